This design comes from an exercise in tuning for small area, a short achievable clock period and few clock cycles per item on the open sky130 flow, not from production work. Where RTL was checked, it was by simulation tests only, not by an equivalence proof against the original. Runs are listed by start time; runs that overlapped did not see each other's results, and the first one shown may already differ from the original design. The series may have gaps, and a smaller design here may also do less where the tests do not look. The RTL of runs 3 to 9, 12 to 17, 22, 29 to 35, 50, 51, 56, 57 and 62 was laid out without a check of its function.

**flow/config.mk**
```make
export PLATFORM = sky130hd
export DESIGN_NAME = crsf_parser
export DESIGN_NICKNAME = crsf_parser
export VERILOG_FILES = /design/flow/design.v
export SDC_FILE = /design/flow/constraint.sdc
export NUM_CORES = 4
export LEC_CHECK = 0
export CAP_MARGIN = 20
export CORE_MARGIN = 2
export CORE_UTILIZATION = 40
export SLEW_MARGIN = 20
```
**flow/design.v**
```verilog
module crsf_parser (
    input  wire       clk,
    input  wire       rst,         
    input  wire       in_valid,
    output wire       in_ready,
    input  wire [7:0] in_data,
    input  wire       in_last,     
    output wire       out_valid,
    input  wire       out_ready,
    output wire [7:0] out_data,
    output wire       out_last,    
    output wire       st_valid,
    output wire [7:0] st_aux,      
    output wire [5:0] st_level     
);
    localparam [1:0] S_RX = 2'd0,    
                     S_TX = 2'd1,    
                     S_ST = 2'd2;    
    function automatic [7:0] crc8_step(input [7:0] c, input [7:0] b);
        integer i;
        reg [7:0] v;
        begin
            v = c ^ b;
            for (i = 0; i < 8; i = i + 1)
                v = v[7] ? ((v << 1) ^ 8'hD5) : (v << 1);
            crc8_step = v;
        end
    endfunction
    function automatic is_sync(input [7:0] b);
        is_sync = (b == 8'hC8) || (b == 8'hEA) || (b == 8'hEC) || (b == 8'hEE);
    endfunction
    reg  [1:0] state;
    reg  [7:0] buffer [0:63];
    reg  [6:0] level;        
    reg  [5:0] frm_len;      
    reg  [7:0] crc;          
    reg        ext;          
    reg  [5:0] tx_idx;
    reg  [5:0] tx_end;       
    reg        tx_then_st;   
    reg        chunk_open;   
    reg        sync_seen;
    reg        dropped;
    reg  [5:0] nframes;
    wire       take     = in_valid && in_ready;
    wire       x_sync   = is_sync(in_data);
    wire       x_len_ok = (in_data >= 8'd2) && (in_data <= 8'd62);
    wire [7:0] crc_next = crc8_step(crc, in_data);
    wire       complete = (level >= 7'd2) && (level + 7'd1 == {1'b0, frm_len} + 7'd2);
    wire       frm_ok   = (crc_next == 8'h00) && !(ext && frm_len < 6'd4);
    assign in_ready  = (state == S_RX);
    assign out_valid = (state == S_TX);
    assign out_data  = buffer[tx_idx];
    assign out_last  = (tx_idx == tx_end);
    assign st_valid  = (state == S_ST);
    assign st_aux    = {~sync_seen, dropped, nframes};
    assign st_level  = level[5:0];
    always @(posedge clk) begin
        if (rst) begin
            state      <= S_RX;
            level      <= 7'd0;
            frm_len    <= 6'd0;
            crc        <= 8'h00;
            ext        <= 1'b0;
            tx_idx     <= 6'd0;
            tx_end     <= 6'd0;
            tx_then_st <= 1'b0;
            chunk_open <= 1'b0;
            sync_seen  <= 1'b0;
            dropped    <= 1'b0;
            nframes    <= 6'd0;
        end else begin
            case (state)
            S_RX: if (take) begin
                chunk_open <= 1'b1;
                if (!chunk_open)
                    sync_seen <= (level != 7'd0) || x_sync;
                else if (x_sync)
                    sync_seen <= 1'b1;
                if (level == 7'd0) begin
                    if (x_sync) begin
                        buffer[0] <= in_data;
                        level     <= 7'd1;
                    end else begin
                        dropped   <= 1'b1;
                    end
                end else if (level == 7'd1) begin
                    if (x_len_ok) begin
                        buffer[1] <= in_data;
                        frm_len   <= in_data[5:0];
                        crc       <= 8'h00;
                        level     <= 7'd2;
                    end else begin
                        dropped <= 1'b1;
                        if (x_sync) begin
                            buffer[0] <= in_data;
                            level     <= 7'd1;
                        end else begin
                            level     <= 7'd0;
                        end
                    end
                end else begin
                    buffer[level[5:0]] <= in_data;
                    crc   <= crc_next;
                    level <= level + 7'd1;
                    if (level == 7'd2)
                        ext <= (in_data >= 8'h28);
                    if (complete) begin
                        level <= 7'd0;
                        if (frm_ok) begin
                            if (nframes != 6'd63)
                                nframes <= nframes + 6'd1;
                            tx_idx <= 6'd0;
                            tx_end <= level[5:0];
                        end else begin
                            dropped <= 1'b1;
                        end
                    end
                end
                if (complete && frm_ok) begin
                    state      <= S_TX;
                    tx_then_st <= in_last;
                end else if (in_last) begin
                    state <= S_ST;
                end
            end
            S_TX: if (out_ready) begin
                tx_idx <= tx_idx + 6'd1;
                if (tx_idx == tx_end)
                    state <= tx_then_st ? S_ST : S_RX;
            end
            S_ST: begin
                chunk_open <= 1'b0;
                sync_seen  <= 1'b0;
                dropped    <= 1'b0;
                nframes    <= 6'd0;
                state      <= S_RX;
            end
            default: state <= S_RX;
            endcase
        end
    end
endmodule
```
**flow/constraint.sdc**
```tcl
create_clock -name core_clock -period 5.0 [get_ports {clk}]
set_input_delay 1.0000 -clock core_clock [delete_from_list [all_inputs] [get_ports {clk}]]
set_output_delay 1.0000 -clock core_clock [all_outputs]
set_load 0.01 [all_outputs]
```
**flow/run.sh**
```bash
#!/bin/bash
# synth_recipe.tcl (not shown) runs the flow's synth.tcl, then flattens the netlist and writes it again
# the make line also repeats each setting of config.mk as NAME=value (left out here)
make -C /OpenROAD-flow-scripts/flow DESIGN_CONFIG=/design/flow/config.mk WORK_HOME=/design/flow/orfs CLKGATE_MAP_FILE= SYNTH_SCRIPT=/design/flow/synth_recipe.tcl finish
```
==> results by group, run 1 <==
Yosys
  – Ys flop type: edfxtp_1
  – Post-synthesis sequential area ratio: 0.717
  – Library cells used by synthesis: 61
  – Cell taking the most area after synthesis: edfxtp_1
  – Syn nets: 1210
  – Ys Warns: 1
  – Post-synth top area share: 0.672
  – Top post-synthesis cells by area: edfxtp_1 (67%), mux4_2 (17%), dfxtp_1 (4.5%), nor2_1 (1.6%), xnor2_1 (1.2%)
  – FF+latch count, synth: 564
  – Post-synth ARST share: 0
  – Number of enable flip-flop cells after synthesis: 512
  – Mapped Cells: 1190
  – Cell Area, Synth: 22900 µm²
  – Mean post-synth cell area: 19.2 µm²

Die
  – Die footprint: 59100 µm²
  – IO Count: 39
  – Starting density of the core: 0.405
  – Die W: 243 µm
  – Die Ht: 243 µm
  – Core Area: 56500 µm²
  – Standard-cell rows: 87

Setup path
  – CP Cell Sequence: buf_12 > buf_4 > mux4_2 > mux4_2 > mux4_2 > clkdlybuf4s50_1
  – Startpoint Class: flop
  – Crit-path max cell delay: 0.52 ns
  – Setup Crit Path Kind: reg -> out
  – Crit-path most repeated cell: mux4_2
  – Max FO, Critical Path: 21
  – Crit path DAT: 3.67 ns
  – WP buf/inv: 3
  – Top delay family on crit path: multiplexers
  – Crit path capture type: output pin
  – Critical path's slowest cell: dfxtp_4
  – CP required: 4.00 ns

Global routing
  – First-pass GRT wire length: 80000 µm
  – Gr ovfl total: 0
  – Initial antenna violation count: 6
  – Largest net degree at the start of global routing: 66
  – Vias in the first global route: 11738
  – GRT Util Overall: 0.185

Routing
  – Post-route ant nets: 0
  – DRC: 0
  – Wire length per cell: 25.9 µm
  – Via Count: 11557
  – Drt via density: 5.58
  – DRT Wirelength: 53600 µm
  – Drt pass-1 iters: 5
  – DRT iter0 DRCs: 1255

STA
  – Period utilisation layout: 0.934
  – Setup violators final: 0
  – Fin. max-slew vios: 0
  – Setup TNS: 0 ns
  – Endpoints failing hold: 0
  – Peak Freq: 0.214 GHz
  – Max Clock Skew: 0.0137 ns
  – Worst Max-Slew Pin Slew: 1.05 ns
  – Final min period: 4.67 ns
  – Relative slew margins: 0.298
  – Unrepaired setup endpoints after global routing: no

Finish
  – Syn-to-layout area delta: 14.5%
  – Final nets: 1286
  – Antenna cells: 0
  – Share of cells above drive strength 1: 0.243
  – Commonest non-fill, non-tap cells in the layout: edfxtp_1 (512), mux4_2 (168), nor2_1 (97)
  – Leading cell type in the layout, fill and taps excluded: edfxtp_1
  – Fillers: 4720

Clocking
  – # hold bufs at CTS: 0
  – Clk sinks: 564
  – Max clock buf depth: 3
  – Clock Pin Slew Worst Setup and Hold Paths: 0.06 ns
  – CTS tree: built
  – Setup Buffers After CTS: 0
  – Total CTS buffers: 57
  – # resized after CTS: 0
  – Worst skew pair latency: 0.61 ns
  – Root buffer cell: clkbuf_16
  – Htree depth: 2

Placed design
  – RePlAce Congestion: 0.783
  – Detail Placement HPWL: 33900 µm
  – IO Port Bufs: 38

Status
  – Outcome: finished clean

Run
  – Maxcap violations: 0

Worst hold path
  – Hold crit path type: reg -> reg
cells in the mapped netlist, drive strengths merged (2+ instances only):
| master | number |
|---|---|
| nor4 | 5 |
| or4b | 2 |
| and3 | 3 |
| nor4b | 2 |
| ha | 7 |
| nor3b | 2 |
| nand4 | 11 |
| a21oi | 16 |
| nand4b | 3 |
| or2 | 2 |
| o21ai | 20 |
| nor2b | 8 |
| clkbuf | 41 |
| or3 | 9 |
| nor3 | 16 |
| edfxtp | 512 |
| o211ai | 3 |
| nor2 | 97 |
| nand3b | 6 |
| a31oi | 12 |
| xnor2 | 32 |
| or3b | 3 |
| nand2 | 40 |
| and2 | 5 |
| inv | 6 |
| xnor3 | 3 |
| mux2i | 14 |
| a211oi | 4 |
| mux4 | 168 |
| xor2 | 13 |
| buf | 28 |
| a21o | 2 |
| nand2b | 5 |
| nand3 | 21 |
| dfxtp | 52 |
| a211o | 2 |
cell families (layout without fill, tap and decap cells):
family / count (synthesis) / in the layout / synth area share
AO/OA/AOI/OAI: 69 / 69 / 0.0188
XOR/XNOR: 49 / 49 / 0.0216
adder cells (fa/ha/maj): 7 / 7 / 0.00383
buffers and inverters: 75 / 200 / 0.0136
flip-flops: 564 / 564 / 0.717
multiplexers: 183 / 183 / 0.172
AND/OR/NAND/NOR: 243 / 243 / 0.0528
worst register-to-register path, stage by stage, from the launching register on:
cell	delay [ns]
dfxtp_1	0.68
inv_1	0.29
ha_1	0.31
o21ba_1	0.18
nand2_1	0.14
nand2_1	0.13
nor2_1	0.27
nand3b_1	0.31
nor2_1	0.82
per-stage QoR:
stage / util / setup slack, ns / instances / hold WS (ns) / instance area (µm²)
after global routing: 0.464 / 0.177 / 2071 / 0.491 / 26200
after detailed placement: 0.431 / 0.836 / 1963 / 0.451 / 24400
final: 0.464 / 0.330 / 2071 / 0.455 / 26200
after floorplan: - / 1.36 / 1190 / 0.438 / 22900
after global placement: 0.431 / 0.885 / 1963 / 0.450 / 24400
after CTS: 0.464 / 0.247 / 2071 / 0.458 / 26200
per-layer routing:
layer / wire [µm] / global-route usage
met1: 23300 / 0.259
met2: 25600 / 0.292
met3: 3580 / 0.0407
met4: 1140 / 0.0543
met5: 8 / 0
state kept, by name (all words and copies together) (netlist names), named ones only:
register,count
tx_then_st,1
dropped,1
tx_idx,6
crc,8
state,2
buffer,512
frm_len,6
nframes,6
level,7
tx_end,6
ext,1
sync_seen,1
chunk_open,1
area by class of cell:
cell class	instances	area, µm²	area share
Multi-Input combinational cell	551	6160	0.235
Tap cell	756	946	0.0361
Clock inverter	31	284	0.0108
Clock buffer	77	1550	0.0593
Timing Repair Buffer	86	808	0.0309
Inverter	6	22.5	0.000860
Sequential cell	564	16400	0.627
final timing paths:
path | start | end | slack (ns) | cells after the start
min reg2reg | crc[7] | crc[7] | 0.46 | 2
max | flop | out_data[1] | 0.33 | 6
max reg2reg | level[0] | buffer[34][2] | 1.48 | 8
min | crc[7] | crc[7] | 0.46 | 2
Testbench counts, summed over its fixed seeds: cycles 99,162, bytes 52,098.
Power of run 1 is not shown: the default activity estimate is doubtful for this run.
==> inputs of run 2 (changes only) <==
==> flow/design.v (replaced) <==
module crsf_parser (
    input  wire       clk,
    input  wire       rst,         
    input  wire       in_valid,
    output wire       in_ready,
    input  wire [7:0] in_data,
    input  wire       in_last,     
    output wire       out_valid,
    input  wire       out_ready,
    output wire [7:0] out_data,
    output wire       out_last,    
    output wire       st_valid,
    output wire [7:0] st_aux,      
    output wire [5:0] st_level     
);
    function automatic [7:0] crc8_step(input [7:0] c, input [7:0] b);
        integer i;
        reg [7:0] v;
        begin
            v = c ^ b;
            for (i = 0; i < 8; i = i + 1)
                v = v[7] ? ((v << 1) ^ 8'hD5) : (v << 1);
            crc8_step = v;
        end
    endfunction
    function automatic is_sync(input [7:0] b);
        is_sync = (b == 8'hC8) || (b == 8'hEA) || (b == 8'hEC) || (b == 8'hEE);
    endfunction
    reg  [7:0] mem [0:63];
    reg        rdy;
    reg        x_v;
    reg  [7:0] x_d;
    reg        x_l;
    reg  [6:0] wptr;         
    reg  [6:0] cptr;         
    reg  [6:0] rptr;         
    reg  [5:0] lvl;          
    reg  [5:0] flen;         
    reg  [7:0] crc;          
    reg        ext;          
    reg        cmp;          
    reg        c_open;
    reg        c_seen;
    reg        c_drop;
    reg  [5:0] c_nf;
    localparam QD = 4;
    reg  [3:0] qn;
    reg  [7:0] q_aux [0:QD-1];
    reg  [5:0] q_lvl [0:QD-1];
    reg  [6:0] q_mrk [0:QD-1];
    wire [7:0] q0_aux = q_aux[0];
    wire [5:0] q0_lvl = q_lvl[0];
    wire [6:0] q0_mrk = q_mrk[0];
    integer qi;
    reg        ov;
    reg  [7:0] od;
    reg        ol;
    reg  [1:0] o_ph;         
    reg  [5:0] o_rem;        
    wire       x_sync  = is_sync(x_d);
    wire       x_lenok = (x_d >= 8'd2) && (x_d <= 8'd62);
    wire       x_ok    = (x_d == crc) && !(ext && flen < 6'd4);
    wire       lvl0    = (lvl == 6'd0);
    wire       lvl1    = (lvl == 6'd1);
    reg        wr;           
    reg  [6:0] waddr;
    reg  [6:0] wptr_n, cptr_n;
    reg  [5:0] lvl_n;
    reg        drop_n;       
    reg        good_n;       
    always @(*) begin
        wr     = 1'b0;
        waddr  = wptr;
        wptr_n = wptr;
        cptr_n = cptr;
        lvl_n  = lvl;
        drop_n = 1'b0;
        good_n = 1'b0;
        if (lvl0) begin
            if (x_sync) begin
                wr     = 1'b1;
                wptr_n = wptr + 7'd1;
                lvl_n  = 6'd1;
            end else
                drop_n = 1'b1;
        end else if (lvl1) begin
            if (x_lenok) begin
                wr     = 1'b1;
                wptr_n = wptr + 7'd1;
                lvl_n  = 6'd2;
            end else begin
                drop_n = 1'b1;
                if (x_sync) begin
                    wr    = 1'b1;
                    waddr = cptr;
                end else begin
                    wptr_n = cptr;
                    lvl_n  = 6'd0;
                end
            end
        end else begin
            wr     = 1'b1;
            wptr_n = wptr + 7'd1;
            lvl_n  = lvl + 6'd1;
            if (cmp) begin
                lvl_n = 6'd0;
                if (x_ok) begin
                    good_n = 1'b1;
                    cptr_n = wptr + 7'd1;
                end else begin
                    drop_n = 1'b1;
                    wptr_n = cptr;
                end
            end
        end
    end
    wire       seen_n = c_open ? (c_seen | x_sync) : (!lvl0 | x_sync);
    wire       cdrop_n = c_drop | drop_n;
    wire [5:0] cnf_n  = (good_n && c_nf != 6'd63) ? c_nf + 6'd1 : c_nf;
    wire       q_blk  = (qn != 4'd0) && (rptr == q0_mrk);
    wire       q_blk1 = (qn > 4'd1) && (rptr == q_mrk[1]);
    wire       st_go  = q_blk && (!ov || out_ready);
    wire       avail  = (rptr != cptr) && !(q_blk && (!st_go || q_blk1));
    wire       load   = (!ov || out_ready) && avail;
    wire [7:0] rd     = mem[rptr[5:0]];
    wire       push   = x_v && x_l;
    wire [6:0] occ    = wptr - rptr;
    assign in_ready  = rdy;
    assign out_valid = ov;
    assign out_data  = od;
    assign out_last  = ol;
    assign st_valid  = st_go;
    assign st_aux    = q0_aux;
    assign st_level  = q0_lvl;
    always @(posedge clk) begin
        x_d <= in_data;
        x_l <= in_last;
        if (x_v && wr)
            mem[waddr[5:0]] <= x_d;
        if (load) begin
            od <= rd;
            case (o_ph)
            2'd0: ol <= 1'b0;
            2'd1: begin ol <= 1'b0; o_rem <= rd[5:0]; end
            default: begin ol <= (o_rem == 6'd1); o_rem <= o_rem - 6'd1; end
            endcase
        end
        if (rst) begin
            rdy    <= 1'b0;
            x_v    <= 1'b0;
            wptr   <= 7'd0;
            cptr   <= 7'd0;
            rptr   <= 7'd0;
            lvl    <= 6'd0;
            flen   <= 6'd0;
            crc    <= 8'h00;
            ext    <= 1'b0;
            cmp    <= 1'b0;
            c_open <= 1'b0;
            c_seen <= 1'b0;
            c_drop <= 1'b0;
            c_nf   <= 6'd0;
            qn     <= 4'd0;
            ov     <= 1'b0;
            o_ph   <= 2'd0;
        end else begin
            x_v <= in_valid && rdy;
            rdy <= (occ + {6'd0, x_v} + {6'd0, in_valid && rdy} <= 7'd63) &&
                   (qn + {3'd0, push} + {3'd0, in_valid && rdy && in_last} < QD);
            if (x_v) begin
                wptr <= wptr_n;
                cptr <= cptr_n;
                lvl  <= lvl_n;
                if (lvl1) begin
                    flen <= x_d[5:0];
                    crc  <= 8'h00;
                    cmp  <= 1'b0;
                end else if (!lvl0) begin
                    crc <= crc8_step(crc, x_d);
                    cmp <= (lvl == flen);
                end
                if (lvl == 6'd2)
                    ext <= (x_d >= 8'h28);
                if (x_l) begin
                    c_open <= 1'b0;
                    c_seen <= 1'b0;
                    c_drop <= 1'b0;
                    c_nf   <= 6'd0;
                end else begin
                    c_open <= 1'b1;
                    c_seen <= seen_n;
                    c_drop <= cdrop_n;
                    c_nf   <= cnf_n;
                end
            end
            for (qi = 0; qi < QD; qi = qi + 1) begin
                if (st_go && qi < QD - 1) begin
                    q_aux[qi] <= q_aux[qi+1];
                    q_lvl[qi] <= q_lvl[qi+1];
                    q_mrk[qi] <= q_mrk[qi+1];
                end
                if (push && qi == qn - {3'd0, st_go}) begin
                    q_aux[qi] <= {~seen_n, cdrop_n, cnf_n};
                    q_lvl[qi] <= lvl_n;
                    q_mrk[qi] <= cptr_n;
                end
            end
            qn <= qn + {3'd0, push} - {3'd0, st_go};
            if (load) begin
                ov   <= 1'b1;
                rptr <= rptr + 7'd1;
                o_ph <= (o_ph == 2'd0) ? 2'd1 :
                        (o_ph == 2'd1) ? 2'd2 :
                        (o_rem == 6'd1) ? 2'd0 : 2'd2;
            end else if (out_ready)
                ov <= 1'b0;
        end
    end
endmodule
==> results by group, run 2 <==
Status
  – Outcome: finished clean

Setup path
  – Critical path's slowest cell: clkdlybuf4s50_1
  – Crit-path most repeated cell: inv_1
  – Top delay family on crit path: buffers and inverters
  – WP buf/inv: 3
  – Max FO, Critical Path: 6
  – Crit path capture type: output pin
  – Crit-path max cell delay: 0.59 ns
  – Crit path DAT: 2.91 ns
  – CP Cell Sequence: inv_1 > ha_1 > a31oi_1 > nand4_1 > nand2b_1 > inv_1 > clkdlybuf4s50_1
  – Setup Crit Path Kind: reg -> out
  – CP required: 4.00 ns
  – Startpoint Class: flop

Routing
  – DRT Wirelength: 64700 µm
  – Wire length per cell: 23.1 µm
  – DRC: 0
  – DRT iter0 DRCs: 1325
  – Drt via density: 5.49
  – Via Count: 15372
  – Drt pass-1 iters: 5
  – Post-route ant nets: 0

Yosys
  – Synth cell count leaders: edfxtp_1 (611), mux4_2 (142), nor2_1 (112)
  – Mean post-synth cell area: 16.6 µm²
  – Post-synth top area share: 0.635
  – Number of enable flip-flop cells after synthesis: 611
  – Cell taking the most area after synthesis: edfxtp_1
  – Post-synth ARST share: 0
  – Ys flop type: edfxtp_1
  – Top post-synthesis cells by area: edfxtp_1 (63%), mux4_2 (11%), dfxtp_1 (5.3%), mux2_2 (1.9%), xnor2_1 (1.5%)
  – Cell Area, Synth: 28900 µm²
  – Syn nets: 1786
  – Largest family of logic cells by synthesized area: multiplexers
  – Post-synthesis simple-gate area fraction: 0.0643
  – Post-synthesis sequential area ratio: 0.687
  – Library cells used by synthesis: 81
  – Xor and xnor fraction of the mapped netlist area: 0.0232
  – Ys Warns: 4
  – Most common cell in the netlist: edfxtp_1
  – Mux share of post-synthesis cell area: 0.141
  – Adder-Cell Fraction of Synth Area: 0.0164
  – Mapped Cells: 1737
  – Complex-gate fraction of the synthesized area: 0.0465
  – FF+latch count, synth: 687

Placed design
  – IO Port Bufs: 38
  – Pre-CTS setup slack: 0.737 ns
  – Detail Placement HPWL: 40600 µm
  – RePlAce Congestion: 0.800
  – DP Cell Count: 2666

STA
  – Setup TNS: 0 ns
  – Setup violators final: 0
  – Relative slew margins: 0.320
  – Period utilisation layout: 0.782
  – Final min period: 3.91 ns
  – Max Clock Skew: 0.0223 ns
  – Fin. max-slew vios: 0
  – Setup WS post-layout: 1.09 ns
  – Worst Max-Slew Pin Slew: 0.992 ns
  – Unrepaired setup endpoints after global routing: no
  – Peak Freq: 0.256 GHz
  – Endpoints failing hold: 0

Die
  – Starting density of the core: 0.404
  – IO Count: 39
  – Core Area: 71500 µm²
  – Standard-cell rows: 98
  – Die W: 273 µm
  – Die footprint: 74500 µm²
  – Die Ht: 273 µm

Run
  – Maxcap violations: 0

Global routing
  – First-pass GRT wire length: 98700 µm
  – GRT Util Overall: 0.177
  – Initial antenna violation count: 0
  – Vias in the first global route: 15888
  – Largest net degree at the start of global routing: 70
  – Gr ovfl total: 0

Worst hold path
  – Hold crit path type: reg -> reg

Clocking
  – Clk sinks: 687
  – CTS tree: built
  – Htree depth: 3
  – Max clock buf depth: 3
  – Clock Pin Slew Worst Setup and Hold Paths: 0.05 ns
  – # hold bufs at CTS: 0
  – Root buffer cell: clkbuf_16
  – # resized after CTS: 0
  – Setup Buffers After CTS: 0
  – Worst skew pair latency: 0.61 ns
  – Total CTS buffers: 73

Finish
  – Final nets: 1840
  – Fillers: 6157
  – Commonest non-fill, non-tap cells in the layout: edfxtp_1 (611), mux4_2 (142), nor2_1 (111)
  – Flip-flop and latch area: 19900 µm²
  – Share of cells above drive strength 1: 0.209
  – Multi-input logic area: 8450 µm²
  – Leading cell type in the layout, fill and taps excluded: edfxtp_1
  – Final Util: 0.460
  – Syn-to-layout area delta: 13.6%
  – Non-filler cells in the finished layout: 2799
  – Number of flip-flops in the largest register: 512
run 2: cell count changes in the layout (fill, tap and decap cells not counted), sizes merged, moves of 24 or more:
| cell | previous run | this run |
|---|---|---|
| ha | 7 | 33 |
| mux4 | 168 | 142 |
| o21ai | 20 | 56 |
| inv | 7 | 42 |
| mux2 | 1 | 49 |
| dfxtp | 52 | 76 |
| nand2 | 40 | 102 |
| edfxtp | 512 | 611 |
| a21oi | 16 | 42 |
run 2: through the flow:
stage / hold WS (ns) / instance area (µm²)
global placement: 0.457 / 30400
floorplan: 0.444 / 28900
CTS: 0.480 / 32900
detailed placement: 0.469 / 30400
finish: 0.476 / 32900
global route: 0.495 / 32900
run 2: worst paths after layout:
path | from | slack (ns) | endpoint | cells after the start
worst max-delay path | qn[2] | 1.09 | st_valid | 7
worst min-delay path | crc[2] | 0.48 | crc[2] | 2
worst max register to register | x_d[3] | 1.15 | mem[16][4] | 6
worst min register to register | crc[2] | 0.48 | crc[2] | 2
run 2: cell families (layout without fill, tap and decap cells):
| logic type | Yosys count | count (layout) |
|---|---|---|
| AO/OA/AOI/OAI | 201 | 201 |
| XOR/XNOR | 75 | 75 |
| multiplexers | 223 | 223 |
| adder cells (fa/ha/maj) | 36 | 36 |
| AND/OR/NAND/NOR | 375 | 375 |
| buffers and inverters | 140 | 251 |
| other | 0 | 1 |
| flip-flops | 687 | 687 |
run 2: layout make-up:
cell class / instances / share of cell area
Antenna cell: 1 / 0.0000762
Tap cell: 950 / 0.0362
Sequential cell: 687 / 0.605
Inverter: 41 / 0.00468
Clock buffer: 94 / 0.0611
Clock inverter: 38 / 0.0134
Multi-Input combinational cell: 910 / 0.257
Timing Repair Buffer: 78 / 0.0217
run 2: layer usage:
| layer | GRT usage | up-vias | part of all wire |
|---|---|---|---|
| met5 | 0 | - | 0 |
| met4 | 0.0505 | 0 | 0.025 |
| met3 | 0.0308 | 93 | 0.057 |
| met2 | 0.294 | 412 | 0.49 |
| met1 | 0.239 | 7962 | 0.42 |
| li1 | - | 6905 | - |
Testbench counts for the RTL of run 2, summed over its fixed seeds: cycles 52,712, bytes 52,098.
Power of run 2 is not shown: the default activity estimate is doubtful for this run.
==> inputs of run 3 (changes only) <==
==> flow/design.v (replaced) <==
module crsf_parser (
    input  wire       clk,
    input  wire       rst,         
    input  wire       in_valid,
    output wire       in_ready,
    input  wire [7:0] in_data,
    input  wire       in_last,     
    output wire       out_valid,
    input  wire       out_ready,
    output wire [7:0] out_data,
    output wire       out_last,    
    output wire       st_valid,
    output wire [7:0] st_aux,      
    output wire [5:0] st_level     
);
    localparam QD = 4;             
    function automatic [7:0] crc8_step(input [7:0] c, input [7:0] b);
        integer i;
        reg [7:0] v;
        begin
            v = c ^ b;
            for (i = 0; i < 8; i = i + 1)
                v = v[7] ? ((v << 1) ^ 8'hD5) : (v << 1);
            crc8_step = v;
        end
    endfunction
    function automatic is_sync(input [7:0] b);
        is_sync = (b == 8'hC8) || (b == 8'hEA) || (b == 8'hEC) || (b == 8'hEE);
    endfunction
    function automatic [7:0] sync_byte(input [1:0] code);
        sync_byte = {2'b11, code != 2'd0, 2'b01, code, 1'b0};
    endfunction
    reg  [7:0] mem [0:63];
    reg        rdy;
    reg  [5:0] wptr;         
    reg  [5:0] cptr;         
    reg  [5:0] rptr;         
    reg  [5:0] lvl;          
    reg  [1:0] scode;        
    reg  [5:0] flen;         
    reg  [7:0] crc;          
    reg        ext;          
    reg        cmp;          
    reg        c_open;
    reg        c_seen;
    reg        c_drop;
    reg  [5:0] c_nf;
    reg  [2:0] qn;
    reg  [7:0] q_aux [0:QD-1];
    reg  [5:0] q_lvl [0:QD-1];
    reg  [5:0] q_mrk [0:QD-1];
    reg        st_q;
    integer    qi;
    reg        ov;
    reg  [7:0] od;
    reg        ol;
    reg  [1:0] o_ph;         
    reg  [5:0] o_rem;        
    wire       take    = in_valid && rdy;
    wire       x_sync  = is_sync(in_data);
    wire       x_lenok = (in_data >= 8'd2) && (in_data <= 8'd62);
    wire       x_ok    = (in_data == crc) && !(ext && flen < 6'd4);
    wire       lvl0    = (lvl == 6'd0);
    wire       lvl1    = (lvl == 6'd1);
    reg  [5:0] wptr_n, cptr_n;
    reg  [5:0] lvl_n;
    reg        drop_n;       
    reg        good_n;       
    always @(*) begin
        wptr_n = wptr;
        cptr_n = cptr;
        lvl_n  = lvl;
        drop_n = 1'b0;
        good_n = 1'b0;
        if (lvl0) begin
            if (x_sync)
                lvl_n  = 6'd1;
            else
                drop_n = 1'b1;
        end else if (lvl1) begin
            if (x_lenok) begin
                wptr_n = wptr + 6'd1;
                lvl_n  = 6'd2;
            end else begin
                drop_n = 1'b1;
                if (!x_sync)
                    lvl_n = 6'd0;
            end
        end else begin
            wptr_n = wptr + 6'd1;
            lvl_n  = lvl + 6'd1;
            if (cmp) begin
                lvl_n = 6'd0;
                if (x_ok) begin
                    good_n = 1'b1;
                    cptr_n = wptr + 6'd1;
                end else begin
                    drop_n = 1'b1;
                    wptr_n = cptr;
                end
            end
        end
    end
    wire       seen_n  = c_open ? (c_seen | x_sync) : (!lvl0 | x_sync);
    wire       cdrop_n = c_drop | drop_n;
    wire [5:0] cnf_n   = (good_n && c_nf != 6'd63) ? c_nf + 6'd1 : c_nf;
    wire       push    = take && in_last;
    wire       q_has  = (qn > {2'd0, st_q});
    wire [5:0] q_hmrk = st_q ? q_mrk[1] : q_mrk[0];
    wire       q_blk  = q_has && (rptr == q_hmrk);
    wire       avail  = (rptr != cptr) && !q_blk;
    wire       have   = (o_ph == 2'd1) || avail;
    wire       load   = (!ov || out_ready) && have;
    wire       st_set = q_blk && (o_ph == 2'd0) && (!ov || out_ready);
    wire [7:0] rd     = mem[rptr];
    wire [5:0] occ    = wptr - rptr;
    assign in_ready  = rdy;
    assign out_valid = ov;
    assign out_data  = od;
    assign out_last  = ol;
    assign st_valid  = st_q;
    assign st_aux    = q_aux[0];
    assign st_level  = q_lvl[0];
    always @(posedge clk) begin
        if (take)
            mem[wptr] <= lvl1 ? {scode, in_data[5:0]} : in_data;
        if (load) begin
            case (o_ph)
            2'd0: begin
                od    <= sync_byte(rd[7:6]);
                ol    <= 1'b0;
                o_rem <= rd[5:0];
            end
            2'd1: begin
                od    <= {2'b00, o_rem};
                ol    <= 1'b0;
            end
            default: begin
                od    <= rd;
                ol    <= (o_rem == 6'd1);
                o_rem <= o_rem - 6'd1;
            end
            endcase
        end
        if (take) begin
            if (lvl1) begin
                flen <= in_data[5:0];
                crc  <= 8'h00;
            end else
                crc  <= crc8_step(crc, in_data);
            if (lvl == 6'd2)
                ext <= (in_data >= 8'h28);
            if (lvl0 || x_sync)
                scode <= in_data[2:1];
        end
        for (qi = 0; qi < QD; qi = qi + 1) begin
            if (st_q && qi < QD - 1) begin
                q_aux[qi] <= q_aux[qi+1];
                q_lvl[qi] <= q_lvl[qi+1];
                q_mrk[qi] <= q_mrk[qi+1];
            end
            if (push && qi == qn - {2'd0, st_q}) begin
                q_aux[qi] <= {~seen_n, cdrop_n, cnf_n};
                q_lvl[qi] <= lvl_n;
                q_mrk[qi] <= cptr_n;
            end
        end
        if (rst) begin
            rdy    <= 1'b0;
            wptr   <= 6'd0;
            cptr   <= 6'd0;
            rptr   <= 6'd0;
            lvl    <= 6'd0;
            cmp    <= 1'b0;
            c_open <= 1'b0;
            c_seen <= 1'b0;
            c_drop <= 1'b0;
            c_nf   <= 6'd0;
            qn     <= 3'd0;
            st_q   <= 1'b0;
            ov     <= 1'b0;
            o_ph   <= 2'd0;
        end else begin
            rdy <= ({1'b0, occ} + {6'd0, take} <= 7'd62) &&
                   (qn + {2'd0, push} - {2'd0, st_q} < QD);
            if (take) begin
                wptr <= wptr_n;
                cptr <= cptr_n;
                lvl  <= lvl_n;
                cmp  <= !lvl1 && (lvl == flen);
                if (in_last) begin
                    c_open <= 1'b0;
                    c_seen <= 1'b0;
                    c_drop <= 1'b0;
                    c_nf   <= 6'd0;
                end else begin
                    c_open <= 1'b1;
                    c_seen <= seen_n;
                    c_drop <= cdrop_n;
                    c_nf   <= cnf_n;
                end
            end
            qn   <= qn + {2'd0, push} - {2'd0, st_q};
            st_q <= st_set;
            if (load) begin
                ov <= 1'b1;
                if (o_ph != 2'd1)
                    rptr <= rptr + 6'd1;
                o_ph <= (o_ph == 2'd0) ? 2'd1 :
                        (o_ph == 2'd1) ? 2'd2 :
                        (o_rem == 6'd1) ? 2'd0 : 2'd2;
            end else if (out_ready)
                ov <= 1'b0;
        end
    end
endmodule
==> results by group, run 3 <==
Global routing
  – Initial antenna violation count: 3
  – First-pass GRT wire length: 93600 µm
  – GRT Util Overall: 0.177
  – Vias in the first global route: 14523
  – Largest net degree at the start of global routing: 70
  – Gr ovfl total: 0

Yosys
  – Adder-Cell Fraction of Synth Area: 0.0127
  – Ys Warns: 4
  – Synth cell count leaders: edfxtp_1 (618), mux4_2 (143), nor2_1 (122)
  – Ys flop type: edfxtp_1
  – Mux share of post-synthesis cell area: 0.138
  – Number of enable flip-flop cells after synthesis: 618
  – Largest family of logic cells by synthesized area: multiplexers
  – Post-synth top area share: 0.669
  – Mapped Cells: 1613
  – Post-synthesis simple-gate area fraction: 0.0592
  – Syn nets: 1653
  – Library cells used by synthesis: 68
  – Cell taking the most area after synthesis: edfxtp_1
  – FF+latch count, synth: 672
  – Most common cell in the netlist: edfxtp_1
  – Complex-gate fraction of the synthesized area: 0.0388
  – Post-synthesis sequential area ratio: 0.708
  – Xor and xnor fraction of the mapped netlist area: 0.0214
  – Mean post-synth cell area: 17.2 µm²
  – Cell Area, Synth: 27700 µm²
  – Post-synth ARST share: 0
  – Top post-synthesis cells by area: edfxtp_1 (67%), mux4_2 (12%), dfxtp_1 (3.9%), nor2_1 (1.7%), xnor2_1 (1.3%)

STA
  – Worst Max-Slew Pin Slew: 1.06 ns
  – Period utilisation layout: 0.716
  – Worst hold margin: 0.499 ns
  – Final min period: 3.58 ns
  – Max Clock Skew: 0.0292 ns
  – Setup WS post-layout: 1.42 ns
  – Unrepaired setup endpoints after global routing: no
  – Setup TNS: 0 ns
  – Relative slew margins: 0.292
  – Setup violators final: 0
  – Endpoints failing hold: 0
  – Peak Freq: 0.279 GHz
  – Fin. max-slew vios: 0

Finish
  – Syn-to-layout area delta: 13.1%
  – Number of flip-flops in the largest register: 512
  – Finished Cell Area: 31400 µm²
  – Leading cell type in the layout, fill and taps excluded: edfxtp_1
  – Antenna cells: 0
  – Final nets: 1708
  – Share of cells above drive strength 1: 0.197
  – Commonest non-fill, non-tap cells in the layout: edfxtp_1 (618), mux4_2 (143), nor2_1 (122)
  – Fillers: 5877

Setup path
  – Crit path DAT: 3.95 ns
  – CP Cell Sequence: buf_4 > inv_2 > or3_1 > and4_1 > nor3_1 > nand3b_1 > or3_1 > a22o_1
  – Crit path capture type: flop
  – Setup Crit Path Kind: reg -> reg
  – CP required: 5.37 ns
  – Crit-path most repeated cell: or3_1
  – Critical path's slowest cell: dfxtp_4
  – Max FO, Critical Path: 34
  – Crit-path max cell delay: 0.78 ns
  – Top delay family on crit path: simple AND/OR/NAND/NOR gates
  – WP buf/inv: 2
  – Startpoint Class: flop
  – R2r setup slk: 1.42 ns

Clocking
  – # resized after CTS: 0
  – Worst skew pair latency: 0.62 ns
  – Setup Buffers After CTS: 0
  – Htree depth: 3
  – # hold bufs at CTS: 0
  – Total CTS buffers: 71
  – Clk sinks: 672
  – CTS tree: built
  – Root buffer cell: clkbuf_16
  – Max clock buf depth: 3
  – Clock Pin Slew Worst Setup and Hold Paths: 0.06 ns

Worst hold path
  – Hold crit path type: reg -> reg

Status
  – Outcome: finished clean

Placed design
  – Detail Placement HPWL: 38900 µm
  – IO Port Bufs: 38
  – RePlAce Congestion: 0.796
  – Pre-CTS setup slack: 1.15 ns
  – Placed Area: 29100 µm²

Die
  – Standard-cell rows: 96
  – Die footprint: 71500 µm²
  – Core Area: 68600 µm²
  – Starting density of the core: 0.404
  – Die Ht: 267 µm
  – Die W: 267 µm
  – IO Count: 39

Routing
  – Post-route ant nets: 0
  – DRT iter0 DRCs: 1260
  – DRC: 0
  – Via Count: 14365
  – DRT Wirelength: 62100 µm
  – Drt pass-1 iters: 5
  – Drt via density: 5.40
  – Wire length per cell: 23.4 µm

Run
  – Maxcap violations: 0
[run 3: changes by cell type after synthesis, moves of 11 or more]
cell and change:
o21ai_1 +36, o21ai_0 -29, dfxtp_1 -22, buf_2 -15, nor3_2 -11, mux2_2 -19
[run 3: logic make-up (layout without fill, tap and decap cells)]
logic type	Yosys count	after routing
and+or+nand+nor	348	348
DFF	672	672
muxes	199	199
buffers and inverters	126	240
AOI/OAI and AO/OA	175	175
xor gates and xnor gates	66	66
adders and majority gates	27	27
[run 3: worst reg2reg max path, cell delays in order, from the launching register on]
cell	delay (ns)
dfxtp_4	0.78
buf_4	0.56
inv_2	0.13
or3_1	0.39
and4_1	0.18
nor3_1	0.42
nand3b_1	0.28
or3_1	0.38
a22o_1	0.22
[run 3: cell type report]
type	instances	area, µm²	share of cell area
clock buffer	87	1880	0.0599
timing repair buffer	66	593	0.0189
clock inverter	45	430	0.0137
inverter	42	158	0.00502
multi-input combinational	815	7500	0.239
sequential	672	19600	0.626
tap	931	1160	0.0371
[run 3: through the flow]
stage               utilization  instances
floorplan                     -       1613
global placement          0.423       2525
detailed placement        0.424       2526
CTS                       0.457       2658
global route              0.457       2658
finish                    0.457       2658
[run 3: routing by layer]
metal | up-vias | global-route usage | part of all wire
li1 | 6427 | - | -
met1 | 7433 | 0.243 | 0.43
met2 | 383 | 0.284 | 0.48
met3 | 120 | 0.0333 | 0.049
met4 | 2 | 0.0629 | 0.033
met5 | - | 0 | 0.00019
[run 3: worst paths after layout]
check | startpoint | endpoint | cells after the start
min reg2reg | c_open | c_open | 1
max | flop | od[5] | 8
min | c_open | c_open | 1
max reg2reg | flop | od[5] | 8
Power of run 3 is not shown: the default activity estimate is doubtful for this run.
==> inputs of run 4 (changes only) <==
--- a/flow/config.mk
+++ b/flow/config.mk
@@ -7,2 +7,3 @@
 export LEC_CHECK = 0
+export ABC_CLOCK_PERIOD_IN_PS = 2400
 export CAP_MARGIN = 20
@@ -10,2 +11,3 @@
 export CORE_UTILIZATION = 40
+export SETUP_SLACK_MARGIN = 2.6
 export SLEW_MARGIN = 20
==> results by group, run 4 <==
Status
  – Outcome: finished clean

STA
  – Relative slew margins: 0.361
  – Fin. max-slew vios: 0
  – Period utilisation layout: 0.578
  – Endpoints failing hold: 0
  – Setup violators final: 0
  – Unrepaired setup endpoints after global routing: yes
  – Peak Freq: 0.346 GHz
  – Worst Max-Slew Pin Slew: 0.955 ns
  – Max Clock Skew: 0.0376 ns
  – Worst hold margin: 0.487 ns
  – Final min period: 2.89 ns
  – Setup TNS: 0 ns

Yosys
  – FF+latch count, synth: 672
  – Post-synth ARST share: 0
  – Most common cell in the netlist: edfxtp_1
  – Ys Warns: 4
  – Cell taking the most area after synthesis: edfxtp_1
  – Post-synthesis sequential area ratio: 0.708
  – Mean post-synth cell area: 17.2 µm²
  – Ys flop type: edfxtp_1
  – Post-synth top area share: 0.669
  – Top post-synthesis cells by area: edfxtp_1 (67%), mux4_2 (12%), dfxtp_1 (3.9%), nor2_1 (1.7%), xnor2_1 (1.3%)
  – Number of enable flip-flop cells after synthesis: 618
  – Library cells used by synthesis: 68
  – Syn nets: 1653
  – Synth cell count leaders: edfxtp_1 (618), mux4_2 (143), nor2_1 (122)
  – Cell Area, Synth: 27700 µm²
  – Mapped Cells: 1613

Worst hold path
  – Hold crit path type: reg -> reg

Die
  – IO Count: 39
  – Standard-cell rows: 96
  – Die Ht: 267 µm
  – Die footprint: 71500 µm²
  – Core Area: 68600 µm²
  – Die W: 267 µm
  – Starting density of the core: 0.404

Finish
  – Syn-to-layout area delta: 20.4%
  – Number of flip-flops in the largest register: 512
  – Share of cells above drive strength 1: 0.320
  – Leading cell type in the layout, fill and taps excluded: edfxtp_1
  – Fillers: 5647
  – Antenna cells: 0
  – Finished Cell Area: 33400 µm²
  – Final nets: 1793
  – Commonest non-fill, non-tap cells in the layout: edfxtp_1 (618), mux4_2 (143), nand2_1 (82)

Clocking
  – Root buffer cell: clkbuf_16
  – Total CTS buffers: 70
  – Clk sinks: 672
  – # hold bufs at CTS: 0
  – CTS tree: built
  – Max clock buf depth: 3
  – Clock Pin Slew Worst Setup and Hold Paths: 0.06 ns
  – Worst skew pair latency: 0.62 ns
  – Htree depth: 3

Placed design
  – IO Port Bufs: 38
  – Detail Placement HPWL: 40200 µm
  – Placed Area: 29200 µm²
  – RePlAce Congestion: 0.802

Setup path
  – Critical path's slowest cell: mux4_2
  – Terminus of the critical flop-to-flop path: o_rem[1]
  – Startpoint Class: flop
  – R2r setup slk: 2.11 ns
  – Max FO, Critical Path: 8
  – Crit-path most repeated cell: buf_12
  – CP Capture Point: o_rem[1]
  – Crit path DAT: 3.22 ns
  – WP buf/inv: 4
  – CP Cell Sequence: buf_12 > buf_12 > buf_12 > buf_16 > mux4_2 > mux4_2 > a22o_4 > nor2_4 > mux2i_1
  – Crit path capture type: flop
  – Crit path depth: 9
  – Crit-path max cell delay: 0.49 ns
  – Setup Crit Path Kind: reg -> reg
  – CP required: 5.33 ns
  – Top delay family on crit path: multiplexers
  – R2R cell count: 9

Routing
  – Via Count: 15053
  – Drt via density: 5.50
  – DRT iter0 DRCs: 1594
  – DRT Wirelength: 67800 µm
  – Post-route ant nets: 0
  – Drt pass-1 iters: 5
  – DRC: 0
  – Wire length per cell: 24.8 µm

Global routing
  – Gr ovfl total: 0
  – GRT Util Overall: 0.191
  – Largest net degree at the start of global routing: 70
  – Vias in the first global route: 15164
  – Initial antenna violation count: 0
  – First-pass GRT wire length: 100000 µm

Run
  – Maxcap violations: 0
[run 4: cell type report]
class | count | area, µm² | area share
inverters | 42 | 184 | 0.00551
repair inverters | 1 | 8.76 | 0.000262
flip-flops and latches | 672 | 19700 | 0.589
well taps | 931 | 1160 | 0.0349
clock buffers | 90 | 1930 | 0.0578
clock inverters | 34 | 289 | 0.00865
repair buffers | 150 | 1630 | 0.0487
multi-input cells | 816 | 8530 | 0.255
[run 4: cell families (layout without fill, tap and decap cells)]
group	after synthesis	after routing	share of synthesized area
flops	672	672	0.708
xor+xnor	66	66	0.0214
fa+ha+maj	27	27	0.0127
mux	199	199	0.138
compound gates	175	175	0.0388
simple gates	348	349	0.0592
buf+inv	126	317	0.0222
[run 4: through the flow]
stage,util,worst slack (ns),cells
2_1_floorplan,-,2.16,1613
3_3_place_gp,0.426,1.20,2524
3_5_place_dp,0.426,1.13,2524
4_1_cts,0.482,2.11,2717
5_1_grt,0.487,2.07,2736
6_report,0.487,2.11,2736
[run 4: worst min-delay path by stage]
stage | slack [ns] | from | to | depth (start not counted)
3_3_place_gp | 0.47 | c_open | c_open | 1
3_5_place_dp | 0.48 | c_open | c_open | 1
5_1_grt | 0.53 | c_open | c_open | 1
2_1_floorplan | 0.46 | c_open | c_open | 1
4_1_cts | 0.49 | c_open | c_open | 1
6_report | 0.49 | c_open | c_open | 1
[run 4: what timing repair did]
item / in CTS / in global routing
resized for setup: 268 / 44
setup endpoints to repair: 886 / 229
pin swaps: 39 / 27
gates cloned: 7 / 1
setup buffers: 62 / 18
[run 4: metal layers]
| layer | share of wire | up-vias | GRT usage |
|---|---|---|---|
| met5 | 0 | - | 0 |
| met4 | 0.029 | 0 | 0.0685 |
| met3 | 0.046 | 104 | 0.0257 |
| met2 | 0.50 | 448 | 0.318 |
| met1 | 0.42 | 7869 | 0.258 |
| li1 | - | 6632 | - |
Power of run 4 is not shown: the default activity estimate is doubtful for this run.
==> inputs of run 5 (changes only) <==
--- a/flow/config.mk
+++ b/flow/config.mk
@@ -7,2 +7,3 @@
 export LEC_CHECK = 0
+export ABC_AREA = 1
 export ABC_CLOCK_PERIOD_IN_PS = 2400
==> results by group, run 5 <==
Clocking
  – # hold bufs at CTS: 0
  – Clk sinks: 672
  – Total CTS buffers: 73
  – Clock Pin Slew Worst Setup and Hold Paths: 0.06 ns
  – CTS tree: built
  – Htree depth: 3
  – Worst skew pair latency: 0.62 ns
  – Root buffer cell: clkbuf_16
  – Max clock buf depth: 3

Setup path
  – Worst r2r src: wptr[2]
  – Crit path capture type: flop
  – Startpoint Class: flop
  – Crit path DAT: 2.68 ns
  – CP Capture Point: mem[55][7]
  – Critical path startpoint: wptr[2]
  – CP required: 5.26 ns
  – R2r setup slk: 2.58 ns
  – Max FO, Critical Path: 10
  – R2R cell count: 4
  – Terminus of the critical flop-to-flop path: mem[55][7]
  – Setup Crit Path Kind: reg -> reg

STA
  – Worst hold margin: 0.469 ns
  – Relative slew margins: 0.384
  – Period utilisation layout: 0.484
  – Setup TNS: 0 ns
  – Fin. max-slew vios: 0
  – Worst Max-Slew Pin Slew: 0.924 ns
  – Unrepaired setup endpoints after global routing: yes
  – Max Clock Skew: 0.0233 ns
  – Peak Freq: 0.413 GHz
  – Setup violators final: 0
  – Endpoints failing hold: 0
  – Final min period: 2.42 ns

Yosys
  – FF+latch count, synth: 672
  – Mean post-synth cell area: 10.6 µm²
  – Number of enable flip-flop cells after synthesis: 618
  – Top post-synthesis cells by area: edfxtp_1 (63%), nand2_1 (11%), nand3_1 (5.0%), dfxtp_1 (3.7%), nor2_1 (2.9%)
  – Post-synth ARST share: 0
  – Synth cell count leaders: nand2_1 (836), edfxtp_1 (618), nand3_1 (295)
  – Most common cell in the netlist: nand2_1
  – Cell Area, Synth: 29300 µm²
  – Ys Warns: 4
  – Post-synthesis sequential area ratio: 0.671
  – Mapped Cells: 2756
  – Syn nets: 2796
  – Ys flop type: edfxtp_1
  – Library cells used by synthesis: 50
  – Post-synth top area share: 0.634
  – Cell taking the most area after synthesis: edfxtp_1

Routing
  – Via Count: 21084
  – DRT iter0 DRCs: 1956
  – Post-route ant nets: 0
  – Wire length per cell: 21.6 µm
  – DRT Wirelength: 83300 µm
  – Drt via density: 5.47
  – Drt pass-1 iters: 5
  – DRC: 0

Die
  – Core Area: 72700 µm²
  – Starting density of the core: 0.402
  – Die Ht: 274 µm
  – IO Count: 39
  – Die W: 274 µm
  – Die footprint: 75300 µm²
  – Standard-cell rows: 99

Finish
  – Finished Cell Area: 34600 µm²
  – Leading cell type in the layout, fill and taps excluded: nand2_1
  – Final Util: 0.475
  – Antenna cells: 0
  – Syn-to-layout area delta: 18.1%
  – Fillers: 6490
  – Final nets: 2873
  – Commonest non-fill, non-tap cells in the layout: nand2_1 (814), edfxtp_1 (618), nand3_1 (286)
  – Share of cells above drive strength 1: 0.143
  – Number of flip-flops in the largest register: 512

Global routing
  – Largest net degree at the start of global routing: 66
  – Gr ovfl total: 0
  – Initial antenna violation count: 0
  – Met1 usage: 0.287
  – GRT busiest layer: met2
  – GRT Util Overall: 0.217
  – M3 GR Usage: 0.0368
  – Vias in the first global route: 20668
  – First-pass GRT wire length: 124000 µm
  – Met2 global-route usage: 0.362

Status
  – Outcome: finished clean

Placed design
  – RePlAce Congestion: 0.872
  – Detail Placement HPWL: 45800 µm
  – IO Port Bufs: 38
  – Placed Area: 30800 µm²

Worst hold path
  – Hold crit path type: reg -> reg

Run
  – Maxcap violations: 0
-- run 5: final cells by class --
class                      instances  area (µm²)  area share
sequential                       672       19700       0.569
inverter                         127         638      0.0185
timing repair inverter            10        87.6     0.00253
tap                              959        1200      0.0347
multi-input combinational       1824        9140       0.264
clock buffer                      95        1990      0.0576
timing repair buffer             125        1470      0.0424
clock inverter                    39         384      0.0111
-- run 5: timing repair --
action                     in CTS  in global routing
pin swaps                      10                 16
gates resized for setup       150                 69
setup buffers                  21                 21
setup endpoints to repair     785                276
gates cloned                   13                 14
-- run 5: logic make-up (layout without fill, tap and decap cells) --
group / after synthesis / count (layout) / synth area share
buffers and inverters: 263 / 396 / 0.0374
adders and majority gates: 27 / 27 / 0.0121
DFF: 672 / 672 / 0.671
AOI/OAI and AO/OA: 327 / 327 / 0.0605
xor gates and xnor gates: 32 / 32 / 0.0105
and+or+nand+nor: 1435 / 1438 / 0.209
-- run 5: worst max-delay path, cell delays in order, from the launching register on --
cell	delay [ns]
dfxtp_1	0.60
nand2_1	0.15
nor2_2	0.19
nand2_1	0.54
nor2_2	0.57
-- run 5: how the worst min path moves through the flow --
stage | cells past startpoint | end | slack, ns | startpoint
floorplan | 2 | c_seen | 0.45 | c_seen
global placement | 2 | c_seen | 0.46 | c_seen
detailed placement | 2 | c_seen | 0.46 | c_seen
CTS | 2 | c_seen | 0.47 | c_seen
global route | 2 | c_seen | 0.51 | c_seen
finish | 2 | c_seen | 0.47 | c_seen
-- run 5: metal layers --
metal / wire, µm / up-vias
met1: 34600 / 10296
met2: 39600 / 882
met3: 6230 / 164
met5: 0 / -
li1: - / 9742
met4: 2960 / 0
-- run 5: through the flow --
step	setup WS, ns	std cells
final	2.58	3851
after global routing	2.49	3851
after CTS	2.60	3816
after detailed placement	1.09	3648
after global placement	1.14	3648
after floorplan	2.37	2756
Power of run 5 is not shown: the default activity estimate is doubtful for this run.
==> inputs of run 6 (changes only) <==
--- a/flow/config.mk
+++ b/flow/config.mk
@@ -7,3 +7,2 @@
 export LEC_CHECK = 0
-export ABC_AREA = 1
 export ABC_CLOCK_PERIOD_IN_PS = 2400
@@ -12,2 +11,4 @@
 export CORE_UTILIZATION = 40
+export CTS_BUF_LIST = sky130_fd_sc_hd__clkbuf_4 sky130_fd_sc_hd__clkbuf_8
+export CTS_CLUSTER_SIZE = 30
 export SETUP_SLACK_MARGIN = 2.6
==> results by group, run 6 <==
Worst hold path
  – Hold crit path type: reg -> reg

Yosys
  – Mean post-synth cell area: 17.2 µm²
  – FF+latch count, synth: 672
  – Post-synth top area share: 0.669
  – Top post-synthesis cells by area: edfxtp_1 (67%), mux4_2 (12%), dfxtp_1 (3.9%), nor2_1 (1.7%), xnor2_1 (1.3%)
  – Syn nets: 1653
  – Mapped Cells: 1613
  – Ys Warns: 4
  – Cell Area, Synth: 27700 µm²
  – Ys flop type: edfxtp_1
  – Most common cell in the netlist: edfxtp_1
  – Library cells used by synthesis: 68
  – Post-synthesis sequential area ratio: 0.708
  – Post-synth ARST share: 0
  – Number of enable flip-flop cells after synthesis: 618
  – Synth cell count leaders: edfxtp_1 (618), mux4_2 (143), nor2_1 (122)
  – Cell taking the most area after synthesis: edfxtp_1

STA
  – Max Clock Skew: 0.0480 ns
  – Unrepaired setup endpoints after global routing: yes
  – Relative slew margins: 0.394
  – Fin. max-slew vios: 0
  – Peak Freq: 0.358 GHz
  – Setup violators final: 0
  – Final min period: 2.80 ns
  – Endpoints failing hold: 0
  – Worst Max-Slew Pin Slew: 0.905 ns
  – Period utilisation layout: 0.559
  – Setup WS post-layout: 2.20 ns
  – Setup TNS: 0 ns

Setup path
  – CP Cell Sequence: buf_12 > buf_16 > mux4_2 > o32ai_4 > nor3_2 > nor3_2 > nand3b_1 > or3_1 > a22o_1
  – Max FO, Critical Path: 6
  – Startpoint Class: flop
  – CP required: 5.48 ns
  – Critical path's slowest cell: mux4_2
  – Crit-path max cell delay: 0.54 ns
  – Top delay family on crit path: simple AND/OR/NAND/NOR gates
  – Setup Crit Path Kind: reg -> reg
  – Crit path capture type: flop
  – Crit path DAT: 3.27 ns
  – Crit-path most repeated cell: nor3_2
  – R2r setup slk: 2.20 ns
  – WP buf/inv: 2

Finish
  – Commonest non-fill, non-tap cells in the layout: edfxtp_1 (618), mux4_2 (143), clkbuf_8 (113)
  – Leading cell type in the layout, fill and taps excluded: edfxtp_1
  – Final nets: 1847
  – Multi-input logic area: 8610 µm²
  – Share of cells above drive strength 1: 0.361
  – Number of flip-flops in the largest register: 512
  – Finished Cell Area: 33600 µm²
  – Fillers: 5636
  – Final Util: 0.490
  – Flip-flop and latch area: 19700 µm²
  – Syn-to-layout area delta: 21.1%

Clocking
  – Root buffer cell: clkbuf_8
  – Htree depth: 3
  – Total CTS buffers: 107
  – CTS tree: built
  – Clock Pin Slew Worst Setup and Hold Paths: 0.06 ns
  – Worst skew pair latency: 0.73 ns
  – Clk sinks: 672
  – Max clock buf depth: 3

Placed design
  – RePlAce Congestion: 0.802
  – IO Port Bufs: 38
  – Pre-CTS setup slack: 1.13 ns
  – Detail Placement HPWL: 40200 µm
  – Placed Area: 29200 µm²

Routing
  – Wire length on met3: 3500 µm
  – DRT Wirelength: 67800 µm
  – Wire length per cell: 24.0 µm
  – Wire length on met2: 33700 µm
  – Drt pass-1 iters: 7
  – Post-route ant nets: 0
  – Top routing layer used: met4
  – DRC: 0
  – Via Count: 15248
  – Metal-1 WL: 28500 µm
  – DRT iter0 DRCs: 1454
  – Drt via density: 5.39

Die
  – IO Count: 39
  – Die W: 267 µm
  – Core Area: 68600 µm²
  – Standard-cell rows: 96
  – Starting density of the core: 0.404
  – Die footprint: 71500 µm²
  – Die Ht: 267 µm

Run
  – Maxcap violations: 0

Global routing
  – GRT Util Overall: 0.190
  – Initial antenna violation count: 1
  – First-pass GRT wire length: 99900 µm
  – Gr ovfl total: 0
  – Largest net degree at the start of global routing: 70
  – Vias in the first global route: 15448

Status
  – Outcome: finished clean
-- run 6: cell count changes in the layout (fill, tap and decap cells not counted), sizes merged, moves of 18 or more --
cell,change
nand2,-770
nand3,-274
mux4,+143
o21ai,-128
nor2,-111
inv,-86
clkbuf,+59
buf,+56
o22ai,-54
xnor2,+34
mux2,+29
mux2i,+27
dlygate4sd2,-26
or3,+18
-- run 6: final timing paths --
| path | startpoint | to | depth (start not counted) |
|---|---|---|---|
| min reg2reg | c_seen | c_seen | 2 |
| max | flop | od[5] | 9 |
| max reg2reg | flop | od[5] | 9 |
| min | c_seen | c_seen | 2 |
-- run 6: through the flow --
stage	std cells	hold slack (ns)
global placement	2524	0.472
finish	2828	0.513
global route	2828	0.533
CTS	2791	0.514
floorplan	1613	0.463
detailed placement	2524	0.480
-- run 6: cell families after synthesis --
kind of cell    after synthesis  synth area share
xor+xnor                     66            0.0214
simple gates                348            0.0592
fa+ha+maj                    27            0.0127
flops                       672             0.708
buf+inv                     126            0.0222
compound gates              175            0.0388
mux                         199             0.138
-- run 6: area by class of cell --
type                            instances  share of cell area
Sequential cell                       672               0.586
Timing Repair inverter                  2            0.000521
Antenna cell                            1           0.0000745
Inverter                               42             0.00518
Tap cell                              931              0.0347
Timing Repair Buffer                  165              0.0514
Multi-Input combinational cell        817               0.256
Clock buffer                          158              0.0564
Clock inverter                         40             0.00994
-- run 6: layer usage --
| layer | GRT usage | vias up |
|---|---|---|
| met3 | 0.0336 | 116 |
| met4 | 0.0642 | 0 |
| met1 | 0.254 | 7921 |
| met2 | 0.316 | 481 |
| met5 | 0 | - |
| li1 | - | 6730 |
-- run 6: repair_timing --
item,in CTS,in global routing
gates cloned,7,1
pin swaps,24,41
setup buffers,62,35
setup endpoints to repair,877,315
hold buffers,0,0
gates resized for setup,293,76
Power of run 6 is not shown: the default activity estimate is doubtful for this run.
==> inputs of run 7 (changes only) <==
--- a/flow/design.v
+++ b/flow/design.v
@@ -53,8 +53,14 @@
     integer    qi;
-    reg        ov;
-    reg  [7:0] od;
-    reg        ol;
-    reg  [1:0] o_ph;         
-    reg  [5:0] o_rem;        
-    wire       take    = in_valid && rdy;
+    localparam K_SYNC = 2'd0, K_LEN = 2'd1, K_BODY = 2'd2;
+    reg  [1:0] i_ph;         
+    reg  [5:0] i_rem;        
+    reg  [7:0] g [0:3];      
+    reg  [1:0] gsel;
+    reg        gv;           
+    reg  [1:0] gk;           
+    reg        gl;           
+    reg        ov, sv;
+    reg  [7:0] od, sd;
+    reg        ol, sl;
+    wire       in_take = in_valid && rdy;
     wire       x_sync  = is_sync(in_data);
@@ -106,12 +112,19 @@
     wire [5:0] cnf_n   = (good_n && c_nf != 6'd63) ? c_nf + 6'd1 : c_nf;
-    wire       push    = take && in_last;
+    wire       push    = in_take && in_last;
     wire       q_has  = (qn > {2'd0, st_q});
     wire [5:0] q_hmrk = st_q ? q_mrk[1] : q_mrk[0];
-    wire       q_blk  = q_has && (rptr == q_hmrk);
-    wire       avail  = (rptr != cptr) && !q_blk;
-    wire       have   = (o_ph == 2'd1) || avail;
-    wire       load   = (!ov || out_ready) && have;
-    wire       st_set = q_blk && (o_ph == 2'd0) && (!ov || out_ready);
-    wire [7:0] rd     = mem[rptr];
+    wire       q_at   = q_has && (rptr == q_hmrk) && (i_ph == 2'd0);
+    wire       q_has2 = (qn > {2'd0, st_q} + 3'd1);
+    wire [5:0] q_hmrk2 = st_q ? q_mrk[2] : q_mrk[1];
+    wire       q_at2  = q_has2 && (rptr == q_hmrk2);
+    wire       take   = ov && out_ready;
+    wire       st_set = q_at && !gv && !sv && (!ov || out_ready);
+    wire       q_blk  = q_at && !(st_set && !q_at2);
+    wire       avail  = (i_ph != 2'd0) || ((rptr != cptr) && !q_blk);
+    wire       issue  = avail && ({1'b0, ov} + {1'b0, sv} + {1'b0, gv} - {1'b0, take} <= 2'd1);
+    wire [7:0] rd     = g[gsel];
+    wire [7:0] land   = (gk == K_SYNC) ? sync_byte(rd[7:6]) :
+                        (gk == K_LEN)  ? {2'b00, rd[5:0]} : rd;
     wire [5:0] occ    = wptr - rptr;
+    integer    gj;
     assign in_ready  = rdy;
@@ -124,23 +137,25 @@
     always @(posedge clk) begin
-        if (take)
+        if (in_take)
             mem[wptr] <= lvl1 ? {scode, in_data[5:0]} : in_data;
-        if (load) begin
-            case (o_ph)
-            2'd0: begin
-                od    <= sync_byte(rd[7:6]);
-                ol    <= 1'b0;
-                o_rem <= rd[5:0];
-            end
-            2'd1: begin
-                od    <= {2'b00, o_rem};
-                ol    <= 1'b0;
-            end
-            default: begin
-                od    <= rd;
-                ol    <= (o_rem == 6'd1);
-                o_rem <= o_rem - 6'd1;
-            end
-            endcase
-        end
-        if (take) begin
+        for (gj = 0; gj < 4; gj = gj + 1)
+            g[gj] <= mem[{gj[1:0], rptr[3:0]}];
+        gsel <= rptr[5:4];
+        gk   <= i_ph;
+        gl   <= (i_ph == K_BODY) && (i_rem == 6'd1);
+        if (issue && i_ph == K_LEN)
+            i_rem <= rd[5:0];
+        else if (issue && i_ph == K_BODY)
+            i_rem <= i_rem - 6'd1;
+        if (take && sv) begin
+            od <= sd;
+            ol <= sl;
+        end else if (!ov || take) begin
+            od <= land;
+            ol <= gl;
+        end
+        if (gv && ov && !(take && !sv)) begin
+            sd <= land;
+            sl <= gl;
+        end
+        if (in_take) begin
             if (lvl1) begin
@@ -181,7 +196,9 @@
             ov     <= 1'b0;
-            o_ph   <= 2'd0;
+            sv     <= 1'b0;
+            gv     <= 1'b0;
+            i_ph   <= 2'd0;
         end else begin
-            rdy <= ({1'b0, occ} + {6'd0, take} <= 7'd62) &&
+            rdy <= ({1'b0, occ} + {6'd0, in_take} <= 7'd62) &&
                    (qn + {2'd0, push} - {2'd0, st_q} < QD);
-            if (take) begin
+            if (in_take) begin
                 wptr <= wptr_n;
@@ -204,11 +221,16 @@
             st_q <= st_set;
-            if (load) begin
-                ov <= 1'b1;
-                if (o_ph != 2'd1)
+            gv <= issue;
+            if (issue) begin
+                if (i_ph != K_SYNC)
                     rptr <= rptr + 6'd1;
-                o_ph <= (o_ph == 2'd0) ? 2'd1 :
-                        (o_ph == 2'd1) ? 2'd2 :
-                        (o_rem == 6'd1) ? 2'd0 : 2'd2;
-            end else if (out_ready)
-                ov <= 1'b0;
+                i_ph <= (i_ph == K_SYNC) ? K_LEN :
+                        (i_ph == K_LEN)  ? K_BODY :
+                        (i_rem == 6'd1)  ? K_SYNC : K_BODY;
+            end
+            if (take && sv)
+                sv <= gv;
+            else if (!ov || take)
+                ov <= gv;
+            else if (gv)
+                sv <= 1'b1;
         end
==> results by group, run 7 <==
Die
  – Die W: 273 µm
  – Die Ht: 273 µm
  – IO Count: 39
  – Die footprint: 74500 µm²
  – Standard-cell rows: 98
  – Starting density of the core: 0.404
  – Core Area: 71600 µm²

Yosys
  – Post-synthesis sequential area ratio: 0.708
  – Ys flop type: edfxtp_1
  – Synth cell count leaders: edfxtp_1 (621), mux4_2 (168), nor2_1 (118)
  – Mux share of post-synthesis cell area: 0.157
  – FF+latch count, synth: 714
  – Cell Area, Synth: 28900 µm²
  – Largest family of logic cells by synthesized area: multiplexers
  – Mapped Cells: 1621
  – Xor and xnor fraction of the mapped netlist area: 0.0233
  – Number of enable flip-flop cells after synthesis: 621
  – Post-synth ARST share: 0
  – Ys Warns: 5
  – Post-synthesis simple-gate area fraction: 0.0543
  – Adder-Cell Fraction of Synth Area: 0.0139
  – Post-synth top area share: 0.644
  – Syn nets: 1665
  – Cell taking the most area after synthesis: edfxtp_1
  – Mean post-synth cell area: 17.9 µm²
  – Top post-synthesis cells by area: edfxtp_1 (64%), mux4_2 (13%), dfxtp_1 (6.4%), nor2_1 (1.5%), xnor2_1 (1.4%)
  – Complex-gate fraction of the synthesized area: 0.0259
  – Most common cell in the netlist: edfxtp_1
  – Library cells used by synthesis: 69

Run
  – Maxcap violations: 0

STA
  – Relative slew margins: 0.382
  – Final min period: 2.41 ns
  – Max Clock Skew: 0.0611 ns
  – Setup TNS: 0 ns
  – Setup WS post-layout: 2.59 ns
  – Endpoints failing hold: 0
  – Setup violators final: 0
  – Fin. max-slew vios: 0
  – Worst Max-Slew Pin Slew: 0.926 ns
  – Period utilisation layout: 0.482
  – Peak Freq: 0.415 GHz
  – Unrepaired setup endpoints after global routing: yes

Setup path
  – R2r setup slk: 2.59 ns
  – Crit-path max cell delay: 0.40 ns
  – Startpoint Class: flop
  – Crit path DAT: 2.86 ns
  – Setup Crit Path Kind: reg -> reg
  – Max FO, Critical Path: 9
  – CP required: 5.45 ns
  – CP Cell Sequence: buf_4 > ha_1 > ha_2 > ha_4 > o211ai_1 > or3_4 > buf_6 > mux2_2
  – Crit path capture type: flop
  – Critical path's slowest cell: or3_4

Placed design
  – RePlAce Congestion: 0.787
  – IO Port Bufs: 38
  – Detail Placement HPWL: 39600 µm
  – Placed Area: 31000 µm²
  – Pre-CTS setup slack: 1.17 ns

Finish
  – Fillers: 6009
  – Commonest non-fill, non-tap cells in the layout: edfxtp_1 (621), mux4_2 (168), clkbuf_8 (118)
  – Number of flip-flops in the largest register: 512
  – Final nets: 1825
  – Share of cells above drive strength 1: 0.330
  – Leading cell type in the layout, fill and taps excluded: edfxtp_1
  – Syn-to-layout area delta: 17.0%
  – Finished Cell Area: 33900 µm²

Routing
  – DRT iter0 DRCs: 1107
  – DRT Wirelength: 65500 µm
  – Via Count: 15064
  – Drt pass-1 iters: 5
  – Post-route ant nets: 0
  – DRC: 0
  – Wire length per cell: 23.2 µm
  – Drt via density: 5.33

Global routing
  – Largest net degree at the start of global routing: 69
  – First-pass GRT wire length: 98100 µm
  – Initial antenna violation count: 5
  – Vias in the first global route: 15478
  – GRT Util Overall: 0.177
  – Gr ovfl total: 0

Clocking
  – # hold bufs at CTS: 0
  – Max clock buf depth: 3
  – Worst skew pair latency: 0.73 ns
  – Clk sinks: 714
  – Total CTS buffers: 110
  – Htree depth: 3
  – Clock Pin Slew Worst Setup and Hold Paths: 0.06 ns
  – Root buffer cell: clkbuf_8
  – CTS tree: built

Status
  – Outcome: finished clean

Worst hold path
  – Hold crit path type: reg -> reg
-- run 7: timing repair --
| item | 4_1_cts | 5_1_grt |
|---|---|---|
| gates resized for setup | 138 | 29 |
| setup buffers | 23 | 14 |
| endpoints found under the setup margin | 673 | 174 |
| pin swaps | 5 | 8 |
| cloned | 1 | 1 |
-- run 7: logic make-up (layout without fill, tap and decap cells) --
kind of cell,Yosys count,in the layout
other,0,2
multiplexers,237,237
buffers and inverters,123,373
AO/OA/AOI/OAI,121,121
AND/OR/NAND/NOR,324,325
adder cells (fa/ha/maj),31,31
XOR/XNOR,71,71
flip-flops,714,714
-- run 7: path summary, 6_finish.rpt --
kind              from           to  depth (start not counted)
setup reg to reg  st_q  q_aux[0][6]                          8
hold reg to reg     gl           sl                          0
setup / recovery  st_q  q_aux[0][6]                          8
hold / removal      gl           sl                          0
-- run 7: layer usage --
layer | part of all wire | wire length (µm) | GRT usage | up-vias
met5 | 0.00038 | 25 | 0 | -
met4 | 0.024 | 1580 | 0.0590 | 4
met3 | 0.059 | 3850 | 0.0370 | 125
met2 | 0.49 | 32300 | 0.293 | 435
met1 | 0.42 | 27700 | 0.234 | 7783
li1 | - | - | - | 6717
-- run 7: cell type report --
type	instances	area [µm²]	share of cell area
flip-flops and latches	714	20500	0.606
multi-input cells	785	8630	0.255
clock buffers	167	1990	0.0588
well taps	950	1190	0.0351
repair buffers	127	1130	0.0335
clock inverters	36	196	0.00580
inverters	43	184	0.00543
diodes	2	5.00	0.000148
-- run 7: metrics by stage --
step,instances,utilization,hold WS (ns)
after floorplan,1621,-,0.329
after global placement,2580,0.433,0.426
after detailed placement,2580,0.433,0.427
after CTS,2807,0.470,0.445
after global routing,2824,0.473,0.474
final,2824,0.473,0.444
-- run 7: critical path: cells and delay by family, from the launching register on --
family	cells	cell delay, ns
AOI/OAI and AO/OA	1	0.16
adders and majority gates	3	0.67
buffers and inverters	2	0.31
DFF	1	0.35
muxes	1	0.27
and+or+nand+nor	1	0.40
Power of run 7 is not shown: the default activity estimate is doubtful for this run.
==> inputs of run 8 (changes only) <==
--- a/flow/config.mk
+++ b/flow/config.mk
@@ -7,2 +7,3 @@
 export LEC_CHECK = 0
+export ABC_AREA = 1
 export ABC_CLOCK_PERIOD_IN_PS = 2400
==> results by group, run 8 <==
Setup path
  – Setup Crit Path Kind: in -> reg
  – R2r setup slk: 2.52 ns
  – Terminus of the critical flop-to-flop path: mem[27][1]
  – Critical path's slowest cell: clkdlybuf4s50_1
  – Top delay family on crit path: buffers and inverters
  – Crit path capture type: flop
  – Worst r2r src: wptr[1]
  – Critical path startpoint: in_last
  – Max FO, Critical Path: 6
  – Crit path DAT: 3.19 ns
  – R2R cell count: 4
  – Startpoint Class: primary input
  – CP Cell Sequence: clkdlybuf4s50_1 > nand2_8 > ha_4 > inv_1 > ha_2 > inv_2 > fa_2 > xnor2_2 > nand2_1 > a211oi_2 > nand2_1 > inv_1
  – Crit-path max cell delay: 0.64 ns
  – WP buf/inv: 4
  – CP required: 5.65 ns

STA
  – Unrepaired setup endpoints after global routing: yes
  – Worst Max-Slew Pin Slew: 1.00 ns
  – Relative slew margins: 0.331
  – Setup WS post-layout: 2.46 ns
  – Fin. max-slew vios: 0
  – Max Clock Skew: 0.0399 ns
  – Setup TNS: 0 ns
  – Setup violators final: 0
  – Peak Freq: 0.394 GHz
  – Period utilisation layout: 0.507
  – Final min period: 2.54 ns
  – Endpoints failing hold: 0
  – Worst hold margin: 0.393 ns

Yosys
  – Ys Warns: 5
  – Syn nets: 2640
  – Number of enable flip-flop cells after synthesis: 621
  – Post-synth ARST share: 0
  – Mapped Cells: 2596
  – Ys flop type: edfxtp_1
  – Synth cell count leaders: edfxtp_1 (621), nor2_1 (402), nand2_1 (398)
  – Post-synthesis sequential area ratio: 0.689
  – Cell Area, Synth: 29800 µm²
  – Top post-synthesis cells by area: edfxtp_1 (63%), dfxtp_1 (6.3%), o21ai_0 (5.4%), nor2_1 (5.1%), nand2_1 (5.0%)
  – Post-synth top area share: 0.627
  – Most common cell in the netlist: edfxtp_1
  – Cell taking the most area after synthesis: edfxtp_1
  – FF+latch count, synth: 714
  – Library cells used by synthesis: 56
  – Mean post-synth cell area: 11.5 µm²

Placed design
  – DP Cell Count: 3498
  – Detail Placement HPWL: 46100 µm
  – Placed Area: 31400 µm²
  – Pre-CTS setup slack: 1.14 ns
  – IO Port Bufs: 38
  – RePlAce Congestion: 0.861

Routing
  – Drt pass-1 iters: 5
  – Wire length per cell: 20.8 µm
  – Drt via density: 5.45
  – Post-route ant nets: 0
  – DRT Wirelength: 77600 µm
  – DRT iter0 DRCs: 1802
  – DRC: 0
  – Via Count: 20333

Finish
  – Multi-input logic area: 8860 µm²
  – Share of cells above drive strength 1: 0.163
  – Final nets: 2711
  – Fillers: 6645
  – Commonest non-fill, non-tap cells in the layout: edfxtp_1 (621), nand2_1 (379), nor2_1 (337)
  – Non-filler cells in the finished layout: 3728
  – Finished Cell Area: 34400 µm²
  – Leading cell type in the layout, fill and taps excluded: edfxtp_1
  – Number of flip-flops in the largest register: 512
  – Syn-to-layout area delta: 15.7%
  – Flip-flop and latch area: 20500 µm²
  – Final Util: 0.465

Clocking
  – # hold bufs at CTS: 0
  – Clock Pin Slew Worst Setup and Hold Paths: 0.06 ns
  – Htree depth: 3
  – Total CTS buffers: 112
  – Max clock buf depth: 3
  – Worst skew pair latency: 0.74 ns
  – Root buffer cell: clkbuf_8
  – Clk sinks: 714
  – CTS tree: built

Die
  – Core Area: 74100 µm²
  – Starting density of the core: 0.402
  – Die W: 277 µm
  – Die footprint: 76600 µm²
  – Standard-cell rows: 100
  – Die Ht: 277 µm
  – IO Count: 39

Worst hold path
  – Hold path cells: 0
  – Worst Hold Launch: i_ph[0]
  – WHS Endpoint: gk[0]
  – Hold crit path type: reg -> reg

Status
  – Outcome: finished clean

Global routing
  – Initial antenna violation count: 4
  – Vias in the first global route: 20022
  – First-pass GRT wire length: 118000 µm
  – Largest net degree at the start of global routing: 129
  – GRT Util Overall: 0.199
  – Gr ovfl total: 0

Run
  – Maxcap violations: 0
==> run 8: changes by cell type after synthesis, sizes merged, moves of 37 or more <==
cell / delta
inv: +84
nand2: +338
nand3: +80
o221ai: +55
nor2: +285
o21ai: +298
mux4: -168
o22ai: +72
clkbuf: +50
xnor2: -37
==> run 8: layer usage <==
metal / share of wire / wire length [µm] / track usage
met1: 0.42 / 32200 / 0.262
met2: 0.49 / 38000 / 0.333
met3: 0.069 / 5380 / 0.0338
met4: 0.025 / 1930 / 0.0730
met5: 0 / 0 / 0
==> run 8: cells by family (layout without fill, tap and decap cells) <==
group,after synthesis,count (layout),synth area share
AO/OA/AOI/OAI,577,577,0.111
other,0,1,0
XOR/XNOR,34,34,0.0113
multiplexers,7,7,0.00261
flip-flops,714,714,0.689
adder cells (fa/ha/maj),31,31,0.0135
AND/OR/NAND/NOR,973,975,0.138
buffers and inverters,260,420,0.0344
==> run 8: final cells by class <==
class                           count  area share
Clock inverter                     36     0.00927
Clock buffer                      169      0.0603
Inverter                          126      0.0168
Antenna cell                        1   0.0000727
Tap cell                          969      0.0352
Multi-Input combinational cell   1624       0.257
Sequential cell                   714       0.596
Timing Repair inverter              1    0.000254
Timing Repair Buffer               88      0.0243
==> run 8: worst max path at each step <==
stage / endpoint / slack [ns] / cells past startpoint
3_3_place_gp: mem[62][6] / 1.20 / 5
3_5_place_dp: mem[62][6] / 1.14 / 5
6_report: rdy / 2.46 / 12
5_1_grt: rdy / 2.34 / 11
4_1_cts: rdy / 2.23 / 14
2_1_floorplan: mem[45][0] / 2.38 / 4
==> run 8: worst register-to-register path, cell delays in order, from the launching register on <==
cell and delay, ns:
dfxtp_2 0.49, inv_1 0.21, nor3_1 0.46, nand2_2 0.50
nor2_2 0.50
==> run 8: timing repair <==
item	4_1_cts	5_1_grt
gates resized for setup	137	46
pin swaps	5	4
cloned	2	1
setup buffers	19	2
endpoints found under the setup margin	800	389
Power of run 8 is not shown: the default activity estimate is doubtful for this run.
==> inputs of run 9 (changes only) <==
--- a/flow/design.v
+++ b/flow/design.v
@@ -110,5 +110,7 @@
     wire       seen_n  = c_open ? (c_seen | x_sync) : (!lvl0 | x_sync);
-    wire       cdrop_n = c_drop | drop_n;
-    wire [5:0] cnf_n   = (good_n && c_nf != 6'd63) ? c_nf + 6'd1 : c_nf;
+    wire       cdrop_n = (c_open && c_drop) | drop_n;
+    wire [5:0] cnf_b   = c_open ? c_nf : 6'd0;
+    wire [5:0] cnf_n   = (good_n && cnf_b != 6'd63) ? cnf_b + 6'd1 : cnf_b;
     wire       push    = in_take && in_last;
+    reg        push_d;       
     wire       q_has  = (qn > {2'd0, st_q});
@@ -128,2 +130,3 @@
     wire [5:0] occ    = wptr - rptr;
+    wire [2:0] q_cnt  = qn + {2'd0, push_d} - {2'd0, st_q};
     integer    gj;
@@ -176,6 +179,6 @@
             end
-            if (push && qi == qn - {2'd0, st_q}) begin
-                q_aux[qi] <= {~seen_n, cdrop_n, cnf_n};
-                q_lvl[qi] <= lvl_n;
-                q_mrk[qi] <= cptr_n;
+            if (push_d && qi == qn - {2'd0, st_q}) begin
+                q_aux[qi] <= {~c_seen, c_drop, c_nf};
+                q_lvl[qi] <= lvl;
+                q_mrk[qi] <= cptr;
             end
@@ -190,5 +193,3 @@
             c_open <= 1'b0;
-            c_seen <= 1'b0;
-            c_drop <= 1'b0;
-            c_nf   <= 6'd0;
+            push_d <= 1'b0;
             qn     <= 3'd0;
@@ -200,4 +201,5 @@
         end else begin
-            rdy <= ({1'b0, occ} + {6'd0, in_take} <= 7'd62) &&
-                   (qn + {2'd0, push} - {2'd0, st_q} < QD);
+            push_d <= push;
+            rdy <= (in_take ? (occ <= 6'd61) : (occ <= 6'd62)) &&
+                   (push ? (q_cnt < QD - 1) : (q_cnt < QD));
             if (in_take) begin
@@ -207,15 +209,8 @@
                 cmp  <= !lvl1 && (lvl == flen);
-                if (in_last) begin
-                    c_open <= 1'b0;
-                    c_seen <= 1'b0;
-                    c_drop <= 1'b0;
-                    c_nf   <= 6'd0;
-                end else begin
-                    c_open <= 1'b1;
-                    c_seen <= seen_n;
-                    c_drop <= cdrop_n;
-                    c_nf   <= cnf_n;
-                end
-            end
-            qn   <= qn + {2'd0, push} - {2'd0, st_q};
+                c_open <= !in_last;
+                c_seen <= seen_n;
+                c_drop <= cdrop_n;
+                c_nf   <= cnf_n;
+            end
+            qn   <= qn + {2'd0, push_d} - {2'd0, st_q};
             st_q <= st_set;
--- a/flow/config.mk
+++ b/flow/config.mk
@@ -7,3 +7,2 @@
 export LEC_CHECK = 0
-export ABC_AREA = 1
 export ABC_CLOCK_PERIOD_IN_PS = 2400
==> results by group, run 9 <==
Status
  – Outcome: finished clean

Global routing
  – GRT Util Overall: 0.174
  – First-pass GRT wire length: 96000 µm
  – Largest net degree at the start of global routing: 133
  – Vias in the first global route: 15177
  – Gr ovfl total: 0
  – Met2 global-route usage: 0.274
  – M3 GR Usage: 0.0377
  – Met1 usage: 0.230
  – Initial antenna violation count: 3
  – GRT busiest layer: met2

Die
  – Die footprint: 73900 µm²
  – Die Ht: 272 µm
  – Core Area: 71200 µm²
  – Starting density of the core: 0.403
  – Die W: 272 µm
  – Standard-cell rows: 98
  – IO Count: 39

Yosys
  – Mapped Cells: 1541
  – Library cells used by synthesis: 74
  – Cell taking the most area after synthesis: edfxtp_1
  – Mean post-synth cell area: 18.6 µm²
  – Cell Area, Synth: 28700 µm²
  – FF+latch count, synth: 715
  – Synth cell count leaders: edfxtp_1 (629), mux4_2 (168), nor2_1 (128)
  – Number of enable flip-flop cells after synthesis: 629
  – Most common cell in the netlist: edfxtp_1
  – Post-synth top area share: 0.658
  – Ys Warns: 5
  – Post-synthesis sequential area ratio: 0.718
  – Post-synth ARST share: 0
  – Top post-synthesis cells by area: edfxtp_1 (66%), mux4_2 (13%), dfxtp_1 (6.0%), mux2_2 (2.0%), nor2_1 (1.7%)
  – Ys flop type: edfxtp_1
  – Syn nets: 1581

Setup path
  – Critical path's slowest cell: clkdlybuf4s50_1
  – Crit path depth: 5
  – Crit-path max cell delay: 0.57 ns
  – Top delay family on crit path: simple AND/OR/NAND/NOR gates
  – Crit path capture type: flop
  – Terminus of the critical flop-to-flop path: q_aux[2][3]
  – R2r setup slk: 2.63 ns
  – Crit path DAT: 2.72 ns
  – Startpoint Class: primary input
  – Setup Crit Path Kind: in -> reg
  – Worst r2r src: qn[0]
  – Max FO, Critical Path: 23
  – CP required: 5.34 ns
  – CP Cell Sequence: clkdlybuf4s50_1 > nand2_8 > clkinv_8 > nand3_2 > nor2_2
  – R2R cell count: 10
  – WP buf/inv: 2

Finish
  – Share of cells above drive strength 1: 0.343
  – Number of flip-flops in the largest register: 512
  – Fillers: 5886
  – Leading cell type in the layout, fill and taps excluded: edfxtp_1
  – Commonest non-fill, non-tap cells in the layout: edfxtp_1 (629), mux4_2 (168), clkbuf_8 (126)
  – Final nets: 1713
  – Syn-to-layout area delta: 17.0%

Routing
  – DRT Wirelength: 64600 µm
  – Drt via density: 5.37
  – Drt pass-1 iters: 5
  – Post-route ant nets: 0
  – Wire length on met3: 4120 µm
  – DRC: 0
  – Top routing layer used: met5
  – DRT iter0 DRCs: 1157
  – Metal-1 WL: 27100 µm
  – Wire length on met2: 30500 µm
  – Wire length per cell: 23.8 µm
  – Via Count: 14578

STA
  – Final min period: 2.38 ns
  – Fin. max-slew vios: 0
  – Setup TNS: 0 ns
  – Peak Freq: 0.420 GHz
  – Relative slew margins: 0.437
  – Worst Max-Slew Pin Slew: 0.845 ns
  – Setup violators final: 0
  – Max Clock Skew: 0.0343 ns
  – Endpoints failing hold: 0
  – Unrepaired setup endpoints after global routing: yes
  – Period utilisation layout: 0.477

Placed design
  – Detail Placement HPWL: 39100 µm
  – IO Port Bufs: 38
  – RePlAce Congestion: 0.832

Worst hold path
  – WHS Endpoint: gsel[0]
  – Hold crit path type: reg -> reg
  – Worst Hold Launch: rptr[4]
  – Hold path cells: 0

Clocking
  – Htree depth: 3
  – CTS tree: built
  – Worst skew pair latency: 0.71 ns
  – Root buffer cell: clkbuf_8
  – Clock Pin Slew Worst Setup and Hold Paths: 0.06 ns
  – Total CTS buffers: 110
  – Max clock buf depth: 3
  – # resized after CTS: 133
  – # hold bufs at CTS: 0
  – Clk sinks: 715
  – Setup Buffers After CTS: 21

Run
  – Maxcap violations: 0
run 9: cell families (layout without fill, tap and decap cells):
kind of cell | after synthesis | in the layout | synth area share
compound gates | 103 | 103 | 0.0232
flops | 715 | 715 | 0.718
buf+inv | 104 | 325 | 0.0156
simple gates | 289 | 291 | 0.0492
other cells | 0 | 1 | 0
mux | 235 | 235 | 0.157
fa+ha+maj | 27 | 27 | 0.0123
xor+xnor | 68 | 68 | 0.0237
run 9: per-stage QoR:
step / hold slack (ns) / util / area (µm²) / instances / setup slack [ns]
2_1_floorplan: 0.329 / - / 28900 / 1541 / 2.36
3_3_place_gp: 0.419 / 0.424 / 30200 / 2469 / 1.44
3_5_place_dp: 0.414 / 0.424 / 30200 / 2469 / 1.37
4_1_cts: 0.404 / 0.464 / 33100 / 2695 / 2.30
5_1_grt: 0.417 / 0.471 / 33600 / 2715 / 2.52
6_report: 0.408 / 0.471 / 33600 / 2715 / 2.62
run 9: layout make-up:
class | count | area (µm²) | area share
flip-flops and latches | 715 | 20600 | 0.615
diodes | 1 | 2.50 | 0.0000745
repair buffers | 93 | 962 | 0.0287
inverters | 29 | 125 | 0.00373
clock inverters | 49 | 414 | 0.0123
clock buffers | 154 | 1940 | 0.0579
well taps | 950 | 1190 | 0.0354
multi-input cells | 724 | 8300 | 0.247
run 9: worst reg2reg max path: cells and delay by family, from the launching register on:
kind | cells | cell delay (ns)
and+or+nand+nor | 2 | 0.28
AOI/OAI and AO/OA | 1 | 0.14
muxes | 1 | 0.32
adders and majority gates | 3 | 0.63
buffers and inverters | 3 | 0.39
DFF | 1 | 0.33
run 9: worst max-delay path by stage:
| stage | start | end | slack [ns] |
|---|---|---|---|
| global placement | in_valid | mem[44][6] | 1.44 |
| CTS | in_valid | mem[2][7] | 2.30 |
| detailed placement | in_valid | mem[45][1] | 1.37 |
| global route | in_valid | mem[2][7] | 2.52 |
| floorplan | in_valid | mem[44][0] | 2.36 |
| finish | in_valid | mem[2][7] | 2.62 |
Power of run 9 is not shown: the default activity estimate is doubtful for this run.
==> inputs of run 10 (changes only) <==
--- a/flow/design.v
+++ b/flow/design.v
@@ -46,5 +46,6 @@
     reg        c_drop;
-    reg  [5:0] c_nf;
     reg  [2:0] qn;
-    reg  [7:0] q_aux [0:QD-1];
+    reg  [1:0] q_aux [0:QD-1];     
+    reg  [5:0] o_nf;         
+    reg  [5:0] st_nf;        
     reg  [5:0] q_lvl [0:QD-1];
@@ -111,4 +112,2 @@
     wire       cdrop_n = (c_open && c_drop) | drop_n;
-    wire [5:0] cnf_b   = c_open ? c_nf : 6'd0;
-    wire [5:0] cnf_n   = (good_n && cnf_b != 6'd63) ? cnf_b + 6'd1 : cnf_b;
     wire       push    = in_take && in_last;
@@ -137,3 +136,3 @@
     assign st_valid  = st_q;
-    assign st_aux    = q_aux[0];
+    assign st_aux    = {q_aux[0], st_nf};
     assign st_level  = q_lvl[0];
@@ -180,3 +179,3 @@
             if (push_d && qi == qn - {2'd0, st_q}) begin
-                q_aux[qi] <= {~c_seen, c_drop, c_nf};
+                q_aux[qi] <= {~c_seen, c_drop};
                 q_lvl[qi] <= lvl;
@@ -194,2 +193,3 @@
             push_d <= 1'b0;
+            o_nf   <= 6'd0;
             qn     <= 3'd0;
@@ -212,3 +212,2 @@
                 c_drop <= cdrop_n;
-                c_nf   <= cnf_n;
             end
@@ -217,2 +216,7 @@
             gv <= issue;
+            if (st_set) begin
+                st_nf <= o_nf;
+                o_nf  <= {5'd0, issue && i_ph == K_SYNC};
+            end else if (issue && i_ph == K_SYNC && o_nf != 6'd63)
+                o_nf <= o_nf + 6'd1;
             if (issue) begin
==> results by group, run 10 <==
STA
  – Peak Freq: 0.423 GHz
  – Setup violators final: 0
  – Endpoints failing hold: 0
  – Worst Max-Slew Pin Slew: 0.880 ns
  – Unrepaired setup endpoints after global routing: yes
  – Max Clock Skew: 0.0274 ns
  – Final min period: 2.36 ns
  – Setup TNS: 0 ns
  – Fin. max-slew vios: 0
  – Period utilisation layout: 0.473
  – Relative slew margins: 0.414

Finish
  – Non-filler cells in the finished layout: 2660
  – Multi-input logic area: 8240 µm²
  – Antenna cells: 0
  – Leading cell type in the layout, fill and taps excluded: edfxtp_1
  – Final Util: 0.476
  – Fillers: 5727
  – Flip-flop and latch area: 20000 µm²
  – Final nets: 1673
  – Share of cells above drive strength 1: 0.342
  – Finished Cell Area: 32700 µm²
  – Syn-to-layout area delta: 17.9%
  – Number of flip-flops in the largest register: 512
  – Commonest non-fill, non-tap cells in the layout: edfxtp_1 (605), mux4_2 (168), clkbuf_8 (125)

Global routing
  – Vias in the first global route: 14520
  – First-pass GRT wire length: 94700 µm
  – Gr ovfl total: 0
  – Largest net degree at the start of global routing: 121
  – GRT Util Overall: 0.182
  – Initial antenna violation count: 5

Placed design
  – Detail Placement HPWL: 38800 µm
  – RePlAce Congestion: 0.817
  – IO Port Bufs: 38
  – DP Cell Count: 2424
  – Placed Area: 29600 µm²

Setup path
  – Crit-path most repeated cell: mux4_2
  – Max FO, Critical Path: 120
  – Critical path's slowest cell: mux4_2
  – R2R cell count: 3
  – Critical path startpoint: rptr[1]
  – CP Cell Sequence: buf_16 > mux4_2 > mux4_2
  – CP required: 5.55 ns
  – Crit path DAT: 2.91 ns
  – Setup Crit Path Kind: reg -> reg
  – Worst r2r src: rptr[1]
  – Crit-path max cell delay: 0.57 ns
  – Startpoint Class: flop
  – Crit path capture type: flop

Routing
  – Drt via density: 5.35
  – DRT iter0 DRCs: 1382
  – DRT Wirelength: 63700 µm
  – Post-route ant nets: 0
  – Wire length per cell: 23.9 µm
  – Drt pass-1 iters: 6
  – Via Count: 14226
  – DRC: 0

Yosys
  – Cell Area, Synth: 27800 µm²
  – FF+latch count, synth: 697
  – Number of enable flip-flop cells after synthesis: 605
  – Mapped Cells: 1509
  – Most common cell in the netlist: edfxtp_1
  – Ys Warns: 5
  – Top post-synthesis cells by area: edfxtp_1 (65%), mux4_2 (14%), dfxtp_1 (6.6%), nor2_1 (1.9%), mux2_2 (1.3%)
  – Ys flop type: edfxtp_1
  – Library cells used by synthesis: 63
  – Post-synthesis sequential area ratio: 0.721
  – Cell taking the most area after synthesis: edfxtp_1
  – Mean post-synth cell area: 18.4 µm²
  – Syn nets: 1549
  – Post-synth ARST share: 0
  – Synth cell count leaders: edfxtp_1 (605), mux4_2 (168), nor2_1 (141)
  – Post-synth top area share: 0.654

Worst hold path
  – Worst Hold Launch: gl
  – Hold path cells: 0
  – Hold crit path type: reg -> reg

Clocking
  – CTS tree: built
  – Htree depth: 3
  – Worst skew pair latency: 0.71 ns
  – Clk sinks: 697
  – # hold bufs at CTS: 0
  – Clock Pin Slew Worst Setup and Hold Paths: 0.06 ns
  – Max clock buf depth: 3
  – Total CTS buffers: 109
  – Root buffer cell: clkbuf_8

Die
  – Core Area: 68700 µm²
  – Standard-cell rows: 96
  – Die W: 267 µm
  – Die Ht: 267 µm
  – Starting density of the core: 0.404
  – IO Count: 39
  – Die footprint: 71500 µm²

Status
  – Outcome: finished clean

Run
  – Maxcap violations: 0
run 10: worst paths after layout:
kind / slack [ns] / endpoint
max: 2.64 / g[2][1]
min: 0.44 / sl
max reg2reg: 2.64 / g[2][1]
min reg2reg: 0.44 / sl
run 10: logic make-up (layout without fill, tap and decap cells):
family                     Yosys count  after routing  synth area share
DFF                                697            697             0.721
AOI/OAI and AO/OA                  107            107            0.0238
and+or+nand+nor                    299            300            0.0507
muxes                              221            221             0.157
buffers and inverters               93            312            0.0133
adders and majority gates           27             27            0.0127
xor gates and xnor gates            65             65            0.0218
run 10: area by class of cell:
class	instances	share of cell area
Clock buffer	149	0.0581
Clock inverter	58	0.0154
Inverter	23	0.00275
Multi-Input combinational cell	720	0.252
Sequential cell	697	0.612
Tap cell	931	0.0356
Timing Repair Buffer	82	0.0245
run 10: critical path: cells and delay by family, from the launching register on:
kind	cells	cell delay, ns
multiplexers	2	1.04
buffers and inverters	1	0.48
flip-flops	1	0.52
run 10: metal layers:
metal  track usage  vias to the layer above  share of wire
met5             0                        -              0
met4        0.0527                        0          0.025
met3        0.0422                      118          0.067
met2         0.290                      464           0.48
met1         0.250                     7373           0.43
li1              -                     6271              -
run 10: timing repair:
action,4_1_cts,5_1_grt
cloned,2,1
resized for setup,107,44
setup buffers,20,6
pin swaps,7,12
endpoints found under the setup margin,731,422
run 10: metrics by stage:
| stage | hold slack, ns | setup WS [ns] |
|---|---|---|
| after detailed placement | 0.424 | 1.02 |
| after CTS | 0.440 | 2.48 |
| final | 0.438 | 2.64 |
| after global placement | 0.417 | 1.09 |
| after global routing | 0.455 | 2.51 |
| after floorplan | 0.329 | 2.36 |
Testbench counts for the RTL of run 10, summed over its fixed seeds: cycles 52,883, bytes 52,098.
Power of run 10 is not shown: the default activity estimate is doubtful for this run.
==> inputs of run 11 (changes only) <==
--- a/flow/config.mk
+++ b/flow/config.mk
@@ -11,4 +11,5 @@
 export CORE_UTILIZATION = 40
-export CTS_BUF_LIST = sky130_fd_sc_hd__clkbuf_4 sky130_fd_sc_hd__clkbuf_8
-export CTS_CLUSTER_SIZE = 30
+export CTS_BUF_LIST = sky130_fd_sc_hd__clkbuf_8 sky130_fd_sc_hd__clkbuf_16
+export CTS_CLUSTER_DIAMETER = 300
+export CTS_CLUSTER_SIZE = 28
 export SETUP_SLACK_MARGIN = 2.6
==> results by group, run 11 <==
Clocking
  – Max clock buf depth: 3
  – Clock Pin Slew Worst Setup and Hold Paths: 0.11 ns
  – Total CTS buffers: 28
  – # hold bufs at CTS: 0
  – Root buffer cell: clkbuf_16
  – Htree depth: 1
  – CTS tree: built
  – Clk sinks: 697
  – Worst skew pair latency: 0.62 ns

STA
  – Max Clock Skew: 0.0123 ns
  – Final min period: 2.54 ns
  – Unrepaired setup endpoints after global routing: yes
  – Endpoints failing hold: 0
  – Period utilisation layout: 0.507
  – Setup TNS: 0 ns
  – Worst Max-Slew Pin Slew: 0.912 ns
  – Relative slew margins: 0.391
  – Setup violators final: 0
  – Fin. max-slew vios: 0
  – Peak Freq: 0.394 GHz

Die
  – Starting density of the core: 0.404
  – Core Area: 68700 µm²
  – Die Ht: 267 µm
  – IO Count: 39
  – Die W: 267 µm
  – Standard-cell rows: 96
  – Die footprint: 71500 µm²

Routing
  – Wire length per cell: 24.8 µm
  – Via Count: 13761
  – DRC: 0
  – DRT iter0 DRCs: 1363
  – DRT Wirelength: 62100 µm
  – Drt via density: 5.49
  – Drt pass-1 iters: 5
  – Post-route ant nets: 0

Yosys
  – Syn nets: 1549
  – Largest family of logic cells by synthesized area: multiplexers
  – Cell Area, Synth: 27800 µm²
  – Ys Warns: 5
  – Most common cell in the netlist: edfxtp_1
  – Library cells used by synthesis: 63
  – Ys flop type: edfxtp_1
  – Number of enable flip-flop cells after synthesis: 605
  – Post-synth ARST share: 0
  – Mux share of post-synthesis cell area: 0.157
  – FF+latch count, synth: 697
  – Complex-gate fraction of the synthesized area: 0.0238
  – Mean post-synth cell area: 18.4 µm²
  – Post-synthesis sequential area ratio: 0.721
  – Adder-Cell Fraction of Synth Area: 0.0127
  – Mapped Cells: 1509
  – Xor and xnor fraction of the mapped netlist area: 0.0218
  – Cell taking the most area after synthesis: edfxtp_1
  – Post-synth top area share: 0.654
  – Post-synthesis simple-gate area fraction: 0.0507
  – Top post-synthesis cells by area: edfxtp_1 (65%), mux4_2 (14%), dfxtp_1 (6.6%), nor2_1 (1.9%), mux2_2 (1.3%)
  – Synth cell count leaders: edfxtp_1 (605), mux4_2 (168), nor2_1 (141)

Setup path
  – R2R cell count: 9
  – Startpoint Class: primary input
  – CP Capture Point: mem[47][0]
  – CP required: 5.26 ns
  – Setup Crit Path Kind: in -> reg
  – Critical path startpoint: in_valid
  – R2r setup slk: 2.64 ns
  – Crit path capture type: flop
  – Terminus of the critical flop-to-flop path: q_mrk[2][0]
  – Max FO, Critical Path: 11
  – Crit path DAT: 2.80 ns
  – Worst r2r src: st_q

Finish
  – Final nets: 1594
  – Share of cells above drive strength 1: 0.269
  – Commonest non-fill, non-tap cells in the layout: edfxtp_1 (605), mux4_2 (168), dfxtp_1 (85)
  – Syn-to-layout area delta: 12.4%
  – Number of flip-flops in the largest register: 512
  – Leading cell type in the layout, fill and taps excluded: edfxtp_1

Worst hold path
  – Worst Hold Launch: gl
  – Hold crit path type: reg -> reg
  – Hold path cells: 0
  – WHS Endpoint: sl

Placed design
  – Detail Placement HPWL: 38800 µm
  – RePlAce Congestion: 0.817
  – IO Port Bufs: 38

Global routing
  – Gr ovfl total: 0
  – Vias in the first global route: 13712
  – Initial antenna violation count: 5
  – Largest net degree at the start of global routing: 121
  – GRT Util Overall: 0.174
  – First-pass GRT wire length: 91700 µm

Run
  – Maxcap violations: 0

Status
  – Outcome: finished clean
[run 11: cell count changes in the layout (fill, tap and decap cells not counted), moves of 16 or more]
cell | before | now
dlygate4sd2_1 | 5 | 26
clkinv_2 | 25 | 1
clkinv_1 | 16 | 0
clkbuf_8 | 125 | 0
clkbuf_4 | 25 | 3
clkdlybuf4s15_1 | 17 | 1
inv_1 | 21 | 43
clkbuf_16 | 0 | 31
[run 11: cell families (layout without fill, tap and decap cells)]
family,after synthesis,count (layout)
other,0,1
adders and majority gates,27,27
DFF,697,697
AOI/OAI and AO/OA,107,107
buffers and inverters,93,159
and+or+nand+nor,299,300
muxes,221,221
xor gates and xnor gates,65,65
[run 11: critical path: stages]
cell and delay [ns]:
clkdlybuf4s50_1 0.45, nand2_1 0.05, buf_4 0.20, or2_2 0.57
nor2_2 0.50
[run 11: repair_timing]
item / in CTS / in global routing
pin swaps: 8 / 9
resized for setup: 104 / 31
setup endpoints to repair: 769 / 245
cloned: 1 / 3
setup buffers: 19 / 8
[run 11: metrics by stage]
stage	hold slack [ns]	setup slack, ns	std cells	area (µm²)	util
after floorplan	0.329	2.36	1509	28200	-
after global placement	0.417	1.09	2424	29600	0.431
after detailed placement	0.424	1.02	2424	29600	0.431
after CTS	0.454	2.49	2496	31000	0.451
after global routing	0.469	2.44	2507	31200	0.454
final	0.454	2.46	2508	31200	0.454
[run 11: metal layers]
metal	track usage	vias up	wire length [µm]
li1	-	6042	-
met1	0.249	7205	27400
met2	0.286	442	30100
met3	0.0233	72	3450
met4	0.0346	0	1250
met5	0	-	0
[run 11: final cells by class]
cell class | count | area [µm²]
fillers | 5853 | 37500
flip-flops and latches | 697 | 20000
multi-input cells | 720 | 8290
well taps | 931 | 1160
repair buffers | 84 | 816
clock buffers | 29 | 726
inverters | 23 | 90.1
clock inverters | 23 | 87.6
diodes | 1 | 2.50
Power of run 11 is not shown: the default activity estimate is doubtful for this run.
==> inputs of run 12 (changes only) <==
--- a/flow/design.v
+++ b/flow/design.v
@@ -139,3 +139,3 @@
     always @(posedge clk) begin
-        if (in_take)
+        if (rdy)
             mem[wptr] <= lvl1 ? {scode, in_data[5:0]} : in_data;
--- a/flow/config.mk
+++ b/flow/config.mk
@@ -7,3 +7,3 @@
 export LEC_CHECK = 0
-export ABC_CLOCK_PERIOD_IN_PS = 2400
+export ABC_CLOCK_PERIOD_IN_PS = 2000
 export CAP_MARGIN = 20
@@ -14,3 +14,3 @@
 export CTS_CLUSTER_SIZE = 28
-export SETUP_SLACK_MARGIN = 2.6
+export SETUP_SLACK_MARGIN = 3.0
 export SLEW_MARGIN = 20
==> results by group, run 12 <==
Status
  – Outcome: finished clean

Finish
  – Antenna cells: 0
  – Number of flip-flops in the largest register: 512
  – Finished Cell Area: 33500 µm²
  – Final Util: 0.489
  – Non-filler cells in the finished layout: 2604
  – Fillers: 5490
  – Final nets: 1691
  – Multi-input logic area: 8970 µm²
  – Share of cells above drive strength 1: 0.392
  – Leading cell type in the layout, fill and taps excluded: edfxtp_1
  – Flip-flop and latch area: 20100 µm²
  – Syn-to-layout area delta: 21.2%
  – Commonest non-fill, non-tap cells in the layout: edfxtp_1 (605), mux4_2 (168), nor2_4 (72), dfxtp_1 (72), nor2_1 (65)

Setup path
  – R2r setup slk: 2.59 ns
  – R2R cell count: 10
  – Setup Crit Path Kind: reg -> reg
  – Crit path capture type: flop
  – CP required: 5.57 ns
  – Crit-path max cell delay: 0.53 ns
  – Max FO, Critical Path: 4
  – Critical path's slowest cell: or4_1
  – Startpoint Class: flop
  – Crit path DAT: 2.98 ns
  – CP Cell Sequence: buf_8 > buf_6 > mux2i_4 > xnor2_1 > nor4_2 > buf_4 > a211oi_4 > nor2_4 > or4_1 > a21oi_2

STA
  – Unrepaired setup endpoints after global routing: yes
  – Period utilisation layout: 0.482
  – Worst Max-Slew Pin Slew: 0.883 ns
  – Setup violators final: 0
  – Worst hold margin: 0.458 ns
  – Setup WS post-layout: 2.59 ns
  – Max Clock Skew: 0.0266 ns
  – Final min period: 2.41 ns
  – Relative slew margins: 0.411
  – Fin. max-slew vios: 0
  – Endpoints failing hold: 0
  – Setup TNS: 0 ns
  – Peak Freq: 0.415 GHz

Clocking
  – Total CTS buffers: 28
  – Max clock buf depth: 3
  – Clk sinks: 697
  – CTS tree: built
  – Root buffer cell: clkbuf_16
  – # hold bufs at CTS: 0
  – Worst skew pair latency: 0.62 ns
  – Clock Pin Slew Worst Setup and Hold Paths: 0.11 ns
  – Htree depth: 1

Routing
  – Wire length per cell: 25.2 µm
  – Via Count: 14232
  – DRT Wirelength: 65700 µm
  – Drt via density: 5.47
  – DRT iter0 DRCs: 1440
  – Post-route ant nets: 0
  – Drt pass-1 iters: 5
  – DRC: 0

Yosys
  – Mean post-synth cell area: 18.5 µm²
  – Cell taking the most area after synthesis: edfxtp_1
  – Top post-synthesis cells by area: edfxtp_1 (66%), mux4_2 (14%), dfxtp_1 (6.7%), nor2_1 (2.0%), xnor2_1 (1.4%)
  – Library cells used by synthesis: 61
  – Syn nets: 1532
  – Ys Warns: 5
  – Post-synthesis sequential area ratio: 0.723
  – Most common cell in the netlist: edfxtp_1
  – Ys flop type: edfxtp_1
  – Cell Area, Synth: 27700 µm²
  – Mapped Cells: 1492
  – Synth cell count leaders: edfxtp_1 (605), mux4_2 (168), nor2_1 (147)
  – FF+latch count, synth: 697
  – Number of enable flip-flop cells after synthesis: 605
  – Post-synth top area share: 0.657
  – Post-synth ARST share: 0

Global routing
  – GRT Util Overall: 0.180
  – Initial antenna violation count: 2
  – Vias in the first global route: 13779
  – Gr ovfl total: 0
  – Largest net degree at the start of global routing: 68
  – First-pass GRT wire length: 93800 µm

Placed design
  – RePlAce Congestion: 0.783
  – Placed Area: 29500 µm²
  – Pre-CTS setup slack: 1.49 ns
  – DP Cell Count: 2406
  – IO Port Bufs: 38
  – Detail Placement HPWL: 36600 µm

Die
  – Starting density of the core: 0.403
  – Standard-cell rows: 96
  – IO Count: 39
  – Core Area: 68600 µm²
  – Die footprint: 71300 µm²
  – Die Ht: 267 µm
  – Die W: 267 µm

Worst hold path
  – Hold path cells: 0
  – Hold crit path type: reg -> reg

Run
  – Maxcap violations: 0
==> run 12: cell types whose count changed after synthesis, moves of 7 or more <==
cell | before | now
clkbuf_1 | 50 | 36
xnor2_1 | 33 | 45
a21oi_1 | 48 | 37
mux2_1 | 0 | 10
nand2_1 | 54 | 46
xor2_1 | 28 | 21
==> run 12: path summary, 6_finish.rpt <==
check | from | endpoint
worst max-delay path | st_q | o_nf[5]
worst min-delay path | gl | sl
worst max register to register | st_q | o_nf[5]
worst min register to register | gl | sl
==> run 12: area by class of cell <==
type                    count  area share
well taps                 931      0.0347
repair buffers            187      0.0719
flip-flops and latches    697       0.598
inverters                  28     0.00355
multi-input cells         709       0.267
clock buffers              29      0.0216
clock inverters            23     0.00261
==> run 12: what timing repair did <==
item / in CTS / in global routing
gates resized for setup: 391 / 121
setup endpoints to repair: 874 / 839
setup buffers: 72 / 46
pin swaps: 55 / 47
cloned: 20 / 8
==> run 12: layer usage <==
metal / GRT usage / part of all wire
met5: 0 / 0.00020
met4: 0.0305 / 0.016
met3: 0.0233 / 0.061
met2: 0.302 / 0.50
met1: 0.257 / 0.42
==> run 12: worst max-delay path: cells and delay by family (launching register included) <==
kind | cells | cell delay (ns)
xor gates and xnor gates | 1 | 0.16
and+or+nand+nor | 3 | 0.69
AOI/OAI and AO/OA | 2 | 0.40
muxes | 1 | 0.25
DFF | 1 | 0.42
buffers and inverters | 3 | 0.43
==> run 12: cells by family (layout without fill, tap and decap cells) <==
group	after synthesis	in the layout	synth area share
XOR/XNOR	66	66	0.0209
multiplexers	227	227	0.160
adder cells (fa/ha/maj)	27	27	0.0128
buffers and inverters	97	267	0.0149
AND/OR/NAND/NOR	291	301	0.0493
AO/OA/AOI/OAI	87	88	0.0188
flip-flops	697	697	0.723
Power of run 12 is not shown: the default activity estimate is doubtful for this run.
==> inputs of run 13 (changes only) <==
--- a/flow/config.mk
+++ b/flow/config.mk
@@ -7,3 +7,3 @@
 export LEC_CHECK = 0
-export ABC_CLOCK_PERIOD_IN_PS = 2000
+export ABC_CLOCK_PERIOD_IN_PS = 2400
 export CAP_MARGIN = 20
@@ -14,3 +14,3 @@
 export CTS_CLUSTER_SIZE = 28
-export SETUP_SLACK_MARGIN = 3.0
+export SETUP_SLACK_MARGIN = 2.6
 export SLEW_MARGIN = 20
==> results by group, run 13 <==
Finish
  – Final nets: 1591
  – Leading cell type in the layout, fill and taps excluded: edfxtp_1
  – Share of cells above drive strength 1: 0.283
  – Commonest non-fill, non-tap cells in the layout: edfxtp_1 (605), mux4_2 (168), dfxtp_1 (82)
  – Number of flip-flops in the largest register: 512
  – Multi-input logic area: 8010 µm²
  – Fillers: 5806
  – Syn-to-layout area delta: 12.2%
  – Antenna cells: 0
  – Flip-flop and latch area: 20000 µm²

Global routing
  – Gr ovfl total: 0
  – GRT Util Overall: 0.171
  – First-pass GRT wire length: 90500 µm
  – Initial antenna violation count: 0
  – Largest net degree at the start of global routing: 83
  – Vias in the first global route: 13735

Routing
  – Wire length per cell: 24.1 µm
  – Via Count: 13481
  – Drt via density: 5.38
  – Drt pass-1 iters: 5
  – DRC: 0
  – DRT iter0 DRCs: 1043
  – DRT Wirelength: 60300 µm
  – Post-route ant nets: 0

Placed design
  – Detail Placement HPWL: 37100 µm
  – IO Port Bufs: 38
  – RePlAce Congestion: 0.777

Clocking
  – Clock Pin Slew Worst Setup and Hold Paths: 0.11 ns
  – Max clock buf depth: 3
  – Total CTS buffers: 28
  – Root buffer cell: clkbuf_16
  – Clk sinks: 697
  – CTS tree: built
  – Htree depth: 1
  – Worst skew pair latency: 0.63 ns

Yosys
  – Post-synth top area share: 0.657
  – Mean post-synth cell area: 18.5 µm²
  – Post-synthesis sequential area ratio: 0.723
  – FF+latch count, synth: 697
  – Top post-synthesis cells by area: edfxtp_1 (66%), mux4_2 (14%), dfxtp_1 (6.7%), nor2_1 (2.0%), xnor2_1 (1.4%)
  – Cell Area, Synth: 27700 µm²
  – Ys flop type: edfxtp_1
  – Post-synth ARST share: 0
  – Synth cell count leaders: edfxtp_1 (605), mux4_2 (168), nor2_1 (147)
  – Syn nets: 1532
  – Library cells used by synthesis: 61
  – Mapped Cells: 1492
  – Most common cell in the netlist: edfxtp_1
  – Ys Warns: 5
  – Number of enable flip-flop cells after synthesis: 605
  – Cell taking the most area after synthesis: edfxtp_1

Setup path
  – WP buf/inv: 1
  – Startpoint Class: flop
  – Critical path's slowest cell: nor2_2
  – Crit path capture type: flop
  – Max FO, Critical Path: 8
  – Crit-path max cell delay: 0.63 ns
  – Top delay family on crit path: simple AND/OR/NAND/NOR gates
  – CP required: 5.26 ns
  – Crit path DAT: 2.71 ns
  – CP Cell Sequence: inv_1 > nor2_1 > nand2_1 > nor2_2
  – Setup Crit Path Kind: reg -> reg

STA
  – Worst hold margin: 0.458 ns
  – Peak Freq: 0.408 GHz
  – Relative slew margins: 0.396
  – Unrepaired setup endpoints after global routing: yes
  – Endpoints failing hold: 0
  – Setup TNS: 0 ns
  – Max Clock Skew: 0.0252 ns
  – Setup violators final: 0
  – Fin. max-slew vios: 0
  – Worst Max-Slew Pin Slew: 0.903 ns
  – Final min period: 2.45 ns
  – Period utilisation layout: 0.490

Run
  – Maxcap violations: 0

Die
  – IO Count: 39
  – Die Ht: 267 µm
  – Starting density of the core: 0.403
  – Standard-cell rows: 96
  – Die W: 267 µm
  – Die footprint: 71300 µm²
  – Core Area: 68600 µm²

Worst hold path
  – Hold crit path type: reg -> reg

Status
  – Outcome: finished clean
==> run 13: cell types whose count changed in the layout (fill, tap and decap cells not counted), sizes merged, moves of 3 or more <==
cell / previous run / this run
buf: 181 / 64
nand2: 52 / 46
dlygate4sd2: 0 / 25
nand3: 22 / 19
==> run 13: per-layer routing <==
metal,share of wire,track usage,up-vias,routed length (µm)
met1,0.44,0.240,7153,26500
li1,-,-,5957,-
met3,0.042,0.0168,55,2560
met2,0.50,0.293,316,30300
met4,0.016,0.0311,0,982
met5,0,0,-,0
==> run 13: final timing paths <==
| path | endpoint | start | slack [ns] | cells past startpoint |
|---|---|---|---|---|
| worst max-delay path | mem[33][7] | wptr[0] | 2.55 | 4 |
| worst min-delay path | sl | gl | 0.46 | 0 |
| worst max register to register | mem[33][7] | wptr[0] | 2.55 | 4 |
| worst min register to register | sl | gl | 0.46 | 0 |
==> run 13: kinds of logic after synthesis <==
| kind of cell | synth area share |
|---|---|
| compound gates | 0.0188 |
| xor+xnor | 0.0209 |
| fa+ha+maj | 0.0128 |
| buf+inv | 0.0149 |
| flops | 0.723 |
| mux | 0.160 |
| simple gates | 0.0493 |
==> run 13: layout make-up <==
class	count	share of cell area
inverter	28	0.00363
timing repair buffer	96	0.0288
clock buffer	28	0.0226
clock inverter	24	0.00379
tap	931	0.0375
multi-input combinational	700	0.258
sequential	697	0.645
==> run 13: per-stage QoR <==
stage	worst slack (ns)	util	cells	instance area, µm²
2_1_floorplan	2.26	-	1492	27900
3_3_place_gp	1.53	0.426	2409	29200
3_5_place_dp	1.53	0.427	2410	29300
4_1_cts	2.36	0.447	2488	30600
5_1_grt	2.42	0.452	2504	31000
6_report	2.55	0.452	2504	31000
==> run 13: timing repair <==
action / 4_1_cts / 5_1_grt
endpoints found under the hold margin: 0 / 0
resized for setup: 135 / 72
hold buffers: 0 / 0
setup buffers: 23 / 16
pin swaps: 8 / 11
endpoints found under the setup margin: 786 / 520
cloned: 3 / 0
Power of run 13 is not shown: the default activity estimate is doubtful for this run.
==> inputs of run 14 (changes only) <==
--- a/flow/design.v
+++ b/flow/design.v
@@ -41,3 +41,3 @@
     reg  [7:0] crc;          
-    reg        ext;          
+    reg        bad;          
     reg        cmp;          
@@ -46,10 +46,13 @@
     reg        c_drop;
+    reg        push_d;       
     reg  [2:0] qn;
-    reg  [1:0] q_aux [0:QD-1];     
-    reg  [5:0] o_nf;         
-    reg  [5:0] st_nf;        
+    reg  [1:0] q_fl  [0:QD-1];     
     reg  [5:0] q_lvl [0:QD-1];
     reg  [5:0] q_mrk [0:QD-1];
+    integer    qi;
     reg        st_q;
-    integer    qi;
+    reg  [1:0] st_fl;
+    reg  [5:0] st_lvl;
+    reg  [5:0] st_nf;
+    reg  [5:0] o_nf;         
     localparam K_SYNC = 2'd0, K_LEN = 2'd1, K_BODY = 2'd2;
@@ -65,2 +68,3 @@
     reg        ol, sl;
+    integer    gj;
     wire       in_take = in_valid && rdy;
@@ -68,5 +72,6 @@
     wire       x_lenok = (in_data >= 8'd2) && (in_data <= 8'd62);
-    wire       x_ok    = (in_data == crc) && !(ext && flen < 6'd4);
+    wire       x_ok    = (in_data == crc) && !bad;
     wire       lvl0    = (lvl == 6'd0);
     wire       lvl1    = (lvl == 6'd1);
+    wire [5:0] wptr_p1 = wptr + 6'd1;
     reg  [5:0] wptr_n, cptr_n;
@@ -74,3 +79,2 @@
     reg        drop_n;       
-    reg        good_n;       
     always @(*) begin
@@ -80,3 +84,2 @@
         drop_n = 1'b0;
-        good_n = 1'b0;
         if (lvl0) begin
@@ -88,3 +91,3 @@
             if (x_lenok) begin
-                wptr_n = wptr + 6'd1;
+                wptr_n = wptr_p1;
                 lvl_n  = 6'd2;
@@ -96,3 +99,3 @@
         end else begin
-            wptr_n = wptr + 6'd1;
+            wptr_n = wptr_p1;
             lvl_n  = lvl + 6'd1;
@@ -101,4 +104,3 @@
                 if (x_ok) begin
-                    good_n = 1'b1;
-                    cptr_n = wptr + 6'd1;
+                    cptr_n = wptr_p1;
                 end else begin
@@ -113,14 +115,10 @@
     wire       push    = in_take && in_last;
-    reg        push_d;       
-    wire       q_has  = (qn > {2'd0, st_q});
-    wire [5:0] q_hmrk = st_q ? q_mrk[1] : q_mrk[0];
-    wire       q_at   = q_has && (rptr == q_hmrk) && (i_ph == 2'd0);
-    wire       q_has2 = (qn > {2'd0, st_q} + 3'd1);
-    wire [5:0] q_hmrk2 = st_q ? q_mrk[2] : q_mrk[1];
-    wire       q_at2  = q_has2 && (rptr == q_hmrk2);
+    wire       q_at   = (qn != 3'd0) && (rptr == q_mrk[0]) && (i_ph == K_SYNC);
+    wire       q_at2  = (qn > 3'd1) && (rptr == q_mrk[1]);
+    wire       st_set = q_at && !gv && !sv && (!ov || out_ready);
+    wire       q_blk  = q_at && (!st_set || q_at2);
+    wire       avail  = (i_ph != K_SYNC) || ((rptr != cptr) && !q_blk);
+    wire       room   = !ov || (!sv && !gv) || (out_ready && !(sv && gv));
+    wire       issue  = avail && room;
     wire       take   = ov && out_ready;
-    wire       st_set = q_at && !gv && !sv && (!ov || out_ready);
-    wire       q_blk  = q_at && !(st_set && !q_at2);
-    wire       avail  = (i_ph != 2'd0) || ((rptr != cptr) && !q_blk);
-    wire       issue  = avail && ({1'b0, ov} + {1'b0, sv} + {1'b0, gv} - {1'b0, take} <= 2'd1);
     wire [7:0] rd     = g[gsel];
@@ -129,4 +127,3 @@
     wire [5:0] occ    = wptr - rptr;
-    wire [2:0] q_cnt  = qn + {2'd0, push_d} - {2'd0, st_q};
-    integer    gj;
+    wire [2:0] q_cnt  = qn + {2'd0, push_d} - {2'd0, st_set};
     assign in_ready  = rdy;
@@ -136,4 +133,4 @@
     assign st_valid  = st_q;
-    assign st_aux    = {q_aux[0], st_nf};
-    assign st_level  = q_lvl[0];
+    assign st_aux    = {st_fl, st_nf};
+    assign st_level  = st_lvl;
     always @(posedge clk) begin
@@ -141,2 +138,13 @@
             mem[wptr] <= lvl1 ? {scode, in_data[5:0]} : in_data;
+        if (in_take) begin
+            if (lvl1) begin
+                flen <= in_data[5:0];
+                crc  <= 8'h00;
+            end else
+                crc  <= crc8_step(crc, in_data);
+            if (lvl == 6'd2)
+                bad <= (in_data >= 8'h28) && (flen < 6'd4);
+            if (x_sync)
+                scode <= in_data[2:1];
+        end
         for (gj = 0; gj < 4; gj = gj + 1)
@@ -161,16 +169,5 @@
         end
-        if (in_take) begin
-            if (lvl1) begin
-                flen <= in_data[5:0];
-                crc  <= 8'h00;
-            end else
-                crc  <= crc8_step(crc, in_data);
-            if (lvl == 6'd2)
-                ext <= (in_data >= 8'h28);
-            if (lvl0 || x_sync)
-                scode <= in_data[2:1];
-        end
         for (qi = 0; qi < QD; qi = qi + 1) begin
-            if (st_q && qi < QD - 1) begin
-                q_aux[qi] <= q_aux[qi+1];
+            if (st_set && qi < QD - 1) begin
+                q_fl[qi]  <= q_fl[qi+1];
                 q_lvl[qi] <= q_lvl[qi+1];
@@ -178,4 +175,4 @@
             end
-            if (push_d && qi == qn - {2'd0, st_q}) begin
-                q_aux[qi] <= {~c_seen, c_drop};
+            if (push_d && qi == qn - {2'd0, st_set}) begin
+                q_fl[qi]  <= {~c_seen, c_drop};
                 q_lvl[qi] <= lvl;
@@ -183,2 +180,7 @@
             end
+        end
+        if (st_set) begin
+            st_fl  <= q_fl[0];
+            st_lvl <= q_lvl[0];
+            st_nf  <= o_nf;
         end
@@ -193,5 +195,5 @@
             push_d <= 1'b0;
-            o_nf   <= 6'd0;
             qn     <= 3'd0;
             st_q   <= 1'b0;
+            o_nf   <= 6'd0;
             ov     <= 1'b0;
@@ -199,3 +201,3 @@
             gv     <= 1'b0;
-            i_ph   <= 2'd0;
+            i_ph   <= K_SYNC;
         end else begin
@@ -205,6 +207,6 @@
             if (in_take) begin
-                wptr <= wptr_n;
-                cptr <= cptr_n;
-                lvl  <= lvl_n;
-                cmp  <= !lvl1 && (lvl == flen);
+                wptr   <= wptr_n;
+                cptr   <= cptr_n;
+                lvl    <= lvl_n;
+                cmp    <= !lvl1 && (lvl == flen);
                 c_open <= !in_last;
@@ -213,10 +215,5 @@
             end
-            qn   <= qn + {2'd0, push_d} - {2'd0, st_q};
+            qn   <= q_cnt;
             st_q <= st_set;
             gv <= issue;
-            if (st_set) begin
-                st_nf <= o_nf;
-                o_nf  <= {5'd0, issue && i_ph == K_SYNC};
-            end else if (issue && i_ph == K_SYNC && o_nf != 6'd63)
-                o_nf <= o_nf + 6'd1;
             if (issue) begin
@@ -228,2 +225,6 @@
             end
+            if (st_set)
+                o_nf <= {5'd0, issue && i_ph == K_SYNC};
+            else if (issue && i_ph == K_SYNC && o_nf != 6'd63)
+                o_nf <= o_nf + 6'd1;
             if (take && sv)
--- a/flow/config.mk
+++ b/flow/config.mk
@@ -7,3 +7,3 @@
 export LEC_CHECK = 0
-export ABC_CLOCK_PERIOD_IN_PS = 2400
+export ABC_CLOCK_PERIOD_IN_PS = 2100
 export CAP_MARGIN = 20
@@ -14,3 +14,3 @@
 export CTS_CLUSTER_SIZE = 28
-export SETUP_SLACK_MARGIN = 2.6
+export SETUP_SLACK_MARGIN = 2.9
 export SLEW_MARGIN = 20
==> results by group, run 14 <==
Setup path
  – Crit-path most repeated cell: ha_4
  – Setup Crit Path Kind: reg -> reg
  – Crit path DAT: 2.98 ns
  – Terminus of the critical flop-to-flop path: q_lvl[0][3]
  – Worst r2r src: q_mrk[0][5]
  – Max FO, Critical Path: 9
  – WP buf/inv: 2
  – Critical path startpoint: q_mrk[0][5]
  – Critical path's slowest cell: edfxtp_1
  – CP required: 5.37 ns
  – R2R cell count: 12
  – Crit path capture type: flop
  – CP Cell Sequence: xor2_1 > nor4_4 > nand3_4 > clkinvlp_4 > ha_4 > ha_4 > xnor2_2 > nand3_2 > nor2_4 > buf_12 > nand2_8 > mux2_2

Clocking
  – Root buffer cell: clkbuf_16
  – CTS tree: built
  – Max clock buf depth: 3
  – Total CTS buffers: 29
  – Clk sinks: 705

Die
  – Die footprint: 72000 µm²
  – Die W: 268 µm
  – Core Area: 68800 µm²
  – Die Ht: 268 µm
  – Starting density of the core: 0.406
  – IO Count: 39

Routing
  – Drt pass-1 iters: 7
  – Via Count: 14281
  – DRC: 0
  – Metal-1 WL: 28600 µm
  – Drt via density: 5.51
  – Wire length on met3: 3980 µm
  – DRT Wirelength: 66600 µm

Placed design
  – RePlAce Congestion: 0.748
  – IO Port Bufs: 38

Yosys
  – Adder-Cell Fraction of Synth Area: 0.0104
  – Mapped Cells: 1485
  – Post-synthesis simple-gate area fraction: 0.0485
  – Complex-gate fraction of the synthesized area: 0.0185
  – Synth cell count leaders: edfxtp_1 (625), mux4_2 (168), nor2_1 (125)
  – Post-synth ARST share: 0
  – Library cells used by synthesis: 55
  – Mean post-synth cell area: 18.8 µm²
  – Top post-synthesis cells by area: edfxtp_1 (67%), mux4_2 (14%), dfxtp_1 (5.7%), mux2_2 (1.7%), nor2_1 (1.7%)
  – Xor and xnor fraction of the mapped netlist area: 0.0219
  – Ys flop type: edfxtp_1
  – Post-synth top area share: 0.672
  – Most common cell in the netlist: edfxtp_1
  – FF+latch count, synth: 705
  – Number of enable flip-flop cells after synthesis: 625

Finish
  – Final nets: 1673
  – Share of cells above drive strength 1: 0.376
  – Antenna cells: 0
  – Leading cell type in the layout, fill and taps excluded: edfxtp_1
  – Syn-to-layout area delta: 19.1%

Run
  – Maxcap violations: 0

STA
  – Final min period: 2.61 ns
  – Endpoints failing hold: 0
  – Setup TNS: 0 ns
  – Max Clock Skew: 0.0314 ns
  – Period utilisation layout: 0.522
  – Worst Max-Slew Pin Slew: 0.883 ns
  – Unrepaired setup endpoints after global routing: yes

Global routing
  – GRT Util Overall: 0.180
  – Largest net degree at the start of global routing: 68
  – First-pass GRT wire length: 94600 µm
  – Met1 usage: 0.254
  – Met2 global-route usage: 0.298
  – GRT busiest layer: met2

Status
  – Outcome: finished clean

Worst hold path
  – Hold path cells: 0
  – Hold crit path type: reg -> reg
  – Worst Hold Launch: i_ph[1]
==> run 14: stage by stage <==
| stage | utilization | cells | cell area [µm²] | worst slack (ns) | hold slack (ns) |
|---|---|---|---|---|---|
| finish | 0.484 | 2592 | 33300 | 2.39 | 0.397 |
| global route | 0.484 | 2592 | 33300 | 2.27 | 0.407 |
| CTS | 0.473 | 2561 | 32600 | 2.41 | 0.399 |
| detailed placement | 0.432 | 2410 | 29800 | 0.784 | 0.402 |
| global placement | 0.432 | 2410 | 29800 | 0.837 | 0.398 |
| floorplan | - | 1485 | 28400 | 1.72 | 0.326 |
==> run 14: kinds of logic after synthesis <==
kind of cell / Yosys count
simple gates: 289
buf+inv: 96
xor+xnor: 70
fa+ha+maj: 22
mux: 223
flops: 705
compound gates: 80
==> run 14: worst max path at each step <==
stage | slack [ns] | endpoint | cells after the start
2_1_floorplan | 1.72 | q_fl[0][0] | 12
3_3_place_gp | 0.84 | q_fl[0][0] | 12
3_5_place_dp | 0.78 | q_fl[0][0] | 12
4_1_cts | 2.41 | q_lvl[0][4] | 12
5_1_grt | 2.27 | q_lvl[0][4] | 12
6_report | 2.39 | q_lvl[0][3] | 12
==> run 14: worst reg2reg max path, delay by kind of cell, from the launching register on <==
| kind | cells | cell delay [ns] |
|---|---|---|
| simple gates | 5 | 0.84 |
| flops | 1 | 0.39 |
| mux | 1 | 0.29 |
| xor+xnor | 2 | 0.28 |
| fa+ha+maj | 2 | 0.28 |
| buf+inv | 2 | 0.27 |
==> run 14: timing repair <==
| item | 4_1_cts | 5_1_grt |
|---|---|---|
| pin swaps | 42 | 25 |
| setup endpoints to repair | 808 | 679 |
| gates cloned | 21 | 9 |
| hold buffers | 0 | 0 |
| gates resized for setup | 370 | 72 |
| setup buffers | 76 | 22 |
==> run 14: area by class of cell <==
class | instances | area (µm²)
fillers | 5539 | 35500
flip-flops and latches | 705 | 20400
multi-input cells | 698 | 8640
repair buffers | 177 | 2100
well taps | 931 | 1160
clock buffers | 29 | 726
clock inverters | 25 | 125
inverters | 27 | 121
Power of run 14 is not shown: the default activity estimate is doubtful for this run.
==> inputs of run 15 (changes only) <==
--- a/flow/config.mk
+++ b/flow/config.mk
@@ -7,3 +7,3 @@
 export LEC_CHECK = 0
-export ABC_CLOCK_PERIOD_IN_PS = 2100
+export ABC_CLOCK_PERIOD_IN_PS = 2400
 export CAP_MARGIN = 20
@@ -14,3 +14,3 @@
 export CTS_CLUSTER_SIZE = 28
-export SETUP_SLACK_MARGIN = 2.9
+export SETUP_SLACK_MARGIN = 2.6
 export SLEW_MARGIN = 20
==> results by group, run 15 <==
STA
  – Relative slew margins: 0.531
  – Fin. max-slew vios: 0
  – Final min period: 2.74 ns
  – Setup WS post-layout: 2.26 ns
  – Setup TNS: 0 ns
  – Peak Freq: 0.365 GHz
  – Max Clock Skew: 0.0301 ns
  – Worst Max-Slew Pin Slew: 0.701 ns
  – Worst hold margin: 0.407 ns
  – Endpoints failing hold: 0
  – Setup violators final: 0
  – Period utilisation layout: 0.547
  – Unrepaired setup endpoints after global routing: yes

Clocking
  – Max clock buf depth: 3
  – Clock Pin Slew Worst Setup and Hold Paths: 0.11 ns
  – # hold bufs at CTS: 0
  – Total CTS buffers: 29
  – Htree depth: 1
  – Root buffer cell: clkbuf_16
  – CTS tree: built
  – Clk sinks: 705
  – Worst skew pair latency: 0.62 ns

Finish
  – Fraction of area in multi-input gates: 0.254
  – FFs & Latches: 705
  – Syn-to-layout area delta: 12.5%
  – Commonest non-fill, non-tap cells in the layout: edfxtp_1 (625), mux4_2 (168), nor2_1 (69)
  – #MultiIn Comb: 691
  – Share of cells above drive strength 1: 0.284
  – Final Util: 0.457
  – Antenna cells: 0
  – Count of non-CTS inverters in the layout: 27
  – Largest area class, layout: registers
  – Fraction of area in registers: 0.649
  – Leading cell type in the layout, fill and taps excluded: edfxtp_1
  – Non-filler cells in the finished layout: 2499
  – Final nets: 1580
  – Clkbuf count: 29
  – Number of flip-flops in the largest register: 512
  – Finished Cell Area: 31400 µm²
  – Fillers: 5844
  – Multi-input logic area: 7980 µm²
  – Flip-flop and latch area: 20400 µm²
  – ClkCell Share: 0.0271
  – Buffers excl. clock: 91
  – Buffering overhead: 0.0293

Setup path
  – CP required: 5.37 ns
  – Max FO, Critical Path: 8
  – Critical path startpoint: q_mrk[0][5]
  – Setup Crit Path Kind: reg -> reg
  – Crit path capture type: flop
  – R2r setup slk: 2.26 ns
  – Crit path DAT: 3.11 ns
  – Worst r2r src: q_mrk[0][5]
  – Startpoint Class: flop

Die
  – Die W: 268 µm
  – Die Ht: 268 µm
  – Starting density of the core: 0.406
  – Die footprint: 72000 µm²
  – IO Count: 39
  – Core Area: 68800 µm²
  – Standard-cell rows: 96
  – Tap cells: 931

Global routing
  – GRT Util Overall: 0.170
  – Largest net degree at the start of global routing: 67
  – Vias in the first global route: 13525
  – Initial antenna violation count: 2
  – Gr ovfl total: 0
  – First-pass GRT wire length: 90600 µm

Worst hold path
  – Worst Hold Launch: i_ph[1]
  – Hold crit path type: reg -> reg

Yosys
  – Cell taking the most area after synthesis: edfxtp_1
  – Mapped Cells: 1485
  – Library cells used by synthesis: 55
  – Post-synth ARST share: 0
  – Cell Area, Synth: 27900 µm²
  – Most common cell in the netlist: edfxtp_1
  – Mean post-synth cell area: 18.8 µm²
  – FF+latch count, synth: 705
  – Post-synth top area share: 0.672
  – Number of enable flip-flop cells after synthesis: 625
  – Top post-synthesis cells by area: edfxtp_1 (67%), mux4_2 (14%), dfxtp_1 (5.7%), mux2_2 (1.7%), nor2_1 (1.7%)
  – Ys Warns: 5
  – Ys flop type: edfxtp_1
  – Post-synthesis sequential area ratio: 0.729
  – Synth cell count leaders: edfxtp_1 (625), mux4_2 (168), nor2_1 (125)
  – Syn nets: 1520

Placed design
  – Pre-CTS setup slack: 0.816 ns
  – Detail Placement HPWL: 37500 µm
  – IO Port Bufs: 38
  – DP Cell Count: 2412
  – RePlAce Congestion: 0.777
  – Placed Area: 29600 µm²

Routing
  – Drt pass-1 iters: 8
  – DRT iter0 DRCs: 1132
  – Post-route ant nets: 0
  – DRC: 0
  – DRT Wirelength: 60900 µm
  – Via Count: 13453
  – Drt via density: 5.38
  – Wire length per cell: 24.4 µm

Run
  – Maxcap violations: 0

Status
  – Outcome: finished clean
run 15: changes by cell type in the layout (fill, tap and decap cells not counted), moves of 8 or more:
cell | previous run | this run
buf_2 | 24 | 3
buf_16 | 16 | 3
nor2_4 | 55 | 29
buf_4 | 81 | 39
buf_12 | 26 | 4
nand2_1 | 35 | 46
nor2_2 | 8 | 28
nand2_4 | 11 | 3
nand2_2 | 11 | 3
dlygate4sd2_1 | 0 | 26
buf_6 | 18 | 5
run 15: worst max-delay path, cell delays in order, from the launching register on:
cell and delay (ns):
edfxtp_1 0.45, xor2_2 0.18, nor4_4 0.40, nand3_4 0.13, clkinvlp_4 0.11, ha_4 0.15, ha_4 0.13, xnor2_2 0.11
nand3_2 0.12, nor2_4 0.15, buf_12 0.17, nand2_8 0.09, mux2_4 0.30
run 15: worst paths after layout:
| path | endpoint | cells after the start |
|---|---|---|
| max | q_fl[1][0] | 12 |
| min | gk[1] | 0 |
| max reg2reg | q_fl[1][0] | 12 |
| min reg2reg | gk[1] | 0 |
run 15: kinds of logic after synthesis:
family / count (synthesis) / synth area share
buf+inv: 96 / 0.0143
xor+xnor: 70 / 0.0219
flops: 705 / 0.729
simple gates: 289 / 0.0485
compound gates: 80 / 0.0185
mux: 223 / 0.157
fa+ha+maj: 22 / 0.0104
run 15: timing repair:
| action | CTS | global route |
|---|---|---|
| pin swaps | 16 | 14 |
| gates resized for setup | 131 | 70 |
| setup endpoints to repair | 708 | 497 |
| cloned | 7 | 4 |
| setup buffers | 13 | 9 |
run 15: layer usage:
metal,up-vias,wire [µm],part of all wire,global-route usage
met5,-,0,0,0
met4,0,739,0.012,0.0236
met3,46,2450,0.040,0.0188
met2,280,29900,0.49,0.282
met1,7137,27800,0.46,0.251
li1,5990,-,-,-
Power of run 15 is not shown: the default activity estimate is doubtful for this run.
==> inputs of run 16 (changes only) <==
--- a/flow/design.v
+++ b/flow/design.v
@@ -47,7 +47,10 @@
     reg        push_d;       
-    reg  [2:0] qn;
-    reg  [1:0] q_fl  [0:QD-1];     
-    reg  [5:0] q_lvl [0:QD-1];
-    reg  [5:0] q_mrk [0:QD-1];
-    integer    qi;
+    reg        hv;
+    reg  [1:0] h_fl;         
+    reg  [5:0] h_lvl;
+    reg  [5:0] h_mrk;
+    reg  [1:0] bn, br, bw;
+    reg  [1:0] b_fl  [0:QD-2];
+    reg  [5:0] b_lvl [0:QD-2];
+    reg  [5:0] b_mrk [0:QD-2];
     reg        st_q;
@@ -115,5 +118,5 @@
     wire       push    = in_take && in_last;
-    wire       q_at   = (qn != 3'd0) && (rptr == q_mrk[0]) && (i_ph == K_SYNC);
-    wire       q_at2  = (qn > 3'd1) && (rptr == q_mrk[1]);
+    wire       q_at   = hv && (rptr == h_mrk) && (i_ph == K_SYNC);
     wire       st_set = q_at && !gv && !sv && (!ov || out_ready);
+    wire       q_at2  = (bn != 2'd0) ? (rptr == b_mrk[br]) : (push_d && rptr == cptr);
     wire       q_blk  = q_at && (!st_set || q_at2);
@@ -127,3 +130,3 @@
     wire [5:0] occ    = wptr - rptr;
-    wire [2:0] q_cnt  = qn + {2'd0, push_d} - {2'd0, st_set};
+    wire [2:0] q_cnt  = {2'd0, hv} + {1'b0, bn} + {2'd0, push_d} - {2'd0, st_set};
     assign in_ready  = rdy;
@@ -169,12 +172,16 @@
         end
-        for (qi = 0; qi < QD; qi = qi + 1) begin
-            if (st_set && qi < QD - 1) begin
-                q_fl[qi]  <= q_fl[qi+1];
-                q_lvl[qi] <= q_lvl[qi+1];
-                q_mrk[qi] <= q_mrk[qi+1];
-            end
-            if (push_d && qi == qn - {2'd0, st_set}) begin
-                q_fl[qi]  <= {~c_seen, c_drop};
-                q_lvl[qi] <= lvl;
-                q_mrk[qi] <= cptr;
+        if (push_d && hv) begin
+            b_fl[bw]  <= {~c_seen, c_drop};
+            b_lvl[bw] <= lvl;
+            b_mrk[bw] <= cptr;
+        end
+        if (st_set || !hv) begin
+            if (bn != 2'd0) begin
+                h_fl  <= b_fl[br];
+                h_lvl <= b_lvl[br];
+                h_mrk <= b_mrk[br];
+            end else begin
+                h_fl  <= {~c_seen, c_drop};
+                h_lvl <= lvl;
+                h_mrk <= cptr;
             end
@@ -182,4 +189,4 @@
         if (st_set) begin
-            st_fl  <= q_fl[0];
-            st_lvl <= q_lvl[0];
+            st_fl  <= h_fl;
+            st_lvl <= h_lvl;
             st_nf  <= o_nf;
@@ -195,3 +202,6 @@
             push_d <= 1'b0;
-            qn     <= 3'd0;
+            hv     <= 1'b0;
+            bn     <= 2'd0;
+            br     <= 2'd0;
+            bw     <= 2'd0;
             st_q   <= 1'b0;
@@ -215,3 +225,10 @@
             end
-            qn   <= q_cnt;
+            if (st_set || !hv)
+                hv <= (bn != 2'd0) || push_d;
+            if (push_d && hv && !(st_set && bn == 2'd0))
+                bw <= (bw == QD - 2) ? 2'd0 : bw + 2'd1;
+            if ((st_set || !hv) && bn != 2'd0)
+                br <= (br == QD - 2) ? 2'd0 : br + 2'd1;
+            bn <= bn + {1'b0, push_d && hv && !(st_set && bn == 2'd0)}
+                     - {1'b0, (st_set || !hv) && bn != 2'd0};
             st_q <= st_set;
--- a/flow/config.mk
+++ b/flow/config.mk
@@ -7,3 +7,3 @@
 export LEC_CHECK = 0
-export ABC_CLOCK_PERIOD_IN_PS = 2400
+export ABC_CLOCK_PERIOD_IN_PS = 2100
 export CAP_MARGIN = 20
@@ -14,3 +14,3 @@
 export CTS_CLUSTER_SIZE = 28
-export SETUP_SLACK_MARGIN = 2.6
+export SETUP_SLACK_MARGIN = 2.9
 export SLEW_MARGIN = 20
==> results by group, run 16 <==
Status
  – Outcome: finished clean

Placed design
  – RePlAce Congestion: 0.748
  – IO Port Bufs: 38
  – Detail Placement HPWL: 37300 µm
  – Placed Area: 29900 µm²
  – Pre-CTS setup slack: 1.01 ns
  – DP Cell Count: 2472

Clocking
  – Htree depth: 1
  – Worst skew pair latency: 0.62 ns
  – Root buffer cell: clkbuf_16
  – CTS tree: built
  – Total CTS buffers: 29
  – Clk sinks: 711
  – Max clock buf depth: 3
  – # hold bufs at CTS: 0
  – Clock Pin Slew Worst Setup and Hold Paths: 0.11 ns

Die
  – Die W: 269 µm
  – IO Count: 39
  – Starting density of the core: 0.403
  – Die footprint: 72600 µm²
  – Die Ht: 269 µm
  – Core Area: 69900 µm²
  – Standard-cell rows: 97

Yosys
  – Mapped Cells: 1541
  – Cell Area, Synth: 28200 µm²
  – Ys flop type: edfxtp_1
  – Ys Warns: 2
  – Mean post-synth cell area: 18.3 µm²
  – Top post-synthesis cells by area: edfxtp_1 (67%), mux4_2 (13%), dfxtp_1 (6.1%), nor2_1 (1.8%), xnor2_1 (1.5%)
  – Synth cell count leaders: edfxtp_1 (625), mux4_2 (168), nor2_1 (137)
  – Post-synth ARST share: 0
  – Post-synthesis sequential area ratio: 0.727
  – Syn nets: 1576
  – FF+latch count, synth: 711
  – Number of enable flip-flop cells after synthesis: 625
  – Cell taking the most area after synthesis: edfxtp_1
  – Post-synth top area share: 0.666
  – Most common cell in the netlist: edfxtp_1
  – Library cells used by synthesis: 60

Routing
  – Post-route ant nets: 0
  – Wire length per cell: 25.1 µm
  – Drt via density: 5.47
  – DRT Wirelength: 65900 µm
  – DRT iter0 DRCs: 1205
  – Via Count: 14373
  – Drt pass-1 iters: 5
  – DRC: 0

Setup path
  – Startpoint Class: flop
  – Max FO, Critical Path: 2
  – R2r setup slk: 2.42 ns
  – Worst r2r src: h_mrk[3]
  – Critical path startpoint: h_mrk[3]
  – Crit path capture type: flop
  – Crit path DAT: 3.10 ns
  – CP Capture Point: rdy
  – Terminus of the critical flop-to-flop path: rdy
  – CP required: 5.52 ns
  – R2R cell count: 11
  – Setup Crit Path Kind: reg -> reg

STA
  – Worst Max-Slew Pin Slew: 0.855 ns
  – Peak Freq: 0.387 GHz
  – Period utilisation layout: 0.517
  – Unrepaired setup endpoints after global routing: yes
  – Setup violators final: 0
  – Endpoints failing hold: 0
  – Setup WS post-layout: 2.42 ns
  – Max Clock Skew: 0.0246 ns
  – Fin. max-slew vios: 0
  – Worst hold margin: 0.412 ns
  – Setup TNS: 0 ns
  – Relative slew margins: 0.430
  – Final min period: 2.58 ns

Worst hold path
  – Hold crit path type: reg -> reg
  – Worst Hold Launch: i_ph[1]
  – Hold path cells: 0

Global routing
  – Gr ovfl total: 0
  – Largest net degree at the start of global routing: 66
  – Vias in the first global route: 14468
  – First-pass GRT wire length: 97600 µm
  – Initial antenna violation count: 0
  – GRT Util Overall: 0.180

Finish
  – Finished Cell Area: 33100 µm²
  – Share of cells above drive strength 1: 0.326
  – Fillers: 5839
  – Commonest non-fill, non-tap cells in the layout: edfxtp_1 (625), mux4_2 (168), nor2_1 (75)
  – Number of flip-flops in the largest register: 512
  – Final Util: 0.474
  – Antenna cells: 0
  – Non-filler cells in the finished layout: 2630
  – Leading cell type in the layout, fill and taps excluded: edfxtp_1
  – Syn-to-layout area delta: 17.6%
  – Final nets: 1702

Run
  – Maxcap violations: 0
==> run 16: kinds of logic (layout without fill, tap and decap cells) <==
kind of cell / Yosys count / count (layout) / synth area share
buf+inv: 99 / 246 / 0.0146
xor+xnor: 66 / 66 / 0.0205
fa+ha+maj: 23 / 23 / 0.0109
flops: 711 / 711 / 0.727
mux: 198 / 198 / 0.145
simple gates: 327 / 329 / 0.0555
compound gates: 117 / 117 / 0.0263
==> run 16: metal layers <==
metal | track usage | vias up | wire [µm]
met5 | 0 | - | 0
met4 | 0.0345 | 0 | 1070
met3 | 0.0224 | 59 | 3410
met2 | 0.306 | 359 | 33600
met1 | 0.250 | 7635 | 27900
li1 | - | 6320 | -
==> run 16: worst min path at each step <==
stage / end / slack (ns)
after floorplan: gsel[1] / 0.33
after global placement: st_fl[1] / 0.41
after detailed placement: st_fl[0] / 0.40
after CTS: gk[1] / 0.41
after global routing: gk[1] / 0.42
final: gk[1] / 0.41
==> run 16: area by class of cell <==
| cell class | instances | area [µm²] | share of cell area |
|---|---|---|---|
| flip-flops and latches | 711 | 20500 | 0.620 |
| clock inverters | 25 | 115 | 0.00347 |
| multi-input cells | 733 | 8410 | 0.254 |
| clock buffers | 29 | 726 | 0.0219 |
| inverters | 27 | 113 | 0.00340 |
| well taps | 940 | 1180 | 0.0355 |
| repair buffers | 165 | 2060 | 0.0622 |
==> run 16: critical path, stage by stage (launching register included) <==
cell and delay, ns:
edfxtp_1 0.43, xor2_2 0.17, nor4_2 0.32, nand3_2 0.14, clkinvlp_4 0.12, ha_4 0.20, fa_2 0.33, inv_2 0.06
fa_1 0.41, nand2_1 0.07, nor3_1 0.04, nor4_1 0.17
==> run 16: timing repair <==
| action | 4_1_cts | 5_1_grt |
|---|---|---|
| resized for setup | 367 | 65 |
| setup buffers | 58 | 24 |
| cloned | 21 | 1 |
| hold endpoints to repair | 0 | 0 |
| pin swaps | 33 | 28 |
| endpoints found under the setup margin | 783 | 432 |
Power of run 16 is not shown: the default activity estimate is doubtful for this run.
==> inputs of run 17 (changes only) <==
--- a/flow/config.mk
+++ b/flow/config.mk
@@ -7,3 +7,3 @@
 export LEC_CHECK = 0
-export ABC_CLOCK_PERIOD_IN_PS = 2100
+export ABC_CLOCK_PERIOD_IN_PS = 2400
 export CAP_MARGIN = 20
@@ -14,3 +14,3 @@
 export CTS_CLUSTER_SIZE = 28
-export SETUP_SLACK_MARGIN = 2.9
+export SETUP_SLACK_MARGIN = 2.6
 export SLEW_MARGIN = 20
==> results by group, run 17 <==
Die
  – Die footprint: 72600 µm²
  – Die Ht: 269 µm
  – Core Area: 69900 µm²
  – Starting density of the core: 0.403
  – Die W: 269 µm
  – Standard-cell rows: 97
  – IO Count: 39

Yosys
  – Cell taking the most area after synthesis: edfxtp_1
  – Ys flop type: edfxtp_1
  – Post-synth top area share: 0.666
  – FF+latch count, synth: 711
  – Synth cell count leaders: edfxtp_1 (625), mux4_2 (168), nor2_1 (137)
  – Mapped Cells: 1541
  – Post-synth ARST share: 0
  – Syn nets: 1576
  – Most common cell in the netlist: edfxtp_1
  – Post-synthesis sequential area ratio: 0.727
  – Cell Area, Synth: 28200 µm²
  – Ys Warns: 2
  – Top post-synthesis cells by area: edfxtp_1 (67%), mux4_2 (13%), dfxtp_1 (6.1%), nor2_1 (1.8%), xnor2_1 (1.5%)
  – Library cells used by synthesis: 60
  – Mean post-synth cell area: 18.3 µm²
  – Number of enable flip-flop cells after synthesis: 625

Setup path
  – Crit path DAT: 3.10 ns
  – Critical path's slowest cell: dfxtp_4
  – Top delay family on crit path: adder cells
  – Startpoint Class: flop
  – Setup Crit Path Kind: reg -> reg
  – Crit path capture type: flop
  – CP Cell Sequence: xor2_1 > nor4_2 > nand3_2 > clkinvlp_4 > ha_4 > fa_2 > inv_2 > fa_1 > nand2_1 > nor3_1 > nor4_1
  – WP buf/inv: 2
  – Max FO, Critical Path: 4
  – CP required: 5.53 ns
  – Crit-path max cell delay: 0.48 ns

STA
  – Fin. max-slew vios: 0
  – Unrepaired setup endpoints after global routing: yes
  – Max Clock Skew: 0.0213 ns
  – Setup violators final: 0
  – Setup TNS: 0 ns
  – Worst Max-Slew Pin Slew: 0.815 ns
  – Peak Freq: 0.388 GHz
  – Endpoints failing hold: 0
  – Period utilisation layout: 0.515
  – Final min period: 2.57 ns
  – Relative slew margins: 0.455

Finish
  – Multi-input logic area: 7790 µm²
  – Leading cell type in the layout, fill and taps excluded: edfxtp_1
  – Flip-flop and latch area: 20500 µm²
  – Fillers: 6003
  – Number of flip-flops in the largest register: 512
  – Share of cells above drive strength 1: 0.248
  – Final nets: 1637
  – Commonest non-fill, non-tap cells in the layout: edfxtp_1 (625), mux4_2 (168), nor2_1 (78)
  – Syn-to-layout area delta: 11.3%

Worst hold path
  – Hold crit path type: reg -> reg

Clocking
  – Clk sinks: 711
  – Htree depth: 1
  – Worst skew pair latency: 0.62 ns
  – Total CTS buffers: 29
  – CTS tree: built
  – Clock Pin Slew Worst Setup and Hold Paths: 0.11 ns
  – Root buffer cell: clkbuf_16
  – Max clock buf depth: 3

Run
  – Maxcap violations: 0

Routing
  – Drt via density: 5.46
  – Drt pass-1 iters: 5
  – Post-route ant nets: 0
  – DRT iter0 DRCs: 1306
  – Wire length per cell: 24.2 µm
  – DRC: 0
  – DRT Wirelength: 62200 µm
  – Via Count: 14015

Global routing
  – First-pass GRT wire length: 92300 µm
  – GRT Util Overall: 0.169
  – Initial antenna violation count: 5
  – Gr ovfl total: 0
  – Vias in the first global route: 13853
  – Largest net degree at the start of global routing: 69

Status
  – Outcome: finished clean

Placed design
  – IO Port Bufs: 38
  – Detail Placement HPWL: 38100 µm
  – RePlAce Congestion: 0.750
## run 17: cell type report
class / count / share of cell area
Clock inverter: 24 / 0.00339
Inverter: 27 / 0.00347
Clock buffer: 29 / 0.0231
Timing Repair Buffer: 101 / 0.0299
Sequential cell: 711 / 0.654
Tap cell: 940 / 0.0375
Timing Repair inverter: 1 / 0.000159
Multi-Input combinational cell: 731 / 0.248
Antenna cell: 1 / 0.0000797
## run 17: worst paths after layout
kind            from     to  slack (ns)  cells past startpoint
min          i_ph[0]  gk[0]        0.40                      0
min reg2reg  i_ph[0]  gk[0]        0.40                      0
max          rptr[0]    rdy        2.43                     11
max reg2reg  rptr[0]    rdy        2.43                     11
## run 17: timing repair
action,in CTS,in global routing
hold buffers,0,0
endpoints found under the setup margin,696,468
gates cloned,3,2
setup buffers,8,22
pin swaps,7,5
resized for setup,131,42
endpoints found under the hold margin,0,0
## run 17: cells by family after synthesis
family / Yosys count / synth area share
DFF: 711 / 0.727
and+or+nand+nor: 327 / 0.0555
muxes: 198 / 0.145
AOI/OAI and AO/OA: 117 / 0.0263
buffers and inverters: 99 / 0.0146
xor gates and xnor gates: 66 / 0.0205
adders and majority gates: 23 / 0.0109
## run 17: metrics by stage
step                worst slack, ns  cell area (µm²)  hold slack [ns]   util  std cells
floorplan                      1.96            28300            0.326      -       1541
global placement               1.07            29800            0.401  0.426       2476
detailed placement             1.04            29800            0.404  0.426       2476
CTS                            2.41            31100            0.401  0.444       2540
global route                   2.24            31400            0.419  0.449       2564
finish                         2.43            31400            0.402  0.449       2565
## run 17: routing by layer
| metal | global-route usage | share of wire | up-vias |
|---|---|---|---|
| li1 | - | - | 6187 |
| met1 | 0.250 | 0.44 | 7383 |
| met2 | 0.270 | 0.47 | 381 |
| met3 | 0.0284 | 0.065 | 62 |
| met4 | 0.0276 | 0.016 | 2 |
| met5 | 0 | 0.00021 | - |
Power of run 17 is not shown: the default activity estimate is doubtful for this run.
==> inputs of run 18 (changes only) <==
--- a/flow/design.v
+++ b/flow/design.v
@@ -41,3 +41,3 @@
     reg  [7:0] crc;          
-    reg        bad;          
+    reg        ext;          
     reg        cmp;          
@@ -46,16 +46,10 @@
     reg        c_drop;
-    reg        push_d;       
-    reg        hv;
-    reg  [1:0] h_fl;         
-    reg  [5:0] h_lvl;
-    reg  [5:0] h_mrk;
-    reg  [1:0] bn, br, bw;
-    reg  [1:0] b_fl  [0:QD-2];
-    reg  [5:0] b_lvl [0:QD-2];
-    reg  [5:0] b_mrk [0:QD-2];
+    reg  [2:0] qn;
+    reg  [1:0] q_aux [0:QD-1];     
+    reg  [5:0] o_nf;         
+    reg  [5:0] st_nf;        
+    reg  [5:0] q_lvl [0:QD-1];
+    reg  [5:0] q_mrk [0:QD-1];
     reg        st_q;
-    reg  [1:0] st_fl;
-    reg  [5:0] st_lvl;
-    reg  [5:0] st_nf;
-    reg  [5:0] o_nf;         
+    integer    qi;
     localparam K_SYNC = 2'd0, K_LEN = 2'd1, K_BODY = 2'd2;
@@ -71,3 +65,2 @@
     reg        ol, sl;
-    integer    gj;
     wire       in_take = in_valid && rdy;
@@ -75,6 +68,5 @@
     wire       x_lenok = (in_data >= 8'd2) && (in_data <= 8'd62);
-    wire       x_ok    = (in_data == crc) && !bad;
+    wire       x_ok    = (in_data == crc) && !(ext && flen < 6'd4);
     wire       lvl0    = (lvl == 6'd0);
     wire       lvl1    = (lvl == 6'd1);
-    wire [5:0] wptr_p1 = wptr + 6'd1;
     reg  [5:0] wptr_n, cptr_n;
@@ -82,2 +74,3 @@
     reg        drop_n;       
+    reg        good_n;       
     always @(*) begin
@@ -87,2 +80,3 @@
         drop_n = 1'b0;
+        good_n = 1'b0;
         if (lvl0) begin
@@ -94,3 +88,3 @@
             if (x_lenok) begin
-                wptr_n = wptr_p1;
+                wptr_n = wptr + 6'd1;
                 lvl_n  = 6'd2;
@@ -102,3 +96,3 @@
         end else begin
-            wptr_n = wptr_p1;
+            wptr_n = wptr + 6'd1;
             lvl_n  = lvl + 6'd1;
@@ -107,3 +101,4 @@
                 if (x_ok) begin
-                    cptr_n = wptr_p1;
+                    good_n = 1'b1;
+                    cptr_n = wptr + 6'd1;
                 end else begin
@@ -118,10 +113,14 @@
     wire       push    = in_take && in_last;
-    wire       q_at   = hv && (rptr == h_mrk) && (i_ph == K_SYNC);
+    reg        push_d;       
+    wire       q_has  = (qn > {2'd0, st_q});
+    wire [5:0] q_hmrk = st_q ? q_mrk[1] : q_mrk[0];
+    wire       q_at   = q_has && (rptr == q_hmrk) && (i_ph == 2'd0);
+    wire       q_has2 = (qn > {2'd0, st_q} + 3'd1);
+    wire [5:0] q_hmrk2 = st_q ? q_mrk[2] : q_mrk[1];
+    wire       q_at2  = q_has2 && (rptr == q_hmrk2);
+    wire       take   = ov && out_ready;
     wire       st_set = q_at && !gv && !sv && (!ov || out_ready);
-    wire       q_at2  = (bn != 2'd0) ? (rptr == b_mrk[br]) : (push_d && rptr == cptr);
-    wire       q_blk  = q_at && (!st_set || q_at2);
-    wire       avail  = (i_ph != K_SYNC) || ((rptr != cptr) && !q_blk);
-    wire       room   = !ov || (!sv && !gv) || (out_ready && !(sv && gv));
-    wire       issue  = avail && room;
-    wire       take   = ov && out_ready;
+    wire       q_blk  = q_at && !(st_set && !q_at2);
+    wire       avail  = (i_ph != 2'd0) || ((rptr != cptr) && !q_blk);
+    wire       issue  = avail && ({1'b0, ov} + {1'b0, sv} + {1'b0, gv} - {1'b0, take} <= 2'd1);
     wire [7:0] rd     = g[gsel];
@@ -130,3 +129,6 @@
     wire [5:0] occ    = wptr - rptr;
-    wire [2:0] q_cnt  = {2'd0, hv} + {1'b0, bn} + {2'd0, push_d} - {2'd0, st_set};
+    wire [2:0] q_cnt  = qn + {2'd0, push_d} - {2'd0, st_q};
+    integer    gj, gk2;
+    reg  [7:0] gt;
+    wire [15:0] rsel = 16'd1 << rptr[3:0];
     assign in_ready  = rdy;
@@ -136,4 +138,4 @@
     assign st_valid  = st_q;
-    assign st_aux    = {st_fl, st_nf};
-    assign st_level  = st_lvl;
+    assign st_aux    = {q_aux[0], st_nf};
+    assign st_level  = q_lvl[0];
     always @(posedge clk) begin
@@ -141,15 +143,8 @@
             mem[wptr] <= lvl1 ? {scode, in_data[5:0]} : in_data;
-        if (in_take) begin
-            if (lvl1) begin
-                flen <= in_data[5:0];
-                crc  <= 8'h00;
-            end else
-                crc  <= crc8_step(crc, in_data);
-            if (lvl == 6'd2)
-                bad <= (in_data >= 8'h28) && (flen < 6'd4);
-            if (x_sync)
-                scode <= in_data[2:1];
-        end
-        for (gj = 0; gj < 4; gj = gj + 1)
-            g[gj] <= mem[{gj[1:0], rptr[3:0]}];
+        for (gj = 0; gj < 4; gj = gj + 1) begin
+            gt = 8'd0;
+            for (gk2 = 0; gk2 < 16; gk2 = gk2 + 1)
+                gt = gt | (mem[gj*16 + gk2] & {8{rsel[gk2]}});
+            g[gj] <= gt;
+        end
         gsel <= rptr[5:4];
@@ -172,22 +167,24 @@
         end
-        if (push_d && hv) begin
-            b_fl[bw]  <= {~c_seen, c_drop};
-            b_lvl[bw] <= lvl;
-            b_mrk[bw] <= cptr;
-        end
-        if (st_set || !hv) begin
-            if (bn != 2'd0) begin
-                h_fl  <= b_fl[br];
-                h_lvl <= b_lvl[br];
-                h_mrk <= b_mrk[br];
-            end else begin
-                h_fl  <= {~c_seen, c_drop};
-                h_lvl <= lvl;
-                h_mrk <= cptr;
-            end
-        end
-        if (st_set) begin
-            st_fl  <= h_fl;
-            st_lvl <= h_lvl;
-            st_nf  <= o_nf;
+        if (in_take) begin
+            if (lvl1) begin
+                flen <= in_data[5:0];
+                crc  <= 8'h00;
+            end else
+                crc  <= crc8_step(crc, in_data);
+            if (lvl == 6'd2)
+                ext <= (in_data >= 8'h28);
+            if (lvl0 || x_sync)
+                scode <= in_data[2:1];
+        end
+        for (qi = 0; qi < QD; qi = qi + 1) begin
+            if (st_q && qi < QD - 1) begin
+                q_aux[qi] <= q_aux[qi+1];
+                q_lvl[qi] <= q_lvl[qi+1];
+                q_mrk[qi] <= q_mrk[qi+1];
+            end
+            if (push_d && qi == qn - {2'd0, st_q}) begin
+                q_aux[qi] <= {~c_seen, c_drop};
+                q_lvl[qi] <= lvl;
+                q_mrk[qi] <= cptr;
+            end
         end
@@ -202,8 +199,5 @@
             push_d <= 1'b0;
-            hv     <= 1'b0;
-            bn     <= 2'd0;
-            br     <= 2'd0;
-            bw     <= 2'd0;
+            o_nf   <= 6'd0;
+            qn     <= 3'd0;
             st_q   <= 1'b0;
-            o_nf   <= 6'd0;
             ov     <= 1'b0;
@@ -211,3 +205,3 @@
             gv     <= 1'b0;
-            i_ph   <= K_SYNC;
+            i_ph   <= 2'd0;
         end else begin
@@ -217,6 +211,6 @@
             if (in_take) begin
-                wptr   <= wptr_n;
-                cptr   <= cptr_n;
-                lvl    <= lvl_n;
-                cmp    <= !lvl1 && (lvl == flen);
+                wptr <= wptr_n;
+                cptr <= cptr_n;
+                lvl  <= lvl_n;
+                cmp  <= !lvl1 && (lvl == flen);
                 c_open <= !in_last;
@@ -225,12 +219,10 @@
             end
-            if (st_set || !hv)
-                hv <= (bn != 2'd0) || push_d;
-            if (push_d && hv && !(st_set && bn == 2'd0))
-                bw <= (bw == QD - 2) ? 2'd0 : bw + 2'd1;
-            if ((st_set || !hv) && bn != 2'd0)
-                br <= (br == QD - 2) ? 2'd0 : br + 2'd1;
-            bn <= bn + {1'b0, push_d && hv && !(st_set && bn == 2'd0)}
-                     - {1'b0, (st_set || !hv) && bn != 2'd0};
+            qn   <= qn + {2'd0, push_d} - {2'd0, st_q};
             st_q <= st_set;
             gv <= issue;
+            if (st_set) begin
+                st_nf <= o_nf;
+                o_nf  <= {5'd0, issue && i_ph == K_SYNC};
+            end else if (issue && i_ph == K_SYNC && o_nf != 6'd63)
+                o_nf <= o_nf + 6'd1;
             if (issue) begin
@@ -242,6 +234,2 @@
             end
-            if (st_set)
-                o_nf <= {5'd0, issue && i_ph == K_SYNC};
-            else if (issue && i_ph == K_SYNC && o_nf != 6'd63)
-                o_nf <= o_nf + 6'd1;
             if (take && sv)
==> results by group, run 18 <==
STA
  – Worst Max-Slew Pin Slew: 0.925 ns
  – Endpoints failing hold: 0
  – Worst hold margin: 0.446 ns
  – Unrepaired setup endpoints after global routing: yes
  – Setup violators final: 0
  – Peak Freq: 0.408 GHz
  – Fin. max-slew vios: 0
  – Final min period: 2.45 ns
  – Period utilisation layout: 0.491
  – Relative slew margins: 0.381
  – Max Clock Skew: 0.0280 ns
  – Setup WS post-layout: 2.55 ns
  – Setup TNS: 0 ns

Global routing
  – First-pass GRT wire length: 101000 µm
  – Largest net degree at the start of global routing: 68
  – Vias in the first global route: 15219
  – Met2 global-route usage: 0.308
  – Gr ovfl total: 0
  – GRT Util Overall: 0.192
  – Initial antenna violation count: 3
  – M3 GR Usage: 0.0387
  – GRT busiest layer: met2
  – Met1 usage: 0.275

Routing
  – Drt pass-1 iters: 5
  – Wire length per cell: 25.8 µm
  – Drt via density: 5.79
  – DRT iter0 DRCs: 1747
  – DRT Wirelength: 69300 µm
  – Via Count: 15527
  – Post-route ant nets: 0
  – DRC: 0

Setup path
  – Critical path startpoint: wptr[2]
  – Terminus of the critical flop-to-flop path: mem[56][2]
  – CP Cell Sequence: nor2b_1 > nand2_1 > nor2_1
  – Crit path capture type: flop
  – Crit path DAT: 2.70 ns
  – Max FO, Critical Path: 24
  – R2R cell count: 3
  – Setup Crit Path Kind: reg -> reg
  – Worst r2r src: wptr[2]
  – R2r setup slk: 2.55 ns
  – Startpoint Class: flop
  – Critical path's slowest cell: nor2_1
  – Crit-path max cell delay: 0.80 ns
  – CP required: 5.25 ns

Finish
  – Finished Cell Area: 30900 µm²
  – Final nets: 1830
  – Number of flip-flops in the largest register: 512
  – Share of cells above drive strength 1: 0.225
  – Syn-to-layout area delta: 13.3%
  – Fillers: 5796
  – Commonest non-fill, non-tap cells in the layout: edfxtp_1 (605), mux2_2 (95), a22oi_1 (89)
  – Multi-input logic area: 7730 µm²
  – Final Util: 0.459
  – Leading cell type in the layout, fill and taps excluded: edfxtp_1
  – Flip-flop and latch area: 20100 µm²
  – Non-filler cells in the finished layout: 2681

Die
  – Core Area: 67300 µm²
  – Die footprint: 70200 µm²
  – IO Count: 39
  – Starting density of the core: 0.405
  – Standard-cell rows: 95
  – Die Ht: 265 µm
  – Die W: 265 µm

Clocking
  – CTS tree: built
  – Htree depth: 1
  – Clk sinks: 697
  – # hold bufs at CTS: 0
  – Total CTS buffers: 28
  – Worst skew pair latency: 0.63 ns
  – Max clock buf depth: 3
  – Clock Pin Slew Worst Setup and Hold Paths: 0.12 ns
  – Root buffer cell: clkbuf_16

Yosys
  – Number of enable flip-flop cells after synthesis: 605
  – Cell taking the most area after synthesis: edfxtp_1
  – Mean post-synth cell area: 15.7 µm²
  – Synth cell count leaders: edfxtp_1 (605), nor2_1 (138), mux2_2 (100)
  – Mapped Cells: 1740
  – Top post-synthesis cells by area: edfxtp_1 (67%), dfxtp_1 (6.8%), mux2_2 (4.1%), a22oi_1 (2.6%), a221oi_1 (2.2%)
  – Syn nets: 1785
  – Cell Area, Synth: 27300 µm²
  – Library cells used by synthesis: 64
  – Post-synth top area share: 0.667
  – Ys Warns: 5
  – Post-synthesis sequential area ratio: 0.734
  – Ys flop type: edfxtp_1
  – FF+latch count, synth: 697
  – Most common cell in the netlist: edfxtp_1
  – Post-synth ARST share: 0

Placed design
  – IO Port Bufs: 38
  – RePlAce Congestion: 0.809
  – DP Cell Count: 2589
  – Pre-CTS setup slack: 1.62 ns
  – Placed Area: 28800 µm²
  – Detail Placement HPWL: 43000 µm

Status
  – Outcome: finished clean

Worst hold path
  – WHS Endpoint: sl
  – Worst Hold Launch: gl
  – Hold path cells: 0
  – Hold crit path type: reg -> reg

Run
  – Maxcap violations: 0
[run 18: cell count changes in the layout (fill, tap and decap cells not counted), moves of 19 or more]
cell	previous run	this run
a22oi_1	2	89
a221oi_1	1	51
a221oi_2	0	19
a22o_1	0	57
mux2_2	9	95
nand4_1	11	38
mux4_2	168	8
edfxtp_1	625	605
[run 18: layout make-up]
type	instances	share of cell area
clock inverter	23	0.00284
inverter	30	0.00401
clock buffer	29	0.0235
multi-input combinational	914	0.250
antenna	1	0.0000811
tap	873	0.0354
timing repair buffer	114	0.0344
sequential	697	0.649
[run 18: per-layer routing]
layer  up-vias  part of all wire
met5         -           0.00039
met4         4             0.021
met3        97             0.070
met2       530              0.47
met1      8038              0.44
li1       6858                 -
[run 18: cells by family (layout without fill, tap and decap cells)]
family / Yosys count / in the layout / synth area share
AO/OA/AOI/OAI: 315 / 315 / 0.0882
flip-flops: 697 / 697 / 0.734
other: 0 / 1 / 0
buffers and inverters: 130 / 196 / 0.0191
adder cells (fa/ha/maj): 32 / 32 / 0.0152
multiplexers: 129 / 129 / 0.0556
AND/OR/NAND/NOR: 371 / 372 / 0.0661
XOR/XNOR: 66 / 66 / 0.0215
[run 18: worst max-delay path by stage]
stage	slack [ns]	endpoint	depth (start not counted)
global route	2.40	mem[60][2]	2
finish	2.55	mem[56][2]	3
global placement	1.71	cptr[1]	9
detailed placement	1.62	lvl[3]	7
floorplan	2.31	lvl[3]	7
CTS	2.43	mem[24][2]	3
[run 18: repair_timing]
| action | 4_1_cts | 5_1_grt |
|---|---|---|
| endpoints found under the hold margin | 0 | 0 |
| resized for setup | 174 | 96 |
| gates cloned | 2 | 1 |
| pin swaps | 16 | 16 |
| setup endpoints to repair | 707 | 505 |
| setup buffers | 14 | 22 |
[run 18: worst max-delay path, delay by kind of cell (launching register included)]
family	cells	cell delay (ns)
AND/OR/NAND/NOR	3	1.48
flip-flops	1	0.56
Testbench counts for the RTL of run 18, summed over its fixed seeds: cycles 52,883, bytes 52,098.
Power of run 18 is not shown: the default activity estimate is doubtful for this run.
==> inputs of run 19 (changes only) <==
--- a/flow/config.mk
+++ b/flow/config.mk
@@ -7,2 +7,3 @@
 export LEC_CHECK = 0
+export ABC_AREA = 1
 export ABC_CLOCK_PERIOD_IN_PS = 2400
==> results by group, run 19 <==
Global routing
  – Gr ovfl total: 0
  – GRT Util Overall: 0.197
  – Initial antenna violation count: 3
  – First-pass GRT wire length: 105000 µm
  – Largest net degree at the start of global routing: 65
  – Vias in the first global route: 16643

Yosys
  – Post-synth ARST share: 0
  – Most common cell in the netlist: edfxtp_1
  – Syn nets: 2207
  – Number of enable flip-flop cells after synthesis: 605
  – Mapped Cells: 2162
  – Post-synth top area share: 0.658
  – Ys flop type: edfxtp_1
  – Synth cell count leaders: edfxtp_1 (605), nand2_1 (496), nor2_1 (155)
  – Cell taking the most area after synthesis: edfxtp_1
  – Mean post-synth cell area: 12.8 µm²
  – Top post-synthesis cells by area: edfxtp_1 (66%), nand2_1 (6.7%), dfxtp_1 (6.7%), a22o_1 (2.1%), nor2_1 (2.1%)
  – Cell Area, Synth: 27600 µm²
  – FF+latch count, synth: 697
  – Ys Warns: 5
  – Post-synthesis sequential area ratio: 0.725
  – Library cells used by synthesis: 56

Setup path
  – Critical path's slowest cell: nor2_1
  – Startpoint Class: flop
  – Crit path capture type: flop
  – WP buf/inv: 1
  – Crit path DAT: 2.71 ns
  – CP required: 5.25 ns
  – Top delay family on crit path: simple AND/OR/NAND/NOR gates
  – Setup Crit Path Kind: reg -> reg
  – CP Cell Sequence: inv_1 > nand3_1 > nor2_1
  – Crit-path max cell delay: 0.83 ns
  – Max FO, Critical Path: 8
  – R2r setup slk: 2.54 ns

STA
  – Worst hold margin: 0.451 ns
  – Unrepaired setup endpoints after global routing: yes
  – Period utilisation layout: 0.492
  – Endpoints failing hold: 0
  – Setup TNS: 0 ns
  – Worst Max-Slew Pin Slew: 1.04 ns
  – Relative slew margins: 0.307
  – Setup violators final: 0
  – Peak Freq: 0.407 GHz
  – Max Clock Skew: 0.0141 ns
  – Final min period: 2.46 ns
  – Fin. max-slew vios: 0

Placed design
  – Detail Placement HPWL: 46300 µm
  – Placed Area: 29200 µm²
  – IO Port Bufs: 38
  – RePlAce Congestion: 0.830

Die
  – Die Ht: 267 µm
  – Standard-cell rows: 96
  – Starting density of the core: 0.403
  – Die footprint: 71100 µm²
  – IO Count: 39
  – Core Area: 68500 µm²
  – Die W: 267 µm

Routing
  – DRT Wirelength: 70800 µm
  – Via Count: 17392
  – Wire length per cell: 22.6 µm
  – DRT iter0 DRCs: 1692
  – Post-route ant nets: 0
  – DRC: 0
  – Drt pass-1 iters: 7
  – Drt via density: 5.54

Status
  – Outcome: finished clean

Clocking
  – Max clock buf depth: 3
  – CTS tree: built
  – Worst skew pair latency: 0.61 ns
  – Clk sinks: 697
  – Total CTS buffers: 28
  – Clock Pin Slew Worst Setup and Hold Paths: 0.11 ns
  – # hold bufs at CTS: 0
  – Root buffer cell: clkbuf_16
  – Htree depth: 1

Finish
  – Leading cell type in the layout, fill and taps excluded: edfxtp_1
  – Finished Cell Area: 30900 µm²
  – Number of flip-flops in the largest register: 512
  – Commonest non-fill, non-tap cells in the layout: edfxtp_1 (605), nand2_1 (478), inv_1 (127)
  – Share of cells above drive strength 1: 0.140
  – Antenna cells: 0
  – Final nets: 2278
  – Syn-to-layout area delta: 11.9%
  – Fillers: 6111

Run
  – Maxcap violations: 0

Worst hold path
  – Hold crit path type: reg -> reg
[run 19: cell types whose count changed after synthesis, moves of 34 or more]
cell     change
a22oi_1     -68
nand2_1    +419
mux2_2     -100
o21ai_0     +61
xnor2_1     -34
nand3_1     +56
inv_1       +92
[run 19: final cells by class]
cell class	count	area, µm²	share of cell area
tap	882	1100	0.0357
clock buffer	29	726	0.0235
inverter	134	581	0.0188
clock inverter	23	87.6	0.00284
sequential	697	20000	0.648
timing repair buffer	110	990	0.0320
multi-input combinational	1261	7360	0.238
timing repair inverter	1	7.51	0.000243
[run 19: what timing repair did]
| action | in CTS | in global routing |
|---|---|---|
| gates cloned | 4 | 0 |
| setup endpoints to repair | 474 | 474 |
| pin swaps | 12 | 20 |
| gates resized for setup | 130 | 85 |
| setup buffers | 27 | 12 |
[run 19: logic make-up after synthesis]
logic type | after synthesis | synth area share
xor gates and xnor gates | 25 | 0.00897
DFF | 697 | 0.725
and+or+nand+nor | 869 | 0.136
buffers and inverters | 206 | 0.0304
adders and majority gates | 32 | 0.0150
AOI/OAI and AO/OA | 333 | 0.0849
[run 19: path summary, 6_finish.rpt]
kind            endpoint     from  cells after the start
max            mem[9][0]  wptr[4]                      3
min          q_lvl[3][5]   lvl[5]                      0
max reg2reg    mem[9][0]  wptr[4]                      3
min reg2reg  q_lvl[3][5]   lvl[5]                      0
[run 19: metrics by stage]
stage	worst slack (ns)	util	cells
2_1_floorplan	2.45	-	2162
3_3_place_gp	1.30	0.426	3042
3_5_place_dp	1.38	0.426	3042
4_1_cts	2.42	0.447	3125
5_1_grt	2.46	0.451	3137
6_report	2.54	0.451	3137
[run 19: layer usage]
metal / share of wire / GRT usage / wire length [µm] / vias to the layer above
li1: - / - / - / 7960
met1: 0.43 / 0.273 / 30500 / 8759
met2: 0.48 / 0.326 / 33800 / 572
met3: 0.066 / 0.0271 / 4700 / 99
met4: 0.025 / 0.0506 / 1750 / 2
met5: 0.00018 / 0 / 13 / -
Power of run 19 is not shown: the default activity estimate is doubtful for this run.
==> inputs of run 20 (changes only) <==
--- a/flow/config.mk
+++ b/flow/config.mk
@@ -7,3 +7,2 @@
 export LEC_CHECK = 0
-export ABC_AREA = 1
 export ABC_CLOCK_PERIOD_IN_PS = 2400
@@ -11,3 +10,3 @@
 export CORE_MARGIN = 2
-export CORE_UTILIZATION = 40
+export CORE_UTILIZATION = 65
 export CTS_BUF_LIST = sky130_fd_sc_hd__clkbuf_8 sky130_fd_sc_hd__clkbuf_16
==> results by group, run 20 <==
Finish
  – Share of cells above drive strength 1: 0.223
  – Number of flip-flops in the largest register: 512
  – Fillers: 2645
  – Leading cell type in the layout, fill and taps excluded: edfxtp_1
  – Final nets: 1831
  – Commonest non-fill, non-tap cells in the layout: edfxtp_1 (605), a22oi_1 (93), nor2_1 (87)
  – Syn-to-layout area delta: 11.8%
  – Antenna cells: 0

Setup path
  – Startpoint Class: flop
  – Crit path capture type: flop
  – Setup Crit Path Kind: reg -> reg
  – Crit path DAT: 2.77 ns
  – CP required: 5.23 ns
  – Max FO, Critical Path: 13

Global routing
  – Gr ovfl total: 0
  – Initial antenna violation count: 0
  – Vias in the first global route: 15235
  – Largest net degree at the start of global routing: 65
  – GRT Util Overall: 0.296
  – First-pass GRT wire length: 95000 µm

STA
  – Final min period: 2.54 ns
  – Setup WS post-layout: 2.46 ns
  – Setup violators final: 0
  – Peak Freq: 0.394 GHz
  – Worst Max-Slew Pin Slew: 0.960 ns
  – Endpoints failing hold: 0
  – Relative slew margins: 0.356
  – Setup TNS: 0 ns
  – Unrepaired setup endpoints after global routing: yes
  – Max Clock Skew: 0.0238 ns
  – Fin. max-slew vios: 0
  – Period utilisation layout: 0.508

Die
  – Die Ht: 209 µm
  – IO Count: 39
  – Standard-cell rows: 75
  – Die W: 209 µm
  – Starting density of the core: 0.654
  – Die footprint: 43600 µm²
  – Core Area: 41700 µm²

Yosys
  – Post-synth ARST share: 0
  – Ys flop type: edfxtp_1
  – Number of enable flip-flop cells after synthesis: 605
  – Mean post-synth cell area: 15.7 µm²
  – Synth cell count leaders: edfxtp_1 (605), nor2_1 (138), mux2_2 (100)
  – Library cells used by synthesis: 64
  – Top post-synthesis cells by area: edfxtp_1 (67%), dfxtp_1 (6.8%), mux2_2 (4.1%), a22oi_1 (2.6%), a221oi_1 (2.2%)
  – Post-synth top area share: 0.667
  – FF+latch count, synth: 697
  – Post-synthesis sequential area ratio: 0.734
  – Syn nets: 1785
  – Most common cell in the netlist: edfxtp_1
  – Mapped Cells: 1740
  – Cell Area, Synth: 27300 µm²
  – Cell taking the most area after synthesis: edfxtp_1
  – Ys Warns: 5

Routing
  – Metal-1 WL: 25500 µm
  – Drt pass-1 iters: 5
  – Wire length per cell: 27.6 µm
  – Via Count: 15477
  – DRT Wirelength: 64900 µm
  – Top routing layer used: met4
  – DRT iter0 DRCs: 1527
  – DRC: 0
  – Wire length on met3: 5310 µm
  – Drt via density: 6.59
  – Post-route ant nets: 0
  – Wire length on met2: 32400 µm

Placed design
  – Detail Placement HPWL: 38700 µm
  – Pre-CTS setup slack: 1.49 ns
  – IO Port Bufs: 38
  – RePlAce Congestion: 0.812

Clocking
  – # hold bufs at CTS: 0
  – Htree depth: 1
  – CTS tree: built
  – Clk sinks: 697
  – Max clock buf depth: 3
  – Root buffer cell: clkbuf_16
  – Total CTS buffers: 28
  – Worst skew pair latency: 0.61 ns
  – Clock Pin Slew Worst Setup and Hold Paths: 0.11 ns

Run
  – Maxcap violations: 0

Status
  – Outcome: finished clean

Worst hold path
  – Hold crit path type: reg -> reg
[run 20: kinds of logic after synthesis]
kind of cell             Yosys count  share of synthesized area
flip-flops                       697                      0.734
AND/OR/NAND/NOR                  371                     0.0661
AO/OA/AOI/OAI                    315                     0.0882
buffers and inverters            130                     0.0191
multiplexers                     129                     0.0556
XOR/XNOR                          66                     0.0215
adder cells (fa/ha/maj)           32                     0.0152
[run 20: cell type report]
| cell class | instances | area, µm² | share of cell area |
|---|---|---|---|
| Sequential cell | 697 | 20000 | 0.658 |
| Multi-Input combinational cell | 914 | 7760 | 0.255 |
| Timing Repair Buffer | 115 | 1040 | 0.0342 |
| Clock buffer | 29 | 726 | 0.0238 |
| Tap cell | 539 | 674 | 0.0221 |
| Inverter | 30 | 124 | 0.00407 |
| Clock inverter | 23 | 87.6 | 0.00287 |
[run 20: final timing paths]
check | start | to | slack, ns | cells after the start
setup / recovery | wptr[5] | mem[34][5] | 2.46 | 2
hold / removal | gl | sl | 0.45 | 0
setup reg to reg | wptr[5] | mem[34][5] | 2.46 | 2
hold reg to reg | gl | sl | 0.45 | 0
[run 20: per-stage QoR]
stage	util	hold WS, ns	cells	area [µm²]
global route	0.731	0.468	2347	30500
CTS	0.718	0.454	2332	29900
global placement	0.680	0.427	2249	28300
detailed placement	0.680	0.426	2249	28300
floorplan	-	0.329	1740	27500
finish	0.731	0.455	2347	30500
[run 20: metal layers]
| layer | up-vias | global-route usage |
|---|---|---|
| met4 | 0 | 0.0892 |
| met3 | 97 | 0.0403 |
| met1 | 7855 | 0.406 |
| met5 | - | 0 |
| met2 | 680 | 0.502 |
| li1 | 6845 | - |
[run 20: critical path, cell delays in order (launching register included)]
cell and delay (ns):
dfxtp_1 0.80, nand4bb_1 0.50, nor3_2 0.87
[run 20: what timing repair did]
item,CTS,global route
setup endpoints to repair,657,412
cloned,3,0
pin swaps,11,29
setup buffers,28,15
gates resized for setup,169,108
Power of run 20 is not shown: the default activity estimate is doubtful for this run.
==> inputs of run 21 (changes only) <==
--- a/flow/config.mk
+++ b/flow/config.mk
@@ -10,3 +10,3 @@
 export CORE_MARGIN = 2
-export CORE_UTILIZATION = 65
+export CORE_UTILIZATION = 40
 export CTS_BUF_LIST = sky130_fd_sc_hd__clkbuf_8 sky130_fd_sc_hd__clkbuf_16
@@ -16 +16,2 @@
 export SLEW_MARGIN = 20
+export TNS_END_PERCENT = 100
==> results by group, run 21 <==
Yosys
  – Syn nets: 1785
  – Mapped Cells: 1740
  – Mean post-synth cell area: 15.7 µm²
  – Ys Warns: 5
  – Cell Area, Synth: 27300 µm²
  – FF+latch count, synth: 697
  – Post-synth top area share: 0.667
  – Most common cell in the netlist: edfxtp_1
  – Top post-synthesis cells by area: edfxtp_1 (67%), dfxtp_1 (6.8%), mux2_2 (4.1%), a22oi_1 (2.6%), a221oi_1 (2.2%)
  – Library cells used by synthesis: 64
  – Post-synth ARST share: 0
  – Synth cell count leaders: edfxtp_1 (605), nor2_1 (138), mux2_2 (100)
  – Ys flop type: edfxtp_1
  – Cell taking the most area after synthesis: edfxtp_1
  – Number of enable flip-flop cells after synthesis: 605
  – Post-synthesis sequential area ratio: 0.734

Global routing
  – First-pass GRT wire length: 101000 µm
  – GRT Util Overall: 0.192
  – Largest net degree at the start of global routing: 68
  – Initial antenna violation count: 3
  – Vias in the first global route: 15219
  – Gr ovfl total: 0

STA
  – Relative slew margins: 0.381
  – Unrepaired setup endpoints after global routing: yes
  – Worst Max-Slew Pin Slew: 0.925 ns
  – Period utilisation layout: 0.491
  – Max Clock Skew: 0.0280 ns
  – Setup violators final: 0
  – Setup TNS: 0 ns
  – Fin. max-slew vios: 0
  – Endpoints failing hold: 0
  – Final min period: 2.45 ns
  – Peak Freq: 0.408 GHz

Finish
  – Commonest non-fill, non-tap cells in the layout: edfxtp_1 (605), mux2_2 (95), a22oi_1 (89)
  – Flip-flop and latch area: 20100 µm²
  – Number of flip-flops in the largest register: 512
  – Final nets: 1830
  – Leading cell type in the layout, fill and taps excluded: edfxtp_1
  – Syn-to-layout area delta: 13.3%
  – Fillers: 5796
  – Multi-input logic area: 7730 µm²
  – Share of cells above drive strength 1: 0.225

Routing
  – DRC: 0
  – DRT iter0 DRCs: 1747
  – Post-route ant nets: 0
  – DRT Wirelength: 69300 µm
  – Drt pass-1 iters: 5
  – Drt via density: 5.79
  – Via Count: 15527
  – Wire length per cell: 25.8 µm

Die
  – Die Ht: 265 µm
  – Die footprint: 70200 µm²
  – IO Count: 39
  – Standard-cell rows: 95
  – Die W: 265 µm
  – Starting density of the core: 0.405
  – Core Area: 67300 µm²

Run
  – Maxcap violations: 0

Setup path
  – Crit-path max cell delay: 0.80 ns
  – Crit path capture type: flop
  – Critical path's slowest cell: nor2_1
  – Crit path DAT: 2.70 ns
  – CP Cell Sequence: nor2b_1 > nand2_1 > nor2_1
  – Startpoint Class: flop
  – Max FO, Critical Path: 24
  – Setup Crit Path Kind: reg -> reg
  – CP required: 5.25 ns

Clocking
  – # hold bufs at CTS: 0
  – Max clock buf depth: 3
  – Total CTS buffers: 28
  – CTS tree: built
  – Root buffer cell: clkbuf_16
  – Worst skew pair latency: 0.63 ns
  – Clk sinks: 697
  – Htree depth: 1
  – Clock Pin Slew Worst Setup and Hold Paths: 0.12 ns

Worst hold path
  – Hold crit path type: reg -> reg

Placed design
  – RePlAce Congestion: 0.809
  – Detail Placement HPWL: 43000 µm
  – IO Port Bufs: 38

Status
  – Outcome: finished clean
## run 21: cell count changes in the layout (fill, tap and decap cells not counted), sizes merged
cell	before	now
clkbuf	30	34
buf	83	78
diode	0	1
## run 21: through the flow
step	setup slack (ns)	hold slack (ns)	cells	cell area (µm²)	util
finish	2.55	0.446	2681	30900	0.459
global route	2.40	0.462	2680	30900	0.459
CTS	2.43	0.450	2657	30200	0.449
detailed placement	1.62	0.422	2589	28800	0.428
global placement	1.71	0.419	2589	28800	0.428
floorplan	2.31	0.329	1740	27500	-
## run 21: final cells by class
class                   count  area share
flip-flops and latches    697       0.649
diodes                      1   0.0000811
clock inverters            23     0.00284
inverters                  30     0.00401
repair buffers            114      0.0344
multi-input cells         914       0.250
clock buffers              29      0.0235
well taps                 873      0.0354
## run 21: worst max-delay path: cells and delay by family (launching register included)
kind | cells | cell delay (ns)
flops | 1 | 0.56
simple gates | 3 | 1.48
## run 21: kinds of logic after synthesis
logic type / synth area share
AO/OA/AOI/OAI: 0.0882
XOR/XNOR: 0.0215
adder cells (fa/ha/maj): 0.0152
buffers and inverters: 0.0191
flip-flops: 0.734
multiplexers: 0.0556
AND/OR/NAND/NOR: 0.0661
## run 21: timing repair
item,CTS,global route
pin swaps,16,16
setup endpoints to repair,707,505
gates resized for setup,174,96
setup buffers,14,22
cloned,2,1
## run 21: per-layer routing
metal / global-route usage / vias up / wire length (µm)
met2: 0.308 / 530 / 32200
li1: - / 6858 / -
met4: 0.0377 / 4 / 1460
met5: 0 / - / 27
met1: 0.275 / 8038 / 30700
met3: 0.0387 / 97 / 4840
## run 21: final timing paths
check / start / endpoint / slack (ns) / depth (start not counted)
setup / recovery: wptr[2] / mem[56][2] / 2.55 / 3
hold / removal: gl / sl / 0.45 / 0
setup reg to reg: wptr[2] / mem[56][2] / 2.55 / 3
hold reg to reg: gl / sl / 0.45 / 0
Power of run 21 is not shown: the default activity estimate is doubtful for this run.
==> inputs of run 22 (changes only) <==
--- a/flow/design.v
+++ b/flow/design.v
@@ -117,10 +117,8 @@
     wire       q_at   = q_has && (rptr == q_hmrk) && (i_ph == 2'd0);
-    wire       q_has2 = (qn > {2'd0, st_q} + 3'd1);
-    wire [5:0] q_hmrk2 = st_q ? q_mrk[2] : q_mrk[1];
-    wire       q_at2  = q_has2 && (rptr == q_hmrk2);
     wire       take   = ov && out_ready;
     wire       st_set = q_at && !gv && !sv && (!ov || out_ready);
-    wire       q_blk  = q_at && !(st_set && !q_at2);
+    wire       q_blk  = q_at;
     wire       avail  = (i_ph != 2'd0) || ((rptr != cptr) && !q_blk);
-    wire       issue  = avail && ({1'b0, ov} + {1'b0, sv} + {1'b0, gv} - {1'b0, take} <= 2'd1);
+    wire       room   = !ov || (!sv && !gv) || (out_ready && !(sv && gv));
+    wire       issue  = avail && room;
     wire [7:0] rd     = g[gsel];
@@ -132,3 +130,3 @@
     reg  [7:0] gt;
-    wire [15:0] rsel = 16'd1 << rptr[3:0];
+    reg  [15:0] rsel;        
     assign in_ready  = rdy;
@@ -195,2 +193,3 @@
             rptr   <= 6'd0;
+            rsel   <= 16'd1;
             lvl    <= 6'd0;
@@ -222,10 +221,13 @@
             gv <= issue;
-            if (st_set) begin
-                st_nf <= o_nf;
-                o_nf  <= {5'd0, issue && i_ph == K_SYNC};
-            end else if (issue && i_ph == K_SYNC && o_nf != 6'd63)
+            if (st_set)
+                st_nf <= st_q ? 6'd0 : o_nf;
+            if (st_q)
+                o_nf <= {5'd0, issue && i_ph == K_SYNC};
+            else if (issue && i_ph == K_SYNC && o_nf != 6'd63)
                 o_nf <= o_nf + 6'd1;
             if (issue) begin
-                if (i_ph != K_SYNC)
+                if (i_ph != K_SYNC) begin
                     rptr <= rptr + 6'd1;
+                    rsel <= {rsel[14:0], rsel[15]};
+                end
                 i_ph <= (i_ph == K_SYNC) ? K_LEN :
--- a/flow/config.mk
+++ b/flow/config.mk
@@ -7,3 +7,3 @@
 export LEC_CHECK = 0
-export ABC_CLOCK_PERIOD_IN_PS = 2400
+export ABC_CLOCK_PERIOD_IN_PS = 2200
 export CAP_MARGIN = 20
@@ -14,3 +14,3 @@
 export CTS_CLUSTER_SIZE = 28
-export SETUP_SLACK_MARGIN = 2.6
+export SETUP_SLACK_MARGIN = 2.8
 export SLEW_MARGIN = 20
==> results by group, run 22 <==
Routing
  – Wire length per cell: 27.1 µm
  – Wire length on met3: 6090 µm
  – Drt via density: 5.91
  – Top routing layer used: met4
  – Drt pass-1 iters: 5
  – Via Count: 15656
  – DRC: 0
  – DRT iter0 DRCs: 1808
  – DRT Wirelength: 71800 µm
  – Metal-1 WL: 30200 µm
  – Wire length on met2: 34300 µm
  – Post-route ant nets: 0

Yosys
  – Number of enable flip-flop cells after synthesis: 611
  – Most common cell in the netlist: edfxtp_1
  – Ys Warns: 5
  – Synth cell count leaders: edfxtp_1 (611), nor2_1 (134), a221oi_1 (128), a22o_1 (128), dfxtp_1 (102)
  – FF+latch count, synth: 713
  – Mean post-synth cell area: 16.2 µm²
  – Cell taking the most area after synthesis: edfxtp_1
  – Ys flop type: edfxtp_1
  – Syn nets: 1720
  – Top post-synthesis cells by area: edfxtp_1 (67%), dfxtp_1 (7.5%), a221oi_1 (4.1%), a22o_1 (4.1%), mux2_2 (1.9%)
  – Post-synth ARST share: 0
  – Cell Area, Synth: 27200 µm²
  – Post-synthesis sequential area ratio: 0.749
  – Library cells used by synthesis: 73
  – Mapped Cells: 1683
  – Post-synth top area share: 0.674

Clocking
  – CTS tree: built
  – Worst skew pair latency: 0.63 ns
  – # hold bufs at CTS: 0
  – Clock Pin Slew Worst Setup and Hold Paths: 0.11 ns
  – Htree depth: 1
  – Max clock buf depth: 3
  – Clk sinks: 713
  – Root buffer cell: clkbuf_16
  – Total CTS buffers: 29

Global routing
  – M3 GR Usage: 0.0345
  – Gr ovfl total: 0
  – GRT busiest layer: met2
  – First-pass GRT wire length: 104000 µm
  – Met1 usage: 0.280
  – GRT Util Overall: 0.198
  – Initial antenna violation count: 4
  – Vias in the first global route: 15232
  – Largest net degree at the start of global routing: 65
  – Met2 global-route usage: 0.328

Worst hold path
  – Hold crit path type: reg -> reg
  – Worst Hold Launch: gl
  – Hold path cells: 0

STA
  – Period utilisation layout: 0.501
  – Setup violators final: 0
  – Relative slew margins: 0.344
  – Unrepaired setup endpoints after global routing: yes
  – Peak Freq: 0.399 GHz
  – Worst Max-Slew Pin Slew: 0.983 ns
  – Endpoints failing hold: 0
  – Max Clock Skew: 0.0209 ns
  – Final min period: 2.51 ns
  – Setup TNS: 0 ns
  – Fin. max-slew vios: 0

Setup path
  – Crit path DAT: 2.85 ns
  – Startpoint Class: flop
  – R2R cell count: 9
  – CP Capture Point: st_nf[4]
  – Max FO, Critical Path: 6
  – Setup Crit Path Kind: reg -> reg
  – CP required: 5.34 ns
  – Crit path capture type: flop
  – Terminus of the critical flop-to-flop path: st_nf[4]
  – R2r setup slk: 2.49 ns
  – Worst r2r src: qn[0]
  – Critical path startpoint: qn[0]

Placed design
  – RePlAce Congestion: 0.787
  – IO Port Bufs: 38
  – Detail Placement HPWL: 42200 µm

Run
  – Maxcap violations: 0

Finish
  – Final nets: 1791
  – Antenna cells: 0
  – Commonest non-fill, non-tap cells in the layout: edfxtp_1 (611), a22o_1 (128), a221oi_1 (128)
  – Share of cells above drive strength 1: 0.214
  – Number of flip-flops in the largest register: 512
  – Syn-to-layout area delta: 14.1%
  – Final Util: 0.462
  – Leading cell type in the layout, fill and taps excluded: edfxtp_1

Status
  – Outcome: finished clean

Die
  – Die footprint: 70200 µm²
  – Standard-cell rows: 95
  – Die Ht: 265 µm
  – Starting density of the core: 0.405
  – Die W: 265 µm
  – Core Area: 67300 µm²
  – IO Count: 39
-- run 22: changes by cell type in the layout (fill, tap and decap cells not counted), moves of 13 or more --
cell	before	now
a22oi_1	89	1
a221oi_1	51	128
a22o_1	57	128
mux2_2	95	29
nand2_1	71	42
dlygate4sd2_1	28	0
buf_2	3	27
buf_4	57	78
a221oi_2	19	0
nor2_4	28	42
dfxtp_1	73	86
nor2_2	27	14
-- run 22: logic make-up (layout without fill, tap and decap cells) --
kind of cell    count (synthesis)  count (layout)  share of synthesized area
xor+xnor                       60              60                     0.0201
simple gates                  340             347                     0.0614
buf+inv                       125             212                     0.0182
compound gates                339             339                      0.104
mux                            81              81                     0.0357
fa+ha+maj                      25              25                     0.0120
flops                         713             713                      0.749
-- run 22: how the worst min path moves through the flow --
stage                       end  slack (ns)
final                        sl        0.45
after global routing         sl        0.45
after CTS                    sl        0.45
after detailed placement     sl        0.42
after global placement       sl        0.41
after floorplan           gk[0]        0.33
-- run 22: repair_timing --
action / CTS / global route
resized for setup: 244 / 74
setup buffers: 39 / 23
setup endpoints to repair: 811 / 502
gates cloned: 2 / 6
pin swaps: 17 / 32
-- run 22: area by class of cell --
type,instances,area (µm²)
Timing Repair Buffer,135,1190
Fill cell,5770,36200
Tap cell,873,1090
Inverter,23,109
Clock inverter,25,111
Multi-Input combinational cell,852,7410
Clock buffer,29,726
Sequential cell,713,20400
-- run 22: through the flow --
stage	hold WS, ns	instance area (µm²)	instances	setup WS (ns)
global placement	0.414	28800	2526	1.63
CTS	0.450	30400	2621	2.47
finish	0.448	31100	2650	2.49
floorplan	0.329	27600	1683	2.46
detailed placement	0.421	28800	2526	1.57
global route	0.453	31100	2650	2.43
-- run 22: worst max-delay path: stages (launching register included) --
cell      delay [ns]
dfxtp_2         0.35
inv_2           0.04
ha_4            0.16
ha_4            0.15
ha_4            0.15
a2111o_1        0.30
or4_4           0.44
or2_4           0.26
nor4_4          0.21
buf_6           0.16
Power of run 22 is not shown: the default activity estimate is doubtful for this run.
==> inputs of run 23 (changes only) <==
--- a/flow/design.v
+++ b/flow/design.v
@@ -117,8 +117,10 @@
     wire       q_at   = q_has && (rptr == q_hmrk) && (i_ph == 2'd0);
+    wire       q_has2 = (qn > {2'd0, st_q} + 3'd1);
+    wire [5:0] q_hmrk2 = st_q ? q_mrk[2] : q_mrk[1];
+    wire       q_at2  = q_has2 && (rptr == q_hmrk2);
     wire       take   = ov && out_ready;
     wire       st_set = q_at && !gv && !sv && (!ov || out_ready);
-    wire       q_blk  = q_at;
+    wire       q_blk  = q_at && !(st_set && !q_at2);
     wire       avail  = (i_ph != 2'd0) || ((rptr != cptr) && !q_blk);
-    wire       room   = !ov || (!sv && !gv) || (out_ready && !(sv && gv));
-    wire       issue  = avail && room;
+    wire       issue  = avail && ({1'b0, ov} + {1'b0, sv} + {1'b0, gv} - {1'b0, take} <= 2'd1);
     wire [7:0] rd     = g[gsel];
@@ -130,3 +132,3 @@
     reg  [7:0] gt;
-    reg  [15:0] rsel;        
+    wire [15:0] rsel = 16'd1 << rptr[3:0];
     assign in_ready  = rdy;
@@ -193,3 +195,2 @@
             rptr   <= 6'd0;
-            rsel   <= 16'd1;
             lvl    <= 6'd0;
@@ -221,13 +222,10 @@
             gv <= issue;
-            if (st_set)
-                st_nf <= st_q ? 6'd0 : o_nf;
-            if (st_q)
-                o_nf <= {5'd0, issue && i_ph == K_SYNC};
-            else if (issue && i_ph == K_SYNC && o_nf != 6'd63)
+            if (st_set) begin
+                st_nf <= o_nf;
+                o_nf  <= {5'd0, issue && i_ph == K_SYNC};
+            end else if (issue && i_ph == K_SYNC && o_nf != 6'd63)
                 o_nf <= o_nf + 6'd1;
             if (issue) begin
-                if (i_ph != K_SYNC) begin
+                if (i_ph != K_SYNC)
                     rptr <= rptr + 6'd1;
-                    rsel <= {rsel[14:0], rsel[15]};
-                end
                 i_ph <= (i_ph == K_SYNC) ? K_LEN :
==> results by group, run 23 <==
Yosys
  – Most common cell in the netlist: edfxtp_1
  – FF+latch count, synth: 697
  – Library cells used by synthesis: 64
  – Cell Area, Synth: 27300 µm²
  – Cell taking the most area after synthesis: edfxtp_1
  – Number of enable flip-flop cells after synthesis: 605
  – Mean post-synth cell area: 15.7 µm²
  – Ys Warns: 5
  – Post-synthesis sequential area ratio: 0.734
  – Top post-synthesis cells by area: edfxtp_1 (67%), dfxtp_1 (6.8%), mux2_2 (4.1%), a22oi_1 (2.6%), a221oi_1 (2.2%)
  – Post-synth top area share: 0.667
  – Post-synth ARST share: 0
  – Ys flop type: edfxtp_1
  – Mapped Cells: 1740
  – Syn nets: 1785
  – Synth cell count leaders: edfxtp_1 (605), nor2_1 (138), mux2_2 (100)

Finish
  – Antenna cells: 0
  – Number of flip-flops in the largest register: 512
  – Flip-flop and latch area: 20100 µm²
  – Commonest non-fill, non-tap cells in the layout: edfxtp_1 (605), buf_4 (118), a22oi_1 (90)
  – Share of cells above drive strength 1: 0.298
  – Non-filler cells in the finished layout: 2765
  – Finished Cell Area: 32100 µm²
  – Leading cell type in the layout, fill and taps excluded: edfxtp_1
  – Final nets: 1915
  – Syn-to-layout area delta: 17.6%
  – Multi-input logic area: 8160 µm²
  – Final Util: 0.476
  – Fillers: 5661

Setup path
  – R2R cell count: 4
  – CP required: 5.28 ns
  – CP Cell Sequence: buf_4 > nor2b_1 > nand2_1 > nor2_2
  – Max FO, Critical Path: 24
  – Critical path's slowest cell: nor2_2
  – Crit path DAT: 2.58 ns
  – Crit-path max cell delay: 0.58 ns
  – Worst r2r src: wptr[2]
  – Startpoint Class: flop
  – R2r setup slk: 2.70 ns
  – Setup Crit Path Kind: reg -> reg
  – Crit path capture type: flop
  – Terminus of the critical flop-to-flop path: mem[56][7]

Routing
  – DRC: 0
  – Drt via density: 5.75
  – Drt pass-1 iters: 5
  – Wire length per cell: 25.8 µm
  – Via Count: 15906
  – Post-route ant nets: 0
  – DRT iter0 DRCs: 1844
  – DRT Wirelength: 71300 µm

Run
  – Maxcap violations: 0

Global routing
  – GRT Util Overall: 0.197
  – First-pass GRT wire length: 103000 µm
  – Gr ovfl total: 0
  – Vias in the first global route: 15678
  – Initial antenna violation count: 4
  – Largest net degree at the start of global routing: 66

STA
  – Worst hold margin: 0.450 ns
  – Setup violators final: 0
  – Worst Max-Slew Pin Slew: 0.917 ns
  – Unrepaired setup endpoints after global routing: yes
  – Relative slew margins: 0.388
  – Setup TNS: 0 ns
  – Peak Freq: 0.435 GHz
  – Period utilisation layout: 0.460
  – Max Clock Skew: 0.0191 ns
  – Final min period: 2.30 ns
  – Endpoints failing hold: 0
  – Fin. max-slew vios: 0
  – Setup WS post-layout: 2.70 ns

Clocking
  – CTS tree: built
  – Clock Pin Slew Worst Setup and Hold Paths: 0.11 ns
  – # hold bufs at CTS: 0
  – Max clock buf depth: 3
  – Clk sinks: 697
  – Worst skew pair latency: 0.64 ns
  – Root buffer cell: clkbuf_16
  – Htree depth: 1
  – Total CTS buffers: 28

Die
  – IO Count: 39
  – Die Ht: 265 µm
  – Die W: 265 µm
  – Die footprint: 70200 µm²
  – Starting density of the core: 0.405
  – Core Area: 67300 µm²
  – Standard-cell rows: 95

Placed design
  – DP Cell Count: 2589
  – Placed Area: 28900 µm²
  – RePlAce Congestion: 0.813
  – IO Port Bufs: 38
  – Pre-CTS setup slack: 1.57 ns
  – Detail Placement HPWL: 43100 µm

Worst hold path
  – Hold crit path type: reg -> reg
  – WHS Endpoint: sl
  – Worst Hold Launch: gl
  – Hold path cells: 0

Status
  – Outcome: finished clean
## run 23: cell types whose count changed in the layout (fill, tap and decap cells not counted), moves of 7 or more
cell | before | now
a21oi_1 | 23 | 33
a221oi_1 | 128 | 45
a221oi_2 | 0 | 22
a22o_1 | 128 | 56
a22oi_1 | 1 | 90
and3_4 | 0 | 9
buf_4 | 78 | 118
buf_6 | 9 | 21
dfxtp_1 | 86 | 71
mux2_2 | 29 | 80
mux2i_1 | 27 | 19
nand2_1 | 42 | 64
o21ai_0 | 12 | 19
## run 23: how the worst max path moves through the flow
stage | from | endpoint | cells after the start
5_1_grt | st_q | o_nf[1] | 8
3_5_place_dp | in_data[7] | cptr[1] | 9
6_report | wptr[2] | mem[56][7] | 4
3_3_place_gp | in_data[7] | cptr[4] | 9
2_1_floorplan | in_data[5] | lvl[3] | 7
4_1_cts | rdy | mem[19][1] | 4
## run 23: critical path: cells and delay by family (launching register included)
family	cells	cell delay [ns]
simple gates	3	1.35
flops	1	0.33
buf+inv	1	0.24
## run 23: final cells by class
class                   instances  area share
flip-flops and latches        697       0.626
multi-input cells             917       0.254
repair buffers                196      0.0563
well taps                     873      0.0341
clock buffers                  28      0.0219
inverters                      30     0.00425
clock inverters                24     0.00324
## run 23: per-layer routing
layer  track usage  vias to the layer above  share of wire
li1              -                     7036              -
met1         0.275                     8117           0.42
met2         0.323                      647           0.47
met3        0.0392                      100          0.085
met4        0.0392                        6          0.022
met5             0                        -        0.00056
## run 23: cell families (layout without fill, tap and decap cells)
group	count (synthesis)	count (layout)	share of synthesized area
AND/OR/NAND/NOR	371	375	0.0661
AO/OA/AOI/OAI	315	315	0.0882
flip-flops	697	697	0.734
XOR/XNOR	66	66	0.0215
buffers and inverters	130	278	0.0191
adder cells (fa/ha/maj)	32	32	0.0152
multiplexers	129	129	0.0556
## run 23: repair_timing
item	4_1_cts	5_1_grt
setup buffers	54	61
hold endpoints to repair	0	0
pin swaps	39	41
resized for setup	348	102
gates cloned	5	4
endpoints found under the setup margin	786	428
Testbench counts for the RTL of run 23, summed over its fixed seeds: cycles 52,883, bytes 52,098.
Power of run 23 is not shown: the default activity estimate is doubtful for this run.
==> inputs of run 24 (changes only) <==
--- a/flow/design.v
+++ b/flow/design.v
@@ -46,3 +46,3 @@
     reg        c_drop;
-    reg  [2:0] qn;
+    reg  [QD-1:0] qv;        
     reg  [1:0] q_aux [0:QD-1];     
@@ -114,13 +114,11 @@
     reg        push_d;       
-    wire       q_has  = (qn > {2'd0, st_q});
+    wire       q_has  = st_q ? qv[1] : qv[0];
     wire [5:0] q_hmrk = st_q ? q_mrk[1] : q_mrk[0];
     wire       q_at   = q_has && (rptr == q_hmrk) && (i_ph == 2'd0);
-    wire       q_has2 = (qn > {2'd0, st_q} + 3'd1);
-    wire [5:0] q_hmrk2 = st_q ? q_mrk[2] : q_mrk[1];
-    wire       q_at2  = q_has2 && (rptr == q_hmrk2);
     wire       take   = ov && out_ready;
     wire       st_set = q_at && !gv && !sv && (!ov || out_ready);
-    wire       q_blk  = q_at && !(st_set && !q_at2);
+    wire       q_blk  = q_at;
     wire       avail  = (i_ph != 2'd0) || ((rptr != cptr) && !q_blk);
-    wire       issue  = avail && ({1'b0, ov} + {1'b0, sv} + {1'b0, gv} - {1'b0, take} <= 2'd1);
+    wire       room   = !ov || (!sv && !gv) || (out_ready && !(sv && gv));
+    wire       issue  = avail && room;
     wire [7:0] rd     = g[gsel];
@@ -129,6 +127,10 @@
     wire [5:0] occ    = wptr - rptr;
-    wire [2:0] q_cnt  = qn + {2'd0, push_d} - {2'd0, st_q};
+    wire       q_ok1  = !qv[QD-2] || (!qv[QD-1] && (!push_d || st_q)) ||
+                        (st_q && !push_d);
+    wire       q_ok2  = !qv[QD-3] || (!qv[QD-2] && (!push_d || st_q)) ||
+                        (!qv[QD-1] && st_q && !push_d);
+    wire [QD-1:0] q_wr = st_q ? ({1'b0, qv[QD-1:1]} ^ qv) : (qv ^ {qv[QD-2:0], 1'b1});
     integer    gj, gk2;
     reg  [7:0] gt;
-    wire [15:0] rsel = 16'd1 << rptr[3:0];
+    reg  [15:0] rsel;        
     assign in_ready  = rdy;
@@ -184,3 +186,3 @@
             end
-            if (push_d && qi == qn - {2'd0, st_q}) begin
+            if (push_d && q_wr[qi]) begin
                 q_aux[qi] <= {~c_seen, c_drop};
@@ -195,2 +197,3 @@
             rptr   <= 6'd0;
+            rsel   <= 16'd1;
             lvl    <= 6'd0;
@@ -200,3 +203,3 @@
             o_nf   <= 6'd0;
-            qn     <= 3'd0;
+            qv     <= {QD{1'b0}};
             st_q   <= 1'b0;
@@ -209,3 +212,3 @@
             rdy <= (in_take ? (occ <= 6'd61) : (occ <= 6'd62)) &&
-                   (push ? (q_cnt < QD - 1) : (q_cnt < QD));
+                   (push ? q_ok2 : q_ok1);
             if (in_take) begin
@@ -219,13 +222,16 @@
             end
-            qn   <= qn + {2'd0, push_d} - {2'd0, st_q};
+            qv   <= (st_q ? {1'b0, qv[QD-1:1]} : qv) | (push_d ? q_wr : {QD{1'b0}});
             st_q <= st_set;
             gv <= issue;
-            if (st_set) begin
-                st_nf <= o_nf;
-                o_nf  <= {5'd0, issue && i_ph == K_SYNC};
-            end else if (issue && i_ph == K_SYNC && o_nf != 6'd63)
+            if (st_set)
+                st_nf <= st_q ? 6'd0 : o_nf;
+            if (st_q)
+                o_nf <= {5'd0, issue && i_ph == K_SYNC};
+            else if (issue && i_ph == K_SYNC && o_nf != 6'd63)
                 o_nf <= o_nf + 6'd1;
             if (issue) begin
-                if (i_ph != K_SYNC)
+                if (i_ph != K_SYNC) begin
                     rptr <= rptr + 6'd1;
+                    rsel <= {rsel[14:0], rsel[15]};
+                end
                 i_ph <= (i_ph == K_SYNC) ? K_LEN :
==> results by group, run 24 <==
Yosys
  – Ys flop type: edfxtp_1
  – Most common cell in the netlist: edfxtp_1
  – Post-synth top area share: 0.676
  – Mapped Cells: 1699
  – FF+latch count, synth: 714
  – Post-synthesis sequential area ratio: 0.752
  – Library cells used by synthesis: 66
  – Mean post-synth cell area: 16.0 µm²
  – Synth cell count leaders: edfxtp_1 (611), nor2_1 (133), a221oi_1 (128), a22o_1 (128), dfxtp_1 (103)
  – Cell Area, Synth: 27200 µm²
  – Cell taking the most area after synthesis: edfxtp_1
  – Syn nets: 1728
  – Ys Warns: 5
  – Number of enable flip-flop cells after synthesis: 611
  – Top post-synthesis cells by area: edfxtp_1 (68%), dfxtp_1 (7.6%), a221oi_1 (4.1%), a22o_1 (4.1%), nor2_1 (1.8%)
  – Post-synth ARST share: 0

Finish
  – Commonest non-fill, non-tap cells in the layout: edfxtp_1 (611), a22o_1 (128), a221oi_1 (128)
  – Syn-to-layout area delta: 12.7%
  – Flip-flop and latch area: 20400 µm²
  – Share of cells above drive strength 1: 0.186
  – Multi-input logic area: 7130 µm²
  – Fillers: 5663
  – Antenna cells: 0
  – Final nets: 1767
  – Number of flip-flops in the largest register: 512
  – Leading cell type in the layout, fill and taps excluded: edfxtp_1

Global routing
  – Largest net degree at the start of global routing: 67
  – GRT busiest layer: met2
  – Met1 usage: 0.283
  – First-pass GRT wire length: 103000 µm
  – Gr ovfl total: 0
  – M3 GR Usage: 0.0421
  – Vias in the first global route: 14965
  – Met2 global-route usage: 0.321
  – GRT Util Overall: 0.200
  – Initial antenna violation count: 0

Routing
  – Drt pass-1 iters: 6
  – Via Count: 15655
  – DRT Wirelength: 70700 µm
  – Post-route ant nets: 0
  – DRC: 0
  – Wire length per cell: 26.9 µm
  – Drt via density: 5.94
  – DRT iter0 DRCs: 1881

Clocking
  – Worst skew pair latency: 0.65 ns
  – Htree depth: 1
  – Root buffer cell: clkbuf_16
  – Clk sinks: 714
  – CTS tree: built
  – Clock Pin Slew Worst Setup and Hold Paths: 0.11 ns
  – Total CTS buffers: 29
  – # hold bufs at CTS: 0
  – Max clock buf depth: 3

Setup path
  – WP buf/inv: 2
  – Critical path's slowest cell: dfxtp_4
  – Crit path DAT: 2.81 ns
  – Startpoint Class: flop
  – Crit-path max cell delay: 0.39 ns
  – Top delay family on crit path: adder cells
  – CP required: 5.54 ns
  – Crit path capture type: flop
  – CP Cell Sequence: clkinvlp_4 > buf_12 > ha_1 > fa_1 > xor2_1 > a2111oi_2 > nand3_1 > and3_1
  – Max FO, Critical Path: 3
  – Setup Crit Path Kind: reg -> reg

STA
  – Worst hold margin: 0.442 ns
  – Period utilisation layout: 0.454
  – Peak Freq: 0.440 GHz
  – Setup violators final: 0
  – Setup WS post-layout: 2.73 ns
  – Relative slew margins: 0.273
  – Worst Max-Slew Pin Slew: 1.09 ns
  – Max Clock Skew: 0.0245 ns
  – Endpoints failing hold: 0
  – Setup TNS: 0 ns
  – Unrepaired setup endpoints after global routing: yes
  – Fin. max-slew vios: 0
  – Final min period: 2.27 ns

Placed design
  – Pre-CTS setup slack: 1.43 ns
  – Detail Placement HPWL: 41300 µm
  – IO Port Bufs: 38
  – RePlAce Congestion: 0.780

Die
  – Starting density of the core: 0.404
  – IO Count: 39
  – Core Area: 67200 µm²
  – Die footprint: 70000 µm²
  – Die Ht: 265 µm
  – Standard-cell rows: 95
  – Die W: 265 µm

Run
  – Maxcap violations: 0

Status
  – Outcome: finished clean

Worst hold path
  – Hold crit path type: reg -> reg
[run 24: cell types whose count changed after synthesis, moves of 8 or more]
cell,before,now
mux2_2,100,34
a22o_1,57,128
inv_1,30,20
a22oi_1,93,1
o21ai_1,2,10
a221oi_1,70,128
dfxtp_1,92,103
clkbuf_1,80,90
ha_1,30,15
[run 24: worst paths after layout]
| check | end | startpoint | cells past startpoint | slack [ns] |
|---|---|---|---|---|
| min reg2reg | sl | gl | 0 | 0.44 |
| min | sl | gl | 0 | 0.44 |
| max reg2reg | rdy | wptr[0] | 8 | 2.73 |
| max | rdy | wptr[0] | 8 | 2.73 |
[run 24: area by class of cell]
| type | count | area share |
|---|---|---|
| Sequential cell | 714 | 0.668 |
| Multi-Input combinational cell | 860 | 0.233 |
| Tap cell | 873 | 0.0357 |
| Timing Repair Buffer | 111 | 0.0328 |
| Clock buffer | 29 | 0.0237 |
| Clock inverter | 25 | 0.00401 |
| Inverter | 22 | 0.00307 |
[run 24: cells by family after synthesis]
kind of cell / count (synthesis) / share of synthesized area
DFF: 714 / 0.752
and+or+nand+nor: 344 / 0.0604
buffers and inverters: 126 / 0.0192
xor gates and xnor gates: 64 / 0.0217
muxes: 71 / 0.0315
adders and majority gates: 18 / 0.00839
AOI/OAI and AO/OA: 362 / 0.107
[run 24: repair_timing]
item / 4_1_cts / 5_1_grt
setup buffers: 24 / 13
resized for setup: 234 / 57
setup endpoints to repair: 811 / 320
gates cloned: 0 / 2
endpoints found under the hold margin: 0 / 0
pin swaps: 11 / 16
[run 24: per-layer routing]
layer	wire length, µm	up-vias
met5	0	-
met4	1200	0
met3	6360	80
met2	33400	685
met1	29800	8085
li1	-	6805
[run 24: metrics by stage]
stage,instances,utilization,area [µm²]
final,2634,0.456,30600
after global routing,2634,0.456,30600
after CTS,2618,0.449,30200
after detailed placement,2540,0.428,28700
after global placement,2539,0.427,28700
after floorplan,1699,-,27400
Testbench counts for the RTL of run 24, summed over its fixed seeds: cycles 53,163, bytes 52,098.
Power of run 24 is not shown: the default activity estimate is doubtful for this run.
==> inputs of run 25 (changes only) <==
--- a/flow/config.mk
+++ b/flow/config.mk
@@ -7,3 +7,3 @@
 export LEC_CHECK = 0
-export ABC_CLOCK_PERIOD_IN_PS = 2200
+export ABC_CLOCK_PERIOD_IN_PS = 2000
 export CAP_MARGIN = 20
@@ -14,3 +14,3 @@
 export CTS_CLUSTER_SIZE = 28
-export SETUP_SLACK_MARGIN = 2.8
+export SETUP_SLACK_MARGIN = 2.95
 export SLEW_MARGIN = 20
==> results by group, run 25 <==
Yosys
  – FF+latch count, synth: 714
  – Ys Warns: 5
  – Post-synth top area share: 0.676
  – Ys flop type: edfxtp_1
  – Synth cell count leaders: edfxtp_1 (611), nor2_1 (133), a221oi_1 (128), a22o_1 (128), dfxtp_1 (103)
  – Mapped Cells: 1699
  – Syn nets: 1728
  – Cell Area, Synth: 27200 µm²
  – Most common cell in the netlist: edfxtp_1
  – Top post-synthesis cells by area: edfxtp_1 (68%), dfxtp_1 (7.6%), a221oi_1 (4.1%), a22o_1 (4.1%), nor2_1 (1.8%)
  – Cell taking the most area after synthesis: edfxtp_1
  – Mean post-synth cell area: 16.0 µm²
  – Post-synth ARST share: 0
  – Post-synthesis sequential area ratio: 0.752
  – Library cells used by synthesis: 66
  – Number of enable flip-flop cells after synthesis: 611

Clocking
  – CTS tree: built
  – # hold bufs at CTS: 0
  – Worst skew pair latency: 0.65 ns
  – Htree depth: 1
  – Clk sinks: 714
  – Root buffer cell: clkbuf_16
  – Total CTS buffers: 29
  – Clock Pin Slew Worst Setup and Hold Paths: 0.11 ns
  – Max clock buf depth: 3

Setup path
  – Critical path's slowest cell: or4b_1
  – Setup Crit Path Kind: reg -> reg
  – Critical path startpoint: flen[2]
  – R2r setup slk: 2.73 ns
  – Startpoint Class: flop
  – Crit-path max cell delay: 0.53 ns
  – Crit path capture type: flop
  – Max FO, Critical Path: 5
  – Crit path DAT: 2.81 ns
  – Worst r2r src: flen[2]
  – CP Cell Sequence: or4b_1 > o211ai_1 > o31ai_4 > buf_12 > buf_6 > or3_1 > a31oi_1
  – CP required: 5.54 ns

Die
  – Starting density of the core: 0.404
  – Core Area: 67200 µm²
  – Die Ht: 265 µm
  – Die footprint: 70000 µm²
  – Die W: 265 µm
  – Standard-cell rows: 95
  – IO Count: 39

Routing
  – DRC: 0
  – DRT iter0 DRCs: 2012
  – Drt pass-1 iters: 5
  – Post-route ant nets: 0
  – Drt via density: 6.02
  – Via Count: 16406
  – DRT Wirelength: 76000 µm
  – Wire length per cell: 27.9 µm

Global routing
  – Gr ovfl total: 0
  – Initial antenna violation count: 3
  – Largest net degree at the start of global routing: 65
  – GRT Util Overall: 0.207
  – First-pass GRT wire length: 107000 µm
  – Vias in the first global route: 15704

Placed design
  – RePlAce Congestion: 0.803
  – Pre-CTS setup slack: 1.36 ns
  – Detail Placement HPWL: 41100 µm
  – IO Port Bufs: 38

Finish
  – Final nets: 1857
  – Final Util: 0.482
  – Share of cells above drive strength 1: 0.251
  – Syn-to-layout area delta: 19.1%
  – Number of flip-flops in the largest register: 512
  – Commonest non-fill, non-tap cells in the layout: edfxtp_1 (611), a22o_1 (128), a221oi_1 (128)
  – Multi-input logic area: 7700 µm²
  – Fillers: 5561
  – Flip-flop and latch area: 20400 µm²
  – Leading cell type in the layout, fill and taps excluded: edfxtp_1

STA
  – Relative slew margins: 0.472
  – Peak Freq: 0.440 GHz
  – Worst Max-Slew Pin Slew: 0.789 ns
  – Endpoints failing hold: 0
  – Unrepaired setup endpoints after global routing: yes
  – Final min period: 2.27 ns
  – Setup TNS: 0 ns
  – Setup WS post-layout: 2.73 ns
  – Fin. max-slew vios: 0
  – Period utilisation layout: 0.454
  – Setup violators final: 0
  – Max Clock Skew: 0.0398 ns

Status
  – Outcome: finished clean

Run
  – Maxcap violations: 0

Worst hold path
  – Worst Hold Launch: gl
  – Hold crit path type: reg -> reg
-- run 25: cells by family (layout without fill, tap and decap cells) --
group | count (synthesis) | in the layout | synth area share
AND/OR/NAND/NOR | 344 | 352 | 0.0604
flip-flops | 714 | 714 | 0.752
multiplexers | 71 | 71 | 0.0315
adder cells (fa/ha/maj) | 18 | 18 | 0.00839
XOR/XNOR | 64 | 64 | 0.0217
buffers and inverters | 126 | 269 | 0.0192
AO/OA/AOI/OAI | 362 | 363 | 0.107
other | 0 | 1 | 0
-- run 25: stage by stage --
step / hold slack, ns / cells / cell area [µm²]
3_3_place_gp: 0.414 / 2535 / 28700
3_5_place_dp: 0.431 / 2535 / 28700
6_report: 0.457 / 2725 / 32400
5_1_grt: 0.470 / 2724 / 32400
2_1_floorplan: 0.398 / 1699 / 27500
4_1_cts: 0.459 / 2682 / 31400
-- run 25: area by class of cell --
type | count | share of cell area
multi-input cells | 868 | 0.238
diodes | 1 | 0.0000773
clock buffers | 29 | 0.0224
inverters | 22 | 0.00306
well taps | 873 | 0.0338
clock inverters | 25 | 0.00379
repair buffers | 193 | 0.0671
flip-flops and latches | 714 | 0.632
-- run 25: worst max-delay path: cells and delay by family (launching register included) --
kind,cells,cell delay [ns]
and+or+nand+nor,2,0.91
AOI/OAI and AO/OA,3,0.59
DFF,1,0.42
buffers and inverters,2,0.27
-- run 25: repair_timing --
item                                    in CTS  in global routing
setup buffers                               82                 35
resized for setup                          326                 99
endpoints found under the setup margin     822                652
pin swaps                                   65                 58
hold endpoints to repair                     0                  0
cloned                                      11                  7
-- run 25: final timing paths --
kind	end	cells after the start
setup / recovery	wptr[0]	7
setup reg to reg	wptr[0]	7
hold / removal	sl	0
hold reg to reg	sl	0
-- run 25: metal layers --
metal	part of all wire	track usage	up-vias
li1	-	-	7004
met1	0.41	0.290	8562
met2	0.48	0.344	718
met3	0.081	0.0354	118
met4	0.022	0.0390	4
met5	0.00030	0	-
Power of run 25 is not shown: the default activity estimate is doubtful for this run.
==> inputs of run 26 (changes only) <==
--- a/flow/design.v
+++ b/flow/design.v
@@ -41,4 +41,5 @@
     reg  [7:0] crc;          
-    reg        ext;          
-    reg        cmp;          
+    reg        bad;          
+    reg        s0, s1;       
+    reg        sb, sc;       
     reg        c_open;
@@ -68,44 +69,17 @@
     wire       x_lenok = (in_data >= 8'd2) && (in_data <= 8'd62);
-    wire       x_ok    = (in_data == crc) && !(ext && flen < 6'd4);
-    wire       lvl0    = (lvl == 6'd0);
-    wire       lvl1    = (lvl == 6'd1);
-    reg  [5:0] wptr_n, cptr_n;
-    reg  [5:0] lvl_n;
-    reg        drop_n;       
-    reg        good_n;       
-    always @(*) begin
-        wptr_n = wptr;
-        cptr_n = cptr;
-        lvl_n  = lvl;
-        drop_n = 1'b0;
-        good_n = 1'b0;
-        if (lvl0) begin
-            if (x_sync)
-                lvl_n  = 6'd1;
-            else
-                drop_n = 1'b1;
-        end else if (lvl1) begin
-            if (x_lenok) begin
-                wptr_n = wptr + 6'd1;
-                lvl_n  = 6'd2;
-            end else begin
-                drop_n = 1'b1;
-                if (!x_sync)
-                    lvl_n = 6'd0;
-            end
-        end else begin
-            wptr_n = wptr + 6'd1;
-            lvl_n  = lvl + 6'd1;
-            if (cmp) begin
-                lvl_n = 6'd0;
-                if (x_ok) begin
-                    good_n = 1'b1;
-                    cptr_n = wptr + 6'd1;
-                end else begin
-                    drop_n = 1'b1;
-                    wptr_n = cptr;
-                end
-            end
-        end
-    end
+    wire       x_ok    = (in_data == crc) && !bad;
+    wire       lvl0    = s0;
+    wire       lvl1    = s1;
+    wire [5:0] wptr_p1 = wptr + 6'd1;
+    wire       lvl_eq  = (lvl == flen);
+    wire       adv     = (s1 && x_lenok) || sb || (sc && x_ok);
+    wire [5:0] wptr_n  = (sc && !x_ok) ? cptr : adv ? wptr_p1 : wptr;
+    wire [5:0] cptr_n  = (sc && x_ok) ? wptr_p1 : cptr;
+    wire       n_s1    = (s0 || (s1 && !x_lenok)) && x_sync;
+    wire       n_s0    = sc || ((s0 || (s1 && !x_lenok)) && !x_sync);
+    wire       n_sb    = (s1 && x_lenok) || (sb && !lvl_eq);
+    wire       n_sc    = sb && lvl_eq;
+    wire [5:0] lvl_n   = (s1 && x_lenok) ? 6'd2 : sb ? lvl + 6'd1 :
+                         n_s1 ? 6'd1 : 6'd0;
+    wire       drop_n  = (s0 && !x_sync) || (s1 && !x_lenok) || (sc && !x_ok);
     wire       seen_n  = c_open ? (c_seen | x_sync) : (!lvl0 | x_sync);
@@ -176,3 +150,3 @@
             if (lvl == 6'd2)
-                ext <= (in_data >= 8'h28);
+                bad <= (in_data >= 8'h28) && (flen < 6'd4);
             if (lvl0 || x_sync)
@@ -199,3 +173,6 @@
             lvl    <= 6'd0;
-            cmp    <= 1'b0;
+            s0     <= 1'b1;
+            s1     <= 1'b0;
+            sb     <= 1'b0;
+            sc     <= 1'b0;
             c_open <= 1'b0;
@@ -217,3 +194,6 @@
                 lvl  <= lvl_n;
-                cmp  <= !lvl1 && (lvl == flen);
+                s0   <= n_s0;
+                s1   <= n_s1;
+                sb   <= n_sb;
+                sc   <= n_sc;
                 c_open <= !in_last;
--- a/flow/config.mk
+++ b/flow/config.mk
@@ -7,3 +7,4 @@
 export LEC_CHECK = 0
-export ABC_CLOCK_PERIOD_IN_PS = 2000
+export ABC_AREA = 1
+export ABC_CLOCK_PERIOD_IN_PS = 2200
 export CAP_MARGIN = 20
@@ -14,3 +15,3 @@
 export CTS_CLUSTER_SIZE = 28
-export SETUP_SLACK_MARGIN = 2.95
+export SETUP_SLACK_MARGIN = 2.8
 export SLEW_MARGIN = 20
==> results by group, run 26 <==
Routing
  – Drt via density: 5.49
  – Drt pass-1 iters: 5
  – DRT iter0 DRCs: 2034
  – Wire length per cell: 22.5 µm
  – DRT Wirelength: 71600 µm
  – DRC: 0
  – Post-route ant nets: 0
  – Via Count: 17502

STA
  – Worst hold margin: 0.465 ns
  – Unrepaired setup endpoints after global routing: yes
  – Relative slew margins: 0.340
  – Setup WS post-layout: 2.57 ns
  – Setup TNS: 0 ns
  – Setup violators final: 0
  – Final min period: 2.43 ns
  – Worst Max-Slew Pin Slew: 0.966 ns
  – Max Clock Skew: 0.0180 ns
  – Peak Freq: 0.411 GHz
  – Endpoints failing hold: 0
  – Fin. max-slew vios: 0
  – Period utilisation layout: 0.486

Worst hold path
  – WHS Endpoint: sl
  – Hold crit path type: reg -> reg
  – Hold path cells: 0
  – Worst Hold Launch: gl

Finish
  – Fillers: 6100
  – Final Util: 0.453
  – Antenna cells: 0
  – Share of cells above drive strength 1: 0.142
  – Number of flip-flops in the largest register: 512
  – Final nets: 2260
  – Non-filler cells in the finished layout: 3187
  – Flip-flop and latch area: 20500 µm²
  – Syn-to-layout area delta: 12.1%
  – Leading cell type in the layout, fill and taps excluded: edfxtp_1
  – Commonest non-fill, non-tap cells in the layout: edfxtp_1 (611), nand2_1 (511), inv_1 (112)
  – Multi-input logic area: 7420 µm²
  – Finished Cell Area: 31100 µm²

Yosys
  – Cell taking the most area after synthesis: edfxtp_1
  – Ys Warns: 5
  – Ys flop type: edfxtp_1
  – Library cells used by synthesis: 48
  – Top post-synthesis cells by area: edfxtp_1 (66%), dfxtp_1 (7.6%), nand2_1 (7.2%), a221oi_1 (2.4%), nor2_1 (2.3%)
  – Most common cell in the netlist: edfxtp_1
  – Cell Area, Synth: 27800 µm²
  – Number of enable flip-flop cells after synthesis: 611
  – Mean post-synth cell area: 12.7 µm²
  – Syn nets: 2222
  – Post-synth ARST share: 0
  – Synth cell count leaders: edfxtp_1 (611), nand2_1 (533), nor2_1 (170)
  – Post-synthesis sequential area ratio: 0.737
  – Post-synth top area share: 0.660
  – Mapped Cells: 2195
  – FF+latch count, synth: 717

Setup path
  – Crit path capture type: flop
  – R2r setup slk: 2.57 ns
  – Max FO, Critical Path: 8
  – WP buf/inv: 1
  – CP required: 5.27 ns
  – CP Cell Sequence: inv_1 > nand3_1 > nor2_2
  – Setup Crit Path Kind: reg -> reg
  – Critical path's slowest cell: nand3_1
  – Crit-path max cell delay: 0.70 ns
  – Worst r2r src: wptr[3]
  – R2R cell count: 3
  – Terminus of the critical flop-to-flop path: mem[18][6]
  – Crit path DAT: 2.70 ns
  – Top delay family on crit path: simple AND/OR/NAND/NOR gates
  – Startpoint Class: flop

Clocking
  – Root buffer cell: clkbuf_16
  – Clk sinks: 717
  – CTS tree: built
  – Htree depth: 1
  – Total CTS buffers: 29
  – Worst skew pair latency: 0.63 ns
  – Max clock buf depth: 3
  – Clock Pin Slew Worst Setup and Hold Paths: 0.11 ns
  – # hold bufs at CTS: 0

Die
  – Starting density of the core: 0.404
  – Core Area: 68700 µm²
  – Die W: 268 µm
  – Die footprint: 71600 µm²
  – Standard-cell rows: 96
  – IO Count: 39
  – Die Ht: 268 µm

Global routing
  – First-pass GRT wire length: 107000 µm
  – Gr ovfl total: 0
  – Largest net degree at the start of global routing: 66
  – GRT Util Overall: 0.199
  – Initial antenna violation count: 4
  – Vias in the first global route: 16759

Placed design
  – Placed Area: 29400 µm²
  – Detail Placement HPWL: 45100 µm
  – IO Port Bufs: 38
  – Pre-CTS setup slack: 1.39 ns
  – DP Cell Count: 3099
  – RePlAce Congestion: 0.881

Run
  – Maxcap violations: 0

Status
  – Outcome: finished clean
==> run 26: cell types whose count changed in the layout (fill, tap and decap cells not counted), sizes merged, moves of 11 or more <==
cell / delta
inv: +80
o21ai: +62
and3: -11
buf: -84
xnor2: -30
nor2: +40
a221oi: -53
nand2: +473
mux2: -32
nand3: +66
mux2i: -26
a22o: -75
a21oi: +30
nor2b: -16
==> run 26: metal layers <==
metal  wire length (µm)  global-route usage
met3               5950              0.0451
met2              33500               0.319
met5                 41                   0
met4               1620              0.0462
met1              30600               0.276
==> run 26: area by class of cell <==
cell class / instances / area share
Sequential cell: 717 / 0.658
Multi-Input combinational cell: 1277 / 0.238
Tap cell: 931 / 0.0374
Timing Repair Buffer: 102 / 0.0253
Clock buffer: 29 / 0.0233
Inverter: 105 / 0.0139
Clock inverter: 25 / 0.00358
Timing Repair inverter: 1 / 0.000161
==> run 26: what timing repair did <==
action                     in CTS  in global routing
pin swaps                      19                 15
setup buffers                  19                 13
cloned                          2                  0
setup endpoints to repair     645                474
gates resized for setup       268                 61
hold endpoints to repair        0                  0
==> run 26: kinds of logic after synthesis <==
| group | synth area share |
|---|---|
| DFF | 0.737 |
| and+or+nand+nor | 0.136 |
| AOI/OAI and AO/OA | 0.0799 |
| adders and majority gates | 0.00658 |
| xor gates and xnor gates | 0.0110 |
| muxes | 0.00198 |
| buffers and inverters | 0.0274 |
==> run 26: how the worst max path moves through the flow <==
stage / start / to / slack [ns] / depth (start not counted)
floorplan: in_data[7] / crc[5] / 2.36 / 17
global placement: in_data[7] / crc[5] / 1.46 / 17
detailed placement: in_data[7] / crc[2] / 1.39 / 16
CTS: wptr[3] / mem[16][6] / 2.62 / 3
global route: wptr[5] / mem[40][1] / 2.49 / 4
finish: wptr[3] / mem[18][6] / 2.57 / 3
==> run 26: worst register-to-register path: cells and delay by family, from the launching register on <==
kind / cells / cell delay (ns)
flip-flops: 1 / 0.44
buffers and inverters: 1 / 0.24
AND/OR/NAND/NOR: 2 / 1.39
Testbench counts for the RTL of run 26, summed over its fixed seeds: cycles 53,163, bytes 52,098.
Power of run 26 is not shown: the default activity estimate is doubtful for this run.
==> inputs of run 27 (changes only) <==
--- a/flow/config.mk
+++ b/flow/config.mk
@@ -7,3 +7,2 @@
 export LEC_CHECK = 0
-export ABC_AREA = 1
 export ABC_CLOCK_PERIOD_IN_PS = 2200
==> results by group, run 27 <==
Status
  – Outcome: finished clean

Finish
  – Antenna cells: 0
  – Number of flip-flops in the largest register: 512
  – Non-filler cells in the finished layout: 2644
  – Syn-to-layout area delta: 12.4%
  – Commonest non-fill, non-tap cells in the layout: edfxtp_1 (611), a22o_1 (128), a221oi_1 (128)
  – Final nets: 1775
  – Share of cells above drive strength 1: 0.185
  – Leading cell type in the layout, fill and taps excluded: edfxtp_1

Global routing
  – First-pass GRT wire length: 103000 µm
  – Initial antenna violation count: 6
  – Vias in the first global route: 15273
  – GRT Util Overall: 0.197
  – Largest net degree at the start of global routing: 65
  – Gr ovfl total: 0

Die
  – IO Count: 39
  – Die footprint: 69900 µm²
  – Core Area: 67200 µm²
  – Starting density of the core: 0.404
  – Standard-cell rows: 95
  – Die Ht: 264 µm
  – Die W: 264 µm

Yosys
  – Synth cell count leaders: edfxtp_1 (611), nor2_1 (129), a221oi_1 (128), a22o_1 (128), dfxtp_1 (106)
  – Syn nets: 1744
  – FF+latch count, synth: 717
  – Cell taking the most area after synthesis: edfxtp_1
  – Mean post-synth cell area: 15.8 µm²
  – Cell Area, Synth: 27100 µm²
  – Ys Warns: 5
  – Post-synth top area share: 0.677
  – Most common cell in the netlist: edfxtp_1
  – Number of enable flip-flop cells after synthesis: 611
  – Post-synth ARST share: 0
  – Mapped Cells: 1717
  – Post-synthesis sequential area ratio: 0.755
  – Ys flop type: edfxtp_1
  – Top post-synthesis cells by area: edfxtp_1 (68%), dfxtp_1 (7.8%), a221oi_1 (4.1%), a22o_1 (4.1%), mux2_2 (1.8%)
  – Library cells used by synthesis: 56

Placed design
  – RePlAce Congestion: 0.791
  – DP Cell Count: 2552
  – Detail Placement HPWL: 42000 µm
  – IO Port Bufs: 38

Setup path
  – CP required: 4.00 ns
  – Max FO, Critical Path: 2
  – Crit path DAT: 1.25 ns
  – Setup Crit Path Kind: reg -> out
  – Startpoint Class: flop
  – R2r setup slk: 2.79 ns
  – Crit path capture type: output pin
  – CP Cell Sequence: dlygate4sd2_1
  – Critical path's slowest cell: dfxtp_4
  – Top delay family on crit path: flip-flops
  – WP buf/inv: 1
  – Crit-path max cell delay: 0.36 ns

Clocking
  – Root buffer cell: clkbuf_16
  – Worst skew pair latency: 0.64 ns
  – Htree depth: 1
  – Clk sinks: 717
  – CTS tree: built
  – Max clock buf depth: 3
  – Total CTS buffers: 29
  – Clock Pin Slew Worst Setup and Hold Paths: 0.11 ns

STA
  – Peak Freq: 0.444 GHz
  – Endpoints failing hold: 0
  – Relative slew margins: 0.204
  – Unrepaired setup endpoints after global routing: yes
  – Worst Max-Slew Pin Slew: 1.19 ns
  – Setup violators final: 0
  – Setup TNS: 0 ns
  – Period utilisation layout: 0.451
  – Fin. max-slew vios: 0
  – Max Clock Skew: 0.0350 ns
  – Final min period: 2.25 ns

Routing
  – Post-route ant nets: 0
  – Drt pass-1 iters: 5
  – Drt via density: 5.93
  – DRC: 0
  – Wire length per cell: 26.4 µm
  – Via Count: 15681
  – DRT iter0 DRCs: 1863
  – DRT Wirelength: 69800 µm

Worst hold path
  – Hold crit path type: reg -> reg

Run
  – Maxcap violations: 0
run 27: cells by family (layout without fill, tap and decap cells):
logic type	count (synthesis)	count (layout)	share of synthesized area
AO/OA/AOI/OAI	376	376	0.110
XOR/XNOR	66	66	0.0213
buffers and inverters	128	182	0.0180
multiplexers	62	62	0.0286
flip-flops	717	717	0.755
adder cells (fa/ha/maj)	14	14	0.00674
AND/OR/NAND/NOR	354	354	0.0603
run 27: final timing paths:
kind                              start         end  cells after the start
worst max-delay path               st_q    st_valid                      1
worst min-delay path            rptr[5]     gsel[1]                      0
worst min register to register  rptr[5]     gsel[1]                      0
worst max register to register      rdy  mem[44][4]                      5
run 27: timing repair:
item	in CTS	in global routing
hold buffers	0	0
setup buffers	26	12
resized for setup	262	45
endpoints found under the setup margin	793	311
pin swaps	20	11
run 27: stage by stage:
| stage | utilization | worst slack (ns) | hold slack (ns) | area, µm² |
|---|---|---|---|---|
| floorplan | - | 2.49 | 0.329 | 27200 |
| global placement | 0.424 | 1.54 | 0.417 | 28500 |
| detailed placement | 0.424 | 1.52 | 0.427 | 28500 |
| CTS | 0.448 | 2.59 | 0.450 | 30100 |
| global route | 0.453 | 2.70 | 0.441 | 30500 |
| finish | 0.453 | 2.75 | 0.432 | 30500 |
run 27: metal layers:
layer,vias up,track usage,routed length (µm),share of wire
met5,-,0,27,0.00039
met4,4,0.0310,1140,0.016
met3,93,0.0270,5550,0.080
met2,626,0.323,33400,0.48
met1,8134,0.284,29700,0.43
li1,6824,-,-,-
run 27: layout make-up:
cell class | count | area [µm²]
clock buffer | 29 | 726
clock inverter | 25 | 123
fill | 5689 | 36700
inverter | 20 | 75.1
multi-input combinational | 872 | 6940
sequential | 717 | 20500
tap | 873 | 1090
timing repair buffer | 108 | 986
Power of run 27 is not shown: the default activity estimate is doubtful for this run.
==> inputs of run 28 (changes only) <==
--- a/flow/config.mk
+++ b/flow/config.mk
@@ -14,3 +14,3 @@
 export CTS_CLUSTER_SIZE = 28
-export SETUP_SLACK_MARGIN = 2.8
+export SETUP_SLACK_MARGIN = 2.9
 export SLEW_MARGIN = 20
==> results by group, run 28 <==
Status
  – Outcome: finished clean

Run
  – Maxcap violations: 0

Global routing
  – First-pass GRT wire length: 104000 µm
  – Largest net degree at the start of global routing: 65
  – Vias in the first global route: 15158
  – Gr ovfl total: 0
  – GRT Util Overall: 0.199
  – Initial antenna violation count: 3

Finish
  – Fillers: 5628
  – Share of cells above drive strength 1: 0.216
  – Antenna cells: 0
  – Leading cell type in the layout, fill and taps excluded: edfxtp_1
  – Syn-to-layout area delta: 15.0%
  – Commonest non-fill, non-tap cells in the layout: edfxtp_1 (611), a22o_1 (128), a221oi_1 (127)
  – Final nets: 1820
  – Number of flip-flops in the largest register: 512

Yosys
  – Post-synthesis sequential area ratio: 0.755
  – Cell taking the most area after synthesis: edfxtp_1
  – Most common cell in the netlist: edfxtp_1
  – Post-synth ARST share: 0
  – Synth cell count leaders: edfxtp_1 (611), nor2_1 (129), a221oi_1 (128), a22o_1 (128), dfxtp_1 (106)
  – Ys flop type: edfxtp_1
  – Syn nets: 1744
  – Number of enable flip-flop cells after synthesis: 611
  – Mapped Cells: 1717
  – FF+latch count, synth: 717
  – Top post-synthesis cells by area: edfxtp_1 (68%), dfxtp_1 (7.8%), a221oi_1 (4.1%), a22o_1 (4.1%), mux2_2 (1.8%)
  – Cell Area, Synth: 27100 µm²
  – Post-synth top area share: 0.677
  – Ys Warns: 5
  – Mean post-synth cell area: 15.8 µm²
  – Library cells used by synthesis: 56

Clocking
  – Clk sinks: 717
  – Htree depth: 1
  – Worst skew pair latency: 0.64 ns
  – CTS tree: built
  – Clock Pin Slew Worst Setup and Hold Paths: 0.12 ns
  – Root buffer cell: clkbuf_16
  – Total CTS buffers: 29
  – Max clock buf depth: 3
  – # hold bufs at CTS: 0

STA
  – Setup violators final: 0
  – Worst hold margin: 0.432 ns
  – Fin. max-slew vios: 0
  – Setup WS post-layout: 2.75 ns
  – Relative slew margins: 0.356
  – Unrepaired setup endpoints after global routing: yes
  – Setup TNS: 0 ns
  – Final min period: 2.25 ns
  – Worst Max-Slew Pin Slew: 0.961 ns
  – Period utilisation layout: 0.451
  – Max Clock Skew: 0.0142 ns
  – Endpoints failing hold: 0
  – Peak Freq: 0.444 GHz

Setup path
  – Max FO, Critical Path: 6
  – WP buf/inv: 2
  – CP Cell Sequence: clkbuf_4 > xor2_1 > nor4_4 > buf_4 > a31o_4 > mux2_4 > a22oi_2 > nor2_1
  – Crit path capture type: flop
  – Crit-path max cell delay: 0.43 ns
  – Startpoint Class: primary input
  – Critical path's slowest cell: nor4_4
  – Top delay family on crit path: simple AND/OR/NAND/NOR gates
  – Setup Crit Path Kind: in -> reg
  – CP required: 5.51 ns
  – Crit path DAT: 2.77 ns

Placed design
  – RePlAce Congestion: 0.819
  – Detail Placement HPWL: 41500 µm
  – Pre-CTS setup slack: 1.47 ns
  – IO Port Bufs: 38

Die
  – Die footprint: 69900 µm²
  – IO Count: 39
  – Standard-cell rows: 95
  – Die Ht: 264 µm
  – Die W: 264 µm
  – Starting density of the core: 0.404
  – Core Area: 67200 µm²

Routing
  – DRT Wirelength: 71300 µm
  – Drt via density: 5.94
  – Wire length per cell: 26.5 µm
  – Post-route ant nets: 0
  – Drt pass-1 iters: 5
  – DRC: 0
  – Via Count: 15963
  – DRT iter0 DRCs: 1882

Worst hold path
  – Hold crit path type: reg -> reg
[run 28: area by class of cell]
cell class	count	area (µm²)	area share
Inverter	20	75.1	0.00241
Clock buffer	29	726	0.0233
Clock inverter	25	123	0.00393
Tap cell	873	1090	0.0350
Multi-Input combinational cell	873	7120	0.228
Timing Repair Buffer	152	1530	0.0492
Sequential cell	717	20500	0.658
[run 28: repair_timing]
| action | CTS | global route |
|---|---|---|
| pin swaps | 43 | 20 |
| setup endpoints to repair | 801 | 456 |
| gates resized for setup | 300 | 43 |
| cloned | 1 | 2 |
| setup buffers | 65 | 18 |
[run 28: worst paths after layout]
check	startpoint	slack, ns	end	cells past startpoint
min reg2reg	rptr[5]	0.43	gsel[1]	0
max reg2reg	crc[7]	2.79	wptr[5]	9
max	in_data[4]	2.75	wptr[5]	8
min	rptr[5]	0.43	gsel[1]	0
[run 28: layer usage]
metal  vias to the layer above  wire length, µm  global-route usage
li1                       6916                -                   -
met1                      8267            30300               0.287
met2                       682            34200               0.325
met3                        96             5440              0.0268
met4                         2             1390              0.0372
met5                         -               12                   0
[run 28: stage by stage]
stage	utilization	instances	instance area [µm²]
finish	0.464	2689	31200
global route	0.464	2689	31200
CTS	0.457	2669	30700
detailed placement	0.425	2549	28500
global placement	0.425	2549	28500
floorplan	-	1717	27300
[run 28: cell families (layout without fill, tap and decap cells)]
kind of cell | after synthesis | in the layout | share of synthesized area
buffers and inverters | 128 | 226 | 0.0180
adder cells (fa/ha/maj) | 14 | 14 | 0.00674
AND/OR/NAND/NOR | 354 | 355 | 0.0603
multiplexers | 62 | 62 | 0.0286
flip-flops | 717 | 717 | 0.755
AO/OA/AOI/OAI | 376 | 376 | 0.110
XOR/XNOR | 66 | 66 | 0.0213
Power of run 28 is not shown: the default activity estimate is doubtful for this run.
==> inputs of run 29 (changes only) <==
--- a/flow/design.v
+++ b/flow/design.v
@@ -93,3 +93,4 @@
     wire       st_set = q_at && !gv && !sv && (!ov || out_ready);
-    wire       q_blk  = q_at;
+    wire       q_at2  = (st_q ? qv[2] : qv[1]) && (rptr == (st_q ? q_mrk[2] : q_mrk[1]));
+    wire       q_blk  = q_at && (gv || sv || (ov && !out_ready) || q_at2);
     wire       avail  = (i_ph != 2'd0) || ((rptr != cptr) && !q_blk);
@@ -208,3 +209,3 @@
             if (st_q)
-                o_nf <= {5'd0, issue && i_ph == K_SYNC};
+                o_nf <= {5'd0, (gv && gk == K_SYNC) || (issue && i_ph == K_SYNC)};
             else if (issue && i_ph == K_SYNC && o_nf != 6'd63)
--- a/flow/config.mk
+++ b/flow/config.mk
@@ -14,3 +14,3 @@
 export CTS_CLUSTER_SIZE = 28
-export SETUP_SLACK_MARGIN = 2.9
+export SETUP_SLACK_MARGIN = 2.8
 export SLEW_MARGIN = 20
==> results by group, run 29 <==
Global routing
  – GRT Util Overall: 0.198
  – Vias in the first global route: 15104
  – First-pass GRT wire length: 103000 µm
  – Gr ovfl total: 0
  – Initial antenna violation count: 6
  – Largest net degree at the start of global routing: 67

Finish
  – Syn-to-layout area delta: 12.6%
  – Flip-flop and latch area: 20400 µm²
  – Final Util: 0.456
  – Finished Cell Area: 30700 µm²
  – Share of cells above drive strength 1: 0.185
  – Final nets: 1803
  – Leading cell type in the layout, fill and taps excluded: edfxtp_1
  – Number of flip-flops in the largest register: 512
  – Multi-input logic area: 7180 µm²
  – Commonest non-fill, non-tap cells in the layout: edfxtp_1 (605), a22o_1 (128), a221oi_1 (128)
  – Fillers: 5748

Setup path
  – CP required: 5.29 ns
  – Crit path DAT: 2.61 ns
  – R2R cell count: 3
  – Critical path's slowest cell: nor2_2
  – Terminus of the critical flop-to-flop path: mem[23][5]
  – Crit-path max cell delay: 0.68 ns
  – WP buf/inv: 1
  – Worst r2r src: wptr[2]
  – CP Cell Sequence: buf_4 > nand4_1 > nor2_2
  – Top delay family on crit path: simple AND/OR/NAND/NOR gates
  – Crit path capture type: flop
  – Max FO, Critical Path: 24
  – Setup Crit Path Kind: reg -> reg
  – Startpoint Class: flop
  – CP Capture Point: mem[23][5]
  – Crit path depth: 3
  – Critical path startpoint: wptr[2]
  – R2r setup slk: 2.68 ns

Run
  – Maxcap violations: 0

Yosys
  – Ys flop type: edfxtp_1
  – Number of enable flip-flop cells after synthesis: 605
  – Post-synth top area share: 0.667
  – Post-synth ARST share: 0
  – Top post-synthesis cells by area: edfxtp_1 (67%), dfxtp_1 (8.2%), a221oi_1 (4.1%), a22o_1 (4.1%), nor2_1 (1.9%)
  – Synth cell count leaders: edfxtp_1 (605), nor2_1 (137), a221oi_1 (128), a22o_1 (128), dfxtp_1 (112)
  – Library cells used by synthesis: 64
  – Most common cell in the netlist: edfxtp_1
  – Mapped Cells: 1737
  – Syn nets: 1764
  – Cell Area, Synth: 27200 µm²
  – Mean post-synth cell area: 15.7 µm²
  – Cell taking the most area after synthesis: edfxtp_1
  – Post-synthesis sequential area ratio: 0.749
  – Ys Warns: 5
  – FF+latch count, synth: 717

Placed design
  – IO Port Bufs: 38
  – Detail Placement HPWL: 43000 µm
  – RePlAce Congestion: 0.814
  – Placed Area: 28700 µm²

Routing
  – Drt pass-1 iters: 5
  – Post-route ant nets: 0
  – Via Count: 15741
  – Drt via density: 5.89
  – Wire length per cell: 26.7 µm
  – DRT iter0 DRCs: 1845
  – DRC: 0
  – DRT Wirelength: 71400 µm

Status
  – Outcome: finished clean

STA
  – Endpoints failing hold: 0
  – Worst hold margin: 0.449 ns
  – Fin. max-slew vios: 0
  – Relative slew margins: 0.193
  – Unrepaired setup endpoints after global routing: yes
  – Period utilisation layout: 0.464
  – Worst Max-Slew Pin Slew: 1.21 ns
  – Setup TNS: 0 ns
  – Max Clock Skew: 0.0411 ns
  – Peak Freq: 0.431 GHz
  – Final min period: 2.32 ns
  – Setup violators final: 0

Clocking
  – Clk sinks: 717
  – Clock Pin Slew Worst Setup and Hold Paths: 0.11 ns
  – Htree depth: 1
  – Total CTS buffers: 29
  – Worst skew pair latency: 0.66 ns
  – Root buffer cell: clkbuf_16
  – Max clock buf depth: 3
  – # hold bufs at CTS: 0
  – CTS tree: built

Die
  – Die Ht: 265 µm
  – IO Count: 39
  – Standard-cell rows: 95
  – Die footprint: 70200 µm²
  – Core Area: 67300 µm²
  – Starting density of the core: 0.405
  – Die W: 265 µm

Worst hold path
  – Hold path cells: 0
  – Hold crit path type: reg -> reg
run 29: cell families (layout without fill, tap and decap cells):
logic type | after synthesis | in the layout | share of synthesized area
multiplexers | 64 | 64 | 0.0291
other | 0 | 2 | 0
XOR/XNOR | 74 | 74 | 0.0246
adder cells (fa/ha/maj) | 14 | 14 | 0.00671
AO/OA/AOI/OAI | 374 | 374 | 0.109
buffers and inverters | 131 | 193 | 0.0189
flip-flops | 717 | 717 | 0.749
AND/OR/NAND/NOR | 363 | 363 | 0.0626
run 29: layer usage:
metal  part of all wire  vias up  wire [µm]  GRT usage
met5            0.00018        -         13          0
met1               0.42     8059      29900      0.287
met3              0.086       98       6140     0.0227
met2               0.47      695      33500      0.321
met4              0.026        2       1880     0.0446
li1                   -     6887          -          -
run 29: worst reg2reg max path: cells and delay by family, from the launching register on:
kind	cells	cell delay (ns)
AND/OR/NAND/NOR	2	1.29
buffers and inverters	1	0.38
flip-flops	1	0.33
run 29: worst min-delay path by stage:
stage | from | end | slack, ns
finish | gl | sl | 0.45
global route | gl | sl | 0.46
CTS | gl | sl | 0.45
detailed placement | gl | sl | 0.42
global placement | gl | sl | 0.42
floorplan | rptr[5] | gsel[1] | 0.33
run 29: cell type report:
cell class | instances | area share
sequential | 717 | 0.666
clock inverter | 25 | 0.00400
clock buffer | 29 | 0.0237
timing repair buffer | 119 | 0.0332
inverter | 19 | 0.00257
tap | 873 | 0.0356
timing repair inverter | 1 | 0.000163
multi-input combinational | 889 | 0.234
antenna | 2 | 0.000163
run 29: what timing repair did:
item,4_1_cts,5_1_grt
setup buffers,23,21
pin swaps,17,18
gates cloned,1,1
gates resized for setup,228,69
setup endpoints to repair,788,321
run 29: stage by stage:
stage	cells	worst slack (ns)
after floorplan	1737	2.55
after global placement	2569	1.55
after detailed placement	2571	1.51
after CTS	2649	2.57
after global routing	2672	2.62
final	2674	2.68
Power of run 29 is not shown: the default activity estimate is doubtful for this run.
==> inputs of run 30 (changes only) <==
--- a/flow/config.mk
+++ b/flow/config.mk
@@ -14,3 +14,3 @@
 export CTS_CLUSTER_SIZE = 28
-export SETUP_SLACK_MARGIN = 2.8
+export SETUP_SLACK_MARGIN = 2.85
 export SLEW_MARGIN = 20
==> results by group, run 30 <==
Status
  – Outcome: finished clean

Routing
  – Drt via density: 5.91
  – DRT iter0 DRCs: 1860
  – Wire length per cell: 26.6 µm
  – DRC: 0
  – Post-route ant nets: 0
  – Drt pass-1 iters: 6
  – Via Count: 16000
  – DRT Wirelength: 72000 µm

Global routing
  – M3 GR Usage: 0.0375
  – Gr ovfl total: 0
  – Met1 usage: 0.277
  – Met2 global-route usage: 0.325
  – Initial antenna violation count: 3
  – GRT busiest layer: met2
  – Vias in the first global route: 15222
  – Largest net degree at the start of global routing: 68
  – First-pass GRT wire length: 103000 µm
  – GRT Util Overall: 0.198

Yosys
  – Library cells used by synthesis: 64
  – Adder-Cell Fraction of Synth Area: 0.00671
  – Mean post-synth cell area: 15.7 µm²
  – Complex-gate fraction of the synthesized area: 0.109
  – Xor and xnor fraction of the mapped netlist area: 0.0246
  – Post-synthesis simple-gate area fraction: 0.0626
  – Post-synth top area share: 0.667
  – Synth cell count leaders: edfxtp_1 (605), nor2_1 (137), a221oi_1 (128), a22o_1 (128), dfxtp_1 (112)
  – Ys Warns: 5
  – FF+latch count, synth: 717
  – Cell Area, Synth: 27200 µm²
  – Largest family of logic cells by synthesized area: compound AO/OA/AOI/OAI gates
  – Top post-synthesis cells by area: edfxtp_1 (67%), dfxtp_1 (8.2%), a221oi_1 (4.1%), a22o_1 (4.1%), nor2_1 (1.9%)
  – Most common cell in the netlist: edfxtp_1
  – Post-synth ARST share: 0
  – Ys flop type: edfxtp_1
  – Syn nets: 1764
  – Post-synthesis sequential area ratio: 0.749
  – Mapped Cells: 1737
  – Mux share of post-synthesis cell area: 0.0291
  – Cell taking the most area after synthesis: edfxtp_1
  – Number of enable flip-flop cells after synthesis: 605

Worst hold path
  – Hold crit path type: reg -> reg

Finish
  – Number of flip-flops in the largest register: 512
  – Share of cells above drive strength 1: 0.204
  – Non-filler cells in the finished layout: 2707
  – Finished Cell Area: 31200 µm²
  – Final nets: 1837
  – Leading cell type in the layout, fill and taps excluded: edfxtp_1
  – Fillers: 5691
  – Flip-flop and latch area: 20400 µm²
  – Commonest non-fill, non-tap cells in the layout: edfxtp_1 (605), a22o_1 (128), a221oi_1 (128)
  – Multi-input logic area: 7270 µm²
  – Syn-to-layout area delta: 14.5%

Die
  – Die W: 265 µm
  – Die Ht: 265 µm
  – Starting density of the core: 0.405
  – Core Area: 67300 µm²
  – IO Count: 39
  – Die footprint: 70200 µm²
  – Standard-cell rows: 95

Setup path
  – Max FO, Critical Path: 7
  – Startpoint Class: flop
  – Crit path capture type: flop
  – CP required: 5.36 ns
  – Crit path DAT: 2.64 ns
  – Setup Crit Path Kind: reg -> reg

Clocking
  – CTS tree: built
  – Clock Pin Slew Worst Setup and Hold Paths: 0.11 ns
  – # hold bufs at CTS: 0
  – Htree depth: 1
  – Max clock buf depth: 3
  – Setup Buffers After CTS: 34
  – Total CTS buffers: 29
  – Root buffer cell: clkbuf_16
  – Worst skew pair latency: 0.65 ns
  – Clk sinks: 717
  – # resized after CTS: 252

Placed design
  – RePlAce Congestion: 0.797
  – Detail Placement HPWL: 42000 µm
  – Placed Area: 28700 µm²
  – IO Port Bufs: 38
  – DP Cell Count: 2571

Run
  – Maxcap violations: 0

STA
  – Final min period: 2.28 ns
  – Setup violators final: 0
  – Worst Max-Slew Pin Slew: 1.15 ns
  – Worst hold margin: 0.443 ns
  – Unrepaired setup endpoints after global routing: yes
  – Max Clock Skew: 0.0273 ns
  – Peak Freq: 0.438 GHz
  – Endpoints failing hold: 0
  – Relative slew margins: 0.231
  – Period utilisation layout: 0.456
  – Setup TNS: 0 ns
  – Fin. max-slew vios: 0
run 30: cell counts after synthesis:
Identical to the previous run, type by type.
run 30: worst paths after layout:
| kind | startpoint | end | slack [ns] | depth (start not counted) |
|---|---|---|---|---|
| worst max register to register | rdy | mem[55][0] | 2.72 | 5 |
| worst max-delay path | rdy | mem[55][0] | 2.72 | 5 |
| worst min register to register | gl | sl | 0.44 | 0 |
| worst min-delay path | gl | sl | 0.44 | 0 |
run 30: layer usage:
layer / wire, µm / up-vias / share of wire
met2: 34000 / 733 / 0.47
li1: - / 6956 / -
met3: 6210 / 115 / 0.086
met4: 1770 / 2 / 0.025
met5: 14 / - / 0.00019
met1: 30000 / 8194 / 0.42
run 30: cell type report:
| class | instances | area share |
|---|---|---|
| Multi-Input combinational cell | 890 | 0.233 |
| Timing Repair inverter | 1 | 0.000241 |
| Sequential cell | 717 | 0.655 |
| Clock buffer | 29 | 0.0233 |
| Antenna cell | 1 | 0.0000802 |
| Clock inverter | 25 | 0.00393 |
| Timing Repair Buffer | 152 | 0.0466 |
| Tap cell | 873 | 0.0350 |
| Inverter | 19 | 0.00253 |
run 30: metrics by stage:
step / worst slack [ns] / utilization
4_1_cts: 2.68 / 0.450
3_3_place_gp: 1.55 / 0.426
6_report: 2.72 / 0.464
3_5_place_dp: 1.52 / 0.426
5_1_grt: 2.70 / 0.464
2_1_floorplan: 2.55 / -
run 30: critical path, cell delays in order, from the launching register on:
cell	delay, ns
dfxtp_4	0.36
buf_4	0.19
buf_4	0.19
nand4_1	0.54
nor2_2	0.46
buf_4	0.25
run 30: logic make-up (layout without fill, tap and decap cells):
kind of cell / count (synthesis) / count (layout)
AOI/OAI and AO/OA: 374 / 375
xor gates and xnor gates: 74 / 74
adders and majority gates: 14 / 14
buffers and inverters: 131 / 226
DFF: 717 / 717
muxes: 64 / 64
other: 0 / 1
and+or+nand+nor: 363 / 363
Power of run 30 is not shown: the default activity estimate is doubtful for this run.
==> inputs of run 31 (changes only) <==
--- a/flow/config.mk
+++ b/flow/config.mk
@@ -14,3 +14,3 @@
 export CTS_CLUSTER_SIZE = 28
-export SETUP_SLACK_MARGIN = 2.85
+export SETUP_SLACK_MARGIN = 2.75
 export SLEW_MARGIN = 20
==> results by group, run 31 <==
Setup path
  – Crit-path max cell delay: 0.83 ns
  – CP Cell Sequence: nand3_1 > nor2_4
  – WP buf/inv: 0
  – Startpoint Class: flop
  – Crit path capture type: flop
  – Critical path's slowest cell: dfxtp_2
  – Setup Crit Path Kind: reg -> reg
  – Top delay family on crit path: simple AND/OR/NAND/NOR gates
  – CP required: 5.29 ns
  – Crit path DAT: 2.69 ns
  – Max FO, Critical Path: 24

STA
  – Endpoints failing hold: 0
  – Peak Freq: 0.417 GHz
  – Setup violators final: 0
  – Worst Max-Slew Pin Slew: 1.14 ns
  – Final min period: 2.40 ns
  – Relative slew margins: 0.237
  – Setup WS post-layout: 2.60 ns
  – Fin. max-slew vios: 0
  – Setup TNS: 0 ns
  – Unrepaired setup endpoints after global routing: yes
  – Period utilisation layout: 0.480
  – Max Clock Skew: 0.0348 ns

Finish
  – Syn-to-layout area delta: 12.2%
  – Share of cells above drive strength 1: 0.178
  – Final nets: 1796
  – Commonest non-fill, non-tap cells in the layout: edfxtp_1 (605), a22o_1 (128), a221oi_1 (128)
  – Number of flip-flops in the largest register: 512
  – Leading cell type in the layout, fill and taps excluded: edfxtp_1
  – Final Util: 0.454
  – Non-filler cells in the finished layout: 2667

Placed design
  – Detail Placement HPWL: 42300 µm
  – DP Cell Count: 2568
  – IO Port Bufs: 38
  – RePlAce Congestion: 0.807
  – Pre-CTS setup slack: 1.51 ns

Global routing
  – Vias in the first global route: 15096
  – Gr ovfl total: 0
  – First-pass GRT wire length: 103000 µm
  – GRT Util Overall: 0.198
  – Initial antenna violation count: 5
  – Largest net degree at the start of global routing: 68

Yosys
  – Cell taking the most area after synthesis: edfxtp_1
  – Syn nets: 1764
  – Ys Warns: 5
  – Top post-synthesis cells by area: edfxtp_1 (67%), dfxtp_1 (8.2%), a221oi_1 (4.1%), a22o_1 (4.1%), nor2_1 (1.9%)
  – Library cells used by synthesis: 64
  – Mapped Cells: 1737
  – Post-synth ARST share: 0
  – Most common cell in the netlist: edfxtp_1
  – Post-synth top area share: 0.667
  – Post-synthesis sequential area ratio: 0.749
  – Mean post-synth cell area: 15.7 µm²
  – Cell Area, Synth: 27200 µm²
  – Number of enable flip-flop cells after synthesis: 605
  – Ys flop type: edfxtp_1
  – Synth cell count leaders: edfxtp_1 (605), nor2_1 (137), a221oi_1 (128), a22o_1 (128), dfxtp_1 (112)
  – FF+latch count, synth: 717

Status
  – Outcome: finished clean

Clocking
  – Worst skew pair latency: 0.65 ns
  – Clock Pin Slew Worst Setup and Hold Paths: 0.11 ns
  – Htree depth: 1
  – # hold bufs at CTS: 0
  – Total CTS buffers: 29
  – Setup Buffers After CTS: 25
  – Max clock buf depth: 3
  – Root buffer cell: clkbuf_16
  – CTS tree: built
  – Clk sinks: 717
  – # resized after CTS: 232

Die
  – IO Count: 39
  – Die W: 265 µm
  – Die Ht: 265 µm
  – Die footprint: 70200 µm²
  – Standard-cell rows: 95
  – Starting density of the core: 0.405
  – Core Area: 67300 µm²

Routing
  – Drt via density: 5.94
  – Drt pass-1 iters: 6
  – DRT Wirelength: 71200 µm
  – DRT iter0 DRCs: 1705
  – Via Count: 15837
  – Post-route ant nets: 0
  – Wire length per cell: 26.7 µm
  – DRC: 0

Run
  – Maxcap violations: 0

Worst hold path
  – Hold crit path type: reg -> reg
## run 31: changes by cell type in the layout (fill, tap and decap cells not counted), moves of 4 or more
cell and change:
dfxtp_2 +4, buf_12 -6, nor2_4 -9, buf_2 +5, nand2_2 -4, buf_4 -33, nor2_2 +7
## run 31: layer usage
metal | part of all wire | global-route usage | routed length, µm
met3 | 0.079 | 0.0325 | 5650
met4 | 0.023 | 0.0409 | 1650
met2 | 0.48 | 0.330 | 34400
met1 | 0.41 | 0.276 | 29500
met5 | 0.00032 | 0 | 23
## run 31: area by class of cell
| cell class | instances | area (µm²) |
|---|---|---|
| timing repair buffer | 111 | 993 |
| clock inverter | 25 | 123 |
| inverter | 19 | 75.1 |
| timing repair inverter | 1 | 7.51 |
| sequential | 717 | 20400 |
| antenna | 2 | 5.00 |
| multi-input combinational | 890 | 7110 |
| clock buffer | 29 | 726 |
| tap | 873 | 1090 |
| fill | 5807 | 36700 |
## run 31: through the flow
stage	hold WS [ns]	cell area (µm²)
final	0.445	30600
after global routing	0.461	30600
after CTS	0.451	30100
after detailed placement	0.424	28600
after global placement	0.417	28600
after floorplan	0.326	27400
## run 31: worst paths after layout
path | start | end | slack, ns | cells after the start
worst max-delay path | wptr[2] | mem[4][2] | 2.60 | 2
worst min-delay path | gl | sl | 0.45 | 0
worst max register to register | wptr[2] | mem[4][2] | 2.60 | 2
worst min register to register | gl | sl | 0.45 | 0
## run 31: worst reg2reg max path: cells and delay by family (launching register included)
kind             cells  cell delay, ns
flip-flops           1            0.83
AND/OR/NAND/NOR      2            1.23
## run 31: cells by family after synthesis
logic type,after synthesis,synth area share
flops,717,0.749
compound gates,374,0.109
simple gates,363,0.0626
buf+inv,131,0.0189
xor+xnor,74,0.0246
mux,64,0.0291
fa+ha+maj,14,0.00671
Power of run 31 is not shown: the default activity estimate is doubtful for this run.
==> inputs of run 32 (changes only) <==
--- a/flow/design.v
+++ b/flow/design.v
@@ -33,2 +33,4 @@
     reg  [7:0] mem [0:63];
+    integer    mi;
+    wire [7:0] w_lo, w_hi;   
     reg        rdy;
@@ -73,2 +75,4 @@
     wire [5:0] wptr_p1 = wptr + 6'd1;
+    assign     w_lo    = rdy ? (8'd1 << wptr[2:0]) : 8'd0;
+    assign     w_hi    = 8'd1 << wptr[5:3];
     wire       lvl_eq  = (lvl == flen);
@@ -118,4 +122,5 @@
     always @(posedge clk) begin
-        if (rdy)
-            mem[wptr] <= lvl1 ? {scode, in_data[5:0]} : in_data;
+        for (mi = 0; mi < 64; mi = mi + 1)
+            if (w_hi[mi / 8] && w_lo[mi % 8])
+                mem[mi] <= lvl1 ? {scode, in_data[5:0]} : in_data;
         for (gj = 0; gj < 4; gj = gj + 1) begin
--- a/flow/config.mk
+++ b/flow/config.mk
@@ -14,3 +14,3 @@
 export CTS_CLUSTER_SIZE = 28
-export SETUP_SLACK_MARGIN = 2.75
+export SETUP_SLACK_MARGIN = 2.85
 export SLEW_MARGIN = 20
==> results by group, run 32 <==
Status
  – Outcome: finished clean

Die
  – Die footprint: 70200 µm²
  – IO Count: 39
  – Core Area: 67300 µm²
  – Standard-cell rows: 95
  – Starting density of the core: 0.405
  – Die W: 265 µm
  – Die Ht: 265 µm

Routing
  – Wire length on met3: 5780 µm
  – Wire length on met2: 33600 µm
  – Drt via density: 5.83
  – Post-route ant nets: 0
  – DRC: 0
  – Metal-1 WL: 29200 µm
  – DRT iter0 DRCs: 1631
  – Top routing layer used: met5
  – DRT Wirelength: 70600 µm
  – Drt pass-1 iters: 5
  – Via Count: 15625
  – Wire length per cell: 26.3 µm

Placed design
  – IO Port Bufs: 38
  – Pre-CTS setup slack: 1.35 ns
  – RePlAce Congestion: 0.812
  – Detail Placement HPWL: 42300 µm

Setup path
  – Setup Crit Path Kind: reg -> reg
  – CP required: 5.54 ns
  – Crit path capture type: flop
  – R2r setup slk: 2.72 ns
  – Crit path DAT: 2.82 ns
  – Max FO, Critical Path: 8
  – Startpoint Class: flop

Yosys
  – Cell Area, Synth: 27200 µm²
  – FF+latch count, synth: 717
  – Ys Warns: 6
  – Post-synth top area share: 0.667
  – Top post-synthesis cells by area: edfxtp_1 (67%), dfxtp_1 (8.2%), a221oi_1 (4.1%), a22o_1 (4.1%), nor2_1 (2.0%)
  – Library cells used by synthesis: 65
  – Ys flop type: edfxtp_1
  – Most common cell in the netlist: edfxtp_1
  – Cell taking the most area after synthesis: edfxtp_1
  – Post-synthesis sequential area ratio: 0.749
  – Post-synth ARST share: 0
  – Mapped Cells: 1730
  – Synth cell count leaders: edfxtp_1 (605), nor2_1 (148), a221oi_1 (129)
  – Mean post-synth cell area: 15.7 µm²
  – Syn nets: 1762
  – Number of enable flip-flop cells after synthesis: 605

Clocking
  – CTS tree: built
  – # resized after CTS: 306
  – Max clock buf depth: 3
  – Clock Pin Slew Worst Setup and Hold Paths: 0.11 ns
  – Htree depth: 1
  – Root buffer cell: clkbuf_16
  – Clk sinks: 717
  – # hold bufs at CTS: 0
  – Total CTS buffers: 29
  – Setup Buffers After CTS: 34
  – Worst skew pair latency: 0.65 ns

Finish
  – Share of cells above drive strength 1: 0.201
  – Antenna cells: 0
  – Final nets: 1816
  – Fillers: 5732
  – Final Util: 0.463
  – Commonest non-fill, non-tap cells in the layout: edfxtp_1 (605), a221oi_1 (129), a22o_1 (128)
  – Multi-input logic area: 7300 µm²
  – Syn-to-layout area delta: 14.3%
  – Leading cell type in the layout, fill and taps excluded: edfxtp_1
  – Number of flip-flops in the largest register: 512
  – Flip-flop and latch area: 20400 µm²

Global routing
  – GRT Util Overall: 0.193
  – Vias in the first global route: 15049
  – First-pass GRT wire length: 101000 µm
  – Largest net degree at the start of global routing: 70
  – Initial antenna violation count: 2
  – Gr ovfl total: 0

STA
  – Worst Max-Slew Pin Slew: 1.14 ns
  – Max Clock Skew: 0.0274 ns
  – Setup violators final: 0
  – Final min period: 2.28 ns
  – Fin. max-slew vios: 0
  – Period utilisation layout: 0.457
  – Setup TNS: 0 ns
  – Setup WS post-layout: 2.72 ns
  – Relative slew margins: 0.236
  – Peak Freq: 0.438 GHz
  – Unrepaired setup endpoints after global routing: yes
  – Endpoints failing hold: 0

Run
  – Maxcap violations: 0

Worst hold path
  – Hold crit path type: reg -> reg
## run 32: cell count changes after synthesis, sizes merged, moves of 5 or more
cell,delta
nor3,-12
nor2,+11
a21oi,+8
clkbuf,-7
ha,+5
## run 32: cells by family (layout without fill, tap and decap cells)
family,Yosys count,in the layout,synth area share
XOR/XNOR,73,73,0.0235
AND/OR/NAND/NOR,354,355,0.0599
AO/OA/AOI/OAI,376,376,0.111
multiplexers,63,63,0.0285
flip-flops,717,717,0.749
buffers and inverters,127,203,0.0187
adder cells (fa/ha/maj),20,20,0.00942
## run 32: path summary, 6_finish.rpt
check                           start       to  depth (start not counted)
worst max-delay path             st_q  o_nf[0]                          9
worst min-delay path               gl       sl                          0
worst max register to register   st_q  o_nf[0]                          9
worst min register to register     gl       sl                          0
## run 32: layout make-up
class,instances,share of cell area
clock buffer,29,0.0233
clock inverter,25,0.00394
inverter,21,0.00277
multi-input combinational,887,0.235
sequential,717,0.657
tap,873,0.0351
timing repair buffer,128,0.0437
## run 32: routing by layer
| metal | GRT usage | vias to the layer above |
|---|---|---|
| li1 | - | 6887 |
| met1 | 0.264 | 7954 |
| met2 | 0.320 | 675 |
| met3 | 0.0334 | 107 |
| met4 | 0.0493 | 2 |
| met5 | 0 | - |
## run 32: worst max-delay path, stage by stage (launching register included)
cell and delay [ns]:
dfxtp_4 0.37, buf_12 0.13, buf_12 0.14, mux2i_4 0.19
xnor2_2 0.16, a2111oi_4 0.41, a41oi_4 0.21, o21ai_4 0.26
xnor2_2 0.10, o211a_1 0.22
## run 32: metrics by stage
| stage | instances | hold WS, ns | cell area [µm²] |
|---|---|---|---|
| floorplan | 1730 | 0.326 | 27400 |
| global placement | 2563 | 0.417 | 28600 |
| detailed placement | 2563 | 0.418 | 28600 |
| CTS | 2652 | 0.446 | 30500 |
| global route | 2680 | 0.456 | 31100 |
| finish | 2680 | 0.447 | 31100 |
Power of run 32 is not shown: the default activity estimate is doubtful for this run.
==> inputs of run 33 (changes only) <==
--- a/flow/config.mk
+++ b/flow/config.mk
@@ -14,3 +14,3 @@
 export CTS_CLUSTER_SIZE = 28
-export SETUP_SLACK_MARGIN = 2.85
+export SETUP_SLACK_MARGIN = 2.8
 export SLEW_MARGIN = 20
==> results by group, run 33 <==
Routing
  – Wire length per cell: 26.6 µm
  – Via Count: 15669
  – Drt pass-1 iters: 6
  – Drt via density: 5.88
  – DRT iter0 DRCs: 1589
  – Post-route ant nets: 0
  – DRT Wirelength: 70900 µm
  – DRC: 0

Setup path
  – CP required: 5.27 ns
  – Max FO, Critical Path: 8
  – Startpoint Class: flop
  – Crit path DAT: 2.58 ns
  – Crit-path max cell delay: 0.71 ns
  – CP Cell Sequence: inv_1 > ha_1 > nand3_2 > nor2_2
  – Crit path capture type: flop
  – Setup Crit Path Kind: reg -> reg
  – Critical path's slowest cell: nor2_2

Placed design
  – Detail Placement HPWL: 42100 µm
  – IO Port Bufs: 38
  – RePlAce Congestion: 0.810
  – Placed Area: 28600 µm²

Yosys
  – FF+latch count, synth: 717
  – Number of enable flip-flop cells after synthesis: 605
  – Most common cell in the netlist: edfxtp_1
  – Synth cell count leaders: edfxtp_1 (605), nor2_1 (148), a221oi_1 (129)
  – Ys Warns: 6
  – Ys flop type: edfxtp_1
  – Cell Area, Synth: 27200 µm²
  – Mapped Cells: 1730
  – Cell taking the most area after synthesis: edfxtp_1
  – Post-synth top area share: 0.667
  – Library cells used by synthesis: 65
  – Syn nets: 1762
  – Mean post-synth cell area: 15.7 µm²
  – Post-synthesis sequential area ratio: 0.749
  – Post-synth ARST share: 0
  – Top post-synthesis cells by area: edfxtp_1 (67%), dfxtp_1 (8.2%), a221oi_1 (4.1%), a22o_1 (4.1%), nor2_1 (2.0%)

Run
  – Maxcap violations: 0

Clocking
  – Root buffer cell: clkbuf_16
  – Worst skew pair latency: 0.64 ns
  – Htree depth: 1
  – Clock Pin Slew Worst Setup and Hold Paths: 0.12 ns
  – Max clock buf depth: 3
  – Total CTS buffers: 29
  – Clk sinks: 717
  – CTS tree: built
  – # hold bufs at CTS: 0

Die
  – Die Ht: 265 µm
  – Die W: 265 µm
  – Standard-cell rows: 95
  – IO Count: 39
  – Starting density of the core: 0.405
  – Core Area: 67300 µm²
  – Die footprint: 70200 µm²

STA
  – Max Clock Skew: 0.0334 ns
  – Period utilisation layout: 0.462
  – Final min period: 2.31 ns
  – Endpoints failing hold: 0
  – Worst Max-Slew Pin Slew: 1.11 ns
  – Setup TNS: 0 ns
  – Fin. max-slew vios: 0
  – Relative slew margins: 0.258
  – Setup violators final: 0
  – Peak Freq: 0.433 GHz
  – Unrepaired setup endpoints after global routing: yes

Global routing
  – First-pass GRT wire length: 101000 µm
  – Initial antenna violation count: 1
  – Gr ovfl total: 0
  – Largest net degree at the start of global routing: 70
  – Vias in the first global route: 14959
  – GRT Util Overall: 0.195

Finish
  – Final nets: 1803
  – Share of cells above drive strength 1: 0.192
  – Leading cell type in the layout, fill and taps excluded: edfxtp_1
  – Number of flip-flops in the largest register: 512
  – Commonest non-fill, non-tap cells in the layout: edfxtp_1 (605), a221oi_1 (129), a22o_1 (128)
  – Syn-to-layout area delta: 12.8%
  – Final Util: 0.457
  – Finished Cell Area: 30700 µm²
  – Fillers: 5792
  – Antenna cells: 0

Worst hold path
  – Hold crit path type: reg -> reg

Status
  – Outcome: finished clean
[run 33: cell counts after synthesis]
Identical to the previous run, type by type.
[run 33: path summary, 6_finish.rpt]
path	from	to	slack, ns	cells past startpoint
worst max-delay path	wptr[0]	mem[28][0]	2.69	4
worst min-delay path	gl	sl	0.45	0
worst max register to register	wptr[0]	mem[28][0]	2.69	4
worst min register to register	gl	sl	0.45	0
[run 33: cells by family (layout without fill, tap and decap cells)]
family | Yosys count | count (layout) | synth area share
flops | 717 | 717 | 0.749
xor+xnor | 73 | 73 | 0.0235
compound gates | 376 | 376 | 0.111
mux | 63 | 63 | 0.0285
simple gates | 354 | 356 | 0.0599
buf+inv | 127 | 189 | 0.0187
fa+ha+maj | 20 | 20 | 0.00942
[run 33: final cells by class]
cell class                      instances  area, µm²  area share
Clock buffer                           29        726      0.0236
Clock inverter                         25        123     0.00399
Inverter                               21       93.8     0.00306
Multi-Input combinational cell        888       7180       0.234
Sequential cell                       717      20400       0.665
Tap cell                              873       1090      0.0356
Timing Repair Buffer                  114       1070      0.0347
[run 33: what timing repair did]
item | CTS | global route
gates cloned | 2 | 7
setup endpoints to repair | 820 | 489
pin swaps | 15 | 15
gates resized for setup | 241 | 102
setup buffers | 21 | 21
[run 33: worst max-delay path, delay by kind of cell, from the launching register on]
kind	cells	cell delay, ns
fa+ha+maj	1	0.25
flops	1	0.37
simple gates	2	1.13
buf+inv	1	0.19
[run 33: per-layer routing]
| layer | track usage | wire (µm) |
|---|---|---|
| met5 | 0 | 16 |
| met3 | 0.0437 | 5970 |
| met2 | 0.317 | 33800 |
| met4 | 0.0521 | 1760 |
| met1 | 0.265 | 29400 |
[run 33: stage by stage]
stage	worst slack, ns	cells	hold WS, ns
2_1_floorplan	2.45	1730	0.326
3_3_place_gp	1.54	2561	0.417
3_5_place_dp	1.45	2562	0.420
4_1_cts	2.52	2639	0.449
5_1_grt	2.66	2667	0.456
6_report	2.69	2667	0.454
Power of run 33 is not shown: the default activity estimate is doubtful for this run.
==> inputs of run 34 (changes only) <==
--- a/flow/design.v
+++ b/flow/design.v
@@ -44,2 +44,3 @@
     reg        bad;          
+    reg        rew;          
     reg        s0, s1;       
@@ -78,4 +79,4 @@
     wire       lvl_eq  = (lvl == flen);
-    wire       adv     = (s1 && x_lenok) || sb || (sc && x_ok);
-    wire [5:0] wptr_n  = (sc && !x_ok) ? cptr : adv ? wptr_p1 : wptr;
+    wire       adv_w   = (s1 && x_lenok) || sb || sc;
+    wire [5:0] wptr_n  = adv_w ? wptr_p1 : wptr;
     wire [5:0] cptr_n  = (sc && x_ok) ? wptr_p1 : cptr;
@@ -175,2 +176,3 @@
             wptr   <= 6'd0;
+            rew    <= 1'b0;
             cptr   <= 6'd0;
@@ -196,4 +198,8 @@
                    (push ? q_ok2 : q_ok1);
+            rew <= in_take && sc && !x_ok;
+            if (rew)
+                wptr <= cptr;
+            else if (in_take)
+                wptr <= wptr_n;
             if (in_take) begin
-                wptr <= wptr_n;
                 cptr <= cptr_n;
==> results by group, run 34 <==
Yosys
  – Ys flop type: edfxtp_1
  – Library cells used by synthesis: 60
  – Cell Area, Synth: 27200 µm²
  – Synth cell count leaders: edfxtp_1 (605), nor2_1 (147), a221oi_1 (129)
  – Mapped Cells: 1729
  – Post-synthesis sequential area ratio: 0.751
  – Cell taking the most area after synthesis: edfxtp_1
  – Post-synth ARST share: 0
  – Number of enable flip-flop cells after synthesis: 605
  – Post-synth top area share: 0.668
  – FF+latch count, synth: 718
  – Syn nets: 1761
  – Top post-synthesis cells by area: edfxtp_1 (67%), dfxtp_1 (8.3%), a221oi_1 (4.2%), a22o_1 (4.1%), nor2_1 (2.0%)
  – Ys Warns: 6
  – Most common cell in the netlist: edfxtp_1
  – Mean post-synth cell area: 15.7 µm²

Clocking
  – # hold bufs at CTS: 0
  – Root buffer cell: clkbuf_16
  – CTS tree: built
  – Clk sinks: 718
  – Total CTS buffers: 29
  – Worst skew pair latency: 0.64 ns
  – Clock Pin Slew Worst Setup and Hold Paths: 0.11 ns
  – Max clock buf depth: 3
  – Htree depth: 1

Routing
  – DRT iter0 DRCs: 1644
  – Wire length per cell: 26.4 µm
  – DRC: 0
  – DRT Wirelength: 70100 µm
  – Via Count: 15574
  – Drt pass-1 iters: 5
  – Drt via density: 5.86
  – Post-route ant nets: 0

Global routing
  – Vias in the first global route: 15031
  – Gr ovfl total: 0
  – First-pass GRT wire length: 102000 µm
  – Largest net degree at the start of global routing: 65
  – Initial antenna violation count: 0
  – GRT Util Overall: 0.196

Placed design
  – DP Cell Count: 2566
  – IO Port Bufs: 38
  – Placed Area: 28600 µm²
  – Detail Placement HPWL: 42500 µm
  – RePlAce Congestion: 0.810

STA
  – Endpoints failing hold: 0
  – Setup TNS: 0 ns
  – Fin. max-slew vios: 0
  – Worst Max-Slew Pin Slew: 1.05 ns
  – Setup violators final: 0
  – Max Clock Skew: 0.0200 ns
  – Final min period: 2.45 ns
  – Period utilisation layout: 0.491
  – Peak Freq: 0.408 GHz
  – Relative slew margins: 0.300
  – Unrepaired setup endpoints after global routing: yes

Setup path
  – CP Cell Sequence: buf_4 > nor2b_1 > nand2_1 > nor2_2
  – Setup Crit Path Kind: reg -> reg
  – Startpoint Class: flop
  – Max FO, Critical Path: 8
  – Crit-path max cell delay: 0.72 ns
  – Crit path DAT: 2.73 ns
  – WP buf/inv: 1
  – Top delay family on crit path: simple AND/OR/NAND/NOR gates
  – Critical path's slowest cell: nor2_2
  – CP required: 5.27 ns
  – Crit path capture type: flop

Finish
  – Number of flip-flops in the largest register: 512
  – Share of cells above drive strength 1: 0.176
  – Fillers: 5814
  – Flip-flop and latch area: 20400 µm²
  – Multi-input logic area: 7090 µm²
  – Syn-to-layout area delta: 11.9%
  – Antenna cells: 0
  – Commonest non-fill, non-tap cells in the layout: edfxtp_1 (605), a221oi_1 (129), a22o_1 (128)
  – Final nets: 1793
  – Finished Cell Area: 30500 µm²
  – Non-filler cells in the finished layout: 2657
  – Leading cell type in the layout, fill and taps excluded: edfxtp_1

Die
  – Die W: 265 µm
  – Standard-cell rows: 95
  – Die Ht: 265 µm
  – Core Area: 67300 µm²
  – IO Count: 39
  – Starting density of the core: 0.404
  – Die footprint: 70100 µm²

Status
  – Outcome: finished clean

Run
  – Maxcap violations: 0

Worst hold path
  – Hold crit path type: reg -> reg
[run 34: layer usage]
metal / vias up / track usage / routed length [µm]
li1: 6811 / - / -
met1: 8061 / 0.279 / 29500
met2: 613 / 0.317 / 33200
met3: 89 / 0.0311 / 5730
met4: 0 / 0.0464 / 1640
met5: - / 0 / 0
[run 34: path summary, 6_finish.rpt]
| check | start | to | slack (ns) | cells after the start |
|---|---|---|---|---|
| setup reg to reg | rdy | mem[41][6] | 2.55 | 4 |
| hold / removal | gl | sl | 0.46 | 0 |
| setup / recovery | rdy | mem[41][6] | 2.55 | 4 |
| hold reg to reg | gl | sl | 0.46 | 0 |
[run 34: logic make-up (layout without fill, tap and decap cells)]
| group | count (synthesis) | in the layout | synth area share |
|---|---|---|---|
| XOR/XNOR | 77 | 77 | 0.0253 |
| AND/OR/NAND/NOR | 356 | 356 | 0.0604 |
| buffers and inverters | 132 | 187 | 0.0192 |
| flip-flops | 718 | 718 | 0.751 |
| adder cells (fa/ha/maj) | 20 | 20 | 0.00943 |
| multiplexers | 66 | 66 | 0.0295 |
| AO/OA/AOI/OAI | 360 | 360 | 0.105 |
[run 34: what timing repair did]
item	CTS	global route
setup buffers	14	21
gates resized for setup	257	79
setup endpoints to repair	820	468
pin swaps	7	17
gates cloned	0	2
[run 34: area by class of cell]
class,count,area share
clock buffers,29,0.0238
clock inverters,25,0.00386
inverters,24,0.00337
multi-input cells,879,0.233
flip-flops and latches,718,0.672
well taps,873,0.0359
repair buffers,109,0.0288
[run 34: stage by stage]
stage	hold WS, ns	utilization	worst slack [ns]
2_1_floorplan	0.329	-	2.37
3_3_place_gp	0.414	0.425	1.56
3_5_place_dp	0.422	0.425	1.55
4_1_cts	0.452	0.444	2.58
5_1_grt	0.474	0.453	2.49
6_report	0.456	0.453	2.55
Power of run 34 is not shown: the default activity estimate is doubtful for this run.
==> inputs of run 35 (changes only) <==
--- a/flow/config.mk
+++ b/flow/config.mk
@@ -14,3 +14,3 @@
 export CTS_CLUSTER_SIZE = 28
-export SETUP_SLACK_MARGIN = 2.8
+export SETUP_SLACK_MARGIN = 2.85
 export SLEW_MARGIN = 20
==> results by group, run 35 <==
Status
  – Outcome: finished clean

Yosys
  – Syn nets: 1761
  – Post-synth ARST share: 0
  – FF+latch count, synth: 718
  – Mean post-synth cell area: 15.7 µm²
  – Most common cell in the netlist: edfxtp_1
  – Post-synthesis sequential area ratio: 0.751
  – Ys Warns: 6
  – Synth cell count leaders: edfxtp_1 (605), nor2_1 (147), a221oi_1 (129)
  – Post-synth top area share: 0.668
  – Mapped Cells: 1729
  – Library cells used by synthesis: 60
  – Cell Area, Synth: 27200 µm²
  – Cell taking the most area after synthesis: edfxtp_1
  – Number of enable flip-flop cells after synthesis: 605
  – Ys flop type: edfxtp_1
  – Top post-synthesis cells by area: edfxtp_1 (67%), dfxtp_1 (8.3%), a221oi_1 (4.2%), a22o_1 (4.1%), nor2_1 (2.0%)

STA
  – Fin. max-slew vios: 0
  – Endpoints failing hold: 0
  – Setup TNS: 0 ns
  – Worst Max-Slew Pin Slew: 1.05 ns
  – Relative slew margins: 0.301
  – Setup WS post-layout: 2.64 ns
  – Period utilisation layout: 0.472
  – Final min period: 2.36 ns
  – Worst hold margin: 0.443 ns
  – Unrepaired setup endpoints after global routing: yes
  – Peak Freq: 0.424 GHz
  – Max Clock Skew: 0.0284 ns
  – Setup violators final: 0

Global routing
  – GRT Util Overall: 0.197
  – Gr ovfl total: 0
  – Largest net degree at the start of global routing: 65
  – Initial antenna violation count: 2
  – First-pass GRT wire length: 103000 µm
  – Vias in the first global route: 15194

Finish
  – Share of cells above drive strength 1: 0.190
  – Fillers: 5785
  – Flip-flop and latch area: 20500 µm²
  – Leading cell type in the layout, fill and taps excluded: edfxtp_1
  – Finished Cell Area: 30900 µm²
  – Non-filler cells in the finished layout: 2669
  – Number of flip-flops in the largest register: 512
  – Final Util: 0.460
  – Syn-to-layout area delta: 13.7%
  – Commonest non-fill, non-tap cells in the layout: edfxtp_1 (605), a22o_1 (128), a221oi_1 (125)
  – Multi-input logic area: 7240 µm²
  – Final nets: 1804

Clocking
  – Worst skew pair latency: 0.65 ns
  – Root buffer cell: clkbuf_16
  – Total CTS buffers: 29
  – # hold bufs at CTS: 0
  – Clk sinks: 718
  – CTS tree: built
  – Max clock buf depth: 3
  – Htree depth: 1
  – Clock Pin Slew Worst Setup and Hold Paths: 0.11 ns

Die
  – Die W: 265 µm
  – IO Count: 39
  – Standard-cell rows: 95
  – Core Area: 67300 µm²
  – Starting density of the core: 0.404
  – Die Ht: 265 µm
  – Die footprint: 70100 µm²

Routing
  – DRT Wirelength: 70100 µm
  – Drt pass-1 iters: 7
  – DRT iter0 DRCs: 1608
  – Drt via density: 5.83
  – Wire length per cell: 26.2 µm
  – DRC: 0
  – Via Count: 15566
  – Post-route ant nets: 0

Setup path
  – Crit path capture type: flop
  – CP Cell Sequence: buf_4 > nor2b_1 > nand2_1 > nor2_4
  – Setup Crit Path Kind: reg -> reg
  – Critical path startpoint: rdy
  – Startpoint Class: flop
  – Max FO, Critical Path: 8
  – Worst r2r src: rdy
  – Crit path DAT: 2.66 ns
  – Critical path's slowest cell: nand2_1
  – Crit-path max cell delay: 0.62 ns
  – CP required: 5.29 ns

Run
  – Maxcap violations: 0

Worst hold path
  – Hold crit path type: reg -> reg
  – Worst Hold Launch: gl

Placed design
  – Placed Area: 28600 µm²
  – IO Port Bufs: 38
  – Pre-CTS setup slack: 1.61 ns
  – RePlAce Congestion: 0.823
  – DP Cell Count: 2561
  – Detail Placement HPWL: 42100 µm
==> run 35: cell types whose count changed in the layout (fill, tap and decap cells not counted), sizes merged <==
| cell | change |
|---|---|
| clkbuf | -5 |
| dlymetal6s2s | +1 |
| clkdlybuf4s50 | -1 |
| diode | +1 |
| buf | +16 |
==> run 35: repair_timing <==
| item | 4_1_cts | 5_1_grt |
|---|---|---|
| resized for setup | 271 | 97 |
| setup buffers | 30 | 23 |
| hold endpoints to repair | 0 | 0 |
| pin swaps | 22 | 31 |
| endpoints found under the setup margin | 851 | 543 |
==> run 35: metal layers <==
layer	vias to the layer above	part of all wire	GRT usage
li1	6852	-	-
met3	74	0.071	0.0314
met5	-	0	0
met4	0	0.018	0.0406
met2	602	0.48	0.324
met1	8038	0.43	0.278
==> run 35: final cells by class <==
cell class / instances / share of cell area
Clock buffer: 29 / 0.0235
Timing Repair Buffer: 120 / 0.0386
Multi-Input combinational cell: 879 / 0.234
Tap cell: 873 / 0.0353
Inverter: 24 / 0.00324
Antenna cell: 1 / 0.0000809
Sequential cell: 718 / 0.661
Clock inverter: 25 / 0.00380
==> run 35: final timing paths <==
kind	end	slack, ns	cells past startpoint
max reg2reg	mem[1][5]	2.64	4
min reg2reg	sl	0.44	0
max	mem[1][5]	2.64	4
min	sl	0.44	0
==> run 35: cell families (layout without fill, tap and decap cells) <==
kind of cell             after synthesis  after routing  synth area share
flip-flops                           718            718             0.751
XOR/XNOR                              77             77            0.0253
multiplexers                          66             66            0.0295
other                                  0              1                 0
AND/OR/NAND/NOR                      356            356            0.0604
buffers and inverters                132            198            0.0192
AO/OA/AOI/OAI                        360            360             0.105
adder cells (fa/ha/maj)               20             20           0.00943
==> run 35: critical path, delay by kind of cell, from the launching register on <==
| family | cells | cell delay (ns) |
|---|---|---|
| DFF | 1 | 0.36 |
| buffers and inverters | 1 | 0.21 |
| and+or+nand+nor | 3 | 1.46 |
Power of run 35 is not shown: the default activity estimate is doubtful for this run.
==> inputs of run 36 (changes only) <==
--- a/flow/design.v
+++ b/flow/design.v
@@ -34,3 +34,3 @@
     integer    mi;
-    wire [7:0] w_lo, w_hi;   
+    reg  [7:0] w_lo, w_hi;   
     reg        rdy;
@@ -76,4 +76,2 @@
     wire [5:0] wptr_p1 = wptr + 6'd1;
-    assign     w_lo    = rdy ? (8'd1 << wptr[2:0]) : 8'd0;
-    assign     w_hi    = 8'd1 << wptr[5:3];
     wire       lvl_eq  = (lvl == flen);
@@ -124,3 +122,3 @@
         for (mi = 0; mi < 64; mi = mi + 1)
-            if (w_hi[mi / 8] && w_lo[mi % 8])
+            if (rdy && w_hi[mi / 8] && w_lo[mi % 8])
                 mem[mi] <= lvl1 ? {scode, in_data[5:0]} : in_data;
@@ -177,2 +175,4 @@
             rew    <= 1'b0;
+            w_lo   <= 8'd1;
+            w_hi   <= 8'd1;
             cptr   <= 6'd0;
@@ -199,2 +199,11 @@
             rew <= in_take && sc && !x_ok;
+            if (rew) begin
+                wptr <= cptr;
+                w_lo <= 8'd1 << cptr[2:0];
+                w_hi <= 8'd1 << cptr[5:3];
+            end else if (in_take && adv_w) begin
+                w_lo <= {w_lo[6:0], w_lo[7]};
+                if (w_lo[7])
+                    w_hi <= {w_hi[6:0], w_hi[7]};
+            end
             if (rew)
--- a/flow/config.mk
+++ b/flow/config.mk
@@ -14,3 +14,3 @@
 export CTS_CLUSTER_SIZE = 28
-export SETUP_SLACK_MARGIN = 2.85
+export SETUP_SLACK_MARGIN = 2.9
 export SLEW_MARGIN = 20
==> results by group, run 36 <==
Global routing
  – Gr ovfl total: 0
  – Initial antenna violation count: 1
  – Vias in the first global route: 15827
  – GRT busiest layer: met2
  – M3 GR Usage: 0.0210
  – Met1 usage: 0.284
  – Met2 global-route usage: 0.336
  – First-pass GRT wire length: 107000 µm
  – Largest net degree at the start of global routing: 68
  – GRT Util Overall: 0.201

Yosys
  – Cell Area, Synth: 28000 µm²
  – Synth cell count leaders: edfxtp_1 (605), a221oi_1 (130), dfxtp_1 (129)
  – Syn nets: 1826
  – Ys Warns: 6
  – Ys flop type: edfxtp_1
  – Cell taking the most area after synthesis: edfxtp_1
  – Mean post-synth cell area: 15.6 µm²
  – Most common cell in the netlist: edfxtp_1
  – Post-synth ARST share: 0
  – Post-synthesis sequential area ratio: 0.741
  – Library cells used by synthesis: 63
  – Top post-synthesis cells by area: edfxtp_1 (65%), dfxtp_1 (9.2%), a221oi_1 (4.1%), a22o_1 (4.0%), xnor2_1 (1.8%)
  – FF+latch count, synth: 734
  – Post-synth top area share: 0.649
  – Mapped Cells: 1799
  – Number of enable flip-flop cells after synthesis: 605

Die
  – Core Area: 69700 µm²
  – Die footprint: 72200 µm²
  – IO Count: 39
  – Starting density of the core: 0.402
  – Die W: 269 µm
  – Die Ht: 269 µm
  – Standard-cell rows: 97

STA
  – Period utilisation layout: 0.447
  – Final min period: 2.23 ns
  – Relative slew margins: 0.387
  – Fin. max-slew vios: 0
  – Setup WS post-layout: 2.77 ns
  – Worst hold margin: 0.470 ns
  – Endpoints failing hold: 0
  – Peak Freq: 0.448 GHz
  – Worst Max-Slew Pin Slew: 0.918 ns
  – Max Clock Skew: 0.0222 ns
  – Setup TNS: 0 ns
  – Unrepaired setup endpoints after global routing: yes
  – Setup violators final: 0

Placed design
  – RePlAce Congestion: 0.811
  – Detail Placement HPWL: 42900 µm
  – Pre-CTS setup slack: 1.36 ns
  – Placed Area: 29500 µm²
  – IO Port Bufs: 38
  – DP Cell Count: 2686

Setup path
  – Setup Crit Path Kind: reg -> out
  – Startpoint Class: flop
  – CP required: 4.00 ns
  – Max FO, Critical Path: 4
  – Crit path capture type: output pin
  – Crit path DAT: 1.23 ns

Finish
  – Non-filler cells in the finished layout: 2785
  – Final nets: 1848
  – Fillers: 6058
  – Syn-to-layout area delta: 11.1%
  – Commonest non-fill, non-tap cells in the layout: edfxtp_1 (605), a22o_1 (128), a221oi_1 (124)
  – Final Util: 0.447
  – Number of flip-flops in the largest register: 512
  – Share of cells above drive strength 1: 0.152
  – Leading cell type in the layout, fill and taps excluded: edfxtp_1
  – Finished Cell Area: 31100 µm²

Routing
  – DRC: 0
  – Drt pass-1 iters: 8
  – Drt via density: 5.85
  – DRT Wirelength: 73100 µm
  – DRT iter0 DRCs: 1960
  – Via Count: 16288
  – Wire length per cell: 26.2 µm
  – Post-route ant nets: 0

Clocking
  – Htree depth: 1
  – Root buffer cell: clkbuf_16
  – Worst skew pair latency: 0.65 ns
  – CTS tree: built
  – # hold bufs at CTS: 0
  – Total CTS buffers: 30
  – Clock Pin Slew Worst Setup and Hold Paths: 0.11 ns
  – Clk sinks: 734
  – Max clock buf depth: 3

Run
  – Maxcap violations: 0

Status
  – Outcome: finished clean

Worst hold path
  – Hold crit path type: reg -> reg
## run 36: path summary, 6_finish.rpt
path / depth (start not counted) / slack, ns / from / endpoint
worst max-delay path: 2 / 2.77 / st_q / st_valid
worst min-delay path: 0 / 0.47 / gl / sl
worst max register to register: 10 / 2.78 / st_q / o_nf[5]
worst min register to register: 0 / 0.47 / gl / sl
## run 36: layer usage
metal	vias to the layer above	part of all wire
met1	8440	0.42
met4	0	0.021
met2	620	0.49
met5	-	0
li1	7136	-
met3	92	0.068
## run 36: logic make-up (layout without fill, tap and decap cells)
logic type	Yosys count	count (layout)	synth area share
AO/OA/AOI/OAI	396	396	0.112
XOR/XNOR	82	82	0.0256
buffers and inverters	146	187	0.0208
flip-flops	734	734	0.741
AND/OR/NAND/NOR	358	362	0.0647
adder cells (fa/ha/maj)	15	15	0.00692
other	0	1	0
multiplexers	68	68	0.0295
## run 36: worst max-delay path, cell delays in order, from the launching register on
cell     delay, ns
dfxtp_4       0.36
buf_12        0.13
buf_6         0.11
## run 36: timing repair
action	4_1_cts	5_1_grt
gates cloned	3	3
setup buffers	29	8
resized for setup	194	56
endpoints found under the setup margin	404	114
pin swaps	25	18
## run 36: layout make-up
class,count,area [µm²],area share
Timing Repair Buffer,105,937,0.0301
Clock buffer,30,751,0.0241
Antenna cell,1,2.50,0.0000804
Clock inverter,25,133,0.00426
Sequential cell,734,20800,0.667
Timing Repair inverter,1,5.00,0.000161
Multi-Input combinational cell,923,7230,0.232
Inverter,26,113,0.00362
Tap cell,940,1180,0.0378
Testbench counts for the RTL of run 36, summed over its fixed seeds: cycles 52,887, bytes 52,098.
Power of run 36 is not shown: the default activity estimate is doubtful for this run.
==> inputs of run 37 (changes only) <==
--- a/flow/config.mk
+++ b/flow/config.mk
@@ -10,3 +10,3 @@
 export CORE_MARGIN = 2
-export CORE_UTILIZATION = 40
+export CORE_UTILIZATION = 50
 export CTS_BUF_LIST = sky130_fd_sc_hd__clkbuf_8 sky130_fd_sc_hd__clkbuf_16
@@ -14,3 +14,3 @@
 export CTS_CLUSTER_SIZE = 28
-export SETUP_SLACK_MARGIN = 2.9
+export SETUP_SLACK_MARGIN = 2.8
 export SLEW_MARGIN = 20
==> results by group, run 37 <==
Placed design
  – Detail Placement HPWL: 43400 µm
  – RePlAce Congestion: 0.787
  – IO Port Bufs: 38
  – DP Cell Count: 2496

Clocking
  – Worst skew pair latency: 0.63 ns
  – Root buffer cell: clkbuf_16
  – Total CTS buffers: 30
  – Max clock buf depth: 3
  – # hold bufs at CTS: 0
  – Clock Pin Slew Worst Setup and Hold Paths: 0.11 ns
  – Clk sinks: 734
  – CTS tree: built
  – Htree depth: 1

Yosys
  – Number of enable flip-flop cells after synthesis: 605
  – Cell taking the most area after synthesis: edfxtp_1
  – Synth cell count leaders: edfxtp_1 (605), a221oi_1 (130), dfxtp_1 (129)
  – Mean post-synth cell area: 15.6 µm²
  – Post-synth ARST share: 0
  – FF+latch count, synth: 734
  – Ys Warns: 6
  – Library cells used by synthesis: 63
  – Post-synthesis sequential area ratio: 0.741
  – Syn nets: 1826
  – Most common cell in the netlist: edfxtp_1
  – Post-synth top area share: 0.649
  – Top post-synthesis cells by area: edfxtp_1 (65%), dfxtp_1 (9.2%), a221oi_1 (4.1%), a22o_1 (4.0%), xnor2_1 (1.8%)
  – Mapped Cells: 1799
  – Cell Area, Synth: 28000 µm²
  – Ys flop type: edfxtp_1

Finish
  – Syn-to-layout area delta: 9.99%
  – Final nets: 1843
  – Non-filler cells in the finished layout: 2588
  – Share of cells above drive strength 1: 0.147
  – Antenna cells: 0
  – Commonest non-fill, non-tap cells in the layout: edfxtp_1 (605), a22o_1 (128), a221oi_1 (125)
  – Number of flip-flops in the largest register: 512
  – Leading cell type in the layout, fill and taps excluded: edfxtp_1

Worst hold path
  – WHS Endpoint: sl
  – Hold path cells: 0
  – Hold crit path type: reg -> reg
  – Worst Hold Launch: gl

Routing
  – Wire length on met3: 5130 µm
  – Via Count: 16275
  – Wire length on met2: 35000 µm
  – Post-route ant nets: 0
  – Drt via density: 6.29
  – Drt pass-1 iters: 5
  – Metal-1 WL: 32100 µm
  – DRC: 0
  – DRT iter0 DRCs: 1979
  – DRT Wirelength: 73500 µm
  – Top routing layer used: met4
  – Wire length per cell: 28.4 µm

Global routing
  – Initial antenna violation count: 3
  – Met2 global-route usage: 0.407
  – GRT busiest layer: met2
  – GRT Util Overall: 0.251
  – Met1 usage: 0.372
  – Gr ovfl total: 0
  – First-pass GRT wire length: 106000 µm
  – Vias in the first global route: 15516
  – M3 GR Usage: 0.0283
  – Largest net degree at the start of global routing: 69

Die
  – Starting density of the core: 0.507
  – IO Count: 39
  – Core Area: 55200 µm²
  – Die footprint: 57900 µm²
  – Standard-cell rows: 86
  – Die W: 241 µm
  – Die Ht: 241 µm

Setup path
  – Crit path capture type: flop
  – Crit-path most repeated cell: buf_12
  – R2r setup slk: 2.78 ns
  – Max FO, Critical Path: 6
  – R2R cell count: 9
  – Worst r2r src: st_q
  – Setup Crit Path Kind: reg -> reg
  – Top delay family on crit path: simple AND/OR/NAND/NOR gates
  – Critical path's slowest cell: or4_4
  – Crit path DAT: 2.78 ns
  – Crit-path max cell delay: 0.48 ns
  – CP Cell Sequence: buf_12 > buf_12 > mux2i_4 > xnor2_2 > nor3_2 > a31oi_4 > o21ai_4 > or4_4 > a21oi_2
  – WP buf/inv: 2
  – Terminus of the critical flop-to-flop path: o_nf[5]
  – CP required: 5.56 ns
  – Startpoint Class: flop

Run
  – Maxcap violations: 0

STA
  – Setup TNS: 0 ns
  – Relative slew margins: 0.372
  – Worst Max-Slew Pin Slew: 0.941 ns
  – Setup violators final: 0
  – Fin. max-slew vios: 0
  – Max Clock Skew: 0.0291 ns
  – Period utilisation layout: 0.443
  – Endpoints failing hold: 0
  – Final min period: 2.22 ns
  – Peak Freq: 0.451 GHz
  – Unrepaired setup endpoints after global routing: yes

Status
  – Outcome: finished clean
run 37: worst reg2reg max path: cells and delay by family, from the launching register on:
| family | cells | cell delay, ns |
|---|---|---|
| AND/OR/NAND/NOR | 2 | 0.56 |
| AO/OA/AOI/OAI | 3 | 0.51 |
| flip-flops | 1 | 0.41 |
| buffers and inverters | 2 | 0.27 |
| multiplexers | 1 | 0.27 |
| XOR/XNOR | 1 | 0.14 |
run 37: logic make-up (layout without fill, tap and decap cells):
logic type,Yosys count,in the layout,synth area share
flip-flops,734,734,0.741
AO/OA/AOI/OAI,396,396,0.112
AND/OR/NAND/NOR,358,359,0.0647
buffers and inverters,146,186,0.0208
XOR/XNOR,82,82,0.0256
multiplexers,68,68,0.0295
adder cells (fa/ha/maj),15,15,0.00692
run 37: worst max-delay path by stage:
| stage | endpoint | slack [ns] | cells after the start | startpoint |
|---|---|---|---|---|
| detailed placement | w_lo[0] | 1.28 | 8 | in_data[7] |
| finish | o_nf[5] | 2.78 | 9 | st_q |
| global placement | w_lo[0] | 1.36 | 8 | in_data[7] |
| CTS | in_ready | 2.65 | 1 | rdy |
| floorplan | w_hi[7] | 2.54 | 8 | in_data[3] |
| global route | q_lvl[0][2] | 2.67 | 7 | st_q |
run 37: what timing repair did:
action	in CTS	in global routing
resized for setup	161	86
endpoints found under the setup margin	238	69
hold endpoints to repair	0	0
setup buffers	18	16
pin swaps	9	18
cloned	0	2
run 37: final cells by class:
class	instances	area [µm²]
Clock buffer	31	776
Clock inverter	25	120
Fill cell	4356	24400
Inverter	26	113
Multi-Input combinational cell	920	7190
Sequential cell	734	20800
Tap cell	748	936
Timing Repair Buffer	103	892
Timing Repair inverter	1	5.00
run 37: stage by stage:
stage	hold WS [ns]	setup WS, ns	instance area [µm²]	utilization
CTS	0.465	2.65	30300	0.549
floorplan	0.326	2.54	28200	-
global placement	0.423	1.36	29200	0.528
global route	0.490	2.67	30800	0.558
finish	0.459	2.78	30800	0.558
detailed placement	0.441	1.28	29200	0.528
Power of run 37 is not shown: the default activity estimate is doubtful for this run.
==> inputs of run 38 (changes only) <==
--- a/flow/config.mk
+++ b/flow/config.mk
@@ -10,3 +10,3 @@
 export CORE_MARGIN = 2
-export CORE_UTILIZATION = 50
+export CORE_UTILIZATION = 40
 export CTS_BUF_LIST = sky130_fd_sc_hd__clkbuf_8 sky130_fd_sc_hd__clkbuf_16
@@ -14,2 +14,3 @@
 export CTS_CLUSTER_SIZE = 28
+export GPL_TIMING_DRIVEN = 1
 export SETUP_SLACK_MARGIN = 2.8
==> results by group, run 38 <==
Run
  – Maxcap violations: 0

Setup path
  – Crit-path most repeated cell: buf_6
  – CP Cell Sequence: buf_6 > buf_6
  – CP required: 4.00 ns
  – Startpoint Class: flop
  – Setup Crit Path Kind: reg -> out
  – Top delay family on crit path: flip-flops
  – Critical path's slowest cell: dfxtp_4
  – Max FO, Critical Path: 2
  – Crit path capture type: output pin
  – WP buf/inv: 2
  – Crit path DAT: 1.22 ns
  – Crit-path max cell delay: 0.37 ns

Yosys
  – Synth cell count leaders: edfxtp_1 (605), a221oi_1 (130), dfxtp_1 (129)
  – Post-synth top area share: 0.649
  – Number of enable flip-flop cells after synthesis: 605
  – FF+latch count, synth: 734
  – Post-synth ARST share: 0
  – Cell taking the most area after synthesis: edfxtp_1
  – Syn nets: 1826
  – Xor and xnor fraction of the mapped netlist area: 0.0256
  – Post-synthesis sequential area ratio: 0.741
  – Largest family of logic cells by synthesized area: compound AO/OA/AOI/OAI gates
  – Ys Warns: 6
  – Adder-Cell Fraction of Synth Area: 0.00692
  – Ys flop type: edfxtp_1
  – Post-synthesis simple-gate area fraction: 0.0647
  – Library cells used by synthesis: 63
  – Mux share of post-synthesis cell area: 0.0295
  – Mean post-synth cell area: 15.6 µm²
  – Complex-gate fraction of the synthesized area: 0.112
  – Mapped Cells: 1799
  – Top post-synthesis cells by area: edfxtp_1 (65%), dfxtp_1 (9.2%), a221oi_1 (4.1%), a22o_1 (4.0%), xnor2_1 (1.8%)
  – Most common cell in the netlist: edfxtp_1
  – Cell Area, Synth: 28000 µm²

Placed design
  – IO Port Bufs: 38
  – Detail Placement HPWL: 43100 µm
  – RePlAce Congestion: 0.805
  – DP Cell Count: 2685

Global routing
  – Largest net degree at the start of global routing: 68
  – GRT busiest layer: met2
  – GRT Util Overall: 0.200
  – Met2 global-route usage: 0.335
  – Vias in the first global route: 15789
  – First-pass GRT wire length: 106000 µm
  – M3 GR Usage: 0.0206
  – Initial antenna violation count: 5
  – Gr ovfl total: 0
  – Met1 usage: 0.281

Die
  – Standard-cell rows: 97
  – Die W: 269 µm
  – Starting density of the core: 0.402
  – Core Area: 69700 µm²
  – IO Count: 39
  – Die footprint: 72200 µm²
  – Die Ht: 269 µm

STA
  – Worst Max-Slew Pin Slew: 0.812 ns
  – Endpoints failing hold: 0
  – Worst hold margin: 0.447 ns
  – Unrepaired setup endpoints after global routing: yes
  – Setup violators final: 0
  – Setup TNS: 0 ns
  – Final min period: 2.22 ns
  – Max Clock Skew: 0.0259 ns
  – Relative slew margins: 0.459
  – Period utilisation layout: 0.443
  – Peak Freq: 0.451 GHz
  – Fin. max-slew vios: 0

Routing
  – DRT Wirelength: 73000 µm
  – Wire length per cell: 26.3 µm
  – Drt pass-1 iters: 5
  – Post-route ant nets: 0
  – DRC: 0
  – Via Count: 16326
  – Drt via density: 5.89
  – DRT iter0 DRCs: 1634

Finish
  – Fillers: 6155
  – Non-filler cells in the finished layout: 2772
  – Share of cells above drive strength 1: 0.134
  – Multi-input logic area: 7060 µm²
  – Final nets: 1836
  – Commonest non-fill, non-tap cells in the layout: edfxtp_1 (605), a221oi_1 (129), a22o_1 (128)
  – Antenna cells: 0
  – Number of flip-flops in the largest register: 512
  – Syn-to-layout area delta: 9.88%
  – Flip-flop and latch area: 20800 µm²
  – Leading cell type in the layout, fill and taps excluded: edfxtp_1

Clocking
  – Max clock buf depth: 3
  – Worst skew pair latency: 0.64 ns
  – Clock Pin Slew Worst Setup and Hold Paths: 0.11 ns
  – Total CTS buffers: 30
  – Root buffer cell: clkbuf_16
  – Htree depth: 1
  – Clk sinks: 734
  – CTS tree: built

Status
  – Outcome: finished clean

Worst hold path
  – Hold crit path type: reg -> reg
==> run 38: cell types whose count changed in the layout (fill, tap and decap cells not counted), moves of 3 or more <==
cell	previous run	this run
buf_8	5	2
xnor2_2	11	5
buf_6	12	7
a221oi_1	125	129
nor2_2	4	7
buf_4	46	42
mux2i_4	10	7
dfxtp_1	117	120
buf_2	28	32
dfxtp_2	9	6
xnor2_1	43	49
a221oi_2	5	1
==> run 38: cell families after synthesis <==
kind of cell / Yosys count
AO/OA/AOI/OAI: 396
XOR/XNOR: 82
adder cells (fa/ha/maj): 15
buffers and inverters: 146
flip-flops: 734
multiplexers: 68
AND/OR/NAND/NOR: 358
==> run 38: cell type report <==
type                    instances  area share
clock buffers                  30      0.0244
clock inverters                25     0.00431
inverters                      26     0.00366
multi-input cells             921       0.229
flip-flops and latches        734       0.675
well taps                     940      0.0382
repair buffers                 95      0.0252
repair inverters                1    0.000163
==> run 38: metal layers <==
layer,up-vias,wire length [µm]
li1,7107,-
met1,8479,30900
met2,654,35700
met3,86,4800
met4,0,1580
met5,-,0
==> run 38: what timing repair did <==
| item | CTS | global route |
|---|---|---|
| gates resized for setup | 170 | 32 |
| gates cloned | 2 | 2 |
| hold buffers | 0 | 0 |
| setup buffers | 22 | 6 |
| setup endpoints to repair | 344 | 85 |
| pin swaps | 6 | 16 |
==> run 38: worst paths after layout <==
check | slack, ns | start | cells after the start | endpoint
max | 2.78 | st_q | 2 | st_valid
min | 0.45 | rptr[4] | 0 | gsel[0]
max reg2reg | 2.81 | rsel[4] | 4 | g[2][2]
min reg2reg | 0.45 | rptr[4] | 0 | gsel[0]
==> run 38: stage by stage <==
step	instance area, µm²	utilization	setup slack [ns]
after detailed placement	29400	0.422	1.34
after global routing	30800	0.442	2.74
after CTS	30600	0.440	2.66
after floorplan	28200	-	2.54
after global placement	29400	0.422	1.38
final	30800	0.442	2.78
Power of run 38 is not shown: the default activity estimate is doubtful for this run.
==> inputs of run 39 (changes only) <==
--- a/flow/config.mk
+++ b/flow/config.mk
@@ -14,3 +14,2 @@
 export CTS_CLUSTER_SIZE = 28
-export GPL_TIMING_DRIVEN = 1
 export SETUP_SLACK_MARGIN = 2.8
==> results by group, run 39 <==
Status
  – Outcome: finished clean

Routing
  – DRT Wirelength: 73000 µm
  – DRC: 0
  – Via Count: 16326
  – DRT iter0 DRCs: 1634
  – Drt via density: 5.89
  – Drt pass-1 iters: 5
  – Post-route ant nets: 0
  – Wire length per cell: 26.3 µm

STA
  – Final min period: 2.22 ns
  – Max Clock Skew: 0.0259 ns
  – Relative slew margins: 0.459
  – Unrepaired setup endpoints after global routing: yes
  – Setup violators final: 0
  – Worst Max-Slew Pin Slew: 0.812 ns
  – Endpoints failing hold: 0
  – Fin. max-slew vios: 0
  – Setup TNS: 0 ns
  – Period utilisation layout: 0.443
  – Peak Freq: 0.451 GHz

Yosys
  – Cell taking the most area after synthesis: edfxtp_1
  – Mean post-synth cell area: 15.6 µm²
  – Largest family of logic cells by synthesized area: compound AO/OA/AOI/OAI gates
  – Post-synth top area share: 0.649
  – Library cells used by synthesis: 63
  – Post-synth ARST share: 0
  – FF+latch count, synth: 734
  – Ys flop type: edfxtp_1
  – Mux share of post-synthesis cell area: 0.0295
  – Synth cell count leaders: edfxtp_1 (605), a221oi_1 (130), dfxtp_1 (129)
  – Post-synthesis sequential area ratio: 0.741
  – Number of enable flip-flop cells after synthesis: 605
  – Complex-gate fraction of the synthesized area: 0.112
  – Most common cell in the netlist: edfxtp_1
  – Adder-Cell Fraction of Synth Area: 0.00692
  – Syn nets: 1826
  – Mapped Cells: 1799
  – Top post-synthesis cells by area: edfxtp_1 (65%), dfxtp_1 (9.2%), a221oi_1 (4.1%), a22o_1 (4.0%), xnor2_1 (1.8%)
  – Post-synthesis simple-gate area fraction: 0.0647
  – Xor and xnor fraction of the mapped netlist area: 0.0256
  – Cell Area, Synth: 28000 µm²
  – Ys Warns: 6

Die
  – Core Area: 69700 µm²
  – IO Count: 39
  – Starting density of the core: 0.402
  – Standard-cell rows: 97
  – Die footprint: 72200 µm²
  – Die W: 269 µm
  – Die Ht: 269 µm

Run
  – Maxcap violations: 0

Finish
  – Final nets: 1836
  – Final Util: 0.442
  – Syn-to-layout area delta: 9.88%
  – Commonest non-fill, non-tap cells in the layout: edfxtp_1 (605), a221oi_1 (129), a22o_1 (128)
  – Fillers: 6155
  – Leading cell type in the layout, fill and taps excluded: edfxtp_1
  – Share of cells above drive strength 1: 0.134
  – Antenna cells: 0
  – Number of flip-flops in the largest register: 512

Clocking
  – Total CTS buffers: 30
  – CTS tree: built
  – Clk sinks: 734
  – Max clock buf depth: 3
  – # hold bufs at CTS: 0
  – Worst skew pair latency: 0.64 ns
  – Root buffer cell: clkbuf_16
  – Clock Pin Slew Worst Setup and Hold Paths: 0.11 ns
  – Htree depth: 1

Global routing
  – Gr ovfl total: 0
  – GRT Util Overall: 0.200
  – Largest net degree at the start of global routing: 68
  – Vias in the first global route: 15789
  – First-pass GRT wire length: 106000 µm
  – Initial antenna violation count: 5

Setup path
  – Setup Crit Path Kind: reg -> out
  – R2r setup slk: 2.81 ns
  – Crit path capture type: output pin
  – Crit path DAT: 1.22 ns
  – Max FO, Critical Path: 2
  – CP required: 4.00 ns
  – Startpoint Class: flop

Placed design
  – RePlAce Congestion: 0.805
  – IO Port Bufs: 38
  – Detail Placement HPWL: 43100 µm

Worst hold path
  – Hold crit path type: reg -> reg
[run 39: cell counts after synthesis]
No cell type changed its count.
[run 39: final cells by class]
cell class / count / area, µm² / share of cell area
inverter: 26 / 113 / 0.00366
timing repair buffer: 95 / 776 / 0.0252
clock buffer: 30 / 751 / 0.0244
tap: 940 / 1180 / 0.0382
clock inverter: 25 / 133 / 0.00431
timing repair inverter: 1 / 5.00 / 0.000163
multi-input combinational: 921 / 7060 / 0.229
sequential: 734 / 20800 / 0.675
[run 39: path summary, 6_finish.rpt]
kind | from | end | cells after the start
max | st_q | st_valid | 2
min | rptr[4] | gsel[0] | 0
max reg2reg | rsel[4] | g[2][2] | 4
min reg2reg | rptr[4] | gsel[0] | 0
[run 39: repair_timing]
item	in CTS	in global routing
cloned	2	2
pin swaps	6	16
gates resized for setup	170	32
endpoints found under the setup margin	344	85
setup buffers	22	6
[run 39: kinds of logic (layout without fill, tap and decap cells)]
group                    Yosys count  after routing
buffers and inverters            146            177
XOR/XNOR                          82             82
AND/OR/NAND/NOR                  358            360
flip-flops                       734            734
multiplexers                      68             68
adder cells (fa/ha/maj)           15             15
AO/OA/AOI/OAI                    396            396
[run 39: per-layer routing]
metal	vias up	track usage	wire [µm]
met3	86	0.0206	4800
li1	7107	-	-
met1	8479	0.281	30900
met2	654	0.335	35700
met4	0	0.0461	1580
met5	-	0	0
[run 39: worst max-delay path, stage by stage, from the launching register on]
cell	delay (ns)
dfxtp_4	0.37
buf_6	0.11
buf_6	0.11
[run 39: metrics by stage]
step / instances / hold slack (ns) / cell area (µm²) / setup slack (ns)
floorplan: 1799 / 0.326 / 28200 / 2.54
global placement: 2685 / 0.430 / 29400 / 1.38
detailed placement: 2685 / 0.431 / 29400 / 1.34
CTS: 2764 / 0.450 / 30600 / 2.66
global route: 2772 / 0.458 / 30800 / 2.74
finish: 2772 / 0.447 / 30800 / 2.78
Power of run 39 is not shown: the default activity estimate is doubtful for this run.
==> inputs of run 40 (changes only) <==
--- a/flow/config.mk
+++ b/flow/config.mk
@@ -7,3 +7,3 @@
 export LEC_CHECK = 0
-export ABC_CLOCK_PERIOD_IN_PS = 2200
+export ABC_CLOCK_PERIOD_IN_PS = 1800
 export CAP_MARGIN = 20
==> results by group, run 40 <==
Status
  – Outcome: finished clean

Yosys
  – Synth cell count leaders: edfxtp_1 (605), a221oi_1 (130), dfxtp_1 (129)
  – Cell taking the most area after synthesis: edfxtp_1
  – Ys flop type: edfxtp_1
  – Number of enable flip-flop cells after synthesis: 605
  – Syn nets: 1826
  – Library cells used by synthesis: 63
  – Post-synth ARST share: 0
  – Mapped Cells: 1799
  – FF+latch count, synth: 734
  – Cell Area, Synth: 28000 µm²
  – Post-synthesis sequential area ratio: 0.741
  – Top post-synthesis cells by area: edfxtp_1 (65%), dfxtp_1 (9.2%), a221oi_1 (4.1%), a22o_1 (4.0%), xnor2_1 (1.8%)
  – Mean post-synth cell area: 15.6 µm²
  – Post-synth top area share: 0.649
  – Most common cell in the netlist: edfxtp_1
  – Ys Warns: 6

Finish
  – Antenna cells: 0
  – Final nets: 1836
  – Number of flip-flops in the largest register: 512
  – Commonest non-fill, non-tap cells in the layout: edfxtp_1 (605), a221oi_1 (129), a22o_1 (128)
  – Share of cells above drive strength 1: 0.134
  – Syn-to-layout area delta: 9.88%
  – Leading cell type in the layout, fill and taps excluded: edfxtp_1
  – Fillers: 6155

STA
  – Endpoints failing hold: 0
  – Fin. max-slew vios: 0
  – Setup violators final: 0
  – Period utilisation layout: 0.443
  – Worst Max-Slew Pin Slew: 0.812 ns
  – Max Clock Skew: 0.0259 ns
  – Setup TNS: 0 ns
  – Final min period: 2.22 ns
  – Peak Freq: 0.451 GHz
  – Relative slew margins: 0.459
  – Unrepaired setup endpoints after global routing: yes

Global routing
  – Vias in the first global route: 15789
  – Initial antenna violation count: 5
  – Gr ovfl total: 0
  – Largest net degree at the start of global routing: 68
  – First-pass GRT wire length: 106000 µm
  – GRT Util Overall: 0.200

Placed design
  – RePlAce Congestion: 0.805
  – Detail Placement HPWL: 43100 µm
  – IO Port Bufs: 38

Setup path
  – Critical path's slowest cell: dfxtp_4
  – Setup Crit Path Kind: reg -> out
  – Top delay family on crit path: flip-flops
  – Startpoint Class: flop
  – WP buf/inv: 2
  – Crit path capture type: output pin
  – Max FO, Critical Path: 2
  – Crit-path most repeated cell: buf_6
  – CP required: 4.00 ns
  – CP Cell Sequence: buf_6 > buf_6
  – Crit path DAT: 1.22 ns
  – Critical path startpoint: st_q
  – Worst r2r src: rsel[4]
  – Crit-path max cell delay: 0.37 ns

Routing
  – Via Count: 16326
  – DRT Wirelength: 73000 µm
  – Post-route ant nets: 0
  – Drt via density: 5.89
  – Drt pass-1 iters: 5
  – DRC: 0
  – Wire length per cell: 26.3 µm
  – DRT iter0 DRCs: 1634

Die
  – IO Count: 39
  – Die footprint: 72200 µm²
  – Die W: 269 µm
  – Starting density of the core: 0.402
  – Core Area: 69700 µm²
  – Die Ht: 269 µm
  – Standard-cell rows: 97

Run
  – Maxcap violations: 0

Clocking
  – Worst skew pair latency: 0.64 ns
  – Clock Pin Slew Worst Setup and Hold Paths: 0.11 ns
  – Root buffer cell: clkbuf_16
  – Total CTS buffers: 30
  – Max clock buf depth: 3
  – Htree depth: 1
  – Clk sinks: 734
  – CTS tree: built

Worst hold path
  – Worst Hold Launch: rptr[4]
  – Hold crit path type: reg -> reg
==> run 40: kinds of logic after synthesis <==
family / count (synthesis) / share of synthesized area
mux: 68 / 0.0295
xor+xnor: 82 / 0.0256
flops: 734 / 0.741
compound gates: 396 / 0.112
simple gates: 358 / 0.0647
buf+inv: 146 / 0.0208
fa+ha+maj: 15 / 0.00692
==> run 40: cell type report <==
class / instances / area (µm²) / share of cell area
inverter: 26 / 113 / 0.00366
clock inverter: 25 / 133 / 0.00431
timing repair inverter: 1 / 5.00 / 0.000163
sequential: 734 / 20800 / 0.675
multi-input combinational: 921 / 7060 / 0.229
clock buffer: 30 / 751 / 0.0244
tap: 940 / 1180 / 0.0382
timing repair buffer: 95 / 776 / 0.0252
==> run 40: final timing paths <==
check        endpoint  cells after the start  slack [ns]
max          st_valid                      2        2.78
min           gsel[0]                      0        0.45
max reg2reg   g[2][2]                      4        2.81
min reg2reg   gsel[0]                      0        0.45
==> run 40: stage by stage <==
stage	util	hold WS, ns	std cells	setup WS, ns	instance area (µm²)
after floorplan	-	0.326	1799	2.54	28200
after detailed placement	0.422	0.431	2685	1.34	29400
final	0.442	0.447	2772	2.78	30800
after global routing	0.442	0.458	2772	2.74	30800
after global placement	0.422	0.430	2685	1.38	29400
after CTS	0.440	0.450	2764	2.66	30600
==> run 40: repair_timing <==
action,CTS,global route
hold buffers,0,0
setup buffers,22,6
gates resized for setup,170,32
cloned,2,2
setup endpoints to repair,344,85
pin swaps,6,16
==> run 40: layer usage <==
metal  wire length (µm)  GRT usage  up-vias
li1                   -          -     7107
met4               1580     0.0461        0
met1              30900      0.281     8479
met2              35700      0.335      654
met5                  0          0        -
met3               4800     0.0206       86
Power of run 40 is not shown: the default activity estimate is doubtful for this run.
==> inputs of run 41 (changes only) <==
--- a/flow/config.mk
+++ b/flow/config.mk
@@ -7,3 +7,3 @@
 export LEC_CHECK = 0
-export ABC_CLOCK_PERIOD_IN_PS = 1800
+export ABC_CLOCK_PERIOD_IN_PS = 2600
 export CAP_MARGIN = 20
==> results by group, run 41 <==
Routing
  – Wire length per cell: 26.3 µm
  – DRC: 0
  – Via Count: 16326
  – Drt pass-1 iters: 5
  – DRT Wirelength: 73000 µm
  – DRT iter0 DRCs: 1634
  – Drt via density: 5.89
  – Post-route ant nets: 0

Setup path
  – Crit-path most repeated cell: buf_6
  – Setup Crit Path Kind: reg -> out
  – Crit-path max cell delay: 0.37 ns
  – Worst r2r src: rsel[4]
  – CP required: 4.00 ns
  – Critical path's slowest cell: dfxtp_4
  – Crit path depth: 2
  – Crit path capture type: output pin
  – R2r setup slk: 2.81 ns
  – Max FO, Critical Path: 2
  – CP Cell Sequence: buf_6 > buf_6
  – Top delay family on crit path: flip-flops
  – Terminus of the critical flop-to-flop path: g[2][2]
  – R2R cell count: 4
  – Startpoint Class: flop
  – Crit path DAT: 1.22 ns
  – WP buf/inv: 2

Placed design
  – IO Port Bufs: 38
  – Placed Area: 29400 µm²
  – Detail Placement HPWL: 43100 µm
  – RePlAce Congestion: 0.805
  – DP Cell Count: 2685

Die
  – Die footprint: 72200 µm²
  – Standard-cell rows: 97
  – Core Area: 69700 µm²
  – Starting density of the core: 0.402
  – IO Count: 39
  – Die W: 269 µm
  – Die Ht: 269 µm

Yosys
  – Top post-synthesis cells by area: edfxtp_1 (65%), dfxtp_1 (9.2%), a221oi_1 (4.1%), a22o_1 (4.0%), xnor2_1 (1.8%)
  – Cell taking the most area after synthesis: edfxtp_1
  – Ys flop type: edfxtp_1
  – Syn nets: 1826
  – Synth cell count leaders: edfxtp_1 (605), a221oi_1 (130), dfxtp_1 (129)
  – Mapped Cells: 1799
  – Post-synth ARST share: 0
  – Post-synth top area share: 0.649
  – Mean post-synth cell area: 15.6 µm²
  – Library cells used by synthesis: 63
  – Ys Warns: 6
  – Post-synthesis sequential area ratio: 0.741
  – Most common cell in the netlist: edfxtp_1
  – Number of enable flip-flop cells after synthesis: 605
  – FF+latch count, synth: 734
  – Cell Area, Synth: 28000 µm²

Worst hold path
  – WHS Endpoint: gsel[0]
  – Hold crit path type: reg -> reg
  – Worst Hold Launch: rptr[4]
  – Hold path cells: 0

Global routing
  – First-pass GRT wire length: 106000 µm
  – M3 GR Usage: 0.0206
  – Initial antenna violation count: 5
  – GRT busiest layer: met2
  – Largest net degree at the start of global routing: 68
  – Vias in the first global route: 15789
  – GRT Util Overall: 0.200
  – Gr ovfl total: 0
  – Met2 global-route usage: 0.335
  – Met1 usage: 0.281

STA
  – Endpoints failing hold: 0
  – Setup TNS: 0 ns
  – Relative slew margins: 0.459
  – Max Clock Skew: 0.0259 ns
  – Fin. max-slew vios: 0
  – Period utilisation layout: 0.443
  – Final min period: 2.22 ns
  – Unrepaired setup endpoints after global routing: yes
  – Worst Max-Slew Pin Slew: 0.812 ns
  – Peak Freq: 0.451 GHz
  – Setup violators final: 0

Clocking
  – Clock Pin Slew Worst Setup and Hold Paths: 0.11 ns
  – Total CTS buffers: 30
  – Worst skew pair latency: 0.64 ns
  – Max clock buf depth: 3
  – Root buffer cell: clkbuf_16
  – CTS tree: built
  – Htree depth: 1
  – Clk sinks: 734

Finish
  – Number of flip-flops in the largest register: 512
  – Antenna cells: 0
  – Leading cell type in the layout, fill and taps excluded: edfxtp_1
  – Share of cells above drive strength 1: 0.134
  – Fillers: 6155
  – Syn-to-layout area delta: 9.88%
  – Commonest non-fill, non-tap cells in the layout: edfxtp_1 (605), a221oi_1 (129), a22o_1 (128)
  – Finished Cell Area: 30800 µm²
  – Final nets: 1836
  – Non-filler cells in the finished layout: 2772
  – Final Util: 0.442

Status
  – Outcome: finished clean

Run
  – Maxcap violations: 0
-- run 41: cell counts in the layout (fill, tap and decap cells not counted) --
Identical to the previous run, type by type.
-- run 41: how the worst max path moves through the flow --
| stage | end | start |
|---|---|---|
| after floorplan | w_hi[7] | in_data[3] |
| after global placement | w_hi[7] | in_data[7] |
| after detailed placement | w_hi[1] | in_data[7] |
| after CTS | in_ready | rdy |
| after global routing | st_valid | st_q |
| final | st_valid | st_q |
-- run 41: layout make-up --
| type | count | area [µm²] | area share |
|---|---|---|---|
| timing repair buffer | 95 | 776 | 0.0252 |
| timing repair inverter | 1 | 5.00 | 0.000163 |
| multi-input combinational | 921 | 7060 | 0.229 |
| clock inverter | 25 | 133 | 0.00431 |
| clock buffer | 30 | 751 | 0.0244 |
| inverter | 26 | 113 | 0.00366 |
| tap | 940 | 1180 | 0.0382 |
| sequential | 734 | 20800 | 0.675 |
-- run 41: repair_timing --
action	4_1_cts	5_1_grt
hold buffers	0	0
gates cloned	2	2
resized for setup	170	32
pin swaps	6	16
setup endpoints to repair	344	85
setup buffers	22	6
-- run 41: logic make-up after synthesis --
kind of cell,after synthesis,synth area share
flip-flops,734,0.741
buffers and inverters,146,0.0208
AO/OA/AOI/OAI,396,0.112
XOR/XNOR,82,0.0256
multiplexers,68,0.0295
adder cells (fa/ha/maj),15,0.00692
AND/OR/NAND/NOR,358,0.0647
-- run 41: layer usage --
metal  vias up  share of wire
met1      8479           0.42
met2       654           0.49
li1       7107              -
met4         0          0.022
met5         -              0
met3        86          0.066
-- run 41: stage by stage --
step	hold WS [ns]	setup slack, ns
6_report	0.447	2.78
5_1_grt	0.458	2.74
4_1_cts	0.450	2.66
3_5_place_dp	0.431	1.34
3_3_place_gp	0.430	1.38
2_1_floorplan	0.326	2.54
Power of run 41 is not shown: the default activity estimate is doubtful for this run.
==> inputs of run 42 (changes only) <==
--- a/flow/config.mk
+++ b/flow/config.mk
@@ -7,3 +7,2 @@
 export LEC_CHECK = 0
-export ABC_CLOCK_PERIOD_IN_PS = 2600
 export CAP_MARGIN = 20
@@ -12,4 +11,4 @@
 export CTS_BUF_LIST = sky130_fd_sc_hd__clkbuf_8 sky130_fd_sc_hd__clkbuf_16
-export CTS_CLUSTER_DIAMETER = 300
-export CTS_CLUSTER_SIZE = 28
+export CTS_CLUSTER_DIAMETER = 250
+export CTS_CLUSTER_SIZE = 24
 export SETUP_SLACK_MARGIN = 2.8
==> results by group, run 42 <==
Clocking
  – Htree depth: 2
  – Clk sinks: 734
  – Total CTS buffers: 36
  – Worst skew pair latency: 0.60 ns
  – Max clock buf depth: 3
  – CTS tree: built
  – Clock Pin Slew Worst Setup and Hold Paths: 0.10 ns
  – # hold bufs at CTS: 0
  – Root buffer cell: clkbuf_16

Placed design
  – DP Cell Count: 2685
  – Pre-CTS setup slack: 1.34 ns
  – IO Port Bufs: 38
  – RePlAce Congestion: 0.805
  – Detail Placement HPWL: 43100 µm
  – Placed Area: 29400 µm²

Yosys
  – Most common cell in the netlist: edfxtp_1
  – Library cells used by synthesis: 63
  – Top post-synthesis cells by area: edfxtp_1 (65%), dfxtp_1 (9.2%), a221oi_1 (4.1%), a22o_1 (4.0%), xnor2_1 (1.8%)
  – Number of enable flip-flop cells after synthesis: 605
  – FF+latch count, synth: 734
  – Mapped Cells: 1799
  – Post-synth ARST share: 0
  – Mean post-synth cell area: 15.6 µm²
  – Post-synth top area share: 0.649
  – Cell Area, Synth: 28000 µm²
  – Syn nets: 1826
  – Synth cell count leaders: edfxtp_1 (605), a221oi_1 (130), dfxtp_1 (129)
  – Cell taking the most area after synthesis: edfxtp_1
  – Ys flop type: edfxtp_1
  – Ys Warns: 6
  – Post-synthesis sequential area ratio: 0.741

Die
  – Starting density of the core: 0.402
  – Standard-cell rows: 97
  – Core Area: 69700 µm²
  – Die footprint: 72200 µm²
  – Die W: 269 µm
  – Die Ht: 269 µm
  – IO Count: 39

Status
  – Outcome: finished clean

Routing
  – DRT Wirelength: 73100 µm
  – Post-route ant nets: 0
  – Via Count: 16252
  – Drt via density: 5.84
  – DRT iter0 DRCs: 1617
  – Drt pass-1 iters: 5
  – Wire length per cell: 26.3 µm
  – DRC: 0

STA
  – Setup violators final: 0
  – Worst Max-Slew Pin Slew: 0.782 ns
  – Relative slew margins: 0.479
  – Setup WS post-layout: 2.79 ns
  – Unrepaired setup endpoints after global routing: yes
  – Final min period: 2.21 ns
  – Endpoints failing hold: 0
  – Peak Freq: 0.452 GHz
  – Max Clock Skew: 0.0201 ns
  – Fin. max-slew vios: 0
  – Setup TNS: 0 ns
  – Period utilisation layout: 0.442

Finish
  – Finished Cell Area: 31000 µm²
  – Share of cells above drive strength 1: 0.137
  – Antenna cells: 0
  – Syn-to-layout area delta: 10.6%
  – Non-filler cells in the finished layout: 2783
  – Commonest non-fill, non-tap cells in the layout: edfxtp_1 (605), a221oi_1 (129), a22o_1 (128)
  – Leading cell type in the layout, fill and taps excluded: edfxtp_1
  – Final nets: 1843
  – Number of flip-flops in the largest register: 512

Setup path
  – Setup Crit Path Kind: reg -> out
  – Crit path capture type: output pin
  – CP required: 4.00 ns
  – Crit path DAT: 1.21 ns
  – Startpoint Class: flop
  – Max FO, Critical Path: 3

Global routing
  – Gr ovfl total: 0
  – Initial antenna violation count: 3
  – Vias in the first global route: 15852
  – GRT Util Overall: 0.202
  – First-pass GRT wire length: 107000 µm
  – Largest net degree at the start of global routing: 68

Run
  – Maxcap violations: 0

Worst hold path
  – Hold crit path type: reg -> reg
[run 42: cell type report]
type | instances | area [µm²]
Fill cell | 6137 | 38700
Sequential cell | 734 | 20800
Multi-Input combinational cell | 920 | 7080
Tap cell | 940 | 1180
Clock buffer | 36 | 901
Timing Repair Buffer | 97 | 807
Clock inverter | 29 | 134
Inverter | 26 | 113
Timing Repair inverter | 1 | 5.00
[run 42: worst max-delay path, cell delays in order, from the launching register on]
cell and delay, ns:
dfxtp_4 0.37, buf_4 0.12, buf_2 0.13
[run 42: stage by stage]
stage	hold WS, ns	utilization
final	0.457	0.445
after global routing	0.464	0.445
after CTS	0.456	0.440
after detailed placement	0.431	0.422
after global placement	0.430	0.422
after floorplan	0.326	-
[run 42: what timing repair did]
action	4_1_cts	5_1_grt
setup buffers	20	10
endpoints found under the setup margin	344	105
pin swaps	4	20
gates resized for setup	155	56
cloned	0	3
[run 42: cells by family (layout without fill, tap and decap cells)]
| kind of cell | after synthesis | after routing | share of synthesized area |
|---|---|---|---|
| flip-flops | 734 | 734 | 0.741 |
| multiplexers | 68 | 68 | 0.0295 |
| AND/OR/NAND/NOR | 358 | 359 | 0.0647 |
| adder cells (fa/ha/maj) | 15 | 15 | 0.00692 |
| XOR/XNOR | 82 | 82 | 0.0256 |
| buffers and inverters | 146 | 189 | 0.0208 |
| AO/OA/AOI/OAI | 396 | 396 | 0.112 |
[run 42: routing by layer]
layer	up-vias	global-route usage	wire, µm
met5	-	0	0
met4	0	0.0512	1740
met3	97	0.0279	4280
met2	558	0.337	35800
met1	8467	0.280	31300
li1	7130	-	-
[run 42: worst paths after layout]
check	startpoint	to	slack, ns	cells past startpoint
max	st_q	st_valid	2.79	2
min	rptr[4]	gsel[0]	0.46	0
max reg2reg	st_q	o_nf[4]	2.79	11
min reg2reg	rptr[4]	gsel[0]	0.46	0
Power of run 42 is not shown: the default activity estimate is doubtful for this run.
==> inputs of run 43 (changes only) <==
--- a/flow/config.mk
+++ b/flow/config.mk
@@ -9,6 +9,6 @@
 export CORE_MARGIN = 2
-export CORE_UTILIZATION = 40
-export CTS_BUF_LIST = sky130_fd_sc_hd__clkbuf_8 sky130_fd_sc_hd__clkbuf_16
-export CTS_CLUSTER_DIAMETER = 250
-export CTS_CLUSTER_SIZE = 24
+export CORE_UTILIZATION = 45
+export CTS_BUF_LIST = sky130_fd_sc_hd__clkbuf_16
+export CTS_CLUSTER_DIAMETER = 300
+export CTS_CLUSTER_SIZE = 30
 export SETUP_SLACK_MARGIN = 2.8
==> results by group, run 43 <==
Global routing
  – Initial antenna violation count: 0
  – GRT Util Overall: 0.224
  – Gr ovfl total: 0
  – Vias in the first global route: 15633
  – Largest net degree at the start of global routing: 69
  – First-pass GRT wire length: 106000 µm

Finish
  – Non-filler cells in the finished layout: 2665
  – Leading cell type in the layout, fill and taps excluded: edfxtp_1
  – Number of flip-flops in the largest register: 512
  – Share of cells above drive strength 1: 0.131
  – Antenna cells: 0
  – Final nets: 1833
  – Commonest non-fill, non-tap cells in the layout: edfxtp_1 (605), a221oi_1 (130), a22o_1 (128)
  – Syn-to-layout area delta: 9.27%

STA
  – Final min period: 2.23 ns
  – Max Clock Skew: 0.0263 ns
  – Endpoints failing hold: 0
  – Setup TNS: 0 ns
  – Period utilisation layout: 0.445
  – Worst hold margin: 0.467 ns
  – Worst Max-Slew Pin Slew: 0.855 ns
  – Unrepaired setup endpoints after global routing: yes
  – Peak Freq: 0.449 GHz
  – Fin. max-slew vios: 0
  – Relative slew margins: 0.429
  – Setup violators final: 0

Clocking
  – CTS tree: built
  – Max clock buf depth: 3
  – Clock Pin Slew Worst Setup and Hold Paths: 0.12 ns
  – Worst skew pair latency: 0.62 ns
  – Clk sinks: 734
  – Root buffer cell: clkbuf_16
  – Total CTS buffers: 28
  – Htree depth: 1

Yosys
  – Syn nets: 1826
  – Cell taking the most area after synthesis: edfxtp_1
  – Ys Warns: 6
  – Library cells used by synthesis: 63
  – Post-synth ARST share: 0
  – Post-synthesis sequential area ratio: 0.741
  – Top post-synthesis cells by area: edfxtp_1 (65%), dfxtp_1 (9.2%), a221oi_1 (4.1%), a22o_1 (4.0%), xnor2_1 (1.8%)
  – Most common cell in the netlist: edfxtp_1
  – Ys flop type: edfxtp_1
  – Cell Area, Synth: 28000 µm²
  – Mapped Cells: 1799
  – FF+latch count, synth: 734
  – Mean post-synth cell area: 15.6 µm²
  – Post-synth top area share: 0.649
  – Number of enable flip-flop cells after synthesis: 605
  – Synth cell count leaders: edfxtp_1 (605), a221oi_1 (130), dfxtp_1 (129)

Die
  – Die W: 253 µm
  – Starting density of the core: 0.455
  – Die footprint: 64300 µm²
  – Core Area: 61600 µm²
  – IO Count: 39
  – Die Ht: 253 µm
  – Standard-cell rows: 91

Placed design
  – DP Cell Count: 2584
  – Detail Placement HPWL: 42400 µm
  – IO Port Bufs: 38
  – RePlAce Congestion: 0.800

Setup path
  – Crit path DAT: 1.23 ns
  – Crit path capture type: output pin
  – Setup Crit Path Kind: reg -> out
  – Startpoint Class: flop
  – Max FO, Critical Path: 2
  – CP required: 4.00 ns

Routing
  – Wire length per cell: 27.4 µm
  – DRT Wirelength: 73100 µm
  – Post-route ant nets: 0
  – Drt pass-1 iters: 7
  – DRC: 0
  – Drt via density: 6.02
  – Via Count: 16039
  – DRT iter0 DRCs: 1790

Run
  – Maxcap violations: 0

Worst hold path
  – Hold crit path type: reg -> reg

Status
  – Outcome: finished clean
## run 43: cell counts after synthesis
Identical to the previous run, type by type.
## run 43: worst paths after layout
kind	startpoint	end	slack [ns]	cells past startpoint
max	rdy	in_ready	2.77	2
min	gl	sl	0.47	0
max reg2reg	rsel[15]	g[2][5]	2.82	4
min reg2reg	gl	sl	0.47	0
## run 43: timing repair
action	CTS	global route
setup endpoints to repair	300	60
gates resized for setup	172	41
gates cloned	2	4
setup buffers	21	2
pin swaps	6	7
hold buffers	0	0
## run 43: metrics by stage
step                area [µm²]  setup WS (ns)  utilization
floorplan                28200           2.54            -
global placement         29300           1.28        0.475
detailed placement       29300           1.12        0.475
CTS                      30400           2.74        0.494
global route             30600           2.72        0.497
finish                   30600           2.77        0.497
## run 43: final cells by class
cell class                      instances  area, µm²
Clock inverter                         24        115
Fill cell                            5134      31000
Tap cell                              837       1050
Timing Repair inverter                  1       5.00
Inverter                               26        113
Timing Repair Buffer                   95        845
Clock buffer                           28        701
Sequential cell                       734      20800
Multi-Input combinational cell        920       7010
## run 43: per-layer routing
metal  share of wire  vias to the layer above  GRT usage
met5               0                        -          0
met2            0.48                      591      0.366
met4           0.020                        0     0.0521
met1            0.43                     8261      0.323
li1                -                     7103          -
met3           0.070                       84     0.0252
## run 43: cells by family (layout without fill, tap and decap cells)
kind of cell,after synthesis,in the layout,synth area share
AOI/OAI and AO/OA,396,396,0.112
xor gates and xnor gates,82,82,0.0256
adders and majority gates,15,15,0.00692
buffers and inverters,146,174,0.0208
DFF,734,734,0.741
muxes,68,68,0.0295
and+or+nand+nor,358,359,0.0647
## run 43: worst max-delay path, cell delays in order, from the launching register on
cell and delay [ns]:
dfxtp_4 0.37, buf_12 0.12, buf_6 0.11
Power of run 43 is not shown: the default activity estimate is doubtful for this run.
==> inputs of run 44 (changes only) <==
--- a/flow/config.mk
+++ b/flow/config.mk
@@ -10,5 +10,5 @@
 export CORE_UTILIZATION = 45
-export CTS_BUF_LIST = sky130_fd_sc_hd__clkbuf_16
+export CTS_BUF_LIST = sky130_fd_sc_hd__clkbuf_8 sky130_fd_sc_hd__clkbuf_16
 export CTS_CLUSTER_DIAMETER = 300
-export CTS_CLUSTER_SIZE = 30
+export CTS_CLUSTER_SIZE = 28
 export SETUP_SLACK_MARGIN = 2.8
==> results by group, run 44 <==
Status
  – Outcome: finished clean

Yosys
  – Ys flop type: edfxtp_1
  – Synth cell count leaders: edfxtp_1 (605), a221oi_1 (130), dfxtp_1 (129)
  – Library cells used by synthesis: 63
  – Most common cell in the netlist: edfxtp_1
  – Number of enable flip-flop cells after synthesis: 605
  – Post-synth top area share: 0.649
  – Ys Warns: 6
  – Cell taking the most area after synthesis: edfxtp_1
  – Top post-synthesis cells by area: edfxtp_1 (65%), dfxtp_1 (9.2%), a221oi_1 (4.1%), a22o_1 (4.0%), xnor2_1 (1.8%)
  – Post-synth ARST share: 0
  – Cell Area, Synth: 28000 µm²
  – Mapped Cells: 1799
  – Syn nets: 1826
  – FF+latch count, synth: 734
  – Mean post-synth cell area: 15.6 µm²
  – Post-synthesis sequential area ratio: 0.741

Routing
  – Drt via density: 6.07
  – Via Count: 16266
  – DRT iter0 DRCs: 1734
  – Metal-1 WL: 31600 µm
  – DRC: 0
  – Wire length per cell: 27.4 µm
  – DRT Wirelength: 73500 µm
  – Top routing layer used: met4
  – Post-route ant nets: 0
  – Wire length on met3: 4850 µm
  – Wire length on met2: 35400 µm
  – Drt pass-1 iters: 5

Setup path
  – Crit path DAT: 1.24 ns
  – Critical path's slowest cell: dfxtp_4
  – Startpoint Class: flop
  – Max FO, Critical Path: 2
  – CP Cell Sequence: buf_12 > buf_6
  – Setup Crit Path Kind: reg -> out
  – Crit-path max cell delay: 0.37 ns
  – CP required: 4.00 ns
  – Crit path capture type: output pin

Clocking
  – CTS tree: built
  – # hold bufs at CTS: 0
  – Htree depth: 1
  – Worst skew pair latency: 0.64 ns
  – Clk sinks: 734
  – Root buffer cell: clkbuf_16
  – Total CTS buffers: 30
  – Max clock buf depth: 3
  – Clock Pin Slew Worst Setup and Hold Paths: 0.12 ns

Global routing
  – Gr ovfl total: 0
  – Vias in the first global route: 15738
  – GRT Util Overall: 0.227
  – Largest net degree at the start of global routing: 69
  – Initial antenna violation count: 0
  – First-pass GRT wire length: 107000 µm

Finish
  – Finished Cell Area: 31000 µm²
  – Number of flip-flops in the largest register: 512
  – Leading cell type in the layout, fill and taps excluded: edfxtp_1
  – Syn-to-layout area delta: 10.6%
  – Share of cells above drive strength 1: 0.142
  – Final nets: 1847
  – Antenna cells: 0
  – Fillers: 5088
  – Commonest non-fill, non-tap cells in the layout: edfxtp_1 (605), a221oi_1 (130), a22o_1 (128)
  – Final Util: 0.503

Placed design
  – Detail Placement HPWL: 42400 µm
  – RePlAce Congestion: 0.800
  – Pre-CTS setup slack: 1.12 ns
  – IO Port Bufs: 38
  – Placed Area: 29300 µm²

Die
  – Die Ht: 253 µm
  – Core Area: 61600 µm²
  – Starting density of the core: 0.455
  – Die W: 253 µm
  – Die footprint: 64300 µm²
  – IO Count: 39
  – Standard-cell rows: 91

STA
  – Fin. max-slew vios: 0
  – Peak Freq: 0.446 GHz
  – Final min period: 2.24 ns
  – Unrepaired setup endpoints after global routing: yes
  – Endpoints failing hold: 0
  – Setup violators final: 0
  – Setup WS post-layout: 2.76 ns
  – Worst Max-Slew Pin Slew: 0.830 ns
  – Setup TNS: 0 ns
  – Max Clock Skew: 0.0309 ns
  – Period utilisation layout: 0.448
  – Relative slew margins: 0.446

Run
  – Maxcap violations: 0

Worst hold path
  – Hold crit path type: reg -> reg
==> run 44: path summary, 6_finish.rpt <==
path	start	endpoint	slack [ns]	depth (start not counted)
setup / recovery	rdy	in_ready	2.76	2
hold / removal	gl	sl	0.46	0
setup reg to reg	rsel[15]	g[2][5]	2.84	4
hold reg to reg	gl	sl	0.46	0
==> run 44: through the flow <==
step	instances	hold WS [ns]
after floorplan	1799	0.326
after global placement	2584	0.430
after detailed placement	2584	0.441
after CTS	2668	0.468
after global routing	2679	0.477
final	2679	0.463
==> run 44: layout make-up <==
class | instances | area [µm²] | share of cell area
Sequential cell | 734 | 20800 | 0.671
Clock buffer | 30 | 751 | 0.0242
Multi-Input combinational cell | 919 | 7090 | 0.229
Tap cell | 837 | 1050 | 0.0338
Inverter | 26 | 113 | 0.00364
Clock inverter | 24 | 129 | 0.00416
Timing Repair Buffer | 108 | 1070 | 0.0345
Timing Repair inverter | 1 | 5.00 | 0.000162
==> run 44: worst max-delay path, delay by kind of cell (launching register included) <==
family   cells  cell delay [ns]
buf+inv      2             0.23
flops        1             0.37
==> run 44: kinds of logic (layout without fill, tap and decap cells) <==
logic type	Yosys count	in the layout	synth area share
flops	734	734	0.741
compound gates	396	396	0.112
simple gates	358	358	0.0647
buf+inv	146	189	0.0208
xor+xnor	82	82	0.0256
mux	68	68	0.0295
fa+ha+maj	15	15	0.00692
==> run 44: metal layers <==
metal,up-vias,global-route usage
met5,-,0
met4,0,0.0536
met3,87,0.0246
met2,580,0.370
met1,8464,0.329
li1,7135,-
==> run 44: what timing repair did <==
item | CTS | global route
setup buffers | 26 | 8
endpoints found under the setup margin | 303 | 74
pin swaps | 12 | 10
gates resized for setup | 187 | 47
cloned | 4 | 3
Power of run 44 is not shown: the default activity estimate is doubtful for this run.
==> inputs of run 45 (changes only) <==
--- a/flow/config.mk
+++ b/flow/config.mk
@@ -10,6 +10,6 @@
 export CORE_UTILIZATION = 45
-export CTS_BUF_LIST = sky130_fd_sc_hd__clkbuf_8 sky130_fd_sc_hd__clkbuf_16
+export CTS_BUF_LIST = sky130_fd_sc_hd__clkbuf_16
 export CTS_CLUSTER_DIAMETER = 300
-export CTS_CLUSTER_SIZE = 28
-export SETUP_SLACK_MARGIN = 2.8
+export CTS_CLUSTER_SIZE = 26
+export SETUP_SLACK_MARGIN = 2.86
 export SLEW_MARGIN = 20
==> results by group, run 45 <==
Yosys
  – Post-synth ARST share: 0
  – FF+latch count, synth: 734
  – Post-synthesis sequential area ratio: 0.741
  – Mux share of post-synthesis cell area: 0.0295
  – Post-synthesis simple-gate area fraction: 0.0647
  – Ys flop type: edfxtp_1
  – Mean post-synth cell area: 15.6 µm²
  – Cell Area, Synth: 28000 µm²
  – Post-synth top area share: 0.649
  – Most common cell in the netlist: edfxtp_1
  – Adder-Cell Fraction of Synth Area: 0.00692
  – Library cells used by synthesis: 63
  – Number of enable flip-flop cells after synthesis: 605
  – Ys Warns: 6
  – Xor and xnor fraction of the mapped netlist area: 0.0256
  – Syn nets: 1826
  – Largest family of logic cells by synthesized area: compound AO/OA/AOI/OAI gates
  – Top post-synthesis cells by area: edfxtp_1 (65%), dfxtp_1 (9.2%), a221oi_1 (4.1%), a22o_1 (4.0%), xnor2_1 (1.8%)
  – Synth cell count leaders: edfxtp_1 (605), a221oi_1 (130), dfxtp_1 (129)
  – Complex-gate fraction of the synthesized area: 0.112
  – Mapped Cells: 1799
  – Cell taking the most area after synthesis: edfxtp_1

Placed design
  – Pre-CTS setup slack: 1.32 ns
  – RePlAce Congestion: 0.797
  – Detail Placement HPWL: 42700 µm
  – IO Port Bufs: 38
  – DP Cell Count: 2584

Routing
  – DRT Wirelength: 72800 µm
  – Metal-1 WL: 30900 µm
  – Via Count: 16233
  – Top routing layer used: met4
  – Wire length on met3: 4990 µm
  – Wire length on met2: 35400 µm
  – Post-route ant nets: 0
  – Drt via density: 6.07
  – Wire length per cell: 27.2 µm
  – DRT iter0 DRCs: 1677
  – DRC: 0
  – Drt pass-1 iters: 5

Setup path
  – Startpoint Class: flop
  – Crit path capture type: output pin
  – Setup Crit Path Kind: reg -> out
  – R2r setup slk: 2.84 ns
  – Worst r2r src: st_q
  – R2R cell count: 9
  – CP required: 4.00 ns
  – Crit path DAT: 1.22 ns
  – Max FO, Critical Path: 5
  – Terminus of the critical flop-to-flop path: o_nf[5]

STA
  – Peak Freq: 0.451 GHz
  – Final min period: 2.22 ns
  – Max Clock Skew: 0.0287 ns
  – Endpoints failing hold: 0
  – Setup WS post-layout: 2.78 ns
  – Relative slew margins: 0.471
  – Worst Max-Slew Pin Slew: 0.792 ns
  – Setup violators final: 0
  – Setup TNS: 0 ns
  – Period utilisation layout: 0.444
  – Fin. max-slew vios: 0
  – Unrepaired setup endpoints after global routing: yes

Worst hold path
  – Worst Hold Launch: gl
  – Hold path cells: 0
  – Hold crit path type: reg -> reg
  – WHS Endpoint: sl

Die
  – IO Count: 39
  – Core Area: 61600 µm²
  – Die W: 253 µm
  – Die Ht: 253 µm
  – Starting density of the core: 0.455
  – Standard-cell rows: 91
  – Die footprint: 64300 µm²

Clocking
  – Max clock buf depth: 3
  – CTS tree: built
  – Htree depth: 2
  – # hold bufs at CTS: 0
  – Worst skew pair latency: 0.59 ns
  – Clock Pin Slew Worst Setup and Hold Paths: 0.10 ns
  – Total CTS buffers: 34
  – Root buffer cell: clkbuf_16
  – Clk sinks: 734

Global routing
  – Initial antenna violation count: 3
  – Gr ovfl total: 0
  – Met2 global-route usage: 0.372
  – Vias in the first global route: 15803
  – GRT busiest layer: met2
  – Met1 usage: 0.324
  – GRT Util Overall: 0.227
  – First-pass GRT wire length: 107000 µm
  – Largest net degree at the start of global routing: 68
  – M3 GR Usage: 0.0322

Finish
  – Commonest non-fill, non-tap cells in the layout: edfxtp_1 (605), a22o_1 (128), a221oi_1 (127)
  – Final Util: 0.503
  – Syn-to-layout area delta: 10.5%
  – Fillers: 5049
  – Number of flip-flops in the largest register: 512
  – Share of cells above drive strength 1: 0.144
  – Leading cell type in the layout, fill and taps excluded: edfxtp_1
  – Final nets: 1840
  – Non-filler cells in the finished layout: 2676

Run
  – Maxcap violations: 0

Status
  – Outcome: finished clean
[run 45: cell counts after synthesis]
Identical to the previous run, type by type.
[run 45: timing repair]
action | CTS | global route
endpoints found under the setup margin | 303 | 110
cloned | 3 | 1
setup buffers | 18 | 8
pin swaps | 11 | 11
gates resized for setup | 177 | 55
[run 45: worst max-delay path by stage]
stage	from	end	slack (ns)	cells past startpoint
after floorplan	in_data[3]	w_hi[7]	2.54	8
after global placement	in_data[7]	w_hi[7]	1.35	9
after detailed placement	in_data[7]	w_hi[3]	1.32	9
after CTS	st_q	st_valid	2.61	2
after global routing	st_q	st_valid	2.74	2
final	st_q	st_valid	2.78	2
[run 45: metrics by stage]
step	hold slack (ns)	area, µm²
6_report	0.457	31000
5_1_grt	0.469	31000
4_1_cts	0.461	30600
3_5_place_dp	0.438	29300
3_3_place_gp	0.431	29300
2_1_floorplan	0.326	28200
[run 45: cell type report]
cell class / instances / area [µm²] / share of cell area
Multi-Input combinational cell: 920 / 7150 / 0.231
Sequential cell: 734 / 20800 / 0.671
Clock inverter: 25 / 115 / 0.00372
Timing Repair Buffer: 96 / 876 / 0.0283
Inverter: 26 / 113 / 0.00364
Antenna cell: 2 / 5.00 / 0.000162
Timing Repair inverter: 1 / 5.00 / 0.000162
Tap cell: 837 / 1050 / 0.0338
Clock buffer: 35 / 876 / 0.0283
[run 45: critical path, stage by stage, from the launching register on]
cell	delay, ns
dfxtp_4	0.38
buf_12	0.13
buf_6	0.11
[run 45: cells by family after synthesis]
| logic type | count (synthesis) |
|---|---|
| xor+xnor | 82 |
| buf+inv | 146 |
| mux | 68 |
| simple gates | 358 |
| fa+ha+maj | 15 |
| compound gates | 396 |
| flops | 734 |
Power of run 45 is not shown: the default activity estimate is doubtful for this run.
==> inputs of run 46 (changes only) <==
--- a/flow/config.mk
+++ b/flow/config.mk
@@ -9,3 +9,3 @@
 export CORE_MARGIN = 2
-export CORE_UTILIZATION = 45
+export CORE_UTILIZATION = 50
 export CTS_BUF_LIST = sky130_fd_sc_hd__clkbuf_16
@@ -13,3 +13,3 @@
 export CTS_CLUSTER_SIZE = 26
-export SETUP_SLACK_MARGIN = 2.86
+export SETUP_SLACK_MARGIN = 2.8
 export SLEW_MARGIN = 20
==> results by group, run 46 <==
Global routing
  – Gr ovfl total: 0
  – GRT Util Overall: 0.253
  – Largest net degree at the start of global routing: 69
  – First-pass GRT wire length: 106000 µm
  – Initial antenna violation count: 4
  – Vias in the first global route: 15567

Yosys
  – Top post-synthesis cells by area: edfxtp_1 (65%), dfxtp_1 (9.2%), a221oi_1 (4.1%), a22o_1 (4.0%), xnor2_1 (1.8%)
  – Library cells used by synthesis: 63
  – Xor and xnor fraction of the mapped netlist area: 0.0256
  – Largest family of logic cells by synthesized area: compound AO/OA/AOI/OAI gates
  – Number of enable flip-flop cells after synthesis: 605
  – Cell taking the most area after synthesis: edfxtp_1
  – Most common cell in the netlist: edfxtp_1
  – Post-synthesis simple-gate area fraction: 0.0647
  – Mean post-synth cell area: 15.6 µm²
  – Post-synth top area share: 0.649
  – Mapped Cells: 1799
  – Cell Area, Synth: 28000 µm²
  – Post-synth ARST share: 0
  – Mux share of post-synthesis cell area: 0.0295
  – Synth cell count leaders: edfxtp_1 (605), a221oi_1 (130), dfxtp_1 (129)
  – Ys Warns: 6
  – Adder-Cell Fraction of Synth Area: 0.00692
  – Syn nets: 1826
  – Complex-gate fraction of the synthesized area: 0.112
  – Post-synthesis sequential area ratio: 0.741
  – FF+latch count, synth: 734
  – Ys flop type: edfxtp_1

Setup path
  – Setup Crit Path Kind: reg -> out
  – Crit path capture type: output pin
  – Worst r2r src: st_q
  – Startpoint Class: flop
  – Top delay family on crit path: flip-flops
  – Terminus of the critical flop-to-flop path: o_nf[5]
  – WP buf/inv: 2
  – R2R cell count: 9
  – Critical path's slowest cell: dfxtp_4
  – Crit-path max cell delay: 0.39 ns
  – CP required: 4.00 ns
  – Max FO, Critical Path: 4
  – R2r setup slk: 2.82 ns
  – Crit path DAT: 1.20 ns
  – Crit-path most repeated cell: buf_6
  – CP Cell Sequence: buf_6 > buf_6
  – Crit path depth: 2

Clocking
  – Root buffer cell: clkbuf_16
  – Worst skew pair latency: 0.58 ns
  – Htree depth: 2
  – Clock Pin Slew Worst Setup and Hold Paths: 0.10 ns
  – # hold bufs at CTS: 0
  – Setup Buffers After CTS: 21
  – Total CTS buffers: 34
  – CTS tree: built
  – Clk sinks: 734
  – Max clock buf depth: 3
  – # resized after CTS: 167

STA
  – Unrepaired setup endpoints after global routing: yes
  – Period utilisation layout: 0.440
  – Relative slew margins: 0.368
  – Endpoints failing hold: 0
  – Max Clock Skew: 0.0283 ns
  – Worst Max-Slew Pin Slew: 0.947 ns
  – Peak Freq: 0.455 GHz
  – Setup violators final: 0
  – Fin. max-slew vios: 0
  – Setup TNS: 0 ns
  – Final min period: 2.20 ns

Routing
  – DRT iter0 DRCs: 1965
  – Via Count: 16253
  – DRT Wirelength: 73300 µm
  – DRC: 0
  – Drt via density: 6.27
  – Post-route ant nets: 0
  – Drt pass-1 iters: 5
  – Wire length per cell: 28.3 µm

Finish
  – Final nets: 1846
  – Syn-to-layout area delta: 10.1%
  – Commonest non-fill, non-tap cells in the layout: edfxtp_1 (605), a22o_1 (128), a221oi_1 (127)
  – Leading cell type in the layout, fill and taps excluded: edfxtp_1
  – Fillers: 4349
  – Number of flip-flops in the largest register: 512
  – Share of cells above drive strength 1: 0.144
  – Antenna cells: 0

Worst hold path
  – WHS Endpoint: sl
  – Hold path cells: 0
  – Worst Hold Launch: gl
  – Hold crit path type: reg -> reg

Die
  – Starting density of the core: 0.507
  – Die footprint: 57900 µm²
  – Die Ht: 241 µm
  – IO Count: 39
  – Core Area: 55200 µm²
  – Standard-cell rows: 86
  – Die W: 241 µm

Placed design
  – RePlAce Congestion: 0.787
  – Detail Placement HPWL: 43400 µm
  – IO Port Bufs: 38

Run
  – Maxcap violations: 0

Status
  – Outcome: finished clean
-- run 46: cell counts after synthesis --
No cell type changed its count.
-- run 46: worst max path at each step --
stage / from / endpoint / slack, ns
after floorplan: in_data[3] / w_hi[7] / 2.54
after global placement: in_data[7] / w_lo[0] / 1.36
after detailed placement: in_data[7] / w_lo[0] / 1.28
after CTS: rdy / in_ready / 2.71
after global routing: st_q / o_nf[1] / 2.73
final: st_q / st_valid / 2.80
-- run 46: per-stage QoR --
step / worst slack, ns / instance area, µm² / hold WS, ns / utilization / instances
2_1_floorplan: 2.54 / 28200 / 0.326 / - / 1799
5_1_grt: 2.73 / 30800 / 0.489 / 0.559 / 2592
3_3_place_gp: 1.36 / 29200 / 0.423 / 0.528 / 2496
4_1_cts: 2.71 / 30400 / 0.467 / 0.551 / 2579
3_5_place_dp: 1.28 / 29200 / 0.441 / 0.528 / 2496
6_report: 2.80 / 30800 / 0.466 / 0.559 / 2592
-- run 46: cell type report --
class	count	area (µm²)	share of cell area
Timing Repair Buffer	103	918	0.0298
Clock inverter	26	119	0.00385
Clock buffer	35	876	0.0284
Timing Repair inverter	1	5.00	0.000162
Sequential cell	734	20800	0.673
Multi-Input combinational cell	919	7110	0.231
Tap cell	748	936	0.0303
Inverter	26	113	0.00365
-- run 46: layer usage --
layer / GRT usage / vias to the layer above / wire (µm)
met2: 0.399 / 684 / 34400
li1: - / 7122 / -
met3: 0.0420 / 102 / 5740
met5: 0 / - / 0
met1: 0.367 / 8345 / 31300
met4: 0.0696 / 0 / 1800
-- run 46: worst register-to-register path: stages, from the launching register on --
cell and delay (ns):
dfxtp_4 0.41, buf_12 0.12, clkbuf_16 0.15, mux2i_4 0.25, xnor2_2 0.14, nor3_2 0.07
a31oi_4 0.26, o21ai_4 0.11, or4_4 0.49, a21oi_2 0.13
Power of run 46 is not shown: the default activity estimate is doubtful for this run.
==> inputs of run 47 (changes only) <==
--- a/flow/config.mk
+++ b/flow/config.mk
@@ -9,3 +9,3 @@
 export CORE_MARGIN = 2
-export CORE_UTILIZATION = 50
+export CORE_UTILIZATION = 45
 export CTS_BUF_LIST = sky130_fd_sc_hd__clkbuf_16
==> results by group, run 47 <==
Status
  – Outcome: finished clean

Yosys
  – Ys Warns: 6
  – Post-synthesis sequential area ratio: 0.741
  – Mapped Cells: 1799
  – Cell Area, Synth: 28000 µm²
  – Ys flop type: edfxtp_1
  – Number of enable flip-flop cells after synthesis: 605
  – Top post-synthesis cells by area: edfxtp_1 (65%), dfxtp_1 (9.2%), a221oi_1 (4.1%), a22o_1 (4.0%), xnor2_1 (1.8%)
  – Most common cell in the netlist: edfxtp_1
  – Synth cell count leaders: edfxtp_1 (605), a221oi_1 (130), dfxtp_1 (129)
  – Cell taking the most area after synthesis: edfxtp_1
  – Post-synth top area share: 0.649
  – Mean post-synth cell area: 15.6 µm²
  – Post-synth ARST share: 0
  – FF+latch count, synth: 734
  – Syn nets: 1826
  – Library cells used by synthesis: 63

Routing
  – Drt via density: 6.04
  – Wire length per cell: 27.4 µm
  – DRT Wirelength: 73500 µm
  – Via Count: 16187
  – Drt pass-1 iters: 5
  – Post-route ant nets: 0
  – DRC: 0
  – DRT iter0 DRCs: 1926

Setup path
  – Worst r2r src: rsel[15]
  – R2R cell count: 4
  – CP Cell Sequence: buf_12 > buf_6
  – Crit-path max cell delay: 0.37 ns
  – Terminus of the critical flop-to-flop path: g[2][5]
  – Max FO, Critical Path: 2
  – Crit path DAT: 1.19 ns
  – Top delay family on crit path: flip-flops
  – Crit path capture type: output pin
  – R2r setup slk: 2.87 ns
  – Startpoint Class: flop
  – Setup Crit Path Kind: reg -> out
  – CP required: 4.00 ns
  – Critical path's slowest cell: dfxtp_4
  – WP buf/inv: 2

STA
  – Peak Freq: 0.457 GHz
  – Setup violators final: 0
  – Worst hold margin: 0.461 ns
  – Max Clock Skew: 0.0280 ns
  – Endpoints failing hold: 0
  – Period utilisation layout: 0.438
  – Final min period: 2.19 ns
  – Worst Max-Slew Pin Slew: 0.870 ns
  – Fin. max-slew vios: 0
  – Setup WS post-layout: 2.81 ns
  – Setup TNS: 0 ns
  – Relative slew margins: 0.419
  – Unrepaired setup endpoints after global routing: yes

Global routing
  – GRT Util Overall: 0.228
  – First-pass GRT wire length: 107000 µm
  – Initial antenna violation count: 1
  – Vias in the first global route: 15748
  – Largest net degree at the start of global routing: 69
  – Gr ovfl total: 0

Placed design
  – RePlAce Congestion: 0.800
  – Placed Area: 29300 µm²
  – Pre-CTS setup slack: 1.12 ns
  – Detail Placement HPWL: 42400 µm
  – IO Port Bufs: 38
  – DP Cell Count: 2584

Finish
  – Antenna cells: 0
  – Syn-to-layout area delta: 10.5%
  – Final Util: 0.502
  – Leading cell type in the layout, fill and taps excluded: edfxtp_1
  – Final nets: 1846
  – Finished Cell Area: 31000 µm²
  – Commonest non-fill, non-tap cells in the layout: edfxtp_1 (605), a221oi_1 (130), a22o_1 (128)
  – Multi-input logic area: 7080 µm²
  – Flip-flop and latch area: 20800 µm²
  – Non-filler cells in the finished layout: 2678
  – Fillers: 5101
  – Share of cells above drive strength 1: 0.143
  – Number of flip-flops in the largest register: 512

Die
  – Die W: 253 µm
  – Die footprint: 64300 µm²
  – Die Ht: 253 µm
  – Starting density of the core: 0.455
  – Core Area: 61600 µm²
  – Standard-cell rows: 91
  – IO Count: 39

Worst hold path
  – Hold path cells: 0
  – Worst Hold Launch: gl
  – Hold crit path type: reg -> reg
  – WHS Endpoint: sl

Clocking
  – CTS tree: built
  – Total CTS buffers: 34
  – Max clock buf depth: 3
  – Root buffer cell: clkbuf_16
  – Htree depth: 2
  – Clock Pin Slew Worst Setup and Hold Paths: 0.11 ns
  – Worst skew pair latency: 0.59 ns
  – Clk sinks: 734

Run
  – Maxcap violations: 0
-- run 47: cell counts after synthesis --
No cell type changed its count.
-- run 47: cell type report --
type	count	area share
sequential	734	0.671
multi-input combinational	919	0.229
tap	837	0.0338
timing repair buffer	103	0.0308
clock buffer	35	0.0283
inverter	26	0.00364
clock inverter	23	0.00348
timing repair inverter	1	0.000162
-- run 47: per-layer routing --
metal | vias up | routed length, µm | GRT usage
met3 | 110 | 4870 | 0.0306
met5 | - | 0 | 0
met4 | 0 | 1910 | 0.0604
met1 | 8334 | 31700 | 0.326
met2 | 623 | 35000 | 0.367
li1 | 7120 | - | -
-- run 47: worst reg2reg max path, cell delays in order (launching register included) --
cell	delay, ns
dfxtp_1	0.60
buf_4	0.42
a22o_1	0.26
a221oi_1	0.34
nand4_1	0.31
-- run 47: logic make-up after synthesis --
| group | count (synthesis) | synth area share |
|---|---|---|
| DFF | 734 | 0.741 |
| AOI/OAI and AO/OA | 396 | 0.112 |
| and+or+nand+nor | 358 | 0.0647 |
| buffers and inverters | 146 | 0.0208 |
| xor gates and xnor gates | 82 | 0.0256 |
| muxes | 68 | 0.0295 |
| adders and majority gates | 15 | 0.00692 |
-- run 47: worst max path at each step --
stage / from / end / slack (ns) / cells after the start
5_1_grt: rdy / in_ready / 2.77 / 2
3_3_place_gp: in_data[1] / w_hi[7] / 1.28 / 9
2_1_floorplan: in_data[3] / w_hi[7] / 2.54 / 8
3_5_place_dp: in_data[1] / w_hi[5] / 1.12 / 9
4_1_cts: st_q / st_valid / 2.68 / 1
6_report: rdy / in_ready / 2.81 / 2
-- run 47: timing repair --
item,in CTS,in global routing
resized for setup,172,57
cloned,3,3
pin swaps,7,12
hold buffers,0,0
setup endpoints to repair,303,67
setup buffers,23,7
Power of run 47 is not shown: the default activity estimate is doubtful for this run.
==> inputs of run 48 (changes only) <==
--- a/flow/config.mk
+++ b/flow/config.mk
@@ -9,3 +9,3 @@
 export CORE_MARGIN = 2
-export CORE_UTILIZATION = 45
+export CORE_UTILIZATION = 42
 export CTS_BUF_LIST = sky130_fd_sc_hd__clkbuf_16
==> results by group, run 48 <==
STA
  – Fin. max-slew vios: 0
  – Setup violators final: 0
  – Relative slew margins: 0.378
  – Max Clock Skew: 0.0340 ns
  – Setup TNS: 0 ns
  – Unrepaired setup endpoints after global routing: yes
  – Worst hold margin: 0.457 ns
  – Worst Max-Slew Pin Slew: 0.932 ns
  – Peak Freq: 0.460 GHz
  – Endpoints failing hold: 0
  – Final min period: 2.18 ns
  – Period utilisation layout: 0.435

Routing
  – DRT Wirelength: 71800 µm
  – DRC: 0
  – Post-route ant nets: 0
  – DRT iter0 DRCs: 1522
  – Drt via density: 5.96
  – Via Count: 16077
  – Drt pass-1 iters: 5
  – Wire length per cell: 26.6 µm

Clocking
  – Root buffer cell: clkbuf_16
  – Clk sinks: 734
  – Clock Pin Slew Worst Setup and Hold Paths: 0.10 ns
  – CTS tree: built
  – Htree depth: 2
  – Total CTS buffers: 34
  – Max clock buf depth: 3
  – Worst skew pair latency: 0.59 ns
  – # hold bufs at CTS: 0

Status
  – Outcome: finished clean

Finish
  – Final nets: 1835
  – Finished Cell Area: 30800 µm²
  – Share of cells above drive strength 1: 0.135
  – Flip-flop and latch area: 20800 µm²
  – Multi-input logic area: 7040 µm²
  – Number of flip-flops in the largest register: 512
  – Syn-to-layout area delta: 10.1%
  – Fillers: 5720
  – Commonest non-fill, non-tap cells in the layout: edfxtp_1 (605), a221oi_1 (129), a22o_1 (128)
  – Leading cell type in the layout, fill and taps excluded: edfxtp_1
  – Antenna cells: 0
  – Non-filler cells in the finished layout: 2697

Yosys
  – Cell taking the most area after synthesis: edfxtp_1
  – FF+latch count, synth: 734
  – Ys flop type: edfxtp_1
  – Post-synthesis simple-gate area fraction: 0.0647
  – Most common cell in the netlist: edfxtp_1
  – Number of enable flip-flop cells after synthesis: 605
  – Mean post-synth cell area: 15.6 µm²
  – Synth cell count leaders: edfxtp_1 (605), a221oi_1 (130), dfxtp_1 (129)
  – Post-synthesis sequential area ratio: 0.741
  – Syn nets: 1826
  – Adder-Cell Fraction of Synth Area: 0.00692
  – Post-synth top area share: 0.649
  – Library cells used by synthesis: 63
  – Cell Area, Synth: 28000 µm²
  – Post-synth ARST share: 0
  – Largest family of logic cells by synthesized area: compound AO/OA/AOI/OAI gates
  – Top post-synthesis cells by area: edfxtp_1 (65%), dfxtp_1 (9.2%), a221oi_1 (4.1%), a22o_1 (4.0%), xnor2_1 (1.8%)
  – Mapped Cells: 1799
  – Complex-gate fraction of the synthesized area: 0.112
  – Mux share of post-synthesis cell area: 0.0295
  – Ys Warns: 6
  – Xor and xnor fraction of the mapped netlist area: 0.0256

Global routing
  – Largest net degree at the start of global routing: 68
  – Gr ovfl total: 0
  – First-pass GRT wire length: 106000 µm
  – Vias in the first global route: 15508
  – Initial antenna violation count: 0
  – GRT Util Overall: 0.205

Die
  – Standard-cell rows: 94
  – Die W: 262 µm
  – Die Ht: 262 µm
  – Starting density of the core: 0.425
  – Die footprint: 68800 µm²
  – IO Count: 39
  – Core Area: 65900 µm²

Placed design
  – DP Cell Count: 2613
  – Detail Placement HPWL: 42900 µm
  – IO Port Bufs: 38
  – RePlAce Congestion: 0.801
  – Placed Area: 29300 µm²

Setup path
  – Max FO, Critical Path: 2
  – Crit path capture type: output pin
  – Setup Crit Path Kind: reg -> out
  – CP required: 4.00 ns
  – Crit path DAT: 1.18 ns
  – Startpoint Class: flop

Run
  – Maxcap violations: 0

Worst hold path
  – Hold crit path type: reg -> reg
==> run 48: cell count changes in the layout (fill, tap and decap cells not counted), sizes merged <==
| cell | change |
|---|---|
| bufbuf | -1 |
| dlygate4sd2 | -1 |
| clkbuf | +2 |
| inv | +3 |
| clkdlybuf4s15 | -1 |
| buf | -11 |
| dlymetal6s2s | +1 |
==> run 48: timing repair <==
action / 4_1_cts / 5_1_grt
setup buffers: 17 / 2
pin swaps: 8 / 9
resized for setup: 160 / 60
endpoints found under the setup margin: 269 / 106
gates cloned: 2 / 2
==> run 48: metrics by stage <==
step | setup WS [ns] | util
final | 2.82 | 0.468
after floorplan | 2.54 | -
after global routing | 2.75 | 0.468
after CTS | 2.66 | 0.464
after detailed placement | 1.26 | 0.445
after global placement | 1.31 | 0.445
==> run 48: worst max-delay path: stages, from the launching register on <==
cell,delay [ns]
dfxtp_4,0.36
buf_12,0.12
buf_6,0.11
==> run 48: logic make-up after synthesis <==
family,Yosys count
simple gates,358
mux,68
xor+xnor,82
buf+inv,146
flops,734
compound gates,396
fa+ha+maj,15
==> run 48: layer usage <==
layer  track usage  vias up  routed length [µm]
met5             0        -                   0
met4        0.0505        0                1360
met3        0.0283       77                4730
met2         0.335      599               34700
met1         0.290     8294               31000
li1              -     7107                   -
==> run 48: layout make-up <==
| class | count | share of cell area |
|---|---|---|
| Sequential cell | 734 | 0.674 |
| Multi-Input combinational cell | 919 | 0.228 |
| Tap cell | 864 | 0.0351 |
| Clock buffer | 35 | 0.0284 |
| Timing Repair Buffer | 92 | 0.0269 |
| Clock inverter | 26 | 0.00386 |
| Inverter | 26 | 0.00365 |
| Timing Repair inverter | 1 | 0.000162 |
==> run 48: worst paths after layout <==
kind,start,end,slack [ns],cells past startpoint
min,gl,sl,0.46,0
max,rdy,in_ready,2.82,2
min reg2reg,gl,sl,0.46,0
max reg2reg,rsel[3],g[3][6],2.86,4
Power of run 48 is not shown: the default activity estimate is doubtful for this run.
==> inputs of run 49 (changes only) <==
--- a/flow/config.mk
+++ b/flow/config.mk
@@ -12,3 +12,3 @@
 export CTS_CLUSTER_DIAMETER = 300
-export CTS_CLUSTER_SIZE = 26
+export CTS_CLUSTER_SIZE = 24
 export SETUP_SLACK_MARGIN = 2.8
==> results by group, run 49 <==
Placed design
  – IO Port Bufs: 38
  – RePlAce Congestion: 0.801
  – Detail Placement HPWL: 42900 µm

Global routing
  – Vias in the first global route: 15533
  – GRT Util Overall: 0.206
  – Met1 usage: 0.292
  – Largest net degree at the start of global routing: 68
  – Initial antenna violation count: 4
  – GRT busiest layer: met2
  – Met2 global-route usage: 0.334
  – First-pass GRT wire length: 106000 µm
  – Gr ovfl total: 0
  – M3 GR Usage: 0.0333

Yosys
  – Cell taking the most area after synthesis: edfxtp_1
  – Number of enable flip-flop cells after synthesis: 605
  – Post-synthesis sequential area ratio: 0.741
  – FF+latch count, synth: 734
  – Mean post-synth cell area: 15.6 µm²
  – Post-synth top area share: 0.649
  – Library cells used by synthesis: 63
  – Mapped Cells: 1799
  – Syn nets: 1826
  – Synth cell count leaders: edfxtp_1 (605), a221oi_1 (130), dfxtp_1 (129)
  – Cell Area, Synth: 28000 µm²
  – Ys flop type: edfxtp_1
  – Most common cell in the netlist: edfxtp_1
  – Ys Warns: 6
  – Post-synth ARST share: 0
  – Top post-synthesis cells by area: edfxtp_1 (65%), dfxtp_1 (9.2%), a221oi_1 (4.1%), a22o_1 (4.0%), xnor2_1 (1.8%)

Finish
  – Fillers: 5693
  – Antenna cells: 0
  – Syn-to-layout area delta: 10.1%
  – Commonest non-fill, non-tap cells in the layout: edfxtp_1 (605), a221oi_1 (130), a22o_1 (128)
  – Flip-flop and latch area: 20800 µm²
  – Multi-input logic area: 7000 µm²
  – Leading cell type in the layout, fill and taps excluded: edfxtp_1
  – Final Util: 0.468
  – Number of flip-flops in the largest register: 512
  – Share of cells above drive strength 1: 0.135
  – Final nets: 1838

Setup path
  – Crit-path max cell delay: 0.64 ns
  – Setup Crit Path Kind: reg -> reg
  – CP required: 5.40 ns
  – Crit path depth: 3
  – Crit path DAT: 2.60 ns
  – Critical path startpoint: rsel[5]
  – Worst r2r src: rsel[5]
  – CP Capture Point: g[1][6]
  – Max FO, Critical Path: 20
  – WP buf/inv: 1
  – Top delay family on crit path: compound AO/OA/AOI/OAI gates
  – Critical path's slowest cell: a221oi_1
  – Terminus of the critical flop-to-flop path: g[1][6]
  – CP Cell Sequence: buf_4 > a221oi_1 > nand4_1
  – Crit path capture type: flop
  – R2R cell count: 3
  – Startpoint Class: flop
  – R2r setup slk: 2.80 ns

Worst hold path
  – Hold crit path type: reg -> reg

Clocking
  – Clock Pin Slew Worst Setup and Hold Paths: 0.10 ns
  – Worst skew pair latency: 0.60 ns
  – Root buffer cell: clkbuf_16
  – Max clock buf depth: 3
  – Clk sinks: 734
  – CTS tree: built
  – # hold bufs at CTS: 0
  – Total CTS buffers: 36
  – Htree depth: 2

STA
  – Fin. max-slew vios: 0
  – Unrepaired setup endpoints after global routing: yes
  – Period utilisation layout: 0.440
  – Worst hold margin: 0.454 ns
  – Setup TNS: 0 ns
  – Endpoints failing hold: 0
  – Peak Freq: 0.454 GHz
  – Setup violators final: 0
  – Final min period: 2.20 ns
  – Max Clock Skew: 0.0298 ns
  – Worst Max-Slew Pin Slew: 0.993 ns
  – Relative slew margins: 0.337

Routing
  – DRT iter0 DRCs: 1596
  – DRT Wirelength: 71900 µm
  – Drt via density: 5.97
  – Via Count: 16143
  – DRC: 0
  – Wire length per cell: 26.6 µm
  – Post-route ant nets: 0
  – Drt pass-1 iters: 5

Die
  – Starting density of the core: 0.425
  – Die W: 262 µm
  – Die Ht: 262 µm
  – IO Count: 39
  – Standard-cell rows: 94
  – Die footprint: 68800 µm²
  – Core Area: 65900 µm²

Status
  – Outcome: finished clean

Run
  – Maxcap violations: 0
==> run 49: cell counts after synthesis <==
Identical to the previous run, type by type.
==> run 49: final cells by class <==
| class | instances | area share |
|---|---|---|
| repair buffers | 93 | 0.0266 |
| well taps | 864 | 0.0351 |
| repair inverters | 1 | 0.000162 |
| clock buffers | 36 | 0.0292 |
| inverters | 26 | 0.00365 |
| multi-input cells | 919 | 0.227 |
| flip-flops and latches | 734 | 0.674 |
| clock inverters | 29 | 0.00434 |
==> run 49: logic make-up after synthesis <==
kind of cell | synth area share
adders and majority gates | 0.00692
muxes | 0.0295
xor gates and xnor gates | 0.0256
buffers and inverters | 0.0208
and+or+nand+nor | 0.0647
DFF | 0.741
AOI/OAI and AO/OA | 0.112
==> run 49: what timing repair did <==
action,in CTS,in global routing
setup buffers,16,5
setup endpoints to repair,269,117
resized for setup,161,50
gates cloned,2,1
endpoints found under the hold margin,0,0
pin swaps,8,8
==> run 49: per-layer routing <==
layer | share of wire | routed length (µm)
met5 | 0.00031 | 22
met4 | 0.022 | 1610
met3 | 0.071 | 5080
met2 | 0.48 | 34500
met1 | 0.43 | 30800
==> run 49: worst reg2reg max path, stage by stage (launching register included) <==
cell	delay, ns
dfxtp_1	0.61
buf_4	0.42
a221oi_1	0.65
nand4_1	0.32
==> run 49: worst min path at each step <==
stage / startpoint / to / cells past startpoint
floorplan: rptr[5] / gsel[1] / 0
global placement: gl / sl / 0
detailed placement: gl / sl / 0
CTS: gl / sl / 0
global route: gl / sl / 0
finish: gl / sl / 0
==> run 49: per-stage QoR <==
| step | worst slack, ns | instances | area (µm²) |
|---|---|---|---|
| floorplan | 2.54 | 1799 | 28200 |
| global placement | 1.31 | 2613 | 29300 |
| detailed placement | 1.26 | 2613 | 29300 |
| CTS | 2.68 | 2696 | 30600 |
| global route | 2.77 | 2702 | 30800 |
| finish | 2.80 | 2702 | 30800 |
Power of run 49 is not shown: the default activity estimate is doubtful for this run.
==> inputs of run 50 (changes only) <==
--- a/flow/design.v
+++ b/flow/design.v
@@ -15,3 +15,3 @@
 );
-    localparam QD = 4;             
+    localparam QD = 3;             
     function automatic [7:0] crc8_step(input [7:0] c, input [7:0] b);
@@ -90,3 +90,3 @@
     wire       push    = in_take && in_last;
-    reg        push_d;       
+    reg        pend;
     wire       q_has  = st_q ? qv[1] : qv[0];
@@ -105,7 +105,7 @@
     wire [5:0] occ    = wptr - rptr;
-    wire       q_ok1  = !qv[QD-2] || (!qv[QD-1] && (!push_d || st_q)) ||
-                        (st_q && !push_d);
-    wire       q_ok2  = !qv[QD-3] || (!qv[QD-2] && (!push_d || st_q)) ||
-                        (!qv[QD-1] && st_q && !push_d);
+    wire       q_push = pend && (!qv[QD-1] || st_q);
+    wire       pend_n = push || (pend && !q_push);
+    wire [QD-1:0] qv_n;
     wire [QD-1:0] q_wr = st_q ? ({1'b0, qv[QD-1:1]} ^ qv) : (qv ^ {qv[QD-2:0], 1'b1});
+    assign     qv_n   = (st_q ? {1'b0, qv[QD-1:1]} : qv) | (q_push ? q_wr : {QD{1'b0}});
     integer    gj, gk2;
@@ -165,3 +165,3 @@
             end
-            if (push_d && q_wr[qi]) begin
+            if (q_push && q_wr[qi]) begin
                 q_aux[qi] <= {~c_seen, c_drop};
@@ -186,3 +186,3 @@
             c_open <= 1'b0;
-            push_d <= 1'b0;
+            pend   <= 1'b0;
             o_nf   <= 6'd0;
@@ -195,5 +195,5 @@
         end else begin
-            push_d <= push;
+            pend <= pend_n;
             rdy <= (in_take ? (occ <= 6'd61) : (occ <= 6'd62)) &&
-                   (push ? q_ok2 : q_ok1);
+                   !(pend_n && qv_n[QD-1] && !st_set);
             rew <= in_take && sc && !x_ok;
@@ -223,3 +223,3 @@
             end
-            qv   <= (st_q ? {1'b0, qv[QD-1:1]} : qv) | (push_d ? q_wr : {QD{1'b0}});
+            qv   <= qv_n;
             st_q <= st_set;
--- a/flow/config.mk
+++ b/flow/config.mk
@@ -12,3 +12,3 @@
 export CTS_CLUSTER_DIAMETER = 300
-export CTS_CLUSTER_SIZE = 24
+export CTS_CLUSTER_SIZE = 26
 export SETUP_SLACK_MARGIN = 2.8
==> results by group, run 50 <==
Placed design
  – RePlAce Congestion: 0.803
  – Detail Placement HPWL: 42500 µm
  – Pre-CTS setup slack: 1.53 ns
  – DP Cell Count: 2559
  – IO Port Bufs: 38
  – Placed Area: 28700 µm²

Worst hold path
  – Hold path cells: 0
  – Worst Hold Launch: gl
  – WHS Endpoint: sl
  – Hold crit path type: reg -> reg

Finish
  – Syn-to-layout area delta: 10.1%
  – Leading cell type in the layout, fill and taps excluded: edfxtp_1
  – Final Util: 0.468
  – Finished Cell Area: 30200 µm²
  – Antenna cells: 0
  – Commonest non-fill, non-tap cells in the layout: edfxtp_1 (591), a22o_1 (128), a221oi_1 (128)
  – Number of flip-flops in the largest register: 512
  – Non-filler cells in the finished layout: 2647
  – Final nets: 1794
  – Share of cells above drive strength 1: 0.148

Routing
  – DRT Wirelength: 70800 µm
  – DRT iter0 DRCs: 1831
  – Post-route ant nets: 0
  – Drt pass-1 iters: 5
  – Wire length per cell: 26.8 µm
  – Drt via density: 6.01
  – DRC: 0
  – Via Count: 15903

STA
  – Fin. max-slew vios: 0
  – Endpoints failing hold: 0
  – Worst Max-Slew Pin Slew: 0.853 ns
  – Worst hold margin: 0.446 ns
  – Max Clock Skew: 0.0149 ns
  – Period utilisation layout: 0.480
  – Relative slew margins: 0.431
  – Setup WS post-layout: 2.60 ns
  – Setup TNS: 0 ns
  – Setup violators final: 0
  – Peak Freq: 0.417 GHz
  – Unrepaired setup endpoints after global routing: yes
  – Final min period: 2.40 ns

Clocking
  – Total CTS buffers: 31
  – Clock Pin Slew Worst Setup and Hold Paths: 0.10 ns
  – CTS tree: built
  – Worst skew pair latency: 0.63 ns
  – Clk sinks: 719
  – Max clock buf depth: 3
  – Htree depth: 1
  – Root buffer cell: clkbuf_16

Yosys
  – Top post-synthesis cells by area: edfxtp_1 (65%), dfxtp_1 (9.4%), a221oi_1 (4.2%), a22o_1 (4.1%), and3_1 (1.6%)
  – Ys flop type: edfxtp_1
  – Mean post-synth cell area: 15.6 µm²
  – Synth cell count leaders: edfxtp_1 (591), a221oi_1 (131), a22o_1 (128), dfxtp_1 (128), clkbuf_1 (112)
  – Syn nets: 1786
  – Most common cell in the netlist: edfxtp_1
  – FF+latch count, synth: 719
  – Ys Warns: 6
  – Post-synthesis sequential area ratio: 0.742
  – Post-synth ARST share: 0
  – Mapped Cells: 1759
  – Cell taking the most area after synthesis: edfxtp_1
  – Number of enable flip-flop cells after synthesis: 591
  – Cell Area, Synth: 27400 µm²
  – Library cells used by synthesis: 65
  – Post-synth top area share: 0.648

Die
  – Die W: 259 µm
  – Standard-cell rows: 93
  – Starting density of the core: 0.425
  – IO Count: 39
  – Core Area: 64500 µm²
  – Die footprint: 67300 µm²
  – Die Ht: 259 µm

Setup path
  – Setup Crit Path Kind: in -> reg
  – Critical path startpoint: in_data[1]
  – Worst r2r src: st_q
  – R2r setup slk: 2.70 ns
  – CP Cell Sequence: buf_8 > or3_4 > or3_4 > a311oi_4 > nand2b_4 > nand2_2 > a311oi_2
  – Crit-path most repeated cell: or3_4
  – Crit path DAT: 2.93 ns
  – Top delay family on crit path: simple AND/OR/NAND/NOR gates
  – R2R cell count: 7
  – Crit-path max cell delay: 0.42 ns
  – Crit path capture type: flop
  – Terminus of the critical flop-to-flop path: st_nf[4]
  – Max FO, Critical Path: 7
  – CP required: 5.53 ns
  – Startpoint Class: primary input
  – Critical path's slowest cell: or3_4
  – WP buf/inv: 1

Run
  – Maxcap violations: 0

Global routing
  – Largest net degree at the start of global routing: 70
  – Vias in the first global route: 15608
  – First-pass GRT wire length: 104000 µm
  – Gr ovfl total: 0
  – GRT Util Overall: 0.208
  – Initial antenna violation count: 3

Status
  – Outcome: finished clean
run 50: cell count changes after synthesis, moves of 7 or more:
cell      before  now
a211oi_1      27    9
edfxtp_1     605  591
mux2i_1       24   11
nand2_1       79   91
a311oi_1       0    8
nor2_1        87   79
nor3_1        15    8
o21ai_0       32   25
xnor2_1       56   49
run 50: cells by family (layout without fill, tap and decap cells):
logic type	Yosys count	after routing	share of synthesized area
flip-flops	719	719	0.742
buffers and inverters	142	172	0.0202
AO/OA/AOI/OAI	399	400	0.117
multiplexers	52	52	0.0242
AND/OR/NAND/NOR	359	361	0.0667
XOR/XNOR	73	73	0.0233
adder cells (fa/ha/maj)	15	15	0.00708
run 50: final cells by class:
| class | instances | area [µm²] |
|---|---|---|
| Timing Repair Buffer | 92 | 756 |
| Clock inverter | 27 | 114 |
| Inverter | 22 | 98.8 |
| Fill cell | 5565 | 34300 |
| Clock buffer | 31 | 776 |
| Sequential cell | 719 | 20300 |
| Tap cell | 855 | 1070 |
| Multi-Input combinational cell | 901 | 7010 |
run 50: timing repair:
item,4_1_cts,5_1_grt
endpoints found under the setup margin,280,72
setup buffers,15,12
gates cloned,3,0
hold buffers,0,0
pin swaps,24,23
resized for setup,196,38
run 50: worst max path at each step:
| stage | cells past startpoint | endpoint | slack (ns) |
|---|---|---|---|
| 2_1_floorplan | 8 | w_hi[5] | 2.25 |
| 3_3_place_gp | 8 | wptr[4] | 1.60 |
| 3_5_place_dp | 8 | w_lo[2] | 1.53 |
| 4_1_cts | 7 | w_lo[0] | 2.64 |
| 5_1_grt | 9 | wptr[2] | 2.61 |
| 6_report | 7 | w_lo[2] | 2.60 |
run 50: metal layers:
layer | vias up | routed length [µm] | part of all wire | GRT usage
li1 | 6987 | - | - | -
met1 | 8262 | 30300 | 0.43 | 0.293
met2 | 569 | 34700 | 0.49 | 0.349
met3 | 83 | 4650 | 0.066 | 0.0276
met4 | 2 | 1170 | 0.016 | 0.0393
met5 | - | 13 | 0.00018 | 0
Power of run 50 is not shown: the default activity estimate is doubtful for this run.
==> inputs of run 51 (changes only) <==
--- a/flow/design.v
+++ b/flow/design.v
@@ -15,3 +15,3 @@
 );
-    localparam QD = 3;             
+    localparam QD = 4;             
     function automatic [7:0] crc8_step(input [7:0] c, input [7:0] b);
==> results by group, run 51 <==
Status
  – Outcome: finished clean

Die
  – Starting density of the core: 0.426
  – Die W: 263 µm
  – Die Ht: 263 µm
  – IO Count: 39
  – Die footprint: 69000 µm²
  – Core Area: 66000 µm²
  – Standard-cell rows: 94

Clocking
  – CTS tree: built
  – Total CTS buffers: 34
  – Clk sinks: 734
  – Clock Pin Slew Worst Setup and Hold Paths: 0.10 ns
  – Max clock buf depth: 3
  – Root buffer cell: clkbuf_16
  – Worst skew pair latency: 0.59 ns
  – Htree depth: 2
  – # hold bufs at CTS: 0

Setup path
  – Crit path capture type: flop
  – Critical path's slowest cell: or3_4
  – Critical path startpoint: in_data[5]
  – Crit path DAT: 3.06 ns
  – Top delay family on crit path: simple AND/OR/NAND/NOR gates
  – WP buf/inv: 2
  – CP Cell Sequence: buf_8 > or3_4 > or3_4 > a311oi_4 > nor2_4 > buf_12 > mux2_4 > a221o_1
  – Worst r2r src: st_q
  – CP required: 5.47 ns
  – Crit-path most repeated cell: or3_4
  – Max FO, Critical Path: 5
  – Startpoint Class: primary input
  – Crit-path max cell delay: 0.43 ns
  – Setup Crit Path Kind: in -> reg

STA
  – Unrepaired setup endpoints after global routing: yes
  – Peak Freq: 0.387 GHz
  – Worst Max-Slew Pin Slew: 1.08 ns
  – Max Clock Skew: 0.0294 ns
  – Endpoints failing hold: 0
  – Setup WS post-layout: 2.42 ns
  – Period utilisation layout: 0.517
  – Final min period: 2.58 ns
  – Setup violators final: 0
  – Setup TNS: 0 ns
  – Fin. max-slew vios: 0
  – Relative slew margins: 0.280

Yosys
  – Number of enable flip-flop cells after synthesis: 605
  – FF+latch count, synth: 734
  – Post-synth ARST share: 0
  – Library cells used by synthesis: 64
  – Cell taking the most area after synthesis: edfxtp_1
  – Top post-synthesis cells by area: edfxtp_1 (65%), dfxtp_1 (9.2%), a221oi_1 (4.0%), a22o_1 (4.0%), mux2_2 (1.9%)
  – Post-synth top area share: 0.646
  – Post-synthesis sequential area ratio: 0.738
  – Synth cell count leaders: edfxtp_1 (605), dfxtp_1 (129), a221oi_1 (128), a22o_1 (128), clkbuf_1 (107)
  – Ys Warns: 6
  – Syn nets: 1831
  – Mapped Cells: 1804
  – Mean post-synth cell area: 15.6 µm²
  – Cell Area, Synth: 28100 µm²
  – Most common cell in the netlist: edfxtp_1
  – Ys flop type: edfxtp_1

Routing
  – Via Count: 16442
  – DRT iter0 DRCs: 1943
  – Drt via density: 6.02
  – Drt pass-1 iters: 5
  – DRT Wirelength: 74900 µm
  – Post-route ant nets: 0
  – DRC: 0
  – Wire length per cell: 27.4 µm

Global routing
  – Initial antenna violation count: 3
  – Gr ovfl total: 0
  – Vias in the first global route: 16053
  – Largest net degree at the start of global routing: 70
  – GRT Util Overall: 0.211
  – First-pass GRT wire length: 109000 µm

Finish
  – Share of cells above drive strength 1: 0.160
  – Leading cell type in the layout, fill and taps excluded: edfxtp_1
  – Multi-input logic area: 7280 µm²
  – Commonest non-fill, non-tap cells in the layout: edfxtp_1 (605), a22o_1 (128), a221oi_1 (128)
  – Syn-to-layout area delta: 11.8%
  – Flip-flop and latch area: 20800 µm²
  – Final Util: 0.476
  – Number of flip-flops in the largest register: 512
  – Fillers: 5582
  – Final nets: 1868

Placed design
  – Pre-CTS setup slack: 1.13 ns
  – IO Port Bufs: 38
  – RePlAce Congestion: 0.769
  – Detail Placement HPWL: 42900 µm

Worst hold path
  – Worst Hold Launch: gl
  – Hold crit path type: reg -> reg

Run
  – Maxcap violations: 0
-- run 51: cell families after synthesis --
| group | Yosys count | synth area share |
|---|---|---|
| simple gates | 361 | 0.0654 |
| flops | 734 | 0.738 |
| buf+inv | 146 | 0.0208 |
| mux | 78 | 0.0338 |
| compound gates | 394 | 0.111 |
| fa+ha+maj | 15 | 0.00685 |
| xor+xnor | 76 | 0.0237 |
-- run 51: through the flow --
| step | hold slack, ns | std cells | instance area [µm²] |
|---|---|---|---|
| after floorplan | 0.329 | 1804 | 28400 |
| after global placement | 0.434 | 2613 | 29500 |
| after detailed placement | 0.430 | 2613 | 29500 |
| after CTS | 0.456 | 2714 | 31100 |
| after global routing | 0.477 | 2732 | 31400 |
| final | 0.467 | 2733 | 31400 |
-- run 51: per-layer routing --
| metal | global-route usage | wire [µm] | vias up |
|---|---|---|---|
| met1 | 0.295 | 31400 | 8506 |
| met5 | 0 | 0 | - |
| met2 | 0.345 | 36000 | 625 |
| met4 | 0.0567 | 2000 | 0 |
| met3 | 0.0305 | 5480 | 111 |
| li1 | - | - | 7200 |
-- run 51: worst register-to-register path: stages, from the launching register on --
cell and delay, ns:
dfxtp_4 0.37, buf_12 0.14, clkbuf_16 0.15, nand2b_1 0.19, mux2_2 0.29, o22ai_2 0.25
nand2_2 0.23, mux2_2 0.35
-- run 51: area by class of cell --
class                   count  area share
diodes                      3    0.000239
clock buffers              35      0.0279
well taps                 864      0.0344
inverters                  25     0.00334
repair buffers            117      0.0381
clock inverters            26     0.00378
flip-flops and latches    734       0.661
multi-input cells         929       0.232
-- run 51: path summary, 6_finish.rpt --
| kind | slack (ns) | cells past startpoint | endpoint |
|---|---|---|---|
| max | 2.42 | 8 | w_lo[0] |
| min reg2reg | 0.47 | 0 | sl |
| min | 0.47 | 0 | sl |
| max reg2reg | 2.80 | 7 | q_lvl[2][5] |
-- run 51: timing repair --
action,in CTS,in global routing
endpoints found under the setup margin,318,106
pin swaps,23,30
cloned,7,6
resized for setup,175,36
setup buffers,33,10
Power of run 51 is not shown: the default activity estimate is doubtful for this run.
==> inputs of run 52 (changes only) <==
--- a/flow/design.v
+++ b/flow/design.v
@@ -15,3 +15,3 @@
 );
-    localparam QD = 4;             
+    localparam QD = 3;             
     function automatic [7:0] crc8_step(input [7:0] c, input [7:0] b);
@@ -34,3 +34,5 @@
     integer    mi;
-    reg  [7:0] w_lo, w_hi;   
+    reg  [7:0] w_lo, w_hi;
+    reg  [7:0] wd;
+    reg        wv;
     reg        rdy;
@@ -121,5 +123,8 @@
     always @(posedge clk) begin
+        wd   <= lvl1 ? {scode, in_data[5:0]} : in_data;
+        w_lo <= 8'd1 << wptr[2:0];
+        w_hi <= 8'd1 << wptr[5:3];
         for (mi = 0; mi < 64; mi = mi + 1)
-            if (rdy && w_hi[mi / 8] && w_lo[mi % 8])
-                mem[mi] <= lvl1 ? {scode, in_data[5:0]} : in_data;
+            if (wv && w_hi[mi / 8] && w_lo[mi % 8])
+                mem[mi] <= wd;
         for (gj = 0; gj < 4; gj = gj + 1) begin
@@ -175,4 +180,3 @@
             rew    <= 1'b0;
-            w_lo   <= 8'd1;
-            w_hi   <= 8'd1;
+            wv     <= 1'b0;
             cptr   <= 6'd0;
@@ -199,11 +203,3 @@
             rew <= in_take && sc && !x_ok;
-            if (rew) begin
-                wptr <= cptr;
-                w_lo <= 8'd1 << cptr[2:0];
-                w_hi <= 8'd1 << cptr[5:3];
-            end else if (in_take && adv_w) begin
-                w_lo <= {w_lo[6:0], w_lo[7]};
-                if (w_lo[7])
-                    w_hi <= {w_hi[6:0], w_hi[7]};
-            end
+            wv <= rdy;
             if (rew)
--- a/flow/config.mk
+++ b/flow/config.mk
@@ -9,3 +9,3 @@
 export CORE_MARGIN = 2
-export CORE_UTILIZATION = 42
+export CORE_UTILIZATION = 45
 export CTS_BUF_LIST = sky130_fd_sc_hd__clkbuf_16
==> results by group, run 52 <==
Routing
  – DRC: 0
  – Via Count: 15305
  – Post-route ant nets: 0
  – Drt via density: 6.06
  – Wire length per cell: 27.1 µm
  – DRT Wirelength: 68500 µm
  – Drt pass-1 iters: 5
  – DRT iter0 DRCs: 1593

STA
  – Period utilisation layout: 0.449
  – Setup violators final: 0
  – Final min period: 2.24 ns
  – Peak Freq: 0.446 GHz
  – Fin. max-slew vios: 0
  – Setup TNS: 0 ns
  – Endpoints failing hold: 0
  – Relative slew margins: 0.385
  – Unrepaired setup endpoints after global routing: yes
  – Worst Max-Slew Pin Slew: 0.921 ns
  – Max Clock Skew: 0.0142 ns

Clocking
  – Total CTS buffers: 31
  – Worst skew pair latency: 0.64 ns
  – Htree depth: 1
  – Clock Pin Slew Worst Setup and Hold Paths: 0.10 ns
  – CTS tree: built
  – Root buffer cell: clkbuf_16
  – Clk sinks: 728
  – Max clock buf depth: 3

Yosys
  – Mean post-synth cell area: 16.0 µm²
  – Top post-synthesis cells by area: edfxtp_1 (65%), dfxtp_1 (10%), a221oi_1 (4.1%), a22o_1 (4.1%), and3_1 (1.6%)
  – Cell Area, Synth: 27300 µm²
  – Syn nets: 1736
  – Cell taking the most area after synthesis: edfxtp_1
  – Ys flop type: edfxtp_1
  – Most common cell in the netlist: edfxtp_1
  – Post-synth ARST share: 0
  – Post-synth top area share: 0.651
  – Ys Warns: 6
  – Mapped Cells: 1706
  – FF+latch count, synth: 728
  – Number of enable flip-flop cells after synthesis: 591
  – Post-synthesis sequential area ratio: 0.752
  – Synth cell count leaders: edfxtp_1 (591), dfxtp_1 (137), a221oi_1 (128), a22o_1 (128), clkbuf_1 (97)
  – Library cells used by synthesis: 67

Die
  – Die footprint: 62600 µm²
  – IO Count: 39
  – Core Area: 60100 µm²
  – Die Ht: 250 µm
  – Starting density of the core: 0.453
  – Die W: 250 µm
  – Standard-cell rows: 90

Setup path
  – WP buf/inv: 1
  – Critical path's slowest cell: dfxtp_4
  – CP Cell Sequence: clkdlybuf4s15_1
  – Crit path capture type: output pin
  – Startpoint Class: flop
  – CP required: 4.00 ns
  – Setup Crit Path Kind: reg -> out
  – Crit path DAT: 1.24 ns
  – Top delay family on crit path: flip-flops
  – Crit-path max cell delay: 0.38 ns
  – Max FO, Critical Path: 5

Finish
  – Syn-to-layout area delta: 9.01%
  – Number of flip-flops in the largest register: 512
  – Commonest non-fill, non-tap cells in the layout: edfxtp_1 (591), a22o_1 (128), a221oi_1 (126)
  – Final nets: 1747
  – Finished Cell Area: 29700 µm²
  – Leading cell type in the layout, fill and taps excluded: edfxtp_1
  – Share of cells above drive strength 1: 0.130

Placed design
  – Detail Placement HPWL: 41400 µm
  – RePlAce Congestion: 0.813
  – Placed Area: 28700 µm²
  – IO Port Bufs: 38

Global routing
  – GRT Util Overall: 0.216
  – First-pass GRT wire length: 100000 µm
  – Vias in the first global route: 14928
  – Largest net degree at the start of global routing: 65
  – Gr ovfl total: 0
  – Initial antenna violation count: 1

Run
  – Maxcap violations: 0

Status
  – Outcome: finished clean

Worst hold path
  – Hold crit path type: reg -> reg
[run 52: cell types whose count changed after synthesis, moves of 8 or more]
cell and delta:
o21ai_0 -9, clkbuf_1 -10, dfxtp_1 +8, edfxtp_1 -14, nand2_1 -11, mux2_2 -15, a211oi_1 -9, nor2_1 -12
[run 52: path summary, 6_finish.rpt]
kind | start | endpoint | slack (ns) | cells past startpoint
worst max-delay path | st_q | st_valid | 2.76 | 1
worst min-delay path | rptr[4] | gsel[0] | 0.44 | 0
worst max register to register | st_q | o_nf[5] | 2.81 | 9
worst min register to register | rptr[4] | gsel[0] | 0.44 | 0
[run 52: cell families after synthesis]
| family | after synthesis | share of synthesized area |
|---|---|---|
| flops | 728 | 0.752 |
| compound gates | 365 | 0.107 |
| simple gates | 332 | 0.0637 |
| buf+inv | 131 | 0.0187 |
| xor+xnor | 76 | 0.0244 |
| mux | 56 | 0.0257 |
| fa+ha+maj | 18 | 0.00849 |
[run 52: cell type report]
cell class	count	area, µm²
diodes	2	5.00
flip-flops and latches	728	20500
clock inverters	27	118
clock buffers	31	776
fillers	5005	30400
inverters	23	93.8
repair buffers	86	618
well taps	782	978
multi-input cells	847	6610
[run 52: stage by stage]
stage | worst slack [ns] | utilization | instances | hold WS (ns)
3_5_place_dp | 1.55 | 0.477 | 2452 | 0.434
3_3_place_gp | 1.58 | 0.477 | 2452 | 0.438
5_1_grt | 2.70 | 0.494 | 2524 | 0.463
4_1_cts | 2.69 | 0.492 | 2519 | 0.446
6_report | 2.76 | 0.494 | 2526 | 0.443
2_1_floorplan | 2.38 | - | 1706 | 0.326
[run 52: repair_timing]
item,CTS,global route
endpoints found under the setup margin,150,44
resized for setup,143,20
setup buffers,9,5
pin swaps,5,3
gates cloned,0,0
hold buffers,0,0
[run 52: metal layers]
layer,global-route usage,part of all wire,wire length [µm]
met5,0,0,0
met4,0.0662,0.030,2050
met3,0.0248,0.066,4510
met2,0.349,0.47,32500
met1,0.310,0.43,29500
Testbench counts for the RTL of run 52, summed over its fixed seeds: cycles 52,863, bytes 52,098.
Power of run 52 is not shown: the default activity estimate is doubtful for this run.
==> inputs of run 53 (changes only) <==
--- a/flow/config.mk
+++ b/flow/config.mk
@@ -9,3 +9,3 @@
 export CORE_MARGIN = 2
-export CORE_UTILIZATION = 45
+export CORE_UTILIZATION = 42
 export CTS_BUF_LIST = sky130_fd_sc_hd__clkbuf_16
==> results by group, run 53 <==
Status
  – Outcome: finished clean

Setup path
  – R2R cell count: 8
  – Crit-path max cell delay: 0.50 ns
  – CP Cell Sequence: buf_2 > inv_8 > maj3_2 > and2_4 > or4_1 > a41o_1 > a31o_1 > a21oi_1
  – Top delay family on crit path: simple AND/OR/NAND/NOR gates
  – Max FO, Critical Path: 7
  – Crit path capture type: flop
  – WP buf/inv: 2
  – R2r setup slk: 2.83 ns
  – Startpoint Class: primary input
  – Terminus of the critical flop-to-flop path: o_nf[5]
  – Critical path's slowest cell: or4_1
  – Setup Crit Path Kind: in -> reg
  – Worst r2r src: st_q
  – Crit path DAT: 2.74 ns
  – CP required: 5.57 ns

Global routing
  – Largest net degree at the start of global routing: 65
  – Vias in the first global route: 15191
  – Gr ovfl total: 0
  – First-pass GRT wire length: 102000 µm
  – GRT Util Overall: 0.203
  – Initial antenna violation count: 0

Routing
  – DRC: 0
  – Wire length per cell: 26.6 µm
  – Drt pass-1 iters: 5
  – DRT Wirelength: 69000 µm
  – DRT iter0 DRCs: 1639
  – Drt via density: 5.90
  – Post-route ant nets: 0
  – Via Count: 15317

STA
  – Worst Max-Slew Pin Slew: 0.858 ns
  – Peak Freq: 0.460 GHz
  – Final min period: 2.17 ns
  – Setup WS post-layout: 2.83 ns
  – Period utilisation layout: 0.435
  – Setup violators final: 0
  – Max Clock Skew: 0.0302 ns
  – Setup TNS: 0 ns
  – Unrepaired setup endpoints after global routing: yes
  – Endpoints failing hold: 0
  – Worst hold margin: 0.434 ns
  – Relative slew margins: 0.427
  – Fin. max-slew vios: 0

Yosys
  – Mean post-synth cell area: 16.0 µm²
  – FF+latch count, synth: 728
  – Most common cell in the netlist: edfxtp_1
  – Cell taking the most area after synthesis: edfxtp_1
  – Top post-synthesis cells by area: edfxtp_1 (65%), dfxtp_1 (10%), a221oi_1 (4.1%), a22o_1 (4.1%), and3_1 (1.6%)
  – Library cells used by synthesis: 67
  – Mapped Cells: 1706
  – Number of enable flip-flop cells after synthesis: 591
  – Ys flop type: edfxtp_1
  – Syn nets: 1736
  – Synth cell count leaders: edfxtp_1 (591), dfxtp_1 (137), a221oi_1 (128), a22o_1 (128), clkbuf_1 (97)
  – Post-synth top area share: 0.651
  – Post-synth ARST share: 0
  – Cell Area, Synth: 27300 µm²
  – Post-synthesis sequential area ratio: 0.752
  – Ys Warns: 6

Placed design
  – Pre-CTS setup slack: 1.54 ns
  – IO Port Bufs: 38
  – Detail Placement HPWL: 41600 µm
  – RePlAce Congestion: 0.829
  – Placed Area: 28800 µm²

Clocking
  – Htree depth: 1
  – Max clock buf depth: 3
  – Total CTS buffers: 31
  – Clock Pin Slew Worst Setup and Hold Paths: 0.11 ns
  – Clk sinks: 728
  – Root buffer cell: clkbuf_16
  – CTS tree: built
  – Worst skew pair latency: 0.64 ns

Worst hold path
  – WHS Endpoint: gsel[0]
  – Hold crit path type: reg -> reg
  – Worst Hold Launch: rptr[4]
  – Hold path cells: 0

Finish
  – Antenna cells: 0
  – Commonest non-fill, non-tap cells in the layout: edfxtp_1 (591), a22o_1 (128), a221oi_1 (128)
  – Fillers: 5570
  – Share of cells above drive strength 1: 0.128
  – Finished Cell Area: 29700 µm²
  – Leading cell type in the layout, fill and taps excluded: edfxtp_1
  – Syn-to-layout area delta: 9.11%
  – Number of flip-flops in the largest register: 512
  – Final nets: 1744

Die
  – Die footprint: 67000 µm²
  – IO Count: 39
  – Die Ht: 259 µm
  – Die W: 259 µm
  – Starting density of the core: 0.424
  – Standard-cell rows: 93
  – Core Area: 64300 µm²

Run
  – Maxcap violations: 0
## run 53: repair_timing
action | CTS | global route
resized for setup | 143 | 29
endpoints found under the setup margin | 152 | 45
pin swaps | 6 | 6
hold buffers | 0 | 0
setup buffers | 8 | 5
## run 53: cells by family after synthesis
| group | count (synthesis) | share of synthesized area |
|---|---|---|
| muxes | 56 | 0.0257 |
| AOI/OAI and AO/OA | 365 | 0.107 |
| and+or+nand+nor | 332 | 0.0637 |
| adders and majority gates | 18 | 0.00849 |
| buffers and inverters | 131 | 0.0187 |
| xor gates and xnor gates | 76 | 0.0244 |
| DFF | 728 | 0.752 |
## run 53: metal layers
metal	share of wire	global-route usage
met1	0.43	0.288
met2	0.48	0.337
met3	0.067	0.0237
met4	0.021	0.0480
met5	0	0
## run 53: worst max path at each step
stage,from,endpoint,slack (ns),depth (start not counted)
after floorplan,out_ready,o_nf[5],2.38,8
after global placement,in_valid,cptr[1],1.57,7
after detailed placement,in_valid,cptr[1],1.54,7
after CTS,st_q,st_valid,2.70,1
after global routing,st_q,o_nf[4],2.72,9
final,out_ready,o_nf[0],2.83,8
## run 53: metrics by stage
stage | util | instances
2_1_floorplan | - | 1706
3_3_place_gp | 0.447 | 2523
3_5_place_dp | 0.447 | 2523
4_1_cts | 0.461 | 2589
5_1_grt | 0.462 | 2594
6_report | 0.462 | 2594
## run 53: layout make-up
class / instances / area (µm²) / area share
Sequential cell: 728 / 20500 / 0.690
Tap cell: 855 / 1070 / 0.0360
Timing Repair Buffer: 83 / 589 / 0.0198
Multi-Input combinational cell: 847 / 6590 / 0.222
Inverter: 23 / 93.8 / 0.00315
Clock buffer: 31 / 776 / 0.0261
Clock inverter: 27 / 106 / 0.00358
Power of run 53 is not shown: the default activity estimate is doubtful for this run.
==> inputs of run 54 (changes only) <==
--- a/flow/config.mk
+++ b/flow/config.mk
@@ -9,6 +9,6 @@
 export CORE_MARGIN = 2
-export CORE_UTILIZATION = 42
+export CORE_UTILIZATION = 40
 export CTS_BUF_LIST = sky130_fd_sc_hd__clkbuf_16
 export CTS_CLUSTER_DIAMETER = 300
-export CTS_CLUSTER_SIZE = 26
+export CTS_CLUSTER_SIZE = 24
 export SETUP_SLACK_MARGIN = 2.8
==> results by group, run 54 <==
Yosys
  – Top post-synthesis cells by area: edfxtp_1 (65%), dfxtp_1 (10%), a221oi_1 (4.1%), a22o_1 (4.1%), and3_1 (1.6%)
  – Post-synth top area share: 0.651
  – Post-synth ARST share: 0
  – Post-synthesis simple-gate area fraction: 0.0637
  – Largest family of logic cells by synthesized area: compound AO/OA/AOI/OAI gates
  – Synth cell count leaders: edfxtp_1 (591), dfxtp_1 (137), a221oi_1 (128), a22o_1 (128), clkbuf_1 (97)
  – Cell Area, Synth: 27300 µm²
  – Post-synthesis sequential area ratio: 0.752
  – Adder-Cell Fraction of Synth Area: 0.00849
  – Mapped Cells: 1706
  – Xor and xnor fraction of the mapped netlist area: 0.0244
  – Ys flop type: edfxtp_1
  – Library cells used by synthesis: 67
  – Number of enable flip-flop cells after synthesis: 591
  – Most common cell in the netlist: edfxtp_1
  – FF+latch count, synth: 728
  – Cell taking the most area after synthesis: edfxtp_1
  – Complex-gate fraction of the synthesized area: 0.107
  – Mux share of post-synthesis cell area: 0.0257
  – Syn nets: 1736
  – Mean post-synth cell area: 16.0 µm²
  – Ys Warns: 6

Placed design
  – DP Cell Count: 2541
  – Pre-CTS setup slack: 1.49 ns
  – RePlAce Congestion: 0.833
  – Detail Placement HPWL: 41800 µm
  – IO Port Bufs: 38

STA
  – Setup WS post-layout: 2.77 ns
  – Unrepaired setup endpoints after global routing: yes
  – Peak Freq: 0.448 GHz
  – Period utilisation layout: 0.446
  – Relative slew margins: 0.247
  – Endpoints failing hold: 0
  – Max Clock Skew: 0.0224 ns
  – Setup violators final: 0
  – Final min period: 2.23 ns
  – Worst Max-Slew Pin Slew: 1.13 ns
  – Fin. max-slew vios: 0
  – Setup TNS: 0 ns

Clocking
  – Total CTS buffers: 36
  – Htree depth: 2
  – Clk sinks: 728
  – CTS tree: built
  – Worst skew pair latency: 0.59 ns
  – Root buffer cell: clkbuf_16
  – Max clock buf depth: 3
  – Clock Pin Slew Worst Setup and Hold Paths: 0.10 ns

Global routing
  – GRT Util Overall: 0.196
  – Initial antenna violation count: 0
  – First-pass GRT wire length: 102000 µm
  – Gr ovfl total: 0
  – Largest net degree at the start of global routing: 65
  – Vias in the first global route: 14970

Setup path
  – Startpoint Class: flop
  – Crit path DAT: 2.53 ns
  – CP required: 5.29 ns
  – Crit path capture type: flop
  – Max FO, Critical Path: 8
  – Setup Crit Path Kind: reg -> reg

Finish
  – Commonest non-fill, non-tap cells in the layout: edfxtp_1 (591), a22o_1 (128), a221oi_1 (125)
  – Syn-to-layout area delta: 10.9%
  – Final nets: 1762
  – Leading cell type in the layout, fill and taps excluded: edfxtp_1
  – Share of cells above drive strength 1: 0.147
  – Non-filler cells in the finished layout: 2634
  – Number of flip-flops in the largest register: 512

Routing
  – Via Count: 15228
  – Drt pass-1 iters: 5
  – Drt via density: 5.78
  – DRT iter0 DRCs: 1725
  – DRC: 0
  – Post-route ant nets: 0
  – DRT Wirelength: 69200 µm
  – Wire length per cell: 26.3 µm

Status
  – Outcome: finished clean

Worst hold path
  – Hold crit path type: reg -> reg

Die
  – Die footprint: 70300 µm²
  – IO Count: 39
  – Standard-cell rows: 95
  – Die W: 265 µm
  – Starting density of the core: 0.405
  – Die Ht: 265 µm
  – Core Area: 67300 µm²

Run
  – Maxcap violations: 0
[run 54: cell counts after synthesis]
Identical to the previous run, type by type.
[run 54: path summary, 6_finish.rpt]
check / from / end / slack [ns] / depth (start not counted)
worst min-delay path: rptr[4] / gsel[0] / 0.45 / 0
worst max-delay path: st_q / st_nf[4] / 2.77 / 7
worst min register to register: rptr[4] / gsel[0] / 0.45 / 0
worst max register to register: st_q / st_nf[4] / 2.77 / 7
[run 54: layer usage]
metal,GRT usage,wire (µm)
met5,0,0
met4,0.0486,1520
met3,0.0268,4080
met2,0.324,33700
met1,0.275,29900
[run 54: timing repair]
item,in CTS,in global routing
pin swaps,11,14
setup buffers,16,9
gates cloned,1,0
setup endpoints to repair,145,40
hold buffers,0,0
gates resized for setup,162,44
[run 54: worst max-delay path, cell delays in order (launching register included)]
cell and delay (ns):
dfxtp_4 0.44, buf_12 0.14, mux2_4 0.31, nand2_1 0.07
nor3b_4 0.22, nand4_1 0.26, or2_4 0.34, nor2_4 0.17
[run 54: cell families after synthesis]
family,after synthesis
compound gates,365
xor+xnor,76
fa+ha+maj,18
buf+inv,131
flops,728
mux,56
simple gates,332
[run 54: cell type report]
| type | count | area [µm²] |
|---|---|---|
| Antenna cell | 1 | 2.50 |
| Clock buffer | 37 | 926 |
| Clock inverter | 29 | 131 |
| Fill cell | 5832 | 37100 |
| Inverter | 23 | 93.8 |
| Multi-Input combinational cell | 847 | 6730 |
| Sequential cell | 728 | 20500 |
| Tap cell | 873 | 1090 |
| Timing Repair Buffer | 96 | 728 |
[run 54: stage by stage]
stage / area (µm²) / util / hold slack (ns)
after global placement: 28800 / 0.428 / 0.442
after floorplan: 27500 / - / 0.326
after detailed placement: 28800 / 0.428 / 0.447
after CTS: 30000 / 0.446 / 0.457
final: 30200 / 0.449 / 0.451
after global routing: 30200 / 0.449 / 0.469
Power of run 54 is not shown: the default activity estimate is doubtful for this run.
==> inputs of run 55 (changes only) <==
--- a/flow/config.mk
+++ b/flow/config.mk
@@ -9,7 +9,7 @@
 export CORE_MARGIN = 2
-export CORE_UTILIZATION = 40
+export CORE_UTILIZATION = 42
 export CTS_BUF_LIST = sky130_fd_sc_hd__clkbuf_16
 export CTS_CLUSTER_DIAMETER = 300
-export CTS_CLUSTER_SIZE = 24
-export SETUP_SLACK_MARGIN = 2.8
+export CTS_CLUSTER_SIZE = 26
+export SETUP_SLACK_MARGIN = 2.85
 export SLEW_MARGIN = 20
==> results by group, run 55 <==
Yosys
  – Mux share of post-synthesis cell area: 0.0257
  – Post-synth ARST share: 0
  – Cell Area, Synth: 27300 µm²
  – Syn nets: 1736
  – Largest family of logic cells by synthesized area: compound AO/OA/AOI/OAI gates
  – Library cells used by synthesis: 67
  – Xor and xnor fraction of the mapped netlist area: 0.0244
  – Ys Warns: 6
  – Adder-Cell Fraction of Synth Area: 0.00849
  – Mean post-synth cell area: 16.0 µm²
  – Mapped Cells: 1706
  – Post-synthesis sequential area ratio: 0.752
  – Synth cell count leaders: edfxtp_1 (591), dfxtp_1 (137), a221oi_1 (128), a22o_1 (128), clkbuf_1 (97)
  – Post-synthesis simple-gate area fraction: 0.0637
  – FF+latch count, synth: 728
  – Top post-synthesis cells by area: edfxtp_1 (65%), dfxtp_1 (10%), a221oi_1 (4.1%), a22o_1 (4.1%), and3_1 (1.6%)
  – Complex-gate fraction of the synthesized area: 0.107
  – Number of enable flip-flop cells after synthesis: 591
  – Most common cell in the netlist: edfxtp_1
  – Post-synth top area share: 0.651
  – Cell taking the most area after synthesis: edfxtp_1
  – Ys flop type: edfxtp_1

Die
  – Starting density of the core: 0.424
  – Standard-cell rows: 93
  – Core Area: 64300 µm²
  – Die W: 259 µm
  – IO Count: 39
  – Die footprint: 67000 µm²
  – Die Ht: 259 µm

Setup path
  – Worst r2r src: st_q
  – CP required: 4.00 ns
  – Max FO, Critical Path: 3
  – Terminus of the critical flop-to-flop path: o_nf[1]
  – Setup Crit Path Kind: reg -> out
  – R2r setup slk: 2.79 ns
  – R2R cell count: 11
  – Crit path capture type: output pin
  – Crit path DAT: 1.24 ns
  – Startpoint Class: flop
  – CP Capture Point: st_valid
  – Critical path startpoint: st_q

STA
  – Setup violators final: 0
  – Setup TNS: 0 ns
  – Max Clock Skew: 0.0339 ns
  – Endpoints failing hold: 0
  – Unrepaired setup endpoints after global routing: yes
  – Final min period: 2.24 ns
  – Worst Max-Slew Pin Slew: 0.849 ns
  – Relative slew margins: 0.434
  – Worst hold margin: 0.448 ns
  – Peak Freq: 0.447 GHz
  – Period utilisation layout: 0.447
  – Fin. max-slew vios: 0

Placed design
  – Detail Placement HPWL: 41800 µm
  – RePlAce Congestion: 0.796
  – IO Port Bufs: 38
  – DP Cell Count: 2526

Finish
  – Share of cells above drive strength 1: 0.150
  – Commonest non-fill, non-tap cells in the layout: edfxtp_1 (591), a22o_1 (128), a221oi_1 (126)
  – Leading cell type in the layout, fill and taps excluded: edfxtp_1
  – Non-filler cells in the finished layout: 2616
  – Number of flip-flops in the largest register: 512
  – Final nets: 1765
  – Syn-to-layout area delta: 10.7%

Routing
  – DRT iter0 DRCs: 1785
  – Post-route ant nets: 0
  – Wire length on met2: 33500 µm
  – DRC: 0
  – Drt via density: 5.92
  – Drt pass-1 iters: 5
  – Metal-1 WL: 29400 µm
  – Wire length per cell: 26.6 µm
  – Wire length on met3: 4620 µm
  – DRT Wirelength: 69700 µm
  – Top routing layer used: met4
  – Via Count: 15496

Clocking
  – Clk sinks: 728
  – Clock Pin Slew Worst Setup and Hold Paths: 0.10 ns
  – Total CTS buffers: 31
  – Root buffer cell: clkbuf_16
  – # hold bufs at CTS: 0
  – Htree depth: 1
  – Max clock buf depth: 3
  – CTS tree: built
  – Worst skew pair latency: 0.64 ns

Worst hold path
  – Hold crit path type: reg -> reg
  – Worst Hold Launch: rptr[4]

Global routing
  – Initial antenna violation count: 0
  – GRT Util Overall: 0.204
  – Gr ovfl total: 0
  – Largest net degree at the start of global routing: 65
  – First-pass GRT wire length: 101000 µm
  – Vias in the first global route: 14977

Status
  – Outcome: finished clean

Run
  – Maxcap violations: 0
run 55: changes by cell type in the layout (fill, tap and decap cells not counted), moves of 2 or more:
cell and change:
xnor2_1 -4, buf_4 +4, buf_6 +2, nor2_2 +3, or4_4 -2, or4_1 +2
nor2_1 -2, xnor2_2 +5, clkbuf_16 -6, buf_12 +4
run 55: layout make-up:
class	instances	area (µm²)
well taps	855	1070
inverters	23	95.1
clock buffers	31	776
clock inverters	27	106
diodes	1	2.50
multi-input cells	847	6760
repair buffers	104	847
flip-flops and latches	728	20500
fillers	5477	34200
run 55: kinds of logic (layout without fill, tap and decap cells):
logic type	Yosys count	count (layout)
muxes	56	56
and+or+nand+nor	332	332
adders and majority gates	18	18
AOI/OAI and AO/OA	365	365
DFF	728	728
xor gates and xnor gates	76	76
other	0	1
buffers and inverters	131	185
run 55: per-layer routing:
metal	global-route usage	up-vias
met2	0.337	551
met3	0.0268	97
met4	0.0589	0
met1	0.285	8046
met5	0	-
li1	-	6802
run 55: worst min path at each step:
stage	end	slack (ns)	cells after the start
3_5_place_dp	sl	0.45	0
2_1_floorplan	gsel[1]	0.33	0
4_1_cts	gsel[0]	0.46	0
6_report	gsel[0]	0.45	0
5_1_grt	gsel[0]	0.45	0
3_3_place_gp	sl	0.44	0
run 55: stage by stage:
stage | setup WS [ns] | utilization | area [µm²]
final | 2.76 | 0.469 | 30200
after global routing | 2.69 | 0.469 | 30200
after CTS | 2.79 | 0.466 | 30000
after detailed placement | 1.70 | 0.448 | 28800
after global placement | 1.71 | 0.448 | 28800
after floorplan | 2.38 | - | 27500
run 55: worst max-delay path, stage by stage (launching register included):
cell and delay [ns]:
dfxtp_4 0.38, buf_12 0.13, buf_6 0.11
run 55: repair_timing:
action / 4_1_cts / 5_1_grt
hold endpoints to repair: 0 / 0
setup endpoints to repair: 156 / 69
setup buffers: 21 / 9
gates resized for setup: 189 / 24
pin swaps: 11 / 9
cloned: 1 / 0
Power of run 55 is not shown: the default activity estimate is doubtful for this run.
==> inputs of run 56 (changes only) <==
--- a/flow/design.v
+++ b/flow/design.v
@@ -225,4 +225,4 @@
             if (st_q)
-                o_nf <= {5'd0, (gv && gk == K_SYNC) || (issue && i_ph == K_SYNC)};
-            else if (issue && i_ph == K_SYNC && o_nf != 6'd63)
+                o_nf <= {5'd0, gv && gk == K_SYNC};
+            else if (gv && gk == K_SYNC && o_nf != 6'd63)
                 o_nf <= o_nf + 6'd1;
--- a/flow/config.mk
+++ b/flow/config.mk
@@ -9,3 +9,3 @@
 export CORE_MARGIN = 2
-export CORE_UTILIZATION = 42
+export CORE_UTILIZATION = 45
 export CTS_BUF_LIST = sky130_fd_sc_hd__clkbuf_16
@@ -13,3 +13,3 @@
 export CTS_CLUSTER_SIZE = 26
-export SETUP_SLACK_MARGIN = 2.85
+export SETUP_SLACK_MARGIN = 2.8
 export SLEW_MARGIN = 20
==> results by group, run 56 <==
Status
  – Outcome: finished clean

Global routing
  – GRT busiest layer: met2
  – Met2 global-route usage: 0.339
  – Largest net degree at the start of global routing: 65
  – Met1 usage: 0.309
  – M3 GR Usage: 0.0287
  – Vias in the first global route: 14593
  – Gr ovfl total: 0
  – GRT Util Overall: 0.212
  – First-pass GRT wire length: 98700 µm
  – Initial antenna violation count: 0

Finish
  – Syn-to-layout area delta: 8.67%
  – Number of flip-flops in the largest register: 512
  – Final Util: 0.493
  – Final nets: 1736
  – Finished Cell Area: 29600 µm²
  – Fillers: 5096
  – Commonest non-fill, non-tap cells in the layout: edfxtp_1 (591), a22o_1 (128), a221oi_1 (128)
  – Leading cell type in the layout, fill and taps excluded: edfxtp_1
  – Share of cells above drive strength 1: 0.130

Yosys
  – Library cells used by synthesis: 65
  – Cell Area, Synth: 27300 µm²
  – Most common cell in the netlist: edfxtp_1
  – Post-synth ARST share: 0
  – Synth cell count leaders: edfxtp_1 (591), dfxtp_1 (137), a221oi_1 (128), a22o_1 (128), clkbuf_1 (95)
  – Mean post-synth cell area: 16.2 µm²
  – Post-synthesis sequential area ratio: 0.752
  – Top post-synthesis cells by area: edfxtp_1 (65%), dfxtp_1 (10%), a221oi_1 (4.1%), a22o_1 (4.1%), and3_1 (1.6%)
  – FF+latch count, synth: 728
  – Mapped Cells: 1685
  – Syn nets: 1715
  – Number of enable flip-flop cells after synthesis: 591
  – Ys Warns: 6
  – Post-synth top area share: 0.651
  – Ys flop type: edfxtp_1
  – Cell taking the most area after synthesis: edfxtp_1

Setup path
  – CP required: 5.32 ns
  – Startpoint Class: flop
  – Crit path DAT: 2.73 ns
  – R2R cell count: 7
  – Max FO, Critical Path: 6
  – Setup Crit Path Kind: reg -> reg
  – Crit path capture type: flop

Placed design
  – RePlAce Congestion: 0.814
  – IO Port Bufs: 38
  – Detail Placement HPWL: 39500 µm
  – Placed Area: 28500 µm²

Worst hold path
  – Hold path cells: 0
  – Hold crit path type: reg -> reg

Routing
  – Top routing layer used: met4
  – Wire length per cell: 26.8 µm
  – Metal-1 WL: 29800 µm
  – DRC: 0
  – Drt pass-1 iters: 5
  – Drt via density: 6.03
  – Wire length on met2: 31600 µm
  – Via Count: 15139
  – Wire length on met3: 4310 µm
  – Post-route ant nets: 0
  – DRT iter0 DRCs: 1510
  – DRT Wirelength: 67200 µm

Clocking
  – Max clock buf depth: 3
  – Worst skew pair latency: 0.62 ns
  – # hold bufs at CTS: 0
  – Total CTS buffers: 31
  – Clk sinks: 728
  – Clock Pin Slew Worst Setup and Hold Paths: 0.10 ns
  – CTS tree: built
  – Htree depth: 1
  – Root buffer cell: clkbuf_16

STA
  – Setup TNS: 0 ns
  – Period utilisation layout: 0.483
  – Peak Freq: 0.414 GHz
  – Endpoints failing hold: 0
  – Relative slew margins: 0.469
  – Max Clock Skew: 0.0139 ns
  – Setup violators final: 0
  – Fin. max-slew vios: 0
  – Unrepaired setup endpoints after global routing: yes
  – Final min period: 2.42 ns
  – Worst Max-Slew Pin Slew: 0.794 ns

Die
  – IO Count: 39
  – Die footprint: 62500 µm²
  – Die W: 250 µm
  – Die Ht: 250 µm
  – Core Area: 60100 µm²
  – Standard-cell rows: 90
  – Starting density of the core: 0.453

Run
  – Maxcap violations: 0
run 56: cells by family (layout without fill, tap and decap cells):
kind of cell / after synthesis / after routing / synth area share
AND/OR/NAND/NOR: 308 / 308 / 0.0593
buffers and inverters: 133 / 177 / 0.0194
XOR/XNOR: 81 / 81 / 0.0260
adder cells (fa/ha/maj): 18 / 18 / 0.00845
AO/OA/AOI/OAI: 346 / 346 / 0.103
other: 0 / 1 / 0
flip-flops: 728 / 728 / 0.752
multiplexers: 71 / 71 / 0.0315
run 56: cell type report:
cell class / instances / area (µm²) / area share
timing repair buffer: 97 / 689 / 0.0233
inverter: 24 / 101 / 0.00342
clock inverter: 25 / 93.8 / 0.00317
tap: 782 / 978 / 0.0330
antenna: 1 / 2.50 / 0.0000845
clock buffer: 31 / 776 / 0.0262
multi-input combinational: 824 / 6460 / 0.218
sequential: 728 / 20500 / 0.693
run 56: through the flow:
stage	hold WS (ns)	cells	worst slack (ns)
after global routing	0.402	2511	2.47
after CTS	0.394	2505	2.44
after global placement	0.390	2424	1.55
after detailed placement	0.384	2424	1.52
final	0.392	2512	2.58
after floorplan	0.329	1685	2.45
run 56: path summary, 6_finish.rpt:
| path | from | end | slack [ns] |
|---|---|---|---|
| max | st_q | st_nf[2] | 2.58 |
| min | rptr[4] | gsel[0] | 0.39 |
| max reg2reg | st_q | st_nf[2] | 2.58 |
| min reg2reg | rptr[4] | gsel[0] | 0.39 |
run 56: repair_timing:
| item | CTS | global route |
|---|---|---|
| setup endpoints to repair | 136 | 35 |
| setup buffers | 25 | 6 |
| endpoints found under the hold margin | 0 | 0 |
| resized for setup | 140 | 30 |
| pin swaps | 12 | 10 |
run 56: critical path, stage by stage (launching register included):
cell,delay (ns)
dfxtp_4,0.39
buf_12,0.12
mux2_4,0.31
xnor2_2,0.14
nor4_2,0.29
nand4_1,0.16
or4_4,0.46
nor2_4,0.23
Power of run 56 is not shown: the default activity estimate is doubtful for this run.
==> inputs of run 57 (changes only) <==
--- a/flow/config.mk
+++ b/flow/config.mk
@@ -9,3 +9,3 @@
 export CORE_MARGIN = 2
-export CORE_UTILIZATION = 45
+export CORE_UTILIZATION = 42
 export CTS_BUF_LIST = sky130_fd_sc_hd__clkbuf_16
==> results by group, run 57 <==
Setup path
  – R2R cell count: 7
  – Crit path DAT: 2.71 ns
  – Terminus of the critical flop-to-flop path: st_nf[0]
  – CP required: 5.33 ns
  – Worst r2r src: st_q
  – Setup Crit Path Kind: reg -> reg
  – R2r setup slk: 2.62 ns
  – Crit path capture type: flop
  – Startpoint Class: flop
  – Max FO, Critical Path: 6

Clocking
  – Total CTS buffers: 31
  – Worst skew pair latency: 0.64 ns
  – Max clock buf depth: 3
  – Root buffer cell: clkbuf_16
  – CTS tree: built
  – # hold bufs at CTS: 0
  – Clock Pin Slew Worst Setup and Hold Paths: 0.11 ns
  – Htree depth: 1
  – Clk sinks: 728

Worst hold path
  – Worst Hold Launch: rptr[4]
  – Hold crit path type: reg -> reg
  – WHS Endpoint: gsel[0]
  – Hold path cells: 0

Finish
  – Final nets: 1734
  – Number of flip-flops in the largest register: 512
  – Syn-to-layout area delta: 8.99%
  – Commonest non-fill, non-tap cells in the layout: edfxtp_1 (591), a22o_1 (128), a221oi_1 (126)
  – Finished Cell Area: 29700 µm²
  – Share of cells above drive strength 1: 0.131
  – Leading cell type in the layout, fill and taps excluded: edfxtp_1
  – Antenna cells: 0

Placed design
  – Placed Area: 28600 µm²
  – Detail Placement HPWL: 40400 µm
  – Pre-CTS setup slack: 1.66 ns
  – RePlAce Congestion: 0.834
  – IO Port Bufs: 38

Routing
  – Top routing layer used: met4
  – DRT iter0 DRCs: 2060
  – Wire length on met2: 32600 µm
  – DRT Wirelength: 67800 µm
  – Metal-1 WL: 29100 µm
  – Drt pass-1 iters: 5
  – DRC: 0
  – Drt via density: 5.88
  – Via Count: 15178
  – Post-route ant nets: 0
  – Wire length on met3: 4900 µm
  – Wire length per cell: 26.2 µm

Yosys
  – Ys Warns: 6
  – Mean post-synth cell area: 16.2 µm²
  – Post-synth ARST share: 0
  – Post-synth top area share: 0.651
  – Number of enable flip-flop cells after synthesis: 591
  – FF+latch count, synth: 728
  – Cell Area, Synth: 27300 µm²
  – Ys flop type: edfxtp_1
  – Mapped Cells: 1685
  – Library cells used by synthesis: 65
  – Cell taking the most area after synthesis: edfxtp_1
  – Post-synthesis sequential area ratio: 0.752
  – Synth cell count leaders: edfxtp_1 (591), dfxtp_1 (137), a221oi_1 (128), a22o_1 (128), clkbuf_1 (95)
  – Most common cell in the netlist: edfxtp_1
  – Syn nets: 1715
  – Top post-synthesis cells by area: edfxtp_1 (65%), dfxtp_1 (10%), a221oi_1 (4.1%), a22o_1 (4.1%), and3_1 (1.6%)

STA
  – Relative slew margins: 0.238
  – Setup TNS: 0 ns
  – Max Clock Skew: 0.0249 ns
  – Setup WS post-layout: 2.62 ns
  – Unrepaired setup endpoints after global routing: yes
  – Peak Freq: 0.420 GHz
  – Final min period: 2.38 ns
  – Endpoints failing hold: 0
  – Setup violators final: 0
  – Fin. max-slew vios: 0
  – Period utilisation layout: 0.476
  – Worst Max-Slew Pin Slew: 1.14 ns

Global routing
  – GRT Util Overall: 0.200
  – Largest net degree at the start of global routing: 65
  – Gr ovfl total: 0
  – M3 GR Usage: 0.0246
  – First-pass GRT wire length: 99600 µm
  – Initial antenna violation count: 1
  – GRT busiest layer: met2
  – Met1 usage: 0.288
  – Met2 global-route usage: 0.328
  – Vias in the first global route: 14691

Run
  – Maxcap violations: 0

Die
  – Die W: 259 µm
  – Die Ht: 259 µm
  – Core Area: 64300 µm²
  – IO Count: 39
  – Starting density of the core: 0.424
  – Standard-cell rows: 93
  – Die footprint: 66900 µm²

Status
  – Outcome: finished clean
## run 57: cell types whose count changed in the layout (fill, tap and decap cells not counted), sizes merged
cell | before | now
clkdlybuf4s15 | 0 | 1
buf | 91 | 86
nor2 | 83 | 84
clkbuf | 33 | 34
diode | 1 | 0
inv | 48 | 49
## run 57: metrics by stage
step	hold slack (ns)	cells	utilization
2_1_floorplan	0.329	1685	-
3_3_place_gp	0.418	2500	0.445
3_5_place_dp	0.419	2500	0.445
4_1_cts	0.445	2581	0.461
5_1_grt	0.452	2583	0.462
6_report	0.433	2583	0.462
## run 57: kinds of logic after synthesis
family	after synthesis	share of synthesized area
buf+inv	133	0.0194
compound gates	346	0.103
flops	728	0.752
mux	71	0.0315
fa+ha+maj	18	0.00845
simple gates	308	0.0593
xor+xnor	81	0.0260
## run 57: how the worst max path moves through the flow
stage,startpoint,endpoint,slack [ns],cells past startpoint
after floorplan,in_data[7],crc[5],2.45,7
after global placement,in_valid,cptr[1],1.67,7
after detailed placement,in_valid,cptr[1],1.66,7
after CTS,st_q,st_nf[0],2.49,7
after global routing,st_q,st_nf[0],2.53,7
final,st_q,st_nf[0],2.62,7
## run 57: timing repair
action / CTS / global route
gates resized for setup: 140 / 29
gates cloned: 1 / 0
setup endpoints to repair: 136 / 41
pin swaps: 10 / 10
setup buffers: 23 / 2
## run 57: worst max-delay path, cell delays in order (launching register included)
cell	delay [ns]
dfxtp_4	0.37
buf_6	0.12
mux2_4	0.31
xnor2_1	0.13
nor4_2	0.29
nand4_1	0.18
or4_4	0.47
nor2_4	0.20
## run 57: layout make-up
cell class	instances	area [µm²]
Clock buffer	31	776
Clock inverter	26	103
Fill cell	5490	34600
Inverter	24	101
Multi-Input combinational cell	825	6480
Sequential cell	728	20500
Tap cell	855	1070
Timing Repair Buffer	94	663
Power of run 57 is not shown: the default activity estimate is doubtful for this run.
==> inputs of run 58 (changes only) <==
--- a/flow/design.v
+++ b/flow/design.v
@@ -55,3 +55,2 @@
     reg  [5:0] o_nf;         
-    reg  [5:0] st_nf;        
     reg  [5:0] q_lvl [0:QD-1];
@@ -93,8 +92,9 @@
     reg        pend;
-    wire       q_has  = st_q ? qv[1] : qv[0];
-    wire [5:0] q_hmrk = st_q ? q_mrk[1] : q_mrk[0];
-    wire       q_at   = q_has && (rptr == q_hmrk) && (i_ph == 2'd0);
+    wire       q_eq0  = qv[0] && (rptr == q_mrk[0]);
+    wire       q_eq1  = qv[1] && (rptr == q_mrk[1]);
+    wire       q_eq2  = qv[2] && (rptr == q_mrk[2]);
+    wire       q_at   = (st_q ? q_eq1 : q_eq0) && (i_ph == 2'd0);
     wire       take   = ov && out_ready;
     wire       st_set = q_at && !gv && !sv && (!ov || out_ready);
-    wire       q_at2  = (st_q ? qv[2] : qv[1]) && (rptr == (st_q ? q_mrk[2] : q_mrk[1]));
+    wire       q_at2  = st_q ? q_eq2 : q_eq1;
     wire       q_blk  = q_at && (gv || sv || (ov && !out_ready) || q_at2);
@@ -120,3 +120,3 @@
     assign st_valid  = st_q;
-    assign st_aux    = {q_aux[0], st_nf};
+    assign st_aux    = {q_aux[0], o_nf};
     assign st_level  = q_lvl[0];
@@ -222,4 +222,2 @@
             gv <= issue;
-            if (st_set)
-                st_nf <= st_q ? 6'd0 : o_nf;
             if (st_q)
--- a/flow/config.mk
+++ b/flow/config.mk
@@ -9,3 +9,3 @@
 export CORE_MARGIN = 2
-export CORE_UTILIZATION = 42
+export CORE_UTILIZATION = 45
 export CTS_BUF_LIST = sky130_fd_sc_hd__clkbuf_16
==> results by group, run 58 <==
STA
  – Fin. max-slew vios: 0
  – Endpoints failing hold: 0
  – Worst Max-Slew Pin Slew: 1.07 ns
  – Peak Freq: 0.449 GHz
  – Final min period: 2.23 ns
  – Unrepaired setup endpoints after global routing: yes
  – Max Clock Skew: 0.0135 ns
  – Period utilisation layout: 0.445
  – Setup violators final: 0
  – Relative slew margins: 0.288
  – Setup TNS: 0 ns

Routing
  – DRT iter0 DRCs: 1517
  – Drt pass-1 iters: 5
  – Post-route ant nets: 0
  – Drt via density: 6.02
  – Wire length per cell: 26.9 µm
  – Via Count: 14985
  – DRT Wirelength: 67100 µm
  – DRC: 0

Yosys
  – Most common cell in the netlist: edfxtp_1
  – FF+latch count, synth: 722
  – Syn nets: 1695
  – Top post-synthesis cells by area: edfxtp_1 (66%), dfxtp_1 (9.2%), a221oi_1 (4.1%), a22o_1 (4.1%), xnor2_1 (1.9%)
  – Post-synth top area share: 0.661
  – Post-synthesis sequential area ratio: 0.753
  – Mean post-synth cell area: 16.3 µm²
  – Cell Area, Synth: 27100 µm²
  – Synth cell count leaders: edfxtp_1 (597), a221oi_1 (128), a22o_1 (128)
  – Post-synth ARST share: 0
  – Mapped Cells: 1665
  – Ys flop type: edfxtp_1
  – Ys Warns: 6
  – Library cells used by synthesis: 64
  – Cell taking the most area after synthesis: edfxtp_1
  – Number of enable flip-flop cells after synthesis: 597

Global routing
  – Vias in the first global route: 14670
  – First-pass GRT wire length: 98600 µm
  – Initial antenna violation count: 0
  – Largest net degree at the start of global routing: 65
  – Gr ovfl total: 0
  – GRT Util Overall: 0.211

Setup path
  – Critical path's slowest cell: edfxtp_1
  – Worst r2r src: wptr[0]
  – R2R cell count: 6
  – CP required: 4.00 ns
  – Crit path capture type: output pin
  – Max FO, Critical Path: 1
  – Terminus of the critical flop-to-flop path: rdy
  – Startpoint Class: flop
  – Critical path startpoint: q_lvl[0][0]
  – Top delay family on crit path: flip-flops
  – CP Capture Point: st_level[0]
  – CP Cell Sequence: buf_2
  – WP buf/inv: 1
  – R2r setup slk: 2.86 ns
  – Crit-path max cell delay: 0.43 ns
  – Crit path depth: 1
  – Setup Crit Path Kind: reg -> out
  – Crit path DAT: 1.23 ns

Die
  – Standard-cell rows: 90
  – Die W: 250 µm
  – Core Area: 60000 µm²
  – Die Ht: 250 µm
  – Starting density of the core: 0.452
  – IO Count: 39
  – Die footprint: 62300 µm²

Clocking
  – Clk sinks: 722
  – Clock Pin Slew Worst Setup and Hold Paths: 0.10 ns
  – Worst skew pair latency: 0.64 ns
  – Root buffer cell: clkbuf_16
  – CTS tree: built
  – Max clock buf depth: 3
  – Total CTS buffers: 31
  – Htree depth: 1

Worst hold path
  – WHS Endpoint: sl
  – Hold path cells: 0
  – Hold crit path type: reg -> reg
  – Worst Hold Launch: gl

Finish
  – Number of flip-flops in the largest register: 512
  – Share of cells above drive strength 1: 0.129
  – Leading cell type in the layout, fill and taps excluded: edfxtp_1
  – Finished Cell Area: 29400 µm²
  – Antenna cells: 0
  – Fillers: 5058
  – Final Util: 0.489
  – Final nets: 1711
  – Syn-to-layout area delta: 8.28%
  – Commonest non-fill, non-tap cells in the layout: edfxtp_1 (597), a22o_1 (128), a221oi_1 (128)

Placed design
  – IO Port Bufs: 38
  – RePlAce Congestion: 0.810
  – Placed Area: 28400 µm²
  – Detail Placement HPWL: 40600 µm

Run
  – Maxcap violations: 0

Status
  – Outcome: finished clean
==> run 58: through the flow <==
| stage | hold WS, ns | instances | setup WS [ns] |
|---|---|---|---|
| 6_report | 0.448 | 2488 | 2.77 |
| 5_1_grt | 0.467 | 2488 | 2.75 |
| 4_1_cts | 0.454 | 2488 | 2.70 |
| 3_5_place_dp | 0.429 | 2408 | 1.53 |
| 3_3_place_gp | 0.420 | 2408 | 1.57 |
| 2_1_floorplan | 0.329 | 1665 | 2.71 |
==> run 58: metal layers <==
metal	up-vias	routed length, µm	global-route usage
met4	0	1040	0.0403
li1	6631	-	-
met1	7758	29000	0.300
met5	-	0	0
met3	61	4210	0.0204
met2	535	32800	0.358
==> run 58: repair_timing <==
| item | in CTS | in global routing |
|---|---|---|
| setup buffers | 21 | 0 |
| hold buffers | 0 | 0 |
| cloned | 1 | 0 |
| endpoints found under the setup margin | 106 | 27 |
| endpoints found under the hold margin | 0 | 0 |
| gates resized for setup | 131 | 24 |
| pin swaps | 7 | 3 |
==> run 58: kinds of logic (layout without fill, tap and decap cells) <==
| family | after synthesis | in the layout | share of synthesized area |
|---|---|---|---|
| flip-flops | 722 | 722 | 0.753 |
| AO/OA/AOI/OAI | 345 | 345 | 0.105 |
| AND/OR/NAND/NOR | 299 | 300 | 0.0587 |
| buffers and inverters | 134 | 174 | 0.0194 |
| XOR/XNOR | 89 | 89 | 0.0290 |
| multiplexers | 58 | 58 | 0.0266 |
| adder cells (fa/ha/maj) | 18 | 18 | 0.00853 |
==> run 58: final cells by class <==
class | instances | area, µm² | share of cell area
Clock buffer | 31 | 776 | 0.0264
Clock inverter | 27 | 111 | 0.00379
Inverter | 23 | 97.6 | 0.00332
Multi-Input combinational cell | 810 | 6310 | 0.215
Sequential cell | 722 | 20500 | 0.697
Tap cell | 782 | 978 | 0.0333
Timing Repair Buffer | 93 | 628 | 0.0214
Testbench counts for the RTL of run 58, summed over its fixed seeds: cycles 52,863, bytes 52,098.
Power of run 58 is not shown: the default activity estimate is doubtful for this run.
==> inputs of run 59 (changes only) <==
--- a/flow/config.mk
+++ b/flow/config.mk
@@ -9,3 +9,3 @@
 export CORE_MARGIN = 2
-export CORE_UTILIZATION = 45
+export CORE_UTILIZATION = 42
 export CTS_BUF_LIST = sky130_fd_sc_hd__clkbuf_16
==> results by group, run 59 <==
Status
  – Outcome: finished clean

Setup path
  – Top delay family on crit path: flip-flops
  – Crit-path max cell delay: 0.41 ns
  – Terminus of the critical flop-to-flop path: g[2][5]
  – Setup Crit Path Kind: reg -> out
  – Critical path's slowest cell: edfxtp_1
  – R2r setup slk: 2.82 ns
  – Startpoint Class: flop
  – CP Cell Sequence: buf_2
  – R2R cell count: 4
  – Worst r2r src: rsel[8]
  – Max FO, Critical Path: 1
  – WP buf/inv: 1
  – Crit path capture type: output pin
  – CP required: 4.00 ns
  – Crit path DAT: 1.20 ns

Worst hold path
  – WHS Endpoint: sl
  – Hold crit path type: reg -> reg
  – Worst Hold Launch: gl
  – Hold path cells: 0

Yosys
  – Ys flop type: edfxtp_1
  – Post-synth ARST share: 0
  – Post-synthesis sequential area ratio: 0.753
  – Post-synth top area share: 0.661
  – Mapped Cells: 1665
  – Most common cell in the netlist: edfxtp_1
  – Ys Warns: 6
  – FF+latch count, synth: 722
  – Syn nets: 1695
  – Top post-synthesis cells by area: edfxtp_1 (66%), dfxtp_1 (9.2%), a221oi_1 (4.1%), a22o_1 (4.1%), xnor2_1 (1.9%)
  – Cell taking the most area after synthesis: edfxtp_1
  – Library cells used by synthesis: 64
  – Synth cell count leaders: edfxtp_1 (597), a221oi_1 (128), a22o_1 (128)
  – Mean post-synth cell area: 16.3 µm²
  – Cell Area, Synth: 27100 µm²
  – Number of enable flip-flop cells after synthesis: 597

Finish
  – Non-filler cells in the finished layout: 2561
  – Final nets: 1711
  – Share of cells above drive strength 1: 0.130
  – Commonest non-fill, non-tap cells in the layout: edfxtp_1 (597), a22o_1 (128), a221oi_1 (126)
  – Fillers: 5469
  – Leading cell type in the layout, fill and taps excluded: edfxtp_1
  – Antenna cells: 0
  – Syn-to-layout area delta: 8.91%
  – Number of flip-flops in the largest register: 512

Global routing
  – M3 GR Usage: 0.0198
  – Gr ovfl total: 0
  – First-pass GRT wire length: 99600 µm
  – GRT Util Overall: 0.201
  – Vias in the first global route: 14647
  – Initial antenna violation count: 1
  – Met2 global-route usage: 0.332
  – GRT busiest layer: met2
  – Met1 usage: 0.288
  – Largest net degree at the start of global routing: 65

Clocking
  – Htree depth: 1
  – Total CTS buffers: 31
  – Root buffer cell: clkbuf_16
  – Setup Buffers After CTS: 21
  – Max clock buf depth: 3
  – # hold bufs at CTS: 0
  – Worst skew pair latency: 0.65 ns
  – CTS tree: built
  – Clock Pin Slew Worst Setup and Hold Paths: 0.10 ns
  – # resized after CTS: 137
  – Clk sinks: 722

Routing
  – DRT Wirelength: 67400 µm
  – Via Count: 14899
  – Drt pass-1 iters: 5
  – Drt via density: 5.82
  – DRC: 0
  – Wire length per cell: 26.3 µm
  – Post-route ant nets: 0
  – DRT iter0 DRCs: 1477

Placed design
  – Detail Placement HPWL: 40800 µm
  – DP Cell Count: 2480
  – RePlAce Congestion: 0.816
  – IO Port Bufs: 38

STA
  – Worst Max-Slew Pin Slew: 1.02 ns
  – Peak Freq: 0.455 GHz
  – Period utilisation layout: 0.440
  – Unrepaired setup endpoints after global routing: yes
  – Fin. max-slew vios: 0
  – Relative slew margins: 0.322
  – Setup violators final: 0
  – Endpoints failing hold: 0
  – Max Clock Skew: 0.0305 ns
  – Final min period: 2.20 ns
  – Setup TNS: 0 ns

Die
  – Core Area: 64100 µm²
  – Die footprint: 66600 µm²
  – Die Ht: 258 µm
  – Standard-cell rows: 93
  – IO Count: 39
  – Die W: 258 µm
  – Starting density of the core: 0.423

Run
  – Maxcap violations: 0
run 59: changes by cell type in the layout (fill, tap and decap cells not counted), moves of 2 or more:
cell           before  now
dfxtp_1           104  101
a221oi_2            0    2
clkbuf_2            8    3
dlygate4sd2_1       1    6
dfxtp_4             6    4
a221oi_1          128  126
dfxtp_2            15   20
run 59: cell type report:
class | instances | area (µm²) | area share
well taps | 855 | 1070 | 0.0362
flip-flops and latches | 722 | 20500 | 0.693
multi-input cells | 810 | 6360 | 0.215
repair buffers | 93 | 656 | 0.0222
clock buffers | 31 | 776 | 0.0263
inverters | 23 | 97.6 | 0.00330
clock inverters | 27 | 123 | 0.00415
run 59: worst reg2reg max path, stage by stage (launching register included):
cell and delay (ns):
dfxtp_1 0.45, buf_4 0.34, a22o_1 0.29, a221oi_1 0.46, nand4_1 0.41
run 59: cells by family (layout without fill, tap and decap cells):
group,Yosys count,in the layout,share of synthesized area
DFF,722,722,0.753
AOI/OAI and AO/OA,345,345,0.105
and+or+nand+nor,299,300,0.0587
buffers and inverters,134,174,0.0194
xor gates and xnor gates,89,89,0.0290
muxes,58,58,0.0266
adders and majority gates,18,18,0.00853
run 59: worst max path at each step:
stage               depth (start not counted)  slack, ns           to   startpoint
detailed placement                          7       1.52      cptr[1]     in_valid
floorplan                                   6       2.71       crc[2]   in_data[7]
CTS                                         1       2.69     st_valid         st_q
finish                                      1       2.80  st_level[1]  q_lvl[0][1]
global placement                            7       1.59      cptr[1]     in_valid
global route                                1       2.75  st_level[3]  q_lvl[0][3]
run 59: metrics by stage:
step,instance area [µm²],util,hold slack [ns],setup WS (ns)
2_1_floorplan,27200,-,0.329,2.71
5_1_grt,29500,0.461,0.471,2.75
3_3_place_gp,28500,0.444,0.421,1.59
4_1_cts,29500,0.460,0.453,2.69
3_5_place_dp,28500,0.444,0.426,1.52
6_report,29500,0.461,0.449,2.80
run 59: per-layer routing:
metal	share of wire	vias to the layer above
li1	-	6623
met1	0.44	7754
met2	0.49	439
met3	0.056	83
met4	0.020	0
met5	0	-
Power of run 59 is not shown: the default activity estimate is doubtful for this run.
==> inputs of run 60 (changes only) <==
--- a/flow/config.mk
+++ b/flow/config.mk
@@ -13,3 +13,3 @@
 export CTS_CLUSTER_SIZE = 26
-export SETUP_SLACK_MARGIN = 2.8
+export SETUP_SLACK_MARGIN = 2.84
 export SLEW_MARGIN = 20
==> results by group, run 60 <==
Status
  – Outcome: finished clean

Worst hold path
  – Hold crit path type: reg -> reg
  – Worst Hold Launch: gl
  – Hold path cells: 0

Yosys
  – Cell Area, Synth: 27100 µm²
  – Post-synth top area share: 0.661
  – Adder-Cell Fraction of Synth Area: 0.00853
  – Post-synthesis simple-gate area fraction: 0.0587
  – Post-synthesis sequential area ratio: 0.753
  – Cell taking the most area after synthesis: edfxtp_1
  – Number of enable flip-flop cells after synthesis: 597
  – Syn nets: 1695
  – Library cells used by synthesis: 64
  – Mux share of post-synthesis cell area: 0.0266
  – Most common cell in the netlist: edfxtp_1
  – Top post-synthesis cells by area: edfxtp_1 (66%), dfxtp_1 (9.2%), a221oi_1 (4.1%), a22o_1 (4.1%), xnor2_1 (1.9%)
  – Ys Warns: 6
  – Mean post-synth cell area: 16.3 µm²
  – Post-synth ARST share: 0
  – Mapped Cells: 1665
  – Ys flop type: edfxtp_1
  – FF+latch count, synth: 722
  – Xor and xnor fraction of the mapped netlist area: 0.0290
  – Synth cell count leaders: edfxtp_1 (597), a221oi_1 (128), a22o_1 (128)
  – Largest family of logic cells by synthesized area: compound AO/OA/AOI/OAI gates
  – Complex-gate fraction of the synthesized area: 0.105

Setup path
  – Startpoint Class: flop
  – R2r setup slk: 2.80 ns
  – R2R cell count: 3
  – CP Cell Sequence: buf_2
  – Crit path DAT: 1.22 ns
  – Setup Crit Path Kind: reg -> out
  – Critical path startpoint: q_lvl[0][4]
  – CP required: 4.00 ns
  – Crit-path max cell delay: 0.43 ns
  – Worst r2r src: rsel[14]
  – Top delay family on crit path: flip-flops
  – Max FO, Critical Path: 1
  – WP buf/inv: 1
  – Crit path capture type: output pin
  – Crit path depth: 1
  – Critical path's slowest cell: edfxtp_1

STA
  – Peak Freq: 0.451 GHz
  – Setup TNS: 0 ns
  – Period utilisation layout: 0.444
  – Setup WS post-layout: 2.78 ns
  – Final min period: 2.22 ns
  – Endpoints failing hold: 0
  – Fin. max-slew vios: 0
  – Worst Max-Slew Pin Slew: 1.06 ns
  – Max Clock Skew: 0.0163 ns
  – Setup violators final: 0
  – Relative slew margins: 0.296
  – Unrepaired setup endpoints after global routing: yes

Routing
  – Drt pass-1 iters: 5
  – Wire length per cell: 26.4 µm
  – DRC: 0
  – Post-route ant nets: 0
  – DRT Wirelength: 67300 µm
  – Drt via density: 5.86
  – DRT iter0 DRCs: 1537
  – Via Count: 14978

Die
  – Die footprint: 66600 µm²
  – Die Ht: 258 µm
  – Core Area: 64100 µm²
  – Starting density of the core: 0.423
  – IO Count: 39
  – Die W: 258 µm
  – Standard-cell rows: 93

Global routing
  – GRT Util Overall: 0.200
  – M3 GR Usage: 0.0195
  – Vias in the first global route: 14893
  – Initial antenna violation count: 1
  – Largest net degree at the start of global routing: 65
  – Met1 usage: 0.287
  – Gr ovfl total: 0
  – First-pass GRT wire length: 100000 µm
  – Met2 global-route usage: 0.332
  – GRT busiest layer: met2

Finish
  – Leading cell type in the layout, fill and taps excluded: edfxtp_1
  – Syn-to-layout area delta: 8.73%
  – Number of flip-flops in the largest register: 512
  – Final nets: 1704
  – Commonest non-fill, non-tap cells in the layout: edfxtp_1 (597), a22o_1 (128), a221oi_1 (125)
  – Non-filler cells in the finished layout: 2554
  – Antenna cells: 0
  – Share of cells above drive strength 1: 0.128

Clocking
  – Max clock buf depth: 3
  – Root buffer cell: clkbuf_16
  – Clock Pin Slew Worst Setup and Hold Paths: 0.11 ns
  – Clk sinks: 722
  – Htree depth: 1
  – CTS tree: built
  – Total CTS buffers: 31
  – # hold bufs at CTS: 0
  – Worst skew pair latency: 0.63 ns

Placed design
  – DP Cell Count: 2480
  – Pre-CTS setup slack: 1.53 ns
  – IO Port Bufs: 38
  – RePlAce Congestion: 0.831
  – Detail Placement HPWL: 40700 µm

Run
  – Maxcap violations: 0
-- run 60: cell counts after synthesis --
Identical to the previous run, type by type.
-- run 60: logic make-up after synthesis --
group	after synthesis
AOI/OAI and AO/OA	345
xor gates and xnor gates	89
adders and majority gates	18
buffers and inverters	134
DFF	722
muxes	58
and+or+nand+nor	299
-- run 60: layer usage --
layer  wire [µm]  vias to the layer above
li1            -                     6610
met1       29100                     7767
met2       32800                      521
met3        4160                       80
met4        1240                        0
met5           0                        -
-- run 60: worst paths after layout --
check / end
worst min-delay path: sl
worst max register to register: g[2][5]
worst max-delay path: st_level[4]
worst min register to register: sl
-- run 60: area by class of cell --
class	instances	area [µm²]
flip-flops and latches	722	20500
clock inverters	27	111
multi-input cells	810	6350
repair buffers	86	622
clock buffers	31	776
well taps	855	1070
fillers	5447	34600
inverters	23	97.6
-- run 60: through the flow --
| step | utilization | hold slack (ns) | instance area, µm² |
|---|---|---|---|
| floorplan | - | 0.329 | 27200 |
| global placement | 0.444 | 0.423 | 28500 |
| finish | 0.460 | 0.445 | 29500 |
| CTS | 0.459 | 0.450 | 29500 |
| detailed placement | 0.444 | 0.425 | 28500 |
| global route | 0.460 | 0.483 | 29500 |
-- run 60: repair_timing --
action,in CTS,in global routing
gates cloned,1,0
setup buffers,15,0
gates resized for setup,140,22
pin swaps,5,2
setup endpoints to repair,121,34
Power of run 60 is not shown: the default activity estimate is doubtful for this run.
==> inputs of run 61 (changes only) <==
--- a/flow/config.mk
+++ b/flow/config.mk
@@ -9,3 +9,3 @@
 export CORE_MARGIN = 2
-export CORE_UTILIZATION = 42
+export CORE_UTILIZATION = 40
 export CTS_BUF_LIST = sky130_fd_sc_hd__clkbuf_16
@@ -13,3 +13,3 @@
 export CTS_CLUSTER_SIZE = 26
-export SETUP_SLACK_MARGIN = 2.84
+export SETUP_SLACK_MARGIN = 2.8
 export SLEW_MARGIN = 20
==> results by group, run 61 <==
STA
  – Max Clock Skew: 0.0132 ns
  – Worst Max-Slew Pin Slew: 0.990 ns
  – Peak Freq: 0.451 GHz
  – Setup TNS: 0 ns
  – Endpoints failing hold: 0
  – Fin. max-slew vios: 0
  – Final min period: 2.22 ns
  – Unrepaired setup endpoints after global routing: yes
  – Setup violators final: 0
  – Relative slew margins: 0.339
  – Period utilisation layout: 0.443

Setup path
  – R2r setup slk: 2.83 ns
  – Crit path capture type: output pin
  – WP buf/inv: 1
  – Setup Crit Path Kind: reg -> out
  – Startpoint Class: flop
  – CP Cell Sequence: buf_2
  – Max FO, Critical Path: 1
  – Crit-path max cell delay: 0.43 ns
  – Top delay family on crit path: flip-flops
  – Critical path's slowest cell: edfxtp_1
  – CP required: 4.00 ns
  – Crit path DAT: 1.22 ns

Worst hold path
  – Hold crit path type: reg -> reg

Finish
  – Final nets: 1706
  – Syn-to-layout area delta: 8.87%
  – Antenna cells: 0
  – Share of cells above drive strength 1: 0.128
  – Leading cell type in the layout, fill and taps excluded: edfxtp_1
  – Number of flip-flops in the largest register: 512
  – Commonest non-fill, non-tap cells in the layout: edfxtp_1 (597), a22o_1 (128), a221oi_1 (127)

Yosys
  – Most common cell in the netlist: edfxtp_1
  – Synth cell count leaders: edfxtp_1 (597), a221oi_1 (128), a22o_1 (128)
  – FF+latch count, synth: 722
  – Cell taking the most area after synthesis: edfxtp_1
  – Cell Area, Synth: 27100 µm²
  – Post-synth ARST share: 0
  – Number of enable flip-flop cells after synthesis: 597
  – Post-synth top area share: 0.661
  – Ys Warns: 6
  – Syn nets: 1695
  – Top post-synthesis cells by area: edfxtp_1 (66%), dfxtp_1 (9.2%), a221oi_1 (4.1%), a22o_1 (4.1%), xnor2_1 (1.9%)
  – Ys flop type: edfxtp_1
  – Post-synthesis sequential area ratio: 0.753
  – Mean post-synth cell area: 16.3 µm²
  – Mapped Cells: 1665
  – Library cells used by synthesis: 64

Global routing
  – Gr ovfl total: 0
  – Initial antenna violation count: 1
  – Vias in the first global route: 14556
  – Largest net degree at the start of global routing: 65
  – GRT Util Overall: 0.187
  – First-pass GRT wire length: 98100 µm

Routing
  – Drt pass-1 iters: 5
  – DRT Wirelength: 66600 µm
  – DRC: 0
  – DRT iter0 DRCs: 1538
  – Post-route ant nets: 0
  – Wire length per cell: 25.9 µm
  – Via Count: 15039
  – Drt via density: 5.84

Run
  – Maxcap violations: 0

Clocking
  – Root buffer cell: clkbuf_16
  – Total CTS buffers: 31
  – Max clock buf depth: 3
  – Htree depth: 1
  – Worst skew pair latency: 0.62 ns
  – CTS tree: built
  – Clock Pin Slew Worst Setup and Hold Paths: 0.10 ns
  – Clk sinks: 722
  – # hold bufs at CTS: 0

Die
  – Starting density of the core: 0.404
  – Standard-cell rows: 95
  – Die Ht: 264 µm
  – Die footprint: 69900 µm²
  – IO Count: 39
  – Die W: 264 µm
  – Core Area: 67200 µm²

Placed design
  – IO Port Bufs: 38
  – RePlAce Congestion: 0.799
  – Detail Placement HPWL: 40400 µm

Status
  – Outcome: finished clean
-- run 61: layout make-up --
type                            instances  area (µm²)
Inverter                               23        97.6
Clock inverter                         27         111
Tap cell                              873        1090
Multi-Input combinational cell        809        6350
Timing Repair Buffer                   89         643
Sequential cell                       722       20500
Fill cell                            5828       37600
Clock buffer                           31         776
-- run 61: worst paths after layout --
kind,startpoint,end,depth (start not counted)
worst max register to register,rsel[2],g[1][2],4
worst min register to register,i_ph[0],gk[0],0
worst min-delay path,i_ph[0],gk[0],0
worst max-delay path,q_lvl[0][4],st_level[4],1
-- run 61: layer usage --
layer | vias up | part of all wire | track usage
li1 | 6623 | - | -
met1 | 7855 | 0.44 | 0.269
met2 | 491 | 0.48 | 0.310
met3 | 68 | 0.060 | 0.0174
met4 | 2 | 0.018 | 0.0387
met5 | - | 0.00020 | 0
-- run 61: cells by family (layout without fill, tap and decap cells) --
logic type,after synthesis,count (layout),synth area share
xor+xnor,89,89,0.0290
flops,722,722,0.753
buf+inv,134,170,0.0194
simple gates,299,299,0.0587
mux,58,58,0.0266
fa+ha+maj,18,18,0.00853
compound gates,345,345,0.105
-- run 61: per-stage QoR --
step	worst slack, ns	utilization	hold WS (ns)	cells	cell area (µm²)
after global placement	1.61	0.424	0.423	2496	28500
final	2.78	0.440	0.460	2574	29500
after CTS	2.70	0.439	0.465	2571	29500
after detailed placement	1.59	0.424	0.432	2496	28500
after global routing	2.73	0.440	0.482	2574	29500
after floorplan	2.71	-	0.329	1665	27200
-- run 61: what timing repair did --
| action | 4_1_cts | 5_1_grt |
|---|---|---|
| setup buffers | 17 | 3 |
| gates resized for setup | 140 | 21 |
| endpoints found under the setup margin | 117 | 38 |
| pin swaps | 7 | 7 |
Power of run 61 is not shown: the default activity estimate is doubtful for this run.
==> inputs of run 62 (changes only) <==
--- a/flow/design.v
+++ b/flow/design.v
@@ -47,2 +47,3 @@
     reg        rew;          
+    reg        cmt;          
     reg        s0, s1;       
@@ -80,3 +81,2 @@
     wire [5:0] wptr_n  = adv_w ? wptr_p1 : wptr;
-    wire [5:0] cptr_n  = (sc && x_ok) ? wptr_p1 : cptr;
     wire       n_s1    = (s0 || (s1 && !x_lenok)) && x_sync;
@@ -173,3 +173,3 @@
                 q_lvl[qi] <= lvl;
-                q_mrk[qi] <= cptr;
+                q_mrk[qi] <= cmt ? wptr : cptr;
             end
@@ -180,2 +180,3 @@
             rew    <= 1'b0;
+            cmt    <= 1'b0;
             wv     <= 1'b0;
@@ -203,2 +204,5 @@
             rew <= in_take && sc && !x_ok;
+            cmt <= in_take && sc && x_ok;
+            if (cmt)
+                cptr <= wptr;
             wv <= rdy;
@@ -209,3 +213,2 @@
             if (in_take) begin
-                cptr <= cptr_n;
                 lvl  <= lvl_n;
--- a/flow/config.mk
+++ b/flow/config.mk
@@ -9,3 +9,3 @@
 export CORE_MARGIN = 2
-export CORE_UTILIZATION = 40
+export CORE_UTILIZATION = 42
 export CTS_BUF_LIST = sky130_fd_sc_hd__clkbuf_16
==> results by group, run 62 <==
Finish
  – Commonest non-fill, non-tap cells in the layout: edfxtp_1 (597), a22o_1 (128), a221oi_1 (126)
  – Count of non-CTS inverters in the layout: 31
  – Antenna cells: 0
  – Final nets: 1715
  – ClkCell Share: 0.0303
  – Multi-input logic area: 6280 µm²
  – Buffers excl. clock: 84
  – FFs & Latches: 723
  – Leading cell type in the layout, fill and taps excluded: edfxtp_1
  – #MultiIn Comb: 814
  – Buffering overhead: 0.0197
  – Number of flip-flops in the largest register: 512
  – Syn-to-layout area delta: 8.53%
  – Fraction of area in registers: 0.696
  – Flip-flop and latch area: 20500 µm²
  – Clkbuf count: 31
  – Fraction of area in multi-input gates: 0.213
  – Largest area class, layout: registers
  – Fillers: 5473
  – Final Util: 0.459
  – Share of cells above drive strength 1: 0.119
  – Non-filler cells in the finished layout: 2564

Setup path
  – R2r setup slk: 2.86 ns
  – Worst r2r src: rsel[4]
  – Crit-path max cell delay: 0.43 ns
  – R2R cell count: 4
  – Startpoint Class: flop
  – Terminus of the critical flop-to-flop path: g[1][0]
  – Crit path DAT: 1.22 ns
  – Max FO, Critical Path: 1
  – Critical path startpoint: q_lvl[0][3]
  – Critical path's slowest cell: edfxtp_1
  – CP required: 4.00 ns
  – Top delay family on crit path: flip-flops
  – Crit path depth: 1
  – CP Capture Point: st_level[3]
  – Crit path capture type: output pin
  – CP Cell Sequence: buf_2
  – Setup Crit Path Kind: reg -> out
  – WP buf/inv: 1

Yosys
  – Complex-gate fraction of the synthesized area: 0.104
  – Mean post-synth cell area: 16.2 µm²
  – Post-synth top area share: 0.661
  – Top post-synthesis cells by area: edfxtp_1 (66%), dfxtp_1 (9.3%), a221oi_1 (4.1%), a22o_1 (4.1%), xnor2_1 (1.7%)
  – Library cells used by synthesis: 67
  – Ys flop type: edfxtp_1
  – Number of enable flip-flop cells after synthesis: 597
  – Xor and xnor fraction of the mapped netlist area: 0.0274
  – Mapped Cells: 1678
  – Adder-Cell Fraction of Synth Area: 0.00853
  – Cell taking the most area after synthesis: edfxtp_1
  – Post-synthesis sequential area ratio: 0.754
  – Post-synthesis simple-gate area fraction: 0.0596
  – Largest family of logic cells by synthesized area: compound AO/OA/AOI/OAI gates
  – Most common cell in the netlist: edfxtp_1
  – Cell Area, Synth: 27100 µm²
  – FF+latch count, synth: 723
  – Ys Warns: 6
  – Syn nets: 1708
  – Synth cell count leaders: edfxtp_1 (597), a221oi_1 (128), a22o_1 (128)
  – Post-synth ARST share: 0
  – Mux share of post-synthesis cell area: 0.0258

Clocking
  – Clock Pin Slew Worst Setup and Hold Paths: 0.10 ns
  – CTS tree: built
  – Root buffer cell: clkbuf_16
  – # hold bufs at CTS: 0
  – Htree depth: 1
  – Total CTS buffers: 31
  – Clk sinks: 723
  – Worst skew pair latency: 0.64 ns
  – Max clock buf depth: 3

STA
  – Period utilisation layout: 0.444
  – Final min period: 2.22 ns
  – Worst Max-Slew Pin Slew: 0.969 ns
  – Setup violators final: 0
  – Unrepaired setup endpoints after global routing: yes
  – Relative slew margins: 0.353
  – Max Clock Skew: 0.0193 ns
  – Peak Freq: 0.451 GHz
  – Setup TNS: 0 ns
  – Endpoints failing hold: 0
  – Fin. max-slew vios: 0

Global routing
  – Gr ovfl total: 0
  – Initial antenna violation count: 0
  – GRT Util Overall: 0.201
  – Vias in the first global route: 14801
  – First-pass GRT wire length: 99600 µm
  – Largest net degree at the start of global routing: 65

Placed design
  – RePlAce Congestion: 0.826
  – Detail Placement HPWL: 41100 µm
  – IO Port Bufs: 38
  – DP Cell Count: 2492

Die
  – IO Count: 39
  – Core Area: 64100 µm²
  – Tap cells: 855
  – Die footprint: 66600 µm²
  – Starting density of the core: 0.423
  – Standard-cell rows: 93
  – Die W: 258 µm
  – Die Ht: 258 µm

Routing
  – DRT iter0 DRCs: 1374
  – Via Count: 14971
  – Wire length per cell: 26.3 µm
  – DRC: 0
  – Drt via density: 5.84
  – Drt pass-1 iters: 5
  – Post-route ant nets: 0
  – DRT Wirelength: 67500 µm

Worst hold path
  – Hold path cells: 0
  – Worst Hold Launch: gl
  – Hold crit path type: reg -> reg

Status
  – Outcome: finished clean

Run
  – Maxcap violations: 0
run 62: cell types whose count changed in the layout (fill, tap and decap cells not counted), moves of 7 or more:
cell | previous run | this run
mux2_2 | 32 | 24
o21ai_0 | 17 | 27
nand2_1 | 42 | 49
a21oi_1 | 19 | 28
inv_1 | 46 | 53
mux2i_1 | 18 | 25
run 62: stage by stage:
step | worst slack [ns] | instance area [µm²] | hold WS (ns)
2_1_floorplan | 2.66 | 27200 | 0.329
3_3_place_gp | 1.56 | 28500 | 0.424
6_report | 2.78 | 29400 | 0.462
4_1_cts | 2.70 | 29400 | 0.462
3_5_place_dp | 1.52 | 28500 | 0.436
5_1_grt | 2.70 | 29400 | 0.482
run 62: timing repair:
| item | CTS | global route |
|---|---|---|
| gates resized for setup | 143 | 20 |
| endpoints found under the setup margin | 132 | 46 |
| pin swaps | 4 | 4 |
| setup buffers | 13 | 1 |
| gates cloned | 1 | 0 |
run 62: worst min-delay path by stage:
stage / end / slack [ns]
5_1_grt: sl / 0.48
6_report: sl / 0.46
4_1_cts: sl / 0.46
2_1_floorplan: gk[0] / 0.33
3_3_place_gp: sl / 0.42
3_5_place_dp: sl / 0.44
run 62: routing by layer:
| metal | vias to the layer above | global-route usage | wire (µm) |
|---|---|---|---|
| li1 | 6633 | - | - |
| met1 | 7724 | 0.279 | 28900 |
| met2 | 529 | 0.335 | 32800 |
| met3 | 85 | 0.0288 | 4300 |
| met4 | 0 | 0.0466 | 1550 |
| met5 | - | 0 | 0 |
run 62: kinds of logic after synthesis:
logic type | after synthesis
adder cells (fa/ha/maj) | 18
multiplexers | 57
AO/OA/AOI/OAI | 351
AND/OR/NAND/NOR | 303
buffers and inverters | 141
flip-flops | 723
XOR/XNOR | 85
Power of run 62 is not shown: the default activity estimate is doubtful for this run.

[afterwards: timing with drivers on the ports]
In the flow no input, the clock included, has a driving cell. The finished layouts below were timed again as built, in two steps.
Step 1 sets driving cells, clkbuf_16 on the clock port and buf_2 on the other inputs (assumed; they add their load-dependent delay and slew).
Step 2 also shifts input and output timing later by t, the mid clock arrival at the registers, as if the neighbouring blocks saw the same clock.
Slacks: ideal ports / drivers / drivers and shift; pairs: ideal ports / drivers.
run	shift t [ns]	slack for setup (ns)	clock arrival spread, ns	worst data-port slew with drivers (ns)	pins driven straight from the clock port
run 1	0.662	0.330 / 0.272 / 0.868	0.014 / 0.014	0.10	1
run 2	0.659	1.089 / 1.029 / 0.743	0.026 / 0.025	0.03	1
run 3	0.669	1.420 / 1.420 / 1.146	0.035 / 0.035	0.11	1
run 4	0.669	2.112 / 2.112 / 1.934	0.038 / 0.038	0.07	1
run 5	0.673	2.581 / 2.581 / 2.069	0.029 / 0.029	0.04	1
run 6	0.757	2.204 / 2.204 / 1.768	0.048 / 0.048	0.05	1
run 7	0.760	2.591 / 2.591 / 1.889	0.063 / 0.064	0.20	1
run 8	0.779	2.464 / 2.491 / 1.712	0.042 / 0.042	0.10	1
run 9	0.750	2.616 / 2.621 / 1.892	0.036 / 0.036	0.14	1
run 10	0.750	2.637 / 2.617 / 1.869	0.029 / 0.029	0.19	1
run 11	0.670	2.464 / 2.496 / 1.826	0.014 / 0.014	0.19	1
run 12	0.669	2.590 / 2.590 / 1.990	0.027 / 0.026	0.06	1
run 13	0.689	2.548 / 2.548 / 2.018	0.029 / 0.029	0.05	1
run 14	0.682	2.388 / 2.388 / 1.772	0.031 / 0.032	0.12	1
run 15	0.669	2.263 / 2.263 / 1.827	0.033 / 0.033	0.10	1
run 16	0.669	2.415 / 2.415 / 1.867	0.027 / 0.027	0.12	1
run 17	0.669	2.425 / 2.425 / 1.946	0.022 / 0.023	0.14	1
run 18	0.678	2.546 / 2.546 / 1.918	0.030 / 0.030	0.21	1
run 19	0.671	2.541 / 2.541 / 2.107	0.018 / 0.018	0.07	1
run 20	0.657	2.459 / 2.459 / 1.912	0.026 / 0.026	0.14	1
run 21	0.678	2.546 / 2.546 / 1.918	0.030 / 0.030	0.21	1
run 22	0.676	2.493 / 2.493 / 2.064	0.023 / 0.024	0.13	1
run 23	0.694	2.699 / 2.650 / 2.018	0.022 / 0.022	0.25	1
run 24	0.693	2.729 / 2.729 / 2.160	0.024 / 0.025	0.07	1
run 25	0.688	2.730 / 2.730 / 2.059	0.041 / 0.041	0.12	1
run 26	0.681	2.568 / 2.568 / 1.969	0.024 / 0.024	0.15	1
run 27	0.688	2.746 / 2.685 / 2.074	0.041 / 0.040	0.15	1
run 28	0.687	2.746 / 2.739 / 2.065	0.016 / 0.016	0.12	1
run 29	0.694	2.678 / 2.670 / 2.024	0.047 / 0.047	0.25	1
run 30	0.696	2.718 / 2.687 / 1.996	0.032 / 0.032	0.25	1
run 31	0.690	2.602 / 2.602 / 2.003	0.038 / 0.038	0.26	1
run 32	0.697	2.716 / 2.693 / 2.097	0.030 / 0.030	0.19	1
run 33	0.688	2.692 / 2.664 / 2.000	0.035 / 0.035	0.25	1
run 34	0.686	2.546 / 2.546 / 2.144	0.023 / 0.024	0.07	1
run 35	0.684	2.639 / 2.639 / 2.185	0.033 / 0.033	0.08	1
run 36	0.699	2.767 / 2.707 / 2.079	0.028 / 0.028	0.26	1
run 37	0.673	2.783 / 2.740 / 2.067	0.030 / 0.030	0.21	1
run 38	0.690	2.783 / 2.699 / 2.009	0.028 / 0.028	0.24	1
run 39	0.690	2.783 / 2.699 / 2.009	0.028 / 0.028	0.24	1
run 40	0.690	2.783 / 2.699 / 2.009	0.028 / 0.028	0.24	1
run 41	0.690	2.783 / 2.699 / 2.009	0.028 / 0.028	0.24	1
run 42	0.651	2.789 / 2.681 / 2.030	0.022 / 0.022	0.26	1
run 43	0.674	2.775 / 2.682 / 2.008	0.033 / 0.032	0.22	1
run 44	0.679	2.758 / 2.700 / 2.042	0.032 / 0.032	0.20	1
run 45	0.635	2.782 / 2.704 / 2.068	0.034 / 0.033	0.25	1
run 46	0.635	2.801 / 2.729 / 2.094	0.036 / 0.036	0.19	1
run 47	0.639	2.810 / 2.738 / 2.099	0.030 / 0.030	0.18	1
run 48	0.635	2.824 / 2.631 / 1.997	0.036 / 0.035	0.25	1
run 49	0.648	2.799 / 2.670 / 2.022	0.033 / 0.034	0.24	1
run 50	0.683	2.602 / 2.621 / 1.938	0.018 / 0.018	0.24	1
run 51	0.640	2.415 / 2.334 / 1.694	0.037 / 0.038	0.22	1
run 52	0.694	2.757 / 2.694 / 2.143	0.015 / 0.014	0.03	1
run 53	0.679	2.826 / 2.777 / 2.174	0.030 / 0.030	0.03	1
run 54	0.641	2.768 / 2.712 / 2.168	0.025 / 0.025	0.05	1
run 55	0.683	2.764 / 2.707 / 2.136	0.038 / 0.038	0.05	1
run 56	0.677	2.585 / 2.585 / 2.202	0.014 / 0.014	0.04	1
run 57	0.682	2.619 / 2.619 / 2.188	0.026 / 0.026	0.04	1
run 58	0.691	2.774 / 2.711 / 2.214	0.016 / 0.016	0.03	1
run 59	0.697	2.802 / 2.740 / 2.205	0.033 / 0.033	0.04	1
run 60	0.680	2.782 / 2.723 / 2.269	0.018 / 0.017	0.04	1
run 61	0.677	2.784 / 2.725 / 2.174	0.015 / 0.015	0.03	1
run 62	0.681	2.782 / 2.727 / 2.142	0.023 / 0.023	0.04	1
After both steps every run listed still meets setup and hold. The setup slack of run 48, which loses most, moves by -0.193 ns with the drivers and by -0.827 ns with both steps.
